Source: an optimization exercise on an open RTL-to-GDS flow (aim: small area and a short achievable clock period). Production flows keep margins and buffers that such runs may drop. At most, simulation tests tie the RTL to the original design; equivalence was not proved. Runs are listed by start time; runs that overlapped did not see each other's results, and the first one shown may already differ from the original design. The series may have gaps, and a smaller design here may also do less where the tests do not look. Function not checked in runs 3, 12 to 15, 20 to 22, 30, 31, 38 and 43: the RTL went through the layout flow alone. Power is estimated from default activity; no workload was simulated.

**design.v**
```verilog
module pocsag_slicer #(
    parameter SAMPLE_W = 16,
    parameter K        = 7,
    parameter SPB      = 4
) (
    input  wire                clk,
    input  wire                rst,
    input  wire                in_valid,
    input  wire [SAMPLE_W-1:0] in_sample,
    output wire                bit_valid,
    output wire                bit_val
);
    localparam MAG_W = SAMPLE_W + K;
    localparam SUM_W = SAMPLE_W + $clog2(SPB);
    localparam CNT_W = (SPB > 1) ? $clog2(SPB) : 1;
    localparam CMP_W = MAG_W + $clog2(SPB + 1) + 2;
    reg  [MAG_W-1:0] mag_acc;
    reg  [SUM_W-1:0] bit_sum;
    reg  [CNT_W-1:0] samp_cnt;
    wire [SAMPLE_W-1:0] abs_s = in_sample[SAMPLE_W-1] ? (~in_sample + 1'b1) : in_sample;
    wire [MAG_W-1:0] mag_next = mag_acc - (mag_acc >> K) + {{K{1'b0}}, abs_s};
    wire [SUM_W-1:0] sum_next = bit_sum + {{(SUM_W-SAMPLE_W){in_sample[SAMPLE_W-1]}}, in_sample};
    wire last_samp = (samp_cnt == SPB - 1);
    wire signed [CMP_W-1:0] lhs = $signed({{(CMP_W-SUM_W){sum_next[SUM_W-1]}}, sum_next}) <<< (K + 1);
    wire signed [CMP_W-1:0] rhs = $signed({{(CMP_W-MAG_W){1'b0}}, mag_next}) * SPB;
    assign bit_valid = in_valid & last_samp;
    assign bit_val   = (lhs > rhs);
    always @(posedge clk) begin
        if (rst) begin
            mag_acc  <= {MAG_W{1'b0}};
            bit_sum  <= {SUM_W{1'b0}};
            samp_cnt <= {CNT_W{1'b0}};
        end else if (in_valid) begin
            mag_acc <= mag_next;
            if (last_samp) begin
                bit_sum  <= {SUM_W{1'b0}};
                samp_cnt <= {CNT_W{1'b0}};
            end else begin
                bit_sum  <= sum_next;
                samp_cnt <= samp_cnt + 1'b1;
            end
        end
    end
endmodule
module pocsag_bch (
    input  wire [31:0] cw_in,
    output reg  [31:0] cw_out,
    output reg         fail
);
    localparam [32*11-1:0] SYN_TAB = {
        11'h769, 11'h3B5, 11'h1DB, 11'h785, 11'h3C3, 11'h689, 11'h345, 11'h1A3,
        11'h7B9, 11'h3DD, 11'h1EF, 11'h79F, 11'h4A7, 11'h53B, 11'h5F5, 11'h2FB,
        11'h615, 11'h30B, 11'h6ED, 11'h377, 11'h6D3, 11'h401, 11'h201, 11'h101,
        11'h081, 11'h041, 11'h021, 11'h011, 11'h009, 11'h005, 11'h003, 11'h001
    };
    reg [10:0] syn;
    reg [31:0] flip;
    integer p;
    always @* begin
        syn = 11'd0;
        for (p = 0; p < 32; p = p + 1)
            if (cw_in[p])
                syn = syn ^ SYN_TAB[p*11 +: 11];
        flip = 32'd0;
        for (p = 0; p < 32; p = p + 1)
            if (syn == SYN_TAB[p*11 +: 11])
                flip[p] = 1'b1;
        cw_out = cw_in ^ flip;
        fail   = (syn != 11'd0) && (flip == 32'd0);
    end
endmodule
module pocsag_rx (
    input  wire        clk,
    input  wire        rst,
    input  wire        in_valid,
    input  wire [15:0] in_sample,
    output reg         pre_found,
    output reg         sync_found,
    output wire        out_valid,
    output wire [3:0]  out_index,
    output wire [31:0] out_word,
    output wire        out_fail,
    output wire        out_addr
);
    localparam SPB = 4;
    localparam PRE_LEN   = 576;
    localparam PRE_MIN_T = 519;             
    localparam [31:0] SYNC_WORD = 32'h7CD215D8;
    localparam [1:0] S_PRE   = 2'd0,
                     S_SYNC  = 2'd1,
                     S_BATCH = 2'd2;
    wire bit_valid, bit_val;
    pocsag_slicer #(.SAMPLE_W(16), .K(7), .SPB(SPB)) u_slicer (
        .clk       (clk),
        .rst       (rst),
        .in_valid  (in_valid),
        .in_sample (in_sample),
        .bit_valid (bit_valid),
        .bit_val   (bit_val)
    );
    reg [1:0] state;
    reg [PRE_LEN-1:0] pwin;
    reg [9:0]         pheld;
    reg [9:0]         ptrans;
    wire       pfull     = (pheld == PRE_LEN);
    wire       t_add     = (pheld != 10'd0) & (bit_val ^ pwin[0]);
    wire       t_sub     = pfull & (pwin[PRE_LEN-1] ^ pwin[PRE_LEN-2]);
    wire [9:0] ptrans_n  = ptrans + {9'd0, t_add} - {9'd0, t_sub};
    wire [9:0] pheld_n   = pfull ? pheld : pheld + 10'd1;
    wire       pre_match = (pheld_n == PRE_LEN) && (ptrans_n >= PRE_MIN_T);
    reg  [31:0] sr;
    reg  [4:0]  scnt;         
    reg  [3:0]  widx;         
    reg  [31:0] batch [0:15];
    wire [31:0] sr_n = {sr[30:0], bit_val};
    reg        emit_active;
    reg  [3:0] eidx;
    always @(posedge clk) begin
        if (rst) begin
            state       <= S_PRE;
            pheld       <= 10'd0;
            ptrans      <= 10'd0;
            scnt        <= 5'd0;
            widx        <= 4'd0;
            pre_found   <= 1'b0;
            sync_found  <= 1'b0;
            emit_active <= 1'b0;
            eidx        <= 4'd0;
        end else begin
            pre_found  <= 1'b0;
            sync_found <= 1'b0;
            if (emit_active) begin
                eidx <= eidx + 4'd1;
                if (eidx == 4'd15)
                    emit_active <= 1'b0;
            end
            if (bit_valid) begin
                case (state)
                    S_PRE: begin
                        pwin <= {pwin[PRE_LEN-2:0], bit_val};
                        if (pre_match) begin
                            pheld     <= 10'd0;
                            ptrans    <= 10'd0;
                            scnt      <= 5'd0;
                            state     <= S_SYNC;
                            pre_found <= 1'b1;
                        end else begin
                            pheld  <= pheld_n;
                            ptrans <= ptrans_n;
                        end
                    end
                    S_SYNC: begin
                        sr <= sr_n;
                        if (scnt == 5'd31 && sr_n == SYNC_WORD) begin
                            scnt       <= 5'd0;
                            widx       <= 4'd0;
                            state      <= S_BATCH;
                            sync_found <= 1'b1;
                        end else if (scnt != 5'd31) begin
                            scnt <= scnt + 5'd1;
                        end
                    end
                    S_BATCH: begin
                        sr   <= sr_n;
                        scnt <= scnt + 5'd1;
                        if (scnt == 5'd31) begin
                            batch[widx] <= sr_n;
                            widx        <= widx + 4'd1;
                            if (widx == 4'd15) begin
                                state       <= S_SYNC;
                                emit_active <= 1'b1;
                                eidx        <= 4'd0;
                            end
                        end
                    end
                    default: state <= S_PRE;
                endcase
            end
        end
    end
    wire [31:0] raw = batch[eidx];
    pocsag_bch u_bch (
        .cw_in  (raw),
        .cw_out (out_word),
        .fail   (out_fail)
    );
    assign out_valid = emit_active;
    assign out_index = eidx;
    assign out_addr  = ~raw[31];
endmodule
```
**constraint.sdc**
```tcl
create_clock -name core_clock -period 12.0 [get_ports {clk}]
set_input_delay 2.4000 -clock core_clock [delete_from_list [all_inputs] [get_ports {clk}]]
set_output_delay 2.4000 -clock core_clock [all_outputs]
set_load 0.01 [all_outputs]
```
**run.sh**
```bash
#!/bin/bash
# synth_recipe.tcl (not shown) runs the flow's synth.tcl, then flattens the netlist and writes it again
# the make line also repeats each setting of config.mk as NAME=value (left out here)
make -C /OpenROAD-flow-scripts/flow DESIGN_CONFIG=/design/flow/config.mk WORK_HOME=/design/flow/orfs CLKGATE_MAP_FILE= SYNTH_SCRIPT=/design/flow/synth_recipe.tcl finish
```
**config.mk**
```make
export PLATFORM = sky130hd
export DESIGN_NAME = pocsag_rx
export DESIGN_NICKNAME = pocsag_rx
export VERILOG_FILES = /design/flow/design.v
export SDC_FILE = /design/flow/constraint.sdc
export NUM_CORES = 4
export LEC_CHECK = 0
export CAP_MARGIN = 20
export CORE_MARGIN = 2
export CORE_UTILIZATION = 40
export SLEW_MARGIN = 20
```
==> impl_metrics.yaml, run 1 <==
place:
  gp_congestion: 0.858
  port_buffers: 59
  hpwl_mm: 62.3
routing:
  wl_per_cell_um: 22.3
  wirelength_mm: 103
  ant_nets: 0
  viasPerCell: 5.29
  drt_pass1_iterations: 7
  drt_iter0_markers: 2021
  drcViolationCount: 0
  vias: 24500
worst_setup_path:
  r2r-start: "u_slicer.mag_acc[8]$_SDFFE_PP0P_"
  crit_required_ps: 12660
  r2r_cells: 43
  arrival_ps: 11920
  critPathMostFrequentCell: "a21oi_1"
  crit_path_end_kind: "flip-flop"
  r2r-end: "scnt[2]$_SDFFE_PP0P_"
  crit_fanout: 8
  path_class: "input pin to flip-flop"
  startpoint_type: "input pin"
  critPathMaxStageDelay_ps: 600
  worst_path_max_delay_cell: "fa_1"
  reg2reg_slack_ps: 3060
die:
  dieArea_um2: 126000
  fp.dieW_um: 355
  ios: 60
  die_y_um: 355
  start_util_pct: 40.4
  rows: 128
  core_um2: 122000
yosys:
  synth_comb_area_leader: "multiplexers"
  ys_ff_latch: 1200
  synth.distinct_cells: 79
  ys_seq_area_share_pct: 71.3
  synth_xor_area_share_pct: 6.28
  synth-compound-area-share_pct: 3.03
  synth_top_area_cell: "edfxtp_1"
  syn_area_um2: 49400
  synthDominantCellAreaShare_pct: 68.0
  synth_mux_area_share_pct: 10.7
  async_flop_share_pct: 0
  synth_edf_count: 1119
  synthFlopType: "edfxtp_1"
  syn_inst: 2771
  synth_fa_ha_area_share_pct: 2.83
  synth.avg_cell_area_um2: 17.8
  yosysWarnings: 3
  synthSimpleGateAreaFrac_pct: 4.35
  yosys-top-cells-area: "edfxtp_1 (68%), mux4_2 (7.2%), xnor2_1 (3.5%)"
clock_tree:
  clkTransAtPathRegs_ps: 60
  cts_buffer_depth: 3
  htree_levels: 3
  cts_resized: 0
  cts_tree: "built"
  cts.sinks: 1200
  postCtsHoldBufs: 0
  cts_setup_buffers: 0
  root_buffer: "clkbuf_16"
  clock_latency_ps: 710
  cts_made_buffers: 119
timing:
  skew_ps: 25.1
  worstMarginPinSlew_ps: 1060
  finalHoldViolations: 0
  clock.fmax_mhz: 88.8
  whs_ps: 403
  fin_crit_sh_pct: 93.8
  period_needed_ps: 11260
  maxSlewHeadroom_pct: 27.1
  final_max_slew_viol_count: 0
  rsz0062_at_grt: "no"
  setup_viol_count_final: 0
final_layout:
  n_fill_cell: 10300
  syn_to_final_growth_pct: 13.4
  final_common_cell: "edfxtp_1"
  finish.utilization_pct: 45.8
  antenna_cells: 0
  drive_gt1_share_pct: 15.0
  layout_common_cells: "edfxtp_1 (1119), xnor2_1 (198), mux4_2 (159)"
  nNetsFinal: 3033
grt:
  antenna_found_initial: 0
  grt_max_degree: 175
  grt_first_pass_wirelength_mm: 158
  grt_usage_pct: 16.4
  grt_overflow: 0
  grt_pass1_vias: 25000
hold_path:
  hold_depth: 0
  holdPathEnd: "pwin[5]$_DFFE_PP_"
  holdCritStartpoint: "pwin[4]$_DFFE_PP_"
  hp-class: "flip-flop to flip-flop"
status:
  status: "no timing/DRC/antenna violations"
pwr:
  irDropWorstVdd_uv: 140
  p_leak_nw: 16.2
  powerDensity_nw_per_um2: 170
job:
  cap_violations: 0
-- flip-flops by register name (all words and copies together) (netlist names) --
register	count
batch	512
eidx	4
emit_active	1
pheld	10
pre_found	1
ptrans	10
pwin	576
scnt	5
sr	31
state	2
sync_found	1
u_slicer.bit_sum	18
u_slicer.mag_acc	23
u_slicer.samp_cnt	2
widx	4
-- Yosys cell counts (6+ instances only) --
cell type	instances
xor2_1	134
a31oi_1	10
a21o_1	16
a211oi_1	8
o21bai_1	13
buf_1	11
nor4_1	6
buf_2	17
xnor2_1	198
buf_6	8
or2_2	7
a22oi_1	21
a21oi_1	79
and2_1	7
mux2i_2	6
inv_1	68
nor3_1	34
mux2i_1	112
nand4_1	9
and3_1	14
edfxtp_1	1119
nor2b_1	23
clkbuf_1	29
nand2b_1	22
mux2_2	17
dfxtp_1	81
or4_1	6
fa_1	18
nor2_1	145
mux4_1	7
o31ai_1	7
o21ai_0	38
ha_1	83
nand3_1	24
mux4_2	159
or3_1	19
buf_4	13
nand2_1	92
-- worst max path at each step --
stage,start,endpoint,slack [ps],cells past startpoint
final,in_sample[0],scnt[2]$_SDFFE_PP0P_,740,47
after global routing,in_sample[0],scnt[2]$_SDFFE_PP0P_,60,47
after CTS,in_sample[0],scnt[2]$_SDFFE_PP0P_,710,47
after detailed placement,in_sample[0],scnt[2]$_SDFFE_PP0P_,-40,47
after global placement,in_sample[1],scnt[2]$_SDFFE_PP0P_,130,47
after floorplan,in_valid,pre_found$_SDFF_PP0_,-4700,4
-- final cells by class --
type                       instances  area (µm²)  share of cell area, %
clock buffer                     153        3150                   5.62
clock inverter                    70         795                   1.42
inverter                          71         269                  0.480
multi-input combinational       1417       13600                   24.2
sequential                      1200       35200                   62.9
tap                             1625        2030                   3.63
timing repair buffer             104         960                   1.71
-- cell families after synthesis --
group                      count (synthesis)
adders and majority gates                101
AOI/OAI and AO/OA                        234
and+or+nand+nor                          435
buffers and inverters                    154
DFF                                     1200
xor gates and xnor gates                 341
muxes                                    306
-- critical path, delay by kind of cell --
family                     cells  cell delay, ps
AOI/OAI and AO/OA             22            3840
and+or+nand+nor                9            1840
buffers and inverters          5             730
adders and majority gates      7            2560
xor gates and xnor gates       4             580
-- metal layers --
layer,up-vias,wire length (µm),global-route usage [%]
li1,11000,-,-
met1,12800,46800,23.3
met2,608,49600,26.6
met3,150,4790,2.41
met4,0,2270,4.03
met5,-,0,0
-- report_power, final --
group          switching (mW)  total (mW)  internal (mW)
clock                    1.58        3.72           2.14
combinational           0.662        1.19          0.528
sequential             0.0264        4.60           4.57
total                    2.27        9.51           7.24
-- metrics by stage --
step | TNS, ps | cells | setup slack, ps | instance area, µm² | power [mW]
after floorplan | -2702600 | 2771 | -4700 | 49500 | 5.59
after global placement | 0 | 4416 | 128 | 52000 | 5.86
after detailed placement | -36.6 | 4416 | -36.6 | 52000 | 5.87
after CTS | 0 | 4639 | 710 | 56000 | 9.61
after global routing | 0 | 4640 | 58.7 | 56000 | 9.93
final | 0 | 4640 | 743 | 56000 | 9.51
==> run 2: changes to the inputs <==
==> design.v (replaced) <==
module pocsag_slicer (
    input  wire        clk,
    input  wire        rst,        
    input  wire        rst_r,      
    input  wire        in_valid,
    input  wire [15:0] in_sample,
    output wire        bit_valid,  
    output wire        bit_val
);
    reg               v_r;
    reg        [15:0] s_r;
    reg signed [22:0] f_r;
    wire              sg    = in_sample[15];
    wire signed [22:0] s_ext = {{7{sg}}, in_sample};
    wire signed [22:0] f_in  = (s_ext <<< 6) + (sg ? s_ext : -s_ext);
    always @(posedge clk) begin
        v_r <= in_valid & ~rst;
        s_r <= in_sample;
        f_r <= f_in;
    end
    reg        [1:0]  cnt;
    reg        [22:0] magp;
    reg signed [17:0] sum;
    reg signed [22:0] c_r;
    wire              last   = (cnt == 2'd3);
    wire              rs     = s_r[15];
    wire       [15:0] a      = rs ? (~s_r + 16'd1) : s_r;
    wire       [22:0] mag_n  = magp + {7'd0, a};
    wire       [22:0] magp_n = mag_n - (mag_n >> 7);
    wire signed [17:0] sum_n = sum + {{2{rs}}, s_r};
    wire signed [24:0] c_full = $signed({2'b00, magp_n}) -
                                (last ? 25'sd0 : ($signed({{1{sum_n[17]}}, sum_n}) <<< 6));
    wire signed [22:0] c_n = (c_full >  25'sd4194303) ? 23'sd4194303 :
                             (c_full < -25'sd4194304) ? -23'sd4194304 :
                             c_full[22:0];
    always @(posedge clk) begin
        if (rst_r) begin
            cnt  <= 2'd0;
            magp <= 23'd0;
            sum  <= 18'sd0;
            c_r  <= 23'sd0;
        end else if (v_r) begin
            cnt  <= cnt + 2'd1;
            magp <= magp_n;
            sum  <= last ? 18'sd0 : sum_n;
            c_r  <= c_n;
        end
    end
    assign bit_valid = v_r & last;
    assign bit_val   = (f_r > c_r);
endmodule
module pocsag_bch (
    input  wire [31:0] cw_in,
    output reg  [31:0] cw_out,
    output reg         fail
);
    localparam [32*11-1:0] SYN_TAB = {
        11'h769, 11'h3B5, 11'h1DB, 11'h785, 11'h3C3, 11'h689, 11'h345, 11'h1A3,
        11'h7B9, 11'h3DD, 11'h1EF, 11'h79F, 11'h4A7, 11'h53B, 11'h5F5, 11'h2FB,
        11'h615, 11'h30B, 11'h6ED, 11'h377, 11'h6D3, 11'h401, 11'h201, 11'h101,
        11'h081, 11'h041, 11'h021, 11'h011, 11'h009, 11'h005, 11'h003, 11'h001
    };
    reg [10:0] syn;
    reg [31:0] flip;
    integer p;
    always @* begin
        syn = 11'd0;
        for (p = 0; p < 32; p = p + 1)
            if (cw_in[p])
                syn = syn ^ SYN_TAB[p*11 +: 11];
        flip = 32'd0;
        for (p = 0; p < 32; p = p + 1)
            if (syn == SYN_TAB[p*11 +: 11])
                flip[p] = 1'b1;
        cw_out = cw_in ^ flip;
        fail   = (syn != 11'd0) && (flip == 32'd0);
    end
endmodule
module pocsag_rx (
    input  wire        clk,
    input  wire        rst,
    input  wire        in_valid,
    input  wire [15:0] in_sample,
    output wire        pre_found,
    output wire        sync_found,
    output wire        out_valid,
    output wire [3:0]  out_index,
    output wire [31:0] out_word,
    output wire        out_fail,
    output wire        out_addr
);
    localparam [31:0] SYNC_WORD = 32'h7CD215D8;
    localparam [1:0] S_PRE   = 2'd0,
                     S_SYNC  = 2'd1,
                     S_BATCH = 2'd2;
    reg rst_r;
    always @(posedge clk) rst_r <= rst;
    wire bv, b;
    pocsag_slicer u_slicer (
        .clk       (clk),
        .rst       (rst),
        .rst_r     (rst_r),
        .in_valid  (in_valid),
        .in_sample (in_sample),
        .bit_valid (bv),
        .bit_val   (b)
    );
    reg  [1:0]   state;
    reg  [31:0]  sr;           
    reg  [31:0]  xr;           
    reg  [511:0] fq;           
    wire in_pre   = (state == S_PRE);
    wire in_sync  = (state == S_SYNC);
    wire in_batch = (state == S_BATCH);
    reg  [9:0] pheld;
    reg  [9:0] ptrans;
    reg        m0_r, m1_r;     
    reg        sm_r;           
    wire       pfull   = (pheld == 10'd576);
    wire       t_sub   = pfull & (fq[511] ^ fq[479]);
    wire       held    = (pheld != 10'd0);
    wire [9:0] pheld_n = pfull ? pheld : pheld + 10'd1;
    wire [9:0] pt0     = ptrans + {9'd0, held &  sr[0]} - {9'd0, t_sub};
    wire [9:0] pt1     = ptrans + {9'd0, held & ~sr[0]} - {9'd0, t_sub};
    wire       nfull   = (pheld_n == 10'd576);
    reg  [4:0] scnt;
    reg  [3:0] widx;
    always @(posedge clk) begin
        m0_r <= nfull && (pt0 >= 10'd519);
        m1_r <= nfull && (pt1 >= 10'd519);
        sm_r <= (scnt == 5'd31) && (sr[30:0] == SYNC_WORD[31:1]);
    end
    wire pmatch = b ? m1_r : m0_r;
    wire smatch = sm_r & ~b;
    assign pre_found  = bv & in_pre & pmatch;
    assign sync_found = bv & in_sync & smatch;
    reg        start_r;
    reg        ovalid;
    reg  [3:0] oidx;
    reg        ofail, oaddr;
    wire push     = bv & in_batch & (scnt == 5'd31);
    wire complete = push & (widx == 4'd15);
    wire load     = start_r | (ovalid & (oidx != 4'd15));
    wire [31:0] head = fq[511:480];
    wire [31:0] corr;
    wire        cfail;
    pocsag_bch u_bch (
        .cw_in  (head),
        .cw_out (corr),
        .fail   (cfail)
    );
    always @(posedge clk) begin
        if (rst) begin
            start_r <= 1'b0;
            ovalid  <= 1'b0;
        end else begin
            start_r <= complete;
            ovalid  <= load;
        end
        if (load) begin
            oidx  <= start_r ? 4'd0 : oidx + 4'd1;
            ofail <= cfail;
            oaddr <= ~head[31];
        end
    end
    wire [31:0] fq_in;
    genvar j;
    generate
        for (j = 0; j < 32; j = j + 1) begin : g_in
            if (j == 0) begin : g0
                assign fq_in[j] = in_pre ? xr[31] : b;
            end else begin : gj
                assign fq_in[j] = in_pre ? fq[15*32 + j - 1] : sr[j-1];
            end
        end
    endgenerate
    wire fq_en = (bv & in_pre) | push | load;
    always @(posedge clk) begin
        if (bv)
            sr <= {sr[30:0], b};
        if (in_pre) begin
            if (bv)
                xr <= {xr[30:0], sr[31]};
        end else if (load) begin
            xr <= corr;
        end
        if (fq_en)
            fq <= {fq[479:0], fq_in};
    end
    always @(posedge clk) begin
        if (rst_r) begin
            state  <= S_PRE;
            pheld  <= 10'd0;
            ptrans <= 10'd0;
            scnt   <= 5'd0;
            widx   <= 4'd0;
        end else if (bv) begin
            case (state)
                S_PRE: begin
                    if (pmatch) begin
                        pheld  <= 10'd0;
                        ptrans <= 10'd0;
                        scnt   <= 5'd0;
                        state  <= S_SYNC;
                    end else begin
                        pheld  <= pheld_n;
                        ptrans <= b ? pt1 : pt0;
                    end
                end
                S_SYNC: begin
                    if (smatch) begin
                        scnt  <= 5'd0;
                        widx  <= 4'd0;
                        state <= S_BATCH;
                    end else if (scnt != 5'd31) begin
                        scnt <= scnt + 5'd1;
                    end
                end
                S_BATCH: begin
                    scnt <= scnt + 5'd1;
                    if (scnt == 5'd31) begin
                        widx <= widx + 4'd1;
                        if (widx == 4'd15)
                            state <= S_SYNC;
                    end
                end
                default: state <= S_PRE;
            endcase
        end
    end
    assign out_valid = ovalid;
    assign out_index = oidx;
    assign out_word  = xr;
    assign out_fail  = ofail;
    assign out_addr  = oaddr;
endmodule
==> run 2 against run 1 <==
  * Sequential share of layout area shrank 6.2 points
  * First-iteration DRC count shrank 27%
  * Clock power shrank 38%
  * Largest power group unchanged
  * Sequential power shrank 39%
  * Combinational power grew 140%
  * Worst setup slack gained 2400 ps
  * Die area shrank 36%
  * Critical path type is now flip-flop to flip-flop
==> impl_metrics.yaml, run 2 <==
status:
  status: "no timing/DRC/antenna violations"
yosys:
  synth_common_cells: "edfxtp_1 (582), nand2_1 (169), nor2_1 (168), xnor2_1 (150), dfxtp_1 (142)"
  synth.avg_cell_area_um2: 13.2
  syn_inst: 2380
  syn_area_um2: 31500
  synth.distinct_cells: 84
  yosysWarnings: 3
  yosys-top-cells-area: "edfxtp_1 (55%), dfxtp_1 (9.0%), ha_1 (5.1%)"
  ys_seq_area_share_pct: 64.5
  synthDominantCellAreaShare_pct: 55.5
  synth_most_common_cell: "edfxtp_1"
  synth_top_area_cell: "edfxtp_1"
  async_flop_share_pct: 0
  synthFlopType: "edfxtp_1"
  synth_edf_count: 582
  ys_ff_latch: 724
place:
  post-place-cells: 3421
  hpwl_mm: 46.1
  gp_congestion: 0.890
  port_buffers: 59
die:
  ios: 60
  fp.dieW_um: 285
  rows: 102
  die_y_um: 285
  core_um2: 77700
  start_util_pct: 40.5
  dieArea_um2: 81000
grt:
  grt_usage_pct: 16.3
  use_met1_pct: 22.6
  grtUsageMet3_pct: 2.89
  antenna_found_initial: 5
  grt_use_met2_pct: 25.5
  grt_first_pass_wirelength_mm: 104
  busiest_layer: "met2"
  grt_pass1_vias: 18400
  grt_overflow: 0
  grt_max_degree: 165
routing:
  wirelength_mm: 66.6
  drcViolationCount: 0
  drt_pass1_iterations: 5
  viasPerCell: 5.21
  vias: 18600
  wl_per_cell_um: 18.7
  ant_nets: 0
  drt_iter0_markers: 1467
worst_setup_path:
  arrival_ps: 9370
  critPathMostFrequentCell: "a21oi_1"
  worst_path_max_delay_cell: "dfxtp_1"
  critPathMaxStageDelay_ps: 860
  path_class: "flip-flop to flip-flop"
  crit_path_end_kind: "flip-flop"
  startpoint_type: "flip-flop"
  crit_fanout: 20
  crit_required_ps: 12470
  reg2reg_slack_ps: 3100
pwr:
  p_switching_mw: 2.78
  powerDensity_nw_per_um2: 222
  p_leak_nw: 12.6
  comb_power_share_pct: 35.3
  pwr-share-clk_pct: 29.2
  irDropWorstVdd_uv: 209
  power_mw: 7.95
  p_sw_share_pct: 35.0
  pwr-share-seq_pct: 35.5
  p_int_mw: 5.17
clock_tree:
  clock_latency_ps: 630
  htree_levels: 3
  cts_made_buffers: 78
  clkTransAtPathRegs_ps: 60
  cts_buffer_depth: 3
  cts.sinks: 724
  cts_setup_buffers: 0
  root_buffer: "clkbuf_16"
  postCtsHoldBufs: 0
  cts_resized: 0
  cts_tree: "built"
final_layout:
  final_cells: 3566
  antenna_cells: 0
  drive_gt1_share_pct: 7.52
  top_regs: "fq (512), sr (32), xr (32)"
  final_common_cell: "edfxtp_1"
  regMostFlops: "fq"
  nNetsFinal: 2616
  syn_to_final_growth_pct: 13.8
  layout_common_cells: "edfxtp_1 (582), nand2_1 (169), nor2_1 (168)"
  n_fill_cell: 6752
  largest_reg_flops: 512
job:
  cap_violations: 0
timing:
  finalHoldViolations: 0
  final_max_slew_viol_count: 0
  period_needed_ps: 8900
  setup_viol_count_final: 0
  whs_ps: 397
  fin_crit_sh_pct: 74.1
  rsz0062_at_grt: "no"
  clock.fmax_mhz: 112
  finalSetupTns_ps: 0
  worstMarginPinSlew_ps: 1050
  maxSlewHeadroom_pct: 30.2
  skew_ps: 31.5
hold_path:
  hp-class: "flip-flop to flip-flop"
[run 2: metal layers]
metal  up-vias  part of all wire, %  wire length (µm)
met4         2                  3.6              2390
met2       405                   45             30200
met1      9044                   47             31200
met3       143                  4.2              2780
met5         -                0.011                 7
li1       8985                    -                 -
[run 2: metrics by stage]
stage               worst slack [ps]  area [µm²]  utilization [%]
floorplan                        361       31500                -
global placement                3460       33300             42.8
detailed placement              3230       33300             42.8
CTS                             3160       35800             46.1
global route                    2250       35900             46.1
finish                          3100       35900             46.1
[run 2: power by group through the flow]
stage / Sequential, mW / Clock (mW) / Combinational [mW]
CTS: 2.82 / 2.40 / 2.80
finish: 2.82 / 2.32 / 2.80
floorplan: 2.85 / 0 / 2.07
detailed placement: 2.87 / 0 / 2.78
global route: 2.83 / 2.51 / 3.10
global placement: 2.87 / 0 / 2.74
[run 2: worst max-delay path, delay by kind of cell (launching register included)]
kind / cells / cell delay [ps]
AO/OA/AOI/OAI: 18 / 3880
XOR/XNOR: 1 / 260
adder cells (fa/ha/maj): 4 / 1140
buffers and inverters: 1 / 100
flip-flops: 1 / 860
AND/OR/NAND/NOR: 11 / 2480
[run 2: logic make-up after synthesis]
family | count (synthesis) | share of synthesized area (%)
xor gates and xnor gates | 234 | 7.36
muxes | 57 | 1.95
and+or+nand+nor | 616 | 9.47
buffers and inverters | 172 | 2.07
adders and majority gates | 137 | 5.59
DFF | 724 | 64.5
AOI/OAI and AO/OA | 440 | 9.09
[run 2: final cells by class]
type                    count  area (µm²)  area share [%]
clock buffers              91        2030            5.66
clock inverters            53         497            1.39
inverters                  97         364            1.02
multi-input cells        1484       10600            29.5
flip-flops and latches    724       20300            56.7
well taps                1040        1300            3.63
repair buffers             77         758            2.11
[run 2: final timing paths]
check / startpoint / depth (start not counted) / to
max: u_slicer.s_r[15]$_DFF_P_ / 35 / u_slicer.c_r[9]$_SDFFE_PP0P_
min: fq[78]$_DFFE_PP_ / 0 / fq[110]$_DFFE_PP_
max reg2reg: u_slicer.s_r[15]$_DFF_P_ / 35 / u_slicer.c_r[9]$_SDFFE_PP0P_
min reg2reg: fq[78]$_DFFE_PP_ / 0 / fq[110]$_DFFE_PP_
==> run 3: changes to the inputs <==
==> design.v (replaced) <==
module slc_in (
    input  wire [15:0] s,
    output wire [15:0] a,
    output wire [22:0] f
);
    wire               sg  = s[15];
    wire signed [22:0] se  = {{7{sg}}, s};
    assign a = sg ? (~s + 16'd1) : s;
    assign f = (se <<< 6) + (se ^ {23{~sg}}) + {22'd0, ~sg};
endmodule
module slc_upd (
    input  wire        v,
    input  wire        l,
    input  wire [22:0] magp,
    input  wire [24:0] c,
    input  wire [15:0] a,
    input  wire [22:0] f,
    output wire [22:0] magp_n,
    output wire [24:0] c_n
);
    wire [22:0] mag = magp + {7'd0, a};
    wire [15:0] m7  = mag[22:7];
    wire [22:0] mp  = mag - {7'd0, m7};
    wire [24:0] d   = c - {{2{f[22]}}, f};
    wire [24:0] cn  = d - {9'd0, m7};
    assign magp_n = v ? mp : magp;
    assign c_n    = v ? (l ? {2'b00, mp} : cn) : c;
endmodule
module slc_dec (
    input  wire [15:0] s,
    input  wire [24:0] c,
    input  wire        dv,
    input  wire        in_pre,
    input  wire        in_sync,
    input  wire        m0,
    input  wire        m1,
    input  wire        sm,
    output wire        b,
    output wire        pre_d,
    output wire        sync_d
);
    wire        sg = s[15];
    wire [24:0] x  = {{3{sg}}, s, 6'd0} + ({{9{sg}}, s} ^ {25{~sg}}) + ~c + {24'd0, ~sg};
    assign b      = ~x[24];
    assign pre_d  = dv & in_pre & (b ? m1 : m0);
    assign sync_d = dv & in_sync & ~b & sm;
endmodule
module pocsag_bch (
    input  wire [31:0] cw_in,
    output reg  [31:0] cw_out,
    output reg         fail
);
    localparam [32*11-1:0] SYN_TAB = {
        11'h769, 11'h3B5, 11'h1DB, 11'h785, 11'h3C3, 11'h689, 11'h345, 11'h1A3,
        11'h7B9, 11'h3DD, 11'h1EF, 11'h79F, 11'h4A7, 11'h53B, 11'h5F5, 11'h2FB,
        11'h615, 11'h30B, 11'h6ED, 11'h377, 11'h6D3, 11'h401, 11'h201, 11'h101,
        11'h081, 11'h041, 11'h021, 11'h011, 11'h009, 11'h005, 11'h003, 11'h001
    };
    reg [10:0] syn;
    reg [31:0] flip;
    integer p;
    always @* begin
        syn = 11'd0;
        for (p = 0; p < 32; p = p + 1)
            if (cw_in[p])
                syn = syn ^ SYN_TAB[p*11 +: 11];
        flip = 32'd0;
        for (p = 0; p < 32; p = p + 1)
            if (syn == SYN_TAB[p*11 +: 11])
                flip[p] = 1'b1;
        cw_out = cw_in ^ flip;
        fail   = (syn != 11'd0) && (flip == 32'd0);
    end
endmodule
module pocsag_rx (
    input  wire        clk,
    input  wire        rst,
    input  wire        in_valid,
    input  wire [15:0] in_sample,
    output reg         pre_found,
    output reg         sync_found,
    output wire        out_valid,
    output wire [3:0]  out_index,
    output wire [31:0] out_word,
    output wire        out_fail,
    output wire        out_addr
);
    localparam [31:0] SYNC_WORD = 32'h7CD215D8;
    localparam [1:0] S_PRE   = 2'd0,
                     S_SYNC  = 2'd1,
                     S_BATCH = 2'd2;
    wire        acc = in_valid & ~rst;
    reg  [1:0]  icnt;          
    reg         v_r;           
    reg         l_r;           
    reg  [15:0] a_r;
    reg  [22:0] f_r;
    reg  [22:0] magp;
    reg  [24:0] c_r;
    wire [15:0] a_in;
    wire [22:0] f_in;
    wire [22:0] magp_n;
    wire [24:0] c_n;
    slc_in u_in (
        .s (in_sample),
        .a (a_in),
        .f (f_in)
    );
    slc_upd u_upd (
        .v      (v_r),
        .l      (l_r),
        .magp   (magp),
        .c      (c_r),
        .a      (a_r),
        .f      (f_r),
        .magp_n (magp_n),
        .c_n    (c_n)
    );
    always @(posedge clk) begin
        a_r <= a_in;
        f_r <= f_in;
        l_r <= (icnt == 2'd3);
        if (rst) begin
            icnt <= 2'd0;
            v_r  <= 1'b0;
            magp <= 23'd0;
            c_r  <= 25'd0;
        end else begin
            if (in_valid)
                icnt <= icnt + 2'd1;
            v_r  <= in_valid;
            magp <= magp_n;
            c_r  <= c_n;
        end
    end
    reg  [1:0]   state;
    reg  [31:0]  sr;           
    reg  [31:0]  xr;           
    reg  [511:0] fq;           
    wire in_pre   = (state == S_PRE);
    wire in_sync  = (state == S_SYNC);
    wire in_batch = (state == S_BATCH);
    reg  m0_r, m1_r;           
    reg  sm_r;                 
    wire b, pre_d, sync_d;
    wire dv = acc & (icnt == 2'd3);
    slc_dec u_dec (
        .s       (in_sample),
        .c       (c_n),
        .dv      (dv),
        .in_pre  (in_pre),
        .in_sync (in_sync),
        .m0      (m0_r),
        .m1      (m1_r),
        .sm      (sm_r),
        .b       (b),
        .pre_d   (pre_d),
        .sync_d  (sync_d)
    );
    reg bv_r, b_r;             
    always @(posedge clk) begin
        bv_r       <= dv;
        b_r        <= b;
        pre_found  <= pre_d;
        sync_found <= sync_d;
    end
    reg  [9:0] pheld;
    reg  [9:0] ptrans;
    wire       pfull   = (pheld == 10'd576);
    wire       held    = (pheld != 10'd0);
    wire       t_sub   = pfull & (fq[511] ^ fq[479]);
    wire       inc0    = held &  sr[0];
    wire       inc1    = held & ~sr[0];
    wire       nfull   = pfull | (pheld == 10'd575);
    wire       ge518   = (ptrans >= 10'd518);
    wire       ge519   = (ptrans >= 10'd519);
    wire       ge520   = (ptrans >= 10'd520);
    reg  [4:0] scnt;
    reg  [3:0] widx;
    always @(posedge clk) begin
        m0_r <= nfull & ((inc0 & ~t_sub) ? ge518 : (~inc0 & t_sub) ? ge520 : ge519);
        m1_r <= nfull & ((inc1 & ~t_sub) ? ge518 : (~inc1 & t_sub) ? ge520 : ge519);
        sm_r <= (scnt == 5'd31) && (sr[30:0] == SYNC_WORD[31:1]);
    end
    wire inc  = b_r ? inc1 : inc0;
    wire pm_r = b_r ? m1_r : m0_r;
    reg        start_r;
    reg        ovalid;
    reg  [3:0] oidx;
    reg        ofail, oaddr;
    wire push     = bv_r & in_batch & (scnt == 5'd31);
    wire complete = push & (widx == 4'd15);
    wire load     = start_r | (ovalid & (oidx != 4'd15));
    wire [31:0] head = fq[511:480];
    wire [31:0] corr;
    wire        cfail;
    pocsag_bch u_bch (
        .cw_in  (head),
        .cw_out (corr),
        .fail   (cfail)
    );
    always @(posedge clk) begin
        if (rst) begin
            start_r <= 1'b0;
            ovalid  <= 1'b0;
        end else begin
            start_r <= complete;
            ovalid  <= load;
        end
        if (load) begin
            oidx  <= start_r ? 4'd0 : oidx + 4'd1;
            ofail <= cfail;
            oaddr <= ~head[31];
        end
    end
    wire [31:0] fq_in;
    genvar j;
    generate
        for (j = 0; j < 32; j = j + 1) begin : g_in
            if (j == 0) begin : g0
                assign fq_in[j] = in_pre ? xr[31] : b_r;
            end else begin : gj
                assign fq_in[j] = in_pre ? fq[15*32 + j - 1] : sr[j-1];
            end
        end
    endgenerate
    wire fq_en = (bv_r & in_pre) | push | load;
    always @(posedge clk) begin
        if (bv_r)
            sr <= {sr[30:0], b_r};
        if (in_pre) begin
            if (bv_r)
                xr <= {xr[30:0], sr[31]};
        end else if (load) begin
            xr <= corr;
        end
        if (fq_en)
            fq <= {fq[479:0], fq_in};
    end
    always @(posedge clk) begin
        if (rst) begin
            state  <= S_PRE;
            pheld  <= 10'd0;
            ptrans <= 10'd0;
            scnt   <= 5'd0;
            widx   <= 4'd0;
        end else if (bv_r) begin
            case (state)
                S_PRE: begin
                    if (pm_r) begin
                        pheld  <= 10'd0;
                        ptrans <= 10'd0;
                        scnt   <= 5'd0;
                        state  <= S_SYNC;
                    end else begin
                        if (!pfull)
                            pheld <= pheld + 10'd1;
                        if (inc & ~t_sub)
                            ptrans <= ptrans + 10'd1;
                        else if (~inc & t_sub)
                            ptrans <= ptrans - 10'd1;
                    end
                end
                S_SYNC: begin
                    if (sm_r & ~b_r) begin
                        scnt  <= 5'd0;
                        widx  <= 4'd0;
                        state <= S_BATCH;
                    end else if (scnt != 5'd31) begin
                        scnt <= scnt + 5'd1;
                    end
                end
                S_BATCH: begin
                    scnt <= scnt + 5'd1;
                    if (scnt == 5'd31) begin
                        widx <= widx + 4'd1;
                        if (widx == 4'd15)
                            state <= S_SYNC;
                    end
                end
                default: state <= S_PRE;
            endcase
        end
    end
    assign out_valid = ovalid;
    assign out_index = oidx;
    assign out_word  = xr;
    assign out_fail  = ofail;
    assign out_addr  = oaddr;
endmodule
--- a/config.mk
+++ b/config.mk
@@ -9,3 +9,4 @@
 export CORE_MARGIN = 2
 export CORE_UTILIZATION = 40
 export SLEW_MARGIN = 20
+export SYNTH_HIERARCHICAL = 1
==> run 3 against run 2 <==
  * Still clean on timing, DRC and antenna
  * Utilization down 0.29 points
  * Synthesized cell count shrank 1.1%
  * Routed wire length decreased by 1.6%
  * Worst setup slack better by 730 ps
  * Power shrank 8.0%
  * Hold slack improved by 2.0 ps
  * Clock power about the same
  * Die area is 1.3% higher
  * Sequential cell count shrank 11
  * Final cell count shrank 0.48%
  * Critical path type unchanged
  * Largest cell class unchanged
  * Largest power group unchanged
  * Highest routed layer is now met4
==> impl_metrics.yaml, run 3 <==
die:
  rows: 103
  dieArea_um2: 82100
  fp.dieW_um: 287
  core_um2: 79000
  die_y_um: 287
  start_util_pct: 40.4
  ios: 60
timing:
  finalSetupTns_ps: 0
  skew_ps: 35.4
  worstMarginPinSlew_ps: 1130
  finalHoldViolations: 0
  maxSlewHeadroom_pct: 22.5
  period_needed_ps: 8160
  fin_crit_sh_pct: 68.0
  clock.fmax_mhz: 123
  final_max_slew_viol_count: 0
  whs_ps: 399
  setup_viol_count_final: 0
  rsz0062_at_grt: "no"
routing:
  vias: 18100
  wirelength_mm: 65.5
  drt_iter0_markers: 1418
  drcViolationCount: 0
  viasPerCell: 5.11
  drt_pass1_iterations: 5
  ant_nets: 0
  wl_per_cell_um: 18.4
yosys:
  yosysWarnings: 8
  synthSimpleGateAreaFrac_pct: 8.81
  synth_top_area_cell: "edfxtp_1"
  synth_fa_ha_area_share_pct: 6.79
  async_flop_share_pct: 0
  synthFlopType: "edfxtp_1"
  synth_mux_area_share_pct: 3.19
  synth_comb_area_leader: "simple AND/OR/NAND/NOR gates"
  ys_ff_latch: 713
  synth-compound-area-share_pct: 7.48
  syn_area_um2: 31900
  synth.distinct_cells: 107
  yosys-top-cells-area: "edfxtp_1 (55%), dfxtp_1 (8.2%), ha_1 (5.3%)"
  synthDominantCellAreaShare_pct: 54.7
  synth_most_common_cell: "edfxtp_1"
  syn_inst: 2353
  synth.avg_cell_area_um2: 13.6
  synth_common_cells: "edfxtp_1 (582), xnor2_1 (177), inv_1 (162), ha_1 (134), dfxtp_1 (131)"
  synth_xor_area_share_pct: 7.99
  synth_edf_count: 582
  ys_seq_area_share_pct: 62.9
final_layout:
  drive_gt1_share_pct: 10.2
  regMostFlops: "fq"
  top_regs: "fq (512), sr (32), xr (32)"
  layout_common_cells: "edfxtp_1 (582), xnor2_1 (177), inv_1 (162)"
  finish.utilization_pct: 45.8
  largest_reg_flops: 512
  final_cells: 3549
  final_common_cell: "edfxtp_1"
  nNetsFinal: 2616
  syn_to_final_growth_pct: 13.4
worst_setup_path:
  arrival_ps: 8720
  crit_path_end_kind: "flip-flop"
  crit_required_ps: 12560
  r2r_cells: 32
  path_class: "flip-flop to flip-flop"
  r2r-end: "pre_found$_DFF_P_"
  worst_path_max_delay_cell: "xor2_1"
  reg2reg_slack_ps: 3840
  critPathMostFrequentCell: "ha_1"
  critPathMaxStageDelay_ps: 660
  r2r-start: "magp[0]$_SDFF_PP0_"
  startpoint_type: "flip-flop"
  crit_fanout: 8
clock_tree:
  clkTransAtPathRegs_ps: 60
  cts_buffer_depth: 3
  cts.sinks: 713
  cts_resized: 0
  postCtsHoldBufs: 0
  cts_made_buffers: 76
  root_buffer: "clkbuf_16"
  cts_setup_buffers: 0
  clock_latency_ps: 640
  cts_tree: "built"
  htree_levels: 3
job:
  cap_violations: 0
hold_path:
  holdCritStartpoint: "fq[434]$_DFFE_PP_"
  holdPathEnd: "fq[466]$_DFFE_PP_"
  hp-class: "flip-flop to flip-flop"
  hold_depth: 0
place:
  gp_congestion: 0.866
  post-place-cells: 3413
  port_buffers: 59
  hpwl_mm: 44.4
grt:
  grt_overflow: 0
  grt_first_pass_wirelength_mm: 102
  grt_usage_pct: 16.0
  grt_pass1_vias: 18200
  antenna_found_initial: 5
  grt_max_degree: 197
status:
  status: "no timing/DRC/antenna violations"
pwr:
  irDropWorstVdd_uv: 129
  power_mw: 7.31
  p_leak_nw: 12.9
  powerDensity_nw_per_um2: 202
## run 3: critical path: cells and delay by family, from the launching register on
kind                     cells  cell delay [ps]
XOR/XNOR                     2              840
buffers and inverters        3              210
adder cells (fa/ha/maj)      6             1960
AO/OA/AOI/OAI               15             3890
AND/OR/NAND/NOR              6              860
flip-flops                   1              340
## run 3: cell type report
type / count / area (µm²)
antenna: 1 / 2.50
clock buffer: 96 / 2040
clock inverter: 39 / 490
fill: 6931 / 42800
inverter: 165 / 619
multi-input combinational: 1416 / 11000
sequential: 713 / 20100
tap: 1050 / 1310
timing repair buffer: 69 / 681
## run 3: how the worst max path moves through the flow
stage / to / start / cells past startpoint
2_1_floorplan: fq[0]$_DFFE_PP_ / bv_r$_DFF_P_ / 2
3_3_place_gp: pre_found$_DFF_P_ / magp[0]$_SDFF_PP0_ / 32
3_5_place_dp: pre_found$_DFF_P_ / magp[0]$_SDFF_PP0_ / 32
4_1_cts: pre_found$_DFF_P_ / magp[0]$_SDFF_PP0_ / 32
5_1_grt: pre_found$_DFF_P_ / magp[0]$_SDFF_PP0_ / 33
6_report: pre_found$_DFF_P_ / magp[0]$_SDFF_PP0_ / 32
## run 3: cell families (layout without fill, tap and decap cells)
family          count (synthesis)  after routing
flops                         713            713
fa+ha+maj                     161            161
xor+xnor                      274            274
simple gates                  539            539
other cells                     0              1
compound gates                351            351
mux                            91             91
buf+inv                       224            369
## run 3: report_power, final
part | switching, mW | internal [mW]
Sequential | 0.0498 | 2.73
Clock | 0.993 | 1.35
Combinational | 1.27 | 0.925
Total | 2.31 | 5.00
## run 3: modules after synthesis (local to each module, per instance)
module | area [µm²] | flip-flops and latches | copies in the design | cells
slc_in | 1380 | 0 | 1 | 192
slc_upd | 4430 | 0 | 1 | 644
pocsag_bch | 1930 | 0 | 1 | 251
slc_dec | 1240 | 0 | 1 | 158
pocsag_rx | 23000 | 713 | 1 | 1108
## run 3: per-stage QoR
step	worst slack, ps	instance area [µm²]
3_5_place_dp	3890	33700
2_1_floorplan	1310	31900
5_1_grt	3230	36200
4_1_cts	3870	36200
3_3_place_gp	4070	33700
6_report	3840	36200
## run 3: layer usage
| metal | track usage [%] | share of wire (%) | routed length [µm] |
|---|---|---|---|
| met1 | 22.8 | 48 | 31300 |
| met2 | 24.9 | 45 | 29500 |
| met3 | 2.39 | 4.7 | 3050 |
| met4 | 5.46 | 2.5 | 1640 |
| met5 | 0 | 0 | 0 |
==> run 4: changes to the inputs <==
--- a/design.v
+++ b/design.v
@@ -3,10 +3,15 @@
     output wire [15:0] a,
     output wire [22:0] f
 );
-    wire               sg  = s[15];
-    wire signed [22:0] se  = {{7{sg}}, s};
-    assign a = sg ? (~s + 16'd1) : s;
-    assign f = (se <<< 6) + (se ^ {23{~sg}}) + {22'd0, ~sg};
+    wire        sg = s[15];
+    wire [15:0] sx = s ^ {16{sg}};
+    pfx_add #(.W(16)) u_a (.x(sx), .y(16'd0), .ci(sg), .s(a));
+    pfx_add #(.W(23)) u_f (
+        .x  ({s[15], s, 6'd0}),
+        .y  ({{7{sg}}, s} ^ {23{~sg}}),
+        .ci (~sg),
+        .s  (f)
+    );
 endmodule
 module slc_upd (
     input  wire        v,
@@ -16,19 +21,28 @@
     input  wire [15:0] a,
     input  wire [22:0] f,
     output wire [22:0] magp_n,
-    output wire [24:0] c_n
+    output wire [24:0] c_n,
+    output wire [24:0] r
 );
-    wire [22:0] mag = magp + {7'd0, a};
-    wire [15:0] m7  = mag[22:7];
-    wire [22:0] mp  = mag - {7'd0, m7};
-    wire [24:0] d   = c - {{2{f[22]}}, f};
-    wire [24:0] cn  = d - {9'd0, m7};
-    assign magp_n = v ? mp : magp;
-    assign c_n    = v ? (l ? {2'b00, mp} : cn) : c;
+    wire [15:0] av = a & {16{v}};
+    wire [22:0] fv = f & {23{v}};
+    wire [15:0] mv = magp[22:7] & {16{v}};
+    wire c7r;
+    pfx_gtree #(.W(7)) u_c7 (.x(magp[6:0]), .y(av[6:0]), .ci(1'b0), .co(c7r));
+    wire c7 = c7r;
+    wire [24:0] s1, k1, s2, k2;
+    csa_row #(.W(25)) u_r1 (.x(~c), .y({{2{fv[22]}}, fv}), .z({9'd0, mv}), .s(s1), .k(k1));
+    csa_row #(.W(25)) u_r2 (.x(s1), .y({k1[23:0], c7}), .z({16'd0, av[15:7]}), .s(s2), .k(k2));
+    pfx_add #(.W(25)) u_r (.x(s2), .y({k2[23:0], 1'b0}), .ci(1'b0), .s(r));
+    wire [22:0] t1, u1, t2, u2;
+    csa_row #(.W(23)) u_m1 (.x(magp), .y({7'd0, av}), .z(~{7'd0, mv}), .s(t1), .k(u1));
+    csa_row #(.W(23)) u_m2 (.x(t1), .y({u1[21:0], ~c7}), .z(~{14'd0, av[15:7]}), .s(t2), .k(u2));
+    pfx_add #(.W(23)) u_m (.x(t2), .y({u2[21:0], 1'b1}), .ci(1'b0), .s(magp_n));
+    assign c_n = (v & l) ? {2'b00, magp_n} : ~r;
 endmodule
 module slc_dec (
     input  wire [15:0] s,
-    input  wire [24:0] c,
+    input  wire [24:0] r,
     input  wire        dv,
     input  wire        in_pre,
     input  wire        in_sync,
@@ -39,12 +53,182 @@
     output wire        pre_d,
     output wire        sync_d
 );
-    wire        sg = s[15];
-    wire [24:0] x  = {{3{sg}}, s, 6'd0} + ({{9{sg}}, s} ^ {25{~sg}}) + ~c + {24'd0, ~sg};
-    assign b      = ~x[24];
+    wire [14:0] sl = s[14:0];
+    wire b0, b1;
+    cmp_sign u_d0 (
+        .x  ({3'b000, 1'b0, sl, 6'd0}),
+        .y  ({9'h1FF, 1'b1, ~sl}),
+        .z  (r),
+        .ci (1'b1),
+        .neg(),
+        .ge (b0)
+    );
+    cmp_sign u_d1 (
+        .x  ({3'b111, 1'b1, sl, 6'd0}),
+        .y  ({9'h1FF, 1'b1, sl}),
+        .z  (r),
+        .ci (1'b0),
+        .neg(),
+        .ge (b1)
+    );
+    assign b      = s[15] ? b1 : b0;
     assign pre_d  = dv & in_pre & (b ? m1 : m0);
     assign sync_d = dv & in_sync & ~b & sm;
 endmodule
+module cmp_sign (
+    input  wire [24:0] x,
+    input  wire [24:0] y,
+    input  wire [24:0] z,
+    input  wire        ci,
+    output wire        neg,
+    output wire        ge
+);
+    wire [24:0] s, k;
+    assign s[5:0] = y[5:0];
+    assign k[5:0] = z[5:0];
+    wire [24:6] cs, cc;
+    csa_row #(.W(19)) u_csa (.x(x[24:6]), .y(y[24:6]), .z(z[24:6]), .s(cs), .k(cc));
+    assign s[24:6] = cs;
+    assign k[6]    = 1'b0;
+    assign k[24:7] = cc[23:6];
+    wire c24;
+    pfx_gtree #(.W(24)) u_t (.x(s[23:0]), .y(k[23:0]), .ci(ci), .co(c24));
+    wire top;
+    cl_x2 u_x (.a(s[24]), .b(k[24]), .y(top));
+    cl_x2 u_n (.a(top), .b(c24), .y(neg));
+    assign ge = ~neg;
+endmodule
+module pfx_add #(
+    parameter W = 8
+) (
+    input  wire [W-1:0] x,
+    input  wire [W-1:0] y,
+    input  wire         ci,
+    output wire [W-1:0] s
+);
+    localparam L = $clog2(W);
+    wire [W*(L+1)-1:0] G, P;
+    genvar i, k;
+    generate
+        for (i = 0; i < W; i = i + 1) begin : g_pg
+            if (i == 0) begin : g_b0
+                cl_maj u_g (.a(x[0]), .b(y[0]), .c(ci), .y(G[0]));
+                assign P[0] = 1'b0;
+            end else begin : g_bi
+                cl_pg u_pg (.a(x[i]), .b(y[i]), .g(G[i]), .p(P[i]));
+            end
+        end
+        for (k = 0; k < L; k = k + 1) begin : g_lvl
+            for (i = 0; i < W; i = i + 1) begin : g_n
+                if ((i >> k) & 1) begin : g_op
+                    localparam integer J = ((i >> k) << k) - 1;
+                    if (k % 2 == 0) begin : g_a
+                        cl_gpa u_c (.g(G[k*W+i]), .p(P[k*W+i]), .gl(G[k*W+J]), .pl(P[k*W+J]),
+                                    .gn(G[(k+1)*W+i]), .pn(P[(k+1)*W+i]));
+                    end else begin : g_o
+                        cl_gpo u_c (.gn(G[k*W+i]), .pn(P[k*W+i]), .gln(G[k*W+J]), .pln(P[k*W+J]),
+                                    .g(G[(k+1)*W+i]), .p(P[(k+1)*W+i]));
+                    end
+                end else begin : g_pass
+                    cl_inv u_ig (.a(G[k*W+i]), .y(G[(k+1)*W+i]));
+                    cl_inv u_ip (.a(P[k*W+i]), .y(P[(k+1)*W+i]));
+                end
+            end
+        end
+    endgenerate
+    wire [W-1:0] co = (L % 2 == 0) ? G[L*W +: W] : ~G[L*W +: W];
+    wire [W-1:0] hs;
+    generate
+        for (i = 0; i < W; i = i + 1) begin : g_s
+            cl_x2 u_h (.a(x[i]), .b(y[i]), .y(hs[i]));
+            if (i == 0) begin : g_s0
+                cl_x2 u_s (.a(hs[0]), .b(ci), .y(s[0]));
+            end else begin : g_si
+                cl_x2 u_s (.a(hs[i]), .b(co[i-1]), .y(s[i]));
+            end
+        end
+    endgenerate
+endmodule
+module pfx_gtree #(
+    parameter W = 8
+) (
+    input  wire [W-1:0] x,
+    input  wire [W-1:0] y,
+    input  wire         ci,
+    output wire         co
+);
+    localparam L = $clog2(W);
+    localparam N = 1 << L;
+    wire [N*(L+1)-1:0] G, P;
+    genvar i, k;
+    generate
+        for (i = 0; i < N; i = i + 1) begin : g_pg
+            if (i == 0) begin : g_b0
+                cl_maj u_g (.a(x[0]), .b(y[0]), .c(ci), .y(G[0]));
+                assign P[0] = 1'b0;
+            end else if (i < W) begin : g_bi
+                cl_pg u_pg (.a(x[i]), .b(y[i]), .g(G[i]), .p(P[i]));
+            end else begin : g_pad
+                assign G[i] = 1'b0;
+                assign P[i] = 1'b1;
+            end
+        end
+        for (k = 0; k < L; k = k + 1) begin : g_lvl
+            for (i = 0; i < (N >> (k + 1)); i = i + 1) begin : g_n
+                if (k % 2 == 0) begin : g_a
+                    cl_gpa u_c (.g(G[k*N+2*i+1]), .p(P[k*N+2*i+1]), .gl(G[k*N+2*i]), .pl(P[k*N+2*i]),
+                                .gn(G[(k+1)*N+i]), .pn(P[(k+1)*N+i]));
+                end else begin : g_o
+                    cl_gpo u_c (.gn(G[k*N+2*i+1]), .pn(P[k*N+2*i+1]), .gln(G[k*N+2*i]), .pln(P[k*N+2*i]),
+                                .g(G[(k+1)*N+i]), .p(P[(k+1)*N+i]));
+                end
+            end
+        end
+    endgenerate
+    assign co = (L % 2 == 0) ? G[L*N] : ~G[L*N];
+endmodule
+module csa_row #(
+    parameter W = 8
+) (
+    input  wire [W-1:0] x,
+    input  wire [W-1:0] y,
+    input  wire [W-1:0] z,
+    output wire [W-1:0] s,
+    output wire [W-1:0] k
+);
+    genvar i;
+    generate
+        for (i = 0; i < W; i = i + 1) begin : g_b
+            wire h;
+            cl_x2  u_h (.a(x[i]), .b(y[i]), .y(h));
+            cl_x2  u_s (.a(h), .b(z[i]), .y(s[i]));
+            cl_maj u_k (.a(x[i]), .b(y[i]), .c(z[i]), .y(k[i]));
+        end
+    endgenerate
+endmodule
+module cl_inv (input wire a, output wire y);
+    assign y = ~a;
+endmodule
+module cl_x2 (input wire a, input wire b, output wire y);
+    assign y = a ^ b;
+endmodule
+module cl_maj (input wire a, input wire b, input wire c, output wire y);
+    assign y = (a & b) | (a & c) | (b & c);
+endmodule
+module cl_pg (input wire a, input wire b, output wire g, output wire p);
+    assign g = a & b;
+    assign p = a | b;
+endmodule
+module cl_gpa (input wire g, input wire p, input wire gl, input wire pl,
+               output wire gn, output wire pn);
+    assign gn = ~(g | (p & gl));
+    assign pn = ~(p & pl);
+endmodule
+module cl_gpo (input wire gn, input wire pn, input wire gln, input wire pln,
+               output wire g, output wire p);
+    assign g = ~(gn & (pn | gln));
+    assign p = ~(pn | pln);
+endmodule
 module pocsag_bch (
     input  wire [31:0] cw_in,
     output reg  [31:0] cw_out,
@@ -101,6 +285,7 @@
     wire [22:0] f_in;
     wire [22:0] magp_n;
     wire [24:0] c_n;
+    wire [24:0] r_n;
     slc_in u_in (
         .s (in_sample),
         .a (a_in),
@@ -114,7 +299,8 @@
         .a      (a_r),
         .f      (f_r),
         .magp_n (magp_n),
-        .c_n    (c_n)
+        .c_n    (c_n),
+        .r      (r_n)
     );
     always @(posedge clk) begin
         a_r <= a_in;
@@ -146,7 +332,7 @@
     wire dv = acc & (icnt == 2'd3);
     slc_dec u_dec (
         .s       (in_sample),
-        .c       (c_n),
+        .r       (r_n),
         .dv      (dv),
         .in_pre  (in_pre),
         .in_sync (in_sync),
==> run 4 against run 3 <==
  * Largest power group is now combinational logic
  * Synthesized cell count increased by 37%
  * Sequential share of layout area decreased by 9.0 points
  * Global-route usage decreased by 1.7 points
  * First-iteration DRC count decreased by 23%
  * Clock-buffer cell count decreased by 3
  * Still clean on timing, DRC and antenna
  * Non-clock buffer count decreased by 1
  * Critical path type unchanged
==> impl_metrics.yaml, run 4 <==
clock_tree:
  clkTransAtPathRegs_ps: 60
  clock_latency_ps: 650
  cts.sinks: 713
  cts_resized: 0
  cts_made_buffers: 77
  cts_setup_buffers: 0
  htree_levels: 3
  cts_tree: "built"
  root_buffer: "clkbuf_16"
  postCtsHoldBufs: 0
  cts_buffer_depth: 3
grt:
  grt_usage_pct: 14.3
  grt_pass1_vias: 20200
  antenna_found_initial: 1
  grt_max_degree: 188
  grt_first_pass_wirelength_mm: 108
  grt_overflow: 0
place:
  port_buffers: 59
  gp_congestion: 0.891
  pre_cts_ws_ps: 5700
  hpwl_mm: 48.1
yosys:
  syn_area_um2: 37600
  synth.avg_cell_area_um2: 11.7
  syn_inst: 3224
  yosysWarnings: 8
die:
  start_util_pct: 40.3
  dieArea_um2: 96400
  core_um2: 93200
  fp.dieW_um: 310
  die_y_um: 310
  ios: 60
  rows: 112
worst_setup_path:
  reg2reg_slack_ps: 5830
  critPathMaxStageDelay_ps: 580
  critPathMostFrequentCell: "a21oi_2"
  crit_fanout: 79
  worst_path_max_delay_cell: "a21oi_2"
  path_class: "flip-flop to flip-flop"
  crit_required_ps: 12570
  r2r-start: "v_r$_SDFF_PP0_"
  crit_path_end_kind: "flip-flop"
  r2r-end: "pre_found$_DFF_P_"
  arrival_ps: 6740
  r2r_cells: 28
  startpoint_type: "flip-flop"
timing:
  maxSlewHeadroom_pct: 28.3
  period_needed_ps: 6170
  final_max_slew_viol_count: 0
  rsz0062_at_grt: "no"
  worstMarginPinSlew_ps: 1080
  skew_ps: 57.2
  finalSetupTns_ps: 0
  setup_viol_count_final: 0
  finalHoldViolations: 0
  clock.fmax_mhz: 162
  fin_crit_sh_pct: 51.5
  setup_ws_ps: 5830
final_layout:
  regMostFlops: "fq"
  nNetsFinal: 3651
  layout_common_cells: "edfxtp_1 (582), inv_1 (504), xor2_1 (503)"
  syn_to_final_growth_pct: 15.0
  n_fill_cell: 8554
  top_regs: "fq (512), sr (32), xr (32)"
  largest_reg_flops: 512
  final_common_cell: "edfxtp_1"
  drive_gt1_share_pct: 20.4
  finish.utilization_pct: 46.4
hold_path:
  hp-class: "flip-flop to flip-flop"
  holdPathEnd: "fq[34]$_DFFE_PP_"
  hold_depth: 0
  holdCritStartpoint: "fq[2]$_DFFE_PP_"
routing:
  wirelength_mm: 68.4
  ant_nets: 0
  drt_iter0_markers: 1097
  vias: 21500
  drcViolationCount: 0
  drt_pass1_iterations: 5
  wl_per_cell_um: 13.9
  viasPerCell: 4.37
pwr:
  irDropWorstVdd_uv: 183
  p_leak_nw: 17.5
  powerDensity_nw_per_um2: 258
job:
  cap_violations: 0
status:
  status: "no timing/DRC/antenna violations"
-- run 4: power breakdown --
group / internal, mW / switching [mW]
registers: 2.79 / 0.0745
logic: 2.53 / 3.33
clock network: 1.41 / 1.01
total: 6.72 / 4.41
-- run 4: final cells by class --
type,count,area (µm²),area share [%]
antenna,2,5.00,0.0116
tap,1254,1570,3.63
timing repair buffer,68,673,1.56
inverter,505,1900,4.39
clock inverter,45,617,1.43
sequential,713,20100,46.5
clock buffer,93,2000,4.62
multi-input combinational,2247,16400,37.8
-- run 4: critical path: cells and delay by family, from the launching register on --
kind	cells	cell delay [ps]
XOR/XNOR	3	770
multiplexers	2	610
AO/OA/AOI/OAI	13	2380
buffers and inverters	5	630
AND/OR/NAND/NOR	3	750
flip-flops	1	300
adder cells (fa/ha/maj)	2	650
-- run 4: how the worst max path moves through the flow --
stage	from	endpoint	slack, ps	depth (start not counted)
2_1_floorplan	scnt[0]$_SDFFE_PP0P_	fq[0]$_DFFE_PP_	1340	5
3_3_place_gp	v_r$_SDFF_PP0_	sync_found$_DFF_P_	5800	28
3_5_place_dp	v_r$_SDFF_PP0_	sync_found$_DFF_P_	5700	28
4_1_cts	v_r$_SDFF_PP0_	pre_found$_DFF_P_	5710	28
5_1_grt	v_r$_SDFF_PP0_	sync_found$_DFF_P_	5280	28
6_report	v_r$_SDFF_PP0_	pre_found$_DFF_P_	5830	28
-- run 4: layer usage --
layer  track usage [%]  up-vias  routed length (µm)
met5                 0        -                   0
met4              4.28        0                1660
met3              2.35       98                2350
met2              22.7      273               30900
met1              20.1    10100               33500
li1                  -    11100                   -
-- run 4: stage by stage --
step           power (mW)  hold WS (ps)  area, µm²  cells
6_report             11.1           399      43200   4927
5_1_grt              12.1           401      43200   4925
4_1_cts              11.3           398      43200   4925
3_5_place_dp         8.81           405      40600   4787
3_3_place_gp         8.77           400      40600   4787
2_1_floorplan        7.85           400      38600   3506
==> run 5: changes to the inputs <==
--- a/design.v
+++ b/design.v
@@ -1,48 +1,59 @@
-module slc_in (
-    input  wire [15:0] s,
-    output wire [15:0] a,
-    output wire [22:0] f
-);
-    wire        sg = s[15];
-    wire [15:0] sx = s ^ {16{sg}};
-    pfx_add #(.W(16)) u_a (.x(sx), .y(16'd0), .ci(sg), .s(a));
-    pfx_add #(.W(23)) u_f (
-        .x  ({s[15], s, 6'd0}),
-        .y  ({{7{sg}}, s} ^ {23{~sg}}),
-        .ci (~sg),
-        .s  (f)
-    );
-endmodule
 module slc_upd (
     input  wire        v,
     input  wire        l,
     input  wire [22:0] magp,
     input  wire [24:0] c,
+    input  wire [15:0] s,
+    input  wire [15:0] q,
+    input  wire        ci,
     input  wire [15:0] a,
-    input  wire [22:0] f,
     output wire [22:0] magp_n,
     output wire [24:0] c_n,
-    output wire [24:0] r
+    output wire [24:0] rs,
+    output wire [24:0] rk
 );
-    wire [15:0] av = a & {16{v}};
-    wire [22:0] fv = f & {23{v}};
     wire [15:0] mv = magp[22:7] & {16{v}};
-    wire c7r;
-    pfx_gtree #(.W(7)) u_c7 (.x(magp[6:0]), .y(av[6:0]), .ci(1'b0), .co(c7r));
-    wire c7 = c7r;
-    wire [24:0] s1, k1, s2, k2;
-    csa_row #(.W(25)) u_r1 (.x(~c), .y({{2{fv[22]}}, fv}), .z({9'd0, mv}), .s(s1), .k(k1));
-    csa_row #(.W(25)) u_r2 (.x(s1), .y({k1[23:0], c7}), .z({16'd0, av[15:7]}), .s(s2), .k(k2));
-    pfx_add #(.W(25)) u_r (.x(s2), .y({k2[23:0], 1'b0}), .ci(1'b0), .s(r));
-    wire [22:0] t1, u1, t2, u2;
-    csa_row #(.W(23)) u_m1 (.x(magp), .y({7'd0, av}), .z(~{7'd0, mv}), .s(t1), .k(u1));
-    csa_row #(.W(23)) u_m2 (.x(t1), .y({u1[21:0], ~c7}), .z(~{14'd0, av[15:7]}), .s(t2), .k(u2));
-    pfx_add #(.W(23)) u_m (.x(t2), .y({u2[21:0], 1'b1}), .ci(1'b0), .s(magp_n));
-    assign c_n = (v & l) ? {2'b00, magp_n} : ~r;
+    wire c7;
+    pfx_gtree #(.W(7)) u_c7 (.x(magp[6:0]), .y(a[6:0]), .ci(1'b0), .co(c7));
+    wire [15:0] n;
+    pfx_add #(.W(16)) u_n (.x(mv), .y({7'd0, a[15:7]}), .ci(1'b0), .s(n));
+    wire [24:0] sa, ka;
+    csa_row #(.W(25)) u_ra (
+        .x (~c),
+        .y ({{3{s[15]}}, s, 6'd0}),
+        .z ({{9{q[15]}}, q}),
+        .s (sa),
+        .k (ka)
+    );
+    wire [15:0] sc, kc;
+    csa_row #(.W(16)) u_rc (
+        .x (sa[15:0]),
+        .y ({ka[14:0], ci}),
+        .z (n),
+        .s (sc),
+        .k (kc)
+    );
+    wire [24:16] hs, hk;
+    genvar i;
+    generate
+        for (i = 16; i < 25; i = i + 1) begin : g_h
+            cl_x2  u_s (.a(sa[i]), .b(ka[i-1]), .y(hs[i]));
+            cl_and u_k (.a(sa[i]), .b(ka[i-1]), .y(hk[i]));
+        end
+    endgenerate
+    assign rs = {hs, sc};
+    assign rk = {hk[23:16], kc[15:0], c7};
+    wire [24:0] rsum;
+    pfx_add #(.W(25)) u_c (.x(rs), .y(rk), .ci(1'b0), .s(rsum));
+    wire [22:0] t1, u1;
+    csa_row #(.W(23)) u_m1 (.x(magp), .y({7'd0, a}), .z(~{7'd0, n}), .s(t1), .k(u1));
+    pfx_add #(.W(23)) u_m (.x(t1), .y({u1[21:0], ~c7}), .ci(1'b0), .s(magp_n));
+    assign c_n = (v & l) ? {2'b00, magp_n} : ~rsum;
 endmodule
 module slc_dec (
     input  wire [15:0] s,
-    input  wire [24:0] r,
+    input  wire [24:0] rs,
+    input  wire [24:0] rk,
     input  wire        dv,
     input  wire        in_pre,
     input  wire        in_sync,
@@ -53,50 +64,34 @@
     output wire        pre_d,
     output wire        sync_d
 );
-    wire [14:0] sl = s[14:0];
-    wire b0, b1;
-    cmp_sign u_d0 (
-        .x  ({3'b000, 1'b0, sl, 6'd0}),
-        .y  ({9'h1FF, 1'b1, ~sl}),
-        .z  (r),
-        .ci (1'b1),
-        .neg(),
-        .ge (b0)
+    wire        sg = s[15];
+    wire [15:0] q  = s ^ {16{~sg}};
+    wire [24:6] s1, k1;
+    csa_row #(.W(19)) u_r1 (
+        .x (rs[24:6]),
+        .y (rk[24:6]),
+        .z ({{3{sg}}, s}),
+        .s (s1),
+        .k (k1)
     );
-    cmp_sign u_d1 (
-        .x  ({3'b111, 1'b1, sl, 6'd0}),
-        .y  ({9'h1FF, 1'b1, sl}),
-        .z  (r),
-        .ci (1'b0),
-        .neg(),
-        .ge (b1)
+    wire [24:0] u  = {s1, rs[5:0]};
+    wire [24:0] wx = {k1[23:6], 1'b0, rk[5:0]};
+    wire [24:0] s2, k2;
+    csa_row #(.W(25)) u_r2 (
+        .x (u),
+        .y (wx),
+        .z ({{9{q[15]}}, q}),
+        .s (s2),
+        .k (k2)
     );
-    assign b      = s[15] ? b1 : b0;
-    assign pre_d  = dv & in_pre & (b ? m1 : m0);
-    assign sync_d = dv & in_sync & ~b & sm;
-endmodule
-module cmp_sign (
-    input  wire [24:0] x,
-    input  wire [24:0] y,
-    input  wire [24:0] z,
-    input  wire        ci,
-    output wire        neg,
-    output wire        ge
-);
-    wire [24:0] s, k;
-    assign s[5:0] = y[5:0];
-    assign k[5:0] = z[5:0];
-    wire [24:6] cs, cc;
-    csa_row #(.W(19)) u_csa (.x(x[24:6]), .y(y[24:6]), .z(z[24:6]), .s(cs), .k(cc));
-    assign s[24:6] = cs;
-    assign k[6]    = 1'b0;
-    assign k[24:7] = cc[23:6];
     wire c24;
-    pfx_gtree #(.W(24)) u_t (.x(s[23:0]), .y(k[23:0]), .ci(ci), .co(c24));
-    wire top;
-    cl_x2 u_x (.a(s[24]), .b(k[24]), .y(top));
+    pfx_gtree #(.W(24)) u_t (.x(s2[23:0]), .y({k2[22:0], ~sg}), .ci(1'b0), .co(c24));
+    wire top, neg;
+    cl_x2 u_x (.a(s2[24]), .b(k2[23]), .y(top));
     cl_x2 u_n (.a(top), .b(c24), .y(neg));
-    assign ge = ~neg;
+    assign b      = ~neg;
+    assign pre_d  = dv & in_pre & (b ? m1 : m0);
+    assign sync_d = dv & in_sync & ~b & sm;
 endmodule
 module pfx_add #(
     parameter W = 8
@@ -212,6 +207,9 @@
 module cl_x2 (input wire a, input wire b, output wire y);
     assign y = a ^ b;
 endmodule
+module cl_and (input wire a, input wire b, output wire y);
+    assign y = a & b;
+endmodule
 module cl_maj (input wire a, input wire b, input wire c, output wire y);
     assign y = (a & b) | (a & c) | (b & c);
 endmodule
@@ -229,6 +227,14 @@
     assign g = ~(gn & (pn | gln));
     assign p = ~(pn | pln);
 endmodule
+module slc_abs (
+    input  wire [15:0] s,
+    output wire [15:0] a
+);
+    wire        sg = s[15];
+    wire [15:0] sx = s ^ {16{sg}};
+    pfx_add #(.W(16)) u_a (.x(sx), .y(16'd0), .ci(sg), .s(a));
+endmodule
 module pocsag_bch (
     input  wire [31:0] cw_in,
     output reg  [31:0] cw_out,
@@ -274,38 +280,44 @@
                      S_SYNC  = 2'd1,
                      S_BATCH = 2'd2;
     wire        acc = in_valid & ~rst;
+    wire        sg  = in_sample[15];
     reg  [1:0]  icnt;          
     reg         v_r;           
     reg         l_r;           
-    reg  [15:0] a_r;
-    reg  [22:0] f_r;
+    reg  [15:0] s_r;           
+    reg  [15:0] q_r;           
+    reg         ci_r;          
+    reg  [15:0] a_r;           
     reg  [22:0] magp;
     reg  [24:0] c_r;
     wire [15:0] a_in;
-    wire [22:0] f_in;
     wire [22:0] magp_n;
     wire [24:0] c_n;
-    wire [24:0] r_n;
-    slc_in u_in (
+    wire [24:0] rs_n, rk_n;
+    slc_abs u_abs (
         .s (in_sample),
-        .a (a_in),
-        .f (f_in)
+        .a (a_in)
     );
     slc_upd u_upd (
         .v      (v_r),
         .l      (l_r),
         .magp   (magp),
         .c      (c_r),
+        .s      (s_r),
+        .q      (q_r),
+        .ci     (ci_r),
         .a      (a_r),
-        .f      (f_r),
         .magp_n (magp_n),
         .c_n    (c_n),
-        .r      (r_n)
+        .rs     (rs_n),
+        .rk     (rk_n)
     );
     always @(posedge clk) begin
-        a_r <= a_in;
-        f_r <= f_in;
-        l_r <= (icnt == 2'd3);
+        l_r  <= (icnt == 2'd3);
+        s_r  <= acc ? in_sample : 16'd0;
+        q_r  <= acc ? (in_sample ^ {16{~sg}}) : 16'd0;
+        ci_r <= acc & ~sg;
+        a_r  <= acc ? a_in : 16'd0;
         if (rst) begin
             icnt <= 2'd0;
             v_r  <= 1'b0;
@@ -332,7 +344,8 @@
     wire dv = acc & (icnt == 2'd3);
     slc_dec u_dec (
         .s       (in_sample),
-        .r       (r_n),
+        .rs      (rs_n),
+        .rk      (rk_n),
         .dv      (dv),
         .in_pre  (in_pre),
         .in_sync (in_sync),
==> run 5 against run 4 <==
  * Clock skew fell by 27 ps
  * Area after synthesis fell by 4.6%
  * Highest routed layer is now met5
  * Clock-buffer cell count fell by 1
  * Critical path depth fell by 5
  * Combinational power fell by 37%
  * Sequential share of layout area rose by 3.1 points
  * Register-to-register slack improved by 840 ps
  * Via count fell by 8.2%
  * Power fell by 20%
  * Critical path type unchanged
  * Utilization fell by 0.15 points
  * Clock power fell by 2%
==> impl_metrics.yaml, run 5 <==
clock_tree:
  root_buffer: "clkbuf_16"
  htree_levels: 3
  cts_made_buffers: 77
  cts.sinks: 723
  cts_buffer_depth: 3
  cts_resized: 0
  cts_tree: "built"
  clkTransAtPathRegs_ps: 60
  clock_latency_ps: 630
  postCtsHoldBufs: 0
  cts_setup_buffers: 0
place:
  post-place-cells: 4282
  hpwl_mm: 44.7
  dpl_cell_area_um2: 38300
  pre_cts_ws_ps: 6450
  port_buffers: 59
  gp_congestion: 0.875
routing:
  wirelength_mm: 65.0
  drt_pass1_iterations: 5
  wl_per_cell_um: 14.7
  drcViolationCount: 0
  drt_iter0_markers: 1147
  viasPerCell: 4.47
  vias: 19800
  ant_nets: 0
timing:
  finalHoldViolations: 0
  setup_viol_count_final: 0
  setup_ws_ps: 6660
  finalSetupTns_ps: 0
  period_needed_ps: 5340
  rsz0062_at_grt: "no"
  skew_ps: 30.1
  clock.fmax_mhz: 187
  maxSlewHeadroom_pct: 30.1
  fin_crit_sh_pct: 44.5
  final_max_slew_viol_count: 0
  worstMarginPinSlew_ps: 1050
final_layout:
  antenna_cells: 0
  syn_to_final_growth_pct: 14.2
  n_fill_cell: 8007
  multi_input_area_um2: 14300
  layout_common_cells: "edfxtp_1 (582), xor2_1 (458), inv_1 (412)"
  top_regs: "fq (512), sr (32), xr (32)"
  largest_reg_flops: 512
  final_cells: 4426
  ff_latch_area_um2: 20300
  regMostFlops: "fq"
  final_common_cell: "edfxtp_1"
  nNetsFinal: 3236
  final_cell_area_um2: 40900
  drive_gt1_share_pct: 19.7
die:
  ios: 60
  die_y_um: 303
  dieArea_um2: 92000
  rows: 109
  fp.dieW_um: 303
  core_um2: 88500
  start_util_pct: 40.5
pwr:
  comb_power_share_pct: 41.2
  pwr-share-seq_pct: 32.1
  p_switching_mw: 3.16
  p_int_mw: 5.72
  powerDensity_nw_per_um2: 217
  pwr-share-clk_pct: 26.8
  irDropWorstVdd_uv: 132
  p_leak_nw: 16.2
  p_sw_share_pct: 35.6
  power_mw: 8.89
job:
  cap_violations: 0
yosys:
  syn_area_um2: 35800
  yosysWarnings: 8
  synth.avg_cell_area_um2: 12.2
  syn_inst: 2945
grt:
  grt_pass1_vias: 18800
  grt_max_degree: 196
  antenna_found_initial: 4
  grt_usage_pct: 14.3
  grt_overflow: 0
  grt_first_pass_wirelength_mm: 103
status:
  status: "no timing/DRC/antenna violations"
worst_setup_path:
  crit_path_end_kind: "flip-flop"
  crit_fanout: 31
  path_class: "flip-flop to flip-flop"
  startpoint_type: "flip-flop"
  arrival_ps: 5860
  crit_required_ps: 12520
hold_path:
  hp-class: "flip-flop to flip-flop"
[run 5: power groups by stage]
stage	Clock [mW]	Combinational [mW]	Sequential [mW]
after floorplan	0	3.10	2.89
after global placement	0	3.65	2.90
after detailed placement	0	3.67	2.90
after CTS	2.47	3.70	2.85
after global routing	2.56	4.15	2.86
final	2.38	3.66	2.85
[run 5: cell type report]
type | instances | share of cell area (%)
Clock buffer | 92 | 4.97
Clock inverter | 51 | 1.34
Inverter | 414 | 3.80
Multi-Input combinational cell | 1911 | 35.0
Sequential cell | 723 | 49.6
Tap cell | 1165 | 3.56
Timing Repair Buffer | 70 | 1.73
[run 5: metrics by stage]
stage,utilization [%],hold slack (ps)
2_1_floorplan,-,400
3_3_place_gp,43.3,400
3_5_place_dp,43.3,405
4_1_cts,46.2,401
5_1_grt,46.2,407
6_report,46.2,401
[run 5: critical path, stage by stage, from the launching register on]
cell	delay, ps
dfxtp_1	410
buf_4	280
and2_1	200
or2_1	220
a21oi_2	220
o21ai_2	150
a21oi_2	560
o21ai_2	130
xor2_1	370
xor2_1	400
xor2_1	210
xor2_1	290
xor2_1	200
xor2_1	180
or2_1	160
nand2_1	50
nor2_1	180
nand2_1	90
o21ai_2	190
a21oi_2	80
inv_1	80
xor2_1	280
mux2i_1	220
nor2_1	60
[run 5: path summary, 6_finish.rpt]
| check | startpoint | end | slack (ps) | cells after the start |
|---|---|---|---|---|
| setup / recovery | v_r$_SDFF_PP0_ | pre_found$_DFF_P_ | 6660 | 23 |
| hold reg to reg | fq[70]$_DFFE_PP_ | fq[102]$_DFFE_PP_ | 400 | 0 |
| setup reg to reg | v_r$_SDFF_PP0_ | pre_found$_DFF_P_ | 6660 | 23 |
| hold / removal | fq[70]$_DFFE_PP_ | fq[102]$_DFFE_PP_ | 400 | 0 |
[run 5: routing by layer]
| layer | track usage (%) | vias up | wire length (µm) |
|---|---|---|---|
| met1 | 21.7 | 9224 | 33600 |
| li1 | - | 10200 | - |
| met5 | 0 | - | 16 |
| met3 | 2.51 | 79 | 2650 |
| met4 | 3.68 | 2 | 1160 |
| met2 | 21.2 | 289 | 27600 |
==> run 6: changes to the inputs <==
--- a/design.v
+++ b/design.v
@@ -1,5 +1,6 @@
 module slc_upd (
     input  wire        v,
+    input  wire        vg,         
     input  wire        l,
     input  wire [22:0] magp,
     input  wire [24:0] c,
@@ -12,9 +13,10 @@
     output wire [24:0] rs,
     output wire [24:0] rk
 );
-    wire [15:0] mv = magp[22:7] & {16{v}};
-    wire c7;
-    pfx_gtree #(.W(7)) u_c7 (.x(magp[6:0]), .y(a[6:0]), .ci(1'b0), .co(c7));
+    wire [15:0] mv = magp[22:7] & {16{vg}};
+    wire c7n, c7;              
+    pfx_gtree #(.W(7)) u_c7 (.x(magp[6:0]), .y(a[6:0]), .ci(1'b0), .co(c7n));
+    assign c7 = ~c7n;
     wire [15:0] n;
     pfx_add #(.W(16)) u_n (.x(mv), .y({7'd0, a[15:7]}), .ci(1'b0), .s(n));
     wire [24:0] sa, ka;
@@ -47,7 +49,7 @@
     pfx_add #(.W(25)) u_c (.x(rs), .y(rk), .ci(1'b0), .s(rsum));
     wire [22:0] t1, u1;
     csa_row #(.W(23)) u_m1 (.x(magp), .y({7'd0, a}), .z(~{7'd0, n}), .s(t1), .k(u1));
-    pfx_add #(.W(23)) u_m (.x(t1), .y({u1[21:0], ~c7}), .ci(1'b0), .s(magp_n));
+    pfx_add #(.W(23)) u_m (.x(t1), .y({u1[21:0], c7n}), .ci(1'b0), .s(magp_n));
     assign c_n = (v & l) ? {2'b00, magp_n} : ~rsum;
 endmodule
 module slc_dec (
@@ -65,33 +67,40 @@
     output wire        sync_d
 );
     wire        sg = s[15];
-    wire [15:0] q  = s ^ {16{~sg}};
-    wire [24:6] s1, k1;
-    csa_row #(.W(19)) u_r1 (
-        .x (rs[24:6]),
-        .y (rk[24:6]),
-        .z ({{3{sg}}, s}),
-        .s (s1),
-        .k (k1)
-    );
-    wire [24:0] u  = {s1, rs[5:0]};
-    wire [24:0] wx = {k1[23:6], 1'b0, rk[5:0]};
-    wire [24:0] s2, k2;
-    csa_row #(.W(25)) u_r2 (
-        .x (u),
-        .y (wx),
-        .z ({{9{q[15]}}, q}),
-        .s (s2),
-        .k (k2)
-    );
-    wire c24;
-    pfx_gtree #(.W(24)) u_t (.x(s2[23:0]), .y({k2[22:0], ~sg}), .ci(1'b0), .co(c24));
-    wire top, neg;
-    cl_x2 u_x (.a(s2[24]), .b(k2[23]), .y(top));
-    cl_x2 u_n (.a(top), .b(c24), .y(neg));
-    assign b      = ~neg;
-    assign pre_d  = dv & in_pre & (b ? m1 : m0);
-    assign sync_d = dv & in_sync & ~b & sm;
+    wire [24:0] xs = {{3{sg}}, s, 6'd0};
+    wire [24:0] qs = {{9{1'b1}}, s ^ {16{~sg}}};
+    wire [24:0] sum, cy;       
+    wire [25:0] ch;            
+    assign ch[0] = 1'b0;
+    genvar i;
+    generate
+        for (i = 0; i < 25; i = i + 1) begin : g_c
+            c42 u_c (.a(rs[i]), .b(rk[i]), .c(xs[i]), .d(qs[i]), .ci(ch[i]),
+                     .co(ch[i+1]), .s(sum[i]), .k(cy[i]));
+        end
+    endgenerate
+    wire c24n;
+    pfx_gtree #(.W(24)) u_t (.x(sum[23:0]), .y({cy[22:0], ~sg}), .ci(1'b0), .co(c24n));
+    wire t = sum[24] ^ cy[23];             
+    wire pa = dv & in_pre  & (t ? m1 : m0);
+    wire pb = dv & in_pre  & (t ? m0 : m1);
+    wire sa = dv & in_sync & sm & ~t;
+    wire sb = dv & in_sync & sm &  t;
+    cl_mux u_b  (.s(c24n), .a(t),  .b(~t), .y(b));
+    cl_mux u_pf (.s(c24n), .a(pa), .b(pb), .y(pre_d));
+    cl_mux u_sf (.s(c24n), .a(sa), .b(sb), .y(sync_d));
+endmodule
+module c42 (
+    input  wire a, input wire b, input wire c, input wire d, input wire ci,
+    output wire co, output wire s, output wire k
+);
+    wire ab, cd, t;
+    cl_x2  u_ab (.a(a), .b(b), .y(ab));
+    cl_x2  u_cd (.a(c), .b(d), .y(cd));
+    cl_x2  u_t  (.a(ab), .b(cd), .y(t));
+    cl_maj u_co (.a(a), .b(b), .c(c), .y(co));
+    cl_x2  u_s  (.a(t), .b(ci), .y(s));
+    cl_mux u_k  (.s(t), .a(d), .b(ci), .y(k));
 endmodule
 module pfx_add #(
     parameter W = 8
@@ -102,6 +111,15 @@
     output wire [W-1:0] s
 );
     localparam L = $clog2(W);
+    function integer pol(input integer k, input integer i);
+        integer m, n;
+        begin
+            n = 0;
+            for (m = 0; m < k; m = m + 1)
+                n = n + ((i >> m) & 1);
+            pol = n % 2;
+        end
+    endfunction
     wire [W*(L+1)-1:0] G, P;
     genvar i, k;
     generate
@@ -117,29 +135,24 @@
             for (i = 0; i < W; i = i + 1) begin : g_n
                 if ((i >> k) & 1) begin : g_op
                     localparam integer J = ((i >> k) << k) - 1;
-                    if (k % 2 == 0) begin : g_a
-                        cl_gpa u_c (.g(G[k*W+i]), .p(P[k*W+i]), .gl(G[k*W+J]), .pl(P[k*W+J]),
-                                    .gn(G[(k+1)*W+i]), .pn(P[(k+1)*W+i]));
-                    end else begin : g_o
-                        cl_gpo u_c (.gn(G[k*W+i]), .pn(P[k*W+i]), .gln(G[k*W+J]), .pln(P[k*W+J]),
-                                    .g(G[(k+1)*W+i]), .p(P[(k+1)*W+i]));
-                    end
+                    cl_node #(.PI(pol(k, i)), .PJ(pol(k, J))) u_c (
+                        .gi (G[k*W+i]), .pi (P[k*W+i]), .gj (G[k*W+J]), .pj (P[k*W+J]),
+                        .go (G[(k+1)*W+i]), .po (P[(k+1)*W+i]));
                 end else begin : g_pass
-                    cl_inv u_ig (.a(G[k*W+i]), .y(G[(k+1)*W+i]));
-                    cl_inv u_ip (.a(P[k*W+i]), .y(P[(k+1)*W+i]));
+                    assign G[(k+1)*W+i] = G[k*W+i];
+                    assign P[(k+1)*W+i] = P[k*W+i];
                 end
             end
         end
-    endgenerate
-    wire [W-1:0] co = (L % 2 == 0) ? G[L*W +: W] : ~G[L*W +: W];
-    wire [W-1:0] hs;
-    generate
         for (i = 0; i < W; i = i + 1) begin : g_s
-            cl_x2 u_h (.a(x[i]), .b(y[i]), .y(hs[i]));
+            wire h;
+            cl_x2 u_h (.a(x[i]), .b(y[i]), .y(h));
             if (i == 0) begin : g_s0
-                cl_x2 u_s (.a(hs[0]), .b(ci), .y(s[0]));
-            end else begin : g_si
-                cl_x2 u_s (.a(hs[i]), .b(co[i-1]), .y(s[i]));
+                cl_x2 u_s (.a(h), .b(ci), .y(s[0]));
+            end else if (pol(L, i - 1)) begin : g_sn
+                cl_xn2 u_s (.a(h), .b(G[L*W+i-1]), .y(s[i]));
+            end else begin : g_sp
+                cl_x2 u_s (.a(h), .b(G[L*W+i-1]), .y(s[i]));
             end
         end
     endgenerate
@@ -180,7 +193,7 @@
             end
         end
     endgenerate
-    assign co = (L % 2 == 0) ? G[L*N] : ~G[L*N];
+    assign co = G[L*N];
 endmodule
 module csa_row #(
     parameter W = 8
@@ -207,6 +220,28 @@
 module cl_x2 (input wire a, input wire b, output wire y);
     assign y = a ^ b;
 endmodule
+module cl_xn2 (input wire a, input wire b, output wire y);
+    assign y = ~(a ^ b);
+endmodule
+module cl_mux (input wire s, input wire a, input wire b, output wire y);
+    assign y = s ? b : a;
+endmodule
+module cl_node #(
+    parameter PI = 0,
+    parameter PJ = 0
+) (
+    input  wire gi, input wire pi, input wire gj, input wire pj,
+    output wire go, output wire po
+);
+    wire gi_t = PI ? ~gi : gi;
+    wire pi_t = PI ? ~pi : pi;
+    wire gj_t = PJ ? ~gj : gj;
+    wire pj_t = PJ ? ~pj : pj;
+    wire g_t  = gi_t | (pi_t & gj_t);
+    wire p_t  = pi_t & pj_t;
+    assign go = PI ? g_t : ~g_t;
+    assign po = PI ? p_t : ~p_t;
+endmodule
 module cl_and (input wire a, input wire b, output wire y);
     assign y = a & b;
 endmodule
@@ -232,8 +267,7 @@
     output wire [15:0] a
 );
     wire        sg = s[15];
-    wire [15:0] sx = s ^ {16{sg}};
-    pfx_add #(.W(16)) u_a (.x(sx), .y(16'd0), .ci(sg), .s(a));
+    assign a = (s ^ {16{sg}}) + {15'd0, sg};
 endmodule
 module pocsag_bch (
     input  wire [31:0] cw_in,
@@ -283,6 +317,7 @@
     wire        sg  = in_sample[15];
     reg  [1:0]  icnt;          
     reg         v_r;           
+    reg         vg_r;          
     reg         l_r;           
     reg  [15:0] s_r;           
     reg  [15:0] q_r;           
@@ -300,6 +335,7 @@
     );
     slc_upd u_upd (
         .v      (v_r),
+        .vg     (vg_r),
         .l      (l_r),
         .magp   (magp),
         .c      (c_r),
@@ -314,6 +350,7 @@
     );
     always @(posedge clk) begin
         l_r  <= (icnt == 2'd3);
+        vg_r <= acc;
         s_r  <= acc ? in_sample : 16'd0;
         q_r  <= acc ? (in_sample ^ {16{~sg}}) : 16'd0;
         ci_r <= acc & ~sg;
==> run 6 against run 5 <==
  * Still clean
  * Routed wire length is 3.1% higher
  * Final area is 3.1% lower
  * Area after synthesis is 3.3% lower
  * First-iteration DRC count is 10% higher
  * Critical endpoint is now c_r[19]$_SDFF_PP0_
  * Largest power group unchanged
==> impl_metrics.yaml, run 6 <==
yosys:
  syn_area_um2: 34700
  syn_inst: 2639
  synth.avg_cell_area_um2: 13.1
  yosysWarnings: 8
timing:
  finalSetupTns_ps: 0
  period_needed_ps: 5360
  fin_crit_sh_pct: 44.7
  finalHoldViolations: 0
  rsz0062_at_grt: "no"
  worstMarginPinSlew_ps: 1040
  clock.fmax_mhz: 187
  whs_ps: 386
  skew_ps: 32.7
  maxSlewHeadroom_pct: 30.4
  final_max_slew_viol_count: 0
  setup_viol_count_final: 0
final_layout:
  regMostFlops: "fq"
  syn_to_final_growth_pct: 14.3
  largest_reg_flops: 512
  drive_gt1_share_pct: 19.0
  top_regs: "fq (512), sr (32), xr (32)"
  antenna_cells: 0
  n_fill_cell: 7566
  final_common_cell: "edfxtp_1"
  ff_latch_area_um2: 20300
  nNetsFinal: 2896
  layout_common_cells: "edfxtp_1 (582), xor2_1 (398), xnor2_1 (150)"
  multi_input_area_um2: 14100
status:
  status: "no timing/DRC/antenna violations"
routing:
  top_layer: "met4"
  wl_met2_mm: 30.1
  wirelength_mm: 67.1
  wl_met3_mm: 2.47
  ant_nets: 0
  wl_per_cell_um: 16.5
  viasPerCell: 4.76
  drt_iter0_markers: 1263
  drt_pass1_iterations: 4
  vias: 19300
  met1_length_mm: 33.2
  drcViolationCount: 0
worst_setup_path:
  startpoint_type: "flip-flop"
  crit_fanout: 16
  critPathMaxStageDelay_ps: 620
  crit_path_end_kind: "flip-flop"
  arrival_ps: 5910
  crit_required_ps: 12560
  path_class: "flip-flop to flip-flop"
  critPathMostFrequentCell: "o21ai_1"
  worstPathCellList: "and2_1 > maj3_2 > a21oi_2 > o21ai_1 > a21oi_2 > inv_1 > a21oi_2 > xnor2_1 > inv_1 > xor2_1 > or2_1 > nand2_1 > nor2_1 > nand2_1 > o21ai_1 > inv_1 > o21ai_1 > xor2_1 > nand3_1 > o21ai_1 > nor2b_1"
  worst_path_max_delay_cell: "o21ai_1"
grt:
  grt_first_pass_wirelength_mm: 106
  grt_max_degree: 184
  grt_pass1_vias: 19200
  grt_overflow: 0
  grt_usage_pct: 15.0
  antenna_found_initial: 6
clock_tree:
  htree_levels: 3
  clkTransAtPathRegs_ps: 70
  cts_buffer_depth: 3
  cts_setup_buffers: 0
  root_buffer: "clkbuf_16"
  cts.sinks: 724
  cts_resized: 0
  cts_tree: "built"
  cts_made_buffers: 77
  postCtsHoldBufs: 0
  clock_latency_ps: 630
die:
  die_y_um: 298
  core_um2: 85500
  dieArea_um2: 89000
  rows: 107
  ios: 60
  fp.dieW_um: 298
  start_util_pct: 40.5
job:
  cap_violations: 0
hold_path:
  hp-class: "flip-flop to flip-flop"
pwr:
  powerDensity_nw_per_um2: 219
  p_leak_nw: 14.5
  irDropWorstVdd_uv: 123
place:
  hpwl_mm: 46.5
  gp_congestion: 0.855
  port_buffers: 59
==> run 6: worst max-delay path: cells and delay by family, from the launching register on <==
kind                       cells  cell delay [ps]
DFF                            1              610
and+or+nand+nor                7             1220
AOI/OAI and AO/OA              7             1750
xor gates and xnor gates       3             1090
adders and majority gates      1              220
buffers and inverters          3              390
==> run 6: worst paths after layout <==
path,start,to,slack (ps),cells after the start
setup / recovery,vg_r$_DFF_P_,c_r[19]$_SDFF_PP0_,6640,21
hold reg to reg,fq[175]$_DFFE_PP_,fq[207]$_DFFE_PP_,390,0
hold / removal,fq[175]$_DFFE_PP_,fq[207]$_DFFE_PP_,390,0
setup reg to reg,vg_r$_DFF_P_,c_r[19]$_SDFF_PP0_,6640,21
==> run 6: per-stage QoR <==
stage | instance area [µm²] | power, mW | utilization [%] | cells | setup WS (ps)
final | 39600 | 8.67 | 46.3 | 4058 | 6640
after detailed placement | 37000 | 6.30 | 43.3 | 3919 | 6090
after global placement | 37000 | 6.24 | 43.3 | 3919 | 6120
after global routing | 39600 | 9.21 | 46.3 | 4058 | 6120
after floorplan | 35100 | 5.71 | - | 2752 | 1360
after CTS | 39600 | 8.76 | 46.3 | 4057 | 6510
==> run 6: area by class of cell <==
type | instances | share of cell area, %
Timing Repair Buffer | 72 | 1.83
Inverter | 112 | 1.06
Sequential cell | 724 | 51.3
Multi-Input combinational cell | 1868 | 35.7
Tap cell | 1144 | 3.61
Clock inverter | 40 | 1.43
Clock buffer | 98 | 5.11
==> run 6: report_power, final <==
| part | switching (mW) | internal [mW] | total, mW |
|---|---|---|---|
| clock network | 0.991 | 1.41 | 2.40 |
| logic | 1.89 | 1.53 | 3.42 |
| registers | 0.0624 | 2.78 | 2.85 |
==> run 6: routing by layer <==
layer / track usage, % / vias to the layer above
li1: - / 9507
met1: 21.8 / 9372
met2: 23.5 / 318
met3: 2.33 / 101
met4: 3.92 / 0
met5: 0 / -
==> run 7: changes to the inputs <==
--- a/config.mk
+++ b/config.mk
@@ -8,5 +8,6 @@
 export CAP_MARGIN = 20
 export CORE_MARGIN = 2
 export CORE_UTILIZATION = 40
+export CTS_BUF_LIST = sky130_fd_sc_hd__clkbuf_8
 export SLEW_MARGIN = 20
 export SYNTH_HIERARCHICAL = 1
==> run 7 against run 6 <==
  * Register-to-register slack lost 20 ps
  * Power shrank 4.1%
  * First-iteration DRC count shrank 7.4%
  * Sequential cell count is the same
  * Still clean
  * Utilization shrank 0.39 points
  * Critical endpoint is now sync_found$_DFF_P_
==> impl_metrics.yaml, run 7 <==
worst_setup_path:
  critPathMaxStageDelay_ps: 610
  critPathMostFrequentCell: "a21oi_2"
  cp_num_buf_inv: 0
  worstPathCellList: "and2_1 > maj3_2 > a21oi_2 > o21ai_1 > a21oi_2 > o21ai_1 > xor2_1 > xor2_1 > xor2_1 > xor2_1 > mux2_4 > or2_1 > a21oi_2 > o21ai_2 > a21oi_2 > o21ai_2 > a21oi_2 > mux2_4"
  crit_path_end_kind: "flip-flop"
  crit_required_ps: 12580
  arrival_ps: 5960
  worst_path_max_delay_cell: "dfxtp_1"
  crit_family: "compound AO/OA/AOI/OAI gates"
  startpoint_type: "flip-flop"
  crit_fanout: 16
  path_class: "flip-flop to flip-flop"
place:
  gp_congestion: 0.855
  port_buffers: 59
  hpwl_mm: 46.5
  dpl_cell_area_um2: 37000
die:
  fp.dieW_um: 298
  rows: 107
  ios: 60
  die_y_um: 298
  dieArea_um2: 89000
  core_um2: 85500
  start_util_pct: 40.5
final_layout:
  nNetsFinal: 2933
  largest_reg_flops: 512
  drive_gt1_share_pct: 19.7
  finish.utilization_pct: 45.9
  regMostFlops: "fq"
  layout_common_cells: "edfxtp_1 (582), xor2_1 (398), xnor2_1 (150)"
  final_cell_area_um2: 39300
  syn_to_final_growth_pct: 13.4
  top_regs: "fq (512), sr (32), xr (32)"
  final_common_cell: "edfxtp_1"
routing:
  drt_pass1_iterations: 5
  wl_per_cell_um: 16.3
  wirelength_mm: 67.4
  viasPerCell: 4.72
  drt_iter0_markers: 1169
  drcViolationCount: 0
  vias: 19500
  ant_nets: 0
pwr:
  p_int_mw: 5.39
  p_switching_mw: 2.92
  powerDensity_nw_per_um2: 212
  pwr-share-clk_pct: 24.6
  p_sw_share_pct: 35.2
  p_leak_nw: 14.5
  pwr-share-seq_pct: 34.2
  irDropWorstVdd_uv: 108
  comb_power_share_pct: 41.2
job:
  cap_violations: 0
yosys:
  yosysWarnings: 8
  syn_inst: 2639
  synth.avg_cell_area_um2: 13.1
  syn_area_um2: 34700
timing:
  fin_crit_sh_pct: 44.8
  period_needed_ps: 5380
  whs_ps: 378
  finalSetupTns_ps: 0
  worstMarginPinSlew_ps: 1030
  finalHoldViolations: 0
  skew_ps: 51.3
  final_max_slew_viol_count: 0
  rsz0062_at_grt: "no"
  maxSlewHeadroom_pct: 31.0
  clock.fmax_mhz: 186
  setup_viol_count_final: 0
grt:
  grt_max_degree: 184
  grt_overflow: 0
  grt_pass1_vias: 19500
  grt_usage_pct: 15.1
  antenna_found_initial: 7
  grt_first_pass_wirelength_mm: 107
clock_tree:
  htree_levels: 3
  clkTransAtPathRegs_ps: 60
  clock_latency_ps: 740
  cts_buffer_depth: 3
  cts_made_buffers: 114
  cts_resized: 0
  postCtsHoldBufs: 0
  cts_tree: "built"
  cts.sinks: 724
  cts_setup_buffers: 0
  root_buffer: "clkbuf_8"
hold_path:
  hp-class: "flip-flop to flip-flop"
status:
  status: "no timing/DRC/antenna violations"
run 7: path summary, 6_finish.rpt:
kind / start / to / slack, ps / cells past startpoint
min: fq[118]$_DFFE_PP_ / fq[150]$_DFFE_PP_ / 380 / 0
max: vg_r$_DFF_P_ / sync_found$_DFF_P_ / 6620 / 18
max reg2reg: vg_r$_DFF_P_ / sync_found$_DFF_P_ / 6620 / 18
min reg2reg: fq[118]$_DFFE_PP_ / fq[150]$_DFFE_PP_ / 380 / 0
run 7: area by class of cell:
| type | count | area (µm²) |
|---|---|---|
| repair buffers | 72 | 718 |
| well taps | 1144 | 1430 |
| inverters | 112 | 420 |
| fillers | 7650 | 46300 |
| flip-flops and latches | 724 | 20300 |
| clock inverters | 98 | 649 |
| multi-input cells | 1868 | 14100 |
| diodes | 2 | 5.00 |
| clock buffers | 117 | 1610 |
run 7: worst register-to-register path, stage by stage (launching register included):
cell	delay, ps
dfxtp_1	610
and2_1	260
maj3_2	230
a21oi_2	80
o21ai_1	450
a21oi_2	240
o21ai_1	210
xor2_1	510
xor2_1	500
xor2_1	220
xor2_1	260
mux2_4	330
or2_1	260
a21oi_2	150
o21ai_2	70
a21oi_2	130
o21ai_2	90
a21oi_2	320
mux2_4	340
run 7: power groups by stage:
| stage | logic [mW] | clock network (mW) | registers (mW) |
|---|---|---|---|
| CTS | 3.43 | 2.13 | 2.85 |
| global placement | 3.34 | 0 | 2.90 |
| detailed placement | 3.40 | 0 | 2.90 |
| floorplan | 2.83 | 0 | 2.88 |
| finish | 3.42 | 2.04 | 2.85 |
| global route | 3.78 | 2.24 | 2.85 |
run 7: per-stage QoR:
step / instances / setup slack (ps) / total power [mW]
after floorplan: 2752 / 1360 / 5.71
after global routing: 4137 / 6130 / 8.87
after detailed placement: 3919 / 6090 / 6.30
final: 4137 / 6620 / 8.31
after CTS: 4134 / 6490 / 8.41
after global placement: 3919 / 6120 / 6.24
run 7: layer usage:
layer	global-route usage, %	wire length [µm]	vias to the layer above
met5	0	0	-
met4	4.41	1220	0
met3	2.45	2940	90
met2	23.6	30200	389
met1	21.7	33100	9445
li1	-	-	9616
==> run 8: changes to the inputs <==
==> flow/run.sh (new file) <==
#!/bin/bash
# The standard layout (standard synthesis and the ORFS steps unchanged),
# with one difference: the port buffers that buffer_ports inserts are
# sky130_fd_sc_hd__buf_4 instead of the cell it picks by default
# (clkdlybuf4s50_1, a delay cell). Every input and output port still gets
# its own buffer. make's output goes to standard.log; ORFS keeps each
# step's log under orfs/logs.
set -euo pipefail
export BUFFER_PORTS_ARGS="-buffer_cell sky130_fd_sc_hd__buf_4"
bash standard.sh > standard.log 2>&1
==> standard.sh (new file) <==
#!/bin/bash
# synth_recipe.tcl (not shown) runs the flow's synth.tcl, then flattens the netlist and writes it again
# the make line also repeats each setting of config.mk as NAME=value (left out here)
make -C /OpenROAD-flow-scripts/flow DESIGN_CONFIG=/design/flow/config.mk WORK_HOME=/design/flow/orfs CLKGATE_MAP_FILE= SYNTH_SCRIPT=/design/flow/synth_recipe.tcl "${@:-finish}"
--- a/config.mk
+++ b/config.mk
@@ -8,6 +8,5 @@
 export CAP_MARGIN = 20
 export CORE_MARGIN = 2
 export CORE_UTILIZATION = 40
-export CTS_BUF_LIST = sky130_fd_sc_hd__clkbuf_8
 export SLEW_MARGIN = 20
 export SYNTH_HIERARCHICAL = 1
removed: run.sh
==> run 8 against run 7 <==
  * Hold slack better by 13 ps
  * Combinational power is 1% higher
  * Global-route usage is 0.38 points higher
  * Sequential cell count stayed put
  * Routed wire length is 2.1% higher
  * Synthesized cell count stayed put
  * Maximum frequency is 0.10% higher
  * Sequential share of layout area is 0.22 points lower
  * Clock-buffer cell count is 24 lower
  * Final cell count is 1.8% lower
  * Clock power is about 20% higher
  * Die area stayed put
  * Critical endpoint is now b_r$_DFF_P_
  * Largest cell class unchanged
==> impl_metrics.yaml, run 8 <==
pwr:
  pwr-share-clk_pct: 27.9
  pwr-share-seq_pct: 32.5
  comb_power_share_pct: 39.5
  p_leak_nw: 14.5
  p_switching_mw: 2.98
  p_int_mw: 5.76
  irDropWorstVdd_uv: 126
  powerDensity_nw_per_um2: 222
  p_sw_share_pct: 34.1
final_layout:
  layout_common_cells: "edfxtp_1 (582), xor2_1 (398), xnor2_1 (150)"
  regMostFlops: "fq"
  drive_gt1_share_pct: 21.3
  n_fill_cell: 7605
  largest_reg_flops: 512
  final_common_cell: "edfxtp_1"
  nNetsFinal: 2894
  antenna_cells: 0
  finish.utilization_pct: 46.1
  top_regs: "fq (512), sr (32), xr (32)"
  syn_to_final_growth_pct: 13.8
die:
  fp.dieW_um: 298
  start_util_pct: 40.5
  rows: 107
  ios: 60
  die_y_um: 298
  dieArea_um2: 89000
  core_um2: 85500
routing:
  viasPerCell: 4.75
  drcViolationCount: 0
  wl_per_cell_um: 17.0
  vias: 19300
  wirelength_mm: 68.9
  drt_iter0_markers: 1225
  drt_pass1_iterations: 5
  ant_nets: 0
worst_setup_path:
  reg2reg_slack_ps: 6630
  crit_fanout: 16
  critPathMaxStageDelay_ps: 620
  worstPathCellList: "and2_1 > maj3_2 > a21oi_2 > o21ai_1 > a21oi_2 > o21ai_1 > xor2_1 > xor2_1 > xor2_1 > xor2_1 > mux2_4 > or2_1 > a21oi_2 > o21ai_2 > a21oi_2 > o21ai_2 > a21oi_2 > mux2_4"
  critPathMostFrequentCell: "a21oi_2"
  worst_path_max_delay_cell: "dfxtp_1"
  crit_path_end_kind: "flip-flop"
  startpoint_type: "flip-flop"
  arrival_ps: 5860
  path_class: "flip-flop to flip-flop"
  crit_required_ps: 12490
grt:
  grt_pass1_vias: 19800
  grt_max_degree: 182
  grt_usage_pct: 15.5
  grt_first_pass_wirelength_mm: 109
  grt_overflow: 0
  antenna_found_initial: 4
place:
  hpwl_mm: 47.3
  port_buffers: 59
  gp_congestion: 0.822
clock_tree:
  clock_latency_ps: 620
  htree_levels: 3
  postCtsHoldBufs: 0
  cts.sinks: 724
  cts_buffer_depth: 3
  root_buffer: "clkbuf_16"
  cts_tree: "built"
  cts_resized: 0
  cts_setup_buffers: 0
  cts_made_buffers: 77
  clkTransAtPathRegs_ps: 60
timing:
  finalSetupTns_ps: 0
  period_needed_ps: 5370
  finalHoldViolations: 0
  clock.fmax_mhz: 186
  skew_ps: 28.5
  maxSlewHeadroom_pct: 31.9
  fin_crit_sh_pct: 44.8
  final_max_slew_viol_count: 0
  setup_viol_count_final: 0
  rsz0062_at_grt: "no"
  worstMarginPinSlew_ps: 1020
yosys:
  synth.avg_cell_area_um2: 13.1
  syn_area_um2: 34700
  yosysWarnings: 8
  syn_inst: 2639
hold_path:
  hp-class: "flip-flop to flip-flop"
status:
  status: "no timing/DRC/antenna violations"
job:
  cap_violations: 0
## run 8: path summary, 6_finish.rpt
check               startpoint  depth (start not counted)           endpoint
min          fq[164]$_DFFE_PP_                          0  fq[196]$_DFFE_PP_
max               vg_r$_DFF_P_                         18        b_r$_DFF_P_
min reg2reg  fq[164]$_DFFE_PP_                          0  fq[196]$_DFFE_PP_
max reg2reg       vg_r$_DFF_P_                         18        b_r$_DFF_P_
## run 8: layer usage
metal,wire [µm],vias up,track usage (%)
met4,1330,0,4.41
met1,34000,9438,22.2
met3,2420,87,2.35
met2,31100,271,24.4
met5,0,-,0
li1,-,9494,-
## run 8: power by group through the flow
stage	Combinational [mW]	Clock, mW	Sequential (mW)
finish	3.46	2.44	2.85
global route	3.85	2.61	2.85
CTS	3.46	2.52	2.85
detailed placement	3.43	0	2.90
global placement	3.34	0	2.90
floorplan	2.83	0	2.88
## run 8: cell type report
type | count | area [µm²] | area share [%]
Tap cell | 1144 | 1430 | 3.63
Clock buffer | 93 | 2050 | 5.20
Clock inverter | 50 | 558 | 1.41
Inverter | 112 | 420 | 1.07
Multi-Input combinational cell | 1868 | 14100 | 35.8
Timing Repair Buffer | 70 | 538 | 1.36
Sequential cell | 724 | 20300 | 51.5
## run 8: worst max-delay path: cells and delay by family (launching register included)
| family | cells | cell delay (ps) |
|---|---|---|
| DFF | 1 | 620 |
| AOI/OAI and AO/OA | 9 | 1760 |
| adders and majority gates | 1 | 220 |
| muxes | 2 | 660 |
| and+or+nand+nor | 2 | 500 |
| xor gates and xnor gates | 4 | 1490 |
## run 8: stage by stage
stage	instances	cell area (µm²)	power [mW]	setup slack (ps)	hold WS [ps]
finish	4061	39500	8.74	6630	391
global route	4061	39500	9.32	6080	404
CTS	4061	39500	8.83	6620	391
detailed placement	3918	36800	6.33	6090	405
global placement	3918	36800	6.23	6270	400
floorplan	2752	35100	5.71	1360	400
==> run 9: changes to the inputs <==
==> flow/run.sh (replaced) <==
#!/bin/bash
# The standard layout (standard synthesis and the ORFS steps unchanged),
# with two differences:
# - the port buffers that buffer_ports inserts are sky130_fd_sc_hd__buf_4
#   instead of the cell it picks by default (clkdlybuf4s50_1, a delay
#   cell); every input and output port still gets its own buffer;
# - repair_timing works on every path with less than 7 ns of setup slack
#   (SETUP_SLACK_MARGIN), so it sizes up the gates on the critical paths.
#   The clock period and the constraints are the standard flow's own.
# make's output goes to standard.log; ORFS keeps each step's log under
# orfs/logs.
set -euo pipefail
export BUFFER_PORTS_ARGS="-buffer_cell sky130_fd_sc_hd__buf_4"
export SETUP_SLACK_MARGIN=7
bash standard.sh > standard.log 2>&1
==> run 9 against run 8 <==
  * Still clean
  * Final cell count about the same
  * Via count increased by 0.84%
  * Final area increased by 0.89%
  * Sequential share of layout area decreased by 0.44 points
  * Critical path type is now input pin to flip-flop
  * Critical endpoint unchanged
  * Largest cell class unchanged
  * Largest power group unchanged
  * Highest routed layer unchanged
==> impl_metrics.yaml, run 9 <==
timing:
  rsz0062_at_grt: "no"
  finalHoldViolations: 0
  finalSetupTns_ps: 0
  worstMarginPinSlew_ps: 1120
  skew_ps: 33.8
  clock.fmax_mhz: 211
  final_max_slew_viol_count: 0
  maxSlewHeadroom_pct: 25.5
  period_needed_ps: 4740
  fin_crit_sh_pct: 39.5
  setup_viol_count_final: 0
yosys:
  syn_inst: 2639
  synth.avg_cell_area_um2: 13.1
  yosysWarnings: 8
  syn_area_um2: 34700
final_layout:
  n_fill_cell: 7523
  layout_common_cells: "edfxtp_1 (582), xor2_1 (386), xnor2_1 (142)"
  antenna_cells: 0
  syn_to_final_growth_pct: 14.8
  regMostFlops: "fq"
  nNetsFinal: 2896
  largest_reg_flops: 512
  top_regs: "fq (512), sr (32), xr (32)"
  final_cells: 4057
  final_common_cell: "edfxtp_1"
  drive_gt1_share_pct: 22.6
worst_setup_path:
  reg2reg_slack_ps: 7330
  arrival_ps: 5250
  worst_path_max_delay_cell: "mux2_4"
  path_class: "input pin to flip-flop"
  critPathMaxStageDelay_ps: 330
  crit_required_ps: 12510
  cp_num_buf_inv: 2
  crit_path_end_kind: "flip-flop"
  crit_family: "compound AO/OA/AOI/OAI gates"
  worstPathCellList: "buf_12 > buf_8 > xnor2_1 > xor2_1 > xor2_1 > mux2_4 > or2_1 > a21oi_2 > o21ai_2 > a21oi_2 > o21ai_2 > a21oi_4 > mux2_4"
  startpoint_type: "input pin"
  crit_fanout: 48
die:
  ios: 60
  core_um2: 85500
  start_util_pct: 40.5
  die_y_um: 298
  fp.dieW_um: 298
  rows: 107
  dieArea_um2: 89000
place:
  port_buffers: 59
  gp_congestion: 0.813
  hpwl_mm: 47.0
  post-place-cells: 3918
clock_tree:
  cts.sinks: 724
  postCtsHoldBufs: 0
  cts_tree: "built"
  cts_made_buffers: 76
  clock_latency_ps: 640
  cts_buffer_depth: 3
  clkTransAtPathRegs_ps: 60
  htree_levels: 3
  root_buffer: "clkbuf_16"
grt:
  grt_usage_pct: 15.2
  grt_first_pass_wirelength_mm: 108
  grt_max_degree: 201
  grt_overflow: 0
  antenna_found_initial: 1
  grt_pass1_vias: 19600
routing:
  wl_per_cell_um: 16.9
  drt_pass1_iterations: 5
  ant_nets: 0
  viasPerCell: 4.79
  drt_iter0_markers: 1354
  drcViolationCount: 0
  wirelength_mm: 68.6
  vias: 19500
job:
  cap_violations: 0
hold_path:
  hp-class: "flip-flop to flip-flop"
pwr:
  irDropWorstVdd_uv: 120
  powerDensity_nw_per_um2: 220
  p_leak_nw: 14.6
status:
  status: "no timing/DRC/antenna violations"
-- run 9: final cells by class --
cell class	count	area, µm²	share of cell area, %
well taps	1144	1430	3.60
clock buffers	86	1970	4.95
flip-flops and latches	724	20300	51.1
inverters	112	420	1.06
repair buffers	73	601	1.51
clock inverters	50	679	1.71
multi-input cells	1868	14400	36.1
-- run 9: repair_timing --
action,4_1_cts,5_1_grt
resized for setup,8,22
setup endpoints to repair,16,11
pin swaps,0,3
setup buffers,0,2
-- run 9: path summary, 6_finish.rpt --
kind | start | end | cells past startpoint
max | in_sample[15] | b_r$_DFF_P_ | 13
min | fq[322]$_DFFE_PP_ | fq[354]$_DFFE_PP_ | 0
max reg2reg | vg_r$_DFF_P_ | b_r$_DFF_P_ | 16
min reg2reg | fq[322]$_DFFE_PP_ | fq[354]$_DFFE_PP_ | 0
-- run 9: layer usage --
metal	share of wire (%)	GRT usage (%)	routed length, µm	vias up
li1	-	-	-	9503
met1	49	21.6	33400	9546
met2	46	24.1	31300	307
met3	3.8	2.54	2580	96
met4	1.9	4.32	1320	0
met5	0	0	0	-
-- run 9: through the flow --
stage	worst slack (ps)	instance area (µm²)	power, mW	hold WS [ps]	utilization [%]
floorplan	5690	35200	5.71	400	-
global placement	6100	36900	6.23	401	43.2
detailed placement	6070	36900	6.30	405	43.2
CTS	7040	39600	8.81	391	46.3
global route	7030	39800	9.32	398	46.5
finish	7260	39800	8.76	393	46.5
-- run 9: power by group --
part / leakage (nW) / switching [mW] / internal [mW] / total [mW]
clock: 1.27 / 1.01 / 1.44 / 2.45
sequential: 6.40 / 0.0604 / 2.78 / 2.84
combinational: 6.94 / 1.92 / 1.55 / 3.47
==> run 10: changes to the inputs <==
==> flow/run.sh (replaced) <==
#!/bin/bash
# The standard layout (standard synthesis and the ORFS steps unchanged),
# with two differences:
# - the port buffers that buffer_ports inserts are sky130_fd_sc_hd__buf_4
#   instead of the cell it picks by default (clkdlybuf4s50_1, a delay
#   cell); every input and output port still gets its own buffer;
# - repair_timing works on every path with less than 9 ns of setup slack
#   (SETUP_SLACK_MARGIN), so it sizes up the gates on the critical paths.
#   The clock period and the constraints are the standard flow's own.
# make's output goes to standard.log; ORFS keeps each step's log under
# orfs/logs.
set -euo pipefail
export BUFFER_PORTS_ARGS="-buffer_cell sky130_fd_sc_hd__buf_4"
export SETUP_SLACK_MARGIN=9
bash standard.sh > standard.log 2>&1
==> run 10 against run 9 <==
  * Still clean on timing, DRC and antenna
  * Clock-buffer cell count up 7
  * Sequential cell count is the same
  * Combinational power grew 24%
  * Final cell count is 5.2% higher
  * Utilization up 5.1 points
  * Critical path depth is 1 higher
  * Die area is the same
  * Critical endpoint is now sync_found$_DFF_P_
==> impl_metrics.yaml, run 10 <==
yosys:
  syn_area_um2: 34700
  syn_inst: 2639
  synth.avg_cell_area_um2: 13.1
  yosysWarnings: 8
clock_tree:
  clkTransAtPathRegs_ps: 60
  cts_tree: "built"
  root_buffer: "clkbuf_16"
  htree_levels: 3
  cts.sinks: 724
  clock_latency_ps: 630
  cts_made_buffers: 76
  cts_buffer_depth: 3
  postCtsHoldBufs: 0
pwr:
  irDropWorstVdd_uv: 125
  pwr-share-seq_pct: 29.6
  p_sw_share_pct: 34.7
  power_mw: 9.60
  p_int_mw: 6.26
  pwr-share-clk_pct: 25.7
  p_leak_nw: 16.7
  p_switching_mw: 3.33
  comb_power_share_pct: 44.7
  powerDensity_nw_per_um2: 217
worst_setup_path:
  crit_required_ps: 12520
  crit_fanout: 7
  worst_path_max_delay_cell: "mux2_4"
  critPathMaxStageDelay_ps: 330
  path_class: "input pin to flip-flop"
  crit_family: "compound AO/OA/AOI/OAI gates"
  worstPathCellList: "buf_16 > buf_16 > buf_12 > xnor2_4 > xor2_1 > xor2_1 > mux2_4 > or2_1 > a21oi_2 > o21ai_2 > a21oi_2 > o21ai_4 > a21oi_4 > mux2_4"
  arrival_ps: 5090
  startpoint_type: "input pin"
  crit_path_end_kind: "flip-flop"
  cp_num_buf_inv: 3
place:
  hpwl_mm: 46.0
  port_buffers: 59
  post-place-cells: 3915
  gp_congestion: 0.829
timing:
  setup_viol_count_final: 0
  fin_crit_sh_pct: 38.1
  final_max_slew_viol_count: 0
  skew_ps: 32.4
  maxSlewHeadroom_pct: 29.7
  finalSetupTns_ps: 0
  period_needed_ps: 4570
  whs_ps: 397
  finalHoldViolations: 0
  clock.fmax_mhz: 219
  rsz0062_at_grt: "yes"
  worstMarginPinSlew_ps: 1050
routing:
  viasPerCell: 4.81
  ant_nets: 0
  drcViolationCount: 0
  drt_iter0_markers: 1067
  drt_pass1_iterations: 5
  wirelength_mm: 74.4
  wl_per_cell_um: 17.4
  vias: 20500
final_layout:
  layout_common_cells: "edfxtp_1 (582), xor2_1 (342), buf_4 (173)"
  ff_latch_area_um2: 20300
  nNetsFinal: 3101
  multi_input_area_um2: 16600
  largest_reg_flops: 512
  final_common_cell: "edfxtp_1"
  n_fill_cell: 7107
  final_cells: 4268
  finish.utilization_pct: 51.7
  drive_gt1_share_pct: 36.6
  top_regs: "fq (512), sr (32), xr (32)"
  regMostFlops: "fq"
  syn_to_final_growth_pct: 27.6
status:
  status: "no timing/DRC/antenna violations"
die:
  ios: 60
  start_util_pct: 40.5
  die_y_um: 298
  fp.dieW_um: 298
  core_um2: 85500
  rows: 107
  dieArea_um2: 89000
hold_path:
  hp-class: "flip-flop to flip-flop"
grt:
  grt_pass1_vias: 20600
  grt_usage_pct: 16.5
  grt_max_degree: 93
  grt_overflow: 0
  antenna_found_initial: 3
  grt_first_pass_wirelength_mm: 115
job:
  cap_violations: 0
-- run 10: path summary, 6_finish.rpt --
kind | end | slack [ps] | cells past startpoint | start
max | sync_found$_DFF_P_ | 7430 | 14 | in_sample[15]
min | fq[189]$_DFFE_PP_ | 400 | 0 | fq[157]$_DFFE_PP_
min reg2reg | fq[189]$_DFFE_PP_ | 400 | 0 | fq[157]$_DFFE_PP_
max reg2reg | sync_found$_DFF_P_ | 7510 | 23 | vg_r$_DFF_P_
-- run 10: layout make-up --
type                       instances  area share [%]
antenna                            1         0.00566
inverter                         112           0.993
clock inverter                    48            1.45
multi-input combinational       1870            37.5
sequential                       724            46.0
clock buffer                      93            4.58
timing repair buffer             276            6.22
tap                             1144            3.24
-- run 10: worst reg2reg max path: cells and delay by family (launching register included) --
family / cells / cell delay [ps]
multiplexers: 2 / 620
XOR/XNOR: 3 / 540
AO/OA/AOI/OAI: 9 / 1250
flip-flops: 1 / 380
AND/OR/NAND/NOR: 3 / 570
buffers and inverters: 5 / 650
adder cells (fa/ha/maj): 1 / 380
-- run 10: power by group through the flow --
stage	registers, mW	clock network (mW)	logic [mW]
floorplan	2.88	0	2.92
global placement	2.90	0	3.40
detailed placement	2.90	0	3.50
CTS	2.85	2.54	3.99
global route	2.86	2.63	4.67
finish	2.85	2.46	4.29
-- run 10: stage by stage --
step	area, µm²	worst slack (ps)
after floorplan	35800	5690
after global placement	37300	5940
after detailed placement	37300	5790
after CTS	43100	7500
after global routing	44200	7340
final	44200	7430
-- run 10: what timing repair did --
action	in CTS	in global routing
endpoints found under the setup margin	467	249
pin swaps	108	89
resized for setup	318	146
cloned	10	1
setup buffers	150	50
-- run 10: metal layers --
metal  part of all wire, %  global-route usage [%]  vias to the layer above
met1                    47                    23.3                    10200
met5                     0                       0                        -
met4                   2.3                    4.85                        0
li1                      -                       -                     9912
met2                    47                    26.3                      331
met3                   3.9                    2.57                      102
==> run 11: changes to the inputs <==
==> flow/run.sh (replaced) <==
#!/bin/bash
# The standard layout (standard synthesis and the ORFS steps unchanged),
# with two differences:
# - the port buffers that buffer_ports inserts are sky130_fd_sc_hd__buf_4
#   instead of the cell it picks by default (clkdlybuf4s50_1, a delay
#   cell); every input and output port still gets its own buffer;
# - repair_timing works on every path with less than 8 ns of setup slack
#   (SETUP_SLACK_MARGIN), so it sizes up the gates on the critical paths.
#   The clock period and the constraints are the standard flow's own.
# make's output goes to standard.log; ORFS keeps each step's log under
# orfs/logs.
set -euo pipefail
export BUFFER_PORTS_ARGS="-buffer_cell sky130_fd_sc_hd__buf_4"
export SETUP_SLACK_MARGIN=8
bash standard.sh > standard.log 2>&1
==> run 11 against run 10 <==
  * Via count down 2.5%
  * Combinational power down 2%
  * First-iteration DRC count up 24%
  * Register-to-register slack better by 90 ps
  * Critical path type unchanged
  * Critical endpoint unchanged
  * Highest routed layer unchanged
==> impl_metrics.yaml, run 11 <==
routing:
  viasPerCell: 4.83
  drcViolationCount: 0
  vias: 20000
  drt_pass1_iterations: 5
  wirelength_mm: 71.0
  wl_per_cell_um: 17.1
  drt_iter0_markers: 1323
  ant_nets: 0
timing:
  clock.fmax_mhz: 224
  finalHoldViolations: 0
  period_needed_ps: 4470
  setup_viol_count_final: 0
  final_max_slew_viol_count: 0
  rsz0062_at_grt: "yes"
  skew_ps: 23.6
  finalSetupTns_ps: 0
  maxSlewHeadroom_pct: 29.6
  fin_crit_sh_pct: 37.2
  whs_ps: 404
  worstMarginPinSlew_ps: 1060
final_layout:
  nNetsFinal: 2979
  layout_common_cells: "edfxtp_1 (582), xor2_1 (355), dfxtp_1 (139)"
  final_common_cell: "edfxtp_1"
  regMostFlops: "fq"
  final_cell_area_um2: 41800
  syn_to_final_growth_pct: 20.6
  top_regs: "fq (512), sr (32), xr (32)"
  largest_reg_flops: 512
  drive_gt1_share_pct: 28.5
  final_cells: 4144
worst_setup_path:
  crit_path_end_kind: "flip-flop"
  crit_start: "in_sample[15]"
  crit_required_ps: 12510
  startpoint_type: "input pin"
  r2r_cells: 21
  crit_end: "sync_found$_DFF_P_"
  path_class: "input pin to flip-flop"
  r2r-end: "sync_found$_DFF_P_"
  arrival_ps: 4980
  r2r-start: "vg_r$_DFF_P_"
  reg2reg_slack_ps: 7600
  crit_fanout: 6
grt:
  grt_usage_pct: 15.7
  grt_pass1_vias: 20300
  grt_overflow: 0
  grt_max_degree: 223
  grt_first_pass_wirelength_mm: 111
  antenna_found_initial: 1
clock_tree:
  root_buffer: "clkbuf_16"
  htree_levels: 3
  cts_tree: "built"
  clock_latency_ps: 630
  clkTransAtPathRegs_ps: 60
  cts_made_buffers: 79
  cts.sinks: 724
  cts_buffer_depth: 3
pwr:
  p_leak_nw: 15.4
  irDropWorstVdd_uv: 133
  power_mw: 9.54
  powerDensity_nw_per_um2: 228
yosys:
  syn_area_um2: 34700
  synth.avg_cell_area_um2: 13.1
  yosysWarnings: 8
  syn_inst: 2639
place:
  hpwl_mm: 46.2
  port_buffers: 59
  gp_congestion: 0.826
  dpl_cell_area_um2: 37000
  post-place-cells: 3916
die:
  dieArea_um2: 89000
  ios: 60
  core_um2: 85500
  fp.dieW_um: 298
  start_util_pct: 40.5
  die_y_um: 298
  rows: 107
job:
  cap_violations: 0
hold_path:
  hp-class: "flip-flop to flip-flop"
status:
  status: "no timing/DRC/antenna violations"
[run 11: critical path, cell delays in order]
cell and delay (ps):
buf_16 130, buf_16 160, xnor2_4 150, xor2_1 180, xor2_1 280, mux2_4 330, or2_1 240, a21oi_2 170
o21ai_2 80, a21oi_2 190, o21ai_4 100, a21oi_4 230, mux2_4 320
[run 11: timing repair]
item                                    4_1_cts  5_1_grt
gates resized for setup                     123      104
pin swaps                                    75       39
endpoints found under the hold margin         0        0
setup buffers                                47       32
endpoints found under the setup margin       72       30
hold buffers                                  0        0
cloned                                        5        0
[run 11: how the worst min path moves through the flow]
stage | startpoint | slack [ps] | end | cells after the start
6_report | fq[110]$_DFFE_PP_ | 400 | fq[142]$_DFFE_PP_ | 0
3_3_place_gp | fq[180]$_DFFE_PP_ | 400 | fq[212]$_DFFE_PP_ | 0
5_1_grt | fq[271]$_DFFE_PP_ | 410 | fq[303]$_DFFE_PP_ | 0
4_1_cts | fq[110]$_DFFE_PP_ | 400 | fq[142]$_DFFE_PP_ | 0
2_1_floorplan | fq[68]$_DFFE_PP_ | 400 | fq[100]$_DFFE_PP_ | 0
3_5_place_dp | fq[105]$_DFFE_PP_ | 400 | fq[137]$_DFFE_PP_ | 0
[run 11: final cells by class]
type | count | area (µm²)
fillers | 7385 | 43800
flip-flops and latches | 724 | 20300
multi-input cells | 1869 | 15400
clock buffers | 102 | 2180
well taps | 1144 | 1430
repair buffers | 152 | 1420
clock inverters | 40 | 537
inverters | 112 | 430
diodes | 1 | 2.50
[run 11: metrics by stage]
stage,worst slack [ps],util (%)
6_report,7530,48.8
5_1_grt,7430,48.8
4_1_cts,7610,47.9
3_5_place_dp,5850,43.3
3_3_place_gp,5970,43.3
2_1_floorplan,5690,-
[run 11: routing by layer]
| metal | vias to the layer above | global-route usage [%] | wire length, µm |
|---|---|---|---|
| met3 | 101 | 2.52 | 2190 |
| li1 | 9666 | - | - |
| met4 | 0 | 4.19 | 1480 |
| met5 | - | 0 | 0 |
| met1 | 9965 | 22.3 | 34200 |
| met2 | 288 | 25.3 | 33200 |
[run 11: power breakdown]
group          internal (mW)  leakage, nW  switching (mW)  total (mW)
Clock                   1.47         1.33            1.01        2.48
Combinational           1.99         7.71            2.22        4.21
Sequential              2.78         6.40          0.0617        2.84
==> run 12: changes to the inputs <==
--- a/design.v
+++ b/design.v
@@ -14,11 +14,10 @@
     output wire [24:0] rk
 );
     wire [15:0] mv = magp[22:7] & {16{vg}};
+    wire [8:0]  ah = a[15:7];
     wire c7n, c7;              
     pfx_gtree #(.W(7)) u_c7 (.x(magp[6:0]), .y(a[6:0]), .ci(1'b0), .co(c7n));
     assign c7 = ~c7n;
-    wire [15:0] n;
-    pfx_add #(.W(16)) u_n (.x(mv), .y({7'd0, a[15:7]}), .ci(1'b0), .s(n));
     wire [24:0] sa, ka;
     csa_row #(.W(25)) u_ra (
         .x (~c),
@@ -27,31 +26,45 @@
         .s (sa),
         .k (ka)
     );
-    wire [15:0] sc, kc;
-    csa_row #(.W(16)) u_rc (
-        .x (sa[15:0]),
-        .y ({ka[14:0], ci}),
-        .z (n),
-        .s (sc),
-        .k (kc)
-    );
-    wire [24:16] hs, hk;
+    wire [24:0] kx = {ka[23:0], ci};
+    wire [16:0] ch;
+    wire [15:0] kq;
+    assign ch[0] = 1'b0;
     genvar i;
     generate
-        for (i = 16; i < 25; i = i + 1) begin : g_h
-            cl_x2  u_s (.a(sa[i]), .b(ka[i-1]), .y(hs[i]));
-            cl_and u_k (.a(sa[i]), .b(ka[i-1]), .y(hk[i]));
+        for (i = 0; i < 16; i = i + 1) begin : g_q
+            if (i < 9) begin : g_4
+                c42 u_c (.a(mv[i]), .b(ah[i]), .c(sa[i]), .d(kx[i]), .ci(ch[i]),
+                         .co(ch[i+1]), .s(rs[i]), .k(kq[i]));
+            end else begin : g_3
+                c42z u_c (.a(mv[i]), .c(sa[i]), .d(kx[i]), .ci(ch[i]),
+                          .co(ch[i+1]), .s(rs[i]), .k(kq[i]));
+            end
+        end
+    endgenerate
+    wire [24:16] hk;
+    csa_row #(.W(1)) u_f16 (.x(sa[16]), .y(kx[16]), .z(ch[16]), .s(rs[16]), .k(hk[16]));
+    generate
+        for (i = 17; i < 25; i = i + 1) begin : g_h
+            cl_x2  u_s (.a(sa[i]), .b(kx[i]), .y(rs[i]));
+            cl_and u_k (.a(sa[i]), .b(kx[i]), .y(hk[i]));
         end
     endgenerate
-    assign rs = {hs, sc};
-    assign rk = {hk[23:16], kc[15:0], c7};
+    assign rk = {hk[23:16], kq, c7};
     wire [24:0] rsum;
     pfx_add #(.W(25)) u_c (.x(rs), .y(rk), .ci(1'b0), .s(rsum));
-    wire [22:0] t1, u1;
-    csa_row #(.W(23)) u_m1 (.x(magp), .y({7'd0, a}), .z(~{7'd0, n}), .s(t1), .k(u1));
-    pfx_add #(.W(23)) u_m (.x(t1), .y({u1[21:0], c7n}), .ci(1'b0), .s(magp_n));
+    slc_magp u_m (.magp(magp), .a(a), .mv(mv), .c7(c7), .magp_n(magp_n));
     assign c_n = (v & l) ? {2'b00, magp_n} : ~rsum;
 endmodule
+module slc_magp (
+    input  wire [22:0] magp,
+    input  wire [15:0] a,
+    input  wire [15:0] mv,
+    input  wire        c7,
+    output wire [22:0] magp_n
+);
+    assign magp_n = magp + {7'd0, a} - {7'd0, mv} - {14'd0, a[15:7]} - {22'd0, c7};
+endmodule
 module slc_dec (
     input  wire [15:0] s,
     input  wire [24:0] rs,
@@ -75,8 +88,13 @@
     genvar i;
     generate
         for (i = 0; i < 25; i = i + 1) begin : g_c
-            c42 u_c (.a(rs[i]), .b(rk[i]), .c(xs[i]), .d(qs[i]), .ci(ch[i]),
-                     .co(ch[i+1]), .s(sum[i]), .k(cy[i]));
+            if (i < 6) begin : g_z
+                c42z u_c (.a(rs[i]), .c(rk[i]), .d(qs[i]), .ci(ch[i]),
+                          .co(ch[i+1]), .s(sum[i]), .k(cy[i]));
+            end else begin : g_f
+                c42 u_c (.a(rs[i]), .b(rk[i]), .c(xs[i]), .d(qs[i]), .ci(ch[i]),
+                         .co(ch[i+1]), .s(sum[i]), .k(cy[i]));
+            end
         end
     endgenerate
     wire c24n;
@@ -90,6 +108,17 @@
     cl_mux u_pf (.s(c24n), .a(pa), .b(pb), .y(pre_d));
     cl_mux u_sf (.s(c24n), .a(sa), .b(sb), .y(sync_d));
 endmodule
+module c42z (
+    input  wire a, input wire c, input wire d, input wire ci,
+    output wire co, output wire s, output wire k
+);
+    wire cd, t;
+    cl_x2  u_cd (.a(c), .b(d), .y(cd));
+    cl_x2  u_t  (.a(a), .b(cd), .y(t));
+    cl_and u_co (.a(a), .b(c), .y(co));
+    cl_x2  u_s  (.a(t), .b(ci), .y(s));
+    cl_mux u_k  (.s(t), .a(d), .b(ci), .y(k));
+endmodule
 module c42 (
     input  wire a, input wire b, input wire c, input wire d, input wire ci,
     output wire co, output wire s, output wire k
--- a/config.mk
+++ b/config.mk
@@ -8,5 +8,6 @@
 export CAP_MARGIN = 20
 export CORE_MARGIN = 2
 export CORE_UTILIZATION = 40
+export CTS_BUF_LIST = sky130_fd_sc_hd__clkbuf_8
 export SLEW_MARGIN = 20
 export SYNTH_HIERARCHICAL = 1
==> run 12 against run 11 <==
  * Largest cell class unchanged
  * Highest routed layer unchanged
  * Clock-buffer cell count is 25 higher
  * Routed wire length is 1.5% lower
  * Critical endpoint unchanged
  * Area after synthesis is 0.15% higher
  * First-iteration DRC count is 28% lower
  * Sequential power hardly changed
  * Via count is 1.3% lower
  * Register-to-register slack hardly changed
  * Utilization is 2.0 points lower
  * Power is 1.8% lower
  * Synthesized cell count is 0.68% lower
  * Still clean
==> impl_metrics.yaml, run 12 <==
pwr:
  p_switching_mw: 3.37
  powerDensity_nw_per_um2: 232
  p_int_mw: 5.99
  pwr-share-clk_pct: 23.1
  irDropWorstVdd_uv: 147
  p_leak_nw: 15.1
  comb_power_share_pct: 46.6
  p_sw_share_pct: 36.0
  pwr-share-seq_pct: 30.4
place:
  port_buffers: 59
  post-place-cells: 3840
  gp_congestion: 0.844
  hpwl_mm: 46.8
routing:
  drt_pass1_iterations: 5
  drt_iter0_markers: 959
  ant_nets: 0
  wirelength_mm: 69.9
  wl_per_cell_um: 17.0
  viasPerCell: 4.81
  drcViolationCount: 0
  vias: 19800
timing:
  setup_viol_count_final: 0
  finalHoldViolations: 0
  clock.fmax_mhz: 222
  rsz0062_at_grt: "yes"
  period_needed_ps: 4500
  fin_crit_sh_pct: 37.5
  worstMarginPinSlew_ps: 1150
  whs_ps: 374
  maxSlewHeadroom_pct: 23.2
  final_max_slew_viol_count: 0
  finalSetupTns_ps: 0
  skew_ps: 50.4
job:
  cap_violations: 0
final_layout:
  syn_to_final_growth_pct: 16.5
  largest_reg_flops: 512
  regMostFlops: "fq"
  final_common_cell: "edfxtp_1"
  final_cells: 4111
  top_regs: "fq (512), sr (32), xr (32)"
  layout_common_cells: "edfxtp_1 (582), xor2_1 (314), inv_1 (178)"
  n_fill_cell: 7627
  drive_gt1_share_pct: 24.9
  finish.utilization_pct: 46.8
  nNetsFinal: 2968
grt:
  grtUsageMet3_pct: 2.63
  grt_use_met2_pct: 26.4
  grt_pass1_vias: 20500
  grt_usage_pct: 15.7
  grt_max_degree: 203
  busiest_layer: "met2"
  grt_first_pass_wirelength_mm: 111
  antenna_found_initial: 1
  grt_overflow: 0
  use_met1_pct: 20.9
clock_tree:
  cts.sinks: 724
  postCtsHoldBufs: 0
  cts_tree: "built"
  root_buffer: "clkbuf_8"
  clock_latency_ps: 730
  htree_levels: 3
  cts_made_buffers: 117
  clkTransAtPathRegs_ps: 60
  cts_buffer_depth: 3
worst_setup_path:
  path_class: "input pin to flip-flop"
  critPathMaxStageDelay_ps: 330
  reg2reg_slack_ps: 7610
  crit_fanout: 6
  r2r-end: "c_r[20]$_SDFF_PP0_"
  r2r-start: "a_r[0]$_SDFF_PN0_"
  startpoint_type: "input pin"
  worst_path_max_delay_cell: "mux2_4"
  crit_path_end_kind: "flip-flop"
  crit_required_ps: 12600
  r2r_cells: 19
  arrival_ps: 5100
  worstPathCellList: "buf_16 > buf_16 > buf_12 > xnor2_2 > xor2_1 > xor2_1 > mux2_4 > or2_1 > nand2_1 > nor2_1 > a21oi_4 > o21ai_4 > a21oi_4 > mux2_4"
yosys:
  synth.avg_cell_area_um2: 13.2
  syn_inst: 2621
  yosysWarnings: 8
  syn_area_um2: 34700
hold_path:
  hp-class: "flip-flop to flip-flop"
  hold_depth: 0
  holdPathEnd: "fq[321]$_DFFE_PP_"
  holdCritStartpoint: "fq[289]$_DFFE_PP_"
status:
  status: "no timing/DRC/antenna violations"
die:
  start_util_pct: 40.2
  rows: 108
  core_um2: 86300
  fp.dieW_um: 299
  die_y_um: 299
  ios: 60
  dieArea_um2: 89200
[run 12: power groups by stage]
stage          combinational, mW  clock [mW]  sequential, mW
5_1_grt                     4.80        2.36            2.85
6_report                    4.36        2.16            2.84
3_5_place_dp                3.65           0            2.89
4_1_cts                     4.20        2.25            2.84
2_1_floorplan               3.05           0            2.87
3_3_place_gp                3.58           0            2.89
[run 12: stage by stage]
stage	area, µm²	worst slack [ps]	total power [mW]
6_report	40400	7500	9.36
5_1_grt	40400	7410	10.0
4_1_cts	40200	7590	9.29
3_5_place_dp	36800	5840	6.55
3_3_place_gp	36800	6000	6.47
2_1_floorplan	35100	5690	5.92
[run 12: timing repair]
item | 4_1_cts | 5_1_grt
setup buffers | 41 | 14
gates cloned | 3 | 0
pin swaps | 47 | 20
gates resized for setup | 117 | 27
endpoints found under the setup margin | 75 | 244
[run 12: layer usage]
| metal | share of wire, % | up-vias |
|---|---|---|
| met2 | 48 | 300 |
| met3 | 3.3 | 130 |
| li1 | - | 9649 |
| met1 | 46 | 9685 |
| met4 | 2.4 | 0 |
| met5 | 0 | - |
[run 12: final cells by class]
type                            instances  area, µm²  area share, %
Sequential cell                       724      20300           50.3
Multi-Input combinational cell       1729      14500           35.8
Clock buffer                          127       1750           4.32
Tap cell                             1155       1450           3.57
Timing Repair Buffer                  124       1120           2.77
Clock inverter                         84        661           1.63
Inverter                              165        623           1.54
Timing Repair inverter                  1       7.51         0.0186
Antenna cell                            2       5.00         0.0124
[run 12: how the worst max path moves through the flow]
stage | start | cells past startpoint | endpoint | slack, ps
4_1_cts | in_sample[15] | 14 | sync_found$_DFF_P_ | 7590
6_report | in_sample[15] | 14 | sync_found$_DFF_P_ | 7500
2_1_floorplan | state[0]$_SDFFE_PP0P_ | 5 | fq[0]$_DFFE_PP_ | 5690
3_3_place_gp | in_sample[15] | 13 | b_r$_DFF_P_ | 6000
3_5_place_dp | in_sample[15] | 13 | pre_found$_DFF_P_ | 5840
5_1_grt | a_r[0]$_SDFF_PN0_ | 19 | c_r[20]$_SDFF_PP0_ | 7410
[run 12: worst max-delay path, delay by kind of cell]
family                 cells  cell delay [ps]
AO/OA/AOI/OAI              3              570
XOR/XNOR                   3              650
buffers and inverters      3              400
multiplexers               2              650
AND/OR/NAND/NOR            3              400
==> run 13: changes to the inputs <==
--- a/design.v
+++ b/design.v
@@ -91,6 +91,9 @@
             if (i < 6) begin : g_z
                 c42z u_c (.a(rs[i]), .c(rk[i]), .d(qs[i]), .ci(ch[i]),
                           .co(ch[i+1]), .s(sum[i]), .k(cy[i]));
+            end else if (i < 16) begin : g_m
+                c42s u_c (.a(rs[i]), .b(rk[i]), .c(s[i-6]), .e(s[i]), .sg(sg), .d(qs[i]),
+                          .ci(ch[i]), .co(ch[i+1]), .s(sum[i]), .k(cy[i]));
             end else begin : g_f
                 c42 u_c (.a(rs[i]), .b(rk[i]), .c(xs[i]), .d(qs[i]), .ci(ch[i]),
                          .co(ch[i+1]), .s(sum[i]), .k(cy[i]));
@@ -108,6 +111,20 @@
     cl_mux u_pf (.s(c24n), .a(pa), .b(pb), .y(pre_d));
     cl_mux u_sf (.s(c24n), .a(sa), .b(sb), .y(sync_d));
 endmodule
+module c42s (
+    input  wire a, input wire b, input wire c, input wire e, input wire sg,
+    input  wire d, input wire ci,
+    output wire co, output wire s, output wire k
+);
+    wire ab, abs_, ce, t;
+    cl_x2  u_ab (.a(a), .b(b), .y(ab));
+    cl_xn2 u_as (.a(ab), .b(sg), .y(abs_));
+    cl_x2  u_ce (.a(c), .b(e), .y(ce));
+    cl_x2  u_t  (.a(abs_), .b(ce), .y(t));
+    cl_maj u_co (.a(a), .b(b), .c(c), .y(co));
+    cl_x2  u_s  (.a(t), .b(ci), .y(s));
+    cl_mux u_k  (.s(t), .a(d), .b(ci), .y(k));
+endmodule
 module c42z (
     input  wire a, input wire c, input wire d, input wire ci,
     output wire co, output wire s, output wire k
==> run 13 against run 12 <==
  * Critical path depth is 1 lower
  * Maximum frequency up 2.4%
  * Area after synthesis is 0.25% higher
  * Via count about the same
  * Worst setup slack improved by 100 ps
  * Clock-buffer cell count fell by 7
  * First-iteration DRC count increased by 17%
  * Sequential power barely moved
  * Final area shrank 0.38%
  * Non-clock buffer count fell by 1
  * Clock skew shrank 18 ps
==> impl_metrics.yaml, run 13 <==
yosys:
  syn_inst: 2631
  syn_area_um2: 34800
  yosysWarnings: 8
  synth.avg_cell_area_um2: 13.2
place:
  port_buffers: 59
  gp_congestion: 0.856
  hpwl_mm: 46.6
pwr:
  p_leak_nw: 15.1
  irDropWorstVdd_uv: 139
  powerDensity_nw_per_um2: 230
timing:
  maxSlewHeadroom_pct: 27.4
  fin_crit_sh_pct: 36.7
  rsz0062_at_grt: "yes"
  final_max_slew_viol_count: 0
  skew_ps: 32.1
  finalSetupTns_ps: 0
  finalHoldViolations: 0
  setup_viol_count_final: 0
  clock.fmax_mhz: 227
  period_needed_ps: 4400
  whs_ps: 391
  worstMarginPinSlew_ps: 1090
grt:
  grt_usage_pct: 15.3
  grt_overflow: 0
  grt_pass1_vias: 20000
  grt_first_pass_wirelength_mm: 109
  grt_max_degree: 178
  antenna_found_initial: 2
clock_tree:
  cts_made_buffers: 114
  clkTransAtPathRegs_ps: 60
  cts.sinks: 724
  cts_buffer_depth: 3
  htree_levels: 3
  cts_tree: "built"
  clock_latency_ps: 710
  postCtsHoldBufs: 0
  root_buffer: "clkbuf_8"
routing:
  drt_pass1_iterations: 5
  vias: 19700
  ant_nets: 0
  drt_iter0_markers: 1124
  wl_per_cell_um: 16.7
  drcViolationCount: 0
  viasPerCell: 4.79
  wirelength_mm: 69.0
status:
  status: "no timing/DRC/antenna violations"
final_layout:
  layout_common_cells: "edfxtp_1 (582), xor2_1 (313), inv_1 (181)"
  top_regs: "fq (512), sr (32), xr (32)"
  drive_gt1_share_pct: 24.0
  nNetsFinal: 2973
  final_common_cell: "edfxtp_1"
  largest_reg_flops: 512
  n_fill_cell: 7815
  regMostFlops: "fq"
  syn_to_final_growth_pct: 15.7
worst_setup_path:
  startpoint_type: "input pin"
  r2r_cells: 19
  r2r-end: "c_r[20]$_SDFF_PP0_"
  crit_start: "in_sample[15]"
  crit_path_end_kind: "flip-flop"
  r2r-start: "a_r[0]$_SDFF_PN0_"
  crit_fanout: 7
  arrival_ps: 4980
  crit_required_ps: 12580
  path_class: "input pin to flip-flop"
  reg2reg_slack_ps: 7620
job:
  cap_violations: 0
die:
  rows: 108
  fp.dieW_um: 299
  die_y_um: 299
  core_um2: 86500
  dieArea_um2: 89400
  start_util_pct: 40.2
  ios: 60
hold_path:
  holdCritStartpoint: "fq[387]$_DFFE_PP_"
  hp-class: "flip-flop to flip-flop"
  holdPathEnd: "fq[419]$_DFFE_PP_"
  hold_depth: 0
-- run 13: what timing repair did --
| action | in CTS | in global routing |
|---|---|---|
| setup endpoints to repair | 76 | 111 |
| gates resized for setup | 91 | 23 |
| setup buffers | 28 | 25 |
| pin swaps | 40 | 31 |
| gates cloned | 3 | 1 |
-- run 13: cell type report --
cell class / instances / area [µm²] / area share (%)
inverter: 165 / 623 / 1.55
clock buffer: 120 / 1650 / 4.10
tap: 1155 / 1450 / 3.59
sequential: 724 / 20300 / 50.5
timing repair buffer: 123 / 1070 / 2.67
clock inverter: 96 / 717 / 1.78
multi-input combinational: 1738 / 14400 / 35.8
timing repair inverter: 1 / 5.00 / 0.0124
antenna: 1 / 2.50 / 0.00621
-- run 13: report_power, final --
group          total (mW)  internal (mW)  switching, mW
sequential           2.84           2.78         0.0571
clock                2.12           1.16          0.969
combinational        4.28           2.00           2.28
-- run 13: worst max path at each step --
stage | endpoint | slack [ps] | cells past startpoint
after CTS | c_r[20]$_SDFF_PP0_ | 7560 | 19
after global placement | pre_found$_DFF_P_ | 5950 | 13
after global routing | c_r[20]$_SDFF_PP0_ | 7440 | 19
after floorplan | fq[0]$_DFFE_PP_ | 5690 | 5
final | pre_found$_DFF_P_ | 7600 | 13
after detailed placement | sync_found$_DFF_P_ | 5820 | 13
-- run 13: worst max-delay path: stages --
cell and delay, ps:
buf_16 120, buf_16 160, xnor2_4 170, xor2_1 200, xor2_1 250, mux2_4 330
or2_4 250, a21oi_4 150, o21ai_2 80, a21oi_4 180, o21ai_4 100, a21oi_4 260
mux2_4 320
-- run 13: per-layer routing --
metal  routed length, µm  global-route usage [%]
met1               32400                    20.9
met2               32500                    25.2
met3                2390                    2.46
met4                1690                    4.54
met5                   0                       0
-- run 13: through the flow --
step / util (%) / power [mW] / worst slack [ps] / std cells / instance area (µm²)
finish: 46.6 / 9.25 / 7600 / 4123 / 40300
detailed placement: 42.6 / 6.59 / 5820 / 3849 / 36800
global placement: 42.6 / 6.51 / 5950 / 3849 / 36800
global route: 46.6 / 9.87 / 7440 / 4123 / 40300
CTS: 46.2 / 9.22 / 7560 / 4096 / 40000
floorplan: - / 5.96 / 5690 / 2685 / 35200
==> run 14: changes to the inputs <==
--- a/design.v
+++ b/design.v
@@ -366,7 +366,6 @@
     reg         vg_r;          
     reg         l_r;           
     reg  [15:0] s_r;           
-    reg  [15:0] q_r;           
     reg         ci_r;          
     reg  [15:0] a_r;           
     reg  [22:0] magp;
@@ -386,7 +385,7 @@
         .magp   (magp),
         .c      (c_r),
         .s      (s_r),
-        .q      (q_r),
+        .q      (s_r ^ {16{ci_r}}),    
         .ci     (ci_r),
         .a      (a_r),
         .magp_n (magp_n),
@@ -398,7 +397,6 @@
         l_r  <= (icnt == 2'd3);
         vg_r <= acc;
         s_r  <= acc ? in_sample : 16'd0;
-        q_r  <= acc ? (in_sample ^ {16{~sg}}) : 16'd0;
         ci_r <= acc & ~sg;
         a_r  <= acc ? a_in : 16'd0;
         if (rst) begin
==> run 14 against run 13 <==
  * Hold slack gained 10 ps
  * Clock-buffer cell count shrank 4
  * Non-clock buffer count grew 44
  * Worst setup slack lost 24 ps
  * Global-route usage grew 0.32 points
  * Combinational power grew 16%
  * Sequential cell count shrank 16
==> impl_metrics.yaml, run 14 <==
status:
  status: "no timing/DRC/antenna violations"
timing:
  rsz0062_at_grt: "yes"
  fin_crit_sh_pct: 36.9
  maxSlewHeadroom_pct: 34.3
  period_needed_ps: 4420
  skew_ps: 35.6
  setup_viol_count_final: 0
  whs_ps: 401
  clock.fmax_mhz: 226
  finalSetupTns_ps: 0
  finalHoldViolations: 0
  final_max_slew_viol_count: 0
  worstMarginPinSlew_ps: 986
  setup_ws_ps: 7580
worst_setup_path:
  critPathMaxStageDelay_ps: 510
  r2r-start: "a_r[0]$_SDFF_PN0_"
  crit_path_end_kind: "flip-flop"
  startpoint_type: "flip-flop"
  crit_family: "adder cells"
  cp_num_buf_inv: 2
  worst_path_max_delay_cell: "fa_1"
  crit_fanout: 3
  arrival_ps: 5070
  path_class: "flip-flop to flip-flop"
  worstPathCellList: "maj3_2 > a21oi_2 > o21ai_2 > a21oi_2 > inv_2 > fa_2 > fa_1 > inv_2 > ha_4 > fa_2 > a21o_1 > a22o_4 > a221oi_4 > o2111ai_1 > o211ai_1 > xnor2_1 > nand3_1 > o21ai_1 > nor2b_1"
  crit_required_ps: 12650
  crit_start: "a_r[0]$_SDFF_PN0_"
die:
  dieArea_um2: 88100
  fp.dieW_um: 297
  rows: 107
  die_y_um: 297
  core_um2: 85100
  ios: 60
  start_util_pct: 40.3
clock_tree:
  cts_tree: "built"
  postCtsHoldBufs: 0
  cts_made_buffers: 113
  clock_latency_ps: 720
  clkTransAtPathRegs_ps: 60
  cts_buffer_depth: 3
  htree_levels: 3
  cts.sinks: 708
  root_buffer: "clkbuf_8"
pwr:
  p_leak_nw: 15.2
  pwr-share-clk_pct: 20.6
  p_switching_mw: 3.59
  comb_power_share_pct: 50.9
  p_int_mw: 6.16
  p_sw_share_pct: 36.8
  irDropWorstVdd_uv: 157
  power_mw: 9.76
  pwr-share-seq_pct: 28.5
  powerDensity_nw_per_um2: 240
final_layout:
  syn_to_final_growth_pct: 18.7
  layout_common_cells: "edfxtp_1 (582), xor2_1 (261), inv_1 (185)"
  largest_reg_flops: 512
  top_regs: "fq (512), sr (32), xr (32)"
  regMostFlops: "fq"
  drive_gt1_share_pct: 27.2
  final_cell_area_um2: 40700
  final_common_cell: "edfxtp_1"
  nNetsFinal: 2959
routing:
  drcViolationCount: 0
  wl_per_cell_um: 17.4
  drt_iter0_markers: 1102
  vias: 19600
  viasPerCell: 4.80
  wirelength_mm: 70.9
  ant_nets: 0
  drt_pass1_iterations: 6
grt:
  grt_pass1_vias: 19900
  grt_usage_pct: 15.6
  grt_max_degree: 206
  grt_first_pass_wirelength_mm: 110
  grt_overflow: 0
  antenna_found_initial: 3
place:
  hpwl_mm: 46.6
  pre_cts_ws_ps: 6000
  gp_congestion: 0.848
  port_buffers: 59
  dpl_cell_area_um2: 36400
job:
  cap_violations: 0
hold_path:
  holdCritStartpoint: "fq[166]$_DFFE_PP_"
  hp-class: "flip-flop to flip-flop"
yosys:
  synth.avg_cell_area_um2: 13.3
  syn_inst: 2571
  yosysWarnings: 8
  syn_area_um2: 34300
-- run 14: worst register-to-register path: stages, from the launching register on --
cell       delay [ps]
dfxtp_4           370
maj3_2            310
a21oi_2           170
o21ai_2            90
a21oi_2           160
inv_2              60
fa_2              450
fa_1              510
inv_2              50
ha_4              160
fa_2              380
a21o_1            210
a22o_4            250
a221oi_4          370
o2111ai_1         140
o211ai_1          120
xnor2_1           200
nand3_1           120
o21ai_1            80
nor2b_1           140
-- run 14: cell type report --
cell class / count / area [µm²]
antenna: 1 / 2.50
clock buffer: 116 / 1600
clock inverter: 85 / 594
fill: 7515 / 44400
inverter: 158 / 593
multi-input combinational: 1705 / 15000
sequential: 708 / 20000
tap: 1144 / 1430
timing repair buffer: 167 / 1510
-- run 14: per-layer routing --
metal  GRT usage [%]  up-vias  routed length (µm)
li1                -     9490                   -
met1            21.2     9694               33100
met2            25.7      294               34000
met3            2.28      114                2240
met4            5.16        0                1500
met5               0        -                   0
-- run 14: timing repair --
action	4_1_cts	5_1_grt
endpoints found under the setup margin	216	246
setup buffers	39	54
pin swaps	55	87
cloned	3	3
gates resized for setup	104	95
-- run 14: path summary, 6_finish.rpt --
path	slack, ps	depth (start not counted)	end
max	7580	19	c_r[20]$_SDFF_PP0_
min	400	0	fq[198]$_DFFE_PP_
max reg2reg	7580	19	c_r[20]$_SDFF_PP0_
min reg2reg	400	0	fq[198]$_DFFE_PP_
-- run 14: power by group through the flow --
| stage | registers [mW] | clock network, mW | logic [mW] |
|---|---|---|---|
| detailed placement | 2.83 | 0 | 3.92 |
| global route | 2.79 | 2.19 | 5.42 |
| CTS | 2.78 | 2.09 | 4.41 |
| global placement | 2.83 | 0 | 3.83 |
| floorplan | 2.81 | 0 | 3.27 |
| finish | 2.78 | 2.01 | 4.97 |
-- run 14: metrics by stage --
| step | util, % | std cells |
|---|---|---|
| global route | 47.8 | 4084 |
| CTS | 46.5 | 4026 |
| global placement | 42.7 | 3783 |
| finish | 47.8 | 4084 |
| floorplan | - | 2625 |
| detailed placement | 42.7 | 3783 |
==> run 15: changes to the inputs <==
--- a/design.v
+++ b/design.v
@@ -8,6 +8,7 @@
     input  wire [15:0] q,
     input  wire        ci,
     input  wire [15:0] a,
+    input  wire        c7,         
     output wire [22:0] magp_n,
     output wire [24:0] c_n,
     output wire [24:0] rs,
@@ -15,9 +16,6 @@
 );
     wire [15:0] mv = magp[22:7] & {16{vg}};
     wire [8:0]  ah = a[15:7];
-    wire c7n, c7;              
-    pfx_gtree #(.W(7)) u_c7 (.x(magp[6:0]), .y(a[6:0]), .ci(1'b0), .co(c7n));
-    assign c7 = ~c7n;
     wire [24:0] sa, ka;
     csa_row #(.W(25)) u_ra (
         .x (~c),
@@ -75,9 +73,9 @@
     input  wire        m0,
     input  wire        m1,
     input  wire        sm,
-    output wire        b,
-    output wire        pre_d,
-    output wire        sync_d
+    output wire        b_n,        
+    output wire        pre_dn,
+    output wire        sync_dn
 );
     wire        sg = s[15];
     wire [24:0] xs = {{3{sg}}, s, 6'd0};
@@ -89,8 +87,8 @@
     generate
         for (i = 0; i < 25; i = i + 1) begin : g_c
             if (i < 6) begin : g_z
-                c42z u_c (.a(rs[i]), .c(rk[i]), .d(qs[i]), .ci(ch[i]),
-                          .co(ch[i+1]), .s(sum[i]), .k(cy[i]));
+                c42zs u_c (.a(rs[i]), .c(rk[i]), .e(s[i]), .sg(sg), .d(qs[i]), .ci(ch[i]),
+                           .co(ch[i+1]), .s(sum[i]), .k(cy[i]));
             end else if (i < 16) begin : g_m
                 c42s u_c (.a(rs[i]), .b(rk[i]), .c(s[i-6]), .e(s[i]), .sg(sg), .d(qs[i]),
                           .ci(ch[i]), .co(ch[i+1]), .s(sum[i]), .k(cy[i]));
@@ -107,9 +105,9 @@
     wire pb = dv & in_pre  & (t ? m0 : m1);
     wire sa = dv & in_sync & sm & ~t;
     wire sb = dv & in_sync & sm &  t;
-    cl_mux u_b  (.s(c24n), .a(t),  .b(~t), .y(b));
-    cl_mux u_pf (.s(c24n), .a(pa), .b(pb), .y(pre_d));
-    cl_mux u_sf (.s(c24n), .a(sa), .b(sb), .y(sync_d));
+    cl_muxi u_b  (.s(c24n), .a(t),  .b(~t), .y(b_n));
+    cl_muxi u_pf (.s(c24n), .a(pa), .b(pb), .y(pre_dn));
+    cl_muxi u_sf (.s(c24n), .a(sa), .b(sb), .y(sync_dn));
 endmodule
 module c42s (
     input  wire a, input wire b, input wire c, input wire e, input wire sg,
@@ -125,6 +123,19 @@
     cl_x2  u_s  (.a(t), .b(ci), .y(s));
     cl_mux u_k  (.s(t), .a(d), .b(ci), .y(k));
 endmodule
+module c42zs (
+    input  wire a, input wire c, input wire e, input wire sg, input wire d,
+    input  wire ci,
+    output wire co, output wire s, output wire k
+);
+    wire ac, acs, t;
+    cl_x2  u_ac (.a(a), .b(c), .y(ac));
+    cl_xn2 u_as (.a(ac), .b(sg), .y(acs));
+    cl_x2  u_t  (.a(acs), .b(e), .y(t));
+    cl_and u_co (.a(a), .b(c), .y(co));
+    cl_x2  u_s  (.a(t), .b(ci), .y(s));
+    cl_mux u_k  (.s(t), .a(d), .b(ci), .y(k));
+endmodule
 module c42z (
     input  wire a, input wire c, input wire d, input wire ci,
     output wire co, output wire s, output wire k
@@ -272,6 +283,9 @@
 module cl_mux (input wire s, input wire a, input wire b, output wire y);
     assign y = s ? b : a;
 endmodule
+module cl_muxi (input wire s, input wire a, input wire b, output wire y);
+    assign y = ~(s ? b : a);
+endmodule
 module cl_node #(
     parameter PI = 0,
     parameter PJ = 0
@@ -347,8 +361,8 @@
     input  wire        rst,
     input  wire        in_valid,
     input  wire [15:0] in_sample,
-    output reg         pre_found,
-    output reg         sync_found,
+    output wire        pre_found,
+    output wire        sync_found,
     output wire        out_valid,
     output wire [3:0]  out_index,
     output wire [31:0] out_word,
@@ -366,7 +380,9 @@
     reg         vg_r;          
     reg         l_r;           
     reg  [15:0] s_r;           
+    reg  [15:0] q_r;           
     reg         ci_r;          
+    reg         c7_r;          
     reg  [15:0] a_r;           
     reg  [22:0] magp;
     reg  [24:0] c_r;
@@ -385,9 +401,10 @@
         .magp   (magp),
         .c      (c_r),
         .s      (s_r),
-        .q      (s_r ^ {16{ci_r}}),    
+        .q      (q_r),
         .ci     (ci_r),
         .a      (a_r),
+        .c7     (c7_r),
         .magp_n (magp_n),
         .c_n    (c_n),
         .rs     (rs_n),
@@ -397,7 +414,9 @@
         l_r  <= (icnt == 2'd3);
         vg_r <= acc;
         s_r  <= acc ? in_sample : 16'd0;
+        q_r  <= acc ? (in_sample ^ {16{~sg}}) : 16'd0;
         ci_r <= acc & ~sg;
+        c7_r <= acc & ({1'b0, magp_n[6:0]} + {1'b0, a_in[6:0]} > 8'd127);
         a_r  <= acc ? a_in : 16'd0;
         if (rst) begin
             icnt <= 2'd0;
@@ -421,7 +440,7 @@
     wire in_batch = (state == S_BATCH);
     reg  m0_r, m1_r;           
     reg  sm_r;                 
-    wire b, pre_d, sync_d;
+    wire b_n, pre_dn, sync_dn;
     wire dv = acc & (icnt == 2'd3);
     slc_dec u_dec (
         .s       (in_sample),
@@ -433,17 +452,20 @@
         .m0      (m0_r),
         .m1      (m1_r),
         .sm      (sm_r),
-        .b       (b),
-        .pre_d   (pre_d),
-        .sync_d  (sync_d)
+        .b_n     (b_n),
+        .pre_dn  (pre_dn),
+        .sync_dn (sync_dn)
     );
-    reg bv_r, b_r;             
+    reg bv_r, b_rn, pre_rn, sync_rn;
     always @(posedge clk) begin
-        bv_r       <= dv;
-        b_r        <= b;
-        pre_found  <= pre_d;
-        sync_found <= sync_d;
+        bv_r    <= dv;
+        b_rn    <= b_n;
+        pre_rn  <= pre_dn;
+        sync_rn <= sync_dn;
     end
+    wire b_r = ~b_rn;
+    assign pre_found  = ~pre_rn;
+    assign sync_found = ~sync_rn;
     reg  [9:0] pheld;
     reg  [9:0] ptrans;
     wire       pfull   = (pheld == 10'd576);
==> run 15 against run 14 <==
  * Routed wire length grew 0.73%
  * Maximum frequency grew 7.7%
  * Largest cell class unchanged
  * Clock-buffer cell count increased by 2
  * Die area increased by 0.98%
  * Still clean on timing, DRC and antenna
  * Final cell count grew 0.51%
  * Critical path depth is 1 lower
  * Sequential share of layout area is 1.2 points higher
  * Clock power down 3%
  * Combinational power fell by 5.0%
  * Global-route usage up 0.22 points
  * Sequential cell count is 17 higher
  * Synthesized cell count is 1.8% higher
==> impl_metrics.yaml, run 15 <==
final_layout:
  syn_to_final_growth_pct: 16.7
  finish.utilization_pct: 47.3
  regMostFlops: "fq"
  final_cells: 4105
  drive_gt1_share_pct: 25.5
  nNetsFinal: 2981
  top_regs: "fq (512), sr (32), xr (32)"
  largest_reg_flops: 512
  final_cell_area_um2: 40500
  n_fill_cell: 7545
  final_common_cell: "edfxtp_1"
  ff_latch_area_um2: 20400
  multi_input_area_um2: 14700
  layout_common_cells: "edfxtp_1 (582), xor2_1 (271), inv_1 (180)"
grt:
  grt_first_pass_wirelength_mm: 112
  grt_overflow: 0
  antenna_found_initial: 1
  grt_max_degree: 197
  grt_pass1_vias: 20200
  grt_usage_pct: 15.8
die:
  ios: 60
  rows: 107
  start_util_pct: 40.5
  core_um2: 85500
  fp.dieW_um: 298
  dieArea_um2: 89000
  die_y_um: 298
clock_tree:
  cts_made_buffers: 112
  clkTransAtPathRegs_ps: 60
  cts_buffer_depth: 3
  cts.sinks: 725
  htree_levels: 3
  postCtsHoldBufs: 0
  clock_latency_ps: 730
  root_buffer: "clkbuf_8"
  cts_tree: "built"
routing:
  wirelength_mm: 71.4
  wl_per_cell_um: 17.4
  wl_met2_mm: 34.3
  ant_nets: 0
  viasPerCell: 4.83
  drcViolationCount: 0
  vias: 19800
  drt_pass1_iterations: 5
  wl_met3_mm: 2.41
  met1_length_mm: 33.2
  drt_iter0_markers: 1323
  top_layer: "met4"
place:
  hpwl_mm: 47.4
  post-place-cells: 3829
  dpl_cell_area_um2: 36700
  gp_congestion: 0.829
  port_buffers: 59
worst_setup_path:
  crit_start: "vg_r$_DFF_P_"
  arrival_ps: 4770
  r2r_cells: 18
  crit_path_end_kind: "flip-flop"
  critPathMaxStageDelay_ps: 500
  worst_path_max_delay_cell: "fa_1"
  worstPathCellList: "buf_6 > and2_4 > ha_4 > inv_2 > fa_1 > inv_1 > fa_1 > inv_2 > ha_4 > buf_6 > a31oi_4 > a2111oi_4 > nor2_2 > a211oi_2 > xor2_1 > nand3_1 > o21ai_1 > nor2b_1"
  crit_required_ps: 12670
  r2r-start: "vg_r$_DFF_P_"
  path_class: "flip-flop to flip-flop"
  startpoint_type: "flip-flop"
  crit_fanout: 6
yosys:
  syn_inst: 2618
  synth.avg_cell_area_um2: 13.2
  syn_area_um2: 34700
  yosysWarnings: 8
timing:
  fin_crit_sh_pct: 34.2
  rsz0062_at_grt: "yes"
  period_needed_ps: 4110
  setup_viol_count_final: 0
  maxSlewHeadroom_pct: 39.3
  clock.fmax_mhz: 244
  finalSetupTns_ps: 0
  worstMarginPinSlew_ps: 910
  final_max_slew_viol_count: 0
  finalHoldViolations: 0
  skew_ps: 61.3
hold_path:
  holdCritStartpoint: "fq[208]$_DFFE_PP_"
  hp-class: "flip-flop to flip-flop"
  hold_depth: 0
status:
  status: "no timing/DRC/antenna violations"
pwr:
  powerDensity_nw_per_um2: 235
  irDropWorstVdd_uv: 189
  p_leak_nw: 15.0
  power_mw: 9.51
job:
  cap_violations: 0
run 15: final timing paths:
| path | endpoint | slack (ps) |
|---|---|---|
| setup reg to reg | c_r[19]$_SDFF_PP0_ | 7890 |
| hold / removal | fq[240]$_DFFE_PP_ | 380 |
| hold reg to reg | fq[240]$_DFFE_PP_ | 380 |
| setup / recovery | c_r[19]$_SDFF_PP0_ | 7890 |
run 15: critical path: cells and delay by family, from the launching register on:
kind            cells  cell delay, ps
xor+xnor            1             260
simple gates        4             540
fa+ha+maj           4            1510
buf+inv             5             370
compound gates      4             990
flops               1             370
run 15: layout make-up:
class,count,share of cell area [%]
Sequential cell,725,50.3
Multi-Input combinational cell,1730,36.4
Clock buffer,118,4.01
Tap cell,1144,3.54
Timing Repair Buffer,140,3.06
Inverter,159,1.48
Clock inverter,88,1.24
Antenna cell,1,0.00619
run 15: routing by layer:
layer | track usage [%] | vias to the layer above
li1 | - | 9603
met1 | 21.5 | 9754
met2 | 26.2 | 349
met3 | 2.66 | 128
met4 | 4.57 | 0
met5 | 0 | -
run 15: through the flow:
step | hold slack, ps | worst slack, ps
after floorplan | 400 | 5710
after global placement | 401 | 6230
after detailed placement | 405 | 6160
after CTS | 366 | 7820
after global routing | 388 | 7680
final | 376 | 7890
run 15: what timing repair did:
item	CTS	global route
pin swaps	40	76
gates cloned	4	1
gates resized for setup	97	84
setup buffers	26	38
endpoints found under the setup margin	329	227
run 15: where the power goes:
part           total (mW)  switching [mW]  internal (mW)
Clock                1.95           0.964          0.984
Combinational        4.72            2.48           2.24
Sequential           2.84          0.0526           2.79
Total                9.51            3.50           6.01
==> run 16: changes to the inputs <==
--- a/design.v
+++ b/design.v
@@ -380,7 +380,6 @@
     reg         vg_r;          
     reg         l_r;           
     reg  [15:0] s_r;           
-    reg  [15:0] q_r;           
     reg         ci_r;          
     reg         c7_r;          
     reg  [15:0] a_r;           
@@ -401,7 +400,7 @@
         .magp   (magp),
         .c      (c_r),
         .s      (s_r),
-        .q      (q_r),
+        .q      (s_r ^ {16{ci_r}}),    
         .ci     (ci_r),
         .a      (a_r),
         .c7     (c7_r),
@@ -414,7 +413,6 @@
         l_r  <= (icnt == 2'd3);
         vg_r <= acc;
         s_r  <= acc ? in_sample : 16'd0;
-        q_r  <= acc ? (in_sample ^ {16{~sg}}) : 16'd0;
         ci_r <= acc & ~sg;
         c7_r <= acc & ({1'b0, magp_n[6:0]} + {1'b0, a_in[6:0]} > 8'd127);
         a_r  <= acc ? a_in : 16'd0;
==> run 16 against run 15 <==
  * Clock skew shrank 4.9 ps
  * Clock power down 3%
  * Largest power group unchanged
  * Non-clock buffer count increased by 35
  * Critical path type unchanged
  * Largest cell class unchanged
  * Sequential cell count down 16
  * Final area increased by 0.71%
  * Die area decreased by 0.80%
==> impl_metrics.yaml, run 16 <==
pwr:
  power_mw: 9.83
  p_leak_nw: 15.2
  p_int_mw: 6.16
  p_switching_mw: 3.67
  irDropWorstVdd_uv: 179
  pwr-share-clk_pct: 19.3
  comb_power_share_pct: 52.4
  pwr-share-seq_pct: 28.3
  p_sw_share_pct: 37.3
  powerDensity_nw_per_um2: 241
grt:
  grt_use_met2_pct: 26.1
  busiest_layer: "met2"
  grt_usage_pct: 15.8
  grtUsageMet3_pct: 2.61
  antenna_found_initial: 3
  grt_max_degree: 199
  grt_overflow: 0
  grt_pass1_vias: 20300
  use_met1_pct: 21.2
  grt_first_pass_wirelength_mm: 110
timing:
  finalSetupTns_ps: 0
  rsz0062_at_grt: "yes"
  fin_crit_sh_pct: 35.4
  setup_viol_count_final: 0
  maxSlewHeadroom_pct: 28.1
  setup_ws_ps: 7750
  period_needed_ps: 4250
  final_max_slew_viol_count: 0
  clock.fmax_mhz: 235
  skew_ps: 56.3
  finalHoldViolations: 0
  worstMarginPinSlew_ps: 1080
routing:
  drt_iter0_markers: 1190
  vias: 19800
  viasPerCell: 4.85
  drt_pass1_iterations: 5
  wl_per_cell_um: 17.5
  wirelength_mm: 71.5
  drcViolationCount: 0
  ant_nets: 0
final_layout:
  finish.utilization_pct: 47.9
  nNetsFinal: 2973
  top_regs: "fq (512), sr (32), xr (32)"
  n_fill_cell: 7663
  largest_reg_flops: 512
  syn_to_final_growth_pct: 18.5
  final_common_cell: "edfxtp_1"
  drive_gt1_share_pct: 27.9
  regMostFlops: "fq"
  layout_common_cells: "edfxtp_1 (582), xor2_1 (247), inv_1 (181)"
worst_setup_path:
  crit_path_end_kind: "flip-flop"
  reg2reg_slack_ps: 7750
  startpoint_type: "flip-flop"
  path_class: "flip-flop to flip-flop"
  crit_required_ps: 12660
  arrival_ps: 4910
  r2r-start: "ci_r$_DFF_P_"
  r2r_cells: 18
  crit_fanout: 8
  r2r-end: "b_rn$_DFF_P_"
place:
  hpwl_mm: 47.8
  gp_congestion: 0.842
  pre_cts_ws_ps: 6430
  port_buffers: 59
job:
  cap_violations: 0
clock_tree:
  clkTransAtPathRegs_ps: 70
  htree_levels: 3
  cts_tree: "built"
  root_buffer: "clkbuf_8"
  clock_latency_ps: 740
  postCtsHoldBufs: 0
  cts_buffer_depth: 3
  cts.sinks: 709
  cts_made_buffers: 110
yosys:
  yosysWarnings: 8
  synth.avg_cell_area_um2: 13.4
  syn_inst: 2573
  syn_area_um2: 34400
die:
  dieArea_um2: 88300
  ios: 60
  die_y_um: 297
  fp.dieW_um: 297
  rows: 107
  start_util_pct: 40.4
  core_um2: 85100
hold_path:
  hold_depth: 0
  holdPathEnd: "fq[386]$_DFFE_PP_"
  holdCritStartpoint: "fq[354]$_DFFE_PP_"
  hp-class: "flip-flop to flip-flop"
status:
  status: "no timing/DRC/antenna violations"
[run 16: worst max-delay path, cell delays in order, from the launching register on]
cell and delay (ps):
dfxtp_4 390, buf_16 180, xor2_2 200, maj3_2 330
xor2_1 210, xor2_1 240, buf_4 160, mux2_4 340
xor2_2 200, xnor2_2 210, xor2_2 220, mux2_4 330
or2_4 240, a21oi_2 150, o21ai_2 80, a21oi_2 140
o21ai_4 100, a21oi_4 250, mux2i_1 220
[run 16: area by class of cell]
cell class                      count  area, µm²  area share [%]
Timing Repair Buffer              175       1490            3.67
Inverter                          164        616            1.51
Tap cell                         1144       1430            3.51
Multi-Input combinational cell   1700      15100            37.0
Clock inverter                     84        500            1.23
Clock buffer                      115       1580            3.88
Antenna cell                        2       5.00          0.0123
Sequential cell                   709      20000            49.2
[run 16: metal layers]
layer  vias up  share of wire, %
met3       125               3.6
met1      9850                46
met4         0               2.3
li1       9499                 -
met2       369                48
met5         -                 0
[run 16: power groups by stage]
stage | sequential, mW | combinational [mW] | clock [mW]
finish | 2.78 | 5.15 | 1.90
global route | 2.79 | 5.60 | 2.09
CTS | 2.78 | 4.64 | 1.98
detailed placement | 2.83 | 4.08 | 0
global placement | 2.83 | 4.00 | 0
floorplan | 2.81 | 3.37 | 0
[run 16: worst max-delay path by stage]
stage	cells past startpoint	to	startpoint	slack (ps)
final	18	b_rn$_DFF_P_	ci_r$_DFF_P_	7750
after global routing	18	b_rn$_DFF_P_	ci_r$_DFF_P_	7590
after CTS	17	b_rn$_DFF_P_	ci_r$_DFF_P_	7860
after detailed placement	12	b_rn$_DFF_P_	in_sample[15]	6430
after global placement	12	sync_rn$_DFF_P_	in_sample[15]	6530
after floorplan	5	fq[0]$_DFFE_PP_	state[0]$_SDFFE_PP0P_	5690
[run 16: repair_timing]
action,in CTS,in global routing
setup buffers,44,56
resized for setup,133,93
endpoints found under the hold margin,0,0
pin swaps,60,68
cloned,3,1
endpoints found under the setup margin,52,33
[run 16: stage by stage]
stage	cells	area (µm²)	hold WS, ps
finish	4093	40700	383
floorplan	2625	34700	400
detailed placement	3787	36400	405
CTS	4033	39800	377
global placement	3787	36400	401
global route	4092	40700	390
==> run 17: changes to the inputs <==
--- a/design.v
+++ b/design.v
@@ -61,7 +61,10 @@
     input  wire        c7,
     output wire [22:0] magp_n
 );
-    assign magp_n = magp + {7'd0, a} - {7'd0, mv} - {14'd0, a[15:7]} - {22'd0, c7};
+    wire [22:0] s1, k1, s2, k2;
+    csa_row #(.W(23)) u_r1 (.x(magp), .y({7'd0, a}), .z(~{14'd0, a[15:7]}), .s(s1), .k(k1));
+    csa_row #(.W(23)) u_r2 (.x(s1), .y({k1[21:0], ~c7}), .z(~{7'd0, mv}), .s(s2), .k(k2));
+    pfx_add #(.W(23)) u_a (.x(s2), .y({k2[21:0], 1'b0}), .ci(1'b1), .s(magp_n));
 endmodule
 module slc_dec (
     input  wire [15:0] s,
@@ -380,6 +383,7 @@
     reg         vg_r;          
     reg         l_r;           
     reg  [15:0] s_r;           
+    reg  [15:0] q_r;           
     reg         ci_r;          
     reg         c7_r;          
     reg  [15:0] a_r;           
@@ -400,7 +404,7 @@
         .magp   (magp),
         .c      (c_r),
         .s      (s_r),
-        .q      (s_r ^ {16{ci_r}}),    
+        .q      (q_r),
         .ci     (ci_r),
         .a      (a_r),
         .c7     (c7_r),
@@ -413,6 +417,7 @@
         l_r  <= (icnt == 2'd3);
         vg_r <= acc;
         s_r  <= acc ? in_sample : 16'd0;
+        q_r  <= acc ? (in_sample ^ {16{~sg}}) : 16'd0;
         ci_r <= acc & ~sg;
         c7_r <= acc & ({1'b0, magp_n[6:0]} + {1'b0, a_in[6:0]} > 8'd127);
         a_r  <= acc ? a_in : 16'd0;
==> flow/run.sh (replaced) <==
#!/bin/bash
# The standard layout (standard synthesis and the ORFS steps unchanged),
# with two differences:
# - the port buffers that buffer_ports inserts are sky130_fd_sc_hd__buf_4
#   instead of the cell it picks by default (clkdlybuf4s50_1, a delay
#   cell); every input and output port still gets its own buffer;
# - repair_timing works on every path with less than 8.5 ns of setup slack
#   (SETUP_SLACK_MARGIN), so it sizes up the gates on the critical paths.
#   The clock period and the constraints are the standard flow's own.
# make's output goes to standard.log; ORFS keeps each step's log under
# orfs/logs.
set -euo pipefail
export BUFFER_PORTS_ARGS="-buffer_cell sky130_fd_sc_hd__buf_4"
export SETUP_SLACK_MARGIN=8.5
bash standard.sh > standard.log 2>&1
==> run 17 against run 16 <==
  * Still clean on timing, DRC and antenna
  * Maximum frequency increased by 4.7%
  * Final cell count increased by 5.6%
  * Critical path depth fell by 6
  * Utilization increased by 0.98 points
  * Power decreased by 1.7%
  * Routed wire length is 4.9% higher
  * Synthesized cell count up 3.7%
  * Hold slack better by 8.0 ps
  * Non-clock buffer count rose by 63
==> impl_metrics.yaml, run 17 <==
die:
  die_y_um: 300
  ios: 60
  core_um2: 86800
  start_util_pct: 40.4
  dieArea_um2: 90000
  fp.dieW_um: 300
  rows: 108
clock_tree:
  cts_buffer_depth: 3
  clock_latency_ps: 740
  clkTransAtPathRegs_ps: 60
  cts.sinks: 725
  htree_levels: 3
  cts_tree: "built"
  cts_made_buffers: 111
  root_buffer: "clkbuf_8"
routing:
  ant_nets: 0
  vias: 20700
  drcViolationCount: 0
  wirelength_mm: 74.9
  drt_iter0_markers: 1313
  wl_per_cell_um: 17.3
  viasPerCell: 4.79
  drt_pass1_iterations: 5
grt:
  grt_first_pass_wirelength_mm: 116
  grt_overflow: 0
  antenna_found_initial: 4
  grt_pass1_vias: 21000
  grt_usage_pct: 16.4
  grt_max_degree: 206
final_layout:
  largest_reg_flops: 512
  regMostFlops: "fq"
  layout_common_cells: "edfxtp_1 (582), xor2_1 (376), buf_4 (179)"
  syn_to_final_growth_pct: 20.9
  final_cells: 4321
  nNetsFinal: 3123
  top_regs: "fq (512), sr (32), xr (32)"
  final_common_cell: "edfxtp_1"
  drive_gt1_share_pct: 30.5
worst_setup_path:
  startpoint_type: "input pin"
  crit_fanout: 10
  worstPathCellList: "buf_16 > buf_16 > xnor2_1 > xor2_1 > mux2_4 > or2_1 > nand2_1 > nor2_1 > a21oi_2 > o21ai_4 > a21oi_4 > mux2i_1"
  critPathMostFrequentCell: "buf_16"
  r2r_cells: 17
  critPathMaxStageDelay_ps: 330
  arrival_ps: 4700
  crit_required_ps: 12640
  worst_path_max_delay_cell: "mux2_4"
  cp_num_buf_inv: 2
  crit_path_end_kind: "flip-flop"
  crit_family: "multiplexers"
  cp.depth: 12
  path_class: "input pin to flip-flop"
pwr:
  pwr-share-seq_pct: 29.5
  pwr-share-clk_pct: 20.3
  comb_power_share_pct: 50.2
  powerDensity_nw_per_um2: 228
  irDropWorstVdd_uv: 175
  p_leak_nw: 15.9
  p_int_mw: 6.10
  p_sw_share_pct: 36.9
  p_switching_mw: 3.56
timing:
  setup_viol_count_final: 0
  worstMarginPinSlew_ps: 1090
  clock.fmax_mhz: 246
  rsz0062_at_grt: "yes"
  final_max_slew_viol_count: 0
  finalSetupTns_ps: 0
  period_needed_ps: 4060
  finalHoldViolations: 0
  maxSlewHeadroom_pct: 27.4
  fin_crit_sh_pct: 33.8
  skew_ps: 41.5
place:
  port_buffers: 59
  post-place-cells: 3948
  gp_congestion: 0.824
  hpwl_mm: 48.2
yosys:
  synth.avg_cell_area_um2: 13.1
  yosysWarnings: 8
  syn_area_um2: 35000
  syn_inst: 2667
status:
  status: "no timing/DRC/antenna violations"
job:
  cap_violations: 0
hold_path:
  hp-class: "flip-flop to flip-flop"
  hold_depth: 0
## run 17: worst reg2reg max path: cells and delay by family, from the launching register on
family / cells / cell delay (ps)
AO/OA/AOI/OAI: 5 / 820
XOR/XNOR: 7 / 1560
buffers and inverters: 1 / 60
flip-flops: 1 / 320
multiplexers: 3 / 920
AND/OR/NAND/NOR: 1 / 240
## run 17: path summary, 6_finish.rpt
check	from	endpoint	slack, ps
worst max-delay path	in_sample[15]	sync_rn$_DFF_P_	7940
worst min-delay path	fq[116]$_DFFE_PP_	fq[148]$_DFFE_PP_	390
worst max register to register	c_r[3]$_SDFF_PP0_	sync_rn$_DFF_P_	8000
worst min register to register	fq[116]$_DFFE_PP_	fq[148]$_DFFE_PP_	390
## run 17: cell type report
type                       count  area (µm²)
antenna                        2        5.00
clock buffer                 116        1600
clock inverter                86         531
fill                        7639       44400
inverter                     113         430
multi-input combinational   1885       15800
sequential                   725       20400
tap                         1155        1450
timing repair buffer         238        2180
timing repair inverter         1        7.51
## run 17: per-layer routing
layer	vias up	global-route usage, %	share of wire [%]	wire length (µm)
li1	9985	-	-	-
met1	10200	21.9	46	34200
met2	362	27.5	48	36300
met3	137	2.85	3.5	2650
met4	0	4.60	2.5	1850
met5	-	0	0	0
## run 17: power groups by stage
stage | registers [mW] | logic [mW] | clock network [mW]
floorplan | 2.88 | 3.31 | 0
global placement | 2.90 | 3.93 | 0
detailed placement | 2.90 | 4.04 | 0
CTS | 2.85 | 4.44 | 2.04
global route | 2.86 | 5.28 | 2.15
finish | 2.85 | 4.85 | 1.96
## run 17: what timing repair did
item | CTS | global route
hold buffers | 0 | 0
pin swaps | 61 | 64
endpoints found under the setup margin | 147 | 232
gates resized for setup | 152 | 102
gates cloned | 6 | 0
setup buffers | 99 | 63
## run 17: metrics by stage
stage | hold WS, ps | total power [mW] | instance area, µm² | utilization, % | setup WS (ps)
finish | 391 | 9.66 | 42400 | 48.8 | 7940
global route | 397 | 10.3 | 42400 | 48.8 | 7880
CTS | 381 | 9.33 | 41200 | 47.5 | 8050
detailed placement | 405 | 6.94 | 37400 | 43.1 | 6350
global placement | 400 | 6.84 | 37400 | 43.1 | 6510
floorplan | 400 | 6.19 | 35700 | - | 5700
==> run 18: changes to the inputs <==
==> flow/run.sh (replaced) <==
#!/bin/bash
# The standard layout (standard synthesis and the ORFS steps unchanged),
# with two differences:
# - the port buffers that buffer_ports inserts are sky130_fd_sc_hd__buf_4
#   instead of the cell it picks by default (clkdlybuf4s50_1, a delay
#   cell); every input and output port still gets its own buffer;
# - repair_timing works on every path with less than 8 ns of setup slack
#   (SETUP_SLACK_MARGIN), so it sizes up the gates on the critical paths.
#   The clock period and the constraints are the standard flow's own.
# make's output goes to standard.log; ORFS keeps each step's log under
# orfs/logs.
set -euo pipefail
export BUFFER_PORTS_ARGS="-buffer_cell sky130_fd_sc_hd__buf_4"
export SETUP_SLACK_MARGIN=8
bash standard.sh > standard.log 2>&1
--- a/config.mk
+++ b/config.mk
@@ -7,7 +7,7 @@
 export LEC_CHECK = 0
 export CAP_MARGIN = 20
 export CORE_MARGIN = 2
-export CORE_UTILIZATION = 40
+export CORE_UTILIZATION = 55
 export CTS_BUF_LIST = sky130_fd_sc_hd__clkbuf_8
 export SLEW_MARGIN = 20
 export SYNTH_HIERARCHICAL = 1
==> run 18 against run 17 <==
  * Area after synthesis did not move
  * Largest cell class unchanged
  * Register-to-register slack barely moved
  * Power fell by 3.4%
  * Critical endpoint unchanged
  * Sequential share of layout area rose by 2.5 points
  * Utilization rose by 15 points
==> impl_metrics.yaml, run 18 <==
pwr:
  irDropWorstVdd_uv: 187
  powerDensity_nw_per_um2: 232
  power_mw: 9.33
  p_leak_nw: 15.1
yosys:
  yosysWarnings: 8
  syn_area_um2: 35000
  syn_inst: 2667
  synth.avg_cell_area_um2: 13.1
timing:
  maxSlewHeadroom_pct: 24.2
  setup_ws_ps: 7880
  period_needed_ps: 4120
  finalHoldViolations: 0
  setup_viol_count_final: 0
  rsz0062_at_grt: "yes"
  whs_ps: 388
  fin_crit_sh_pct: 34.4
  finalSetupTns_ps: 0
  skew_ps: 52.6
  final_max_slew_viol_count: 0
  clock.fmax_mhz: 243
  worstMarginPinSlew_ps: 1140
die:
  start_util_pct: 55.6
  die_y_um: 256
  ios: 60
  rows: 92
  fp.dieW_um: 256
  core_um2: 63100
  dieArea_um2: 65800
worst_setup_path:
  crit_path_end_kind: "flip-flop"
  worst_path_max_delay_cell: "mux2_4"
  cp_num_buf_inv: 2
  startpoint_type: "input pin"
  arrival_ps: 4790
  crit_required_ps: 12670
  crit_family: "compound AO/OA/AOI/OAI gates"
  critPathMaxStageDelay_ps: 330
  worstPathCellList: "buf_16 > buf_16 > xnor2_1 > xor2_1 > mux2_4 > and2_2 > a21oi_2 > o21ai_2 > a21oi_2 > o21ai_2 > a21oi_4 > mux2i_1"
  path_class: "input pin to flip-flop"
  crit_fanout: 17
routing:
  drt_pass1_iterations: 5
  drt_iter0_markers: 1568
  wirelength_mm: 72.2
  vias: 20200
  drcViolationCount: 0
  ant_nets: 0
  wl_per_cell_um: 18.5
  viasPerCell: 5.19
grt:
  grt_max_degree: 203
  grt_overflow: 0
  grt_first_pass_wirelength_mm: 111
  antenna_found_initial: 4
  grt_pass1_vias: 20400
  grt_usage_pct: 21.8
place:
  gp_congestion: 0.852
  pre_cts_ws_ps: 6090
  post-place-cells: 3636
  port_buffers: 59
  hpwl_mm: 48.2
clock_tree:
  cts_buffer_depth: 3
  cts_tree: "built"
  cts.sinks: 725
  root_buffer: "clkbuf_8"
  clock_latency_ps: 760
  clkTransAtPathRegs_ps: 60
  cts_made_buffers: 114
  htree_levels: 3
  postCtsHoldBufs: 0
final_layout:
  largest_reg_flops: 512
  syn_to_final_growth_pct: 14.9
  drive_gt1_share_pct: 24.8
  top_regs: "fq (512), sr (32), xr (32)"
  final_common_cell: "edfxtp_1"
  regMostFlops: "fq"
  nNetsFinal: 3003
  layout_common_cells: "edfxtp_1 (582), xor2_1 (403), inv_1 (145)"
  multi_input_area_um2: 15100
  ff_latch_area_um2: 20300
  final_cells: 3901
  n_fill_cell: 4845
hold_path:
  hp-class: "flip-flop to flip-flop"
status:
  status: "no timing/DRC/antenna violations"
job:
  cap_violations: 0
-- run 18: worst paths after layout --
| check | start | endpoint | slack [ps] | cells past startpoint |
|---|---|---|---|---|
| min reg2reg | fq[271]$_DFFE_PP_ | fq[303]$_DFFE_PP_ | 390 | 0 |
| max reg2reg | s_r[0]$_SDFF_PN0_ | sync_rn$_DFF_P_ | 8010 | 16 |
| min | fq[271]$_DFFE_PP_ | fq[303]$_DFFE_PP_ | 390 | 0 |
| max | in_sample[15] | sync_rn$_DFF_P_ | 7880 | 12 |
-- run 18: final cells by class --
cell class | instances | area share (%)
antenna | 6 | 0.0373
clock buffer | 121 | 4.14
clock inverter | 89 | 1.60
inverter | 113 | 1.06
multi-input combinational | 1884 | 37.4
sequential | 725 | 50.5
tap | 846 | 2.63
timing repair buffer | 116 | 2.57
timing repair inverter | 1 | 0.0186
-- run 18: timing repair --
action	4_1_cts	5_1_grt
pin swaps	6	42
setup buffers	13	31
setup endpoints to repair	59	46
gates cloned	5	0
gates resized for setup	33	52
-- run 18: through the flow --
stage	utilization, %	cell area [µm²]
after global placement	58.6	37000
after CTS	62.9	39700
final	63.8	40300
after detailed placement	58.6	37000
after global routing	63.8	40300
after floorplan	-	35700
-- run 18: where the power goes --
part / internal (mW) / total (mW) / switching, mW
sequential: 2.79 / 2.85 / 0.0612
clock: 1.08 / 2.07 / 0.993
combinational: 2.06 / 4.40 / 2.35
-- run 18: metal layers --
| layer | vias up | track usage, % | wire (µm) |
|---|---|---|---|
| met1 | 9972 | 29.7 | 33100 |
| met4 | 0 | 7.30 | 2040 |
| met2 | 351 | 36.1 | 34700 |
| met3 | 132 | 3.17 | 2350 |
| li1 | 9783 | - | - |
| met5 | - | 0 | 0 |
==> run 19: changes to the inputs <==
--- a/config.mk
+++ b/config.mk
@@ -7,7 +7,7 @@
 export LEC_CHECK = 0
 export CAP_MARGIN = 20
 export CORE_MARGIN = 2
-export CORE_UTILIZATION = 55
+export CORE_UTILIZATION = 40
 export CTS_BUF_LIST = sky130_fd_sc_hd__clkbuf_8
 export SLEW_MARGIN = 20
 export SYNTH_HIERARCHICAL = 1
==> run 19 against run 18 <==
  * Still clean on timing, DRC and antenna
  * Clock-buffer cell count is 12 lower
  * Via count is 1.3% lower
  * Clock skew is 4.8 ps higher
  * Clock power is 5% lower
  * Maximum frequency is 3.2% higher
  * Sequential cell count stayed put
  * Sequential share of layout area is 0.39 points lower
  * Hold slack better by 1.4 ps
  * Utilization is 17 points lower
  * Area after synthesis stayed put
  * Final area is 0.82% higher
  * Critical path depth is 1 lower
  * Critical path type unchanged
  * Largest cell class unchanged
==> impl_metrics.yaml, run 19 <==
timing:
  rsz0062_at_grt: "yes"
  skew_ps: 57.4
  setup_viol_count_final: 0
  clock.fmax_mhz: 250
  whs_ps: 389
  fin_crit_sh_pct: 33.3
  worstMarginPinSlew_ps: 1020
  period_needed_ps: 4000
  maxSlewHeadroom_pct: 32.1
  finalSetupTns_ps: 0
  final_max_slew_viol_count: 0
  finalHoldViolations: 0
place:
  port_buffers: 59
  hpwl_mm: 47.5
  gp_congestion: 0.840
  dpl_cell_area_um2: 37300
  post-place-cells: 3944
final_layout:
  final_cell_area_um2: 40600
  drive_gt1_share_pct: 25.3
  top_regs: "fq (512), sr (32), xr (32)"
  regMostFlops: "fq"
  final_cells: 4209
  final_common_cell: "edfxtp_1"
  syn_to_final_growth_pct: 15.9
  largest_reg_flops: 512
  layout_common_cells: "edfxtp_1 (582), xor2_1 (390), xnor2_1 (141)"
  finish.utilization_pct: 46.8
  nNetsFinal: 3004
die:
  start_util_pct: 40.4
  core_um2: 86800
  rows: 108
  dieArea_um2: 90000
  fp.dieW_um: 300
  ios: 60
  die_y_um: 300
clock_tree:
  cts_made_buffers: 109
  postCtsHoldBufs: 0
  cts.sinks: 725
  clock_latency_ps: 740
  clkTransAtPathRegs_ps: 60
  root_buffer: "clkbuf_8"
  cts_buffer_depth: 3
  cts_tree: "built"
  htree_levels: 3
grt:
  grt_first_pass_wirelength_mm: 111
  grt_usage_pct: 15.8
  grt_pass1_vias: 20000
  grt_overflow: 0
  grt_max_degree: 209
  antenna_found_initial: 4
worst_setup_path:
  critPathMostFrequentCell: "a21oi_2"
  reg2reg_slack_ps: 8050
  arrival_ps: 4650
  r2r-start: "c_r[4]$_SDFF_PP0_"
  cp_num_buf_inv: 1
  critPathMaxStageDelay_ps: 320
  crit_required_ps: 12660
  crit_family: "compound AO/OA/AOI/OAI gates"
  crit_path_end_kind: "flip-flop"
  cp.depth: 11
  worst_path_max_delay_cell: "mux2_4"
  worstPathCellList: "buf_4 > xor2_1 > xor2_2 > mux2_4 > or2_1 > a21oi_2 > o21ai_2 > a21oi_2 > o21ai_4 > a21oi_4 > mux2i_1"
  r2r-end: "pre_rn$_DFF_P_"
  startpoint_type: "input pin"
  path_class: "input pin to flip-flop"
  crit_fanout: 14
  r2r_cells: 17
yosys:
  syn_area_um2: 35000
  synth.avg_cell_area_um2: 13.1
  yosysWarnings: 8
  syn_inst: 2667
routing:
  viasPerCell: 4.75
  drt_iter0_markers: 1155
  wl_per_cell_um: 17.1
  ant_nets: 0
  wirelength_mm: 71.8
  drt_pass1_iterations: 7
  drcViolationCount: 0
  vias: 20000
pwr:
  irDropWorstVdd_uv: 184
  p_leak_nw: 15.0
  powerDensity_nw_per_um2: 228
hold_path:
  holdPathEnd: "fq[133]$_DFFE_PP_"
  hp-class: "flip-flop to flip-flop"
  holdCritStartpoint: "fq[101]$_DFFE_PP_"
  hold_depth: 0
job:
  cap_violations: 0
status:
  status: "no timing/DRC/antenna violations"
run 19: final cells by class:
class,count,area (µm²)
Antenna cell,2,5.00
Clock buffer,109,1500
Clock inverter,98,642
Fill cell,7800,46100
Inverter,113,428
Multi-Input combinational cell,1884,15100
Sequential cell,725,20400
Tap cell,1155,1450
Timing Repair Buffer,122,1080
Timing Repair inverter,1,5.00
run 19: stage by stage:
stage | total power [mW] | worst slack, ps
after floorplan | 6.18 | 5700
after global placement | 6.82 | 6260
after detailed placement | 6.91 | 6180
after CTS | 9.07 | 7950
after global routing | 9.90 | 7880
final | 9.27 | 8000
run 19: worst max-delay path by stage:
stage                              start  slack (ps)               to
global route           c_r[4]$_SDFF_PP0_        7880  sync_rn$_DFF_P_
global placement           in_sample[15]        6260     c7_r$_DFF_P_
CTS                        in_sample[15]        7950     c7_r$_DFF_P_
finish                      in_sample[6]        8000   pre_rn$_DFF_P_
detailed placement         in_sample[15]        6180     c7_r$_DFF_P_
floorplan           scnt[1]$_SDFFE_PP0P_        5700  fq[0]$_DFFE_PP_
run 19: power breakdown:
part	internal [mW]	switching (mW)	leakage (nW)	total, mW
Clock	0.997	0.976	1.22	1.97
Sequential	2.79	0.0619	6.41	2.85
Combinational	2.05	2.39	7.39	4.44
Total	5.83	3.43	15.0	9.27
run 19: what timing repair did:
action                                  CTS  global route
gates cloned                              2             2
setup buffers                            12            39
endpoints found under the setup margin  291            28
hold endpoints to repair                  0             0
pin swaps                                13            63
resized for setup                        41            63
run 19: metal layers:
layer	vias up	wire [µm]	global-route usage (%)
met5	-	0	0
met4	0	1730	4.77
met3	114	2340	2.54
met2	307	34200	26.1
met1	9804	33600	21.4
li1	9758	-	-
==> run 20: changes to the inputs <==
--- a/design.v
+++ b/design.v
@@ -83,35 +83,134 @@
     wire        sg = s[15];
     wire [24:0] xs = {{3{sg}}, s, 6'd0};
     wire [24:0] qs = {{9{1'b1}}, s ^ {16{~sg}}};
-    wire [24:0] sum, cy;       
+    wire [24:0] t;
     wire [25:0] ch;            
     assign ch[0] = 1'b0;
     genvar i;
     generate
         for (i = 0; i < 25; i = i + 1) begin : g_c
             if (i < 6) begin : g_z
-                c42zs u_c (.a(rs[i]), .c(rk[i]), .e(s[i]), .sg(sg), .d(qs[i]), .ci(ch[i]),
-                           .co(ch[i+1]), .s(sum[i]), .k(cy[i]));
+                c42zt u_c (.a(rs[i]), .c(rk[i]), .e(s[i]), .sg(sg), .co(ch[i+1]), .t(t[i]));
             end else if (i < 16) begin : g_m
-                c42s u_c (.a(rs[i]), .b(rk[i]), .c(s[i-6]), .e(s[i]), .sg(sg), .d(qs[i]),
-                          .ci(ch[i]), .co(ch[i+1]), .s(sum[i]), .k(cy[i]));
+                c42ts u_c (.a(rs[i]), .b(rk[i]), .c(s[i-6]), .e(s[i]), .sg(sg),
+                           .co(ch[i+1]), .t(t[i]));
             end else begin : g_f
-                c42 u_c (.a(rs[i]), .b(rk[i]), .c(xs[i]), .d(qs[i]), .ci(ch[i]),
-                         .co(ch[i+1]), .s(sum[i]), .k(cy[i]));
+                c42t u_c (.a(rs[i]), .b(rk[i]), .c(xs[i]), .d(qs[i]), .co(ch[i+1]), .t(t[i]));
+            end
+        end
+    endgenerate
+    wire [23:0] g, p;
+    generate
+        for (i = 0; i < 24; i = i + 1) begin : g_pg
+            if (i == 0) begin : g_0
+                pg0 u_p (.t(t[0]), .c(ch[0]), .k(~sg), .g(g[0]), .p(p[0]));
+            end else begin : g_i
+                pgk u_p (.t(t[i]), .c(ch[i]), .tp(t[i-1]), .cp(ch[i-1]), .dp(qs[i-1]),
+                         .g(g[i]), .p(p[i]));
             end
         end
     endgenerate
     wire c24n;
-    pfx_gtree #(.W(24)) u_t (.x(sum[23:0]), .y({cy[22:0], ~sg}), .ci(1'b0), .co(c24n));
-    wire t = sum[24] ^ cy[23];             
-    wire pa = dv & in_pre  & (t ? m1 : m0);
-    wire pb = dv & in_pre  & (t ? m0 : m1);
-    wire sa = dv & in_sync & sm & ~t;
-    wire sb = dv & in_sync & sm &  t;
-    cl_muxi u_b  (.s(c24n), .a(t),  .b(~t), .y(b_n));
+    pfx_gtree_gp #(.W(24)) u_t (.g(g), .p(p), .co(c24n));
+    wire tt;                   
+    top24 u_top (.t(t[24]), .c(ch[24]), .tp(t[23]), .cp(ch[23]), .dp(qs[23]), .y(tt));
+    wire pa = dv & in_pre  & (tt ? m1 : m0);
+    wire pb = dv & in_pre  & (tt ? m0 : m1);
+    wire sa = dv & in_sync & sm & ~tt;
+    wire sb = dv & in_sync & sm &  tt;
+    cl_muxi u_b  (.s(c24n), .a(tt), .b(~tt), .y(b_n));
     cl_muxi u_pf (.s(c24n), .a(pa), .b(pb), .y(pre_dn));
     cl_muxi u_sf (.s(c24n), .a(sa), .b(sb), .y(sync_dn));
 endmodule
+module c42t (
+    input  wire a, input wire b, input wire c, input wire d,
+    output wire co, output wire t
+);
+    wire ab, cd;
+    cl_x2  u_ab (.a(a), .b(b), .y(ab));
+    cl_x2  u_cd (.a(c), .b(d), .y(cd));
+    cl_x2  u_t  (.a(ab), .b(cd), .y(t));
+    cl_maj u_co (.a(a), .b(b), .c(c), .y(co));
+endmodule
+module c42ts (
+    input  wire a, input wire b, input wire c, input wire e, input wire sg,
+    output wire co, output wire t
+);
+    wire ab, abs_, ce;
+    cl_x2  u_ab (.a(a), .b(b), .y(ab));
+    cl_xn2 u_as (.a(ab), .b(sg), .y(abs_));
+    cl_x2  u_ce (.a(c), .b(e), .y(ce));
+    cl_x2  u_t  (.a(abs_), .b(ce), .y(t));
+    cl_maj u_co (.a(a), .b(b), .c(c), .y(co));
+endmodule
+module c42zt (
+    input  wire a, input wire c, input wire e, input wire sg,
+    output wire co, output wire t
+);
+    wire ac, acs;
+    cl_x2  u_ac (.a(a), .b(c), .y(ac));
+    cl_xn2 u_as (.a(ac), .b(sg), .y(acs));
+    cl_x2  u_t  (.a(acs), .b(e), .y(t));
+    cl_and u_co (.a(a), .b(c), .y(co));
+endmodule
+module pgk (
+    input  wire t, input wire c, input wire tp, input wire cp, input wire dp,
+    output wire g, output wire p
+);
+    wire sm = t ^ c;
+    wire kp = tp ? cp : dp;
+    assign g = sm & kp;
+    assign p = sm | kp;
+endmodule
+module pg0 (
+    input  wire t, input wire c, input wire k,
+    output wire g, output wire p
+);
+    wire sm = t ^ c;
+    assign g = sm & k;
+    assign p = sm | k;
+endmodule
+module top24 (
+    input  wire t, input wire c, input wire tp, input wire cp, input wire dp,
+    output wire y
+);
+    assign y = t ^ c ^ (tp ? cp : dp);
+endmodule
+module pfx_gtree_gp #(
+    parameter W = 8
+) (
+    input  wire [W-1:0] g,
+    input  wire [W-1:0] p,
+    output wire         co
+);
+    localparam L = $clog2(W);
+    localparam N = 1 << L;
+    wire [N*(L+1)-1:0] G, P;
+    genvar i, k;
+    generate
+        for (i = 0; i < N; i = i + 1) begin : g_pg
+            if (i < W) begin : g_bi
+                assign G[i] = g[i];
+                assign P[i] = p[i];
+            end else begin : g_pad
+                assign G[i] = 1'b0;
+                assign P[i] = 1'b1;
+            end
+        end
+        for (k = 0; k < L; k = k + 1) begin : g_lvl
+            for (i = 0; i < (N >> (k + 1)); i = i + 1) begin : g_n
+                if (k % 2 == 0) begin : g_a
+                    cl_gpa u_c (.g(G[k*N+2*i+1]), .p(P[k*N+2*i+1]), .gl(G[k*N+2*i]), .pl(P[k*N+2*i]),
+                                .gn(G[(k+1)*N+i]), .pn(P[(k+1)*N+i]));
+                end else begin : g_o
+                    cl_gpo u_c (.gn(G[k*N+2*i+1]), .pn(P[k*N+2*i+1]), .gln(G[k*N+2*i]), .pln(P[k*N+2*i]),
+                                .g(G[(k+1)*N+i]), .p(P[(k+1)*N+i]));
+                end
+            end
+        end
+    endgenerate
+    assign co = G[L*N];
+endmodule
 module c42s (
     input  wire a, input wire b, input wire c, input wire e, input wire sg,
     input  wire d, input wire ci,
==> run 20 against run 19 <==
  * Still clean on timing, DRC and antenna
  * Clock power about the same
  * Global-route usage increased by 0.67 points
  * Sequential cell count unchanged
  * Critical path depth increased by 1
  * Register-to-register slack improved by 80 ps
  * Clock skew increased by 7.8 ps
  * Hold slack improved by 0.93 ps
  * Synthesized cell count about the same
  * Non-clock buffer count decreased by 22
  * Maximum frequency increased by 1.2%
  * Clock-buffer cell count increased by 11
  * Critical endpoint is now c7_r$_DFF_P_
==> impl_metrics.yaml, run 20 <==
routing:
  vias: 20300
  wirelength_mm: 74.2
  viasPerCell: 4.83
  drt_pass1_iterations: 5
  drt_iter0_markers: 1500
  ant_nets: 0
  wl_per_cell_um: 17.7
  drcViolationCount: 0
yosys:
  synth.avg_cell_area_um2: 13.0
  yosysWarnings: 8
  syn_inst: 2665
  syn_area_um2: 34700
timing:
  final_max_slew_viol_count: 0
  finalHoldViolations: 0
  setup_viol_count_final: 0
  worstMarginPinSlew_ps: 1120
  rsz0062_at_grt: "yes"
  fin_crit_sh_pct: 32.9
  finalSetupTns_ps: 0
  maxSlewHeadroom_pct: 25.0
  skew_ps: 65.2
  clock.fmax_mhz: 253
  period_needed_ps: 3950
grt:
  grt_first_pass_wirelength_mm: 115
  grt_pass1_vias: 20400
  grt_max_degree: 209
  grt_usage_pct: 16.5
  antenna_found_initial: 1
  grt_overflow: 0
clock_tree:
  htree_levels: 3
  clock_latency_ps: 760
  root_buffer: "clkbuf_8"
  cts_made_buffers: 117
  cts.sinks: 725
  cts_buffer_depth: 3
  clkTransAtPathRegs_ps: 60
  postCtsHoldBufs: 0
  cts_tree: "built"
pwr:
  p_switching_mw: 3.38
  p_leak_nw: 14.6
  comb_power_share_pct: 46.3
  p_int_mw: 5.62
  irDropWorstVdd_uv: 155
  pwr-share-clk_pct: 22.0
  powerDensity_nw_per_um2: 226
  pwr-share-seq_pct: 31.7
  p_sw_share_pct: 37.6
final_layout:
  top_regs: "fq (512), sr (32), xr (32)"
  finish.utilization_pct: 46.2
  regMostFlops: "fq"
  drive_gt1_share_pct: 22.2
  largest_reg_flops: 512
  final_common_cell: "edfxtp_1"
  layout_common_cells: "edfxtp_1 (582), xor2_1 (381), xnor2_1 (167)"
  syn_to_final_growth_pct: 15.0
  nNetsFinal: 2988
hold_path:
  hp-class: "flip-flop to flip-flop"
die:
  core_um2: 86300
  fp.dieW_um: 299
  ios: 60
  rows: 108
  start_util_pct: 40.2
  dieArea_um2: 89200
  die_y_um: 299
worst_setup_path:
  startpoint_type: "input pin"
  path_class: "input pin to flip-flop"
  crit_fanout: 45
  arrival_ps: 4570
  crit_required_ps: 12620
  crit_path_end_kind: "flip-flop"
place:
  port_buffers: 59
  hpwl_mm: 49.9
  gp_congestion: 0.834
status:
  status: "no timing/DRC/antenna violations"
job:
  cap_violations: 0
run 20: metal layers:
layer	up-vias	global-route usage, %	routed length [µm]
met5	-	0	0
met4	0	5.68	1610
met3	118	2.73	3080
met2	378	26.4	35100
met1	10000	22.6	34400
li1	9754	-	-
run 20: layout make-up:
class	count	area, µm²
tap	1155	1450
inverter	107	404
sequential	725	20400
clock inverter	94	528
timing repair buffer	100	890
fill	7717	46400
antenna	1	2.50
multi-input combinational	1889	14600
clock buffer	120	1650
run 20: what timing repair did:
action                     CTS  global route
gates resized for setup     25            59
setup buffers                3            26
gates cloned                 0             1
pin swaps                    1            59
setup endpoints to repair   34            14
run 20: stage by stage:
step,setup WS [ps],power [mW],cells,hold slack (ps),instance area [µm²]
global placement,6470,6.65,3945,401,37000
global route,7940,9.63,4191,386,39900
detailed placement,6420,6.74,3945,405,37000
floorplan,5710,6.06,2771,400,35200
CTS,8030,8.86,4162,376,39300
finish,8050,9.01,4191,390,39900
run 20: worst paths after layout:
check / end / cells after the start / start / slack, ps
max: c7_r$_DFF_P_ / 12 / in_sample[15] / 8050
min: fq[263]$_DFFE_PP_ / 0 / fq[231]$_DFFE_PP_ / 390
max reg2reg: ofail$_DFFE_PP_ / 10 / fq[500]$_DFFE_PP_ / 8130
min reg2reg: fq[263]$_DFFE_PP_ / 0 / fq[231]$_DFFE_PP_ / 390
run 20: critical path, stage by stage:
cell	delay, ps
buf_16	180
buf_16	260
ha_2	300
ha_4	230
xnor2_2	130
xnor2_1	160
ha_1	260
a21o_1	160
a21oi_1	150
nor2b_1	70
o21ai_1	130
a21oi_1	80
run 20: power by group through the flow:
stage                     Clock (mW)  Sequential, mW  Combinational, mW
after global placement             0            2.90               3.75
after floorplan                    0            2.88               3.18
final                           1.98            2.85               4.17
after global routing            2.17            2.86               4.59
after CTS                       2.07            2.85               3.94
after detailed placement           0            2.91               3.83
==> run 21: changes to the inputs <==
--- a/config.mk
+++ b/config.mk
@@ -5,6 +5,7 @@
 export SDC_FILE = /design/flow/constraint.sdc
 export NUM_CORES = 4
 export LEC_CHECK = 0
+export ABC_AREA = 1
 export CAP_MARGIN = 20
 export CORE_MARGIN = 2
 export CORE_UTILIZATION = 40
==> run 21 against run 20 <==
  * Still clean
  * Die area rose by 22%
  * Sequential cell count unchanged
  * Clock skew is 17 ps lower
  * Area after synthesis is 22% higher
  * Sequential share of layout area fell by 8.1 points
  * Final area is 19% higher
  * Critical path depth fell by 11
  * Utilization decreased by 1.1 points
  * Hold slack got worse by 3.8 ps
  * Critical endpoint is now out_word[0]
  * Highest routed layer unchanged
==> impl_metrics.yaml, run 21 <==
status:
  status: "no timing/DRC/antenna violations"
worst_setup_path:
  crit_fanout: 2
  arrival_ps: 1470
  worstPathCellList: "buf_4"
  crit_required_ps: 9600
  reg2reg_slack_ps: 8400
  startpoint_type: "flip-flop"
  path_class: "flip-flop to output port"
  crit_family: "flip-flops"
  cp.depth: 1
  cp_num_buf_inv: 1
  r2r-end: "fq[222]$_DFFE_PP_"
  r2r_cells: 10
  crit_path_end_kind: "output port"
  worst_path_max_delay_cell: "edfxtp_1"
  crit_start: "xr[0]$_DFFE_PP_"
  critPathMaxStageDelay_ps: 530
  r2r-start: "scnt[1]$_SDFFE_PP0P_"
  crit_end: "out_word[0]"
final_layout:
  n_fill_cell: 10500
  top_regs: "fq (512), sr (32), xr (32)"
  syn_to_final_growth_pct: 12.2
  nNetsFinal: 6118
  regMostFlops: "fq"
  final_common_cell: "nand2_1"
  multi_input_area_um2: 16800
  final_cell_area_um2: 47500
  layout_common_cells: "nand2_1 (2476), inv_1 (1481), edfxtp_1 (582)"
  largest_reg_flops: 512
  ff_latch_area_um2: 20300
  drive_gt1_share_pct: 9.22
die:
  fp.dieW_um: 329
  start_util_pct: 40.3
  core_um2: 105000
  ios: 60
  die_y_um: 329
  rows: 119
  dieArea_um2: 108000
timing:
  worstMarginPinSlew_ps: 1070
  finalHoldViolations: 0
  fin_crit_sh_pct: 32.2
  clock.fmax_mhz: 259
  finalSetupTns_ps: 0
  skew_ps: 48.6
  rsz0062_at_grt: "no"
  setup_viol_count_final: 0
  period_needed_ps: 3870
  final_max_slew_viol_count: 0
  maxSlewHeadroom_pct: 28.5
hold_path:
  holdCritStartpoint: "fq[207]$_DFFE_PP_"
  hp-class: "flip-flop to flip-flop"
pwr:
  p_sw_share_pct: 39.6
  pwr-share-clk_pct: 25.0
  pwr-share-seq_pct: 35.1
  powerDensity_nw_per_um2: 172
  irDropWorstVdd_uv: 105
  p_leak_nw: 25.4
  p_int_mw: 4.93
  comb_power_share_pct: 39.9
  p_switching_mw: 3.24
place:
  port_buffers: 59
  hpwl_mm: 63.4
  gp_congestion: 0.882
  dpl_cell_area_um2: 45000
grt:
  grt_overflow: 0
  grt_first_pass_wirelength_mm: 143
  grt_max_degree: 87
  grt_pass1_vias: 28700
  antenna_found_initial: 1
  grt_usage_pct: 16.3
routing:
  ant_nets: 0
  drt_pass1_iterations: 6
  drcViolationCount: 0
  wl_per_cell_um: 11.7
  viasPerCell: 4.26
  vias: 32200
  drt_iter0_markers: 2225
  wirelength_mm: 88.4
yosys:
  yosysWarnings: 8
  syn_inst: 5751
  syn_area_um2: 42300
  synth.avg_cell_area_um2: 7.36
clock_tree:
  clkTransAtPathRegs_ps: 60
  clock_latency_ps: 740
  cts_tree: "built"
  cts_buffer_depth: 3
  htree_levels: 3
  postCtsHoldBufs: 0
  cts.sinks: 725
  cts_made_buffers: 114
  root_buffer: "clkbuf_8"
job:
  cap_violations: 0
run 21: cell type report:
| cell class | instances | share of cell area [%] |
|---|---|---|
| timing repair buffer | 80 | 1.52 |
| clock inverter | 83 | 1.16 |
| tap | 1391 | 3.67 |
| sequential | 725 | 42.8 |
| clock buffer | 124 | 3.59 |
| multi-input combinational | 3670 | 35.5 |
| inverter | 1479 | 11.7 |
| antenna | 1 | 0.00527 |
run 21: worst min path at each step:
stage / slack (ps) / endpoint / cells after the start
after global routing: 390 / fq[33]$_DFFE_PP_ / 0
after detailed placement: 400 / fq[110]$_DFFE_PP_ / 0
after floorplan: 400 / fq[100]$_DFFE_PP_ / 0
after CTS: 380 / fq[172]$_DFFE_PP_ / 0
after global placement: 400 / fq[455]$_DFFE_PP_ / 0
final: 390 / fq[239]$_DFFE_PP_ / 0
run 21: metal layers:
| metal | global-route usage, % | wire (µm) | vias to the layer above | share of wire, % |
|---|---|---|---|---|
| li1 | - | - | 17500 | - |
| met1 | 23.5 | 44500 | 14100 | 50 |
| met2 | 25.6 | 38400 | 489 | 43 |
| met3 | 2.58 | 3820 | 131 | 4.3 |
| met4 | 3.97 | 1670 | 0 | 1.9 |
| met5 | 0 | 0 | - | 0 |
run 21: metrics by stage:
| stage | util [%] | cells | hold slack [ps] | setup WS, ps | power [mW] |
|---|---|---|---|---|---|
| 2_1_floorplan | - | 5940 | 400 | 5640 | 5.55 |
| 3_3_place_gp | 42.8 | 7341 | 400 | 6510 | 6.06 |
| 3_5_place_dp | 42.8 | 7341 | 405 | 6470 | 6.16 |
| 4_1_cts | 45.1 | 7549 | 379 | 8000 | 8.26 |
| 5_1_grt | 45.2 | 7553 | 394 | 8010 | 8.97 |
| 6_report | 45.2 | 7553 | 386 | 8130 | 8.17 |
run 21: timing repair:
| item | CTS | global route |
|---|---|---|
| gates resized for setup | 13 | 12 |
| setup endpoints to repair | 246 | 252 |
| pin swaps | 0 | 1 |
| setup buffers | 0 | 1 |
| cloned | 1 | 2 |
run 21: power groups by stage:
| stage | combinational (mW) | sequential, mW | clock (mW) |
|---|---|---|---|
| 6_report | 3.26 | 2.87 | 2.04 |
| 5_1_grt | 3.86 | 2.88 | 2.23 |
| 4_1_cts | 3.27 | 2.87 | 2.13 |
| 3_5_place_dp | 3.24 | 2.92 | 0 |
| 3_3_place_gp | 3.14 | 2.92 | 0 |
| 2_1_floorplan | 2.66 | 2.89 | 0 |
==> run 22: changes to the inputs <==
--- a/design.v
+++ b/design.v
@@ -7,7 +7,8 @@
     input  wire [15:0] s,
     input  wire [15:0] q,
     input  wire        ci,
-    input  wire [15:0] a,
+    input  wire [15:0] x,          
+    input  wire        sg,
     input  wire        c7,         
     output wire [22:0] magp_n,
     output wire [24:0] c_n,
@@ -15,7 +16,7 @@
     output wire [24:0] rk
 );
     wire [15:0] mv = magp[22:7] & {16{vg}};
-    wire [8:0]  ah = a[15:7];
+    wire [8:0]  ah = x[15:7];
     wire [24:0] sa, ka;
     csa_row #(.W(25)) u_ra (
         .x (~c),
@@ -51,20 +52,21 @@
     assign rk = {hk[23:16], kq, c7};
     wire [24:0] rsum;
     pfx_add #(.W(25)) u_c (.x(rs), .y(rk), .ci(1'b0), .s(rsum));
-    slc_magp u_m (.magp(magp), .a(a), .mv(mv), .c7(c7), .magp_n(magp_n));
+    slc_magp u_m (.magp(magp), .x(x), .sg(sg), .mv(mv), .c7(c7), .magp_n(magp_n));
     assign c_n = (v & l) ? {2'b00, magp_n} : ~rsum;
 endmodule
 module slc_magp (
     input  wire [22:0] magp,
-    input  wire [15:0] a,
+    input  wire [15:0] x,
+    input  wire        sg,
     input  wire [15:0] mv,
     input  wire        c7,
     output wire [22:0] magp_n
 );
     wire [22:0] s1, k1, s2, k2;
-    csa_row #(.W(23)) u_r1 (.x(magp), .y({7'd0, a}), .z(~{14'd0, a[15:7]}), .s(s1), .k(k1));
+    csa_row #(.W(23)) u_r1 (.x(magp), .y({7'd0, x}), .z(~{14'd0, x[15:7]}), .s(s1), .k(k1));
     csa_row #(.W(23)) u_r2 (.x(s1), .y({k1[21:0], ~c7}), .z(~{7'd0, mv}), .s(s2), .k(k2));
-    pfx_add #(.W(23)) u_a (.x(s2), .y({k2[21:0], 1'b0}), .ci(1'b1), .s(magp_n));
+    pfx_add #(.W(23)) u_a (.x(s2), .y({k2[21:0], sg}), .ci(1'b1), .s(magp_n));
 endmodule
 module slc_dec (
     input  wire [15:0] s,
@@ -424,13 +426,6 @@
     assign g = ~(gn & (pn | gln));
     assign p = ~(pn | pln);
 endmodule
-module slc_abs (
-    input  wire [15:0] s,
-    output wire [15:0] a
-);
-    wire        sg = s[15];
-    assign a = (s ^ {16{sg}}) + {15'd0, sg};
-endmodule
 module pocsag_bch (
     input  wire [31:0] cw_in,
     output reg  [31:0] cw_out,
@@ -485,17 +480,14 @@
     reg  [15:0] q_r;           
     reg         ci_r;          
     reg         c7_r;          
-    reg  [15:0] a_r;           
+    reg  [15:0] x_r;           
+    reg         sg_r;          
     reg  [22:0] magp;
     reg  [24:0] c_r;
-    wire [15:0] a_in;
+    wire [15:0] x_in = in_sample ^ {16{sg}};
     wire [22:0] magp_n;
     wire [24:0] c_n;
     wire [24:0] rs_n, rk_n;
-    slc_abs u_abs (
-        .s (in_sample),
-        .a (a_in)
-    );
     slc_upd u_upd (
         .v      (v_r),
         .vg     (vg_r),
@@ -505,7 +497,8 @@
         .s      (s_r),
         .q      (q_r),
         .ci     (ci_r),
-        .a      (a_r),
+        .x      (x_r),
+        .sg     (sg_r),
         .c7     (c7_r),
         .magp_n (magp_n),
         .c_n    (c_n),
@@ -518,8 +511,9 @@
         s_r  <= acc ? in_sample : 16'd0;
         q_r  <= acc ? (in_sample ^ {16{~sg}}) : 16'd0;
         ci_r <= acc & ~sg;
-        c7_r <= acc & ({1'b0, magp_n[6:0]} + {1'b0, a_in[6:0]} > 8'd127);
-        a_r  <= acc ? a_in : 16'd0;
+        c7_r <= acc & ({1'b0, magp_n[6:0]} + {1'b0, x_in[6:0]} + {7'd0, sg} > 8'd127);
+        x_r  <= acc ? x_in : 16'd0;
+        sg_r <= acc & sg;
         if (rst) begin
             icnt <= 2'd0;
             v_r  <= 1'b0;
--- a/config.mk
+++ b/config.mk
@@ -5,7 +5,6 @@
 export SDC_FILE = /design/flow/constraint.sdc
 export NUM_CORES = 4
 export LEC_CHECK = 0
-export ABC_AREA = 1
 export CAP_MARGIN = 20
 export CORE_MARGIN = 2
 export CORE_UTILIZATION = 40
==> run 22 against run 21 <==
  * Worst setup slack lost 110 ps
  * First-iteration DRC count is 52% lower
  * Final area fell by 18%
  * Critical path type is now input pin to flip-flop
  * Largest cell class unchanged
  * Largest power group unchanged
==> impl_metrics.yaml, run 22 <==
die:
  rows: 106
  start_util_pct: 40.5
  ios: 60
  die_y_um: 295
  dieArea_um2: 87300
  core_um2: 84000
  fp.dieW_um: 295
timing:
  whs_ps: 394
  period_needed_ps: 3980
  worstMarginPinSlew_ps: 976
  final_max_slew_viol_count: 0
  finalSetupTns_ps: 0
  clock.fmax_mhz: 251
  rsz0062_at_grt: "yes"
  finalHoldViolations: 0
  fin_crit_sh_pct: 33.2
  skew_ps: 43.7
  maxSlewHeadroom_pct: 34.9
  setup_viol_count_final: 0
pwr:
  powerDensity_nw_per_um2: 229
  irDropWorstVdd_uv: 122
  p_leak_nw: 14.3
final_layout:
  top_regs: "fq (512), sr (32), xr (32)"
  drive_gt1_share_pct: 22.3
  nNetsFinal: 2866
  final_cell_area_um2: 39100
  largest_reg_flops: 512
  finish.utilization_pct: 46.5
  final_common_cell: "edfxtp_1"
  regMostFlops: "fq"
  syn_to_final_growth_pct: 14.9
  layout_common_cells: "edfxtp_1 (582), xor2_1 (373), xnor2_1 (160)"
routing:
  top_layer: "met4"
  vias: 19000
  met1_length_mm: 30.9
  drcViolationCount: 0
  drt_pass1_iterations: 5
  wirelength_mm: 67.1
  drt_iter0_markers: 1072
  wl_met2_mm: 32.2
  wl_per_cell_um: 16.6
  ant_nets: 0
  viasPerCell: 4.70
  wl_met3_mm: 2.64
grt:
  grt_usage_pct: 15.3
  grt_max_degree: 215
  grt_pass1_vias: 19200
  grt_overflow: 0
  antenna_found_initial: 3
  grt_first_pass_wirelength_mm: 104
worst_setup_path:
  crit_path_end_kind: "flip-flop"
  arrival_ps: 4630
  reg2reg_slack_ps: 8170
  r2r_cells: 17
  r2r-start: "c_r[8]$_SDFF_PP0_"
  r2r-end: "pre_rn$_DFF_P_"
  crit_end: "pre_rn$_DFF_P_"
  path_class: "input pin to flip-flop"
  crit_required_ps: 12640
  startpoint_type: "input pin"
  crit_start: "in_sample[15]"
  crit_fanout: 13
job:
  cap_violations: 0
clock_tree:
  root_buffer: "clkbuf_8"
  cts_buffer_depth: 3
  htree_levels: 3
  clock_latency_ps: 740
  clkTransAtPathRegs_ps: 60
  cts.sinks: 725
  cts_made_buffers: 112
  cts_tree: "built"
hold_path:
  hold_depth: 0
  hp-class: "flip-flop to flip-flop"
place:
  gp_congestion: 0.804
  dpl_cell_area_um2: 36200
  hpwl_mm: 45.2
  port_buffers: 59
yosys:
  yosysWarnings: 8
  syn_area_um2: 34000
  syn_inst: 2556
  synth.avg_cell_area_um2: 13.3
status:
  status: "no timing/DRC/antenna violations"
==> run 22: worst max-delay path, cell delays in order <==
cell and delay (ps):
buf_8 140, clkbuf_16 200, xnor2_1 230, xor2_1 300
mux2i_1 290, nor2_1 80, a21oi_2 150, o21ai_2 80
a21oi_2 140, o21ai_2 110, a21oi_4 250, mux2i_1 230
==> run 22: stage by stage <==
step | power, mW | worst slack (ps) | instances
final | 8.95 | 8020 | 4050
after global routing | 9.57 | 7940 | 4049
after CTS | 8.92 | 8020 | 4034
after detailed placement | 6.82 | 6590 | 3825
after global placement | 6.73 | 6710 | 3825
after floorplan | 6.12 | 5700 | 2664
==> run 22: how the worst min path moves through the flow <==
stage / startpoint / to
floorplan: fq[68]$_DFFE_PP_ / fq[100]$_DFFE_PP_
global placement: fq[233]$_DFFE_PP_ / fq[265]$_DFFE_PP_
detailed placement: fq[146]$_DFFE_PP_ / fq[178]$_DFFE_PP_
CTS: fq[455]$_DFFE_PP_ / fq[487]$_DFFE_PP_
global route: fq[147]$_DFFE_PP_ / fq[179]$_DFFE_PP_
finish: fq[111]$_DFFE_PP_ / fq[143]$_DFFE_PP_
==> run 22: area by class of cell <==
| type | instances | area, µm² |
|---|---|---|
| repair buffers | 86 | 782 |
| flip-flops and latches | 725 | 20300 |
| well taps | 1134 | 1420 |
| fillers | 7462 | 44900 |
| multi-input cells | 1789 | 13900 |
| diodes | 2 | 5.00 |
| clock buffers | 118 | 1620 |
| inverters | 107 | 402 |
| clock inverters | 89 | 611 |
==> run 22: repair_timing <==
item,4_1_cts,5_1_grt
pin swaps,0,22
endpoints found under the setup margin,350,233
setup buffers,1,11
resized for setup,18,47
hold buffers,0,0
cloned,1,3
==> run 22: where the power goes <==
group | internal, mW | leakage [nW] | total, mW | switching (mW)
Sequential | 2.79 | 6.41 | 2.85 | 0.0622
Clock | 1.06 | 1.22 | 2.03 | 0.974
Combinational | 1.77 | 6.69 | 4.06 | 2.30
Total | 5.61 | 14.3 | 8.95 | 3.33
==> run 22: routing by layer <==
metal | up-vias | GRT usage [%]
met2 | 323 | 25.2
met1 | 9331 | 20.6
met4 | 0 | 4.42
li1 | 9286 | -
met5 | - | 0
met3 | 98 | 2.92
==> run 23: changes to the inputs <==
--- a/design.v
+++ b/design.v
@@ -64,8 +64,33 @@
     output wire [22:0] magp_n
 );
     wire [22:0] s1, k1, s2, k2;
-    csa_row #(.W(23)) u_r1 (.x(magp), .y({7'd0, x}), .z(~{14'd0, x[15:7]}), .s(s1), .k(k1));
-    csa_row #(.W(23)) u_r2 (.x(s1), .y({k1[21:0], ~c7}), .z(~{7'd0, mv}), .s(s2), .k(k2));
+    wire [22:0] k1x = {k1[21:0], ~c7};
+    genvar i;
+    generate
+        for (i = 0; i < 23; i = i + 1) begin : g_r
+            if (i < 9) begin : g_1f
+                wire h;
+                cl_x2   u_h (.a(magp[i]), .b(x[i]), .y(h));
+                cl_xn2  u_s (.a(h), .b(x[i+7]), .y(s1[i]));
+                cl_majn u_k (.a(magp[i]), .b(x[i]), .cn(x[i+7]), .y(k1[i]));
+            end else if (i < 16) begin : g_1o
+                cl_xn2 u_s (.a(magp[i]), .b(x[i]), .y(s1[i]));
+                cl_or  u_k (.a(magp[i]), .b(x[i]), .y(k1[i]));
+            end else begin : g_1c
+                cl_inv u_s (.a(magp[i]), .y(s1[i]));
+                assign k1[i] = magp[i];
+            end
+            if (i < 16) begin : g_2f
+                wire h;
+                cl_x2   u_h (.a(s1[i]), .b(k1x[i]), .y(h));
+                cl_xn2  u_s (.a(h), .b(mv[i]), .y(s2[i]));
+                cl_majn u_k (.a(s1[i]), .b(k1x[i]), .cn(mv[i]), .y(k2[i]));
+            end else begin : g_2o
+                cl_xn2 u_s (.a(s1[i]), .b(k1x[i]), .y(s2[i]));
+                cl_or  u_k (.a(s1[i]), .b(k1x[i]), .y(k2[i]));
+            end
+        end
+    endgenerate
     pfx_add #(.W(23)) u_a (.x(s2), .y({k2[21:0], sg}), .ci(1'b1), .s(magp_n));
 endmodule
 module slc_dec (
@@ -97,7 +122,7 @@
                 c42ts u_c (.a(rs[i]), .b(rk[i]), .c(s[i-6]), .e(s[i]), .sg(sg),
                            .co(ch[i+1]), .t(t[i]));
             end else begin : g_f
-                c42t u_c (.a(rs[i]), .b(rk[i]), .c(xs[i]), .d(qs[i]), .co(ch[i+1]), .t(t[i]));
+                c42t1 u_c (.a(rs[i]), .b(rk[i]), .c(xs[i]), .co(ch[i+1]), .t(t[i]));
             end
         end
     endgenerate
@@ -106,23 +131,27 @@
         for (i = 0; i < 24; i = i + 1) begin : g_pg
             if (i == 0) begin : g_0
                 pg0 u_p (.t(t[0]), .c(ch[0]), .k(~sg), .g(g[0]), .p(p[0]));
-            end else begin : g_i
+            end else if (i < 17) begin : g_i
                 pgk u_p (.t(t[i]), .c(ch[i]), .tp(t[i-1]), .cp(ch[i-1]), .dp(qs[i-1]),
                          .g(g[i]), .p(p[i]));
+            end else begin : g_i1
+                pgk1 u_p (.t(t[i]), .c(ch[i]), .tp(t[i-1]), .cp(ch[i-1]), .g(g[i]), .p(p[i]));
             end
         end
     endgenerate
-    wire c24n;
-    pfx_gtree_gp #(.W(24)) u_t (.g(g), .p(p), .co(c24n));
+    wire glo, ghin, phin, c24;
+    pfx_gtree_gp #(.W(16)) u_tl (.g(g[15:0]), .p(p[15:0]), .co(glo), .po());
+    pfx_gtree_gp #(.W(8))  u_th (.g(g[23:16]), .p(p[23:16]), .co(ghin), .po(phin));
+    cl_node #(.PI(1), .PJ(0)) u_tj (.gi(ghin), .pi(phin), .gj(glo), .pj(1'b0), .go(c24), .po());
     wire tt;                   
-    top24 u_top (.t(t[24]), .c(ch[24]), .tp(t[23]), .cp(ch[23]), .dp(qs[23]), .y(tt));
+    top24 u_top (.t(t[24]), .c(ch[24]), .tp(t[23]), .cp(ch[23]), .y(tt));
     wire pa = dv & in_pre  & (tt ? m1 : m0);
     wire pb = dv & in_pre  & (tt ? m0 : m1);
     wire sa = dv & in_sync & sm & ~tt;
     wire sb = dv & in_sync & sm &  tt;
-    cl_muxi u_b  (.s(c24n), .a(tt), .b(~tt), .y(b_n));
-    cl_muxi u_pf (.s(c24n), .a(pa), .b(pb), .y(pre_dn));
-    cl_muxi u_sf (.s(c24n), .a(sa), .b(sb), .y(sync_dn));
+    cl_muxi u_b  (.s(c24), .a(~tt), .b(tt), .y(b_n));
+    cl_muxi u_pf (.s(c24), .a(pb), .b(pa), .y(pre_dn));
+    cl_muxi u_sf (.s(c24), .a(sb), .b(sa), .y(sync_dn));
 endmodule
 module c42t (
     input  wire a, input wire b, input wire c, input wire d,
@@ -173,17 +202,36 @@
     assign p = sm | k;
 endmodule
 module top24 (
-    input  wire t, input wire c, input wire tp, input wire cp, input wire dp,
+    input  wire t, input wire c, input wire tp, input wire cp,
     output wire y
 );
-    assign y = t ^ c ^ (tp ? cp : dp);
+    assign y = t ^ c ^ (~tp | cp);
+endmodule
+module pgk1 (
+    input  wire t, input wire c, input wire tp, input wire cp,
+    output wire g, output wire p
+);
+    wire sm = t ^ c;
+    wire kp = ~tp | cp;
+    assign g = sm & kp;
+    assign p = sm | kp;
+endmodule
+module c42t1 (
+    input  wire a, input wire b, input wire c,
+    output wire co, output wire t
+);
+    wire ab;
+    cl_x2  u_ab (.a(a), .b(b), .y(ab));
+    cl_xn2 u_t  (.a(ab), .b(c), .y(t));
+    cl_maj u_co (.a(a), .b(b), .c(c), .y(co));
 endmodule
 module pfx_gtree_gp #(
     parameter W = 8
 ) (
     input  wire [W-1:0] g,
     input  wire [W-1:0] p,
-    output wire         co
+    output wire         co,
+    output wire         po
 );
     localparam L = $clog2(W);
     localparam N = 1 << L;
@@ -212,6 +260,7 @@
         end
     endgenerate
     assign co = G[L*N];
+    assign po = P[L*N];
 endmodule
 module c42s (
     input  wire a, input wire b, input wire c, input wire e, input wire sg,
@@ -355,6 +404,7 @@
         end
     endgenerate
     assign co = G[L*N];
+    assign po = P[L*N];
 endmodule
 module csa_row #(
     parameter W = 8
@@ -409,6 +459,12 @@
 module cl_and (input wire a, input wire b, output wire y);
     assign y = a & b;
 endmodule
+module cl_or (input wire a, input wire b, output wire y);
+    assign y = a | b;
+endmodule
+module cl_majn (input wire a, input wire b, input wire cn, output wire y);
+    assign y = (a & b) | (a & ~cn) | (b & ~cn);
+endmodule
 module cl_maj (input wire a, input wire b, input wire c, output wire y);
     assign y = (a & b) | (a & c) | (b & c);
 endmodule
--- a/config.mk
+++ b/config.mk
@@ -8,6 +8,8 @@
 export CAP_MARGIN = 20
 export CORE_MARGIN = 2
 export CORE_UTILIZATION = 40
-export CTS_BUF_LIST = sky130_fd_sc_hd__clkbuf_8
+export CTS_BUF_LIST = sky130_fd_sc_hd__clkbuf_16
+export CTS_CLUSTER_DIAMETER = 60
+export CTS_CLUSTER_SIZE = 30
 export SLEW_MARGIN = 20
 export SYNTH_HIERARCHICAL = 1
==> run 23 against run 22 <==
  * Largest power group unchanged
  * Area after synthesis fell by 1.6%
  * Still clean on timing, DRC and antenna
  * Via count is 5.4% lower
  * Register-to-register slack got worse by 110 ps
  * First-iteration DRC count rose by 3.5%
  * Synthesized cell count decreased by 2.7%
==> impl_metrics.yaml, run 23 <==
routing:
  ant_nets: 0
  drt_pass1_iterations: 4
  wirelength_mm: 65.0
  drcViolationCount: 0
  wl_per_cell_um: 17.4
  drt_iter0_markers: 1109
  vias: 18000
  viasPerCell: 4.82
worst_setup_path:
  r2r_cells: 9
  r2r-end: "xr[29]$_DFFE_PP_"
  r2r-start: "fq[496]$_DFFE_PP_"
  crit_required_ps: 12420
  reg2reg_slack_ps: 8060
  critPathMostFrequentCell: "xnor2_1"
  worst_path_max_delay_cell: "edfxtp_1"
  worstPathCellList: "xnor2_2 > xnor2_1 > xnor2_1 > xnor3_2 > mux2i_2 > nand2b_1 > nor3_1 > xor2_1 > mux2_2"
  crit_fanout: 8
  critPathMaxStageDelay_ps: 610
  arrival_ps: 4350
  startpoint_type: "flip-flop"
  path_class: "flip-flop to flip-flop"
  crit_path_end_kind: "flip-flop"
yosys:
  yosysWarnings: 8
  syn_inst: 2488
  synth.avg_cell_area_um2: 13.4
  syn_area_um2: 33500
pwr:
  pwr-share-clk_pct: 22.9
  powerDensity_nw_per_um2: 231
  p_int_mw: 5.46
  p_sw_share_pct: 37.6
  irDropWorstVdd_uv: 192
  comb_power_share_pct: 44.6
  p_switching_mw: 3.29
  pwr-share-seq_pct: 32.5
  p_leak_nw: 13.4
timing:
  finalHoldViolations: 0
  setup_viol_count_final: 0
  maxSlewHeadroom_pct: 35.1
  clock.fmax_mhz: 254
  whs_ps: 374
  fin_crit_sh_pct: 32.8
  rsz0062_at_grt: "yes"
  finalSetupTns_ps: 0
  period_needed_ps: 3940
  skew_ps: 44.2
  setup_ws_ps: 8060
  worstMarginPinSlew_ps: 973
  final_max_slew_viol_count: 0
grt:
  grt_usage_pct: 15.0
  grt_overflow: 0
  grt_pass1_vias: 18100
  grt_first_pass_wirelength_mm: 102
  grt_max_degree: 93
  antenna_found_initial: 0
hold_path:
  holdPathEnd: "fq[143]$_DFFE_PP_"
  hp-class: "flip-flop to flip-flop"
  holdCritStartpoint: "fq[111]$_DFFE_PP_"
  hold_depth: 0
place:
  pre_cts_ws_ps: 6770
  port_buffers: 59
  post-place-cells: 3619
  gp_congestion: 0.808
  hpwl_mm: 44.2
die:
  start_util_pct: 40.2
  dieArea_um2: 86000
  rows: 106
  core_um2: 83300
  ios: 60
  fp.dieW_um: 293
  die_y_um: 293
final_layout:
  finish.utilization_pct: 45.5
  layout_common_cells: "edfxtp_1 (582), xor2_1 (301), xnor2_1 (214)"
  antenna_cells: 0
  largest_reg_flops: 512
  drive_gt1_share_pct: 21.0
  nNetsFinal: 2665
  final_cells: 3741
  n_fill_cell: 7442
  final_common_cell: "edfxtp_1"
  syn_to_final_growth_pct: 13.2
  regMostFlops: "fq"
  top_regs: "fq (512), sr (32), xr (32)"
clock_tree:
  cts.sinks: 725
  cts_tree: "built"
  htree_levels: 2
  clock_latency_ps: 630
  cts_made_buffers: 51
  cts_buffer_depth: 3
  root_buffer: "clkbuf_16"
  clkTransAtPathRegs_ps: 110
status:
  status: "no timing/DRC/antenna violations"
job:
  cap_violations: 0
run 23: per-stage QoR:
stage / area, µm² / power, mW
global placement: 35300 / 6.54
global route: 37900 / 9.34
CTS: 37500 / 8.71
floorplan: 33600 / 5.99
detailed placement: 35300 / 6.64
finish: 37900 / 8.75
run 23: area by class of cell:
class	count	area, µm²	area share (%)
clock buffers	51	1280	3.37
clock inverters	43	768	2.03
inverters	119	447	1.18
multi-input cells	1624	12900	34.0
flip-flops and latches	725	20300	53.7
well taps	1080	1350	3.57
repair buffers	99	800	2.11
run 23: how the worst max path moves through the flow:
stage	slack, ps	start	to	cells after the start
6_report	8060	fq[496]$_DFFE_PP_	xr[29]$_DFFE_PP_	9
2_1_floorplan	5700	scnt[1]$_SDFFE_PP0P_	fq[0]$_DFFE_PP_	5
3_3_place_gp	6900	in_sample[15]	pre_rn$_DFF_P_	12
3_5_place_dp	6770	in_sample[15]	b_rn$_DFF_P_	12
5_1_grt	7890	fq[505]$_DFFE_PP_	xr[29]$_DFFE_PP_	9
4_1_cts	8000	state[0]$_SDFFE_PP0P_	fq[296]$_DFFE_PP_	6
run 23: worst max-delay path, delay by kind of cell (launching register included):
| kind | cells | cell delay (ps) |
|---|---|---|
| flops | 1 | 610 |
| simple gates | 2 | 860 |
| xor+xnor | 5 | 1520 |
| mux | 2 | 720 |
run 23: power groups by stage:
| stage | clock network, mW | registers [mW] | logic (mW) |
|---|---|---|---|
| 6_report | 2.01 | 2.84 | 3.90 |
| 5_1_grt | 2.16 | 2.85 | 4.33 |
| 4_1_cts | 2.07 | 2.84 | 3.79 |
| 3_5_place_dp | 0 | 2.90 | 3.74 |
| 3_3_place_gp | 0 | 2.90 | 3.64 |
| 2_1_floorplan | 0 | 2.88 | 3.11 |
run 23: routing by layer:
metal	up-vias	GRT usage, %	routed length, µm
li1	8824	-	-
met1	8898	21.1	31400
met2	213	24.7	30500
met3	78	1.80	1880
met4	0	3.46	1240
met5	-	0	0
run 23: timing repair:
item	in CTS	in global routing
setup buffers	0	27
pin swaps	0	25
endpoints found under the hold margin	0	0
gates resized for setup	13	31
cloned	1	0
hold buffers	0	0
setup endpoints to repair	17	94
==> run 24: changes to the inputs <==
--- a/config.mk
+++ b/config.mk
@@ -8,8 +8,8 @@
 export CAP_MARGIN = 20
 export CORE_MARGIN = 2
 export CORE_UTILIZATION = 40
-export CTS_BUF_LIST = sky130_fd_sc_hd__clkbuf_16
-export CTS_CLUSTER_DIAMETER = 60
-export CTS_CLUSTER_SIZE = 30
+export CTS_BUF_LIST = sky130_fd_sc_hd__clkbuf_8
+export CTS_CLUSTER_DIAMETER = 40
+export CTS_CLUSTER_SIZE = 14
 export SLEW_MARGIN = 20
 export SYNTH_HIERARCHICAL = 1
==> run 24 against run 23 <==
  * Still clean
  * Hold slack better by 17 ps
  * Critical path depth up 3
  * Sequential power about the same
  * Maximum frequency up 2.1%
  * Global-route usage up 0.19 points
  * Combinational power about the same
  * Utilization up 0.20 points
  * Power up 0.80%
  * Clock skew down 2.2 ps
  * Critical path type is now input pin to flip-flop
  * Highest routed layer unchanged
==> impl_metrics.yaml, run 24 <==
status:
  status: "no timing/DRC/antenna violations"
final_layout:
  layout_common_cells: "edfxtp_1 (582), xor2_1 (299), xnor2_1 (214)"
  drive_gt1_share_pct: 23.2
  final_common_cell: "edfxtp_1"
  finish.utilization_pct: 45.6
  n_fill_cell: 7450
  syn_to_final_growth_pct: 13.7
  regMostFlops: "fq"
  top_regs: "fq (512), sr (32), xr (32)"
  largest_reg_flops: 512
  nNetsFinal: 2710
yosys:
  syn_area_um2: 33500
  yosysWarnings: 8
  synth.avg_cell_area_um2: 13.4
  syn_inst: 2488
worst_setup_path:
  startpoint_type: "input pin"
  critPathMaxStageDelay_ps: 260
  arrival_ps: 4470
  critPathMostFrequentCell: "nand2_1"
  crit_required_ps: 12620
  crit_path_end_kind: "flip-flop"
  worstPathCellList: "buf_16 > xnor2_1 > xor2_1 > mux2i_1 > nand2_1 > nand2_1 > nor2_1 > nand2_1 > o21ai_2 > inv_2 > o21ai_4 > mux2i_1"
  crit_fanout: 30
  path_class: "input pin to flip-flop"
  cp_num_buf_inv: 2
  worst_path_max_delay_cell: "xor2_1"
  crit_family: "simple AND/OR/NAND/NOR gates"
die:
  fp.dieW_um: 293
  core_um2: 83300
  ios: 60
  start_util_pct: 40.2
  rows: 106
  dieArea_um2: 86000
  die_y_um: 293
pwr:
  powerDensity_nw_per_um2: 232
  p_int_mw: 5.53
  p_leak_nw: 13.5
  pwr-share-seq_pct: 32.2
  p_switching_mw: 3.29
  pwr-share-clk_pct: 23.4
  comb_power_share_pct: 44.4
  irDropWorstVdd_uv: 197
  p_sw_share_pct: 37.3
routing:
  vias: 18200
  drt_pass1_iterations: 5
  ant_nets: 0
  wirelength_mm: 65.8
  wl_per_cell_um: 17.2
  drcViolationCount: 0
  viasPerCell: 4.77
  drt_iter0_markers: 928
place:
  port_buffers: 59
  hpwl_mm: 44.2
  gp_congestion: 0.808
clock_tree:
  clock_latency_ps: 710
  cts_made_buffers: 94
  htree_levels: 3
  cts_tree: "built"
  cts_buffer_depth: 3
  root_buffer: "clkbuf_8"
  clkTransAtPathRegs_ps: 80
  postCtsHoldBufs: 0
  cts.sinks: 725
grt:
  use_met1_pct: 21.1
  grtUsageMet3_pct: 2.45
  grt_pass1_vias: 18500
  grt_max_degree: 93
  grt_overflow: 0
  busiest_layer: "met2"
  grt_first_pass_wirelength_mm: 103
  antenna_found_initial: 1
  grt_usage_pct: 15.1
  grt_use_met2_pct: 24.5
timing:
  setup_viol_count_final: 0
  clock.fmax_mhz: 259
  finalHoldViolations: 0
  period_needed_ps: 3860
  rsz0062_at_grt: "yes"
  worstMarginPinSlew_ps: 977
  maxSlewHeadroom_pct: 34.9
  fin_crit_sh_pct: 32.1
  finalSetupTns_ps: 0
  skew_ps: 42.0
  final_max_slew_viol_count: 0
hold_path:
  hp-class: "flip-flop to flip-flop"
job:
  cap_violations: 0
run 24: changes by cell type in the layout (fill, tap and decap cells not counted), sizes merged:
cell      previous run  this run
clkbuf              51        97
clkinvlp             4        17
inv                136       146
bufinv               4        10
clkinv              18        24
buf                 98       100
bufbuf               1         0
diode                0         1
run 24: cell type report:
| cell class | count | area (µm²) | share of cell area [%] |
|---|---|---|---|
| Inverter | 119 | 447 | 1.17 |
| Timing Repair Buffer | 101 | 807 | 2.12 |
| Tap cell | 1080 | 1350 | 3.55 |
| Clock buffer | 96 | 1320 | 3.48 |
| Sequential cell | 725 | 20300 | 53.5 |
| Multi-Input combinational cell | 1624 | 12900 | 33.9 |
| Antenna cell | 1 | 2.50 | 0.00658 |
| Clock inverter | 78 | 858 | 2.26 |
run 24: stage by stage:
stage	hold WS, ps	worst slack [ps]	power (mW)	area, µm²	cells
3_3_place_gp	400	6900	6.54	35300	3619
6_report	391	8140	8.82	38000	3824
2_1_floorplan	400	5700	5.99	33600	2510
4_1_cts	398	7990	8.76	37600	3793
5_1_grt	404	7940	9.45	38000	3824
3_5_place_dp	405	6770	6.64	35300	3619
run 24: power by group through the flow:
stage | logic [mW] | registers [mW] | clock network (mW)
after floorplan | 3.11 | 2.88 | 0
after global placement | 3.64 | 2.90 | 0
after detailed placement | 3.74 | 2.90 | 0
after CTS | 3.78 | 2.84 | 2.14
after global routing | 4.35 | 2.85 | 2.24
final | 3.92 | 2.84 | 2.06
run 24: final timing paths:
path,from,end,slack (ps),depth (start not counted)
worst max-delay path,in_sample[15],b_rn$_DFF_P_,8140,12
worst min-delay path,fq[111]$_DFFE_PP_,fq[143]$_DFFE_PP_,390,0
worst max register to register,vg_r$_DFF_P_,b_rn$_DFF_P_,8150,16
worst min register to register,fq[111]$_DFFE_PP_,fq[143]$_DFFE_PP_,390,0
run 24: timing repair:
action / 4_1_cts / 5_1_grt
gates resized for setup: 13 / 33
endpoints found under the setup margin: 17 / 95
setup buffers: 0 / 29
cloned: 0 / 1
pin swaps: 0 / 26
run 24: metal layers:
| metal | vias up | routed length (µm) |
|---|---|---|
| met5 | - | 0 |
| met4 | 0 | 1170 |
| met2 | 273 | 30500 |
| li1 | 8946 | - |
| met3 | 73 | 2370 |
| met1 | 8957 | 31700 |
==> run 25: changes to the inputs <==
--- a/config.mk
+++ b/config.mk
@@ -9,7 +9,5 @@
 export CORE_MARGIN = 2
 export CORE_UTILIZATION = 40
 export CTS_BUF_LIST = sky130_fd_sc_hd__clkbuf_8
-export CTS_CLUSTER_DIAMETER = 40
-export CTS_CLUSTER_SIZE = 14
 export SLEW_MARGIN = 20
 export SYNTH_HIERARCHICAL = 1
==> run 25 against run 24 <==
  * Still clean on timing, DRC and antenna
  * Combinational power about the same
  * Hold slack worse by 3.0 ps
  * Register-to-register slack about the same
  * Sequential cell count unchanged
  * Sequential share of layout area down 0.12 points
  * Global-route usage up 0.20 points
  * Utilization up 0.099 points
  * Sequential power about the same
  * Critical endpoint is now xr[31]$_DFFE_PP_
  * Largest power group unchanged
==> impl_metrics.yaml, run 25 <==
status:
  status: "no timing/DRC/antenna violations"
die:
  start_util_pct: 40.2
  fp.dieW_um: 293
  ios: 60
  rows: 106
  dieArea_um2: 86000
  core_um2: 83300
  die_y_um: 293
clock_tree:
  cts_buffer_depth: 3
  clock_latency_ps: 730
  clkTransAtPathRegs_ps: 60
  htree_levels: 3
  cts_tree: "built"
  cts.sinks: 725
  cts_made_buffers: 115
  root_buffer: "clkbuf_8"
routing:
  drt_iter0_markers: 1045
  ant_nets: 0
  viasPerCell: 4.79
  drcViolationCount: 0
  drt_pass1_iterations: 5
  wirelength_mm: 66.8
  wl_per_cell_um: 17.3
  vias: 18500
grt:
  grt_first_pass_wirelength_mm: 104
  grt_max_degree: 93
  grt_usage_pct: 15.3
  grt_overflow: 0
  antenna_found_initial: 1
  grt_pass1_vias: 18900
worst_setup_path:
  crit_fanout: 6
  r2r_cells: 9
  crit_required_ps: 12490
  r2r-end: "xr[31]$_DFFE_PP_"
  arrival_ps: 4340
  critPathMaxStageDelay_ps: 620
  worstPathCellList: "xnor2_2 > xnor2_1 > xnor2_1 > xnor3_2 > mux2i_4 > or2_4 > or4_4 > xnor2_2 > mux2_2"
  r2r-start: "fq[491]$_DFFE_PP_"
  path_class: "flip-flop to flip-flop"
  worst_path_max_delay_cell: "edfxtp_1"
  startpoint_type: "flip-flop"
  reg2reg_slack_ps: 8150
  crit_path_end_kind: "flip-flop"
hold_path:
  holdPathEnd: "fq[170]$_DFFE_PP_"
  holdCritStartpoint: "fq[138]$_DFFE_PP_"
  hp-class: "flip-flop to flip-flop"
  hold_depth: 0
final_layout:
  nNetsFinal: 2732
  n_fill_cell: 7494
  largest_reg_flops: 512
  final_cells: 3862
  top_regs: "fq (512), sr (32), xr (32)"
  regMostFlops: "fq"
  final_common_cell: "edfxtp_1"
  drive_gt1_share_pct: 22.7
  layout_common_cells: "edfxtp_1 (582), xor2_1 (293), xnor2_1 (214)"
  finish.utilization_pct: 45.7
  syn_to_final_growth_pct: 13.9
timing:
  period_needed_ps: 3850
  maxSlewHeadroom_pct: 34.8
  fin_crit_sh_pct: 32.1
  clock.fmax_mhz: 260
  skew_ps: 46.3
  setup_viol_count_final: 0
  worstMarginPinSlew_ps: 978
  finalHoldViolations: 0
  final_max_slew_viol_count: 0
  rsz0062_at_grt: "yes"
  finalSetupTns_ps: 0
place:
  hpwl_mm: 44.2
  post-place-cells: 3619
  gp_congestion: 0.808
  port_buffers: 59
pwr:
  irDropWorstVdd_uv: 196
  p_leak_nw: 13.7
  powerDensity_nw_per_um2: 231
yosys:
  yosysWarnings: 8
  syn_area_um2: 33500
  syn_inst: 2488
  synth.avg_cell_area_um2: 13.4
job:
  cap_violations: 0
[run 25: cell count changes in the layout (fill, tap and decap cells not counted), sizes merged]
| cell | previous run | this run |
|---|---|---|
| inv | 146 | 151 |
| clkinv | 24 | 56 |
| clkbuf | 97 | 116 |
| clkinvlp | 17 | 2 |
| bufinv | 10 | 6 |
| buf | 100 | 101 |
[run 25: how the worst max path moves through the flow]
stage	slack, ps	depth (start not counted)	to	start
5_1_grt	7920	19	sync_rn$_DFF_P_	c_r[9]$_SDFF_PP0_
6_report	8150	9	xr[31]$_DFFE_PP_	fq[491]$_DFFE_PP_
3_3_place_gp	6900	12	pre_rn$_DFF_P_	in_sample[15]
4_1_cts	7990	18	b_rn$_DFF_P_	c_r[0]$_SDFF_PP0_
3_5_place_dp	6770	12	b_rn$_DFF_P_	in_sample[15]
2_1_floorplan	5700	5	fq[0]$_DFFE_PP_	scnt[1]$_SDFFE_PP0P_
[run 25: where the power goes]
group	total (mW)	internal [mW]	leakage [nW]	switching, mW
Combinational	3.94	1.73	6.02	2.21
Sequential	2.85	2.79	6.41	0.0586
Clock	2.02	1.03	1.23	0.983
Total	8.81	5.55	13.7	3.25
[run 25: timing repair]
action | in CTS | in global routing
setup endpoints to repair | 17 | 95
cloned | 0 | 1
hold buffers | 0 | 0
pin swaps | 0 | 38
resized for setup | 16 | 39
setup buffers | 0 | 30
[run 25: per-layer routing]
| layer | track usage, % | wire [µm] | vias to the layer above |
|---|---|---|---|
| li1 | - | - | 8999 |
| met1 | 21.2 | 32100 | 9088 |
| met2 | 24.9 | 31300 | 308 |
| met3 | 2.41 | 2210 | 94 |
| met4 | 4.72 | 1210 | 0 |
| met5 | 0 | 0 | - |
[run 25: area by class of cell]
class	count	area, µm²	area share, %
flip-flops and latches	725	20300	53.4
multi-input cells	1624	12900	34.0
clock buffers	115	1580	4.15
well taps	1080	1350	3.55
repair buffers	102	815	2.14
clock inverters	96	614	1.61
inverters	119	447	1.17
diodes	1	2.50	0.00657
[run 25: through the flow]
stage / power (mW) / area, µm² / worst slack (ps) / hold slack [ps]
global placement: 6.54 / 35300 / 6900 / 400
CTS: 8.73 / 37600 / 7990 / 377
global route: 9.44 / 38100 / 7920 / 394
finish: 8.81 / 38100 / 8150 / 388
floorplan: 5.99 / 33600 / 5700 / 400
detailed placement: 6.64 / 35300 / 6770 / 405
[run 25: worst max-delay path, delay by kind of cell (launching register included)]
kind | cells | cell delay, ps
XOR/XNOR | 5 | 1600
flip-flops | 1 | 620
multiplexers | 2 | 520
AND/OR/NAND/NOR | 2 | 900
==> run 26: changes to the inputs <==
--- a/config.mk
+++ b/config.mk
@@ -8,6 +8,8 @@
 export CAP_MARGIN = 20
 export CORE_MARGIN = 2
 export CORE_UTILIZATION = 40
-export CTS_BUF_LIST = sky130_fd_sc_hd__clkbuf_8
+export CTS_BUF_LIST = sky130_fd_sc_hd__clkbuf_16
+export CTS_CLUSTER_DIAMETER = 50
+export CTS_CLUSTER_SIZE = 20
 export SLEW_MARGIN = 20
 export SYNTH_HIERARCHICAL = 1
==> run 26 against run 25 <==
  * Synthesized cell count unchanged
  * Sequential share of layout area decreased by 0.38 points
  * Final cell count decreased by 2.0%
  * Utilization increased by 0.33 points
  * Largest power group unchanged
  * Die area unchanged
==> impl_metrics.yaml, run 26 <==
routing:
  viasPerCell: 4.81
  vias: 18200
  drcViolationCount: 0
  ant_nets: 0
  drt_iter0_markers: 1105
  wirelength_mm: 65.6
  wl_per_cell_um: 17.3
  drt_pass1_iterations: 5
pwr:
  p_leak_nw: 13.7
  irDropWorstVdd_uv: 193
  powerDensity_nw_per_um2: 236
  power_mw: 9.07
clock_tree:
  root_buffer: "clkbuf_16"
  cts_made_buffers: 73
  cts_buffer_depth: 3
  cts.sinks: 725
  postCtsHoldBufs: 0
  clock_latency_ps: 620
  clkTransAtPathRegs_ps: 70
  cts_tree: "built"
  htree_levels: 3
final_layout:
  finish.utilization_pct: 46.1
  largest_reg_flops: 512
  top_regs: "fq (512), sr (32), xr (32)"
  antenna_cells: 0
  nNetsFinal: 2691
  syn_to_final_growth_pct: 14.7
  drive_gt1_share_pct: 22.4
  regMostFlops: "fq"
  layout_common_cells: "edfxtp_1 (582), xor2_1 (300), xnor2_1 (213)"
  final_cells: 3784
  final_common_cell: "edfxtp_1"
yosys:
  syn_inst: 2488
  yosysWarnings: 8
  synth.avg_cell_area_um2: 13.4
  syn_area_um2: 33500
hold_path:
  hp-class: "flip-flop to flip-flop"
grt:
  antenna_found_initial: 0
  grt_overflow: 0
  grt_pass1_vias: 18300
  grt_first_pass_wirelength_mm: 103
  grt_usage_pct: 15.2
  grt_max_degree: 93
place:
  post-place-cells: 3619
  hpwl_mm: 44.2
  pre_cts_ws_ps: 6770
  port_buffers: 59
  gp_congestion: 0.808
worst_setup_path:
  crit_required_ps: 12540
  crit_start: "in_sample[15]"
  crit_end: "b_rn$_DFF_P_"
  startpoint_type: "input pin"
  r2r-start: "fq[491]$_DFFE_PP_"
  worst_path_max_delay_cell: "o21ai_4"
  crit_fanout: 30
  worstPathCellList: "buf_16 > xnor2_1 > xor2_1 > buf_4 > mux2i_1 > nor2_1 > a21oi_2 > o21ai_2 > a21oi_2 > o21ai_2 > inv_2 > o21ai_4 > mux2i_1"
  r2r_cells: 9
  critPathMaxStageDelay_ps: 250
  arrival_ps: 4440
  crit_path_end_kind: "flip-flop"
  reg2reg_slack_ps: 8140
  r2r-end: "xr[31]$_DFFE_PP_"
  path_class: "input pin to flip-flop"
die:
  dieArea_um2: 86000
  ios: 60
  die_y_um: 293
  start_util_pct: 40.2
  fp.dieW_um: 293
  core_um2: 83300
  rows: 106
timing:
  finalSetupTns_ps: 0
  finalHoldViolations: 0
  fin_crit_sh_pct: 32.5
  final_max_slew_viol_count: 0
  setup_ws_ps: 8100
  period_needed_ps: 3900
  maxSlewHeadroom_pct: 35.6
  rsz0062_at_grt: "yes"
  clock.fmax_mhz: 257
  worstMarginPinSlew_ps: 966
  skew_ps: 32.1
  setup_viol_count_final: 0
job:
  cap_violations: 0
status:
  status: "no timing/DRC/antenna violations"
[run 26: where the power goes]
part	switching [mW]	internal, mW
combinational	2.20	1.73
clock	1.06	1.25
sequential	0.0588	2.78
[run 26: final cells by class]
cell class                 instances  area [µm²]
fill                            7393       44900
clock buffer                      75        1880
timing repair buffer             103         846
inverter                         119         447
tap                             1080        1350
sequential                       725       20300
clock inverter                    58         609
multi-input combinational       1624       12900
[run 26: stage by stage]
stage / hold WS (ps) / instance area, µm²
after floorplan: 400 / 33600
after global placement: 400 / 35300
after detailed placement: 405 / 35300
after CTS: 399 / 37900
after global routing: 413 / 38400
final: 401 / 38400
[run 26: repair_timing]
action	CTS	global route
gates resized for setup	14	38
endpoints found under the setup margin	17	94
gates cloned	1	0
setup buffers	0	30
pin swaps	0	28
[run 26: worst min path at each step]
| stage | start | depth (start not counted) | to | slack [ps] |
|---|---|---|---|---|
| final | fq[111]$_DFFE_PP_ | 0 | fq[143]$_DFFE_PP_ | 400 |
| after CTS | fq[111]$_DFFE_PP_ | 0 | fq[143]$_DFFE_PP_ | 400 |
| after global routing | fq[41]$_DFFE_PP_ | 0 | fq[73]$_DFFE_PP_ | 410 |
| after global placement | fq[149]$_DFFE_PP_ | 0 | fq[181]$_DFFE_PP_ | 400 |
| after floorplan | fq[68]$_DFFE_PP_ | 0 | fq[100]$_DFFE_PP_ | 400 |
| after detailed placement | fq[73]$_DFFE_PP_ | 0 | fq[105]$_DFFE_PP_ | 400 |
[run 26: metal layers]
layer	vias to the layer above	GRT usage (%)	wire [µm]
li1	8926	-	-
met1	8958	21.3	31600
met2	259	24.6	30700
met3	74	2.09	2140
met5	-	0	0
met4	0	4.48	1240
[run 26: worst max-delay path: cells and delay by family]
kind            cells  cell delay [ps]
compound gates      5              780
xor+xnor            2              340
buf+inv             3              380
mux                 2              340
simple gates        1              160
==> run 27: changes to the inputs <==
--- a/design.v
+++ b/design.v
@@ -7,7 +7,6 @@
     input  wire [15:0] s,
     input  wire [15:0] q,
     input  wire        ci,
-    input  wire [15:0] x,          
     input  wire        sg,
     input  wire        c7,         
     output wire [22:0] magp_n,
@@ -16,6 +15,7 @@
     output wire [24:0] rk
 );
     wire [15:0] mv = magp[22:7] & {16{vg}};
+    wire [15:0] x  = ~q & {16{vg}};
     wire [8:0]  ah = x[15:7];
     wire [24:0] sa, ka;
     csa_row #(.W(25)) u_ra (
@@ -536,11 +536,10 @@
     reg  [15:0] q_r;           
     reg         ci_r;          
     reg         c7_r;          
-    reg  [15:0] x_r;           
     reg         sg_r;          
     reg  [22:0] magp;
     reg  [24:0] c_r;
-    wire [15:0] x_in = in_sample ^ {16{sg}};
+    wire [15:0] x_in = in_sample ^ {16{sg}};    
     wire [22:0] magp_n;
     wire [24:0] c_n;
     wire [24:0] rs_n, rk_n;
@@ -553,7 +552,6 @@
         .s      (s_r),
         .q      (q_r),
         .ci     (ci_r),
-        .x      (x_r),
         .sg     (sg_r),
         .c7     (c7_r),
         .magp_n (magp_n),
@@ -568,7 +566,6 @@
         q_r  <= acc ? (in_sample ^ {16{~sg}}) : 16'd0;
         ci_r <= acc & ~sg;
         c7_r <= acc & ({1'b0, magp_n[6:0]} + {1'b0, x_in[6:0]} + {7'd0, sg} > 8'd127);
-        x_r  <= acc ? x_in : 16'd0;
         sg_r <= acc & sg;
         if (rst) begin
             icnt <= 2'd0;
--- a/config.mk
+++ b/config.mk
@@ -8,8 +8,6 @@
 export CAP_MARGIN = 20
 export CORE_MARGIN = 2
 export CORE_UTILIZATION = 40
-export CTS_BUF_LIST = sky130_fd_sc_hd__clkbuf_16
-export CTS_CLUSTER_DIAMETER = 50
-export CTS_CLUSTER_SIZE = 20
+export CTS_BUF_LIST = sky130_fd_sc_hd__clkbuf_8
 export SLEW_MARGIN = 20
 export SYNTH_HIERARCHICAL = 1
==> run 27 against run 26 <==
  * Still clean
  * Maximum frequency is 1.0% higher
  * Combinational power rose by 3%
  * Worst setup slack improved by 40 ps
  * Final cell count is 1.6% higher
  * Utilization about the same
  * Via count is 2.6% higher
  * Final area is 1.3% lower
  * Sequential power shrank 2%
  * Sequential share of layout area is 0.083 points lower
  * Register-to-register slack barely moved
  * Hold slack got worse by 2.3 ps
  * Largest power group unchanged
==> impl_metrics.yaml, run 27 <==
routing:
  drt_iter0_markers: 1130
  viasPerCell: 4.86
  met1_length_mm: 30.3
  top_layer: "met4"
  wl_per_cell_um: 17.5
  drcViolationCount: 0
  wl_met3_mm: 3.07
  ant_nets: 0
  wirelength_mm: 67.4
  drt_pass1_iterations: 5
  wl_met2_mm: 32.4
  vias: 18700
die:
  core_um2: 82100
  rows: 105
  die_y_um: 292
  ios: 60
  dieArea_um2: 85200
  fp.dieW_um: 292
  start_util_pct: 40.4
grt:
  grt_max_degree: 95
  grt_pass1_vias: 19200
  grt_first_pass_wirelength_mm: 105
  grt_usage_pct: 15.7
  grt_overflow: 0
  antenna_found_initial: 4
pwr:
  irDropWorstVdd_uv: 153
  pwr-share-seq_pct: 31.9
  p_int_mw: 5.49
  p_switching_mw: 3.26
  pwr-share-clk_pct: 21.7
  comb_power_share_pct: 46.3
  p_sw_share_pct: 37.2
  power_mw: 8.75
  powerDensity_nw_per_um2: 231
  p_leak_nw: 13.7
place:
  hpwl_mm: 44.7
  gp_congestion: 0.832
  port_buffers: 59
  post-place-cells: 3596
worst_setup_path:
  startpoint_type: "flip-flop"
  crit_required_ps: 12460
  path_class: "flip-flop to flip-flop"
  crit_path_end_kind: "flip-flop"
  arrival_ps: 4320
  crit_fanout: 12
  reg2reg_slack_ps: 8140
clock_tree:
  cts_made_buffers: 108
  cts_tree: "built"
  htree_levels: 3
  cts.sinks: 710
  cts_buffer_depth: 3
  clock_latency_ps: 720
  root_buffer: "clkbuf_8"
  clkTransAtPathRegs_ps: 60
final_layout:
  largest_reg_flops: 512
  drive_gt1_share_pct: 23.4
  finish.utilization_pct: 46.1
  layout_common_cells: "edfxtp_1 (582), xor2_1 (288), xnor2_1 (218)"
  regMostFlops: "fq"
  nNetsFinal: 2731
  final_cells: 3845
  syn_to_final_growth_pct: 14.2
  top_regs: "fq (512), sr (32), xr (32)"
  final_common_cell: "edfxtp_1"
timing:
  setup_viol_count_final: 0
  rsz0062_at_grt: "no"
  fin_crit_sh_pct: 32.1
  period_needed_ps: 3860
  skew_ps: 27.9
  clock.fmax_mhz: 259
  final_max_slew_viol_count: 0
  finalHoldViolations: 0
  worstMarginPinSlew_ps: 1020
  finalSetupTns_ps: 0
  maxSlewHeadroom_pct: 32.3
yosys:
  yosysWarnings: 8
  synth.avg_cell_area_um2: 13.3
  syn_inst: 2485
  syn_area_um2: 33200
job:
  cap_violations: 0
status:
  status: "no timing/DRC/antenna violations"
hold_path:
  hp-class: "flip-flop to flip-flop"
run 27: repair_timing:
action / in CTS / in global routing
setup buffers: 4 / 46
setup endpoints to repair: 118 / 23
hold buffers: 0 / 0
gates resized for setup: 38 / 52
pin swaps: 0 / 43
run 27: path summary, 6_finish.rpt:
kind / start / to / depth (start not counted)
worst max-delay path: fq[501]$_DFFE_PP_ / xr[27]$_DFFE_PP_ / 9
worst min-delay path: fq[161]$_DFFE_PP_ / fq[193]$_DFFE_PP_ / 0
worst max register to register: fq[501]$_DFFE_PP_ / xr[27]$_DFFE_PP_ / 9
worst min register to register: fq[161]$_DFFE_PP_ / fq[193]$_DFFE_PP_ / 0
run 27: through the flow:
stage	hold WS (ps)	cell area, µm²	setup WS [ps]
floorplan	400	33300	5690
global placement	400	34900	7030
detailed placement	405	34900	6920
CTS	387	37200	8000
global route	384	37900	7940
finish	399	37900	8140
run 27: per-layer routing:
layer / global-route usage, % / vias to the layer above
met3: 2.85 / 118
met2: 25.9 / 399
met5: 0 / -
li1: - / 8996
met1: 21.0 / 9178
met4: 5.00 / 0
run 27: area by class of cell:
type,instances,area (µm²)
antenna,1,2.50
clock buffer,115,1580
clock inverter,83,482
fill,7220,44200
inverter,113,424
multi-input combinational,1633,13100
sequential,710,20000
tap,1070,1340
timing repair buffer,120,940
run 27: critical path: stages, from the launching register on:
cell      delay, ps
edfxtp_1        580
xnor3_2         490
xnor2_4         270
xor2_2          310
xor2_4          370
nand3_1         280
or3b_1          460
nor3b_1         410
xor2_1          140
mux2_2          290
run 27: power by group through the flow:
stage | sequential [mW] | clock [mW] | combinational, mW
4_1_cts | 2.79 | 1.97 | 3.90
3_3_place_gp | 2.84 | 0 | 3.73
6_report | 2.79 | 1.90 | 4.05
5_1_grt | 2.80 | 2.08 | 4.50
2_1_floorplan | 2.82 | 0 | 3.16
3_5_place_dp | 2.85 | 0 | 3.81
==> run 28: changes to the inputs <==
==> flow/run.sh (replaced) <==
#!/bin/bash
# The standard layout (standard synthesis and the ORFS steps unchanged),
# with two differences:
# - the port buffers that buffer_ports inserts are sky130_fd_sc_hd__buf_4
#   instead of the cell it picks by default (clkdlybuf4s50_1, a delay
#   cell); every input and output port still gets its own buffer;
# - repair_timing works on every path with less than 7.6 ns of setup slack
#   (SETUP_SLACK_MARGIN), so it sizes up the gates on the critical paths.
#   The clock period and the constraints are the standard flow's own.
# make's output goes to standard.log; ORFS keeps each step's log under
# orfs/logs.
set -euo pipefail
export BUFFER_PORTS_ARGS="-buffer_cell sky130_fd_sc_hd__buf_4"
export SETUP_SLACK_MARGIN=7.6
bash standard.sh > standard.log 2>&1
==> run 28 against run 27 <==
  * Routed wire length decreased by 3.4%
  * Final cell count down 1.0%
  * Clock-buffer cell count grew 4
  * Largest power group unchanged
  * Highest routed layer unchanged
==> impl_metrics.yaml, run 28 <==
status:
  status: "no timing/DRC/antenna violations"
die:
  dieArea_um2: 85200
  fp.dieW_um: 292
  rows: 105
  core_um2: 82100
  die_y_um: 292
  ios: 60
  start_util_pct: 40.4
timing:
  final_max_slew_viol_count: 0
  worstMarginPinSlew_ps: 1070
  period_needed_ps: 4200
  maxSlewHeadroom_pct: 28.5
  skew_ps: 56.5
  rsz0062_at_grt: "yes"
  setup_viol_count_final: 0
  clock.fmax_mhz: 238
  finalHoldViolations: 0
  finalSetupTns_ps: 0
  fin_crit_sh_pct: 35.0
final_layout:
  regMostFlops: "fq"
  ff_latch_area_um2: 20000
  n_fill_cell: 7322
  drive_gt1_share_pct: 20.9
  multi_input_area_um2: 12800
  nNetsFinal: 2690
  top_regs: "fq (512), sr (32), xr (32)"
  syn_to_final_growth_pct: 12.9
  final_common_cell: "edfxtp_1"
  layout_common_cells: "edfxtp_1 (582), xor2_1 (313), xnor2_1 (218)"
  largest_reg_flops: 512
hold_path:
  holdCritStartpoint: "fq[428]$_DFFE_PP_"
  hp-class: "flip-flop to flip-flop"
  hold_depth: 0
  holdPathEnd: "fq[460]$_DFFE_PP_"
clock_tree:
  postCtsHoldBufs: 0
  htree_levels: 3
  cts_setup_buffers: 0
  cts.sinks: 710
  root_buffer: "clkbuf_8"
  clkTransAtPathRegs_ps: 60
  cts_tree: "built"
  cts_made_buffers: 115
  cts_buffer_depth: 3
  clock_latency_ps: 740
worst_setup_path:
  r2r-end: "ofail$_DFFE_PP_"
  arrival_ps: 4840
  r2r-start: "fq[491]$_DFFE_PP_"
  path_class: "input pin to flip-flop"
  crit_start: "rst"
  reg2reg_slack_ps: 7960
  crit_required_ps: 12640
  startpoint_type: "input pin"
  crit_fanout: 67
  crit_path_end_kind: "flip-flop"
  r2r_cells: 10
pwr:
  irDropWorstVdd_uv: 250
  power_mw: 8.78
  p_leak_nw: 13.5
  p_sw_share_pct: 37.0
  pwr-share-clk_pct: 23.8
  comb_power_share_pct: 44.4
  powerDensity_nw_per_um2: 234
  p_int_mw: 5.53
  p_switching_mw: 3.24
  pwr-share-seq_pct: 31.8
place:
  port_buffers: 59
  hpwl_mm: 44.3
  gp_congestion: 0.816
routing:
  viasPerCell: 4.80
  wl_per_cell_um: 17.1
  drt_iter0_markers: 1201
  ant_nets: 0
  wirelength_mm: 65.2
  vias: 18300
  drt_pass1_iterations: 5
  drcViolationCount: 0
grt:
  grt_pass1_vias: 18500
  antenna_found_initial: 3
  grt_overflow: 0
  grt_usage_pct: 15.2
  grt_max_degree: 94
  grt_first_pass_wirelength_mm: 103
yosys:
  yosysWarnings: 8
  synth.avg_cell_area_um2: 13.3
  syn_inst: 2485
  syn_area_um2: 33200
job:
  cap_violations: 0
## run 28: layout make-up
cell class                      instances  share of cell area, %
Multi-Input combinational cell       1633                   34.1
Clock buffer                          119                   4.37
Inverter                              113                   1.13
Tap cell                             1070                   3.58
Timing Repair Buffer                   72                   1.52
Sequential cell                       710                   53.5
Clock inverter                         88                   1.78
Antenna cell                            1                0.00668
## run 28: metal layers
metal | share of wire, % | global-route usage [%] | up-vias
met1 | 50 | 21.7 | 8869
met2 | 44 | 23.7 | 323
met4 | 2.1 | 4.46 | 0
met3 | 3.8 | 2.84 | 110
li1 | - | - | 8954
met5 | 0 | 0 | -
## run 28: power groups by stage
stage	Sequential, mW	Clock [mW]	Combinational, mW
final	2.79	2.09	3.90
after global routing	2.80	2.28	4.31
after CTS	2.79	2.17	3.85
after detailed placement	2.85	0	3.81
after global placement	2.84	0	3.72
after floorplan	2.82	0	3.16
## run 28: timing repair
item / in CTS / in global routing
endpoints found under the setup margin: 18 / 16
resized for setup: 10 / 22
cloned: 0 / 0
## run 28: how the worst max path moves through the flow
stage,end,slack (ps),cells past startpoint
3_5_place_dp,pre_rn$_DFF_P_,6870,12
4_1_cts,pre_rn$_DFF_P_,7620,17
5_1_grt,c_r[21]$_SDFF_PP0_,7600,17
3_3_place_gp,b_rn$_DFF_P_,6930,12
2_1_floorplan,fq[0]$_DFFE_PP_,5690,4
6_report,sync_rn$_DFF_P_,7800,7
## run 28: through the flow
step                      worst slack [ps]  std cells  area, µm²  hold slack [ps]  utilization, %
after global routing                  7600       3806      37400              390            45.6
final                                 7800       3806      37400              399            45.6
after CTS                             7620       3804      37300              390            45.4
after floorplan                       5690       2502      33300              400               -
after detailed placement              6870       3597      34900              405            42.6
after global placement                6930       3597      34900              400            42.6
## run 28: critical path: stages
cell	delay (ps)
buf_4	610
nand2b_1	650
inv_1	460
and2_1	320
nand3_1	120
nor2_1	50
mux2i_1	150
==> run 29: changes to the inputs <==
==> flow/run.sh (replaced) <==
#!/bin/bash
# The standard layout (standard synthesis and the ORFS steps unchanged),
# with two differences:
# - the port buffers that buffer_ports inserts are sky130_fd_sc_hd__buf_4
#   instead of the cell it picks by default (clkdlybuf4s50_1, a delay
#   cell); every input and output port still gets its own buffer;
# - repair_timing works on every path with less than 8.3 ns of setup slack
#   (SETUP_SLACK_MARGIN), so it sizes up the gates on the critical paths.
#   The clock period and the constraints are the standard flow's own.
# make's output goes to standard.log; ORFS keeps each step's log under
# orfs/logs.
set -euo pipefail
export BUFFER_PORTS_ARGS="-buffer_cell sky130_fd_sc_hd__buf_4"
export SETUP_SLACK_MARGIN=8.3
bash standard.sh > standard.log 2>&1
==> run 29 against run 28 <==
  * Via count up 3.4%
  * Final area up 5.7%
  * Power up 6.2%
  * Clock skew down 12 ps
  * Critical path type unchanged
  * Largest power group unchanged
==> impl_metrics.yaml, run 29 <==
hold_path:
  hold_depth: 0
  holdPathEnd: "fq[347]$_DFFE_PP_"
  holdCritStartpoint: "fq[315]$_DFFE_PP_"
  hp-class: "flip-flop to flip-flop"
final_layout:
  finish.utilization_pct: 48.2
  largest_reg_flops: 512
  top_regs: "fq (512), sr (32), xr (32)"
  syn_to_final_growth_pct: 19.3
  layout_common_cells: "edfxtp_1 (582), xor2_1 (256), xnor2_1 (192)"
  drive_gt1_share_pct: 29.2
  nNetsFinal: 2816
  final_common_cell: "edfxtp_1"
  regMostFlops: "fq"
grt:
  grt_pass1_vias: 19300
  grt_overflow: 0
  grt_usage_pct: 16.0
  grt_max_degree: 216
  antenna_found_initial: 4
  grt_first_pass_wirelength_mm: 107
routing:
  drt_iter0_markers: 1112
  wirelength_mm: 69.7
  wl_per_cell_um: 17.8
  vias: 18900
  viasPerCell: 4.81
  drcViolationCount: 0
  drt_pass1_iterations: 7
  ant_nets: 0
timing:
  clock.fmax_mhz: 264
  skew_ps: 44.7
  final_max_slew_viol_count: 0
  setup_viol_count_final: 0
  worstMarginPinSlew_ps: 964
  maxSlewHeadroom_pct: 35.6
  fin_crit_sh_pct: 31.6
  finalHoldViolations: 0
  finalSetupTns_ps: 0
  rsz0062_at_grt: "yes"
  period_needed_ps: 3790
place:
  gp_congestion: 0.818
  port_buffers: 59
  hpwl_mm: 44.9
clock_tree:
  htree_levels: 3
  cts_tree: "built"
  cts_buffer_depth: 3
  clock_latency_ps: 730
  cts.sinks: 710
  cts_made_buffers: 111
  clkTransAtPathRegs_ps: 60
  root_buffer: "clkbuf_8"
  postCtsHoldBufs: 0
pwr:
  irDropWorstVdd_uv: 146
  p_leak_nw: 14.4
  power_mw: 9.32
  powerDensity_nw_per_um2: 236
yosys:
  yosysWarnings: 8
  syn_area_um2: 33200
  synth.avg_cell_area_um2: 13.3
  syn_inst: 2485
worst_setup_path:
  r2r-end: "pre_rn$_DFF_P_"
  r2r-start: "c_r[6]$_SDFF_PP0_"
  path_class: "input pin to flip-flop"
  crit_fanout: 34
  startpoint_type: "input pin"
  arrival_ps: 4420
  reg2reg_slack_ps: 8260
  crit_path_end_kind: "flip-flop"
  r2r_cells: 18
  crit_required_ps: 12640
die:
  rows: 105
  core_um2: 82100
  dieArea_um2: 85200
  die_y_um: 292
  start_util_pct: 40.4
  fp.dieW_um: 292
  ios: 60
status:
  status: "no timing/DRC/antenna violations"
job:
  cap_violations: 0
## run 29: layout make-up
| class | count | area (µm²) |
|---|---|---|
| fill | 7054 | 42500 |
| sequential | 710 | 20100 |
| multi-input combinational | 1633 | 13700 |
| timing repair buffer | 201 | 1850 |
| clock buffer | 116 | 1600 |
| tap | 1070 | 1340 |
| clock inverter | 80 | 588 |
| inverter | 113 | 433 |
| timing repair inverter | 1 | 5.00 |
| antenna | 1 | 2.50 |
## run 29: worst max-delay path by stage
stage,startpoint,to,slack [ps],cells past startpoint
final,in_sample[15],pre_rn$_DFF_P_,8210,13
after global routing,c_r[5]$_SDFF_PP0_,pre_rn$_DFF_P_,8070,19
after CTS,xr[0]$_DFFE_PP_,out_word[0],8170,1
after detailed placement,in_sample[15],pre_rn$_DFF_P_,7040,8
after global placement,in_sample[15],b_rn$_DFF_P_,7130,10
after floorplan,oidx[0]$_SDFFCE_PP0P_,fq[0]$_DFFE_PP_,5690,4
## run 29: report_power, final
group	leakage [nW]	internal [mW]	total, mW	switching, mW
Clock	1.25	1.06	2.00	0.946
Combinational	6.87	2.06	4.52	2.46
Sequential	6.29	2.74	2.80	0.0635
Total	14.4	5.85	9.32	3.47
## run 29: routing by layer
metal	global-route usage, %	routed length, µm	vias to the layer above
met4	3.90	1360	0
met3	2.73	2160	108
met2	26.8	33900	290
met1	21.8	32300	9328
met5	0	0	-
li1	-	-	9156
## run 29: worst max-delay path, cell delays in order
cell,delay [ps]
buf_16,220
xor2_1,210
xor2_1,270
xnor2_1,140
nand2_1,120
nand2_2,80
nor2_2,130
buf_4,120
a21oi_2,50
o21ai_2,80
inv_2,80
o21ai_4,220
mux2i_1,220
## run 29: repair_timing
action                                  CTS  global route
endpoints found under the setup margin  281           266
pin swaps                                28            64
setup buffers                            56            74
gates resized for setup                 141            93
cloned                                    1             2
## run 29: stage by stage
stage | cell area, µm² | hold WS (ps) | worst slack (ps) | cells
final | 39600 | 382 | 8210 | 3925
after global routing | 39600 | 397 | 8070 | 3925
after CTS | 38300 | 378 | 8170 | 3847
after detailed placement | 35000 | 405 | 7040 | 3594
after global placement | 35000 | 400 | 7130 | 3594
after floorplan | 33400 | 400 | 5690 | 2502
==> run 30: changes to the inputs <==
--- a/design.v
+++ b/design.v
@@ -658,11 +658,9 @@
             start_r <= complete;
             ovalid  <= load;
         end
-        if (load) begin
-            oidx  <= start_r ? 4'd0 : oidx + 4'd1;
-            ofail <= cfail;
-            oaddr <= ~head[31];
-        end
+        oidx  <= start_r ? 4'd0 : oidx + 4'd1;
+        ofail <= cfail;
+        oaddr <= ~head[31];
     end
     wire [31:0] fq_in;
     genvar j;
@@ -682,7 +680,7 @@
         if (in_pre) begin
             if (bv_r)
                 xr <= {xr[30:0], sr[31]};
-        end else if (load) begin
+        end else begin
             xr <= corr;
         end
         if (fq_en)
==> flow/run.sh (replaced) <==
#!/bin/bash
# The standard layout (standard synthesis and the ORFS steps unchanged),
# with two differences:
# - the port buffers that buffer_ports inserts are sky130_fd_sc_hd__buf_4
#   instead of the cell it picks by default (clkdlybuf4s50_1, a delay
#   cell); every input and output port still gets its own buffer;
# - repair_timing works on every path with less than 8 ns of setup slack
#   (SETUP_SLACK_MARGIN), so it sizes up the gates on the critical paths.
#   The clock period and the constraints are the standard flow's own.
# make's output goes to standard.log; ORFS keeps each step's log under
# orfs/logs.
set -euo pipefail
export BUFFER_PORTS_ARGS="-buffer_cell sky130_fd_sc_hd__buf_4"
export SETUP_SLACK_MARGIN=8
bash standard.sh > standard.log 2>&1
==> run 30 against run 29 <==
  * Largest cell class unchanged
  * Utilization fell by 1.9 points
  * Hold slack improved by 3.2 ps
  * Sequential share of layout area rose by 1.9 points
  * Highest routed layer unchanged
  * Global-route usage fell by 0.90 points
  * Sequential power barely moved
==> impl_metrics.yaml, run 30 <==
clock_tree:
  cts_buffer_depth: 3
  root_buffer: "clkbuf_8"
  cts_tree: "built"
  cts_made_buffers: 113
  clkTransAtPathRegs_ps: 60
  clock_latency_ps: 720
  cts.sinks: 710
  htree_levels: 3
  postCtsHoldBufs: 0
die:
  die_y_um: 291
  core_um2: 82000
  fp.dieW_um: 291
  ios: 60
  start_util_pct: 40.3
  dieArea_um2: 84900
  rows: 105
yosys:
  synth.avg_cell_area_um2: 13.3
  yosysWarnings: 8
  syn_inst: 2475
  syn_area_um2: 33000
place:
  port_buffers: 59
  hpwl_mm: 42.3
  gp_congestion: 0.828
  post-place-cells: 3588
  pre_cts_ws_ps: 6730
timing:
  worstMarginPinSlew_ps: 1140
  setup_viol_count_final: 0
  fin_crit_sh_pct: 32.3
  finalSetupTns_ps: 0
  period_needed_ps: 3880
  maxSlewHeadroom_pct: 23.9
  final_max_slew_viol_count: 0
  setup_ws_ps: 8120
  finalHoldViolations: 0
  skew_ps: 50.5
  clock.fmax_mhz: 258
  rsz0062_at_grt: "yes"
routing:
  viasPerCell: 4.79
  ant_nets: 0
  wl_per_cell_um: 16.8
  drcViolationCount: 0
  vias: 18400
  wirelength_mm: 64.6
  drt_pass1_iterations: 5
  drt_iter0_markers: 1176
grt:
  grt_overflow: 0
  grt_first_pass_wirelength_mm: 103
  grt_max_degree: 196
  grt_pass1_vias: 19000
  antenna_found_initial: 1
  grt_usage_pct: 15.1
worst_setup_path:
  arrival_ps: 4530
  crit_required_ps: 12650
  crit_fanout: 30
  crit_path_end_kind: "flip-flop"
  path_class: "input pin to flip-flop"
  startpoint_type: "input pin"
final_layout:
  nNetsFinal: 2714
  final_cells: 3834
  n_fill_cell: 7391
  final_common_cell: "edfxtp_1"
  largest_reg_flops: 512
  layout_common_cells: "edfxtp_1 (576), xor2_1 (292), xnor2_1 (211)"
  drive_gt1_share_pct: 23.6
  regMostFlops: "fq"
  ff_latch_area_um2: 20000
  syn_to_final_growth_pct: 15.0
  multi_input_area_um2: 13000
  top_regs: "fq (512), sr (32), xr (32)"
job:
  cap_violations: 0
pwr:
  p_leak_nw: 13.6
  irDropWorstVdd_uv: 133
  powerDensity_nw_per_um2: 239
hold_path:
  hp-class: "flip-flop to flip-flop"
status:
  status: "no timing/DRC/antenna violations"
==> run 30: critical path: stages <==
cell and delay [ps]:
buf_16 150, xnor2_1 220, xor2_1 320, xnor2_1 120, nor2b_1 170, a21oi_2 80
o21ai_2 170, a21oi_2 100, o21ai_2 180, inv_2 70, o21ai_4 260, mux2i_1 220
==> run 30: what timing repair did <==
item	in CTS	in global routing
setup buffers	4	31
endpoints found under the setup margin	29	24
pin swaps	2	47
gates resized for setup	38	50
gates cloned	0	1
==> run 30: worst paths after layout <==
check	from	to	slack [ps]	depth (start not counted)
min reg2reg	fq[34]$_DFFE_PP_	fq[66]$_DFFE_PP_	390	0
max	in_sample[15]	sync_rn$_DFF_P_	8120	12
max reg2reg	vg_r$_DFF_P_	sync_rn$_DFF_P_	8160	18
min	fq[34]$_DFFE_PP_	fq[66]$_DFFE_PP_	390	0
==> run 30: per-layer routing <==
layer	part of all wire (%)	track usage [%]	vias up
met5	0	0	-
met2	47	24.5	312
met1	46	20.6	9018
met3	3.8	2.50	114
met4	2.7	5.56	0
li1	-	-	8940
==> run 30: final cells by class <==
type	count	share of cell area (%)
flip-flops and latches	710	52.6
multi-input cells	1625	34.2
clock buffers	116	4.20
well taps	1070	3.53
repair buffers	104	2.27
clock inverters	93	2.08
inverters	115	1.14
diodes	1	0.00659
==> run 30: per-stage QoR <==
stage	area, µm²	utilization, %	power (mW)	hold WS [ps]
6_report	38000	46.3	9.07	385
3_5_place_dp	34800	42.5	6.67	405
3_3_place_gp	34800	42.5	6.56	401
2_1_floorplan	33100	-	6.00	400
5_1_grt	38000	46.3	9.71	388
4_1_cts	37400	45.7	8.96	376
==> run 30: power by group <==
group          switching [mW]  leakage (nW)  internal [mW]
Sequential             0.0659          6.28           2.74
Clock                   0.971          1.31           1.18
Combinational            2.30          6.00           1.81
Total                    3.34          13.6           5.73
==> run 31: changes to the inputs <==
--- a/design.v
+++ b/design.v
@@ -139,19 +139,21 @@
             end
         end
     endgenerate
-    wire glo, ghin, phin, c24;
+    wire glo, ghin, phin, ghi, phi, c24n;
     pfx_gtree_gp #(.W(16)) u_tl (.g(g[15:0]), .p(p[15:0]), .co(glo), .po());
     pfx_gtree_gp #(.W(8))  u_th (.g(g[23:16]), .p(p[23:16]), .co(ghin), .po(phin));
-    cl_node #(.PI(1), .PJ(0)) u_tj (.gi(ghin), .pi(phin), .gj(glo), .pj(1'b0), .go(c24), .po());
+    cl_inv u_ig (.a(ghin), .y(ghi));
+    cl_inv u_ip (.a(phin), .y(phi));
+    cl_ga  u_tj (.g(ghi), .p(phi), .gl(glo), .gn(c24n));
     wire tt;                   
     top24 u_top (.t(t[24]), .c(ch[24]), .tp(t[23]), .cp(ch[23]), .y(tt));
     wire pa = dv & in_pre  & (tt ? m1 : m0);
     wire pb = dv & in_pre  & (tt ? m0 : m1);
     wire sa = dv & in_sync & sm & ~tt;
     wire sb = dv & in_sync & sm &  tt;
-    cl_muxi u_b  (.s(c24), .a(~tt), .b(tt), .y(b_n));
-    cl_muxi u_pf (.s(c24), .a(pb), .b(pa), .y(pre_dn));
-    cl_muxi u_sf (.s(c24), .a(sb), .b(sa), .y(sync_dn));
+    cl_muxi u_b  (.s(c24n), .a(tt), .b(~tt), .y(b_n));
+    cl_muxi u_pf (.s(c24n), .a(pa), .b(pb), .y(pre_dn));
+    cl_muxi u_sf (.s(c24n), .a(sa), .b(sb), .y(sync_dn));
 endmodule
 module c42t (
     input  wire a, input wire b, input wire c, input wire d,
@@ -477,6 +479,9 @@
     assign gn = ~(g | (p & gl));
     assign pn = ~(p & pl);
 endmodule
+module cl_ga (input wire g, input wire p, input wire gl, output wire gn);
+    assign gn = ~(g | (p & gl));
+endmodule
 module cl_gpo (input wire gn, input wire pn, input wire gln, input wire pln,
                output wire g, output wire p);
     assign g = ~(gn & (pn | gln));
==> run 31 against run 30 <==
  * Still clean
  * Global-route usage fell by 0.46 points
  * Die area barely moved
  * Routed wire length fell by 1.7%
  * Utilization fell by 0.29 points
  * Clock power fell by 11%
  * Critical endpoint is now b_rn$_DFF_P_
  * Largest cell class unchanged
  * Largest power group unchanged
==> impl_metrics.yaml, run 31 <==
routing:
  ant_nets: 0
  drt_iter0_markers: 1261
  wirelength_mm: 63.5
  drcViolationCount: 0
  wl_per_cell_um: 16.5
  vias: 18300
  viasPerCell: 4.77
  drt_pass1_iterations: 5
die:
  rows: 105
  fp.dieW_um: 291
  ios: 60
  core_um2: 82000
  start_util_pct: 40.3
  die_y_um: 291
  dieArea_um2: 85000
clock_tree:
  clkTransAtPathRegs_ps: 60
  cts_tree: "built"
  cts_made_buffers: 110
  htree_levels: 3
  root_buffer: "clkbuf_8"
  cts_buffer_depth: 3
  cts.sinks: 710
  clock_latency_ps: 720
place:
  dpl_cell_area_um2: 34900
  gp_congestion: 0.819
  hpwl_mm: 42.1
  pre_cts_ws_ps: 6720
  port_buffers: 59
yosys:
  syn_area_um2: 33100
  yosysWarnings: 8
  syn_inst: 2489
  synth.avg_cell_area_um2: 13.3
final_layout:
  regMostFlops: "fq"
  ff_latch_area_um2: 20000
  finish.utilization_pct: 46.0
  multi_input_area_um2: 13000
  final_common_cell: "edfxtp_1"
  syn_to_final_growth_pct: 14.2
  top_regs: "fq (512), sr (32), xr (32)"
  nNetsFinal: 2731
  n_fill_cell: 7340
  largest_reg_flops: 512
  final_cell_area_um2: 37700
  drive_gt1_share_pct: 22.8
  layout_common_cells: "edfxtp_1 (576), xor2_1 (291), xnor2_1 (205)"
pwr:
  powerDensity_nw_per_um2: 231
  irDropWorstVdd_uv: 145
  p_leak_nw: 13.5
  power_mw: 8.73
grt:
  grt_max_degree: 191
  grt_pass1_vias: 18500
  grt_usage_pct: 14.7
  antenna_found_initial: 5
  grt_first_pass_wirelength_mm: 99.2
  grt_overflow: 0
timing:
  maxSlewHeadroom_pct: 29.4
  setup_viol_count_final: 0
  final_max_slew_viol_count: 0
  setup_ws_ps: 8080
  period_needed_ps: 3920
  clock.fmax_mhz: 255
  rsz0062_at_grt: "yes"
  finalSetupTns_ps: 0
  finalHoldViolations: 0
  worstMarginPinSlew_ps: 1060
  skew_ps: 39.7
  fin_crit_sh_pct: 32.6
worst_setup_path:
  cp_num_buf_inv: 1
  path_class: "input pin to flip-flop"
  arrival_ps: 4530
  startpoint_type: "input pin"
  crit_fanout: 30
  crit_path_end_kind: "flip-flop"
  crit_required_ps: 12620
  crit_family: "compound AO/OA/AOI/OAI gates"
  worstPathCellList: "buf_16 > xnor2_1 > xor2_1 > mux2i_1 > nand2_1 > a21oi_2 > o21ai_2 > a21oi_2 > o21ai_2 > a21oi_4 > mux2i_1"
  worst_path_max_delay_cell: "mux2i_1"
  critPathMaxStageDelay_ps: 280
job:
  cap_violations: 0
status:
  status: "no timing/DRC/antenna violations"
hold_path:
  hp-class: "flip-flop to flip-flop"
-- run 31: changes by cell type in the layout (fill, tap and decap cells not counted), sizes merged, moves of 3 or more --
cell	previous run	this run
and3	2	5
clkinvlp	4	1
clkbuf	117	112
inv	148	154
xnor2	220	216
bufinv	12	5
nand3	43	46
o21ai	88	91
buf	103	108
a22o	7	0
nand2	123	119
a21oi	98	110
nand2b	19	29
-- run 31: final cells by class --
class,instances,share of cell area (%)
tap,1070,3.55
multi-input combinational,1640,34.4
clock buffer,111,4.05
timing repair buffer,109,2.37
inverter,115,1.14
antenna,1,0.00663
clock inverter,91,1.51
sequential,710,52.9
-- run 31: worst paths after layout --
| check | endpoint | cells after the start | slack, ps | start |
|---|---|---|---|---|
| max | b_rn$_DFF_P_ | 11 | 8080 | in_sample[15] |
| min | fq[77]$_DFFE_PP_ | 0 | 380 | fq[45]$_DFFE_PP_ |
| max reg2reg | b_rn$_DFF_P_ | 17 | 8120 | c_r[1]$_SDFF_PP0_ |
| min reg2reg | fq[77]$_DFFE_PP_ | 0 | 380 | fq[45]$_DFFE_PP_ |
-- run 31: stage by stage --
| step | cells | hold WS [ps] |
|---|---|---|
| 2_1_floorplan | 2506 | 400 |
| 3_3_place_gp | 3605 | 401 |
| 3_5_place_dp | 3605 | 405 |
| 4_1_cts | 3815 | 385 |
| 5_1_grt | 3846 | 391 |
| 6_report | 3847 | 382 |
-- run 31: what timing repair did --
action	CTS	global route
hold buffers	0	0
resized for setup	34	43
hold endpoints to repair	0	0
setup buffers	8	30
pin swaps	1	33
endpoints found under the setup margin	31	26
gates cloned	0	1
-- run 31: worst reg2reg max path: stages, from the launching register on --
cell	delay [ps]
dfxtp_1	300
inv_1	80
xor2_1	170
xor2_1	230
xor2_1	280
xor2_2	280
mux2_4	380
xor2_4	200
xnor2_2	160
xor2_1	270
mux2i_1	280
nand2_1	110
a21oi_2	160
o21ai_2	70
a21oi_2	230
o21ai_2	130
a21oi_4	260
mux2i_1	200
-- run 31: per-layer routing --
| layer | track usage [%] | routed length, µm | vias to the layer above |
|---|---|---|---|
| li1 | - | - | 8995 |
| met1 | 20.2 | 29900 | 8968 |
| met2 | 23.6 | 29700 | 291 |
| met3 | 2.85 | 2620 | 91 |
| met4 | 4.27 | 1280 | 0 |
| met5 | 0 | 0 | - |
-- run 31: report_power, final --
group          total (mW)  leakage (nW)  switching, mW  internal [mW]
clock                1.92          1.19          0.939          0.983
combinational        4.01          6.02           2.22           1.79
sequential           2.80          6.28         0.0636           2.74
==> run 32: changes to the inputs <==
--- a/design.v
+++ b/design.v
@@ -139,21 +139,19 @@
             end
         end
     endgenerate
-    wire glo, ghin, phin, ghi, phi, c24n;
+    wire glo, ghin, phin, c24;
     pfx_gtree_gp #(.W(16)) u_tl (.g(g[15:0]), .p(p[15:0]), .co(glo), .po());
     pfx_gtree_gp #(.W(8))  u_th (.g(g[23:16]), .p(p[23:16]), .co(ghin), .po(phin));
-    cl_inv u_ig (.a(ghin), .y(ghi));
-    cl_inv u_ip (.a(phin), .y(phi));
-    cl_ga  u_tj (.g(ghi), .p(phi), .gl(glo), .gn(c24n));
+    cl_node #(.PI(1), .PJ(0)) u_tj (.gi(ghin), .pi(phin), .gj(glo), .pj(1'b0), .go(c24), .po());
     wire tt;                   
     top24 u_top (.t(t[24]), .c(ch[24]), .tp(t[23]), .cp(ch[23]), .y(tt));
     wire pa = dv & in_pre  & (tt ? m1 : m0);
     wire pb = dv & in_pre  & (tt ? m0 : m1);
     wire sa = dv & in_sync & sm & ~tt;
     wire sb = dv & in_sync & sm &  tt;
-    cl_muxi u_b  (.s(c24n), .a(tt), .b(~tt), .y(b_n));
-    cl_muxi u_pf (.s(c24n), .a(pa), .b(pb), .y(pre_dn));
-    cl_muxi u_sf (.s(c24n), .a(sa), .b(sb), .y(sync_dn));
+    cl_muxi u_b  (.s(c24), .a(~tt), .b(tt), .y(b_n));
+    cl_muxi u_pf (.s(c24), .a(pb), .b(pa), .y(pre_dn));
+    cl_muxi u_sf (.s(c24), .a(sb), .b(sa), .y(sync_dn));
 endmodule
 module c42t (
     input  wire a, input wire b, input wire c, input wire d,
@@ -479,9 +477,6 @@
     assign gn = ~(g | (p & gl));
     assign pn = ~(p & pl);
 endmodule
-module cl_ga (input wire g, input wire p, input wire gl, output wire gn);
-    assign gn = ~(g | (p & gl));
-endmodule
 module cl_gpo (input wire gn, input wire pn, input wire gln, input wire pln,
                output wire g, output wire p);
     assign g = ~(gn & (pn | gln));
@@ -663,9 +658,11 @@
             start_r <= complete;
             ovalid  <= load;
         end
-        oidx  <= start_r ? 4'd0 : oidx + 4'd1;
-        ofail <= cfail;
-        oaddr <= ~head[31];
+        if (load) begin
+            oidx  <= start_r ? 4'd0 : oidx + 4'd1;
+            ofail <= cfail;
+            oaddr <= ~head[31];
+        end
     end
     wire [31:0] fq_in;
     genvar j;
@@ -685,7 +682,7 @@
         if (in_pre) begin
             if (bv_r)
                 xr <= {xr[30:0], sr[31]};
-        end else begin
+        end else if (load) begin
             xr <= corr;
         end
         if (fq_en)
--- a/config.mk
+++ b/config.mk
@@ -11,3 +11,4 @@
 export CTS_BUF_LIST = sky130_fd_sc_hd__clkbuf_8
 export SLEW_MARGIN = 20
 export SYNTH_HIERARCHICAL = 1
+export TNS_END_PERCENT = 20
==> run 32 against run 31 <==
  * Still clean
  * Clock-buffer cell count is 8 higher
  * Non-clock buffer count is 6 lower
  * Final cell count is 0.26% lower
  * Sequential share of layout area fell by 0.23 points
  * Area after synthesis increased by 0.34%
  * Power is 2.9% higher
  * Sequential power barely moved
  * Utilization rose by 0.26 points
  * Register-to-register slack worse by 60 ps
  * Combinational power grew 2%
  * Synthesized cell count down 0.16%
  * Critical path depth fell by 1
  * Largest cell class unchanged
==> impl_metrics.yaml, run 32 <==
timing:
  fin_crit_sh_pct: 32.8
  setup_ws_ps: 8060
  final_max_slew_viol_count: 0
  whs_ps: 397
  rsz0062_at_grt: "yes"
  worstMarginPinSlew_ps: 1080
  skew_ps: 59.0
  finalSetupTns_ps: 0
  clock.fmax_mhz: 254
  maxSlewHeadroom_pct: 28.2
  finalHoldViolations: 0
  period_needed_ps: 3940
  setup_viol_count_final: 0
routing:
  ant_nets: 0
  wirelength_mm: 65.9
  drt_iter0_markers: 1216
  drt_pass1_iterations: 5
  wl_per_cell_um: 17.2
  viasPerCell: 4.79
  drcViolationCount: 0
  vias: 18400
yosys:
  synth.avg_cell_area_um2: 13.3
  yosysWarnings: 8
  syn_area_um2: 33200
  syn_inst: 2485
final_layout:
  final_cell_area_um2: 38000
  layout_common_cells: "edfxtp_1 (582), xor2_1 (291), xnor2_1 (211)"
  syn_to_final_growth_pct: 14.6
  finish.utilization_pct: 46.3
  drive_gt1_share_pct: 23.3
  final_cells: 3837
  largest_reg_flops: 512
  regMostFlops: "fq"
  final_common_cell: "edfxtp_1"
  top_regs: "fq (512), sr (32), xr (32)"
  n_fill_cell: 7279
  nNetsFinal: 2721
place:
  post-place-cells: 3597
  hpwl_mm: 44.3
  gp_congestion: 0.816
  port_buffers: 59
  dpl_cell_area_um2: 34900
  pre_cts_ws_ps: 6870
pwr:
  power_mw: 8.99
  p_leak_nw: 13.7
  irDropWorstVdd_uv: 247
  powerDensity_nw_per_um2: 237
worst_setup_path:
  crit_required_ps: 12470
  crit_start: "fq[491]$_DFFE_PP_"
  crit_fanout: 6
  worstPathCellList: "xnor2_2 > xnor2_1 > xnor2_1 > xnor3_2 > mux2i_2 > or2_4 > nor2_1 > o21ai_1 > o21ai_0 > nor4_4"
  crit_end: "ofail$_DFFE_PP_"
  r2r-start: "fq[491]$_DFFE_PP_"
  r2r-end: "ofail$_DFFE_PP_"
  reg2reg_slack_ps: 8060
  critPathMaxStageDelay_ps: 620
  crit_family: "XOR/XNOR gates"
  crit_path_end_kind: "flip-flop"
  worst_path_max_delay_cell: "edfxtp_1"
  startpoint_type: "flip-flop"
  cp.depth: 10
  critPathMostFrequentCell: "xnor2_1"
  arrival_ps: 4410
  r2r_cells: 10
  cp_num_buf_inv: 0
  path_class: "flip-flop to flip-flop"
die:
  die_y_um: 292
  dieArea_um2: 85200
  core_um2: 82100
  fp.dieW_um: 292
  start_util_pct: 40.4
  ios: 60
  rows: 105
grt:
  antenna_found_initial: 3
  grtUsageMet3_pct: 2.84
  busiest_layer: "met2"
  grt_overflow: 0
  use_met1_pct: 21.8
  grt_pass1_vias: 18600
  grt_max_degree: 94
  grt_usage_pct: 15.3
  grt_first_pass_wirelength_mm: 103
  grt_use_met2_pct: 23.9
clock_tree:
  clkTransAtPathRegs_ps: 70
  cts_tree: "built"
  htree_levels: 3
  cts_buffer_depth: 3
  clock_latency_ps: 740
  postCtsHoldBufs: 0
  cts_made_buffers: 115
  root_buffer: "clkbuf_8"
  cts.sinks: 710
status:
  status: "no timing/DRC/antenna violations"
job:
  cap_violations: 0
hold_path:
  hp-class: "flip-flop to flip-flop"
## run 32: power breakdown
group,leakage (nW),switching [mW],internal [mW],total [mW]
Sequential,6.29,0.0588,2.74,2.79
Clock,1.30,0.964,1.12,2.09
Combinational,6.15,2.31,1.80,4.11
## run 32: area by class of cell
| cell class | count | area (µm²) | area share (%) |
|---|---|---|---|
| sequential | 710 | 20000 | 52.7 |
| inverter | 113 | 424 | 1.12 |
| tap | 1070 | 1340 | 3.52 |
| antenna | 1 | 2.50 | 0.00658 |
| clock buffer | 119 | 1640 | 4.31 |
| timing repair buffer | 103 | 837 | 2.20 |
| clock inverter | 88 | 668 | 1.76 |
| multi-input combinational | 1633 | 13100 | 34.4 |
## run 32: layer usage
layer | vias to the layer above | share of wire [%]
met5 | - | 0
met4 | 0 | 1.9
met3 | 107 | 3.7
met2 | 323 | 45
met1 | 8958 | 49
li1 | 8994 | -
## run 32: how the worst min path moves through the flow
stage	startpoint	endpoint	slack [ps]	cells past startpoint
3_5_place_dp	fq[124]$_DFFE_PP_	fq[156]$_DFFE_PP_	400	0
4_1_cts	fq[50]$_DFFE_PP_	fq[82]$_DFFE_PP_	390	0
2_1_floorplan	fq[68]$_DFFE_PP_	fq[100]$_DFFE_PP_	400	0
6_report	fq[34]$_DFFE_PP_	fq[66]$_DFFE_PP_	400	0
3_3_place_gp	fq[345]$_DFFE_PP_	fq[377]$_DFFE_PP_	400	0
5_1_grt	fq[142]$_DFFE_PP_	fq[174]$_DFFE_PP_	390	0
## run 32: timing repair
item | CTS | global route
endpoints found under the setup margin | 293 | 266
setup buffers | 5 | 26
pin swaps | 0 | 27
resized for setup | 36 | 56
==> run 33: changes to the inputs <==
--- a/config.mk
+++ b/config.mk
@@ -11,4 +11,4 @@
 export CTS_BUF_LIST = sky130_fd_sc_hd__clkbuf_8
 export SLEW_MARGIN = 20
 export SYNTH_HIERARCHICAL = 1
-export TNS_END_PERCENT = 20
+export TNS_END_PERCENT = 60
==> run 33 against run 32 <==
  * Utilization hardly changed
  * Non-clock buffer count shrank 1
  * Final area barely moved
  * Synthesized cell count unchanged
  * Power is essentially flat
==> impl_metrics.yaml, run 33 <==
worst_setup_path:
  arrival_ps: 4350
  path_class: "flip-flop to flip-flop"
  startpoint_type: "flip-flop"
  crit_path_end_kind: "flip-flop"
  crit_required_ps: 12460
  crit_fanout: 12
final_layout:
  syn_to_final_growth_pct: 14.5
  final_cells: 3836
  layout_common_cells: "edfxtp_1 (582), xor2_1 (291), xnor2_1 (211)"
  regMostFlops: "fq"
  final_common_cell: "edfxtp_1"
  top_regs: "fq (512), sr (32), xr (32)"
  final_cell_area_um2: 38000
  finish.utilization_pct: 46.3
  largest_reg_flops: 512
  drive_gt1_share_pct: 23.3
  nNetsFinal: 2720
routing:
  wirelength_mm: 65.9
  vias: 18400
  ant_nets: 0
  viasPerCell: 4.80
  wl_per_cell_um: 17.2
  drt_iter0_markers: 1241
  drt_pass1_iterations: 5
  drcViolationCount: 0
clock_tree:
  htree_levels: 3
  clkTransAtPathRegs_ps: 60
  clock_latency_ps: 740
  cts_tree: "built"
  cts_made_buffers: 115
  cts_buffer_depth: 3
  postCtsHoldBufs: 0
  cts.sinks: 710
  root_buffer: "clkbuf_8"
grt:
  grt_overflow: 0
  grt_first_pass_wirelength_mm: 103
  antenna_found_initial: 3
  grt_max_degree: 94
  grt_pass1_vias: 18600
  grt_usage_pct: 15.3
pwr:
  pwr-share-seq_pct: 31.1
  powerDensity_nw_per_um2: 237
  p_int_mw: 5.65
  p_switching_mw: 3.34
  p_leak_nw: 13.7
  irDropWorstVdd_uv: 248
  pwr-share-clk_pct: 23.2
  comb_power_share_pct: 45.7
  p_sw_share_pct: 37.1
yosys:
  syn_area_um2: 33200
  syn_inst: 2485
  synth.avg_cell_area_um2: 13.3
  yosysWarnings: 8
die:
  rows: 105
  fp.dieW_um: 292
  core_um2: 82100
  ios: 60
  die_y_um: 292
  dieArea_um2: 85200
  start_util_pct: 40.4
timing:
  finalSetupTns_ps: 0
  maxSlewHeadroom_pct: 28.2
  finalHoldViolations: 0
  rsz0062_at_grt: "yes"
  fin_crit_sh_pct: 32.4
  skew_ps: 59.1
  worstMarginPinSlew_ps: 1080
  period_needed_ps: 3890
  clock.fmax_mhz: 257
  setup_viol_count_final: 0
  final_max_slew_viol_count: 0
place:
  gp_congestion: 0.816
  port_buffers: 59
  post-place-cells: 3597
  dpl_cell_area_um2: 34900
  hpwl_mm: 44.3
job:
  cap_violations: 0
hold_path:
  hp-class: "flip-flop to flip-flop"
status:
  status: "no timing/DRC/antenna violations"
[run 33: changes by cell type in the layout (fill, tap and decap cells not counted)]
cell | previous run | this run
xor2_4 | 1 | 0
buf_6 | 5 | 6
buf_4 | 95 | 94
xor2_2 | 29 | 30
buf_16 | 1 | 0
[run 33: power by group through the flow]
stage                     clock network (mW)  logic (mW)  registers, mW
after floorplan                            0        3.16           2.82
after global placement                     0        3.72           2.84
after detailed placement                   0        3.81           2.85
after CTS                               2.17        3.89           2.79
after global routing                    2.28        4.53           2.80
final                                   2.09        4.11           2.79
[run 33: timing repair]
item | CTS | global route
gates resized for setup | 40 | 52
setup buffers | 5 | 26
setup endpoints to repair | 293 | 286
pin swaps | 0 | 28
[run 33: path summary, 6_finish.rpt]
path	start	endpoint	slack [ps]	cells after the start
max	fq[501]$_DFFE_PP_	xr[27]$_DFFE_PP_	8110	9
min	fq[34]$_DFFE_PP_	fq[66]$_DFFE_PP_	400	0
max reg2reg	fq[501]$_DFFE_PP_	xr[27]$_DFFE_PP_	8110	9
min reg2reg	fq[34]$_DFFE_PP_	fq[66]$_DFFE_PP_	400	0
[run 33: final cells by class]
class | count | area (µm²)
clock inverters | 88 | 668
diodes | 1 | 2.50
flip-flops and latches | 710 | 20000
inverters | 113 | 424
repair buffers | 102 | 813
clock buffers | 119 | 1640
well taps | 1070 | 1340
multi-input cells | 1633 | 13100
fillers | 7283 | 44100
[run 33: worst max-delay path, stage by stage, from the launching register on]
cell and delay, ps:
edfxtp_1 600, xnor3_2 500, xnor2_4 250, xor2_2 250, xor2_2 450, nand3_1 350
or3b_1 490, nor3b_1 350, xor2_1 110, mux2_2 270
[run 33: layer usage]
| metal | global-route usage, % | vias up | part of all wire [%] |
|---|---|---|---|
| met5 | 0 | - | 0 |
| met1 | 21.8 | 8988 | 49 |
| met2 | 23.9 | 309 | 45 |
| li1 | - | 8994 | - |
| met4 | 4.40 | 0 | 1.9 |
| met3 | 2.84 | 105 | 3.6 |
[run 33: through the flow]
| step | setup slack (ps) | power (mW) | hold slack [ps] |
|---|---|---|---|
| CTS | 7940 | 8.86 | 390 |
| detailed placement | 6870 | 6.66 | 405 |
| global route | 7840 | 9.61 | 390 |
| floorplan | 5690 | 5.98 | 400 |
| global placement | 6930 | 6.56 | 400 |
| finish | 8110 | 8.99 | 398 |
==> run 34: changes to the inputs <==
--- a/config.mk
+++ b/config.mk
@@ -7,8 +7,8 @@
 export LEC_CHECK = 0
 export CAP_MARGIN = 20
 export CORE_MARGIN = 2
-export CORE_UTILIZATION = 40
+export CORE_UTILIZATION = 48
 export CTS_BUF_LIST = sky130_fd_sc_hd__clkbuf_8
+export PLACE_DENSITY_LB_ADDON = 0.2
 export SLEW_MARGIN = 20
 export SYNTH_HIERARCHICAL = 1
-export TNS_END_PERCENT = 60
==> run 34 against run 33 <==
  * Clock power shrank 7%
  * Die area decreased by 16%
  * Hold slack about the same
  * Maximum frequency grew 1.1%
  * Clock skew decreased by 25 ps
  * Clock-buffer cell count decreased by 4
  * Critical endpoint is now out_word[28]
==> impl_metrics.yaml, run 34 <==
worst_setup_path:
  crit_path_end_kind: "output port"
  crit_required_ps: 9600
  path_class: "flip-flop to output port"
  worstPathCellList: "buf_4"
  crit_fanout: 2
  reg2reg_slack_ps: 8190
  worst_path_max_delay_cell: "edfxtp_1"
  crit_family: "flip-flops"
  critPathMaxStageDelay_ps: 520
  startpoint_type: "flip-flop"
  cp_num_buf_inv: 1
  arrival_ps: 1450
final_layout:
  regMostFlops: "fq"
  final_common_cell: "edfxtp_1"
  finish.utilization_pct: 55.1
  n_fill_cell: 5723
  syn_to_final_growth_pct: 13.8
  layout_common_cells: "edfxtp_1 (582), xor2_1 (283), xnor2_1 (215)"
  largest_reg_flops: 512
  top_regs: "fq (512), sr (32), xr (32)"
  ff_latch_area_um2: 20000
  nNetsFinal: 2731
  drive_gt1_share_pct: 23.8
  multi_input_area_um2: 13100
clock_tree:
  postCtsHoldBufs: 0
  htree_levels: 3
  cts_tree: "built"
  cts_buffer_depth: 3
  clkTransAtPathRegs_ps: 60
  clock_latency_ps: 720
  cts_made_buffers: 113
  cts.sinks: 710
  root_buffer: "clkbuf_8"
timing:
  period_needed_ps: 3850
  whs_ps: 398
  clock.fmax_mhz: 260
  worstMarginPinSlew_ps: 1080
  final_max_slew_viol_count: 0
  rsz0062_at_grt: "no"
  skew_ps: 33.6
  finalSetupTns_ps: 0
  setup_viol_count_final: 0
  fin_crit_sh_pct: 32.1
  maxSlewHeadroom_pct: 27.7
  setup_ws_ps: 8150
  finalHoldViolations: 0
place:
  gp_congestion: 0.813
  hpwl_mm: 42.3
  pre_cts_ws_ps: 6820
  port_buffers: 59
die:
  ios: 60
  fp.dieW_um: 267
  core_um2: 68500
  dieArea_um2: 71200
  rows: 96
  start_util_pct: 48.4
  die_y_um: 267
routing:
  ant_nets: 0
  wirelength_mm: 64.4
  drcViolationCount: 0
  wl_per_cell_um: 17.6
  drt_pass1_iterations: 5
  vias: 18300
  drt_iter0_markers: 1137
  viasPerCell: 4.99
pwr:
  irDropWorstVdd_uv: 256
  powerDensity_nw_per_um2: 233
  p_leak_nw: 13.7
yosys:
  syn_inst: 2485
  synth.avg_cell_area_um2: 13.3
  yosysWarnings: 8
  syn_area_um2: 33200
job:
  cap_violations: 0
grt:
  grt_first_pass_wirelength_mm: 100
  grt_usage_pct: 18.0
  grt_max_degree: 194
  grt_overflow: 0
  grt_pass1_vias: 18300
  antenna_found_initial: 1
hold_path:
  hp-class: "flip-flop to flip-flop"
status:
  status: "no timing/DRC/antenna violations"
[run 34: changes by cell type in the layout (fill, tap and decap cells not counted), sizes merged]
cell	before	now
clkinv	35	37
bufinv	9	4
clkbuf	119	116
nand3	42	43
clkinvlp	2	3
inv	155	158
buf	102	113
[run 34: repair_timing]
action	CTS	global route
gates resized for setup	38	61
setup buffers	1	43
cloned	0	2
pin swaps	1	50
endpoints found under the setup margin	204	199
[run 34: power breakdown]
group          internal [mW]  total [mW]  switching [mW]
registers               2.74        2.79          0.0587
clock network          0.989        1.94           0.953
logic                   1.81        4.07            2.26
[run 34: area by class of cell]
class | instances | share of cell area (%)
clock buffer | 115 | 4.19
multi-input combinational | 1634 | 34.8
tap | 882 | 2.92
sequential | 710 | 53.1
timing repair buffer | 114 | 2.43
inverter | 113 | 1.12
clock inverter | 89 | 1.44
antenna | 1 | 0.00663
[run 34: routing by layer]
metal	wire length, µm	up-vias	track usage (%)
met3	2270	95	2.79
met5	0	-	0
li1	-	9006	-
met1	30400	8844	25.0
met2	30300	318	29.0
met4	1470	0	6.13
[run 34: worst paths after layout]
kind                           from                end  cells past startpoint
setup / recovery   xr[28]$_DFFE_PP_       out_word[28]                      1
hold / removal    fq[386]$_DFFE_PP_  fq[418]$_DFFE_PP_                      0
setup reg to reg  fq[501]$_DFFE_PP_   xr[10]$_DFFE_PP_                     11
hold reg to reg   fq[386]$_DFFE_PP_  fq[418]$_DFFE_PP_                      0
[run 34: per-stage QoR]
stage	total power, mW	cell area [µm²]	std cells
3_3_place_gp	6.54	34700	3407
5_1_grt	9.43	37700	3658
6_report	8.80	37700	3658
2_1_floorplan	5.99	33300	2502
3_5_place_dp	6.62	34700	3407
4_1_cts	8.67	37000	3612
==> run 35: changes to the inputs <==
--- a/config.mk
+++ b/config.mk
@@ -7,8 +7,8 @@
 export LEC_CHECK = 0
 export CAP_MARGIN = 20
 export CORE_MARGIN = 2
-export CORE_UTILIZATION = 48
+export CORE_UTILIZATION = 40
 export CTS_BUF_LIST = sky130_fd_sc_hd__clkbuf_8
-export PLACE_DENSITY_LB_ADDON = 0.2
+export PLACE_DENSITY = 0.85
 export SLEW_MARGIN = 20
 export SYNTH_HIERARCHICAL = 1
==> run 35 against run 34 <==
  * Combinational power is 2% lower
  * Via count is 2.7% higher
  * Power is 0.58% lower
  * Area after synthesis stayed put
  * Final area is 0.32% higher
  * Utilization is 9.0 points lower
  * Still clean
  * Clock power is 3% higher
  * Die area is 20% higher
  * Sequential cell count stayed put
  * Clock skew is 8.5 ps higher
  * Clock-buffer cell count is 1 lower
  * First-iteration DRC count is 37% higher
==> impl_metrics.yaml, run 35 <==
status:
  status: "no timing/DRC/antenna violations"
timing:
  clock.fmax_mhz: 251
  skew_ps: 42.2
  period_needed_ps: 3990
  setup_viol_count_final: 0
  fin_crit_sh_pct: 33.2
  maxSlewHeadroom_pct: 30.6
  finalHoldViolations: 0
  worstMarginPinSlew_ps: 1040
  rsz0062_at_grt: "yes"
  final_max_slew_viol_count: 0
  finalSetupTns_ps: 0
worst_setup_path:
  reg2reg_slack_ps: 8010
  worstPathCellList: "xnor3_2 > xnor2_4 > xor2_2 > xor2_2 > nand3_1 > or3b_1 > nor3b_1 > xor2_1 > mux2_2"
  startpoint_type: "flip-flop"
  crit_required_ps: 12460
  arrival_ps: 4450
  crit_fanout: 12
  worst_path_max_delay_cell: "edfxtp_1"
  path_class: "flip-flop to flip-flop"
  crit_path_end_kind: "flip-flop"
  critPathMostFrequentCell: "xor2_2"
  critPathMaxStageDelay_ps: 600
final_layout:
  layout_common_cells: "edfxtp_1 (582), xor2_1 (295), xnor2_1 (215)"
  nNetsFinal: 2719
  n_fill_cell: 6910
  finish.utilization_pct: 46.1
  regMostFlops: "fq"
  largest_reg_flops: 512
  final_common_cell: "edfxtp_1"
  ff_latch_area_um2: 20000
  syn_to_final_growth_pct: 14.1
  multi_input_area_um2: 13000
  top_regs: "fq (512), sr (32), xr (32)"
  drive_gt1_share_pct: 23.4
job:
  cap_violations: 0
pwr:
  power_mw: 8.75
  p_leak_nw: 13.7
  irDropWorstVdd_uv: 184
  powerDensity_nw_per_um2: 231
die:
  die_y_um: 292
  core_um2: 82100
  rows: 105
  start_util_pct: 40.4
  ios: 60
  dieArea_um2: 85200
  fp.dieW_um: 292
grt:
  grt_overflow: 0
  grt_usage_pct: 14.3
  grt_max_degree: 188
  antenna_found_initial: 6
  grt_first_pass_wirelength_mm: 96.6
  grt_pass1_vias: 18100
place:
  hpwl_mm: 41.2
  port_buffers: 59
  gp_congestion: 0.859
routing:
  drt_iter0_markers: 1558
  drt_pass1_iterations: 6
  vias: 18800
  wl_per_cell_um: 16.7
  viasPerCell: 4.89
  drcViolationCount: 0
  ant_nets: 0
  wirelength_mm: 64.2
clock_tree:
  clkTransAtPathRegs_ps: 70
  root_buffer: "clkbuf_8"
  cts_made_buffers: 104
  clock_latency_ps: 710
  cts_buffer_depth: 3
  cts_tree: "built"
  postCtsHoldBufs: 0
  cts.sinks: 710
  htree_levels: 3
hold_path:
  hp-class: "flip-flop to flip-flop"
yosys:
  synth.avg_cell_area_um2: 13.3
  syn_inst: 2485
  yosysWarnings: 8
  syn_area_um2: 33200
[run 35: worst paths after layout]
check	depth (start not counted)	to	start
max	9	xr[27]$_DFFE_PP_	fq[500]$_DFFE_PP_
min	0	fq[340]$_DFFE_PP_	fq[308]$_DFFE_PP_
max reg2reg	9	xr[27]$_DFFE_PP_	fq[500]$_DFFE_PP_
min reg2reg	0	fq[340]$_DFFE_PP_	fq[308]$_DFFE_PP_
[run 35: where the power goes]
group | switching [mW] | internal, mW
sequential | 0.0582 | 2.73
clock | 0.944 | 1.04
combinational | 2.21 | 1.76
total | 3.21 | 5.54
[run 35: critical path: cells and delay by family (launching register included)]
family | cells | cell delay (ps)
xor gates and xnor gates | 5 | 1740
DFF | 1 | 600
muxes | 1 | 270
and+or+nand+nor | 3 | 1130
[run 35: repair_timing]
action	in CTS	in global routing
setup buffers	0	41
resized for setup	27	48
endpoints found under the setup margin	28	26
pin swaps	0	28
[run 35: final cells by class]
class | instances | share of cell area, %
Sequential cell | 710 | 53.0
Multi-Input combinational cell | 1633 | 34.3
Clock buffer | 114 | 4.14
Tap cell | 1070 | 3.54
Timing Repair Buffer | 112 | 2.36
Clock inverter | 83 | 1.59
Inverter | 113 | 1.12
Antenna cell | 1 | 0.00661
[run 35: routing by layer]
layer | global-route usage, % | share of wire, %
met1 | 18.9 | 42
met2 | 23.3 | 49
met5 | 0 | 0.020
met4 | 5.47 | 2.5
met3 | 2.87 | 6.2
[run 35: per-stage QoR]
step / area, µm² / setup WS, ps / std cells / hold WS (ps)
2_1_floorplan: 33300 / 5690 / 2502 / 400
3_3_place_gp: 35000 / 7180 / 3596 / 400
3_5_place_dp: 35000 / 7130 / 3596 / 405
4_1_cts: 37200 / 7980 / 3793 / 396
5_1_grt: 37900 / 7920 / 3836 / 413
6_report: 37900 / 8010 / 3836 / 397
==> run 36: changes to the inputs <==
--- a/config.mk
+++ b/config.mk
@@ -9,6 +9,6 @@
 export CORE_MARGIN = 2
 export CORE_UTILIZATION = 40
 export CTS_BUF_LIST = sky130_fd_sc_hd__clkbuf_8
-export PLACE_DENSITY = 0.85
+export PLACE_DENSITY = 0.92
 export SLEW_MARGIN = 20
 export SYNTH_HIERARCHICAL = 1
==> run 36 against run 35 <==
  * Critical endpoint is now xr[31]$_DFFE_PP_
  * Power grew 0.45%
  * Register-to-register slack gained 80 ps
  * Final area shrank 0.65%
  * Global-route usage grew 0.28 points
  * Clock power is essentially flat
  * Largest cell class unchanged
  * Highest routed layer unchanged
  * Still clean on timing, DRC and antenna
  * Maximum frequency grew 2.1%
==> impl_metrics.yaml, run 36 <==
worst_setup_path:
  crit_path_end_kind: "flip-flop"
  startpoint_type: "flip-flop"
  reg2reg_slack_ps: 8090
  path_class: "flip-flop to flip-flop"
  critPathMaxStageDelay_ps: 790
  worstPathCellList: "xor2_1 > xnor2_2 > xnor3_1 > xnor3_2 > mux2i_2 > or2_4 > or4_4 > xnor2_2 > mux2_2"
  critPathMostFrequentCell: "xnor2_2"
  crit_fanout: 8
  crit_required_ps: 12490
  crit_family: "XOR/XNOR gates"
  cp_num_buf_inv: 0
  arrival_ps: 4390
  worst_path_max_delay_cell: "edfxtp_1"
routing:
  drcViolationCount: 0
  wl_per_cell_um: 17.0
  ant_nets: 0
  drt_iter0_markers: 1457
  drt_pass1_iterations: 5
  viasPerCell: 4.94
  wirelength_mm: 64.8
  vias: 18800
timing:
  worstMarginPinSlew_ps: 1060
  period_needed_ps: 3910
  setup_viol_count_final: 0
  setup_ws_ps: 8090
  maxSlewHeadroom_pct: 29.6
  finalSetupTns_ps: 0
  rsz0062_at_grt: "yes"
  final_max_slew_viol_count: 0
  fin_crit_sh_pct: 32.6
  finalHoldViolations: 0
  clock.fmax_mhz: 256
  skew_ps: 45.5
pwr:
  irDropWorstVdd_uv: 162
  p_sw_share_pct: 37.1
  p_int_mw: 5.53
  powerDensity_nw_per_um2: 234
  p_leak_nw: 13.5
  comb_power_share_pct: 45.8
  pwr-share-seq_pct: 31.8
  p_switching_mw: 3.26
  power_mw: 8.79
  pwr-share-clk_pct: 22.4
final_layout:
  largest_reg_flops: 512
  n_fill_cell: 6728
  final_common_cell: "edfxtp_1"
  top_regs: "fq (512), sr (32), xr (32)"
  nNetsFinal: 2696
  multi_input_area_um2: 13000
  final_cells: 3805
  ff_latch_area_um2: 20000
  layout_common_cells: "edfxtp_1 (582), xor2_1 (297), xnor2_1 (218)"
  regMostFlops: "fq"
  syn_to_final_growth_pct: 13.4
  drive_gt1_share_pct: 22.3
clock_tree:
  root_buffer: "clkbuf_8"
  clock_latency_ps: 740
  cts_buffer_depth: 3
  cts_tree: "built"
  cts_made_buffers: 105
  clkTransAtPathRegs_ps: 70
  htree_levels: 3
  cts.sinks: 710
yosys:
  syn_area_um2: 33200
  yosysWarnings: 8
  syn_inst: 2485
  synth.avg_cell_area_um2: 13.3
grt:
  grt_pass1_vias: 18400
  grt_first_pass_wirelength_mm: 98.5
  antenna_found_initial: 4
  grt_usage_pct: 14.6
  grt_overflow: 0
  grt_max_degree: 211
place:
  gp_congestion: 0.884
  pre_cts_ws_ps: 6840
  post-place-cells: 3595
  port_buffers: 59
  hpwl_mm: 41.9
status:
  status: "no timing/DRC/antenna violations"
die:
  rows: 105
  core_um2: 82100
  start_util_pct: 40.4
  dieArea_um2: 85200
  ios: 60
  die_y_um: 292
  fp.dieW_um: 292
hold_path:
  hp-class: "flip-flop to flip-flop"
job:
  cap_violations: 0
## run 36: layout make-up
cell class,instances,area share [%]
clock buffers,111,4.06
flip-flops and latches,710,53.3
multi-input cells,1634,34.4
diodes,1,0.00665
clock inverters,79,1.60
repair buffers,87,1.90
well taps,1070,3.56
inverters,113,1.13
## run 36: metrics by stage
step | cell area [µm²] | hold slack, ps | utilization, %
2_1_floorplan | 33300 | 400 | -
3_3_place_gp | 34900 | 400 | 42.6
3_5_place_dp | 34900 | 405 | 42.6
4_1_cts | 37200 | 381 | 45.3
5_1_grt | 37600 | 386 | 45.8
6_report | 37600 | 380 | 45.8
## run 36: routing by layer
layer  part of all wire, %  up-vias  GRT usage [%]  routed length (µm)
li1                      -     8946              -                   -
met1                    42     9142           18.8               27400
met2                    49      591           24.6               31700
met3                   6.4      117           2.92                4120
met4                   2.5        2           4.88                1590
met5                 0.015        -              0                  10
## run 36: worst paths after layout
path,from,to,cells after the start
setup / recovery,fq[511]$_DFFE_PP_,xr[31]$_DFFE_PP_,9
hold / removal,fq[405]$_DFFE_PP_,fq[437]$_DFFE_PP_,0
setup reg to reg,fq[511]$_DFFE_PP_,xr[31]$_DFFE_PP_,9
hold reg to reg,fq[405]$_DFFE_PP_,fq[437]$_DFFE_PP_,0
## run 36: repair_timing
item | in CTS | in global routing
setup endpoints to repair | 46 | 191
gates resized for setup | 27 | 40
pin swaps | 0 | 26
hold buffers | 0 | 0
gates cloned | 0 | 2
setup buffers | 0 | 17
## run 36: power by group through the flow
stage / Clock, mW / Sequential [mW] / Combinational [mW]
after floorplan: 0 / 2.82 / 3.16
after global placement: 0 / 2.84 / 3.64
after detailed placement: 0 / 2.85 / 3.74
after CTS: 2.02 / 2.80 / 3.80
after global routing: 2.12 / 2.80 / 4.40
final: 1.97 / 2.80 / 4.02
==> run 37: changes to the inputs <==
--- a/config.mk
+++ b/config.mk
@@ -9,6 +9,6 @@
 export CORE_MARGIN = 2
 export CORE_UTILIZATION = 40
 export CTS_BUF_LIST = sky130_fd_sc_hd__clkbuf_8
-export PLACE_DENSITY = 0.92
+export PLACE_DENSITY = 0.75
 export SLEW_MARGIN = 20
 export SYNTH_HIERARCHICAL = 1
==> run 37 against run 36 <==
  * Area after synthesis unchanged
  * Sequential cell count is the same
  * Utilization fell by 0.26 points
  * Final area down 0.57%
==> impl_metrics.yaml, run 37 <==
die:
  fp.dieW_um: 292
  start_util_pct: 40.4
  die_y_um: 292
  rows: 105
  dieArea_um2: 85200
  core_um2: 82100
  ios: 60
worst_setup_path:
  reg2reg_slack_ps: 8190
  crit_path_end_kind: "output port"
  crit_family: "flip-flops"
  worst_path_max_delay_cell: "edfxtp_1"
  crit_required_ps: 9600
  worstPathCellList: "buf_4"
  arrival_ps: 1430
  startpoint_type: "flip-flop"
  crit_fanout: 2
  r2r_cells: 17
  path_class: "flip-flop to output port"
  cp.depth: 1
  critPathMaxStageDelay_ps: 510
  cp_num_buf_inv: 1
place:
  pre_cts_ws_ps: 7150
  post-place-cells: 3598
  hpwl_mm: 41.2
  port_buffers: 59
  gp_congestion: 0.882
clock_tree:
  cts_tree: "built"
  cts_buffer_depth: 3
  cts.sinks: 710
  clkTransAtPathRegs_ps: 60
  clock_latency_ps: 720
  root_buffer: "clkbuf_8"
  cts_made_buffers: 104
  htree_levels: 3
timing:
  period_needed_ps: 3830
  clock.fmax_mhz: 261
  whs_ps: 380
  finalHoldViolations: 0
  setup_viol_count_final: 0
  worstMarginPinSlew_ps: 1060
  maxSlewHeadroom_pct: 29.0
  final_max_slew_viol_count: 0
  fin_crit_sh_pct: 31.9
  finalSetupTns_ps: 0
  skew_ps: 52.7
  setup_ws_ps: 8170
  rsz0062_at_grt: "yes"
pwr:
  powerDensity_nw_per_um2: 227
  p_leak_nw: 13.4
  power_mw: 8.50
  irDropWorstVdd_uv: 196
final_layout:
  regMostFlops: "fq"
  top_regs: "fq (512), sr (32), xr (32)"
  drive_gt1_share_pct: 22.1
  final_common_cell: "edfxtp_1"
  layout_common_cells: "edfxtp_1 (582), xor2_1 (298), xnor2_1 (218)"
  largest_reg_flops: 512
  final_cells: 3801
  syn_to_final_growth_pct: 12.7
  nNetsFinal: 2698
  antenna_cells: 0
routing:
  viasPerCell: 4.80
  wl_per_cell_um: 16.1
  drt_iter0_markers: 1081
  drt_pass1_iterations: 5
  wirelength_mm: 61.1
  ant_nets: 0
  vias: 18200
  drcViolationCount: 0
hold_path:
  hold_depth: 0
  hp-class: "flip-flop to flip-flop"
grt:
  grt_first_pass_wirelength_mm: 95.2
  grt_pass1_vias: 17900
  grt_usage_pct: 14.2
  grt_overflow: 0
  grt_max_degree: 209
  antenna_found_initial: 4
yosys:
  synth.avg_cell_area_um2: 13.3
  syn_area_um2: 33200
  yosysWarnings: 8
  syn_inst: 2485
job:
  cap_violations: 0
status:
  status: "no timing/DRC/antenna violations"
==> run 37: cell types whose count changed in the layout (fill, tap and decap cells not counted), moves of 3 or more <==
cell	change
inv_1	+6
bufinv_16	-5
clkinvlp_4	-5
buf_4	+3
nor2b_2	+3
nor2b_4	-3
==> run 37: worst register-to-register path, cell delays in order (launching register included) <==
cell     delay (ps)
dfxtp_1         380
buf_6           230
nor2b_4         290
xor2_1          280
xor2_2          260
mux2_4          370
xor2_1          260
xnor2_1         170
xor2_1          260
mux2i_1         140
nand2_1          80
nand2_1          70
nor2_1          150
a21oi_2         100
o21ai_2         180
inv_2            70
o21ai_4         230
mux2i_1         230
==> run 37: routing by layer <==
metal	routed length, µm	global-route usage, %	vias to the layer above
li1	-	-	8942
met1	27600	18.9	8822
met2	28800	23.0	370
met3	3350	3.33	98
met4	1350	4.31	0
met5	0	0	-
==> run 37: worst paths after layout <==
path,endpoint,start
worst min-delay path,fq[245]$_DFFE_PP_,fq[213]$_DFFE_PP_
worst max register to register,pre_rn$_DFF_P_,vg_r$_DFF_P_
worst max-delay path,out_word[31],xr[31]$_DFFE_PP_
worst min register to register,fq[245]$_DFFE_PP_,fq[213]$_DFFE_PP_
==> run 37: where the power goes <==
group | total, mW | leakage [nW] | internal, mW | switching (mW)
sequential | 2.79 | 6.29 | 2.73 | 0.0586
combinational | 3.91 | 6.02 | 1.74 | 2.17
clock | 1.81 | 1.13 | 0.902 | 0.903
==> run 37: timing repair <==
item	in CTS	in global routing
hold buffers	0	0
setup buffers	0	19
endpoints found under the setup margin	116	129
resized for setup	27	40
pin swaps	0	14
==> run 37: cell type report <==
cell class	instances	area, µm²
flip-flops and latches	710	20000
multi-input cells	1633	12900
clock inverters	74	440
fillers	7180	44700
inverters	113	424
repair buffers	91	722
well taps	1070	1340
clock buffers	110	1510
==> run 37: metrics by stage <==
| stage | cell area [µm²] | util (%) |
|---|---|---|
| 2_1_floorplan | 33300 | - |
| 3_3_place_gp | 35000 | 42.6 |
| 3_5_place_dp | 35000 | 42.6 |
| 4_1_cts | 37000 | 45.1 |
| 5_1_grt | 37400 | 45.5 |
| 6_report | 37400 | 45.5 |
==> run 38: changes to the inputs <==
--- a/design.v
+++ b/design.v
@@ -139,19 +139,21 @@
             end
         end
     endgenerate
-    wire glo, ghin, phin, c24;
+    wire glo, ghin, phin, ghi, phi, c24n;
     pfx_gtree_gp #(.W(16)) u_tl (.g(g[15:0]), .p(p[15:0]), .co(glo), .po());
     pfx_gtree_gp #(.W(8))  u_th (.g(g[23:16]), .p(p[23:16]), .co(ghin), .po(phin));
-    cl_node #(.PI(1), .PJ(0)) u_tj (.gi(ghin), .pi(phin), .gj(glo), .pj(1'b0), .go(c24), .po());
+    cl_inv u_ig (.a(ghin), .y(ghi));
+    cl_inv u_ip (.a(phin), .y(phi));
+    cl_ga  u_tj (.g(ghi), .p(phi), .gl(glo), .gn(c24n));
     wire tt;                   
     top24 u_top (.t(t[24]), .c(ch[24]), .tp(t[23]), .cp(ch[23]), .y(tt));
     wire pa = dv & in_pre  & (tt ? m1 : m0);
     wire pb = dv & in_pre  & (tt ? m0 : m1);
     wire sa = dv & in_sync & sm & ~tt;
     wire sb = dv & in_sync & sm &  tt;
-    cl_muxi u_b  (.s(c24), .a(~tt), .b(tt), .y(b_n));
-    cl_muxi u_pf (.s(c24), .a(pb), .b(pa), .y(pre_dn));
-    cl_muxi u_sf (.s(c24), .a(sb), .b(sa), .y(sync_dn));
+    cl_muxi u_b  (.s(c24n), .a(tt), .b(~tt), .y(b_n));
+    cl_muxi u_pf (.s(c24n), .a(pa), .b(pb), .y(pre_dn));
+    cl_muxi u_sf (.s(c24n), .a(sa), .b(sb), .y(sync_dn));
 endmodule
 module c42t (
     input  wire a, input wire b, input wire c, input wire d,
@@ -477,6 +479,9 @@
     assign gn = ~(g | (p & gl));
     assign pn = ~(p & pl);
 endmodule
+module cl_ga (input wire g, input wire p, input wire gl, output wire gn);
+    assign gn = ~(g | (p & gl));
+endmodule
 module cl_gpo (input wire gn, input wire pn, input wire gln, input wire pln,
                output wire g, output wire p);
     assign g = ~(gn & (pn | gln));
@@ -658,11 +663,9 @@
             start_r <= complete;
             ovalid  <= load;
         end
-        if (load) begin
-            oidx  <= start_r ? 4'd0 : oidx + 4'd1;
-            ofail <= cfail;
-            oaddr <= ~head[31];
-        end
+        oidx  <= start_r ? 4'd0 : oidx + 4'd1;
+        ofail <= cfail;
+        oaddr <= ~head[31];
     end
     wire [31:0] fq_in;
     genvar j;
@@ -682,7 +685,7 @@
         if (in_pre) begin
             if (bv_r)
                 xr <= {xr[30:0], sr[31]};
-        end else if (load) begin
+        end else begin
             xr <= corr;
         end
         if (fq_en)
==> run 38 against run 37 <==
  * Still clean on timing, DRC and antenna
  * Critical path depth up 6
  * Synthesized cell count grew 0.16%
  * Routed wire length fell by 2.3%
  * Via count hardly changed
  * Critical path type is now input pin to flip-flop
  * Largest cell class unchanged
==> impl_metrics.yaml, run 38 <==
pwr:
  p_sw_share_pct: 36.4
  power_mw: 8.66
  p_leak_nw: 13.4
  p_int_mw: 5.51
  comb_power_share_pct: 45.2
  powerDensity_nw_per_um2: 230
  irDropWorstVdd_uv: 149
  pwr-share-clk_pct: 22.3
  p_switching_mw: 3.15
  pwr-share-seq_pct: 32.4
timing:
  worstMarginPinSlew_ps: 997
  clock.fmax_mhz: 261
  skew_ps: 57.5
  finalSetupTns_ps: 0
  maxSlewHeadroom_pct: 33.5
  setup_ws_ps: 8160
  fin_crit_sh_pct: 32.0
  period_needed_ps: 3840
  final_max_slew_viol_count: 0
  setup_viol_count_final: 0
  finalHoldViolations: 0
  rsz0062_at_grt: "yes"
clock_tree:
  cts.sinks: 710
  cts_tree: "built"
  clkTransAtPathRegs_ps: 60
  root_buffer: "clkbuf_8"
  cts_made_buffers: 111
  htree_levels: 3
  clock_latency_ps: 740
  cts_buffer_depth: 3
die:
  dieArea_um2: 85000
  ios: 60
  rows: 105
  start_util_pct: 40.3
  die_y_um: 291
  core_um2: 82000
  fp.dieW_um: 291
routing:
  wirelength_mm: 59.7
  drt_pass1_iterations: 5
  ant_nets: 0
  drt_iter0_markers: 1108
  wl_per_cell_um: 15.6
  vias: 18300
  drcViolationCount: 0
  viasPerCell: 4.78
place:
  pre_cts_ws_ps: 6820
  post-place-cells: 3606
  hpwl_mm: 39.3
  port_buffers: 59
  gp_congestion: 0.895
final_layout:
  regMostFlops: "fq"
  n_fill_cell: 7194
  syn_to_final_growth_pct: 13.7
  nNetsFinal: 2719
  largest_reg_flops: 512
  drive_gt1_share_pct: 22.4
  top_regs: "fq (512), sr (32), xr (32)"
  final_cells: 3816
  layout_common_cells: "edfxtp_1 (576), xor2_1 (298), xnor2_1 (204)"
  final_common_cell: "edfxtp_1"
yosys:
  syn_inst: 2489
  syn_area_um2: 33100
  yosysWarnings: 8
  synth.avg_cell_area_um2: 13.3
grt:
  use_met1_pct: 18.7
  antenna_found_initial: 3
  grt_overflow: 0
  grtUsageMet3_pct: 2.24
  grt_use_met2_pct: 22.4
  grt_pass1_vias: 18400
  grt_max_degree: 178
  grt_usage_pct: 13.8
  grt_first_pass_wirelength_mm: 94.7
  busiest_layer: "met2"
worst_setup_path:
  crit_fanout: 21
  path_class: "input pin to flip-flop"
  crit_required_ps: 12600
  r2r-start: "fq[501]$_DFFE_PP_"
  arrival_ps: 4440
  crit_path_end_kind: "flip-flop"
  startpoint_type: "input pin"
  crit_start: "rst"
hold_path:
  holdCritStartpoint: "fq[298]$_DFFE_PP_"
  hp-class: "flip-flop to flip-flop"
status:
  status: "no timing/DRC/antenna violations"
job:
  cap_violations: 0
## run 38: timing repair
| action | in CTS | in global routing |
|---|---|---|
| setup buffers | 7 | 16 |
| gates resized for setup | 30 | 42 |
| cloned | 0 | 2 |
| pin swaps | 0 | 31 |
| setup endpoints to repair | 28 | 200 |
| hold buffers | 0 | 0 |
## run 38: stage by stage
step / hold slack (ps) / area, µm² / utilization [%]
global placement: 401 / 34900 / 42.6
floorplan: 400 / 33200 / -
global route: 357 / 37600 / 45.9
detailed placement: 405 / 34900 / 42.6
CTS: 353 / 37200 / 45.4
finish: 363 / 37600 / 45.9
## run 38: power groups by stage
stage | Combinational (mW) | Clock, mW | Sequential (mW)
2_1_floorplan | 3.17 | 0 | 2.84
3_3_place_gp | 3.68 | 0 | 2.85
3_5_place_dp | 3.74 | 0 | 2.86
4_1_cts | 3.80 | 2.01 | 2.81
5_1_grt | 4.38 | 2.11 | 2.82
6_report | 3.92 | 1.94 | 2.81
## run 38: layout make-up
| type | count | area (µm²) | area share, % |
|---|---|---|---|
| timing repair buffer | 95 | 774 | 2.06 |
| clock inverter | 65 | 485 | 1.29 |
| sequential | 710 | 20000 | 53.2 |
| tap | 1070 | 1340 | 3.56 |
| antenna | 1 | 2.50 | 0.00666 |
| clock buffer | 119 | 1640 | 4.36 |
| multi-input combinational | 1641 | 12900 | 34.4 |
| inverter | 115 | 432 | 1.15 |
## run 38: final timing paths
kind | to | slack (ps) | cells after the start
max | sync_rn$_DFF_P_ | 8160 | 7
min reg2reg | fq[330]$_DFFE_PP_ | 360 | 0
min | fq[330]$_DFFE_PP_ | 360 | 0
max reg2reg | xr[27]$_DFFE_PP_ | 8200 | 9
## run 38: worst max-delay path, cell delays in order
cell,delay [ps]
buf_4,110
nand2b_1,540
inv_1,710
and2_1,290
nand3_1,150
nor2_1,130
mux2i_1,70
## run 38: routing by layer
metal,wire (µm),up-vias
met5,0,-
met4,1440,0
met3,2350,100
met2,27900,317
met1,27900,8862
li1,-,8971
==> run 39: changes to the inputs <==
--- a/design.v
+++ b/design.v
@@ -139,21 +139,19 @@
             end
         end
     endgenerate
-    wire glo, ghin, phin, ghi, phi, c24n;
+    wire glo, ghin, phin, c24;
     pfx_gtree_gp #(.W(16)) u_tl (.g(g[15:0]), .p(p[15:0]), .co(glo), .po());
     pfx_gtree_gp #(.W(8))  u_th (.g(g[23:16]), .p(p[23:16]), .co(ghin), .po(phin));
-    cl_inv u_ig (.a(ghin), .y(ghi));
-    cl_inv u_ip (.a(phin), .y(phi));
-    cl_ga  u_tj (.g(ghi), .p(phi), .gl(glo), .gn(c24n));
+    cl_node #(.PI(1), .PJ(0)) u_tj (.gi(ghin), .pi(phin), .gj(glo), .pj(1'b0), .go(c24), .po());
     wire tt;                   
     top24 u_top (.t(t[24]), .c(ch[24]), .tp(t[23]), .cp(ch[23]), .y(tt));
     wire pa = dv & in_pre  & (tt ? m1 : m0);
     wire pb = dv & in_pre  & (tt ? m0 : m1);
     wire sa = dv & in_sync & sm & ~tt;
     wire sb = dv & in_sync & sm &  tt;
-    cl_muxi u_b  (.s(c24n), .a(tt), .b(~tt), .y(b_n));
-    cl_muxi u_pf (.s(c24n), .a(pa), .b(pb), .y(pre_dn));
-    cl_muxi u_sf (.s(c24n), .a(sa), .b(sb), .y(sync_dn));
+    cl_muxi u_b  (.s(c24), .a(~tt), .b(tt), .y(b_n));
+    cl_muxi u_pf (.s(c24), .a(pb), .b(pa), .y(pre_dn));
+    cl_muxi u_sf (.s(c24), .a(sb), .b(sa), .y(sync_dn));
 endmodule
 module c42t (
     input  wire a, input wire b, input wire c, input wire d,
@@ -479,9 +477,6 @@
     assign gn = ~(g | (p & gl));
     assign pn = ~(p & pl);
 endmodule
-module cl_ga (input wire g, input wire p, input wire gl, output wire gn);
-    assign gn = ~(g | (p & gl));
-endmodule
 module cl_gpo (input wire gn, input wire pn, input wire gln, input wire pln,
                output wire g, output wire p);
     assign g = ~(gn & (pn | gln));
@@ -663,9 +658,11 @@
             start_r <= complete;
             ovalid  <= load;
         end
-        oidx  <= start_r ? 4'd0 : oidx + 4'd1;
-        ofail <= cfail;
-        oaddr <= ~head[31];
+        if (load) begin
+            oidx  <= start_r ? 4'd0 : oidx + 4'd1;
+            ofail <= cfail;
+            oaddr <= ~head[31];
+        end
     end
     wire [31:0] fq_in;
     genvar j;
@@ -685,7 +682,7 @@
         if (in_pre) begin
             if (bv_r)
                 xr <= {xr[30:0], sr[31]};
-        end else begin
+        end else if (load) begin
             xr <= corr;
         end
         if (fq_en)
--- a/config.mk
+++ b/config.mk
@@ -8,7 +8,7 @@
 export CAP_MARGIN = 20
 export CORE_MARGIN = 2
 export CORE_UTILIZATION = 40
-export CTS_BUF_LIST = sky130_fd_sc_hd__clkbuf_8
+export CTS_BUF_LIST = sky130_fd_sc_hd__clkbuf_4 sky130_fd_sc_hd__clkbuf_8
 export PLACE_DENSITY = 0.75
 export SLEW_MARGIN = 20
 export SYNTH_HIERARCHICAL = 1
==> run 39 against run 38 <==
  * Maximum frequency shrank 0.13%
  * Via count up 0.13%
  * Final cell count down 0.42%
  * Routed wire length up 2.6%
  * Area after synthesis is 0.34% higher
  * Sequential share of layout area grew 0.25 points
  * Die area increased by 0.34%
  * Critical path type is now flip-flop to output port
  * Largest power group unchanged
==> impl_metrics.yaml, run 39 <==
pwr:
  pwr-share-clk_pct: 22.2
  p_sw_share_pct: 36.4
  powerDensity_nw_per_um2: 230
  p_leak_nw: 13.4
  p_switching_mw: 3.13
  comb_power_share_pct: 45.3
  pwr-share-seq_pct: 32.4
  p_int_mw: 5.48
  irDropWorstVdd_uv: 196
grt:
  grt_first_pass_wirelength_mm: 95.3
  grt_max_degree: 209
  grt_usage_pct: 14.2
  antenna_found_initial: 4
  grt_overflow: 0
  grt_pass1_vias: 17900
routing:
  wirelength_mm: 61.2
  vias: 18300
  wl_per_cell_um: 16.1
  ant_nets: 0
  drt_iter0_markers: 1079
  drt_pass1_iterations: 5
  viasPerCell: 4.81
  drcViolationCount: 0
clock_tree:
  postCtsHoldBufs: 0
  clkTransAtPathRegs_ps: 60
  htree_levels: 3
  cts_tree: "built"
  cts_buffer_depth: 3
  clock_latency_ps: 730
  cts_made_buffers: 104
  cts.sinks: 710
  root_buffer: "clkbuf_8"
worst_setup_path:
  arrival_ps: 1440
  crit_fanout: 2
  cp_num_buf_inv: 1
  path_class: "flip-flop to output port"
  crit_path_end_kind: "output port"
  worst_path_max_delay_cell: "edfxtp_1"
  crit_family: "flip-flops"
  critPathMaxStageDelay_ps: 510
  crit_required_ps: 9600
  startpoint_type: "flip-flop"
  worstPathCellList: "buf_4"
timing:
  maxSlewHeadroom_pct: 30.8
  final_max_slew_viol_count: 0
  fin_crit_sh_pct: 32.0
  setup_viol_count_final: 0
  skew_ps: 48.9
  setup_ws_ps: 8160
  worstMarginPinSlew_ps: 1040
  period_needed_ps: 3840
  rsz0062_at_grt: "yes"
  clock.fmax_mhz: 260
  finalSetupTns_ps: 0
  finalHoldViolations: 0
final_layout:
  top_regs: "fq (512), sr (32), xr (32)"
  nNetsFinal: 2697
  antenna_cells: 0
  layout_common_cells: "edfxtp_1 (582), xor2_1 (298), xnor2_1 (218)"
  syn_to_final_growth_pct: 13.1
  largest_reg_flops: 512
  regMostFlops: "fq"
  final_common_cell: "edfxtp_1"
  ff_latch_area_um2: 20000
  multi_input_area_um2: 12900
  drive_gt1_share_pct: 23.3
  n_fill_cell: 7166
die:
  fp.dieW_um: 292
  start_util_pct: 40.4
  ios: 60
  core_um2: 82100
  rows: 105
  die_y_um: 292
  dieArea_um2: 85200
status:
  status: "no timing/DRC/antenna violations"
place:
  port_buffers: 59
  pre_cts_ws_ps: 7150
  hpwl_mm: 41.2
  gp_congestion: 0.882
yosys:
  yosysWarnings: 8
  syn_inst: 2485
  syn_area_um2: 33200
  synth.avg_cell_area_um2: 13.3
hold_path:
  hp-class: "flip-flop to flip-flop"
job:
  cap_violations: 0
run 39: changes by cell type in the layout (fill, tap and decap cells not counted), sizes merged, moves of 6 or more:
cell,before,now
dfxtp,134,128
or3,9,3
nand2b,29,18
inv,152,118
a22o,0,7
xnor2,216,226
clkinv,24,31
edfxtp,576,582
nor2,110,120
clkbuf,120,145
a21oi,110,97
run 39: timing repair:
action	4_1_cts	5_1_grt
endpoints found under the setup margin	116	139
gates resized for setup	27	40
endpoints found under the hold margin	0	0
setup buffers	0	18
pin swaps	0	15
run 39: layer usage:
metal	up-vias	wire length [µm]	track usage, %	share of wire [%]
met4	0	1430	4.40	2.3
li1	8938	-	-	-
met1	8880	27500	18.9	45
met5	-	0	0	0
met3	106	3300	3.33	5.4
met2	349	29000	23.1	47
run 39: worst paths after layout:
path | from | endpoint | slack [ps] | depth (start not counted)
worst min-delay path | fq[244]$_DFFE_PP_ | fq[276]$_DFFE_PP_ | 380 | 0
worst max-delay path | xr[31]$_DFFE_PP_ | out_word[31] | 8160 | 1
worst min register to register | fq[244]$_DFFE_PP_ | fq[276]$_DFFE_PP_ | 380 | 0
worst max register to register | fq[500]$_DFFE_PP_ | ofail$_DFFE_PP_ | 8180 | 10
run 39: power groups by stage:
stage | logic [mW] | registers, mW | clock network, mW
after global routing | 4.35 | 2.80 | 2.08
after detailed placement | 3.75 | 2.84 | 0
after CTS | 3.81 | 2.79 | 1.98
final | 3.91 | 2.79 | 1.92
after floorplan | 3.16 | 2.82 | 0
after global placement | 3.69 | 2.84 | 0
run 39: layout make-up:
| type | instances | area share, % |
|---|---|---|
| clock buffer | 145 | 4.74 |
| clock inverter | 39 | 0.824 |
| inverter | 113 | 1.13 |
| multi-input combinational | 1633 | 34.4 |
| sequential | 710 | 53.4 |
| tap | 1070 | 3.57 |
| timing repair buffer | 90 | 1.91 |
run 39: per-stage QoR:
stage / utilization [%] / hold WS, ps / power [mW] / cell area [µm²] / instances
final: 45.7 / 384 / 8.62 / 37500 / 3800
after detailed placement: 42.6 / 405 / 6.60 / 35000 / 3598
after global placement: 42.6 / 400 / 6.53 / 35000 / 3598
after global routing: 45.7 / 389 / 9.23 / 37500 / 3800
after CTS: 45.3 / 380 / 8.59 / 37200 / 3782
after floorplan: - / 400 / 5.99 / 33300 / 2502
==> run 40: changes to the inputs <==
==> flow/run.sh (replaced) <==
#!/bin/bash
# The standard layout (standard synthesis and the ORFS steps unchanged),
# with two differences:
# - the port buffers that buffer_ports inserts are sky130_fd_sc_hd__buf_4
#   instead of the cell it picks by default (clkdlybuf4s50_1, a delay
#   cell); every input and output port still gets its own buffer;
# - repair_timing works on every path with less than 8.2 ns of setup slack
#   (SETUP_SLACK_MARGIN), so it sizes up the gates on the critical paths.
#   The clock period and the constraints are the standard flow's own.
# make's output goes to standard.log; ORFS keeps each step's log under
# orfs/logs.
set -euo pipefail
export BUFFER_PORTS_ARGS="-buffer_cell sky130_fd_sc_hd__buf_4"
export SETUP_SLACK_MARGIN=8.2
bash standard.sh > standard.log 2>&1
--- a/config.mk
+++ b/config.mk
@@ -8,7 +8,7 @@
 export CAP_MARGIN = 20
 export CORE_MARGIN = 2
 export CORE_UTILIZATION = 40
-export CTS_BUF_LIST = sky130_fd_sc_hd__clkbuf_4 sky130_fd_sc_hd__clkbuf_8
+export CTS_BUF_LIST = sky130_fd_sc_hd__clkbuf_8
 export PLACE_DENSITY = 0.75
 export SLEW_MARGIN = 20
 export SYNTH_HIERARCHICAL = 1
==> run 40 against run 39 <==
  * Worst setup slack better by 11 ps
  * Critical endpoint is now b_rn$_DFF_P_
  * Combinational power up 11%
  * Maximum frequency up 0.28%
  * Clock-buffer cell count down 38
  * Power up 4.5%
  * Via count up 1.5%
==> impl_metrics.yaml, run 40 <==
place:
  port_buffers: 59
  dpl_cell_area_um2: 35000
  gp_congestion: 0.848
  hpwl_mm: 40.5
routing:
  drt_iter0_markers: 1308
  ant_nets: 0
  drcViolationCount: 0
  vias: 18500
  wl_per_cell_um: 16.4
  wirelength_mm: 63.6
  viasPerCell: 4.79
  drt_pass1_iterations: 5
timing:
  fin_crit_sh_pct: 31.9
  period_needed_ps: 3830
  maxSlewHeadroom_pct: 16.8
  worstMarginPinSlew_ps: 1250
  clock.fmax_mhz: 261
  rsz0062_at_grt: "yes"
  whs_ps: 388
  finalHoldViolations: 0
  setup_viol_count_final: 0
  finalSetupTns_ps: 0
  final_max_slew_viol_count: 0
  skew_ps: 41.0
status:
  status: "no timing/DRC/antenna violations"
final_layout:
  ff_latch_area_um2: 20000
  regMostFlops: "fq"
  n_fill_cell: 6933
  layout_common_cells: "edfxtp_1 (582), xor2_1 (266), xnor2_1 (198)"
  finish.utilization_pct: 47.1
  nNetsFinal: 2759
  top_regs: "fq (512), sr (32), xr (32)"
  largest_reg_flops: 512
  multi_input_area_um2: 13500
  final_common_cell: "edfxtp_1"
  drive_gt1_share_pct: 25.9
  syn_to_final_growth_pct: 16.7
  final_cell_area_um2: 38700
clock_tree:
  cts_buffer_depth: 3
  postCtsHoldBufs: 0
  cts_made_buffers: 103
  cts_tree: "built"
  clock_latency_ps: 720
  cts.sinks: 710
  clkTransAtPathRegs_ps: 70
  root_buffer: "clkbuf_8"
  htree_levels: 3
grt:
  grt_max_degree: 206
  antenna_found_initial: 4
  grt_overflow: 0
  grt_pass1_vias: 18000
  grt_first_pass_wirelength_mm: 97.2
  grt_usage_pct: 14.5
pwr:
  p_leak_nw: 14.0
  power_mw: 9.00
  powerDensity_nw_per_um2: 233
  irDropWorstVdd_uv: 172
die:
  core_um2: 82100
  fp.dieW_um: 292
  dieArea_um2: 85200
  rows: 105
  die_y_um: 292
  start_util_pct: 40.4
  ios: 60
worst_setup_path:
  arrival_ps: 4450
  crit_required_ps: 12620
  path_class: "input pin to flip-flop"
  crit_fanout: 7
  startpoint_type: "input pin"
  crit_path_end_kind: "flip-flop"
job:
  cap_violations: 0
yosys:
  syn_area_um2: 33200
  synth.avg_cell_area_um2: 13.3
  syn_inst: 2485
  yosysWarnings: 8
hold_path:
  hp-class: "flip-flop to flip-flop"
## run 40: final cells by class
class                           count  share of cell area (%)
Sequential cell                   710                    51.8
Multi-Input combinational cell   1633                    34.9
Clock buffer                      107                    3.80
Timing Repair Buffer              153                    3.52
Tap cell                         1070                    3.46
Clock inverter                     82                    1.38
Inverter                          113                    1.10
Antenna cell                        2                  0.0129
## run 40: layer usage
layer / share of wire (%) / global-route usage, %
met1: 45 / 19.6
met2: 48 / 23.2
met3: 4.7 / 2.98
met4: 2.5 / 4.80
met5: 0 / 0
## run 40: what timing repair did
action	4_1_cts	5_1_grt
setup buffers	14	63
setup endpoints to repair	42	31
cloned	3	1
resized for setup	55	89
pin swaps	6	37
## run 40: report_power, final
part	total, mW	internal, mW	leakage [nW]	switching [mW]
sequential	2.79	2.73	6.29	0.0581
combinational	4.34	1.99	6.59	2.35
clock	1.87	0.948	1.15	0.920
## run 40: per-stage QoR
stage / std cells / worst slack [ps]
floorplan: 2502 / 5690
global placement: 3597 / 6720
detailed placement: 3597 / 6630
CTS: 3803 / 8170
global route: 3868 / 8050
finish: 3870 / 8170
## run 40: worst paths after layout
| kind | from | endpoint | slack [ps] | cells past startpoint |
|---|---|---|---|---|
| worst min register to register | fq[383]$_DFFE_PP_ | fq[415]$_DFFE_PP_ | 390 | 0 |
| worst max-delay path | in_sample[15] | b_rn$_DFF_P_ | 8170 | 14 |
| worst max register to register | c_r[7]$_SDFF_PP0_ | b_rn$_DFF_P_ | 8270 | 18 |
| worst min-delay path | fq[383]$_DFFE_PP_ | fq[415]$_DFFE_PP_ | 390 | 0 |
## run 40: worst max-delay path, cell delays in order
cell,delay (ps)
buf_16,130
buf_16,160
buf_12,150
xnor2_4,170
xor2_2,200
mux2i_1,120
nand2_1,80
nand2_1,90
o21ai_2,160
a21oi_2,70
o21ai_2,170
inv_2,70
o21ai_4,250
mux2i_1,210
==> run 41: changes to the inputs <==
==> flow/run.sh (replaced) <==
#!/bin/bash
# The standard layout (standard synthesis and the ORFS steps unchanged),
# with two differences:
# - the port buffers that buffer_ports inserts are sky130_fd_sc_hd__buf_4
#   instead of the cell it picks by default (clkdlybuf4s50_1, a delay
#   cell); every input and output port still gets its own buffer;
# - repair_timing works on every path with less than 7.9 ns of setup slack
#   (SETUP_SLACK_MARGIN), so it sizes up the gates on the critical paths.
#   The clock period and the constraints are the standard flow's own.
# make's output goes to standard.log; ORFS keeps each step's log under
# orfs/logs.
set -euo pipefail
export BUFFER_PORTS_ARGS="-buffer_cell sky130_fd_sc_hd__buf_4"
export SETUP_SLACK_MARGIN=7.9
bash standard.sh > standard.log 2>&1
==> run 41 against run 40 <==
  * Still clean
  * Worst setup slack got worse by 90 ps
  * Register-to-register slack lost 190 ps
  * Area after synthesis unchanged
  * Clock power grew 6%
  * Via count decreased by 1.8%
  * Global-route usage shrank 0.12 points
  * Maximum frequency is 2.3% lower
  * Critical path depth decreased by 4
  * Die area stayed put
  * Largest cell class unchanged
  * Highest routed layer unchanged
==> impl_metrics.yaml, run 41 <==
status:
  status: "no timing/DRC/antenna violations"
routing:
  vias: 18200
  drt_pass1_iterations: 7
  drt_iter0_markers: 1434
  ant_nets: 0
  drcViolationCount: 0
  wirelength_mm: 62.2
  viasPerCell: 4.77
  wl_per_cell_um: 16.3
worst_setup_path:
  crit_fanout: 6
  path_class: "flip-flop to flip-flop"
  worstPathCellList: "xnor2_1 > xnor3_1 > xnor2_1 > xnor2_1 > nor2b_1 > and3b_1 > nor2b_1 > o41ai_1 > nand3_1 > nor4_2"
  crit_start: "fq[503]$_DFFE_PP_"
  startpoint_type: "flip-flop"
  r2r-start: "fq[503]$_DFFE_PP_"
  worst_path_max_delay_cell: "nor4_2"
  critPathMaxStageDelay_ps: 560
  crit_path_end_kind: "flip-flop"
  crit_required_ps: 12410
  arrival_ps: 4330
  critPathMostFrequentCell: "xnor2_1"
timing:
  skew_ps: 61.0
  maxSlewHeadroom_pct: 27.7
  finalSetupTns_ps: 0
  period_needed_ps: 3920
  setup_viol_count_final: 0
  fin_crit_sh_pct: 32.7
  worstMarginPinSlew_ps: 1080
  rsz0062_at_grt: "no"
  finalHoldViolations: 0
  final_max_slew_viol_count: 0
  setup_ws_ps: 8080
  clock.fmax_mhz: 255
place:
  dpl_cell_area_um2: 34900
  hpwl_mm: 41.8
  pre_cts_ws_ps: 6870
  gp_congestion: 0.869
  port_buffers: 59
clock_tree:
  clkTransAtPathRegs_ps: 60
  cts_made_buffers: 111
  cts_buffer_depth: 3
  cts_tree: "built"
  clock_latency_ps: 730
  cts.sinks: 710
  htree_levels: 3
  root_buffer: "clkbuf_8"
die:
  fp.dieW_um: 292
  start_util_pct: 40.4
  ios: 60
  die_y_um: 292
  dieArea_um2: 85200
  rows: 105
  core_um2: 82100
hold_path:
  holdCritStartpoint: "fq[474]$_DFFE_PP_"
  hp-class: "flip-flop to flip-flop"
final_layout:
  drive_gt1_share_pct: 21.8
  nNetsFinal: 2698
  finish.utilization_pct: 45.7
  regMostFlops: "fq"
  largest_reg_flops: 512
  top_regs: "fq (512), sr (32), xr (32)"
  syn_to_final_growth_pct: 13.2
  final_cell_area_um2: 37500
  layout_common_cells: "edfxtp_1 (582), xor2_1 (303), xnor2_1 (218)"
  final_common_cell: "edfxtp_1"
yosys:
  synth.avg_cell_area_um2: 13.3
  yosysWarnings: 8
  syn_area_um2: 33200
  syn_inst: 2485
job:
  cap_violations: 0
grt:
  antenna_found_initial: 3
  grt_max_degree: 199
  grt_usage_pct: 14.3
  grt_overflow: 0
  grt_first_pass_wirelength_mm: 96.8
  grt_pass1_vias: 17600
pwr:
  p_leak_nw: 13.5
  irDropWorstVdd_uv: 128
  powerDensity_nw_per_um2: 230
  power_mw: 8.64
run 41: what timing repair did:
item | CTS | global route
hold buffers | 0 | 0
setup buffers | 0 | 16
pin swaps | 0 | 1
resized for setup | 22 | 30
endpoints found under the setup margin | 22 | 16
run 41: per-stage QoR:
step,hold WS [ps],instances
finish,386,3812
global route,391,3812
CTS,378,3795
detailed placement,405,3594
global placement,400,3594
floorplan,400,2502
run 41: final timing paths:
check | end | slack (ps) | cells after the start
min reg2reg | fq[506]$_DFFE_PP_ | 390 | 0
min | fq[506]$_DFFE_PP_ | 390 | 0
max reg2reg | ofail$_DFFE_PP_ | 8080 | 10
max | ofail$_DFFE_PP_ | 8080 | 10
run 41: final cells by class:
cell class / instances / area [µm²]
antenna: 1 / 2.50
inverter: 113 / 424
tap: 1070 / 1340
fill: 7198 / 44600
multi-input combinational: 1633 / 12900
timing repair buffer: 84 / 676
sequential: 710 / 20000
clock buffer: 119 / 1640
clock inverter: 82 / 564
run 41: layer usage:
layer	global-route usage, %	up-vias	part of all wire (%)
met5	0	-	0
met4	3.52	0	1.7
met3	2.85	89	5.2
met2	21.8	377	44
met1	21.0	8774	49
li1	-	8961	-
run 41: power by group:
group          switching, mW  internal (mW)  total, mW
sequential            0.0592           2.74       2.79
clock                  0.928           1.05       1.98
combinational           2.16           1.70       3.86
run 41: worst max-delay path, delay by kind of cell, from the launching register on:
family,cells,cell delay (ps)
and+or+nand+nor,5,1270
AOI/OAI and AO/OA,1,380
DFF,1,520
xor gates and xnor gates,4,1430
==> run 42: changes to the inputs <==
==> flow/run.sh (replaced) <==
#!/bin/bash
# The standard layout (standard synthesis and the ORFS steps unchanged),
# with two differences:
# - the port buffers that buffer_ports inserts are sky130_fd_sc_hd__buf_4
#   instead of the cell it picks by default (clkdlybuf4s50_1, a delay
#   cell); every input and output port still gets its own buffer;
# - repair_timing works on every path with less than 8 ns of setup slack
#   (SETUP_SLACK_MARGIN), so it sizes up the gates on the critical paths.
#   The clock period and the constraints are the standard flow's own.
# make's output goes to standard.log; ORFS keeps each step's log under
# orfs/logs.
set -euo pipefail
export BUFFER_PORTS_ARGS="-buffer_cell sky130_fd_sc_hd__buf_4"
export SETUP_SLACK_MARGIN=8
bash standard.sh > standard.log 2>&1
--- a/config.mk
+++ b/config.mk
@@ -8,7 +8,7 @@
 export CAP_MARGIN = 20
 export CORE_MARGIN = 2
 export CORE_UTILIZATION = 40
-export CTS_BUF_LIST = sky130_fd_sc_hd__clkbuf_8
+export CTS_BUF_LIST = sky130_fd_sc_hd__clkbuf_4
 export PLACE_DENSITY = 0.75
 export SLEW_MARGIN = 20
 export SYNTH_HIERARCHICAL = 1
==> run 42 against run 41 <==
  * Clock skew decreased by 2.3 ps
  * Final area increased by 1.5%
  * First-iteration DRC count decreased by 14%
  * Clock power about the same
  * Sequential power about the same
  * Critical endpoint is now out_index[3]
  * Hold slack got worse by 21 ps
==> impl_metrics.yaml, run 42 <==
routing:
  drcViolationCount: 0
  wl_met2_mm: 29.5
  top_layer: "met4"
  viasPerCell: 4.77
  wl_met3_mm: 3.74
  drt_iter0_markers: 1227
  drt_pass1_iterations: 5
  vias: 18900
  met1_length_mm: 27.8
  wirelength_mm: 62.6
  ant_nets: 0
  wl_per_cell_um: 15.8
worst_setup_path:
  r2r-end: "ofail$_DFFE_PP_"
  crit_family: "flip-flops"
  startpoint_type: "flip-flop"
  crit_path_end_kind: "output port"
  reg2reg_slack_ps: 8160
  arrival_ps: 1630
  r2r_cells: 10
  crit_required_ps: 9600
  r2r-start: "fq[500]$_DFFE_PP_"
  path_class: "flip-flop to output port"
  crit_fanout: 3
  critPathMaxStageDelay_ps: 460
  worstPathCellList: "buf_6"
  cp_num_buf_inv: 1
  worst_path_max_delay_cell: "edfxtp_1"
pwr:
  irDropWorstVdd_uv: 201
  powerDensity_nw_per_um2: 228
  p_leak_nw: 13.8
  power_mw: 8.70
die:
  die_y_um: 292
  core_um2: 82100
  fp.dieW_um: 292
  ios: 60
  rows: 105
  dieArea_um2: 85200
  start_util_pct: 40.4
grt:
  grt_usage_pct: 14.6
  grt_first_pass_wirelength_mm: 97.6
  grt_max_degree: 209
  antenna_found_initial: 7
  grt_overflow: 0
  grt_pass1_vias: 18600
hold_path:
  hold_depth: 0
  hp-class: "flip-flop to flip-flop"
  holdCritStartpoint: "fq[213]$_DFFE_PP_"
  holdPathEnd: "fq[245]$_DFFE_PP_"
final_layout:
  finish.utilization_pct: 46.4
  nNetsFinal: 2795
  layout_common_cells: "edfxtp_1 (582), xor2_1 (294), clkbuf_4 (244)"
  syn_to_final_growth_pct: 14.9
  regMostFlops: "fq"
  final_cells: 3956
  largest_reg_flops: 512
  top_regs: "fq (512), sr (32), xr (32)"
  final_common_cell: "edfxtp_1"
  ff_latch_area_um2: 20000
  multi_input_area_um2: 12900
  drive_gt1_share_pct: 27.1
  n_fill_cell: 7175
timing:
  finalHoldViolations: 0
  finalSetupTns_ps: 0
  clock.fmax_mhz: 248
  period_needed_ps: 4030
  skew_ps: 58.7
  setup_viol_count_final: 0
  worstMarginPinSlew_ps: 1120
  maxSlewHeadroom_pct: 25.6
  fin_crit_sh_pct: 33.6
  setup_ws_ps: 7970
  final_max_slew_viol_count: 0
  rsz0062_at_grt: "yes"
place:
  pre_cts_ws_ps: 7150
  post-place-cells: 3598
  hpwl_mm: 41.2
  gp_congestion: 0.882
  port_buffers: 59
yosys:
  synth.avg_cell_area_um2: 13.3
  syn_inst: 2485
  yosysWarnings: 8
  syn_area_um2: 33200
clock_tree:
  htree_levels: 4
  cts_buffer_depth: 3
  cts.sinks: 710
  cts_tree: "built"
  postCtsHoldBufs: 0
  clock_latency_ps: 1000
  cts_made_buffers: 168
  clkTransAtPathRegs_ps: 70
  root_buffer: "clkbuf_4"
job:
  cap_violations: 0
status:
  status: "no timing/DRC/antenna violations"
==> run 42: layout make-up <==
| type | instances | area share [%] |
|---|---|---|
| Antenna cell | 9 | 0.0591 |
| Timing Repair Buffer | 124 | 2.91 |
| Inverter | 113 | 1.11 |
| Multi-Input combinational cell | 1633 | 34.0 |
| Clock buffer | 244 | 4.81 |
| Clock inverter | 53 | 1.04 |
| Tap cell | 1070 | 3.51 |
| Sequential cell | 710 | 52.6 |
==> run 42: repair_timing <==
action / in CTS / in global routing
pin swaps: 0 / 18
setup buffers: 13 / 39
endpoints found under the setup margin: 155 / 152
gates resized for setup: 64 / 48
cloned: 0 / 0
==> run 42: report_power, final <==
part           switching, mW  leakage, nW  internal [mW]
clock network          0.953         1.31           1.03
registers             0.0593         6.29           2.73
logic                   2.17         6.24           1.75
==> run 42: how the worst max path moves through the flow <==
stage                                     start               to  slack (ps)  cells after the start
after floorplan           oidx[0]$_SDFFCE_PP0P_  fq[0]$_DFFE_PP_        5690                      4
after global placement            in_sample[15]   pre_rn$_DFF_P_        7210                     10
after detailed placement          in_sample[15]   pre_rn$_DFF_P_        7150                     10
after CTS                 oidx[3]$_SDFFCE_PP0P_     out_index[3]        7800                      1
after global routing      oidx[3]$_SDFFCE_PP0P_     out_index[3]        7800                      1
final                     oidx[3]$_SDFFCE_PP0P_     out_index[3]        7970                      1
==> run 42: per-layer routing <==
layer | up-vias | track usage, %
met5 | - | 0
met4 | 0 | 5.96
met3 | 112 | 4.01
met2 | 440 | 23.4
met1 | 9072 | 18.8
li1 | 9245 | -
==> run 42: through the flow <==
step / hold slack (ps) / cell area (µm²)
2_1_floorplan: 400 / 33300
6_report: 365 / 38100
3_5_place_dp: 405 / 35000
4_1_cts: 340 / 37600
3_3_place_gp: 400 / 35000
5_1_grt: 350 / 38100
==> run 43: changes to the inputs <==
--- a/design.v
+++ b/design.v
@@ -139,19 +139,21 @@
             end
         end
     endgenerate
-    wire glo, ghin, phin, c24;
+    wire glo, ghin, phin, ghi, phi, c24n;
     pfx_gtree_gp #(.W(16)) u_tl (.g(g[15:0]), .p(p[15:0]), .co(glo), .po());
     pfx_gtree_gp #(.W(8))  u_th (.g(g[23:16]), .p(p[23:16]), .co(ghin), .po(phin));
-    cl_node #(.PI(1), .PJ(0)) u_tj (.gi(ghin), .pi(phin), .gj(glo), .pj(1'b0), .go(c24), .po());
+    cl_inv u_ig (.a(ghin), .y(ghi));
+    cl_inv u_ip (.a(phin), .y(phi));
+    cl_ga  u_tj (.g(ghi), .p(phi), .gl(glo), .gn(c24n));
     wire tt;                   
     top24 u_top (.t(t[24]), .c(ch[24]), .tp(t[23]), .cp(ch[23]), .y(tt));
     wire pa = dv & in_pre  & (tt ? m1 : m0);
     wire pb = dv & in_pre  & (tt ? m0 : m1);
     wire sa = dv & in_sync & sm & ~tt;
     wire sb = dv & in_sync & sm &  tt;
-    cl_muxi u_b  (.s(c24), .a(~tt), .b(tt), .y(b_n));
-    cl_muxi u_pf (.s(c24), .a(pb), .b(pa), .y(pre_dn));
-    cl_muxi u_sf (.s(c24), .a(sb), .b(sa), .y(sync_dn));
+    cl_muxi u_b  (.s(c24n), .a(tt), .b(~tt), .y(b_n));
+    cl_muxi u_pf (.s(c24n), .a(pa), .b(pb), .y(pre_dn));
+    cl_muxi u_sf (.s(c24n), .a(sa), .b(sb), .y(sync_dn));
 endmodule
 module c42t (
     input  wire a, input wire b, input wire c, input wire d,
@@ -477,15 +479,17 @@
     assign gn = ~(g | (p & gl));
     assign pn = ~(p & pl);
 endmodule
+module cl_ga (input wire g, input wire p, input wire gl, output wire gn);
+    assign gn = ~(g | (p & gl));
+endmodule
 module cl_gpo (input wire gn, input wire pn, input wire gln, input wire pln,
                output wire g, output wire p);
     assign g = ~(gn & (pn | gln));
     assign p = ~(pn | pln);
 endmodule
-module pocsag_bch (
+module pocsag_bch_syn (
     input  wire [31:0] cw_in,
-    output reg  [31:0] cw_out,
-    output reg         fail
+    output reg  [10:0] syn
 );
     localparam [32*11-1:0] SYN_TAB = {
         11'h769, 11'h3B5, 11'h1DB, 11'h785, 11'h3C3, 11'h689, 11'h345, 11'h1A3,
@@ -493,14 +497,29 @@
         11'h615, 11'h30B, 11'h6ED, 11'h377, 11'h6D3, 11'h401, 11'h201, 11'h101,
         11'h081, 11'h041, 11'h021, 11'h011, 11'h009, 11'h005, 11'h003, 11'h001
     };
-    reg [10:0] syn;
-    reg [31:0] flip;
     integer p;
     always @* begin
         syn = 11'd0;
         for (p = 0; p < 32; p = p + 1)
             if (cw_in[p])
                 syn = syn ^ SYN_TAB[p*11 +: 11];
+    end
+endmodule
+module pocsag_bch (
+    input  wire [31:0] cw_in,
+    input  wire [10:0] syn,        
+    output reg  [31:0] cw_out,
+    output reg         fail
+);
+    localparam [32*11-1:0] SYN_TAB = {
+        11'h769, 11'h3B5, 11'h1DB, 11'h785, 11'h3C3, 11'h689, 11'h345, 11'h1A3,
+        11'h7B9, 11'h3DD, 11'h1EF, 11'h79F, 11'h4A7, 11'h53B, 11'h5F5, 11'h2FB,
+        11'h615, 11'h30B, 11'h6ED, 11'h377, 11'h6D3, 11'h401, 11'h201, 11'h101,
+        11'h081, 11'h041, 11'h021, 11'h011, 11'h009, 11'h005, 11'h003, 11'h001
+    };
+    reg [31:0] flip;
+    integer p;
+    always @* begin
         flip = 32'd0;
         for (p = 0; p < 32; p = p + 1)
             if (syn == SYN_TAB[p*11 +: 11])
@@ -645,8 +664,18 @@
     wire [31:0] head = fq[511:480];
     wire [31:0] corr;
     wire        cfail;
+    wire [10:0] syn_next;
+    reg  [10:0] syn_r;
+    pocsag_bch_syn u_syn (
+        .cw_in (fq[479:448]),
+        .syn   (syn_next)
+    );
+    always @(posedge clk)
+        if (push | load)
+            syn_r <= syn_next;
     pocsag_bch u_bch (
         .cw_in  (head),
+        .syn    (syn_r),
         .cw_out (corr),
         .fail   (cfail)
     );
@@ -658,11 +687,9 @@
             start_r <= complete;
             ovalid  <= load;
         end
-        if (load) begin
-            oidx  <= start_r ? 4'd0 : oidx + 4'd1;
-            ofail <= cfail;
-            oaddr <= ~head[31];
-        end
+        oidx  <= start_r ? 4'd0 : oidx + 4'd1;
+        ofail <= cfail;
+        oaddr <= ~head[31];
     end
     wire [31:0] fq_in;
     genvar j;
@@ -676,15 +703,20 @@
         end
     endgenerate
     wire fq_en = (bv_r & in_pre) | push | load;
+    wire [31:0] xr_hold;
+    generate
+        for (j = 0; j < 32; j = j + 1) begin : g_xh
+            if (j == 0) begin : g_h0
+                cl_mux u_h (.s(bv_r), .a(xr[0]), .b(sr[31]), .y(xr_hold[0]));
+            end else begin : g_hj
+                cl_mux u_h (.s(bv_r), .a(xr[j]), .b(xr[j-1]), .y(xr_hold[j]));
+            end
+        end
+    endgenerate
     always @(posedge clk) begin
         if (bv_r)
             sr <= {sr[30:0], b_r};
-        if (in_pre) begin
-            if (bv_r)
-                xr <= {xr[30:0], sr[31]};
-        end else if (load) begin
-            xr <= corr;
-        end
+        xr <= in_pre ? xr_hold : corr;
         if (fq_en)
             fq <= {fq[479:0], fq_in};
     end
--- a/config.mk
+++ b/config.mk
@@ -8,7 +8,7 @@
 export CAP_MARGIN = 20
 export CORE_MARGIN = 2
 export CORE_UTILIZATION = 40
-export CTS_BUF_LIST = sky130_fd_sc_hd__clkbuf_4
+export CTS_BUF_LIST = sky130_fd_sc_hd__clkbuf_8
 export PLACE_DENSITY = 0.75
 export SLEW_MARGIN = 20
 export SYNTH_HIERARCHICAL = 1
==> run 43 against run 42 <==
  * Sequential cell count rose by 11
  * Die area increased by 1.3%
  * Combinational power rose by 3%
  * Clock power increased by 5%
  * Sequential share of layout area down 0.34 points
  * Non-clock buffer count shrank 22
  * Critical endpoint is now b_rn$_DFF_P_
==> impl_metrics.yaml, run 43 <==
pwr:
  comb_power_share_pct: 44.7
  p_leak_nw: 13.8
  pwr-share-seq_pct: 32.2
  p_switching_mw: 3.26
  power_mw: 9.02
  powerDensity_nw_per_um2: 236
  irDropWorstVdd_uv: 144
  p_int_mw: 5.76
  pwr-share-clk_pct: 23.2
  p_sw_share_pct: 36.1
worst_setup_path:
  crit_path_end_kind: "flip-flop"
  crit_family: "compound AO/OA/AOI/OAI gates"
  worstPathCellList: "buf_16 > xnor2_1 > xor2_1 > mux2i_1 > nand2_1 > a21oi_2 > o21ai_2 > a21oi_2 > o21ai_2 > a21oi_4 > mux2i_1"
  crit_required_ps: 12650
  cp.depth: 11
  r2r_cells: 18
  critPathMaxStageDelay_ps: 280
  cp_num_buf_inv: 1
  startpoint_type: "input pin"
  crit_fanout: 59
  path_class: "input pin to flip-flop"
  arrival_ps: 4510
  worst_path_max_delay_cell: "buf_16"
die:
  core_um2: 83400
  dieArea_um2: 86300
  ios: 60
  start_util_pct: 40.3
  fp.dieW_um: 294
  rows: 106
  die_y_um: 294
final_layout:
  finish.utilization_pct: 45.9
  nNetsFinal: 2748
  n_fill_cell: 7245
  layout_common_cells: "edfxtp_1 (555), xor2_1 (299), xnor2_1 (208)"
  regMostFlops: "fq"
  top_regs: "fq (512), sr (32), xr (32)"
  syn_to_final_growth_pct: 13.9
  largest_reg_flops: 512
  final_common_cell: "edfxtp_1"
  drive_gt1_share_pct: 23.7
  final_cells: 3876
yosys:
  yosysWarnings: 9
  synth.avg_cell_area_um2: 13.3
  syn_area_um2: 33600
  syn_inst: 2524
timing:
  fin_crit_sh_pct: 32.2
  skew_ps: 75.3
  clock.fmax_mhz: 259
  period_needed_ps: 3860
  final_max_slew_viol_count: 0
  finalSetupTns_ps: 0
  setup_ws_ps: 8140
  setup_viol_count_final: 0
  finalHoldViolations: 0
  maxSlewHeadroom_pct: 28.1
  worstMarginPinSlew_ps: 1080
  rsz0062_at_grt: "yes"
clock_tree:
  postCtsHoldBufs: 0
  cts_made_buffers: 113
  htree_levels: 3
  cts.sinks: 721
  cts_buffer_depth: 3
  clkTransAtPathRegs_ps: 60
  cts_tree: "built"
  clock_latency_ps: 750
  root_buffer: "clkbuf_8"
grt:
  grt_max_degree: 213
  grt_first_pass_wirelength_mm: 98.6
  grt_usage_pct: 14.4
  antenna_found_initial: 2
  grt_pass1_vias: 18500
  grt_overflow: 0
routing:
  viasPerCell: 4.82
  drcViolationCount: 0
  wl_per_cell_um: 16.2
  drt_iter0_markers: 1107
  ant_nets: 0
  drt_pass1_iterations: 5
  wirelength_mm: 62.9
  vias: 18700
place:
  hpwl_mm: 41.5
  post-place-cells: 3637
  gp_congestion: 0.858
  port_buffers: 59
  pre_cts_ws_ps: 6900
hold_path:
  hp-class: "flip-flop to flip-flop"
  hold_depth: 0
job:
  cap_violations: 0
status:
  status: "no timing/DRC/antenna violations"
-- run 43: changes by cell type in the layout (fill, tap and decap cells not counted), sizes merged, moves of 8 or more --
| cell | delta |
|---|---|
| clkbuf | -112 |
| dfxtp | +38 |
| edfxtp | -27 |
| mux2 | +27 |
| inv | +26 |
| nor2 | -26 |
| buf | -22 |
| xnor2 | -16 |
| nor4 | +15 |
| nand2 | -12 |
| clkinv | -8 |
| diode | -8 |
-- run 43: layer usage --
layer,wire (µm),global-route usage [%],part of all wire (%),vias up
met5,0,0,0,-
met4,1560,5.31,2.5,0
met3,2680,2.62,4.3,108
met2,29400,23.0,47,354
met1,29200,19.7,46,9099
li1,-,-,-,9138
-- run 43: worst paths after layout --
check / slack, ps / endpoint / start
setup / recovery: 8140 / b_rn$_DFF_P_ / in_sample[15]
hold / removal: 380 / fq[329]$_DFFE_PP_ / fq[297]$_DFFE_PP_
setup reg to reg: 8230 / b_rn$_DFF_P_ / vg_r$_DFF_P_
hold reg to reg: 380 / fq[329]$_DFFE_PP_ / fq[297]$_DFFE_PP_
-- run 43: power groups by stage --
stage               clock network (mW)  logic, mW  registers [mW]
finish                            2.09       4.03            2.90
global route                      2.27       4.48            2.92
CTS                               2.18       3.92            2.90
detailed placement                   0       3.86            2.95
global placement                     0       3.81            2.95
floorplan                            0       3.21            2.94
-- run 43: what timing repair did --
| action | CTS | global route |
|---|---|---|
| gates resized for setup | 30 | 41 |
| setup buffers | 7 | 24 |
| setup endpoints to repair | 31 | 193 |
| pin swaps | 0 | 10 |
| cloned | 0 | 0 |
-- run 43: cell type report --
| cell class | instances | area [µm²] | area share (%) |
|---|---|---|---|
| Multi-Input combinational cell | 1651 | 13400 | 34.9 |
| Timing Repair Buffer | 102 | 813 | 2.13 |
| Clock buffer | 132 | 1820 | 4.75 |
| Tap cell | 1080 | 1350 | 3.53 |
| Clock inverter | 75 | 505 | 1.32 |
| Sequential cell | 721 | 20000 | 52.3 |
| Inverter | 114 | 428 | 1.12 |
| Antenna cell | 1 | 2.50 | 0.00654 |
-- run 43: stage by stage --
step	hold WS [ps]	area, µm²
2_1_floorplan	400	33700
3_3_place_gp	400	35300
3_5_place_dp	405	35300
4_1_cts	355	37800
5_1_grt	382	38300
6_report	381	38300
==> run 44: changes to the inputs <==
==> design.v: back to that of run 27 <==
--- a/config.mk
+++ b/config.mk
@@ -7,7 +7,7 @@
 export LEC_CHECK = 0
 export CAP_MARGIN = 20
 export CORE_MARGIN = 2
-export CORE_UTILIZATION = 40
+export CORE_UTILIZATION = 35
 export CTS_BUF_LIST = sky130_fd_sc_hd__clkbuf_8
 export PLACE_DENSITY = 0.75
 export SLEW_MARGIN = 20
==> run 44 against run 43 <==
  * Register-to-register slack got worse by 90 ps
  * Routed wire length decreased by 1.5%
  * Non-clock buffer count shrank 2
  * Combinational power fell by 3%
  * Worst setup slack better by 1.8 ps
  * Critical path depth decreased by 2
  * Area after synthesis decreased by 1.3%
  * Global-route usage is 1.9 points lower
==> impl_metrics.yaml, run 44 <==
status:
  status: "no timing/DRC/antenna violations"
worst_setup_path:
  r2r-start: "fq[491]$_DFFE_PP_"
  critPathMaxStageDelay_ps: 610
  crit_path_end_kind: "flip-flop"
  crit_start: "fq[491]$_DFFE_PP_"
  path_class: "flip-flop to flip-flop"
  worst_path_max_delay_cell: "edfxtp_1"
  crit_fanout: 6
  worstPathCellList: "xnor2_2 > xnor2_1 > xnor2_1 > xnor3_2 > mux2i_2 > or2_2 > nor3_1 > xor2_1 > mux2_2"
  startpoint_type: "flip-flop"
  crit_family: "XOR/XNOR gates"
  arrival_ps: 4340
  critPathMostFrequentCell: "xnor2_1"
  crit_required_ps: 12480
  cp_num_buf_inv: 0
final_layout:
  layout_common_cells: "edfxtp_1 (582), xor2_1 (300), xnor2_1 (217)"
  multi_input_area_um2: 12900
  final_common_cell: "edfxtp_1"
  syn_to_final_growth_pct: 13.8
  final_cell_area_um2: 37800
  final_cells: 3999
  top_regs: "fq (512), sr (32), xr (32)"
  ff_latch_area_um2: 20000
  regMostFlops: "fq"
  drive_gt1_share_pct: 22.0
  nNetsFinal: 2709
  largest_reg_flops: 512
  n_fill_cell: 8609
yosys:
  synth.avg_cell_area_um2: 13.3
  yosysWarnings: 8
  syn_inst: 2485
  syn_area_um2: 33200
timing:
  rsz0062_at_grt: "no"
  final_max_slew_viol_count: 0
  fin_crit_sh_pct: 32.2
  whs_ps: 380
  clock.fmax_mhz: 259
  maxSlewHeadroom_pct: 25.2
  worstMarginPinSlew_ps: 1120
  setup_viol_count_final: 0
  finalHoldViolations: 0
  period_needed_ps: 3860
  skew_ps: 49.6
  finalSetupTns_ps: 0
routing:
  vias: 18400
  drcViolationCount: 0
  drt_pass1_iterations: 9
  drt_iter0_markers: 1252
  ant_nets: 0
  viasPerCell: 4.59
  wirelength_mm: 61.9
  wl_per_cell_um: 15.5
grt:
  grt_max_degree: 215
  grt_overflow: 0
  grt_pass1_vias: 17900
  grt_usage_pct: 12.5
  antenna_found_initial: 6
  grt_first_pass_wirelength_mm: 96.6
clock_tree:
  postCtsHoldBufs: 0
  clock_latency_ps: 730
  cts.sinks: 710
  cts_buffer_depth: 3
  root_buffer: "clkbuf_8"
  htree_levels: 3
  clkTransAtPathRegs_ps: 60
  cts_tree: "built"
  cts_made_buffers: 106
die:
  ios: 60
  fp.dieW_um: 312
  die_y_um: 312
  rows: 112
  start_util_pct: 35.4
  core_um2: 93600
  dieArea_um2: 97200
pwr:
  irDropWorstVdd_uv: 174
  p_leak_nw: 13.5
  power_mw: 8.54
  powerDensity_nw_per_um2: 226
job:
  cap_violations: 0
place:
  dpl_cell_area_um2: 35200
  port_buffers: 59
  hpwl_mm: 41.1
  gp_congestion: 0.858
  post-place-cells: 3780
hold_path:
  holdCritStartpoint: "fq[176]$_DFFE_PP_"
  hp-class: "flip-flop to flip-flop"
-- run 44: power by group --
| part | leakage, nW | switching, mW | internal, mW |
|---|---|---|---|
| Sequential | 6.29 | 0.0555 | 2.73 |
| Combinational | 6.09 | 2.18 | 1.73 |
| Clock | 1.16 | 0.929 | 0.913 |
| Total | 13.5 | 3.16 | 5.38 |
-- run 44: path summary, 6_finish.rpt --
kind / to / slack, ps / depth (start not counted)
worst max register to register: xr[28]$_DFFE_PP_ / 8140 / 9
worst min-delay path: fq[208]$_DFFE_PP_ / 380 / 0
worst max-delay path: xr[28]$_DFFE_PP_ / 8140 / 9
worst min register to register: fq[208]$_DFFE_PP_ / 380 / 0
-- run 44: through the flow --
stage               util, %  worst slack, ps
floorplan                 -             5690
detailed placement     37.6             7130
global placement       37.6             7180
CTS                    39.9             7980
global route           40.3             8010
finish                 40.3             8140
-- run 44: layout make-up --
cell class | instances | area share, %
Clock inverter | 76 | 1.24
Sequential cell | 710 | 53.1
Multi-Input combinational cell | 1633 | 34.2
Timing Repair Buffer | 100 | 2.15
Antenna cell | 2 | 0.0133
Tap cell | 1254 | 4.16
Inverter | 113 | 1.12
Clock buffer | 111 | 4.05
-- run 44: what timing repair did --
action                                  CTS  global route
pin swaps                                 0            14
setup buffers                             4            25
gates resized for setup                  26            33
endpoints found under the setup margin   28            23
-- run 44: per-layer routing --
metal,track usage (%),part of all wire [%],vias up
met5,0,0,-
met4,4.06,2.3,0
met3,2.65,4.8,108
met2,20.6,48,364
met1,16.5,45,8916
li1,-,-,8967
==> run 45: changes to the inputs <==
--- a/config.mk
+++ b/config.mk
@@ -7,7 +7,7 @@
 export LEC_CHECK = 0
 export CAP_MARGIN = 20
 export CORE_MARGIN = 2
-export CORE_UTILIZATION = 35
+export CORE_UTILIZATION = 48
 export CTS_BUF_LIST = sky130_fd_sc_hd__clkbuf_8
 export PLACE_DENSITY = 0.75
 export SLEW_MARGIN = 20
==> run 45 against run 44 <==
  * Still clean on timing, DRC and antenna
  * Register-to-register slack hardly changed
  * Combinational power up 4%
  * Hold slack better by 18 ps
  * Global-route usage up 5.2 points
  * Area after synthesis unchanged
  * Sequential share of layout area rose by 0.38 points
  * Clock skew is 12 ps lower
  * Synthesized cell count unchanged
  * Routed wire length increased by 3.5%
  * Sequential cell count stayed put
  * Largest power group unchanged
  * Highest routed layer unchanged
==> impl_metrics.yaml, run 45 <==
timing:
  final_max_slew_viol_count: 0
  skew_ps: 38.1
  period_needed_ps: 3900
  finalHoldViolations: 0
  worstMarginPinSlew_ps: 948
  clock.fmax_mhz: 256
  fin_crit_sh_pct: 32.5
  maxSlewHeadroom_pct: 36.8
  finalSetupTns_ps: 0
  rsz0062_at_grt: "yes"
  setup_viol_count_final: 0
clock_tree:
  cts_tree: "built"
  cts_made_buffers: 108
  root_buffer: "clkbuf_8"
  cts.sinks: 710
  clock_latency_ps: 730
  clkTransAtPathRegs_ps: 80
  htree_levels: 3
  cts_buffer_depth: 3
worst_setup_path:
  path_class: "input pin to flip-flop"
  r2r-start: "c_r[13]$_SDFF_PP0_"
  crit_required_ps: 12630
  r2r-end: "pre_rn$_DFF_P_"
  worst_path_max_delay_cell: "xor2_1"
  arrival_ps: 4530
  critPathMaxStageDelay_ps: 300
  startpoint_type: "input pin"
  crit_end: "pre_rn$_DFF_P_"
  crit_start: "in_sample[15]"
  crit_fanout: 30
  reg2reg_slack_ps: 8140
  crit_path_end_kind: "flip-flop"
  worstPathCellList: "buf_16 > xnor2_1 > xor2_1 > xnor2_1 > nor2b_1 > a21oi_2 > o21ai_2 > a21oi_2 > o21ai_2 > inv_2 > o21ai_4 > mux2i_1"
  r2r_cells: 18
yosys:
  syn_inst: 2485
  syn_area_um2: 33200
  yosysWarnings: 8
  synth.avg_cell_area_um2: 13.3
grt:
  grt_overflow: 0
  grt_max_degree: 205
  grt_first_pass_wirelength_mm: 99.0
  antenna_found_initial: 1
  grt_usage_pct: 17.7
  grt_pass1_vias: 18500
final_layout:
  layout_common_cells: "edfxtp_1 (582), xor2_1 (292), xnor2_1 (217)"
  largest_reg_flops: 512
  nNetsFinal: 2708
  multi_input_area_um2: 13000
  ff_latch_area_um2: 20000
  final_common_cell: "edfxtp_1"
  n_fill_cell: 5543
  regMostFlops: "fq"
  drive_gt1_share_pct: 22.7
  top_regs: "fq (512), sr (32), xr (32)"
  final_cells: 3633
  syn_to_final_growth_pct: 13.0
die:
  rows: 96
  dieArea_um2: 71200
  start_util_pct: 48.4
  fp.dieW_um: 267
  die_y_um: 267
  ios: 60
  core_um2: 68500
routing:
  viasPerCell: 5.12
  vias: 18600
  ant_nets: 0
  wirelength_mm: 64.0
  wl_per_cell_um: 17.6
  drt_iter0_markers: 1157
  drt_pass1_iterations: 7
  drcViolationCount: 0
place:
  post-place-cells: 3406
  gp_congestion: 0.859
  hpwl_mm: 42.5
  port_buffers: 59
status:
  status: "no timing/DRC/antenna violations"
pwr:
  irDropWorstVdd_uv: 204
  p_leak_nw: 13.6
  powerDensity_nw_per_um2: 235
  power_mw: 8.80
job:
  cap_violations: 0
hold_path:
  hp-class: "flip-flop to flip-flop"
run 45: changes by cell type in the layout (fill, tap and decap cells not counted), sizes merged:
cell | previous run | this run
diode | 2 | 1
buf | 100 | 95
inv | 157 | 150
clkinv | 28 | 40
bufinv | 2 | 6
nand3 | 42 | 43
clkinvlp | 2 | 4
run 45: worst min-delay path by stage:
stage / cells after the start / endpoint / start / slack (ps)
3_5_place_dp: 0 / fq[122]$_DFFE_PP_ / fq[90]$_DFFE_PP_ / 400
4_1_cts: 0 / fq[126]$_DFFE_PP_ / fq[94]$_DFFE_PP_ / 390
2_1_floorplan: 0 / fq[100]$_DFFE_PP_ / fq[68]$_DFFE_PP_ / 400
5_1_grt: 0 / fq[310]$_DFFE_PP_ / fq[278]$_DFFE_PP_ / 410
3_3_place_gp: 0 / fq[118]$_DFFE_PP_ / fq[86]$_DFFE_PP_ / 400
6_report: 0 / fq[419]$_DFFE_PP_ / fq[387]$_DFFE_PP_ / 400
run 45: per-layer routing:
| metal | wire length, µm | share of wire [%] | GRT usage (%) |
|---|---|---|---|
| met3 | 2940 | 4.6 | 2.86 |
| met5 | 0 | 0 | 0 |
| met2 | 30300 | 47 | 28.7 |
| met4 | 1900 | 3.0 | 7.23 |
| met1 | 28900 | 45 | 23.8 |
run 45: worst max-delay path: cells and delay by family:
family	cells	cell delay, ps
buffers and inverters	2	230
and+or+nand+nor	1	160
AOI/OAI and AO/OA	5	810
xor gates and xnor gates	3	680
muxes	1	210
run 45: timing repair:
item / in CTS / in global routing
pin swaps: 0 / 33
endpoints found under the setup margin: 214 / 201
gates resized for setup: 33 / 46
hold buffers: 0 / 0
gates cloned: 0 / 2
setup buffers: 0 / 27
run 45: area by class of cell:
cell class | instances | share of cell area, %
diodes | 1 | 0.00667
well taps | 882 | 2.94
clock inverters | 87 | 1.61
inverters | 113 | 1.13
clock buffers | 110 | 4.04
repair buffers | 96 | 2.12
flip-flops and latches | 710 | 53.5
multi-input cells | 1634 | 34.7
run 45: power by group:
part           internal [mW]  switching [mW]  total, mW
clock                   1.00           0.957       1.96
sequential              2.73          0.0590       2.79
combinational           1.76            2.29       4.05
total                   5.50            3.30       8.80
run 45: metrics by stage:
step	worst slack, ps	instance area, µm²	hold WS (ps)	util (%)
2_1_floorplan	5690	33300	400	-
3_3_place_gp	6980	34700	400	50.7
3_5_place_dp	6810	34700	405	50.7
4_1_cts	8000	37000	391	54.0
5_1_grt	7880	37500	410	54.8
6_report	8100	37500	399	54.8

re-timing with driven ports:
In the flow no input, the clock included, has a driving cell. The finished layouts below were timed again as built, in two steps.
Step 1 assumes that a clkbuf_16 drives the clock port and a buf_2 every other input.
Step 2 also shifts input and output timing later by t, the mid clock arrival at the registers, as if the neighbouring blocks saw the same clock.
Three values: ideal ports, drivers, drivers and shift; two values: the first two.
run	t (ns)	slack for setup (ns)	worst data-port slew with drivers (ns)
run 1	0.772	0.743 / 0.788 / 0.016	0.03
run 2	0.678	3.105 / 3.105 / 3.105	0.03
run 3	0.685	3.839 / 3.839 / 3.839	0.03
run 4	0.682	5.825 / 5.825 / 5.825	0.03
run 5	0.674	6.661 / 6.661 / 6.535	0.07
run 6	0.673	6.642 / 6.642 / 6.102	0.05
run 7	0.772	6.620 / 6.620 / 6.086	0.06
run 8	0.667	6.625 / 6.625 / 6.083	0.06
run 9	0.688	7.259 / 7.260 / 6.573	0.06
run 10	0.683	7.426 / 7.401 / 6.717	0.13
run 11	0.686	7.533 / 7.485 / 6.799	0.14
run 12	0.764	7.497 / 7.495 / 6.731	0.08
run 13	0.750	7.601 / 7.567 / 6.817	0.13
run 14	0.762	7.577 / 7.548 / 6.786	0.14
run 15	0.761	7.895 / 7.895 / 7.170	0.18
run 16	0.768	7.752 / 7.752 / 7.121	0.08
run 17	0.775	7.941 / 7.881 / 7.106	0.15
run 18	0.791	7.877 / 7.795 / 7.004	0.18
run 19	0.761	8.004 / 7.879 / 7.118	0.22
run 20	0.789	8.052 / 7.942 / 7.153	0.17
run 21	0.774	8.132 / 8.043 / 7.269	0.23
run 22	0.782	8.017 / 8.038 / 7.256	0.06
run 23	0.683	8.065 / 8.034 / 7.350	0.18
run 24	0.747	8.144 / 8.032 / 7.285	0.19
run 25	0.770	8.150 / 8.097 / 7.326	0.19
run 26	0.669	8.103 / 7.999 / 7.330	0.17
run 27	0.766	8.143 / 8.143 / 7.420	0.06
run 28	0.770	7.800 / 7.836 / 7.067	0.04
run 29	0.762	8.213 / 8.184 / 7.421	0.08
run 30	0.758	8.122 / 8.011 / 7.254	0.20
run 31	0.760	8.085 / 7.964 / 7.204	0.20
run 32	0.770	8.062 / 8.062 / 7.403	0.06
run 33	0.770	8.112 / 8.112 / 7.403	0.06
run 34	0.760	8.153 / 8.093 / 7.355	0.19
run 35	0.754	8.012 / 8.012 / 7.446	0.08
run 36	0.774	8.093 / 8.093 / 7.330	0.16
run 37	0.751	8.170 / 8.114 / 7.433	0.05
run 38	0.764	8.163 / 8.062 / 7.298	0.23
run 39	0.755	8.158 / 8.101 / 7.432	0.05
run 40	0.750	8.169 / 8.116 / 7.366	0.16
run 41	0.758	8.079 / 8.079 / 7.381	0.08
run 42	1.032	7.967 / 7.909 / 7.242	0.04
run 43	0.771	8.137 / 8.103 / 7.344	0.08
run 44	0.778	8.139 / 8.139 / 7.417	0.05
run 45	0.766	8.099 / 8.011 / 7.246	0.19
After both steps setup and hold are still met in every run listed. For run 20, which loses most, drivers alone change the setup slack by -0.110 ns; drivers and shift together by -0.899 ns.
